What follows belongs to an exercise in optimizing a design on an open flow for small area, a short achievable clock period and few clock cycles; a production flow would make more cautious choices. At most, simulation tests tie the RTL to the original design; equivalence was not proved. Runs are listed by start time; runs that overlapped did not see each other's results, and the first one shown may already differ from the original design. The series may have gaps, and a smaller design here may also do less where the tests do not look. The RTL of runs 3, 6 to 12, 16 to 18, 20 to 30 and 33 was laid out without a check of its function. Power is estimated from default activity; no workload was simulated.

==> flow/run.sh <==
#!/bin/bash
# synth_recipe.tcl (not shown) runs the flow's synth.tcl, then flattens the netlist and writes it again
# the make line also repeats each setting of config.mk as NAME=value (left out here)
make -C /OpenROAD-flow-scripts/flow DESIGN_CONFIG=/design/flow/config.mk WORK_HOME=/design/flow/orfs CLKGATE_MAP_FILE= SYNTH_SCRIPT=/design/flow/synth_recipe.tcl finish
==> flow/config.mk <==
export PLATFORM = sky130hd
export DESIGN_NAME = owd_core
export DESIGN_NICKNAME = owd_core
export VERILOG_FILES = /design/flow/design.v
export SDC_FILE = /design/flow/constraint.sdc
export NUM_CORES = 4
export LEC_CHECK = 0
export CAP_MARGIN = 20
export CORE_MARGIN = 2
export CORE_UTILIZATION = 40
export SLEW_MARGIN = 20
==> flow/constraint.sdc <==
create_clock -name core_clock -period 12.0 [get_ports {clk}]
set_input_delay 2.4000 -clock core_clock [delete_from_list [all_inputs] [get_ports {clk}]]
set_output_delay 2.4000 -clock core_clock [all_outputs]
set_load 0.01 [all_outputs]
==> flow/design.v <==
module owd_core (
    input              clk,
    input              rst,
    input              start,
    input              cancel,
    input      [31:0]  sample_rate_hz,
    input              force_overdrive,
    input              channel_valid,
    input      [7:0]   channel,
    output reg         cur_valid,
    output reg [1:0]   cur_cmd,
    output reg [31:0]  cur_n,
    input              cur_ack,
    input      [63:0]  cur_sample,
    input              cur_level,
    input              cur_eos,
    output reg         snk_valid,
    output reg [180:0] snk_data,
    output             idle,
    output             busy,
    output             halted,
    output reg [1:0]   halt_reason,
    output     [7:0]   chan
);
    localparam [31:0] MIN_SAMPLE_RATE_HZ = 32'd2000000;
    localparam [19:0] US_PER_S           = 20'd1000000;
    localparam [9:0] US_FLOOR   = 10'd10;     
    localparam [9:0] US_CHK     = 10'd15;     
    localparam [9:0] US_SP      = 10'd30;     
    localparam [9:0] US_STD_MIN = 10'd380;    
    localparam [9:0] US_STD_NOM = 10'd480;    
    localparam [9:0] US_OVD_MIN = 10'd40;     
    localparam [9:0] US_OVD_MAX = 10'd88;     
    localparam [9:0] US_GAP     = 10'd1000;   
    localparam [3:0] PH_IDLE = 4'd0,  PH_START = 4'd1,  PH_MEASURE = 4'd2,  PH_GLITCH = 4'd3,
                     PH_GAPCHK = 4'd4, PH_GAPFLUSH = 4'd5, PH_RSTCHK = 4'd6, PH_RSTACC = 4'd7,
                     PH_RSTRE = 4'd8, PH_CHKPT = 4'd9, PH_SPOINT = 4'd10, PH_ASM = 4'd11,
                     PH_EMIT = 4'd12, PH_PROGRESS = 4'd13, PH_CANCELCHK = 4'd14, PH_HALT = 4'd15;
    localparam [1:0] CMD_QUERY = 2'd0, CMD_ADV_EDGE = 2'd1, CMD_PEEK_EDGE = 2'd2, CMD_ADV_BY = 2'd3;
    localparam [1:0] REC_FRAME = 2'd0, REC_COMMIT = 2'd1, REC_MARKER = 2'd2, REC_PROGRESS = 2'd3;
    localparam [2:0] MK_INVALID = 3'd0, MK_START = 3'd1, MK_DOWNARROW = 3'd2, MK_ZERO = 3'd3,
                     MK_ONE = 3'd4;
    localparam [1:0] KIND_RESTART = 2'd0;
    localparam [1:0] LAYER_UNKNOWN = 2'd0, LAYER_DATA = 2'd1, LAYER_COMMAND = 2'd2,
                     LAYER_CRC = 2'd3;
    localparam [1:0] ST_UNKNOWN = 2'd0, ST_GAP = 2'd1, ST_RESET = 2'd2, ST_DECODING = 2'd3;
    localparam [1:0] HR_NONE = 2'd0, HR_CANCELLED = 2'd1, HR_EOS = 2'd2, HR_CONFIG = 2'd3;
    reg [3:0]  ph;
    reg [2:0]  sub;           
    reg [31:0] cfg_rate;
    reg        cfg_force;
    reg [7:0]  cfg_chan;
    reg [31:0] t_floor, t_chk, t_sp, t_std_min, t_std_nom, t_ovd_min, t_ovd_max, t_gap;
    reg [63:0] rise, fall, high_w, low_w, field_start;
    reg [47:0] acc;
    reg [5:0]  bits;
    reg [1:0]  layer;
    reg [1:0]  st;
    reg        bit_r;
    reg        overdrive;
    reg        defer;
    reg        rst_warn;
    reg [2:0]  thr_idx;
    reg [5:0]  div_cnt;
    reg [20:0] div_rem;
    reg [41:0] div_quo;
    assign idle   = (ph == PH_IDLE);
    assign halted = (ph == PH_HALT);
    assign busy   = !idle && !halted;
    assign chan   = cfg_chan;
    reg [9:0] thr_us;
    always @(*) begin
        case (thr_idx)
            3'd0:    thr_us = US_FLOOR;
            3'd1:    thr_us = US_CHK;
            3'd2:    thr_us = US_SP;
            3'd3:    thr_us = US_STD_MIN;
            3'd4:    thr_us = US_STD_NOM;
            3'd5:    thr_us = US_OVD_MIN;
            3'd6:    thr_us = US_OVD_MAX;
            default: thr_us = US_GAP;
        endcase
    end
    wire [41:0] div_dividend = cfg_rate * thr_us;
    wire [20:0] div_trial    = {div_rem[19:0], div_dividend[div_cnt]};
    wire        div_ge       = (div_trial >= {1'b0, US_PER_S});
    wire [20:0] div_next_rem = div_ge ? (div_trial - {1'b0, US_PER_S}) : div_trial;
    wire [41:0] div_next_quo = {div_quo[40:0], div_ge};
    wire od_eff      = cfg_force | overdrive;
    wire is_std      = (low_w > {32'd0, t_std_min});
    wire is_ovd      = od_eff && (low_w > {32'd0, t_ovd_min}) && (low_w < {32'd0, t_ovd_max});
    wire std_warn    = (low_w < {32'd0, t_std_nom});
    reg [5:0] layer_width;
    always @(*) begin
        case (layer)
            LAYER_DATA:    layer_width = 6'd16;
            LAYER_COMMAND: layer_width = 6'd48;
            default:       layer_width = 6'd8;
        endcase
    end
    always @(*) begin
        cur_valid = 1'b0;
        cur_cmd   = CMD_QUERY;
        cur_n     = 32'd0;
        case (ph)
            PH_START:    if (sub == 3'd2) cur_valid = 1'b1;
            PH_MEASURE: begin
                cur_valid = 1'b1;
                case (sub)
                    3'd0:    cur_cmd = CMD_QUERY;
                    3'd3:    cur_cmd = CMD_PEEK_EDGE;
                    default: cur_cmd = CMD_ADV_EDGE;
                endcase
            end
            PH_GLITCH: begin
                if (sub != 3'd0) begin
                    cur_valid = 1'b1;
                    cur_cmd   = (sub == 3'd3) ? CMD_PEEK_EDGE : CMD_ADV_EDGE;
                end
            end
            PH_RSTACC: if (sub == 3'd2) begin
                cur_valid = 1'b1;
                cur_cmd   = CMD_ADV_EDGE;
            end
            PH_CHKPT: begin
                cur_valid = 1'b1;
                cur_cmd   = CMD_ADV_BY;
                cur_n     = t_chk;
            end
            PH_SPOINT: begin
                cur_valid = 1'b1;
                cur_cmd   = CMD_ADV_BY;
                cur_n     = t_sp - t_chk;
            end
            PH_PROGRESS: cur_valid = 1'b1;
            default: ;
        endcase
    end
    wire ack = cur_valid && cur_ack;
    always @(posedge clk) begin
        if (rst) begin
            ph          <= PH_IDLE;
            sub         <= 3'd0;
            halt_reason <= HR_NONE;
            cfg_rate    <= 32'd0;
            cfg_force   <= 1'b0;
            cfg_chan    <= 8'd0;
            t_floor     <= 32'd0;
            t_chk       <= 32'd0;
            t_sp        <= 32'd0;
            t_std_min   <= 32'd0;
            t_std_nom   <= 32'd0;
            t_ovd_min   <= 32'd0;
            t_ovd_max   <= 32'd0;
            t_gap       <= 32'd0;
            rise        <= 64'd0;
            fall        <= 64'd0;
            high_w      <= 64'd0;
            low_w       <= 64'd0;
            field_start <= 64'd0;
            acc         <= 48'd0;
            bits        <= 6'd0;
            layer       <= LAYER_UNKNOWN;
            st          <= ST_UNKNOWN;
            bit_r       <= 1'b0;
            overdrive   <= 1'b0;
            defer       <= 1'b0;
            rst_warn    <= 1'b0;
            thr_idx     <= 3'd0;
            div_cnt     <= 6'd0;
            div_rem     <= 21'd0;
            div_quo     <= 42'd0;
            snk_valid   <= 1'b0;
            snk_data    <= 181'd0;
        end else begin
            snk_valid <= 1'b0;
            snk_data  <= 181'd0;
            if (ack && cur_eos) begin
                halt_reason <= HR_EOS;
                ph          <= PH_HALT;
                sub         <= 3'd0;
            end else begin
                case (ph)
                    PH_IDLE: begin
                        if (start) begin
                            ph  <= PH_START;
                            sub <= 3'd0;
                        end
                    end
                    PH_START: begin
                        case (sub)
                            3'd0: begin
                                if (sample_rate_hz < MIN_SAMPLE_RATE_HZ || !channel_valid) begin
                                    halt_reason <= HR_CONFIG;
                                    ph          <= PH_HALT;
                                end else begin
                                    cfg_rate    <= sample_rate_hz;
                                    cfg_force   <= force_overdrive;
                                    cfg_chan    <= channel;
                                    st          <= ST_UNKNOWN;
                                    layer       <= LAYER_UNKNOWN;
                                    bits        <= 6'd0;
                                    acc         <= 48'd0;
                                    field_start <= 64'd0;
                                    bit_r       <= 1'b0;
                                    rst_warn    <= 1'b0;
                                    defer       <= 1'b0;
                                    overdrive   <= force_overdrive;
                                    fall        <= 64'd0;
                                    high_w      <= 64'd0;
                                    low_w       <= 64'd0;
                                    halt_reason <= HR_NONE;
                                    thr_idx     <= 3'd0;
                                    div_cnt     <= 6'd41;
                                    div_rem     <= 21'd0;
                                    div_quo     <= 42'd0;
                                    sub         <= 3'd1;
                                end
                            end
                            3'd1: begin
                                div_rem <= div_next_rem;
                                div_quo <= div_next_quo;
                                if (div_cnt == 6'd0) begin
                                    case (thr_idx)
                                        3'd0:    t_floor   <= div_next_quo[31:0];
                                        3'd1:    t_chk     <= div_next_quo[31:0];
                                        3'd2:    t_sp      <= div_next_quo[31:0];
                                        3'd3:    t_std_min <= div_next_quo[31:0];
                                        3'd4:    t_std_nom <= div_next_quo[31:0];
                                        3'd5:    t_ovd_min <= div_next_quo[31:0];
                                        3'd6:    t_ovd_max <= div_next_quo[31:0];
                                        default: t_gap     <= div_next_quo[31:0];
                                    endcase
                                    div_rem <= 21'd0;
                                    div_quo <= 42'd0;
                                    div_cnt <= 6'd41;
                                    thr_idx <= thr_idx + 3'd1;
                                    if (thr_idx == 3'd7)
                                        sub <= 3'd2;
                                end else begin
                                    div_cnt <= div_cnt - 6'd1;
                                end
                            end
                            default: begin
                                if (ack) begin
                                    rise <= cur_sample;
                                    ph   <= PH_MEASURE;
                                    sub  <= 3'd0;
                                end
                            end
                        endcase
                    end
                    PH_MEASURE: begin
                        if (ack) begin
                            case (sub)
                                3'd0: sub <= cur_level ? 3'd2 : 3'd1;
                                3'd1: begin
                                    rise <= cur_sample;
                                    sub  <= 3'd2;
                                end
                                3'd2: begin
                                    fall   <= cur_sample;
                                    high_w <= cur_sample - rise;
                                    sub    <= 3'd3;
                                end
                                default: begin
                                    rise  <= cur_sample;
                                    low_w <= cur_sample - fall;
                                    ph    <= PH_GLITCH;
                                    sub   <= 3'd0;
                                end
                            endcase
                        end
                    end
                    PH_GLITCH: begin
                        case (sub)
                            3'd0: begin
                                if (!defer && high_w < {32'd0, t_floor}) begin
                                    snk_valid            <= 1'b1;
                                    snk_data[1:0]        <= REC_MARKER;
                                    snk_data[65:2]       <= fall;
                                    snk_data[68:66]      <= MK_INVALID;
                                    sub                  <= 3'd1;
                                end else if (!defer && low_w < {32'd0, t_floor}) begin
                                    snk_valid            <= 1'b1;
                                    snk_data[1:0]        <= REC_MARKER;
                                    snk_data[65:2]       <= fall;
                                    snk_data[68:66]      <= MK_INVALID;
                                    sub                  <= 3'd4;
                                end else begin
                                    defer <= 1'b0;
                                    ph    <= (st == ST_UNKNOWN) ? PH_GAPCHK : PH_RSTCHK;
                                end
                            end
                            3'd1: if (ack) begin
                                rise <= cur_sample;
                                sub  <= 3'd2;
                            end
                            3'd2: if (ack) begin
                                fall   <= cur_sample;
                                high_w <= cur_sample - rise;
                                sub    <= 3'd3;
                            end
                            3'd3: if (ack) begin
                                rise  <= cur_sample;
                                low_w <= cur_sample - fall;
                                sub   <= 3'd0;
                            end
                            3'd4: if (ack) begin
                                sub <= 3'd5;
                            end
                            default: if (ack) begin
                                fall   <= cur_sample;
                                high_w <= high_w + (cur_sample - fall);
                                sub    <= 3'd3;
                            end
                        endcase
                    end
                    PH_GAPCHK: begin
                        snk_valid       <= 1'b1;
                        snk_data[1:0]   <= REC_MARKER;
                        snk_data[65:2]  <= fall;
                        if (high_w > {32'd0, t_gap}) begin
                            st              <= ST_GAP;
                            snk_data[68:66] <= MK_START;
                            ph              <= PH_GAPFLUSH;
                        end else begin
                            snk_data[68:66] <= MK_DOWNARROW;
                            ph              <= PH_RSTCHK;
                        end
                    end
                    PH_GAPFLUSH: begin
                        snk_valid     <= 1'b1;
                        snk_data[1:0] <= REC_COMMIT;
                        layer         <= LAYER_DATA;
                        bits          <= 6'd0;
                        acc           <= 48'd0;
                        st            <= ST_DECODING;
                        ph            <= PH_RSTCHK;
                    end
                    PH_RSTCHK: begin
                        if (is_std || is_ovd) begin
                            rst_warn <= is_std && std_warn;
                            ph       <= PH_RSTACC;
                            sub      <= 3'd0;
                        end else begin
                            ph <= PH_CHKPT;
                        end
                    end
                    PH_RSTACC: begin
                        case (sub)
                            3'd0: begin
                                if (is_std)
                                    overdrive <= 1'b0;
                                st            <= ST_RESET;
                                snk_valid     <= 1'b1;
                                snk_data[1:0] <= REC_COMMIT;
                                sub           <= 3'd1;
                            end
                            3'd1: begin
                                snk_valid         <= 1'b1;
                                snk_data[1:0]     <= REC_FRAME;
                                snk_data[65:2]    <= fall;
                                snk_data[129:66]  <= rise;
                                snk_data[131:130] <= KIND_RESTART;
                                snk_data[180]     <= rst_warn;
                                sub               <= 3'd2;
                            end
                            default: if (ack) begin
                                ph  <= PH_RSTRE;
                                sub <= 3'd0;
                            end
                        endcase
                    end
                    PH_RSTRE: begin
                        layer <= LAYER_DATA;
                        bits  <= 6'd0;
                        acc   <= 48'd0;
                        defer <= 1'b1;
                        st    <= ST_DECODING;
                        ph    <= PH_PROGRESS;
                    end
                    PH_CHKPT: begin
                        if (ack) begin
                            if (cur_level) begin
                                snk_valid       <= 1'b1;
                                snk_data[1:0]   <= REC_MARKER;
                                snk_data[65:2]  <= cur_sample;
                                snk_data[68:66] <= MK_INVALID;
                                ph              <= PH_PROGRESS;
                            end else begin
                                ph <= PH_SPOINT;
                            end
                        end
                    end
                    PH_SPOINT: begin
                        if (ack) begin
                            bit_r           <= cur_level;
                            snk_valid       <= 1'b1;
                            snk_data[1:0]   <= REC_MARKER;
                            snk_data[65:2]  <= cur_sample;
                            snk_data[68:66] <= cur_level ? MK_ONE : MK_ZERO;
                            ph              <= PH_ASM;
                        end
                    end
                    PH_ASM: begin
                        if (layer == LAYER_UNKNOWN) begin
                            ph <= PH_PROGRESS;
                        end else begin
                            if (bits == 6'd0)
                                field_start <= fall;
                            acc  <= acc | ({47'd0, bit_r} << bits);
                            bits <= bits + 6'd1;
                            if (bits + 6'd1 == layer_width)
                                ph <= PH_EMIT;
                            else
                                ph <= PH_PROGRESS;
                        end
                    end
                    PH_EMIT: begin
                        snk_valid         <= 1'b1;
                        snk_data[1:0]     <= REC_FRAME;
                        snk_data[65:2]    <= field_start;
                        snk_data[129:66]  <= rise;
                        snk_data[131:130] <= layer;
                        snk_data[179:132] <= acc;
                        bits              <= 6'd0;
                        acc               <= 48'd0;
                        if (layer == LAYER_DATA)
                            layer <= LAYER_COMMAND;
                        else
                            layer <= LAYER_CRC;
                        ph <= PH_PROGRESS;
                    end
                    PH_PROGRESS: begin
                        if (ack) begin
                            snk_valid      <= 1'b1;
                            snk_data[1:0]  <= REC_PROGRESS;
                            snk_data[65:2] <= cur_sample;
                            ph             <= PH_CANCELCHK;
                        end
                    end
                    PH_CANCELCHK: begin
                        if (cancel) begin
                            halt_reason <= HR_CANCELLED;
                            ph          <= PH_HALT;
                        end else begin
                            ph  <= PH_MEASURE;
                            sub <= 3'd0;
                        end
                    end
                    default: ;  
                endcase
            end
        end
    end
endmodule
==> results_tabular.tex, run 1 <==
\begin{tabular}{lr}
\hline
Metric & Value \\
\hline
\multicolumn{2}{l}{\textbf{Critical path}} \\
Startpoint of the lowest-slack register-to-register path & thr\_idx[0] \\
Number of cells on the worst reg-to-reg path & 30 \\
Largest incremental delay on the critical path & 0.76 ns \\
R2R Setup Slk & 2.42 ns \\
Crit-path most repeated cell & sky130\_fd\_sc\_hd\_\_a21oi\_1 \\
Critical Path Sink Type & register \\
Startpoint of the worst setup timing path & cur\_sample[1] \\
Arrival time worst endpoint & 10.15 ns \\
Kind of start point of the critical path & primary input \\
Largest driver fanout on the critical path & 7 \\
Crit path max-delay cell type & sky130\_fd\_sc\_hd\_\_clkdlybuf4s50\_1 \\
Classification of the worst setup path & in2reg \\
Capturing instance or port of the critical path & high\_w[60] \\
Endpoint of the worst register-to-register path & div\_rem[8] \\
CP Data Required Time & 12.57 ns \\
\multicolumn{2}{l}{\textbf{Global route}} \\
First-pass GRT wire length & 318 mm \\
Vias in the first global route & 54.5k \\
Aggregate global-route resource usage & 25.2\% \\
Largest net degree at the start of global routing & 126 \\
Initial antenna violation count & 5 \\
Total congestion overflow & 0 \\
\multicolumn{2}{l}{\textbf{Final layout}} \\
Number of fill cells in the layout & 15.2k \\
Fin area & 0.0703 mm2 \\
Share of cells above drive strength 1 & 4.44\% \\
Number of standard cells in the layout, taps in and fillers out & 9967 \\
Number of nets in the layout & 8731 \\
Synthesis-to-finish area growth & 14.2\% \\
\multicolumn{2}{l}{\textbf{Synthesis}} \\
Simple-gate share of the synthesized area & 21.0\% \\
Number of warning messages in the yosys log & 1 \\
Seq cells post-synth & 930 \\
Post-synthesis instance area & 0.0616 mm2 \\
Primary FF master, synth & sky130\_fd\_sc\_hd\_\_dfxtp\_1 \\
Proportion of synthesized area in mux cells & 0.185\% \\
Async S/R FF share, synth & 0\% \\
Xor-xnor portion of the synthesized cell area & 3.31\% \\
Proportion of synthesized chip area in sequential cells & 30.2\% \\
Area share of fa/ha/maj cells after synthesis & 18.7\% \\
Number of flops mapped to enable cells by yosys & 0 \\
Dominant combinational cell family by area after synthesis & simple AND/OR/NAND/NOR gates \\
Synthesized instance count & 7807 \\
Count of different cell masters after synthesis & 100 \\
Share of the synthesized area in compound gates (AO/OA/AOI/OAI) & 20.2\% \\
Synthesized area per cell & 7.89 um2 \\
\multicolumn{2}{l}{\textbf{Power}} \\
Register share of total power & 30.4\% \\
Internal power contribution & 7.07 mW \\
Share of total power in combinational logic & 39.6\% \\
Clk network pwr share & 30.1\% \\
Static Leakage & 26.3 nW \\
Worst-case vdd ir drop & 0.147 mV \\
Pwr dens & 167 mW/mm2 \\
Proportion of total power due to net switching & 40.0\% \\
Switching power of the nets & 4.70 mW \\
\multicolumn{2}{l}{\textbf{Routing}} \\
Number of vias per cell & 5.66 \\
DRC errors left & 0 \\
Via count & 56.5k \\
Wire length per cell after detailed routing & 20.5 um \\
Number of routed nets with antenna violations & 0 \\
WL final & 204 mm \\
DR pass1 iterations & 7 \\
DRC violation total after the first TritonRoute iteration & 4694 \\
\multicolumn{2}{l}{\textbf{Timing}} \\
Timing-limited maximum frequency & 104 MHz \\
Fin crit period & 9.58 ns \\
Setup repair after global routing missed its margin & false \\
Number of hold violations in the final report & 0 \\
Total Neg Setup Slack & 0 ns \\
Transition time at the pin with the least slew margin & 1.10 ns \\
Final worst clock skew & 0.0490 ns \\
Final Slew Violations & 0 \\
Max transition margin & 26.6\% \\
Final clock period utilization by the worst path & 79.8\% \\
Setup-failing EPs final & 0 \\
\multicolumn{2}{l}{\textbf{Placed design}} \\
\# placed instances & 9764 \\
Placer's final routability congestion estimate & 0.935 \\
Instance area at placement & 0.0665 mm2 \\
Placed wire-length estimate after detailed placement & 147 mm \\
IO Port Bufs & 342 \\
\multicolumn{2}{l}{\textbf{Floorplan}} \\
I/O pins & 343 \\
Cell Rows & 143 \\
Die Outline Area & 0.157 mm2 \\
Die W & 396 um \\
Starting density of the core & 40.4\% \\
Height of the die & 396 um \\
Std-Cell Core Area & 0.152 mm2 \\
\multicolumn{2}{l}{\textbf{Clock network}} \\
Clk buf depth & 3 \\
Clock sinks & 930 \\
Clock input transition at the sequential cells of the worst setup and hold paths & 0.07 ns \\
CTS Root Cell & sky130\_fd\_sc\_hd\_\_clkbuf\_16 \\
CTS tree & built \\
Number of buffers created by CTS & 107 \\
Insertion delay to the later sink of the worst-skew pair & 0.74 ns \\
Number of buffers added for setup after CTS & 0 \\
PostCTS Resize Cnt & 0 \\
Cts hold-fix bufs & 0 \\
H-tree depth reported by CTS & 3 \\
\multicolumn{2}{l}{\textbf{Flow run}} \\
Number of max-cap violations & 0 \\
\multicolumn{2}{l}{\textbf{Hold path}} \\
Min-delay worst type & reg2reg \\
\multicolumn{2}{l}{\textbf{Run status}} \\
Outcome & finished clean \\
\hline
\end{tabular}
-- per-stage QoR --
step	setup WS, ns	hold slack, ns	power [mW]	util [%]
floorplan	3.89	0.429	6.71	-
global placement	2.07	0.438	8.16	43.6
detailed placement	1.82	0.443	8.20	43.6
CTS	2.09	0.451	11.8	46.1
global route	1.83	0.462	12.4	46.1
finish	2.42	0.449	11.8	46.1
-- layout make-up --
class | count | area, um2 | area share (%)
timing repair buffer | 423 | 4050 | 5.75
antenna | 1 | 2.50 | 0.00356
multi-input combinational | 5835 | 39200 | 55.8
clock inverter | 53 | 718 | 1.02
clock buffer | 148 | 3120 | 4.44
inverter | 547 | 2050 | 2.92
tap | 2030 | 2540 | 3.61
sequential | 930 | 18600 | 26.5
-- cells by family after synthesis --
group,Yosys count
multiplexers,10
flip-flops,930
buffers and inverters,1042
AND/OR/NAND/NOR,2847
adder cells (fa/ha/maj),774
XOR/XNOR,231
AO/OA/AOI/OAI,1973
-- power by group through the flow --
| stage | clock network, mW | registers [mW] | logic (mW) |
|---|---|---|---|
| 2_1_floorplan | 0 | 3.48 | 3.23 |
| 3_3_place_gp | 0 | 3.63 | 4.53 |
| 3_5_place_dp | 0 | 3.64 | 4.56 |
| 4_1_cts | 3.61 | 3.57 | 4.59 |
| 5_1_grt | 3.73 | 3.59 | 5.10 |
| 6_report | 3.54 | 3.57 | 4.66 |
-- routing by layer --
metal,routed length (um),global-route usage (%),part of all wire [%],vias up
li1,-,-,-,27100
met1,92300,34.7,45,27300
met2,94100,41.4,46,1800
met3,12300,3.51,6.0,311
met4,5360,6.71,2.6,4
met5,25,0,0.012,-
-- Yosys cell counts (11+ instances only) --
cell type	count	share of area, %
sky130_fd_sc_hd__o2111ai_1	12	0.17
sky130_fd_sc_hd__or2_2	11	0.11
sky130_fd_sc_hd__o21a_1	42	0.51
sky130_fd_sc_hd__nor4_1	32	0.33
sky130_fd_sc_hd__o221ai_1	13	0.18
sky130_fd_sc_hd__o21ai_1	24	0.20
sky130_fd_sc_hd__or4_1	12	0.15
sky130_fd_sc_hd__a221oi_1	49	0.70
sky130_fd_sc_hd__a21oi_1	919	7.5
sky130_fd_sc_hd__nand3_1	295	2.4
sky130_fd_sc_hd__nor2_1	459	2.8
sky130_fd_sc_hd__a31oi_1	37	0.38
sky130_fd_sc_hd__a222oi_1	64	1.0
sky130_fd_sc_hd__a211oi_1	51	0.62
sky130_fd_sc_hd__fa_1	242	7.9
sky130_fd_sc_hd__and3_1	176	1.8
sky130_fd_sc_hd__a2111oi_0	19	0.27
sky130_fd_sc_hd__a21o_1	225	2.7
sky130_fd_sc_hd__clkbuf_1	475	2.9
sky130_fd_sc_hd__o21ai_0	198	1.6
sky130_fd_sc_hd__or3_1	20	0.20
sky130_fd_sc_hd__o21bai_1	40	0.49
sky130_fd_sc_hd__ha_1	532	11
sky130_fd_sc_hd__and2_1	116	1.2
sky130_fd_sc_hd__nand2_1	1329	8.1
sky130_fd_sc_hd__nand2b_1	59	0.60
sky130_fd_sc_hd__xor2_1	88	1.3
sky130_fd_sc_hd__o211ai_1	34	0.41
sky130_fd_sc_hd__buf_1	15	0.091
sky130_fd_sc_hd__dfxtp_1	930	30
sky130_fd_sc_hd__nand4_1	74	0.75
sky130_fd_sc_hd__a22oi_1	42	0.51
sky130_fd_sc_hd__xnor2_1	142	2.0
sky130_fd_sc_hd__and4_1	15	0.21
sky130_fd_sc_hd__nand3b_1	12	0.15
sky130_fd_sc_hd__inv_1	546	3.3
sky130_fd_sc_hd__o31ai_1	16	0.20
sky130_fd_sc_hd__nor3_1	134	1.1
sky130_fd_sc_hd__o22ai_1	39	0.40
sky130_fd_sc_hd__nor2b_1	71	0.72
-- sequential cells by signal, summed over array words and instances, names as in the netlist, 8 cells and up --
signal       flops
acc             48
field_start     64
t_ovd_max       32
t_chk           32
t_sp            32
t_gap           32
div_quo         31
t_std_nom       32
fall            64
rise            64
cfg_rate        32
t_floor         32
cfg_chan         8
low_w           64
t_ovd_min       32
t_std_min       32
div_rem         20
snk_data       181
high_w          64
-- worst max-delay path: cells and delay by family --
kind | cells | cell delay [ns]
compound gates | 21 | 5.37
buf+inv | 2 | 0.98
fa+ha+maj | 2 | 0.92
xor+xnor | 2 | 0.36
simple gates | 1 | 0.08
-- cells in the final DEF, fill, tap and decap left out, drive strengths merged, types with 15 or more instances in the layout --
cell / instances
a2111oi: 19
a211oi: 54
a21o: 225
a21oi: 922
a221oi: 49
a222oi: 64
a22oi: 42
a31oi: 39
and2: 117
and3: 176
and4: 15
buf: 82
clkbuf: 148
clkdlybuf4s50: 341
clkinv: 23
dfxtp: 930
fa: 242
ha: 532
inv: 551
nand2: 1329
nand2b: 59
nand3: 295
nand4: 74
nor2: 459
nor2b: 71
nor3: 134
nor4: 32
o211ai: 35
o21a: 42
o21ai: 223
o21bai: 40
o22ai: 39
o31ai: 19
or2: 17
or3: 20
xnor2: 142
xor2: 88
-- worst min-delay path by stage --
| stage | start | endpoint | slack [ns] | cells past startpoint |
|---|---|---|---|---|
| 6_report | field_start[30] | field_start[30] | 0.45 | 2 |
| 5_1_grt | field_start[21] | field_start[21] | 0.46 | 2 |
| 4_1_cts | field_start[44] | field_start[44] | 0.45 | 2 |
| 3_5_place_dp | field_start[44] | field_start[44] | 0.44 | 2 |
| 3_3_place_gp | field_start[8] | field_start[8] | 0.44 | 2 |
| 2_1_floorplan | acc[0] | acc[0] | 0.43 | 2 |
Testbench counts, summed over its fixed seeds: cycles 154,937.
==> run 2: changes to the inputs <==
==> flow/design.v (replaced) <==
module owd_core (
    input              clk,
    input              rst,
    input              start,
    input              cancel,
    input      [31:0]  sample_rate_hz,
    input              force_overdrive,
    input              channel_valid,
    input      [7:0]   channel,
    output reg         cur_valid,
    output reg [1:0]   cur_cmd,
    output reg [31:0]  cur_n,
    input              cur_ack,
    input      [63:0]  cur_sample,
    input              cur_level,
    input              cur_eos,
    output             snk_valid,
    output     [180:0] snk_data,
    output             idle,
    output             busy,
    output             halted,
    output reg [1:0]   halt_reason,
    output     [7:0]   chan
);
    localparam [31:0] MIN_SAMPLE_RATE_HZ = 32'd2000000;
    localparam [21:0] ONE_E6             = 22'd1000000;
    localparam [21:0] TWO_E6             = 22'd2000000;
    localparam [1:0] CMD_QUERY = 2'd0, CMD_ADV_EDGE = 2'd1, CMD_PEEK_EDGE = 2'd2, CMD_ADV_BY = 2'd3;
    localparam [1:0] REC_FRAME = 2'd0, REC_COMMIT = 2'd1, REC_MARKER = 2'd2, REC_PROGRESS = 2'd3;
    localparam [2:0] MK_INVALID = 3'd0, MK_START = 3'd1, MK_DOWNARROW = 3'd2, MK_ZERO = 3'd3,
                     MK_ONE = 3'd4;
    localparam [1:0] LAYER_UNKNOWN = 2'd0, LAYER_DATA = 2'd1, LAYER_COMMAND = 2'd2,
                     LAYER_CRC = 2'd3;
    localparam [1:0] HR_NONE = 2'd0, HR_CANCELLED = 2'd1, HR_EOS = 2'd2, HR_CONFIG = 2'd3;
    localparam [4:0] S_IDLE = 5'd0,  S_HALT = 5'd1,  S_CFGE = 5'd2,  S_Q   = 5'd3,
                     S_M0   = 5'd4,  S_M1   = 5'd5,  S_M2   = 5'd6,  S_GAPF = 5'd7,
                     S_DISP = 5'd8,  S_RA   = 5'd9,  S_B    = 5'd10, S_C1  = 5'd11,
                     S_C2   = 5'd12, S_FR   = 5'd13, S_PR   = 5'd14, S_CX  = 5'd15,
                     S_FIX  = 5'd16, S_EFIX = 5'd17;
    localparam [1:0] PK_RISE = 2'd0, PK_CHK = 2'd1, PK_SP = 2'd2;
    reg [4:0]  ph;
    reg [7:0]  cfg_chan;
    reg [63:0] rise, fall, field_start;
    reg [47:0] acc;
    reg [5:0]  bits;
    reg [1:0]  layer;
    reg        unk;         
    reg        defer;       
    reg        warn;
    reg [23:0] hw;          
    reg        hacc;        
    reg        lvl;         
    reg        lazy;        
    reg [1:0]  pk;
    reg        ra_rec;
    reg        fr_done;
    reg        c_rst, c_warn, c_gtchk, c_gtsp;
    reg [15:0] t10;
    reg [15:0] t15;
    reg [16:0] t30;
    reg [17:0] t40;
    reg [18:0] t88;
    reg [20:0] t380;
    reg [20:0] t480;
    reg [22:0] t1000;
    reg [5:0]  tstep;
    reg [12:0] tQ;
    reg [19:0] tR;
    reg [22:0] tq;
    reg [19:0] trem;
    reg        rv;
    reg [1:0]  rtype;
    reg [1:0]  rbase;       
    reg [1:0]  roff;        
    reg [2:0]  rmk;
    reg        rfd;         
    reg        rfr;         
    assign idle   = (ph == S_IDLE);
    assign halted = (ph == S_HALT);
    assign busy   = !idle && !halted;
    assign chan   = cfg_chan;
    wire thr_ready = (tstep == 6'd49);
    reg        te_div, te_first, te_b;
    reg [3:0]  te_wr;       
    always @(*) begin
        te_div = 1'b0; te_first = 1'b0; te_b = 1'b0; te_wr = 4'd0;
        case (tstep)
            6'd0, 6'd1, 6'd2, 6'd3, 6'd4, 6'd5, 6'd6, 6'd7, 6'd8, 6'd9, 6'd10, 6'd11:
                te_div = 1'b1;
            6'd12: begin te_div = 1'b1; te_wr = 4'd1; end
            6'd13: begin te_first = 1'b1; te_b = 1'b1; end
            6'd14: te_b = 1'b1;
            6'd15: begin te_b = 1'b1; te_wr = 4'd3; end
            6'd16: te_wr = 4'd4;
            6'd17, 6'd18, 6'd19: ;
            6'd20: te_wr = 4'd8;
            6'd21: te_first = 1'b1;
            6'd22: te_b = 1'b1;
            6'd23: te_wr = 4'd2;
            6'd24: ;
            6'd25: te_wr = 4'd5;
            6'd26: te_first = 1'b1;
            6'd27, 6'd28: te_b = 1'b1;
            6'd29, 6'd30: ;
            6'd31: te_wr = 4'd6;
            6'd32: te_first = 1'b1;
            6'd33, 6'd34, 6'd35, 6'd36, 6'd37: te_b = 1'b1;
            6'd38: ;
            6'd39: te_wr = 4'd7;
            6'd40: begin te_first = 1'b1; te_b = 1'b1; end
            6'd41, 6'd42, 6'd43: te_b = 1'b1;
            6'd44: ;
            6'd45: te_b = 1'b1;
            6'd46, 6'd47: ;
            6'd48: te_wr = 4'd9;
            default: ;
        endcase
    end
    wire [3:0]  te_bitidx = 4'd12 - tstep[3:0];
    wire        te_ratebit = sample_rate_hz[te_bitidx];
    wire [19:0] te_sr = te_first ? tR : trem;
    wire [22:0] te_sq = te_first ? {10'd0, tQ} : tq;
    wire [21:0] te_t  = {1'b0, te_sr, 1'b0} +
                        (te_div ? {21'd0, te_ratebit} : (te_b ? {2'd0, tR} : 22'd0));
    wire        te_c2 = (te_t >= TWO_E6);
    wire        te_c1 = (te_t >= ONE_E6);
    wire [21:0] te_rn = te_c2 ? (te_t - TWO_E6) : te_c1 ? (te_t - ONE_E6) : te_t;
    wire [1:0]  te_c  = te_c2 ? 2'd2 : te_c1 ? 2'd1 : 2'd0;
    wire [22:0] te_qn = {te_sq[21:0], 1'b0} + ((!te_div && te_b) ? {10'd0, tQ} : 23'd0) +
                        {21'd0, te_c};
    function [23:0] sat24;
        input [63:0] v;
        sat24 = (v[63:24] != 40'd0) ? 24'hFFFFFF : v[23:0];
    endfunction
    wire [63:0] hsub_base = hacc ? fall : rise;
    wire [23:0] hdiff     = sat24(cur_sample - hsub_base);
    wire [24:0] hsum      = {1'b0, hw} + {1'b0, hdiff};
    wire [23:0] hw_next   = hacc ? (hsum[24] ? 24'hFFFFFF : hsum[23:0]) : hdiff;
    wire [23:0] d = sat24(cur_sample - fall);
    wire x_gh     = !defer && (hw < {8'd0, t10});
    wire x_gl     = !defer && (d < {8'd0, t10});
    wire x_std    = (d > {3'd0, t380});
    wire x_ovd    = force_overdrive && (d > {6'd0, t40}) && (d < {5'd0, t88});
    wire x_rst    = x_std || x_ovd;
    wire x_warn   = x_std && (d < {3'd0, t480});
    wire x_gtchk  = (d > {8'd0, t15});
    wire x_gtsp   = (d > {7'd0, t30});
    wire hw_gap   = (hw > {1'd0, t1000});
    reg [5:0] layer_width;
    always @(*) begin
        case (layer)
            LAYER_DATA:    layer_width = 6'd16;
            LAYER_COMMAND: layer_width = 6'd48;
            default:       layer_width = 6'd8;
        endcase
    end
    wire [5:0] bits_inc = bits + 6'd1;
    wire       asm_full = (bits_inc == layer_width);
    always @(*) begin
        cur_valid = 1'b0;
        cur_cmd   = CMD_ADV_EDGE;
        cur_n     = 32'd0;
        case (ph)
            S_Q:    begin cur_valid = 1'b1; cur_cmd = CMD_QUERY; end
            S_M0, S_M1, S_RA: cur_valid = 1'b1;
            S_M2:   begin cur_valid = thr_ready; cur_cmd = CMD_PEEK_EDGE; end
            S_B, S_FIX: begin cur_valid = 1'b1; cur_cmd = CMD_ADV_BY; cur_n = {15'd0, t30}; end
            S_C1, S_EFIX: begin cur_valid = 1'b1; cur_cmd = CMD_ADV_BY; cur_n = {16'd0, t15}; end
            S_C2:   begin cur_valid = 1'b1; cur_cmd = CMD_ADV_BY; cur_n = {15'd0, t30} - {16'd0, t15}; end
            default: ;
        endcase
    end
    wire ack = cur_valid && cur_ack;
    wire [63:0] s_base = (rbase == 2'd1) ? rise : (rbase == 2'd2) ? field_start : fall;
    wire [63:0] s_off  = (roff == 2'd1) ? {48'd0, t15} : (roff == 2'd2) ? {47'd0, t30} : 64'd0;
    wire [63:0] s_samp = s_base + s_off;
    wire        r_frame  = (rtype == REC_FRAME);
    wire        r_marker = (rtype == REC_MARKER);
    wire        r_commit = (rtype == REC_COMMIT);
    assign snk_valid        = rv;
    assign snk_data[1:0]    = rtype;
    assign snk_data[65:2]   = r_commit ? 64'd0 : s_samp;
    assign snk_data[68:66]  = r_marker ? rmk : r_frame ? rise[2:0] : 3'd0;
    assign snk_data[129:69] = r_frame ? rise[63:3] : 61'd0;
    assign snk_data[131:130] = rfd ? layer : 2'd0;
    assign snk_data[179:132] = rfd ? acc : 48'd0;
    assign snk_data[180]    = rfr & warn;
    wire f_rst   = (ph == S_DISP) ? c_rst   : x_rst;
    wire f_warn  = (ph == S_DISP) ? c_warn  : x_warn;
    wire f_gtchk = (ph == S_DISP) ? c_gtchk : x_gtchk;
    wire f_gtsp  = (ph == S_DISP) ? c_gtsp  : x_gtsp;
    wire m2_ok    = (ph == S_M2) && ack && !cur_eos;
    wire m2_pass  = m2_ok && !x_gh && !x_gl;
    wire do_disp  = (m2_pass && !unk) || (ph == S_DISP);
    wire bit_lazy = do_disp && !f_rst && f_gtsp;
    wire bit_by   = ((ph == S_B) || (ph == S_C2)) && ack && !cur_eos;
    wire do_asm   = bit_lazy || bit_by;
    wire bit_val  = bit_by ? cur_level : 1'b0;
    always @(posedge clk) begin
        if (rst) begin
            ph          <= S_IDLE;
            halt_reason <= HR_NONE;
            cfg_chan    <= 8'd0;
            rise        <= 64'd0;
            fall        <= 64'd0;
            field_start <= 64'd0;
            acc         <= 48'd0;
            bits        <= 6'd0;
            layer       <= LAYER_UNKNOWN;
            unk         <= 1'b1;
            defer       <= 1'b0;
            warn        <= 1'b0;
            hw          <= 24'd0;
            hacc        <= 1'b0;
            lvl         <= 1'b0;
            lazy        <= 1'b0;
            pk          <= PK_RISE;
            ra_rec      <= 1'b0;
            fr_done     <= 1'b0;
            c_rst       <= 1'b0;
            c_warn      <= 1'b0;
            c_gtchk     <= 1'b0;
            c_gtsp      <= 1'b0;
            t10         <= 16'd0;
            t15         <= 16'd0;
            t30         <= 17'd0;
            t40         <= 18'd0;
            t88         <= 19'd0;
            t380        <= 21'd0;
            t480        <= 21'd0;
            t1000       <= 23'd0;
            tstep       <= 6'd49;
            tQ          <= 13'd0;
            tR          <= 20'd0;
            tq          <= 23'd0;
            trem        <= 20'd0;
            rv          <= 1'b0;
            rtype       <= REC_FRAME;
            rbase       <= 2'd0;
            roff        <= 2'd0;
            rmk         <= MK_INVALID;
            rfd         <= 1'b0;
            rfr         <= 1'b0;
        end else begin
            rv  <= 1'b0;
            rfd <= 1'b0;
            rfr <= 1'b0;
            if (!thr_ready) begin
                tstep <= tstep + 6'd1;
                tq    <= te_qn;
                trem  <= te_rn[19:0];
                case (te_wr)
                    4'd1: begin tQ <= te_qn[12:0]; tR <= te_rn[19:0]; end
                    4'd2: t10   <= te_qn[15:0];
                    4'd3: t15   <= te_qn[15:0];
                    4'd4: t30   <= te_qn[16:0];
                    4'd5: t40   <= te_qn[17:0];
                    4'd6: t88   <= te_qn[18:0];
                    4'd7: t380  <= te_qn[20:0];
                    4'd8: t480  <= te_qn[20:0];
                    4'd9: t1000 <= te_qn[22:0];
                    default: ;
                endcase
            end
            if (ack && cur_eos) begin
                if (ph == S_B) begin
                    ph <= S_EFIX;
                end else begin
                    halt_reason <= HR_EOS;
                    ph          <= S_HALT;
                end
            end else begin
                case (ph)
                    S_IDLE: begin
                        if (start) begin
                            if (sample_rate_hz < MIN_SAMPLE_RATE_HZ || !channel_valid) begin
                                halt_reason <= HR_CONFIG;
                                ph          <= S_CFGE;
                            end else begin
                                cfg_chan    <= channel;
                                halt_reason <= HR_NONE;
                                layer       <= LAYER_UNKNOWN;
                                bits        <= 6'd0;
                                acc         <= 48'd0;
                                unk         <= 1'b1;
                                defer       <= 1'b0;
                                hacc        <= 1'b0;
                                lazy        <= 1'b0;
                                fr_done     <= 1'b0;
                                tstep       <= 6'd0;
                                tq          <= 23'd0;
                                trem        <= sample_rate_hz[31:13];
                                ph          <= S_Q;
                            end
                        end
                    end
                    S_CFGE: ph <= S_HALT;
                    S_Q: if (ack) begin
                        rise <= cur_sample;
                        lvl  <= cur_level;
                        ph   <= cur_level ? S_M1 : S_M0;
                    end
                    S_M0: if (ack) begin
                        rise <= cur_sample;
                        lazy <= 1'b0;
                        ph   <= S_M1;
                    end
                    S_M1: if (ack) begin
                        fall <= cur_sample;
                        hw   <= hw_next;
                        hacc <= 1'b0;
                        ph   <= S_M2;
                    end
                    S_M2: if (ack) begin
                        rise <= cur_sample;
                        if (x_gh || x_gl) begin
                            rv    <= 1'b1;
                            rtype <= REC_MARKER;
                            rbase <= 2'd0;
                            roff  <= 2'd0;
                            rmk   <= MK_INVALID;
                            hacc  <= !x_gh;
                            ph    <= S_M0;
                        end else begin
                            defer   <= 1'b0;
                            c_rst   <= x_rst;
                            c_warn  <= x_warn;
                            c_gtchk <= x_gtchk;
                            c_gtsp  <= x_gtsp;
                            if (unk) begin
                                rv    <= 1'b1;
                                rtype <= REC_MARKER;
                                rbase <= 2'd0;
                                roff  <= 2'd0;
                                rmk   <= hw_gap ? MK_START : MK_DOWNARROW;
                                ph    <= hw_gap ? S_GAPF : S_DISP;
                            end
                        end
                    end
                    S_GAPF: begin
                        rv    <= 1'b1;
                        rtype <= REC_COMMIT;
                        layer <= LAYER_DATA;
                        bits  <= 6'd0;
                        acc   <= 48'd0;
                        unk   <= 1'b0;
                        ph    <= S_DISP;
                    end
                    S_RA: begin
                        if (ra_rec) begin
                            rv     <= 1'b1;
                            rtype  <= REC_FRAME;
                            rbase  <= 2'd0;
                            roff   <= 2'd0;
                            rfr    <= 1'b1;
                            ra_rec <= 1'b0;
                        end
                        if (ack) begin
                            lvl  <= 1'b1;
                            pk   <= PK_RISE;
                            ph   <= S_PR;
                        end
                    end
                    S_C1: if (ack) begin
                        if (cur_level) begin
                            rv    <= 1'b1;
                            rtype <= REC_MARKER;
                            rbase <= 2'd0;
                            roff  <= 2'd1;
                            rmk   <= MK_INVALID;
                            lvl   <= 1'b1;
                            pk    <= PK_CHK;
                            ph    <= S_PR;
                        end else begin
                            ph <= S_C2;
                        end
                    end
                    S_FR: begin
                        rv      <= 1'b1;
                        rtype   <= REC_FRAME;
                        rbase   <= 2'd2;
                        roff    <= 2'd0;
                        rfd     <= 1'b1;
                        fr_done <= 1'b1;
                        ph      <= S_PR;
                    end
                    S_PR: begin
                        rv    <= 1'b1;
                        rtype <= REC_PROGRESS;
                        rbase <= (pk == PK_RISE) ? 2'd1 : 2'd0;
                        roff  <= (pk == PK_RISE) ? 2'd0 : (pk == PK_CHK) ? 2'd1 : 2'd2;
                        if (fr_done) begin
                            fr_done <= 1'b0;
                            bits    <= 6'd0;
                            acc     <= 48'd0;
                            layer   <= (layer == LAYER_DATA) ? LAYER_COMMAND : LAYER_CRC;
                        end
                        if (cancel)
                            ph <= lazy ? S_FIX : S_CX;
                        else
                            ph <= lvl ? S_M1 : S_M0;
                    end
                    S_CX: begin
                        halt_reason <= HR_CANCELLED;
                        ph          <= S_HALT;
                    end
                    S_FIX: if (ack) begin
                        halt_reason <= HR_CANCELLED;
                        ph          <= S_HALT;
                    end
                    S_EFIX: if (ack) begin
                        halt_reason <= HR_EOS;
                        ph          <= S_HALT;
                    end
                    default: ;  
                endcase
                if (do_disp) begin
                    if (f_rst) begin
                        rv     <= 1'b1;
                        rtype  <= REC_COMMIT;
                        warn   <= f_warn;
                        layer  <= LAYER_DATA;
                        bits   <= 6'd0;
                        acc    <= 48'd0;
                        unk    <= 1'b0;
                        defer  <= 1'b1;
                        ra_rec <= 1'b1;
                        ph     <= S_RA;
                    end else if (f_gtsp) begin
                        rv    <= 1'b1;
                        rtype <= REC_MARKER;
                        rbase <= 2'd0;
                        roff  <= 2'd2;
                        rmk   <= MK_ZERO;
                        lvl   <= 1'b0;
                        pk    <= PK_SP;
                        lazy  <= 1'b1;
                    end else if (f_gtchk) begin
                        ph <= S_B;
                    end else begin
                        ph <= S_C1;
                    end
                end
                if (bit_by) begin
                    rv    <= 1'b1;
                    rtype <= REC_MARKER;
                    rbase <= 2'd0;
                    roff  <= 2'd2;
                    rmk   <= cur_level ? MK_ONE : MK_ZERO;
                    lvl   <= cur_level;
                    pk    <= PK_SP;
                end
                if (do_asm) begin
                    if (layer == LAYER_UNKNOWN) begin
                        ph <= S_PR;
                    end else begin
                        if (bits == 6'd0)
                            field_start <= fall;
                        if (bit_val)
                            acc[bits] <= 1'b1;
                        bits <= bits_inc;
                        ph   <= asm_full ? S_FR : S_PR;
                    end
                end
            end
        end
    end
endmodule
==> run 2 against run 1 <==
Utilization up 0.55 points; register-to-register slack worse by 0.59 ns; sequential share of layout area down 6.1 points; critical endpoint is now acc[43]; largest cell class unchanged; highest routed layer unchanged.
==> results_tabular.tex, run 2 <==
\begin{tabular}{lr}
\hline
Metric & Value \\
\hline
\multicolumn{2}{l}{\textbf{Floorplan}} \\
Die Outline Area & 0.120 mm2 (was 0.157 mm2) \\
I/O pins & 343 (unchanged) \\
Std-Cell Core Area & 0.116 mm2 (was 0.152 mm2) \\
Die W & 346 um (was 396 um) \\
Height of the die & 346 um (was 396 um) \\
Cell Rows & 125 (was 143) \\
Starting density of the core & 40.3\% (was 40.4\%) \\
\multicolumn{2}{l}{\textbf{Final layout}} \\
Most common cell after layout, fill and taps aside & sky130\_fd\_sc\_hd\_\_nand2\_1 (unchanged) \\
Synthesis-to-finish area growth & 15.8\% (was 14.2\%) \\
Largest registers & fall (64), field\_start (64), rise (64) \\
Number of nets in the layout & 7119 (was 8731) \\
Share of cells above drive strength 1 & 5.62\% (was 4.44\%) \\
Commonest non-fill, non-tap cells in the layout & 951 x sky130\_fd\_sc\_hd\_\_nand2\_1, 725 x sky130\_fd\_sc\_hd\_\_a21oi\_1, 548 x sky130\_fd\_sc\_hd\_\_dfxtp\_1 (was 1328 x sky130\_fd\_sc\_hd\_\_nand2\_1, 930 x sky130\_fd\_sc\_hd\_\_dfxtp\_1, 918 x sky130\_fd\_sc\_hd\_\_a21oi\_1) \\
Fin area & 0.0543 mm2 (was 0.0703 mm2) \\
Number of fill cells in the layout & 11.7k (was 15.2k) \\
\multicolumn{2}{l}{\textbf{Routing}} \\
DRC errors left & 0 (unchanged) \\
Via count & 49.5k (was 56.5k) \\
DRC violation total after the first TritonRoute iteration & 5082 (was 4694) \\
DR pass1 iterations & 8 (was 7) \\
Number of vias per cell & 6.06 (was 5.66) \\
Wire length per cell after detailed routing & 23.7 um (was 20.5 um) \\
WL final & 193 mm (was 204 mm) \\
Number of routed nets with antenna violations & 0 (unchanged) \\
\multicolumn{2}{l}{\textbf{Run status}} \\
Outcome & finished clean (unchanged) \\
\multicolumn{2}{l}{\textbf{Power}} \\
Static Leakage & 19.2 nW (was 26.3 nW) \\
Clk network pwr share & 38.2\% (was 30.1\%) \\
Share of total power in combinational logic & 29.2\% (was 39.6\%) \\
Pwr dens & 112 mW/mm2 (was 167 mW/mm2) \\
Switching power of the nets & 2.19 mW (was 4.70 mW) \\
Worst-case vdd ir drop & 0.103 mV (was 0.147 mV) \\
Proportion of total power due to net switching & 36.1\% (was 40.0\%) \\
Register share of total power & 32.6\% (was 30.4\%) \\
Internal power contribution & 3.88 mW (was 7.07 mW) \\
\multicolumn{2}{l}{\textbf{Synthesis}} \\
Primary FF master, synth & sky130\_fd\_sc\_hd\_\_dfxtp\_1 (unchanged) \\
Seq cells post-synth & 552 (was 930) \\
Cell types with the largest area share after synthesis & sky130\_fd\_sc\_hd\_\_dfxtp\_1 24\%, sky130\_fd\_sc\_hd\_\_ha\_1 11\%, sky130\_fd\_sc\_hd\_\_a21oi\_1 7.8\% (was sky130\_fd\_sc\_hd\_\_dfxtp\_1 30\%, sky130\_fd\_sc\_hd\_\_ha\_1 11\%, sky130\_fd\_sc\_hd\_\_nand2\_1 8.1\%) \\
Synthesized instance count & 6457 (was 7807) \\
Synthesized area per cell & 7.26 um2 (was 7.89 um2) \\
Number of warning messages in the yosys log & 1 (unchanged) \\
Largest area contributor in the netlist & sky130\_fd\_sc\_hd\_\_dfxtp\_1 (unchanged) \\
Post-synthesis instance area & 0.0469 mm2 (was 0.0616 mm2) \\
Async S/R FF share, synth & 0\% (unchanged) \\
Number of flops mapped to enable cells by yosys & 0 (unchanged) \\
Most common cell in the synthesized netlist & sky130\_fd\_sc\_hd\_\_nand2\_1 (unchanged) \\
Most used standard cells in the synthesized netlist & 951 x sky130\_fd\_sc\_hd\_\_nand2\_1, 726 x sky130\_fd\_sc\_hd\_\_a21oi\_1, 552 x sky130\_fd\_sc\_hd\_\_dfxtp\_1, 457 x sky130\_fd\_sc\_hd\_\_nor2\_1, 410 x sky130\_fd\_sc\_hd\_\_ha\_1 (was 1329 x sky130\_fd\_sc\_hd\_\_nand2\_1, 930 x sky130\_fd\_sc\_hd\_\_dfxtp\_1, 919 x sky130\_fd\_sc\_hd\_\_a21oi\_1, 546 x sky130\_fd\_sc\_hd\_\_inv\_1, 532 x sky130\_fd\_sc\_hd\_\_ha\_1) \\
Count of different cell masters after synthesis & 102 (was 100) \\
Post-synth top area share & 23.6\% (was 30.2\%) \\
Proportion of synthesized chip area in sequential cells & 23.6\% (was 30.2\%) \\
\multicolumn{2}{l}{\textbf{Placed design}} \\
Placed wire-length estimate after detailed placement & 146 mm (was 147 mm) \\
Instance area at placement & 0.0518 mm2 (was 0.0665 mm2) \\
Placer's final routability congestion estimate & 1.03 (was 0.935) \\
IO Port Bufs & 342 (unchanged) \\
\multicolumn{2}{l}{\textbf{Critical path}} \\
Largest driver fanout on the critical path & 38 (was 7) \\
Kind of start point of the critical path & primary input (unchanged) \\
Crit-path most repeated cell & sky130\_fd\_sc\_hd\_\_nor4\_1 (was sky130\_fd\_sc\_hd\_\_a21oi\_1) \\
Classification of the worst setup path & in2reg (unchanged) \\
Startpoint of the worst setup timing path & cur\_sample[43] (was cur\_sample[1]) \\
Largest incremental delay on the critical path & 0.66 ns (was 0.76 ns) \\
Family with the most delay on the worst path & simple AND/OR/NAND/NOR gates (was compound AO/OA/AOI/OAI gates) \\
CP Data Required Time & 12.58 ns (was 12.57 ns) \\
Arrival time worst endpoint & 11.63 ns (was 10.15 ns) \\
Startpoint of the lowest-slack register-to-register path & te\_first (was thr\_idx[0]) \\
Critical Path Sink Type & register (unchanged) \\
Crit path buf inv count & 3 (was 2) \\
Crit path max-delay cell type & sky130\_fd\_sc\_hd\_\_ha\_1 (was sky130\_fd\_sc\_hd\_\_clkdlybuf4s50\_1) \\
\multicolumn{2}{l}{\textbf{Timing}} \\
Max transition margin & 20.6\% (was 26.6\%) \\
Final clock period utilization by the worst path & 92.0\% (was 79.8\%) \\
Number of hold violations in the final report & 0 (unchanged) \\
Total Neg Setup Slack & 0 ns (unchanged) \\
Final Slew Violations & 0 (unchanged) \\
Setup repair after global routing missed its margin & false (unchanged) \\
Transition time at the pin with the least slew margin & 1.18 ns (was 1.10 ns) \\
Setup-failing EPs final & 0 (unchanged) \\
Fin crit period & 11.05 ns (was 9.58 ns) \\
Final worst clock skew & 0.0510 ns (was 0.0490 ns) \\
Timing-limited maximum frequency & 90.5 MHz (was 104 MHz) \\
\multicolumn{2}{l}{\textbf{Global route}} \\
Met2 capacity usage during global routing & 48.7\% (was 41.4\%) \\
First-pass GRT wire length & 290 mm (was 318 mm) \\
Largest net degree at the start of global routing & 130 (was 126) \\
Met1 Track Usage GR & 41.2\% (was 34.7\%) \\
GR Util met3 & 6.99\% (was 3.51\%) \\
Vias in the first global route & 46.1k (was 54.5k) \\
Initial antenna violation count & 10 (was 5) \\
Total congestion overflow & 0 (unchanged) \\
Aggregate global-route resource usage & 30.9\% (was 25.2\%) \\
Most used routing layer in global routing & met2 (unchanged) \\
\multicolumn{2}{l}{\textbf{Clock network}} \\
Clock input transition at the sequential cells of the worst setup and hold paths & 0.06 ns (was 0.07 ns) \\
CTS Root Cell & sky130\_fd\_sc\_hd\_\_clkbuf\_16 (unchanged) \\
Number of buffers added for setup after CTS & 0 (unchanged) \\
CTS tree & built (unchanged) \\
PostCTS Resize Cnt & 0 (unchanged) \\
Cts hold-fix bufs & 0 (unchanged) \\
H-tree depth reported by CTS & 3 (unchanged) \\
Number of buffers created by CTS & 70 (was 107) \\
Clock sinks & 552 (was 930) \\
Insertion delay to the later sink of the worst-skew pair & 0.69 ns (was 0.74 ns) \\
Clk buf depth & 3 (unchanged) \\
\multicolumn{2}{l}{\textbf{Hold path}} \\
Launch instance of the worst min-delay path & tq[12] (was field\_start[30]) \\
Min-delay worst type & reg2reg (unchanged) \\
\multicolumn{2}{l}{\textbf{Flow run}} \\
Number of max-cap violations & 0 (unchanged) \\
\hline
\end{tabular}
run 2: power groups by stage:
stage | clock, mW | sequential [mW] | combinational [mW]
2_1_floorplan | 0 | 1.99 | 1.16
3_3_place_gp | 0 | 2.01 | 1.73
3_5_place_dp | 0 | 2.02 | 1.73
4_1_cts | 2.35 | 1.98 | 1.74
5_1_grt | 2.42 | 1.99 | 1.91
6_report | 2.32 | 1.98 | 1.77
run 2: routing by layer:
metal	routed length, um	up-vias
met4	7660	6
met3	17700	347
met1	82500	23700
li1	-	23400
met2	85400	2094
met5	43	-
run 2: worst paths after layout:
check | to | slack (ns) | cells after the start
worst min register to register | tq[12] | 0.45 | 2
worst max register to register | t15[15] | 1.83 | 31
worst min-delay path | tq[12] | 0.45 | 2
worst max-delay path | acc[43] | 0.95 | 31
run 2: layout make-up:
class                           instances  area [um2]  area share (%)
Clock inverter                         28         508           0.936
Antenna cell                            4        10.0          0.0184
Clock buffer                           95        1970            3.62
Multi-Input combinational cell       5158       33100            60.9
Tap cell                             1524        1910            3.51
Sequential cell                       552       11100            20.4
Inverter                              342        1280            2.37
Timing Repair Buffer                  464        4470            8.24
run 2: cell families after synthesis:
group	count (synthesis)	share of synthesized area, %
AOI/OAI and AO/OA	1831	24.7
and+or+nand+nor	2485	25.5
adders and majority gates	419	11.3
muxes	221	4.94
xor gates and xnor gates	202	3.77
DFF	552	23.6
buffers and inverters	747	6.23
run 2: worst min-delay path: stages, from the launching register on:
cell and delay, ns:
sky130_fd_sc_hd__dfxtp_1 0.30, sky130_fd_sc_hd__nand2_1 0.05, sky130_fd_sc_hd__a21oi_1 0.05
run 2: stage by stage:
stage | power (mW) | hold slack, ns | utilization [%] | worst slack [ns] | instances
floorplan | 3.15 | 0.424 | - | 2.64 | 6457
global placement | 3.74 | 0.438 | 44.6 | 0.565 | 8040
detailed placement | 3.75 | 0.441 | 44.6 | 0.378 | 8040
CTS | 6.06 | 0.450 | 46.7 | 1.08 | 8163
global route | 6.32 | 0.466 | 46.7 | 0.507 | 8165
finish | 6.07 | 0.447 | 46.7 | 0.955 | 8167
Testbench counts for the RTL of run 2, summed over its fixed seeds: cycles 58,992.
==> run 3: changes to the inputs <==
==> flow/design.v (replaced) <==
module owd_core (
    input              clk,
    input              rst,
    input              start,
    input              cancel,
    input      [31:0]  sample_rate_hz,
    input              force_overdrive,
    input              channel_valid,
    input      [7:0]   channel,
    output reg         cur_valid,
    output reg [1:0]   cur_cmd,
    output reg [31:0]  cur_n,
    input              cur_ack,
    input      [63:0]  cur_sample,
    input              cur_level,
    input              cur_eos,
    output             snk_valid,
    output     [180:0] snk_data,
    output             idle,
    output             busy,
    output             halted,
    output reg [1:0]   halt_reason,
    output     [7:0]   chan
);
    localparam [31:0] MIN_SAMPLE_RATE_HZ = 32'd2000000;
    localparam [1:0] CMD_QUERY = 2'd0, CMD_ADV_EDGE = 2'd1, CMD_PEEK_EDGE = 2'd2, CMD_ADV_BY = 2'd3;
    localparam [1:0] REC_FRAME = 2'd0, REC_COMMIT = 2'd1, REC_MARKER = 2'd2, REC_PROGRESS = 2'd3;
    localparam [2:0] MK_INVALID = 3'd0, MK_START = 3'd1, MK_DOWNARROW = 3'd2, MK_ZERO = 3'd3,
                     MK_ONE = 3'd4;
    localparam [1:0] LAYER_UNKNOWN = 2'd0, LAYER_DATA = 2'd1, LAYER_COMMAND = 2'd2,
                     LAYER_CRC = 2'd3;
    localparam [1:0] HR_NONE = 2'd0, HR_CANCELLED = 2'd1, HR_EOS = 2'd2, HR_CONFIG = 2'd3;
    localparam [4:0] S_IDLE = 5'd0,  S_HALT = 5'd1,  S_CFGE = 5'd2,  S_Q   = 5'd3,
                     S_M0   = 5'd4,  S_M1   = 5'd5,  S_M2   = 5'd6,  S_GAPF = 5'd7,
                     S_DISP = 5'd8,  S_RA   = 5'd9,  S_B    = 5'd10, S_C1  = 5'd11,
                     S_C2   = 5'd12, S_FR   = 5'd13, S_PR   = 5'd14, S_CX  = 5'd15,
                     S_FIX  = 5'd16, S_EFIX = 5'd17;
    reg [4:0]  ph;
    reg [7:0]  cfg_chan;
    reg [63:0] rise, fall, field_start;
    reg [47:0] acc;
    reg [5:0]  bits;
    reg [1:0]  layer;
    reg        unk;         
    reg        defer;       
    reg        warn;
    reg        h_lt10;      
    reg        h_gap;       
    reg        hacc;        
    reg        lvl;         
    reg        lazy;        
    reg        prog_rise;   
    reg        ra_rec;
    reg        fr_done;
    reg        asm_pend, asm_bit;
    reg        c_rst, c_warn, c_gtchk, c_gtsp;
    reg [15:0] t10;
    reg [15:0] t15;
    reg [16:0] t30;
    reg        c30;         
    reg [17:0] t40;
    reg [18:0] t88;
    reg [20:0] t380;
    reg [20:0] t480;
    reg [22:0] t1000;
    reg [5:0]  tstep;
    reg [12:0] tQ;
    reg [19:0] tR;
    reg [22:0] tqb;         
    reg [1:0]  tcp;
    reg [19:0] trem;
    reg        rv;
    reg [1:0]  rtype;
    reg [1:0]  rbase;       
    reg [2:0]  rmk;
    reg        rfd;         
    reg        rfr;         
    assign idle   = (ph == S_IDLE);
    assign halted = (ph == S_HALT);
    assign busy   = !idle && !halted;
    assign chan   = cfg_chan;
    wire thr_ready = (tstep == 6'd50);
    reg        te_div, te_first, te_b;
    reg [3:0]  te_wr;       
    always @(*) begin
        te_div = 1'b0; te_first = 1'b0; te_b = 1'b0; te_wr = 4'd0;
        case (tstep)
            6'd0, 6'd1, 6'd2, 6'd3, 6'd4, 6'd5, 6'd6, 6'd7, 6'd8, 6'd9, 6'd10, 6'd11, 6'd12:
                te_div = 1'b1;
            6'd13: te_wr = 4'd1;
            6'd14: te_b = 1'b1;
            6'd15: ;
            6'd16: te_wr = 4'd2;
            6'd17: ;
            6'd18: begin te_wr = 4'd5; te_first = 1'b1; te_b = 1'b1; end
            6'd19, 6'd20: te_b = 1'b1;
            6'd21: te_wr = 4'd3;
            6'd22: te_wr = 4'd4;
            6'd23, 6'd24, 6'd25: ;
            6'd26: begin te_wr = 4'd8; te_first = 1'b1; end
            6'd27, 6'd28: te_b = 1'b1;
            6'd29, 6'd30, 6'd31: ;
            6'd32: begin te_wr = 4'd6; te_first = 1'b1; end
            6'd33, 6'd34, 6'd35, 6'd36, 6'd37: te_b = 1'b1;
            6'd38, 6'd39: ;
            6'd40: begin te_wr = 4'd7; te_first = 1'b1; te_b = 1'b1; end
            6'd41, 6'd42, 6'd43: te_b = 1'b1;
            6'd44: ;
            6'd45: te_b = 1'b1;
            6'd46, 6'd47, 6'd48: ;
            6'd49: te_wr = 4'd9;
            default: ;
        endcase
    end
    wire [3:0]  te_bitidx  = 4'd12 - tstep[3:0];
    wire        te_ratebit = sample_rate_hz[te_bitidx];
    wire [19:0] te_sr  = te_first ? tR : trem;
    wire [22:0] te_sq  = te_first ? {10'd0, tQ} : tqb;
    wire [1:0]  te_scp = te_first ? 2'd0 : tcp;
    wire [19:0] te_add = te_div ? {19'd0, te_ratebit} : (te_b ? tR : 20'd0);
    wire [21:0] te_t0  = {1'b0, te_sr, 1'b0} + {2'd0, te_add};
    wire [22:0] te_t1  = {1'b0, te_t0} - 23'd1000000;
    wire [22:0] te_t2  = {1'b0, te_t0} - 23'd2000000;
    wire        te_c2  = !te_t2[22];
    wire        te_c1  = !te_t1[22];
    wire [19:0] te_rn  = te_c2 ? te_t2[19:0] : te_c1 ? te_t1[19:0] : te_t0[19:0];
    wire [1:0]  te_cn  = te_c2 ? 2'd2 : te_c1 ? 2'd1 : 2'd0;
    wire [22:0] te_qn  = {te_sq[21:0], 1'b0} + {20'd0, te_scp, 1'b0} +
                         ((!te_div && te_b) ? {10'd0, tQ} : 23'd0);
    wire [22:0] te_val = tqb + {21'd0, tcp};
    wire [63:0] sb      = (ph == S_M1) ? rise : fall;
    wire [24:0] dlo     = {1'b0, cur_sample[23:0]} - {1'b0, sb[23:0]};
    wire        d_eq0   = (cur_sample[63:24] == sb[63:24]);
    wire        d_eq1   = (cur_sample[63:24] == (sb[63:24] + 40'd1));
    wire        d_small = dlo[24] ? d_eq1 : d_eq0;
    wire [23:0] dd      = d_small ? dlo[23:0] : 24'hFFFFFF;
    wire dd_lt10   = (dd[23:16] == 8'd0) && (dd[15:0] < t10);
    wire dd_gt1000 = (dd > {1'b0, t1000});
    wire dd_gt15   = (dd[23:16] != 8'd0) || (dd[15:0] > t15);
    wire dd_gt30   = (dd[23:17] != 7'd0) || (dd[16:0] > t30);
    wire dd_gt40   = (dd[23:18] != 6'd0) || (dd[17:0] > t40);
    wire dd_lt88   = (dd[23:19] == 5'd0) && (dd[18:0] < t88);
    wire dd_gt380  = (dd[23:21] != 3'd0) || (dd[20:0] > t380);
    wire dd_lt480  = (dd[23:21] == 3'd0) && (dd[20:0] < t480);
    wire x_gh   = !defer && h_lt10;
    wire x_gl   = !defer && dd_lt10;
    wire x_rst  = dd_gt380 || (force_overdrive && dd_gt40 && dd_lt88);
    wire x_warn = dd_gt380 && dd_lt480;
    reg [5:0] layer_width;
    always @(*) begin
        case (layer)
            LAYER_DATA:    layer_width = 6'd16;
            LAYER_COMMAND: layer_width = 6'd48;
            default:       layer_width = 6'd8;
        endcase
    end
    wire asm_full = (bits + 6'd1 == layer_width);
    wire asm_on   = (layer != LAYER_UNKNOWN);
    wire [4:0] asm_next = !asm_on ? S_PR : asm_full ? S_FR : S_PR;
    always @(*) begin
        cur_valid = 1'b0;
        cur_cmd   = CMD_ADV_EDGE;
        cur_n     = 32'd0;
        case (ph)
            S_Q:    begin cur_valid = 1'b1; cur_cmd = CMD_QUERY; end
            S_M0, S_RA: cur_valid = 1'b1;
            S_M1:   cur_valid = thr_ready;
            S_M2:   begin cur_valid = 1'b1; cur_cmd = CMD_PEEK_EDGE; end
            S_B, S_FIX: begin cur_valid = 1'b1; cur_cmd = CMD_ADV_BY; cur_n = {15'd0, t30}; end
            S_C1, S_EFIX: begin cur_valid = 1'b1; cur_cmd = CMD_ADV_BY; cur_n = {16'd0, t15}; end
            S_C2:   begin cur_valid = 1'b1; cur_cmd = CMD_ADV_BY; cur_n = {16'd0, t15} + {31'd0, c30}; end
            default: ;
        endcase
    end
    wire ack = cur_valid && cur_ack;
    wire [63:0] s_samp   = (rbase == 2'd1) ? rise : (rbase == 2'd2) ? field_start : fall;
    wire        r_frame  = (rtype == REC_FRAME);
    wire        r_marker = (rtype == REC_MARKER);
    wire        r_commit = (rtype == REC_COMMIT);
    assign snk_valid         = rv;
    assign snk_data[1:0]     = rtype;
    assign snk_data[65:2]    = r_commit ? 64'd0 : s_samp;
    assign snk_data[68:66]   = r_marker ? rmk : r_frame ? rise[2:0] : 3'd0;
    assign snk_data[129:69]  = r_frame ? rise[63:3] : 61'd0;
    assign snk_data[131:130] = rfd ? layer : 2'd0;
    assign snk_data[179:132] = rfd ? acc : 48'd0;
    assign snk_data[180]     = rfr & warn;
    wire m2_ok   = (ph == S_M2) && ack && !cur_eos;
    wire do_disp = (m2_ok && !x_gh && !x_gl && !unk) || (ph == S_DISP);
    wire f_rst   = (ph == S_DISP) ? c_rst   : x_rst;
    wire f_warn  = (ph == S_DISP) ? c_warn  : x_warn;
    wire f_gtchk = (ph == S_DISP) ? c_gtchk : dd_gt15;
    wire f_gtsp  = (ph == S_DISP) ? c_gtsp  : dd_gt30;
    wire [63:0] fall_sp = fall + {47'd0, t30};
    always @(posedge clk) begin
        if (rst) begin
            ph          <= S_IDLE;
            halt_reason <= HR_NONE;
            cfg_chan    <= 8'd0;
            rv          <= 1'b0;
        end else begin
            rv  <= 1'b0;
            rfd <= 1'b0;
            rfr <= 1'b0;
            if (!thr_ready) begin
                tstep <= tstep + 6'd1;
                tqb   <= te_qn;
                tcp   <= te_cn;
                trem  <= te_rn;
                case (te_wr)
                    4'd1: begin tQ <= te_val[12:0]; tR <= trem; end
                    4'd2: t10   <= te_val[15:0];
                    4'd3: t15   <= te_val[15:0];
                    4'd4: begin t30 <= te_val[16:0]; c30 <= tcp[0]; end
                    4'd5: t40   <= te_val[17:0];
                    4'd6: t88   <= te_val[18:0];
                    4'd7: t380  <= te_val[20:0];
                    4'd8: t480  <= te_val[20:0];
                    4'd9: t1000 <= te_val[22:0];
                    default: ;
                endcase
            end
            if (asm_pend) begin
                asm_pend <= 1'b0;
                if (asm_on) begin
                    if (asm_bit)
                        acc[bits] <= 1'b1;
                    bits <= bits + 6'd1;
                end
            end
            if ((ph == S_M2) && ack && (bits == 6'd0))
                field_start <= fall;
            if (ack && cur_eos) begin
                if (ph == S_B) begin
                    ph <= S_EFIX;
                end else begin
                    halt_reason <= HR_EOS;
                    ph          <= S_HALT;
                end
            end else begin
                case (ph)
                    S_IDLE: begin
                        if (start) begin
                            if (sample_rate_hz < MIN_SAMPLE_RATE_HZ || !channel_valid) begin
                                halt_reason <= HR_CONFIG;
                                ph          <= S_CFGE;
                            end else begin
                                cfg_chan    <= channel;
                                halt_reason <= HR_NONE;
                                layer       <= LAYER_UNKNOWN;
                                bits        <= 6'd0;
                                acc         <= 48'd0;
                                unk         <= 1'b1;
                                defer       <= 1'b0;
                                hacc        <= 1'b0;
                                lazy        <= 1'b0;
                                fr_done     <= 1'b0;
                                asm_pend    <= 1'b0;
                                tstep       <= 6'd0;
                                tqb         <= 23'd0;
                                tcp         <= 2'd0;
                                trem        <= {1'b0, sample_rate_hz[31:13]};
                                ph          <= S_Q;
                            end
                        end
                    end
                    S_CFGE: ph <= S_HALT;
                    S_Q: if (ack) begin
                        rise <= cur_sample;
                        lvl  <= cur_level;
                        ph   <= cur_level ? S_M1 : S_M0;
                    end
                    S_M0: if (ack) begin
                        if (!hacc)
                            rise <= cur_sample;
                        hacc <= 1'b0;
                        lazy <= 1'b0;
                        ph   <= S_M1;
                    end
                    S_M1: if (ack) begin
                        fall   <= cur_sample;
                        h_lt10 <= dd_lt10;
                        h_gap  <= dd_gt1000;
                        ph     <= S_M2;
                    end
                    S_M2: if (ack) begin
                        if (!x_gl)
                            rise <= cur_sample;
                        if (x_gh || x_gl) begin
                            rv    <= 1'b1;
                            rtype <= REC_MARKER;
                            rbase <= 2'd0;
                            rmk   <= MK_INVALID;
                            hacc  <= !x_gh;
                            ph    <= S_M0;
                        end else begin
                            defer   <= 1'b0;
                            c_rst   <= x_rst;
                            c_warn  <= x_warn;
                            c_gtchk <= dd_gt15;
                            c_gtsp  <= dd_gt30;
                            if (unk) begin
                                rv    <= 1'b1;
                                rtype <= REC_MARKER;
                                rbase <= 2'd0;
                                rmk   <= h_gap ? MK_START : MK_DOWNARROW;
                                ph    <= h_gap ? S_GAPF : S_DISP;
                            end
                        end
                    end
                    S_GAPF: begin
                        rv    <= 1'b1;
                        rtype <= REC_COMMIT;
                        layer <= LAYER_DATA;
                        bits  <= 6'd0;
                        acc   <= 48'd0;
                        unk   <= 1'b0;
                        ph    <= S_DISP;
                    end
                    S_RA: begin
                        if (ra_rec) begin
                            rv     <= 1'b1;
                            rtype  <= REC_FRAME;
                            rbase  <= 2'd0;
                            rfr    <= 1'b1;
                            ra_rec <= 1'b0;
                            layer  <= LAYER_DATA;
                            bits   <= 6'd0;
                            acc    <= 48'd0;
                            unk    <= 1'b0;
                            defer  <= 1'b1;
                        end
                        if (ack) begin
                            lvl       <= 1'b1;
                            prog_rise <= 1'b1;
                            ph        <= S_PR;
                        end
                    end
                    S_B, S_C2: if (ack) begin
                        fall      <= cur_sample;
                        rv        <= 1'b1;
                        rtype     <= REC_MARKER;
                        rbase     <= 2'd0;
                        rmk       <= cur_level ? MK_ONE : MK_ZERO;
                        lvl       <= cur_level;
                        prog_rise <= 1'b0;
                        asm_pend  <= 1'b1;
                        asm_bit   <= cur_level;
                        ph        <= asm_next;
                    end
                    S_C1: if (ack) begin
                        fall <= cur_sample;
                        if (cur_level) begin
                            rv        <= 1'b1;
                            rtype     <= REC_MARKER;
                            rbase     <= 2'd0;
                            rmk       <= MK_INVALID;
                            lvl       <= 1'b1;
                            prog_rise <= 1'b0;
                            ph        <= S_PR;
                        end else begin
                            ph <= S_C2;
                        end
                    end
                    S_FR: begin
                        rv      <= 1'b1;
                        rtype   <= REC_FRAME;
                        rbase   <= 2'd2;
                        rfd     <= 1'b1;
                        fr_done <= 1'b1;
                        ph      <= S_PR;
                    end
                    S_PR: begin
                        rv    <= 1'b1;
                        rtype <= REC_PROGRESS;
                        rbase <= prog_rise ? 2'd1 : 2'd0;
                        if (fr_done) begin
                            fr_done <= 1'b0;
                            bits    <= 6'd0;
                            acc     <= 48'd0;
                            layer   <= (layer == LAYER_DATA) ? LAYER_COMMAND : LAYER_CRC;
                        end
                        if (cancel)
                            ph <= lazy ? S_FIX : S_CX;
                        else
                            ph <= lvl ? S_M1 : S_M0;
                    end
                    S_CX: begin
                        halt_reason <= HR_CANCELLED;
                        ph          <= S_HALT;
                    end
                    S_FIX: if (ack) begin
                        halt_reason <= HR_CANCELLED;
                        ph          <= S_HALT;
                    end
                    S_EFIX: if (ack) begin
                        halt_reason <= HR_EOS;
                        ph          <= S_HALT;
                    end
                    default: ;  
                endcase
                if (do_disp) begin
                    if (f_rst) begin
                        rv     <= 1'b1;
                        rtype  <= REC_COMMIT;
                        warn   <= f_warn;
                        ra_rec <= 1'b1;
                        ph     <= S_RA;
                    end else if (f_gtsp) begin
                        fall      <= fall_sp;
                        rv        <= 1'b1;
                        rtype     <= REC_MARKER;
                        rbase     <= 2'd0;
                        rmk       <= MK_ZERO;
                        lvl       <= 1'b0;
                        prog_rise <= 1'b0;
                        lazy      <= 1'b1;
                        asm_pend  <= 1'b1;
                        asm_bit   <= 1'b0;
                        ph        <= asm_next;
                    end else if (f_gtchk) begin
                        ph <= S_B;
                    end else begin
                        ph <= S_C1;
                    end
                end
            end
        end
    end
endmodule
==> run 3 against run 2 <==
Critical endpoint is now fall[4]; final cell count down 31%; clock power down 11%; setup slack worse by 0.48 ns; critical path type unchanged; combinational power up 51%; wire length down 34%; critical path depth up 2; maximum frequency down 4.1%; utilization up 1.0 points.
==> results_tabular.tex, run 3 <==
\begin{tabular}{lr}
\hline
Metric & Value \\
\hline
\multicolumn{2}{l}{\textbf{Run status}} \\
Outcome & finished clean (unchanged) \\
\multicolumn{2}{l}{\textbf{Timing}} \\
Final clock period utilization by the worst path & 96.0\% (was 92.0\%) \\
Max transition margin & 19.8\% (was 20.6\%) \\
Worst hold margin & 0.454 ns (was 0.447 ns) \\
Total Neg Setup Slack & 0 ns (unchanged) \\
Setup-failing EPs final & 0 (unchanged) \\
Timing-limited maximum frequency & 86.8 MHz (was 90.5 MHz) \\
Final worst clock skew & 0.0349 ns (was 0.0510 ns) \\
Final Slew Violations & 0 (unchanged) \\
Transition time at the pin with the least slew margin & 1.19 ns (was 1.18 ns) \\
Number of hold violations in the final report & 0 (unchanged) \\
Fin crit period & 11.52 ns (was 11.05 ns) \\
Setup repair after global routing missed its margin & false (unchanged) \\
\multicolumn{2}{l}{\textbf{Synthesis}} \\
Count of different cell masters after synthesis & 98 (was 102) \\
Cell types with the largest area share after synthesis & sky130\_fd\_sc\_hd\_\_edfxtp\_1 41\%, sky130\_fd\_sc\_hd\_\_ha\_1 8.3\%, sky130\_fd\_sc\_hd\_\_a21oi\_1 4.2\% (was sky130\_fd\_sc\_hd\_\_dfxtp\_1 24\%, sky130\_fd\_sc\_hd\_\_ha\_1 11\%, sky130\_fd\_sc\_hd\_\_a21oi\_1 7.8\%) \\
Post-synthesis instance area & 0.0377 mm2 (was 0.0469 mm2) \\
Async S/R FF share, synth & 0\% (unchanged) \\
Synthesized area per cell & 9.33 um2 (was 7.26 um2) \\
Largest area contributor in the netlist & sky130\_fd\_sc\_hd\_\_edfxtp\_1 (was sky130\_fd\_sc\_hd\_\_dfxtp\_1) \\
Seq cells post-synth & 533 (was 552) \\
Post-synth top area share & 40.6\% (was 23.6\%) \\
Proportion of synthesized chip area in sequential cells & 41.8\% (was 23.6\%) \\
Number of flops mapped to enable cells by yosys & 510 (was 0) \\
Synthesized instance count & 4045 (was 6457) \\
Number of warning messages in the yosys log & 1 (unchanged) \\
Most common cell in the synthesized netlist & sky130\_fd\_sc\_hd\_\_edfxtp\_1 (was sky130\_fd\_sc\_hd\_\_nand2\_1) \\
Most used standard cells in the synthesized netlist & 510 x sky130\_fd\_sc\_hd\_\_edfxtp\_1, 399 x sky130\_fd\_sc\_hd\_\_nand2\_1, 346 x sky130\_fd\_sc\_hd\_\_nor2\_1, 314 x sky130\_fd\_sc\_hd\_\_a21oi\_1, 249 x sky130\_fd\_sc\_hd\_\_ha\_1 (was 951 x sky130\_fd\_sc\_hd\_\_nand2\_1, 726 x sky130\_fd\_sc\_hd\_\_a21oi\_1, 552 x sky130\_fd\_sc\_hd\_\_dfxtp\_1, 457 x sky130\_fd\_sc\_hd\_\_nor2\_1, 410 x sky130\_fd\_sc\_hd\_\_ha\_1) \\
Primary FF master, synth & sky130\_fd\_sc\_hd\_\_edfxtp\_1 (was sky130\_fd\_sc\_hd\_\_dfxtp\_1) \\
\multicolumn{2}{l}{\textbf{Clock network}} \\
Clock sinks & 533 (was 552) \\
H-tree depth reported by CTS & 3 (unchanged) \\
Cts hold-fix bufs & 0 (unchanged) \\
CTS tree & built (unchanged) \\
Number of buffers created by CTS & 68 (was 70) \\
CTS Root Cell & sky130\_fd\_sc\_hd\_\_clkbuf\_16 (unchanged) \\
Clk buf depth & 3 (unchanged) \\
Clock input transition at the sequential cells of the worst setup and hold paths & 0.05 ns (was 0.06 ns) \\
Insertion delay to the later sink of the worst-skew pair & 0.65 ns (was 0.69 ns) \\
\multicolumn{2}{l}{\textbf{Final layout}} \\
Number of fill cells in the layout & 8930 (was 11.7k) \\
Count of antenna diodes in the layout & 0 (was 4) \\
Largest registers & fall (64), field\_start (64), rise (64) (unchanged) \\
Most common cell after layout, fill and taps aside & sky130\_fd\_sc\_hd\_\_edfxtp\_1 (was sky130\_fd\_sc\_hd\_\_nand2\_1) \\
Share of cells above drive strength 1 & 6.90\% (was 5.62\%) \\
Commonest non-fill, non-tap cells in the layout & 510 x sky130\_fd\_sc\_hd\_\_edfxtp\_1, 399 x sky130\_fd\_sc\_hd\_\_nand2\_1, 342 x sky130\_fd\_sc\_hd\_\_nor2\_1 (was 951 x sky130\_fd\_sc\_hd\_\_nand2\_1, 725 x sky130\_fd\_sc\_hd\_\_a21oi\_1, 548 x sky130\_fd\_sc\_hd\_\_dfxtp\_1) \\
FF+latch area & 0.0158 mm2 (was 0.0111 mm2) \\
Synthesis-to-finish area growth & 18.2\% (was 15.8\%) \\
Number of standard cells in the layout, taps in and fillers out & 5604 (was 8167) \\
Utilization after layout & 47.7\% (was 46.7\%) \\
Number of nets in the layout & 4666 (was 7119) \\
Area used by multi-input combinational logic & 0.0203 mm2 (was 0.0331 mm2) \\
\multicolumn{2}{l}{\textbf{Floorplan}} \\
I/O pins & 343 (unchanged) \\
Die W & 311 um (was 346 um) \\
Starting density of the core & 40.4\% (was 40.3\%) \\
Std-Cell Core Area & 0.0935 mm2 (was 0.116 mm2) \\
Height of the die & 311 um (was 346 um) \\
Cell Rows & 112 (was 125) \\
Die Outline Area & 0.0968 mm2 (was 0.120 mm2) \\
\multicolumn{2}{l}{\textbf{Global route}} \\
GR Util met3 & 4.88\% (was 6.99\%) \\
Initial antenna violation count & 4 (was 10) \\
Vias in the first global route & 31.5k (was 46.1k) \\
Largest net degree at the start of global routing & 76 (was 130) \\
Total congestion overflow & 0 (unchanged) \\
Most used routing layer in global routing & met2 (unchanged) \\
Met2 capacity usage during global routing & 40.9\% (was 48.7\%) \\
Met1 Track Usage GR & 35.6\% (was 41.2\%) \\
Aggregate global-route resource usage & 25.6\% (was 30.9\%) \\
First-pass GRT wire length & 195 mm (was 290 mm) \\
\multicolumn{2}{l}{\textbf{Routing}} \\
Via count & 32.9k (was 49.5k) \\
Number of vias per cell & 5.87 (was 6.06) \\
WL final & 128 mm (was 193 mm) \\
DR pass1 iterations & 6 (was 8) \\
DRC errors left & 0 (unchanged) \\
Number of routed nets with antenna violations & 0 (unchanged) \\
DRC violation total after the first TritonRoute iteration & 3102 (was 5082) \\
Wire length per cell after detailed routing & 22.8 um (was 23.7 um) \\
\multicolumn{2}{l}{\textbf{Critical path}} \\
Classification of the worst setup path & in2reg (unchanged) \\
Arrival time worst endpoint & 11.88 ns (was 11.63 ns) \\
Largest incremental delay on the critical path & 0.91 ns (was 0.66 ns) \\
Crit path max-delay cell type & sky130\_fd\_sc\_hd\_\_a2111oi\_1 (was sky130\_fd\_sc\_hd\_\_ha\_1) \\
Crit path buf inv count & 5 (was 3) \\
Largest driver fanout on the critical path & 23 (was 38) \\
Family with the most delay on the worst path & compound AO/OA/AOI/OAI gates (was simple AND/OR/NAND/NOR gates) \\
CP Data Required Time & 12.36 ns (was 12.58 ns) \\
Crit-path most repeated cell & sky130\_fd\_sc\_hd\_\_o21ai\_0 (was sky130\_fd\_sc\_hd\_\_nor4\_1) \\
Kind of start point of the critical path & primary input (unchanged) \\
Critical Path Sink Type & register (unchanged) \\
\multicolumn{2}{l}{\textbf{Placed design}} \\
Placed wire-length estimate after detailed placement & 92.7 mm (was 146 mm) \\
Placer's final routability congestion estimate & 0.999 (was 1.03) \\
IO Port Bufs & 327 (was 342) \\
\# placed instances & 5479 (was 8040) \\
\multicolumn{2}{l}{\textbf{Power}} \\
Static Leakage & 16.4 nW (was 19.2 nW) \\
Sum of internal, switching and leakage power & 7.40 mW (was 6.07 mW) \\
Pwr dens & 166 mW/mm2 (was 112 mW/mm2) \\
Worst-case vdd ir drop & 0.0940 mV (was 0.103 mV) \\
\multicolumn{2}{l}{\textbf{Flow run}} \\
Number of max-cap violations & 0 (unchanged) \\
\multicolumn{2}{l}{\textbf{Hold path}} \\
Min-delay worst type & reg2reg (unchanged) \\
\hline
\end{tabular}
## run 3: cell count changes after synthesis, sizes merged, moves of 60 or more
cell,change
ha,-161
inv,-105
clkbuf,-154
o31ai,-72
a211oi,-81
edfxtp,+510
dfxtp,-529
a21o,-60
mux2i,-96
a21oi,-414
nor2,-110
nand2,-551
o21ai,-132
## run 3: per-layer routing
| layer | wire length [um] | share of wire [%] |
|---|---|---|
| met1 | 56400 | 44 |
| met2 | 57600 | 45 |
| met3 | 10700 | 8.4 |
| met4 | 3110 | 2.4 |
| met5 | 45 | 0.035 |
## run 3: worst min-delay path: stages, from the launching register on
cell,delay [ns]
sky130_fd_sc_hd__dfxtp_1,0.30
sky130_fd_sc_hd__nand2_1,0.05
sky130_fd_sc_hd__a21oi_1,0.05
## run 3: final timing paths
check / start / endpoint / slack, ns / cells after the start
max reg2reg: ph[0] / fall[4] / 0.90 / 34
max: cur_sample[0] / fall[4] / 0.48 / 33
min: cfg_chan[2] / cfg_chan[2] / 0.45 / 2
min reg2reg: cfg_chan[2] / cfg_chan[2] / 0.45 / 2
## run 3: layout make-up
cell class	instances	area share, %
repair buffers	398	8.61
inverters	235	1.99
well taps	1254	3.52
flip-flops and latches	533	35.4
multi-input cells	3061	45.6
clock inverters	37	0.852
clock buffers	86	4.10
## run 3: cells by family after synthesis
| family | share of synthesized area (%) |
|---|---|
| AND/OR/NAND/NOR | 19.8 |
| adder cells (fa/ha/maj) | 8.63 |
| flip-flops | 41.8 |
| multiplexers | 3.84 |
| buffers and inverters | 4.97 |
| XOR/XNOR | 3.69 |
| other | 0.00994 |
| AO/OA/AOI/OAI | 17.3 |
## run 3: power breakdown
part,total (mW),switching [mW],internal [mW]
registers,2.66,0.216,2.44
logic,2.67,1.62,1.05
clock network,2.07,0.873,1.20
total,7.40,2.71,4.69
## run 3: metrics by stage
stage / setup WS, ns / area [um2]
after detailed placement: 0.0305 / 42400
after global placement: 0.191 / 42400
after floorplan: 0.458 / 37800
after global routing: 0.0352 / 44600
final: 0.479 / 44600
after CTS: 0.667 / 44600
## run 3: repair_timing
action | CTS | global route
setup endpoints to repair | 0 | 3
setup buffers | 0 | 0
gates resized for setup | 0 | 1
==> run 4: changes to the inputs <==
--- a/flow/design.v
+++ b/flow/design.v
@@ -55,20 +55,22 @@
     reg        asm_pend, asm_bit;
     reg        c_rst, c_warn, c_gtchk, c_gtsp;
     reg [15:0] t10;
+    reg [1:0]  t40lo;
     reg [15:0] t15;
-    reg [16:0] t30;
-    reg        c30;         
-    reg [17:0] t40;
+    reg        t30lo;
+    reg [3:0]  t480lo;
     reg [18:0] t88;
     reg [20:0] t380;
-    reg [20:0] t480;
     reg [22:0] t1000;
+    wire [16:0] t30  = {t15, t30lo};
+    wire [17:0] t40  = {t10, t40lo};
+    wire [20:0] t480 = {t15, t30lo, t480lo};
     reg [5:0]  tstep;
-    reg [12:0] tQ;
-    reg [19:0] tR;
-    reg [22:0] tqb;         
-    reg [1:0]  tcp;
-    reg [19:0] trem;
+    wire [12:0] tQ   = acc[12:0];
+    wire [19:0] tR   = acc[32:13];
+    wire [22:0] tqb  = field_start[22:0];    
+    wire [1:0]  tcp  = field_start[24:23];
+    wire [19:0] trem = field_start[44:25];
     reg        rv;
     reg [1:0]  rtype;
     reg [1:0]  rbase;       
@@ -131,17 +133,48 @@
     wire [63:0] sb      = (ph == S_M1) ? rise : fall;
     wire [24:0] dlo     = {1'b0, cur_sample[23:0]} - {1'b0, sb[23:0]};
     wire        d_eq0   = (cur_sample[63:24] == sb[63:24]);
-    wire        d_eq1   = (cur_sample[63:24] == (sb[63:24] + 40'd1));
-    wire        d_small = dlo[24] ? d_eq1 : d_eq0;
-    wire [23:0] dd      = d_small ? dlo[23:0] : 24'hFFFFFF;
-    wire dd_lt10   = (dd[23:16] == 8'd0) && (dd[15:0] < t10);
-    wire dd_gt1000 = (dd > {1'b0, t1000});
-    wire dd_gt15   = (dd[23:16] != 8'd0) || (dd[15:0] > t15);
-    wire dd_gt30   = (dd[23:17] != 7'd0) || (dd[16:0] > t30);
-    wire dd_gt40   = (dd[23:18] != 6'd0) || (dd[17:0] > t40);
-    wire dd_lt88   = (dd[23:19] == 5'd0) && (dd[18:0] < t88);
-    wire dd_gt380  = (dd[23:21] != 3'd0) || (dd[20:0] > t380);
-    wire dd_lt480  = (dd[23:21] == 3'd0) && (dd[20:0] < t480);
+    wire [39:0] sb_hi_p1 = sb[63:24] + 40'd1;
+    wire        d_eq1   = (cur_sample[63:24] == sb_hi_p1);
+    wire        d_small = dlo[24] ? d_eq1 : d_eq0;    
+    wire [23:0] dl      = dlo[23:0];
+    function lt24;
+        input [23:0] a, b;
+        reg [31:0] l0, e0;
+        reg [15:0] l1, e1;
+        reg [7:0]  l2, e2;
+        reg [3:0]  l3, e3;
+        reg [1:0]  l4, e4;
+        integer i;
+        begin
+            l0 = {8'd0, ~a & b};
+            e0 = {8'hFF, ~(a ^ b)};
+            for (i = 0; i < 16; i = i + 1) begin
+                l1[i] = l0[2*i+1] | (e0[2*i+1] & l0[2*i]);
+                e1[i] = e0[2*i+1] & e0[2*i];
+            end
+            for (i = 0; i < 8; i = i + 1) begin
+                l2[i] = l1[2*i+1] | (e1[2*i+1] & l1[2*i]);
+                e2[i] = e1[2*i+1] & e1[2*i];
+            end
+            for (i = 0; i < 4; i = i + 1) begin
+                l3[i] = l2[2*i+1] | (e2[2*i+1] & l2[2*i]);
+                e3[i] = e2[2*i+1] & e2[2*i];
+            end
+            for (i = 0; i < 2; i = i + 1) begin
+                l4[i] = l3[2*i+1] | (e3[2*i+1] & l3[2*i]);
+                e4[i] = e3[2*i+1] & e3[2*i];
+            end
+            lt24 = l4[1] | (e4[1] & l4[0]);
+        end
+    endfunction
+    wire dd_lt10   = d_small && lt24(dl, {8'd0, t10});
+    wire dd_gt1000 = !d_small || lt24({1'b0, t1000}, dl);
+    wire dd_gt15   = !d_small || lt24({8'd0, t15}, dl);
+    wire dd_gt30   = !d_small || lt24({7'd0, t30}, dl);
+    wire dd_gt40   = !d_small || lt24({6'd0, t40}, dl);
+    wire dd_lt88   = d_small && lt24(dl, {5'd0, t88});
+    wire dd_gt380  = !d_small || lt24({3'd0, t380}, dl);
+    wire dd_lt480  = d_small && lt24(dl, {3'd0, t480});
     wire x_gh   = !defer && h_lt10;
     wire x_gl   = !defer && dd_lt10;
     wire x_rst  = dd_gt380 || (force_overdrive && dd_gt40 && dd_lt88);
@@ -168,7 +201,7 @@
             S_M2:   begin cur_valid = 1'b1; cur_cmd = CMD_PEEK_EDGE; end
             S_B, S_FIX: begin cur_valid = 1'b1; cur_cmd = CMD_ADV_BY; cur_n = {15'd0, t30}; end
             S_C1, S_EFIX: begin cur_valid = 1'b1; cur_cmd = CMD_ADV_BY; cur_n = {16'd0, t15}; end
-            S_C2:   begin cur_valid = 1'b1; cur_cmd = CMD_ADV_BY; cur_n = {16'd0, t15} + {31'd0, c30}; end
+            S_C2:   begin cur_valid = 1'b1; cur_cmd = CMD_ADV_BY; cur_n = {16'd0, t15} + {31'd0, t30lo}; end
             default: ;
         endcase
     end
@@ -191,7 +224,8 @@
     wire f_warn  = (ph == S_DISP) ? c_warn  : x_warn;
     wire f_gtchk = (ph == S_DISP) ? c_gtchk : dd_gt15;
     wire f_gtsp  = (ph == S_DISP) ? c_gtsp  : dd_gt30;
-    wire [63:0] fall_sp = fall + {47'd0, t30};
+    wire [24:0] fsp_lo  = {1'b0, fall[23:0]} + {8'd0, t30};
+    wire [63:0] fall_sp = {fsp_lo[24] ? sb_hi_p1 : fall[63:24], fsp_lo[23:0]};
     always @(posedge clk) begin
         if (rst) begin
             ph          <= S_IDLE;
@@ -204,19 +238,17 @@
             rfr <= 1'b0;
             if (!thr_ready) begin
                 tstep <= tstep + 6'd1;
-                tqb   <= te_qn;
-                tcp   <= te_cn;
-                trem  <= te_rn;
+                field_start[44:0] <= {te_rn, te_cn, te_qn};
                 case (te_wr)
-                    4'd1: begin tQ <= te_val[12:0]; tR <= trem; end
-                    4'd2: t10   <= te_val[15:0];
-                    4'd3: t15   <= te_val[15:0];
-                    4'd4: begin t30 <= te_val[16:0]; c30 <= tcp[0]; end
-                    4'd5: t40   <= te_val[17:0];
-                    4'd6: t88   <= te_val[18:0];
-                    4'd7: t380  <= te_val[20:0];
-                    4'd8: t480  <= te_val[20:0];
-                    4'd9: t1000 <= te_val[22:0];
+                    4'd1: acc[32:0] <= {trem, te_val[12:0]};
+                    4'd2: t10    <= te_val[15:0];
+                    4'd3: t15    <= te_val[15:0];
+                    4'd4: t30lo  <= te_val[0];
+                    4'd5: t40lo  <= te_val[1:0];
+                    4'd6: t88    <= te_val[18:0];
+                    4'd7: t380   <= te_val[20:0];
+                    4'd8: t480lo <= te_val[3:0];
+                    4'd9: t1000  <= te_val[22:0];
                     default: ;
                 endcase
             end
@@ -249,7 +281,6 @@
                                 halt_reason <= HR_NONE;
                                 layer       <= LAYER_UNKNOWN;
                                 bits        <= 6'd0;
-                                acc         <= 48'd0;
                                 unk         <= 1'b1;
                                 defer       <= 1'b0;
                                 hacc        <= 1'b0;
@@ -257,9 +288,7 @@
                                 fr_done     <= 1'b0;
                                 asm_pend    <= 1'b0;
                                 tstep       <= 6'd0;
-                                tqb         <= 23'd0;
-                                tcp         <= 2'd0;
-                                trem        <= {1'b0, sample_rate_hz[31:13]};
+                                field_start[44:0] <= {1'b0, sample_rate_hz[31:13], 25'd0};
                                 ph          <= S_Q;
                             end
                         end
==> flow/config.mk (replaced) <==
export PLATFORM = sky130hd
export DESIGN_NAME = owd_core
export DESIGN_NICKNAME = owd_core
export VERILOG_FILES = /design/flow/design.v
export SDC_FILE = /design/flow/constraint.sdc
export NUM_CORES = 4
export LEC_CHECK = 0
export ABC_CLOCK_PERIOD_IN_PS = 5000
export CAP_MARGIN = 30
export CORE_MARGIN = 2
export CORE_UTILIZATION = 55
export SETUP_SLACK_MARGIN = 4
export SLEW_MARGIN = 30
==> run 4 against run 3 <==
Synthesized cell count fell by 6.4%; sequential power fell by 18%; utilization rose by 18 points; first-iteration DRC count is 31% higher; clock skew shrank 0.012 ns; highest routed layer unchanged; largest power group unchanged; final cell count down 14%; flip-flop and latch count down 128; non-clock buffer count shrank 4; critical path depth shrank 16; maximum frequency grew 47%.
==> results_tabular.tex, run 4 <==
\begin{tabular}{lr}
\hline
Metric & Value \\
\hline
\multicolumn{2}{l}{\textbf{Run status}} \\
Outcome & finished clean (unchanged) \\
\multicolumn{2}{l}{\textbf{Timing}} \\
Transition time at the pin with the least slew margin & 1.05 ns (was 1.19 ns) \\
Worst path setup slack after routing & 4.14 ns (was 0.479 ns) \\
Fin crit period & 7.86 ns (was 11.52 ns) \\
Total Neg Setup Slack & 0 ns (unchanged) \\
Setup repair after global routing missed its margin & true (was false) \\
Final clock period utilization by the worst path & 65.5\% (was 96.0\%) \\
Final Slew Violations & 0 (unchanged) \\
Max transition margin & 29.7\% (was 19.8\%) \\
Timing-limited maximum frequency & 127 MHz (was 86.8 MHz) \\
Setup-failing EPs final & 0 (unchanged) \\
Number of hold violations in the final report & 0 (unchanged) \\
Final worst clock skew & 0.0226 ns (was 0.0349 ns) \\
\multicolumn{2}{l}{\textbf{Hold path}} \\
Launch instance of the worst min-delay path & cfg\_chan[7] (was cfg\_chan[2]) \\
Min-delay worst type & reg2reg (unchanged) \\
\multicolumn{2}{l}{\textbf{Routing}} \\
Number of routed nets with antenna violations & 0 (unchanged) \\
DR pass1 iterations & 8 (was 6) \\
DRC errors left & 0 (unchanged) \\
Number of vias per cell & 6.67 (was 5.87) \\
DRC violation total after the first TritonRoute iteration & 4073 (was 3102) \\
Via count & 32.3k (was 32.9k) \\
Wire length per cell after detailed routing & 26.2 um (was 22.8 um) \\
WL final & 127 mm (was 128 mm) \\
\multicolumn{2}{l}{\textbf{Synthesis}} \\
Number of flops mapped to enable cells by yosys & 382 (was 510) \\
Xor-xnor portion of the synthesized cell area & 5.89\% (was 3.69\%) \\
Synthesized area per cell & 8.68 um2 (was 9.33 um2) \\
Async S/R FF share, synth & 0\% (unchanged) \\
Most used standard cells in the synthesized netlist & 508 x sky130\_fd\_sc\_hd\_\_nand2\_1, 382 x sky130\_fd\_sc\_hd\_\_edfxtp\_1, 311 x sky130\_fd\_sc\_hd\_\_nor2\_1, 283 x sky130\_fd\_sc\_hd\_\_a21oi\_1, 238 x sky130\_fd\_sc\_hd\_\_ha\_1 (was 510 x sky130\_fd\_sc\_hd\_\_edfxtp\_1, 399 x sky130\_fd\_sc\_hd\_\_nand2\_1, 346 x sky130\_fd\_sc\_hd\_\_nor2\_1, 314 x sky130\_fd\_sc\_hd\_\_a21oi\_1, 249 x sky130\_fd\_sc\_hd\_\_ha\_1) \\
Area share of fa/ha/maj cells after synthesis & 9.57\% (was 8.63\%) \\
Count of different cell masters after synthesis & 93 (was 98) \\
Seq cells post-synth & 405 (was 533) \\
Cell types with the largest area share after synthesis & sky130\_fd\_sc\_hd\_\_edfxtp\_1 35\%, sky130\_fd\_sc\_hd\_\_ha\_1 9.1\%, sky130\_fd\_sc\_hd\_\_nand2\_1 5.8\% (was sky130\_fd\_sc\_hd\_\_edfxtp\_1 41\%, sky130\_fd\_sc\_hd\_\_ha\_1 8.3\%, sky130\_fd\_sc\_hd\_\_a21oi\_1 4.2\%) \\
Number of warning messages in the yosys log & 1 (unchanged) \\
Proportion of synthesized chip area in sequential cells & 36.3\% (was 41.8\%) \\
Post-synthesis instance area & 0.0329 mm2 (was 0.0377 mm2) \\
Dominant combinational cell family by area after synthesis & simple AND/OR/NAND/NOR gates (unchanged) \\
Primary FF master, synth & sky130\_fd\_sc\_hd\_\_edfxtp\_1 (unchanged) \\
Synthesized instance count & 3788 (was 4045) \\
Proportion of synthesized area in mux cells & 4.03\% (was 3.84\%) \\
Share of the synthesized area in compound gates (AO/OA/AOI/OAI) & 18.4\% (was 17.3\%) \\
Post-synth top area share & 34.9\% (was 40.6\%) \\
Largest area contributor in the netlist & sky130\_fd\_sc\_hd\_\_edfxtp\_1 (unchanged) \\
Most common cell in the synthesized netlist & sky130\_fd\_sc\_hd\_\_nand2\_1 (was sky130\_fd\_sc\_hd\_\_edfxtp\_1) \\
Simple-gate share of the synthesized area & 21.1\% (was 19.8\%) \\
\multicolumn{2}{l}{\textbf{Final layout}} \\
Utilization after layout & 65.9\% (was 47.7\%) \\
Share of cells above drive strength 1 & 6.59\% (was 6.90\%) \\
Number of standard cells in the layout, taps in and fillers out & 4841 (was 5604) \\
Synthesis-to-finish area growth & 18.3\% (was 18.2\%) \\
Largest registers & fall (64), field\_start (64), rise (64) (unchanged) \\
Commonest non-fill, non-tap cells in the layout & 507 x sky130\_fd\_sc\_hd\_\_nand2\_1, 382 x sky130\_fd\_sc\_hd\_\_edfxtp\_1, 326 x sky130\_fd\_sc\_hd\_\_clkdlybuf4s50\_1 (was 510 x sky130\_fd\_sc\_hd\_\_edfxtp\_1, 399 x sky130\_fd\_sc\_hd\_\_nand2\_1, 342 x sky130\_fd\_sc\_hd\_\_nor2\_1) \\
Most common cell after layout, fill and taps aside & sky130\_fd\_sc\_hd\_\_nand2\_1 (was sky130\_fd\_sc\_hd\_\_edfxtp\_1) \\
Number of nets in the layout & 4386 (was 4666) \\
\multicolumn{2}{l}{\textbf{Clock network}} \\
CTS Root Cell & sky130\_fd\_sc\_hd\_\_clkbuf\_16 (unchanged) \\
Clk buf depth & 3 (unchanged) \\
Number of buffers created by CTS & 46 (was 68) \\
Insertion delay to the later sink of the worst-skew pair & 0.61 ns (was 0.65 ns) \\
Cts hold-fix bufs & 0 (unchanged) \\
CTS tree & built (unchanged) \\
Clock input transition at the sequential cells of the worst setup and hold paths & 0.07 ns (was 0.05 ns) \\
Clock sinks & 405 (was 533) \\
H-tree depth reported by CTS & 2 (was 3) \\
\multicolumn{2}{l}{\textbf{Critical path}} \\
Arrival time worst endpoint & 8.19 ns (was 11.88 ns) \\
Crit path max-delay cell type & sky130\_fd\_sc\_hd\_\_clkdlybuf4s50\_1 (was sky130\_fd\_sc\_hd\_\_a2111oi\_1) \\
Endpoint of the worst register-to-register path & fall[2] (was fall[4]) \\
Startpoint of the worst setup timing path & cur\_sample[12] (was cur\_sample[0]) \\
CP Cell Sequence & clkdlybuf4s50\_1 > ha\_1 > a21o\_1 > a21o\_1 > a21oi\_1 > o2111ai\_1 > a21oi\_1 > xor2\_1 > inv\_1 > a2111oi\_0 > nand3\_1 > or3\_4 > o32ai\_4 > buf\_4 > nand3\_4 > nor2\_1 > a31oi\_1 \\
CP Data Required Time & 12.33 ns (was 12.36 ns) \\
Number of cells on the worst reg-to-reg path & 21 (was 34) \\
Kind of start point of the critical path & primary input (unchanged) \\
R2R Setup Slk & 4.29 ns (was 0.90 ns) \\
Largest driver fanout on the critical path & 20 (was 23) \\
Capturing instance or port of the critical path & fall[2] (was fall[4]) \\
Startpoint of the lowest-slack register-to-register path & ph[2] (was ph[0]) \\
Classification of the worst setup path & in2reg (unchanged) \\
Crit path buf inv count & 3 (was 5) \\
Worst path depth & 17 (was 33) \\
Family with the most delay on the worst path & compound AO/OA/AOI/OAI gates (unchanged) \\
Largest incremental delay on the critical path & 0.56 ns (was 0.91 ns) \\
Critical Path Sink Type & register (unchanged) \\
\multicolumn{2}{l}{\textbf{Floorplan}} \\
I/O pins & 343 (unchanged) \\
Die W & 249 um (was 311 um) \\
Die Outline Area & 0.0618 mm2 (was 0.0968 mm2) \\
Cell Rows & 89 (was 112) \\
Height of the die & 249 um (was 311 um) \\
Starting density of the core & 55.7\% (was 40.4\%) \\
Std-Cell Core Area & 0.0590 mm2 (was 0.0935 mm2) \\
\multicolumn{2}{l}{\textbf{Placed design}} \\
Placer's final routability congestion estimate & 1.05 (was 0.999) \\
IO Port Bufs & 327 (unchanged) \\
Placed wire-length estimate after detailed placement & 92.7 mm (about the same) \\
Minimum setup slack after placement & 1.77 ns (was 0.0305 ns) \\
\# placed instances & 4737 (was 5479) \\
\multicolumn{2}{l}{\textbf{Power}} \\
Pwr dens & 176 mW/mm2 (was 166 mW/mm2) \\
Static Leakage & 14.8 nW (was 16.4 nW) \\
Sum of internal, switching and leakage power & 6.85 mW (was 7.40 mW) \\
Worst-case vdd ir drop & 0.137 mV (was 0.0940 mV) \\
\multicolumn{2}{l}{\textbf{Flow run}} \\
Number of max-cap violations & 0 (unchanged) \\
\multicolumn{2}{l}{\textbf{Global route}} \\
Largest net degree at the start of global routing & 65 (was 76) \\
Aggregate global-route resource usage & 39.0\% (was 25.6\%) \\
First-pass GRT wire length & 188 mm (was 195 mm) \\
Vias in the first global route & 31.1k (was 31.5k) \\
Initial antenna violation count & 3 (was 4) \\
Total congestion overflow & 0 (unchanged) \\
\hline
\end{tabular}
run 4: changes by cell type after synthesis, moves of 20 or more:
cell | before | now
sky130_fd_sc_hd__edfxtp_1 | 510 | 382
sky130_fd_sc_hd__nand2_1 | 399 | 508
sky130_fd_sc_hd__inv_1 | 234 | 159
sky130_fd_sc_hd__a31oi_1 | 73 | 122
sky130_fd_sc_hd__xnor2_1 | 99 | 136
sky130_fd_sc_hd__nor2_1 | 346 | 311
sky130_fd_sc_hd__a21oi_1 | 314 | 283
sky130_fd_sc_hd__nand4_1 | 87 | 59
sky130_fd_sc_hd__nor2b_1 | 60 | 34
sky130_fd_sc_hd__nand2b_1 | 58 | 36
sky130_fd_sc_hd__o21ai_0 | 156 | 178
sky130_fd_sc_hd__xor2_1 | 60 | 80
run 4: stage by stage:
step / instance area (um2) / hold WS, ns
final: 38900 / 0.456
after global routing: 38900 / 0.483
after CTS: 38700 / 0.458
after detailed placement: 36900 / 0.449
after global placement: 36800 / 0.444
after floorplan: 33000 / 0.472
run 4: worst min path at each step:
stage / to / cells after the start
6_report: cfg_chan[7] / 2
5_1_grt: cfg_chan[0] / 2
4_1_cts: cfg_chan[7] / 2
3_5_place_dp: cfg_chan[7] / 2
3_3_place_gp: cfg_chan[6] / 2
2_1_floorplan: field_start[63] / 0
run 4: timing repair:
| action | 4_1_cts | 5_1_grt |
|---|---|---|
| gates cloned | 3 | 2 |
| setup buffers | 6 | 4 |
| pin swaps | 3 | 2 |
| resized for setup | 18 | 24 |
| endpoints found under the setup margin | 187 | 166 |
run 4: final cells by class:
type                            instances  area (um2)
Antenna cell                            2        5.00
Clock buffer                           59        1270
Clock inverter                         27         340
Fill cell                            4816       20100
Inverter                              162         611
Multi-Input combinational cell       3019       19900
Sequential cell                       405       11900
Tap cell                              773         967
Timing Repair Buffer                  394        3830
run 4: power breakdown:
part           total [mW]  leakage [nW]  switching, mW  internal (mW)
Clock                1.54         0.786          0.636          0.903
Sequential           2.17          3.79          0.299           1.87
Combinational        3.14          10.2           1.87           1.27
Total                6.85          14.8           2.81           4.04
run 4: per-layer routing:
| layer | vias to the layer above | GRT usage [%] | wire length (um) |
|---|---|---|---|
| met1 | 15200 | 49.2 | 46300 |
| met2 | 2228 | 62.8 | 57700 |
| met4 | 4 | 23.4 | 9100 |
| met3 | 498 | 6.73 | 13500 |
| li1 | 14300 | - | - |
| met5 | - | 0 | 24 |
run 4: cells by family (layout without fill, tap and decap cells):
| kind of cell | Yosys count | count (layout) |
|---|---|---|
| xor gates and xnor gates | 218 | 218 |
| muxes | 120 | 120 |
| and+or+nand+nor | 1457 | 1462 |
| DFF | 405 | 405 |
| AOI/OAI and AO/OA | 956 | 956 |
| other | 1 | 17 |
| adders and majority gates | 248 | 248 |
| buffers and inverters | 383 | 642 |
run 4: worst register-to-register path, cell delays in order, from the launching register on:
cell                        delay, ns
sky130_fd_sc_hd__dfxtp_1         0.82
sky130_fd_sc_hd__nand3b_1        0.14
sky130_fd_sc_hd__buf_4           0.27
sky130_fd_sc_hd__nor2_4          0.38
sky130_fd_sc_hd__buf_4           0.47
sky130_fd_sc_hd__mux2i_1         0.26
sky130_fd_sc_hd__ha_1            0.31
sky130_fd_sc_hd__a21o_1          0.26
sky130_fd_sc_hd__a21o_1          0.19
sky130_fd_sc_hd__a21oi_1         0.47
sky130_fd_sc_hd__o2111ai_1       0.34
sky130_fd_sc_hd__a21oi_1         0.36
sky130_fd_sc_hd__xor2_1          0.35
sky130_fd_sc_hd__inv_1           0.10
sky130_fd_sc_hd__a2111oi_0       0.49
sky130_fd_sc_hd__nand3_1         0.46
sky130_fd_sc_hd__or3_4           0.53
sky130_fd_sc_hd__o32ai_4         0.38
sky130_fd_sc_hd__buf_4           0.22
sky130_fd_sc_hd__nand3_4         0.36
sky130_fd_sc_hd__nor2_1          0.22
sky130_fd_sc_hd__a31oi_1         0.06
Testbench counts for the RTL of run 4, summed over its fixed seeds: cycles 59,057.
==> run 5: changes to the inputs <==
==> flow/config.mk (replaced) <==
export PLATFORM = sky130hd
export DESIGN_NAME = owd_core
export DESIGN_NICKNAME = owd_core
export VERILOG_FILES = /design/flow/design.v
export SDC_FILE = /design/flow/constraint.sdc
export NUM_CORES = 4
export LEC_CHECK = 0
export ABC_CLOCK_PERIOD_IN_PS = 3500
export CAP_MARGIN = 30
export CORE_MARGIN = 2
export CORE_UTILIZATION = 55
export SETUP_SLACK_MARGIN = 5
export SLEW_MARGIN = 30
==> run 5 against run 4 <==
Non-clock buffer count grew 61; synthesized area did not move; count of clock-buffer cells in the layout decreased by 5; clock skew grew 0.0061 ns; highest routed layer is now met4; maximum frequency increased by 12%; utilization rose by 2.5 points; largest power group unchanged; cell area is 3.8% higher; wire length grew 4.6%.
==> results_tabular.tex, run 5 <==
\begin{tabular}{lr}
\hline
Metric & Value \\
\hline
\multicolumn{2}{l}{\textbf{Clock network}} \\
Clock input transition at the sequential cells of the worst setup and hold paths & 0.06 ns (was 0.07 ns) \\
H-tree depth reported by CTS & 2 (unchanged) \\
Clock sinks & 405 (unchanged) \\
CTS Root Cell & sky130\_fd\_sc\_hd\_\_clkbuf\_16 (unchanged) \\
CTS tree & built (unchanged) \\
Clk buf depth & 3 (unchanged) \\
Number of buffers created by CTS & 49 (was 46) \\
Insertion delay to the later sink of the worst-skew pair & 0.62 ns (was 0.61 ns) \\
Cts hold-fix bufs & 0 (unchanged) \\
\multicolumn{2}{l}{\textbf{Timing}} \\
Number of hold violations in the final report & 0 (unchanged) \\
Max transition margin & 31.2\% (was 29.7\%) \\
Setup repair after global routing missed its margin & true (unchanged) \\
Timing-limited maximum frequency & 142 MHz (was 127 MHz) \\
Final clock period utilization by the worst path & 58.6\% (was 65.5\%) \\
Transition time at the pin with the least slew margin & 1.03 ns (was 1.05 ns) \\
Total Neg Setup Slack & 0 ns (unchanged) \\
Final Slew Violations & 0 (unchanged) \\
Final worst clock skew & 0.0287 ns (was 0.0226 ns) \\
Fin crit period & 7.03 ns (was 7.86 ns) \\
Setup-failing EPs final & 0 (unchanged) \\
\multicolumn{2}{l}{\textbf{Critical path}} \\
CP Cell Sequence & clkdlybuf4s15\_2 > fa\_2 > a211oi\_4 > o21ai\_4 > o2111ai\_4 > a21oi\_4 > o21a\_4 > buf\_4 > a211oi\_1 > mux2i\_1 > a2111oi\_0 > nand3\_1 > buf\_4 > or3\_4 > o32ai\_4 > buf\_12 > buf\_12 > buf\_4 > nand3\_4 > nand2\_1 > o21ai\_1 (was clkdlybuf4s50\_1 > ha\_1 > a21o\_1 > a21o\_1 > a21oi\_1 > o2111ai\_1 > a21oi\_1 > xor2\_1 > inv\_1 > a2111oi\_0 > nand3\_1 > or3\_4 > o32ai\_4 > buf\_4 > nand3\_4 > nor2\_1 > a31oi\_1) \\
Crit path buf inv count & 6 (was 3) \\
CP Data Required Time & 12.36 ns (was 12.33 ns) \\
Family with the most delay on the worst path & compound AO/OA/AOI/OAI gates (unchanged) \\
Arrival time worst endpoint & 7.39 ns (was 8.19 ns) \\
Kind of start point of the critical path & primary input (unchanged) \\
Largest incremental delay on the critical path & 0.45 ns (was 0.56 ns) \\
Crit path max-delay cell type & sky130\_fd\_sc\_hd\_\_fa\_2 (was sky130\_fd\_sc\_hd\_\_clkdlybuf4s50\_1) \\
Largest driver fanout on the critical path & 32 (was 20) \\
Classification of the worst setup path & in2reg (unchanged) \\
Crit-path most repeated cell & sky130\_fd\_sc\_hd\_\_buf\_4 \\
Critical Path Sink Type & register (unchanged) \\
\multicolumn{2}{l}{\textbf{Synthesis}} \\
Synthesized instance count & 3788 (unchanged) \\
Synthesized area per cell & 8.68 um2 (unchanged) \\
Cell types with the largest area share after synthesis & sky130\_fd\_sc\_hd\_\_edfxtp\_1 35\%, sky130\_fd\_sc\_hd\_\_ha\_1 9.1\%, sky130\_fd\_sc\_hd\_\_nand2\_1 5.8\% (unchanged) \\
Post-synthesis instance area & 0.0329 mm2 (unchanged) \\
Post-synth top area share & 34.9\% (unchanged) \\
Most common cell in the synthesized netlist & sky130\_fd\_sc\_hd\_\_nand2\_1 (unchanged) \\
Most used standard cells in the synthesized netlist & 508 x sky130\_fd\_sc\_hd\_\_nand2\_1, 382 x sky130\_fd\_sc\_hd\_\_edfxtp\_1, 311 x sky130\_fd\_sc\_hd\_\_nor2\_1, 283 x sky130\_fd\_sc\_hd\_\_a21oi\_1, 238 x sky130\_fd\_sc\_hd\_\_ha\_1 (unchanged) \\
Primary FF master, synth & sky130\_fd\_sc\_hd\_\_edfxtp\_1 (unchanged) \\
Async S/R FF share, synth & 0\% (unchanged) \\
Seq cells post-synth & 405 (unchanged) \\
Count of different cell masters after synthesis & 93 (unchanged) \\
Largest area contributor in the netlist & sky130\_fd\_sc\_hd\_\_edfxtp\_1 (unchanged) \\
Number of flops mapped to enable cells by yosys & 382 (unchanged) \\
Number of warning messages in the yosys log & 1 (unchanged) \\
Proportion of synthesized chip area in sequential cells & 36.3\% (unchanged) \\
\multicolumn{2}{l}{\textbf{Final layout}} \\
Synthesis-to-finish area growth & 22.8\% (was 18.3\%) \\
Number of fill cells in the layout & 4564 (was 4816) \\
Share of cells above drive strength 1 & 10.3\% (was 6.59\%) \\
Most common cell after layout, fill and taps aside & sky130\_fd\_sc\_hd\_\_nand2\_1 (unchanged) \\
FF+latch area & 0.0119 mm2 (about the same) \\
Commonest non-fill, non-tap cells in the layout & 504 x sky130\_fd\_sc\_hd\_\_nand2\_1, 382 x sky130\_fd\_sc\_hd\_\_edfxtp\_1, 312 x sky130\_fd\_sc\_hd\_\_clkdlybuf4s50\_1 (was 507 x sky130\_fd\_sc\_hd\_\_nand2\_1, 382 x sky130\_fd\_sc\_hd\_\_edfxtp\_1, 326 x sky130\_fd\_sc\_hd\_\_clkdlybuf4s50\_1) \\
Area used by multi-input combinational logic & 0.0206 mm2 (was 0.0199 mm2) \\
Number of standard cells in the layout, taps in and fillers out & 4906 (was 4841) \\
Largest registers & fall (64), field\_start (64), rise (64) (unchanged) \\
Number of nets in the layout & 4447 (was 4386) \\
\multicolumn{2}{l}{\textbf{Global route}} \\
First-pass GRT wire length & 196 mm (was 188 mm) \\
Total congestion overflow & 0 (unchanged) \\
Largest net degree at the start of global routing & 65 (unchanged) \\
Vias in the first global route & 31.7k (was 31.1k) \\
Aggregate global-route resource usage & 40.8\% (was 39.0\%) \\
Initial antenna violation count & 1 (was 3) \\
\multicolumn{2}{l}{\textbf{Routing}} \\
Number of routed nets with antenna violations & 0 (unchanged) \\
WL final & 132 mm (was 127 mm) \\
DRC violation total after the first TritonRoute iteration & 4546 (was 4073) \\
Wire length per cell after detailed routing & 27.0 um (was 26.2 um) \\
Via count & 33.4k (was 32.3k) \\
DRC errors left & 0 (unchanged) \\
DR pass1 iterations & 7 (was 8) \\
Number of vias per cell & 6.81 (was 6.67) \\
\multicolumn{2}{l}{\textbf{Run status}} \\
Outcome & finished clean (unchanged) \\
\multicolumn{2}{l}{\textbf{Placed design}} \\
Placer's final routability congestion estimate & 1.03 (was 1.05) \\
IO Port Bufs & 327 (unchanged) \\
Placed wire-length estimate after detailed placement & 94.8 mm (was 92.7 mm) \\
\# placed instances & 4730 (was 4737) \\
\multicolumn{2}{l}{\textbf{Hold path}} \\
Min-delay worst type & reg2reg (unchanged) \\
\multicolumn{2}{l}{\textbf{Floorplan}} \\
Starting density of the core & 55.7\% (unchanged) \\
Cell Rows & 89 (unchanged) \\
Die W & 249 um (unchanged) \\
I/O pins & 343 (unchanged) \\
Height of the die & 249 um (unchanged) \\
Die Outline Area & 0.0618 mm2 (unchanged) \\
Std-Cell Core Area & 0.0590 mm2 (unchanged) \\
\multicolumn{2}{l}{\textbf{Flow run}} \\
Number of max-cap violations & 0 (unchanged) \\
\multicolumn{2}{l}{\textbf{Power}} \\
Pwr dens & 174 mW/mm2 (was 176 mW/mm2) \\
Static Leakage & 15.4 nW (was 14.8 nW) \\
Worst-case vdd ir drop & 0.187 mV (was 0.137 mV) \\
\hline
\end{tabular}
==> run 5: cell counts after synthesis <==
Identical to the previous run, type by type.
==> run 5: timing repair <==
action / in CTS / in global routing
setup buffers: 32 / 38
cloned: 6 / 5
pin swaps: 18 / 30
setup endpoints to repair: 199 / 181
endpoints found under the hold margin: 0 / 0
gates resized for setup: 99 / 108
==> run 5: per-stage QoR <==
step                power [mW]  setup slack [ns]  cell area, um2  hold WS [ns]  utilization [%]
detailed placement        5.21              2.07           36900         0.450             62.6
CTS                       6.83              4.99           39500         0.455             66.9
global route              7.36              4.81           40400         0.465             68.4
global placement          5.10              2.32           36900         0.443             62.5
finish                    7.04              4.97           40400         0.452             68.4
floorplan                 4.13              4.74           33100         0.472                -
==> run 5: area by class of cell <==
type,instances,share of cell area [%]
tap,773,2.40
clock inverter,37,0.871
timing repair buffer,455,11.3
antenna,4,0.0248
clock buffer,54,3.19
multi-input combinational,3016,51.1
inverter,162,1.55
sequential,405,29.6
==> run 5: path summary, 6_finish.rpt <==
check,start,endpoint,slack (ns),depth (start not counted)
min,cfg_chan[3],cfg_chan[3],0.45,2
max,cur_sample[1],fall[24],4.97,21
max reg2reg,ph[1],fall[24],5.05,25
min reg2reg,cfg_chan[3],cfg_chan[3],0.45,2
==> run 5: layer usage <==
| metal | vias to the layer above | track usage, % | share of wire [%] | wire (um) |
|---|---|---|---|---|
| met5 | - | 0 | 0 | 0 |
| met4 | 0 | 23.6 | 7.2 | 9530 |
| met3 | 607 | 6.97 | 11 | 14600 |
| met2 | 2581 | 65.5 | 45 | 60200 |
| met1 | 15800 | 51.9 | 36 | 48200 |
| li1 | 14400 | - | - | - |
==> run 5: cell families (layout without fill, tap and decap cells) <==
kind of cell,Yosys count,count (layout),synth area share (%)
AOI/OAI and AO/OA,956,956,18.4
and+or+nand+nor,1457,1459,21.1
muxes,120,120,4.03
buffers and inverters,383,708,4.64
other,1,19,0.0114
adders and majority gates,248,248,9.57
DFF,405,405,36.3
xor gates and xnor gates,218,218,5.89
==> run 5: worst min-delay path, cell delays in order (launching register included) <==
cell                      delay, ns
sky130_fd_sc_hd__dfxtp_1       0.30
sky130_fd_sc_hd__nand2_1       0.05
sky130_fd_sc_hd__a21oi_1       0.05
==> run 5: where the power goes <==
part           total [mW]  internal [mW]  leakage, nW  switching [mW]
logic                3.29           1.35         10.8            1.93
clock network        1.55          0.889        0.792           0.665
registers            2.19           1.87         3.80           0.323
total                7.04           4.11         15.4            2.92
==> run 6: changes to the inputs <==
--- a/flow/design.v
+++ b/flow/design.v
@@ -34,7 +34,7 @@
                      S_M0   = 5'd4,  S_M1   = 5'd5,  S_M2   = 5'd6,  S_GAPF = 5'd7,
                      S_DISP = 5'd8,  S_RA   = 5'd9,  S_B    = 5'd10, S_C1  = 5'd11,
                      S_C2   = 5'd12, S_FR   = 5'd13, S_PR   = 5'd14, S_CX  = 5'd15,
-                     S_FIX  = 5'd16, S_EFIX = 5'd17;
+                     S_FIX  = 5'd16, S_EFIX = 5'd17, S_RQ  = 5'd18, S_GQ  = 5'd19;
     reg [4:0]  ph;
     reg [7:0]  cfg_chan;
     reg [63:0] rise, fall, field_start;
@@ -50,7 +50,6 @@
     reg        lvl;         
     reg        lazy;        
     reg        prog_rise;   
-    reg        ra_rec;
     reg        fr_done;
     reg        asm_pend, asm_bit;
     reg        c_rst, c_warn, c_gtchk, c_gtsp;
@@ -131,12 +130,10 @@
                          ((!te_div && te_b) ? {10'd0, tQ} : 23'd0);
     wire [22:0] te_val = tqb + {21'd0, tcp};
     wire [63:0] sb      = (ph == S_M1) ? rise : fall;
-    wire [24:0] dlo     = {1'b0, cur_sample[23:0]} - {1'b0, sb[23:0]};
-    wire        d_eq0   = (cur_sample[63:24] == sb[63:24]);
     wire [39:0] sb_hi_p1 = sb[63:24] + 40'd1;
-    wire        d_eq1   = (cur_sample[63:24] == sb_hi_p1);
-    wire        d_small = dlo[24] ? d_eq1 : d_eq0;    
-    wire [23:0] dl      = dlo[23:0];
+    wire        d_eq0    = (cur_sample[63:24] == sb[63:24]);
+    wire        d_eq1    = (cur_sample[63:24] == sb_hi_p1);
+    wire [23:0] cur_lo   = cur_sample[23:0];
     function lt24;
         input [23:0] a, b;
         reg [31:0] l0, e0;
@@ -167,14 +164,33 @@
             lt24 = l4[1] | (e4[1] & l4[0]);
         end
     endfunction
-    wire dd_lt10   = d_small && lt24(dl, {8'd0, t10});
-    wire dd_gt1000 = !d_small || lt24({1'b0, t1000}, dl);
-    wire dd_gt15   = !d_small || lt24({8'd0, t15}, dl);
-    wire dd_gt30   = !d_small || lt24({7'd0, t30}, dl);
-    wire dd_gt40   = !d_small || lt24({6'd0, t40}, dl);
-    wire dd_lt88   = d_small && lt24(dl, {5'd0, t88});
-    wire dd_gt380  = !d_small || lt24({3'd0, t380}, dl);
-    wire dd_lt480  = d_small && lt24(dl, {3'd0, t480});
+    function below;
+        input [24:0] bnd;
+        input [23:0] c;
+        input        eq0, eq1;
+        reg          l;
+        begin
+            l = lt24(c, bnd[23:0]);
+            below = bnd[24] ? (eq0 | (eq1 & l)) : (eq0 & l);
+        end
+    endfunction
+    wire [23:0] sb_lo = sb[23:0];
+    wire [24:0] b10   = {1'b0, sb_lo} + {9'd0, t10};
+    wire [24:0] b1000 = {1'b0, sb_lo} + {2'd0, t1000} + 25'd1;
+    wire [24:0] b15   = {1'b0, sb_lo} + {9'd0, t15} + 25'd1;
+    wire [24:0] b30   = {1'b0, sb_lo} + {8'd0, t30} + 25'd1;
+    wire [24:0] b40   = {1'b0, sb_lo} + {7'd0, t40} + 25'd1;
+    wire [24:0] b88   = {1'b0, sb_lo} + {6'd0, t88};
+    wire [24:0] b380  = {1'b0, sb_lo} + {4'd0, t380} + 25'd1;
+    wire [24:0] b480  = {1'b0, sb_lo} + {4'd0, t480};
+    wire dd_lt10   =  below(b10,   cur_lo, d_eq0, d_eq1);
+    wire dd_gt1000 = !below(b1000, cur_lo, d_eq0, d_eq1);
+    wire dd_gt15   = !below(b15,   cur_lo, d_eq0, d_eq1);
+    wire dd_gt30   = !below(b30,   cur_lo, d_eq0, d_eq1);
+    wire dd_gt40   = !below(b40,   cur_lo, d_eq0, d_eq1);
+    wire dd_lt88   =  below(b88,   cur_lo, d_eq0, d_eq1);
+    wire dd_gt380  = !below(b380,  cur_lo, d_eq0, d_eq1);
+    wire dd_lt480  =  below(b480,  cur_lo, d_eq0, d_eq1);
     wire x_gh   = !defer && h_lt10;
     wire x_gl   = !defer && dd_lt10;
     wire x_rst  = dd_gt380 || (force_overdrive && dd_gt40 && dd_lt88);
@@ -195,7 +211,7 @@
         cur_cmd   = CMD_ADV_EDGE;
         cur_n     = 32'd0;
         case (ph)
-            S_Q:    begin cur_valid = 1'b1; cur_cmd = CMD_QUERY; end
+            S_Q, S_RQ, S_GQ: begin cur_valid = 1'b1; cur_cmd = CMD_QUERY; end
             S_M0, S_RA: cur_valid = 1'b1;
             S_M1:   cur_valid = thr_ready;
             S_M2:   begin cur_valid = 1'b1; cur_cmd = CMD_PEEK_EDGE; end
@@ -313,15 +329,13 @@
                         ph     <= S_M2;
                     end
                     S_M2: if (ack) begin
+                        fall <= fall_sp;
                         if (!x_gl)
                             rise <= cur_sample;
                         if (x_gh || x_gl) begin
-                            rv    <= 1'b1;
-                            rtype <= REC_MARKER;
-                            rbase <= 2'd0;
                             rmk   <= MK_INVALID;
                             hacc  <= !x_gh;
-                            ph    <= S_M0;
+                            ph    <= S_GQ;
                         end else begin
                             defer   <= 1'b0;
                             c_rst   <= x_rst;
@@ -329,14 +343,32 @@
                             c_gtchk <= dd_gt15;
                             c_gtsp  <= dd_gt30;
                             if (unk) begin
-                                rv    <= 1'b1;
-                                rtype <= REC_MARKER;
-                                rbase <= 2'd0;
                                 rmk   <= h_gap ? MK_START : MK_DOWNARROW;
-                                ph    <= h_gap ? S_GAPF : S_DISP;
+                                ph    <= S_GQ;
                             end
                         end
                     end
+                    S_GQ: if (ack) begin
+                        fall  <= cur_sample;
+                        rv    <= 1'b1;
+                        rtype <= REC_MARKER;
+                        rbase <= 2'd0;
+                        ph    <= !unk ? S_M0 : (rmk == MK_START) ? S_GAPF :
+                                 (rmk == MK_DOWNARROW) ? S_DISP : S_M0;
+                    end
+                    S_RQ: if (ack) begin
+                        fall   <= cur_sample;
+                        rv     <= 1'b1;
+                        rtype  <= REC_FRAME;
+                        rbase  <= 2'd0;
+                        rfr    <= 1'b1;
+                        layer  <= LAYER_DATA;
+                        bits   <= 6'd0;
+                        acc    <= 48'd0;
+                        unk    <= 1'b0;
+                        defer  <= 1'b1;
+                        ph     <= S_RA;
+                    end
                     S_GAPF: begin
                         rv    <= 1'b1;
                         rtype <= REC_COMMIT;
@@ -347,18 +379,6 @@
                         ph    <= S_DISP;
                     end
                     S_RA: begin
-                        if (ra_rec) begin
-                            rv     <= 1'b1;
-                            rtype  <= REC_FRAME;
-                            rbase  <= 2'd0;
-                            rfr    <= 1'b1;
-                            ra_rec <= 1'b0;
-                            layer  <= LAYER_DATA;
-                            bits   <= 6'd0;
-                            acc    <= 48'd0;
-                            unk    <= 1'b0;
-                            defer  <= 1'b1;
-                        end
                         if (ack) begin
                             lvl       <= 1'b1;
                             prog_rise <= 1'b1;
@@ -433,8 +453,7 @@
                         rv     <= 1'b1;
                         rtype  <= REC_COMMIT;
                         warn   <= f_warn;
-                        ra_rec <= 1'b1;
-                        ph     <= S_RA;
+                        ph     <= S_RQ;
                     end else if (f_gtsp) begin
                         fall      <= fall_sp;
                         rv        <= 1'b1;
==> run 6 against run 5 <==
Clock power down 4%; largest cell class unchanged; first-iteration DRC count is 15% higher; global-route usage is 0.72 points higher.
==> results_tabular.tex, run 6 <==
\begin{tabular}{lr}
\hline
Metric & Value \\
\hline
\multicolumn{2}{l}{\textbf{Final layout}} \\
Share of cells above drive strength 1 & 7.71\% (was 10.3\%) \\
Number of nets in the layout & 5756 (was 4447) \\
Synthesis-to-finish area growth & 15.8\% (was 22.8\%) \\
Commonest non-fill, non-tap cells in the layout & 543 x sky130\_fd\_sc\_hd\_\_nand2\_1, 411 x sky130\_fd\_sc\_hd\_\_ha\_1, 409 x sky130\_fd\_sc\_hd\_\_nor2\_1 (was 504 x sky130\_fd\_sc\_hd\_\_nand2\_1, 382 x sky130\_fd\_sc\_hd\_\_edfxtp\_1, 312 x sky130\_fd\_sc\_hd\_\_clkdlybuf4s50\_1) \\
Number of fill cells in the layout & 6661 (was 4564) \\
Most common cell after layout, fill and taps aside & sky130\_fd\_sc\_hd\_\_nand2\_1 (unchanged) \\
FF+latch area & 0.0119 mm2 (about the same) \\
Largest registers & fall (64), field\_start (64), rise (64) (unchanged) \\
Area used by multi-input combinational logic & 0.0288 mm2 (was 0.0206 mm2) \\
\multicolumn{2}{l}{\textbf{Power}} \\
Clk network pwr share & 20.6\% (was 22.1\%) \\
Share of total power in combinational logic & 49.4\% (was 46.7\%) \\
Switching power of the nets & 3.08 mW (was 2.92 mW) \\
Proportion of total power due to net switching & 42.5\% (was 41.5\%) \\
Internal power contribution & 4.17 mW (was 4.11 mW) \\
Worst-case vdd ir drop & 0.156 mV (was 0.187 mV) \\
Pwr dens & 150 mW/mm2 (was 174 mW/mm2) \\
Static Leakage & 18.8 nW (was 15.4 nW) \\
Register share of total power & 30.0\% (was 31.2\%) \\
\multicolumn{2}{l}{\textbf{Clock network}} \\
Clk buf depth & 3 (unchanged) \\
H-tree depth reported by CTS & 2 (unchanged) \\
Clock sinks & 404 (was 405) \\
Insertion delay to the later sink of the worst-skew pair & 0.63 ns (was 0.62 ns) \\
Clock input transition at the sequential cells of the worst setup and hold paths & 0.06 ns (about the same) \\
Number of buffers created by CTS & 47 (was 49) \\
CTS tree & built (unchanged) \\
CTS Root Cell & sky130\_fd\_sc\_hd\_\_clkbuf\_16 (unchanged) \\
\multicolumn{2}{l}{\textbf{Global route}} \\
Initial antenna violation count & 2 (was 1) \\
Total congestion overflow & 0 (unchanged) \\
First-pass GRT wire length & 248 mm (was 196 mm) \\
Aggregate global-route resource usage & 41.5\% (was 40.8\%) \\
Largest net degree at the start of global routing & 68 (was 65) \\
Vias in the first global route & 40.3k (was 31.7k) \\
\multicolumn{2}{l}{\textbf{Timing}} \\
Transition time at the pin with the least slew margin & 1.21 ns (was 1.03 ns) \\
Timing-limited maximum frequency & 144 MHz (was 142 MHz) \\
Final Slew Violations & 0 (unchanged) \\
Max transition margin & 18.4\% (was 31.2\%) \\
Setup repair after global routing missed its margin & true (unchanged) \\
Final worst clock skew & 0.0386 ns (was 0.0287 ns) \\
Worst hold margin & 0.453 ns (was 0.452 ns) \\
Final clock period utilization by the worst path & 57.7\% (was 58.6\%) \\
Setup-failing EPs final & 0 (unchanged) \\
Total Neg Setup Slack & 0 ns (unchanged) \\
Number of hold violations in the final report & 0 (unchanged) \\
Fin crit period & 6.93 ns (was 7.03 ns) \\
\multicolumn{2}{l}{\textbf{Synthesis}} \\
Post-synthesis instance area & 0.0418 mm2 (was 0.0329 mm2) \\
Most common cell in the synthesized netlist & sky130\_fd\_sc\_hd\_\_nand2\_1 (unchanged) \\
Largest area contributor in the netlist & sky130\_fd\_sc\_hd\_\_edfxtp\_1 (unchanged) \\
Synthesized area per cell & 8.33 um2 (was 8.68 um2) \\
Cell types with the largest area share after synthesis & sky130\_fd\_sc\_hd\_\_edfxtp\_1 27\%, sky130\_fd\_sc\_hd\_\_ha\_1 12\%, sky130\_fd\_sc\_hd\_\_xnor2\_1 5.0\% (was sky130\_fd\_sc\_hd\_\_edfxtp\_1 35\%, sky130\_fd\_sc\_hd\_\_ha\_1 9.1\%, sky130\_fd\_sc\_hd\_\_nand2\_1 5.8\%) \\
Proportion of synthesized chip area in sequential cells & 28.5\% (was 36.3\%) \\
Count of different cell masters after synthesis & 109 (was 93) \\
Async S/R FF share, synth & 0\% (unchanged) \\
Number of flops mapped to enable cells by yosys & 381 (was 382) \\
Most used standard cells in the synthesized netlist & 552 x sky130\_fd\_sc\_hd\_\_nand2\_1, 419 x sky130\_fd\_sc\_hd\_\_nor2\_1, 413 x sky130\_fd\_sc\_hd\_\_ha\_1, 408 x sky130\_fd\_sc\_hd\_\_a21oi\_1, 381 x sky130\_fd\_sc\_hd\_\_edfxtp\_1 (was 508 x sky130\_fd\_sc\_hd\_\_nand2\_1, 382 x sky130\_fd\_sc\_hd\_\_edfxtp\_1, 311 x sky130\_fd\_sc\_hd\_\_nor2\_1, 283 x sky130\_fd\_sc\_hd\_\_a21oi\_1, 238 x sky130\_fd\_sc\_hd\_\_ha\_1) \\
Number of warning messages in the yosys log & 1 (unchanged) \\
Synthesized instance count & 5015 (was 3788) \\
Post-synth top area share & 27.4\% (was 34.9\%) \\
Seq cells post-synth & 404 (was 405) \\
Primary FF master, synth & sky130\_fd\_sc\_hd\_\_edfxtp\_1 (unchanged) \\
\multicolumn{2}{l}{\textbf{Floorplan}} \\
Cell Rows & 101 (was 89) \\
Die W & 280 um (was 249 um) \\
I/O pins & 343 (unchanged) \\
Die Outline Area & 0.0782 mm2 (was 0.0618 mm2) \\
Height of the die & 280 um (was 249 um) \\
Std-Cell Core Area & 0.0756 mm2 (was 0.0590 mm2) \\
Starting density of the core & 55.3\% (was 55.7\%) \\
\multicolumn{2}{l}{\textbf{Placed design}} \\
Placed wire-length estimate after detailed placement & 120 mm (was 94.8 mm) \\
IO Port Bufs & 327 (unchanged) \\
Placer's final routability congestion estimate & 1.02 (was 1.03) \\
\multicolumn{2}{l}{\textbf{Routing}} \\
Via count & 42.5k (was 33.4k) \\
Number of routed nets with antenna violations & 0 (unchanged) \\
DRC violation total after the first TritonRoute iteration & 5247 (was 4546) \\
WL final & 169 mm (was 132 mm) \\
Number of vias per cell & 6.82 (was 6.81) \\
DR pass1 iterations & 7 (unchanged) \\
Wire length per cell after detailed routing & 27.1 um (was 27.0 um) \\
DRC errors left & 0 (unchanged) \\
\multicolumn{2}{l}{\textbf{Critical path}} \\
Startpoint of the worst setup timing path & ph[2] (was cur\_sample[1]) \\
Largest driver fanout on the critical path & 23 (was 32) \\
Arrival time worst endpoint & 7.26 ns (was 7.39 ns) \\
R2R Setup Slk & 5.07 ns (was 5.05 ns) \\
Startpoint of the lowest-slack register-to-register path & ph[2] (was ph[1]) \\
Largest incremental delay on the critical path & 0.44 ns (was 0.45 ns) \\
Classification of the worst setup path & reg2reg (was in2reg) \\
Critical Path Sink Type & register (unchanged) \\
CP Data Required Time & 12.33 ns (was 12.36 ns) \\
Crit path max-delay cell type & sky130\_fd\_sc\_hd\_\_dfxtp\_1 (was sky130\_fd\_sc\_hd\_\_fa\_2) \\
Endpoint of the worst register-to-register path & fall[20] (was fall[24]) \\
Kind of start point of the critical path & register (was primary input) \\
Number of cells on the worst reg-to-reg path & 33 (was 25) \\
Capturing instance or port of the critical path & fall[20] (was fall[24]) \\
\multicolumn{2}{l}{\textbf{Hold path}} \\
Min-delay worst type & reg2reg (unchanged) \\
\multicolumn{2}{l}{\textbf{Flow run}} \\
Number of max-cap violations & 0 (unchanged) \\
\multicolumn{2}{l}{\textbf{Run status}} \\
Outcome & finished clean (unchanged) \\
\hline
\end{tabular}
## run 6: critical path: cells and delay by family, from the launching register on
kind	cells	cell delay, ns
AOI/OAI and AO/OA	13	2.76
xor gates and xnor gates	1	0.13
DFF	1	0.44
buffers and inverters	3	0.54
and+or+nand+nor	14	2.19
adders and majority gates	2	0.55
## run 6: worst min path at each step
stage                      startpoint               to  slack, ns  cells after the start
final                     cfg_chan[2]      cfg_chan[2]       0.45                      2
after global routing      cfg_chan[5]      cfg_chan[5]       0.48                      2
after CTS                 cfg_chan[7]      cfg_chan[7]       0.45                      2
after detailed placement  cfg_chan[7]      cfg_chan[7]       0.45                      2
after global placement    cfg_chan[2]      cfg_chan[2]       0.44                      2
after floorplan              fall[45]  field_start[45]       0.42                      0
## run 6: cells by family (layout without fill, tap and decap cells)
family / Yosys count / count (layout) / synth area share (%)
AO/OA/AOI/OAI: 1468 / 1472 / 22.9
XOR/XNOR: 320 / 320 / 6.74
adder cells (fa/ha/maj): 428 / 428 / 13.1
buffers and inverters: 453 / 668 / 4.50
flip-flops: 404 / 404 / 28.5
multiplexers: 108 / 108 / 2.83
other: 1 / 16 / 0.00897
AND/OR/NAND/NOR: 1833 / 1838 / 21.4
## run 6: area by class of cell
| class | instances | area share [%] |
|---|---|---|
| diodes | 1 | 0.00517 |
| clock buffers | 61 | 2.66 |
| clock inverters | 25 | 0.522 |
| inverters | 152 | 1.19 |
| multi-input cells | 4181 | 59.6 |
| flip-flops and latches | 404 | 24.6 |
| well taps | 978 | 2.53 |
| repair buffers | 430 | 8.91 |
## run 6: per-layer routing
| layer | up-vias | GRT usage [%] | wire length, um |
|---|---|---|---|
| met5 | - | 0 | 23 |
| met4 | 4 | 26.3 | 12800 |
| met3 | 671 | 8.63 | 17900 |
| met2 | 2696 | 66.6 | 76000 |
| met1 | 20000 | 50.9 | 62000 |
| li1 | 19100 | - | - |
## run 6: per-stage QoR
stage          area [um2]  utilization (%)  total power [mW]  instances  setup WS (ns)
6_report            48400             64.1              7.24       6232           5.07
3_3_place_gp        45800             60.6              5.56       6093           3.48
2_1_floorplan       42100                -              4.50       5029           4.81
3_5_place_dp        45800             60.7              5.61       6093           3.36
5_1_grt             48400             64.1              7.64       6231           4.90
4_1_cts             47900             63.4              7.13       6209           5.02
## run 6: repair_timing
action / CTS / global route
gates cloned: 7 / 5
hold buffers: 0 / 0
pin swaps: 17 / 18
hold endpoints to repair: 0 / 0
gates resized for setup: 36 / 79
setup buffers: 23 / 15
endpoints found under the setup margin: 157 / 135
## run 6: power by group through the flow
stage	Combinational, mW	Clock, mW	Sequential (mW)
2_1_floorplan	2.51	0	1.99
3_3_place_gp	3.38	0	2.18
3_5_place_dp	3.42	0	2.18
4_1_cts	3.48	1.49	2.16
5_1_grt	3.91	1.54	2.19
6_report	3.58	1.49	2.17
==> run 7: changes to the inputs <==
--- a/flow/design.v
+++ b/flow/design.v
@@ -130,10 +130,12 @@
                          ((!te_div && te_b) ? {10'd0, tQ} : 23'd0);
     wire [22:0] te_val = tqb + {21'd0, tcp};
     wire [63:0] sb      = (ph == S_M1) ? rise : fall;
+    wire [24:0] dlo     = {1'b0, cur_sample[23:0]} - {1'b0, sb[23:0]};
+    wire        d_eq0   = (cur_sample[63:24] == sb[63:24]);
     wire [39:0] sb_hi_p1 = sb[63:24] + 40'd1;
-    wire        d_eq0    = (cur_sample[63:24] == sb[63:24]);
-    wire        d_eq1    = (cur_sample[63:24] == sb_hi_p1);
-    wire [23:0] cur_lo   = cur_sample[23:0];
+    wire        d_eq1   = (cur_sample[63:24] == sb_hi_p1);
+    wire        d_small = dlo[24] ? d_eq1 : d_eq0;    
+    wire [23:0] dl      = dlo[23:0];
     function lt24;
         input [23:0] a, b;
         reg [31:0] l0, e0;
@@ -164,33 +166,14 @@
             lt24 = l4[1] | (e4[1] & l4[0]);
         end
     endfunction
-    function below;
-        input [24:0] bnd;
-        input [23:0] c;
-        input        eq0, eq1;
-        reg          l;
-        begin
-            l = lt24(c, bnd[23:0]);
-            below = bnd[24] ? (eq0 | (eq1 & l)) : (eq0 & l);
-        end
-    endfunction
-    wire [23:0] sb_lo = sb[23:0];
-    wire [24:0] b10   = {1'b0, sb_lo} + {9'd0, t10};
-    wire [24:0] b1000 = {1'b0, sb_lo} + {2'd0, t1000} + 25'd1;
-    wire [24:0] b15   = {1'b0, sb_lo} + {9'd0, t15} + 25'd1;
-    wire [24:0] b30   = {1'b0, sb_lo} + {8'd0, t30} + 25'd1;
-    wire [24:0] b40   = {1'b0, sb_lo} + {7'd0, t40} + 25'd1;
-    wire [24:0] b88   = {1'b0, sb_lo} + {6'd0, t88};
-    wire [24:0] b380  = {1'b0, sb_lo} + {4'd0, t380} + 25'd1;
-    wire [24:0] b480  = {1'b0, sb_lo} + {4'd0, t480};
-    wire dd_lt10   =  below(b10,   cur_lo, d_eq0, d_eq1);
-    wire dd_gt1000 = !below(b1000, cur_lo, d_eq0, d_eq1);
-    wire dd_gt15   = !below(b15,   cur_lo, d_eq0, d_eq1);
-    wire dd_gt30   = !below(b30,   cur_lo, d_eq0, d_eq1);
-    wire dd_gt40   = !below(b40,   cur_lo, d_eq0, d_eq1);
-    wire dd_lt88   =  below(b88,   cur_lo, d_eq0, d_eq1);
-    wire dd_gt380  = !below(b380,  cur_lo, d_eq0, d_eq1);
-    wire dd_lt480  =  below(b480,  cur_lo, d_eq0, d_eq1);
+    wire dd_lt10   = d_small && lt24(dl, {8'd0, t10});
+    wire dd_gt1000 = !d_small || lt24({1'b0, t1000}, dl);
+    wire dd_gt15   = !d_small || lt24({8'd0, t15}, dl);
+    wire dd_gt30   = !d_small || lt24({7'd0, t30}, dl);
+    wire dd_gt40   = !d_small || lt24({6'd0, t40}, dl);
+    wire dd_lt88   = d_small && lt24(dl, {5'd0, t88});
+    wire dd_gt380  = !d_small || lt24({3'd0, t380}, dl);
+    wire dd_lt480  = d_small && lt24(dl, {3'd0, t480});
     wire x_gh   = !defer && h_lt10;
     wire x_gl   = !defer && dd_lt10;
     wire x_rst  = dd_gt380 || (force_overdrive && dd_gt40 && dd_lt88);
@@ -211,8 +194,8 @@
         cur_cmd   = CMD_ADV_EDGE;
         cur_n     = 32'd0;
         case (ph)
-            S_Q, S_RQ, S_GQ: begin cur_valid = 1'b1; cur_cmd = CMD_QUERY; end
-            S_M0, S_RA: cur_valid = 1'b1;
+            S_Q, S_GQ: begin cur_valid = 1'b1; cur_cmd = CMD_QUERY; end
+            S_M0, S_RA, S_RQ: cur_valid = 1'b1;
             S_M1:   cur_valid = thr_ready;
             S_M2:   begin cur_valid = 1'b1; cur_cmd = CMD_PEEK_EDGE; end
             S_B, S_FIX: begin cur_valid = 1'b1; cur_cmd = CMD_ADV_BY; cur_n = {15'd0, t30}; end
@@ -329,7 +312,8 @@
                         ph     <= S_M2;
                     end
                     S_M2: if (ack) begin
-                        fall <= fall_sp;
+                        if (!x_rst)
+                            fall <= fall_sp;
                         if (!x_gl)
                             rise <= cur_sample;
                         if (x_gh || x_gl) begin
@@ -356,8 +340,7 @@
                         ph    <= !unk ? S_M0 : (rmk == MK_START) ? S_GAPF :
                                  (rmk == MK_DOWNARROW) ? S_DISP : S_M0;
                     end
-                    S_RQ: if (ack) begin
-                        fall   <= cur_sample;
+                    S_RQ: begin
                         rv     <= 1'b1;
                         rtype  <= REC_FRAME;
                         rbase  <= 2'd0;
@@ -367,7 +350,13 @@
                         acc    <= 48'd0;
                         unk    <= 1'b0;
                         defer  <= 1'b1;
-                        ph     <= S_RA;
+                        if (ack) begin
+                            lvl       <= 1'b1;
+                            prog_rise <= 1'b1;
+                            ph        <= S_PR;
+                        end else begin
+                            ph        <= S_RA;
+                        end
                     end
                     S_GAPF: begin
                         rv    <= 1'b1;
--- a/flow/config.mk
+++ b/flow/config.mk
@@ -5,9 +5,9 @@
 export SDC_FILE = /design/flow/constraint.sdc
 export NUM_CORES = 4
 export LEC_CHECK = 0
-export ABC_CLOCK_PERIOD_IN_PS = 3500
+export ABC_CLOCK_PERIOD_IN_PS = 2500
 export CAP_MARGIN = 30
 export CORE_MARGIN = 2
-export CORE_UTILIZATION = 55
+export CORE_UTILIZATION = 60
 export SETUP_SLACK_MARGIN = 5
 export SLEW_MARGIN = 30
==> run 7 against run 6 <==
Flip-flop and latch count unchanged; count of clock-buffer cells in the layout is 4 lower; highest routed layer unchanged; combinational power increased by 54%; first-iteration DRC count increased by 0.65%; clock power up 3%; largest power group unchanged; critical endpoint is now fall[32].
==> results_tabular.tex, run 7 <==
\begin{tabular}{lr}
\hline
Metric & Value \\
\hline
\multicolumn{2}{l}{\textbf{Floorplan}} \\
Height of the die & 244 um (was 280 um) \\
I/O pins & 343 (unchanged) \\
Die Outline Area & 0.0596 mm2 (was 0.0782 mm2) \\
Cell Rows & 88 (was 101) \\
Die W & 244 um (was 280 um) \\
Starting density of the core & 60.3\% (was 55.3\%) \\
Std-Cell Core Area & 0.0574 mm2 (was 0.0756 mm2) \\
\multicolumn{2}{l}{\textbf{Critical path}} \\
Arrival time worst endpoint & 7.53 ns (was 7.26 ns) \\
Classification of the worst setup path & in2reg (was reg2reg) \\
R2R Setup Slk & 5.04 ns (was 5.07 ns) \\
Endpoint of the worst register-to-register path & fall[18] (was fall[20]) \\
Startpoint of the lowest-slack register-to-register path & ph[4] (was ph[2]) \\
Largest driver fanout on the critical path & 10 (was 23) \\
Number of cells on the worst reg-to-reg path & 24 (was 33) \\
Kind of start point of the critical path & primary input (was register) \\
CP Data Required Time & 12.48 ns (was 12.33 ns) \\
Startpoint of the worst setup timing path & cur\_sample[0] (was ph[2]) \\
Critical Path Sink Type & register (unchanged) \\
\multicolumn{2}{l}{\textbf{Synthesis}} \\
Proportion of synthesized chip area in sequential cells & 34.4\% (was 28.5\%) \\
Most common cell in the synthesized netlist & sky130\_fd\_sc\_hd\_\_nand2\_1 (unchanged) \\
Primary FF master, synth & sky130\_fd\_sc\_hd\_\_edfxtp\_1 (unchanged) \\
Async S/R FF share, synth & 0\% (unchanged) \\
Post-synth top area share & 33.1\% (was 27.4\%) \\
Number of flops mapped to enable cells by yosys & 381 (unchanged) \\
Count of different cell masters after synthesis & 99 (was 109) \\
Most used standard cells in the synthesized netlist & 472 x sky130\_fd\_sc\_hd\_\_nand2\_1, 381 x sky130\_fd\_sc\_hd\_\_edfxtp\_1, 339 x sky130\_fd\_sc\_hd\_\_a21oi\_1, 264 x sky130\_fd\_sc\_hd\_\_nor2\_1, 235 x sky130\_fd\_sc\_hd\_\_ha\_1 (was 552 x sky130\_fd\_sc\_hd\_\_nand2\_1, 419 x sky130\_fd\_sc\_hd\_\_nor2\_1, 413 x sky130\_fd\_sc\_hd\_\_ha\_1, 408 x sky130\_fd\_sc\_hd\_\_a21oi\_1, 381 x sky130\_fd\_sc\_hd\_\_edfxtp\_1) \\
Largest area contributor in the netlist & sky130\_fd\_sc\_hd\_\_edfxtp\_1 (unchanged) \\
Cell types with the largest area share after synthesis & sky130\_fd\_sc\_hd\_\_edfxtp\_1 33\%, sky130\_fd\_sc\_hd\_\_ha\_1 8.5\%, sky130\_fd\_sc\_hd\_\_nand2\_1 5.1\% (was sky130\_fd\_sc\_hd\_\_edfxtp\_1 27\%, sky130\_fd\_sc\_hd\_\_ha\_1 12\%, sky130\_fd\_sc\_hd\_\_xnor2\_1 5.0\%) \\
Number of warning messages in the yosys log & 1 (unchanged) \\
Seq cells post-synth & 404 (unchanged) \\
Synthesized instance count & 4022 (was 5015) \\
Post-synthesis instance area & 0.0346 mm2 (was 0.0418 mm2) \\
Synthesized area per cell & 8.60 um2 (was 8.33 um2) \\
\multicolumn{2}{l}{\textbf{Global route}} \\
Met2 capacity usage during global routing & 64.3\% (was 66.6\%) \\
Total congestion overflow & 0 (unchanged) \\
Met1 Track Usage GR & 58.9\% (was 50.9\%) \\
Most used routing layer in global routing & met2 (unchanged) \\
Aggregate global-route resource usage & 42.8\% (was 41.5\%) \\
Largest net degree at the start of global routing & 77 (was 68) \\
GR Util met3 & 10.4\% (was 8.63\%) \\
First-pass GRT wire length & 196 mm (was 248 mm) \\
Vias in the first global route & 32.1k (was 40.3k) \\
Initial antenna violation count & 5 (was 2) \\
\multicolumn{2}{l}{\textbf{Timing}} \\
Total Neg Setup Slack & 0 ns (unchanged) \\
Final Slew Violations & 0 (unchanged) \\
Setup-failing EPs final & 0 (unchanged) \\
Final clock period utilization by the worst path & 58.8\% (was 57.7\%) \\
Timing-limited maximum frequency & 142 MHz (was 144 MHz) \\
Number of hold violations in the final report & 0 (unchanged) \\
Transition time at the pin with the least slew margin & 1.11 ns (was 1.21 ns) \\
Setup repair after global routing missed its margin & true (unchanged) \\
Fin crit period & 7.06 ns (was 6.93 ns) \\
Final worst clock skew & 0.0316 ns (was 0.0386 ns) \\
Max transition margin & 25.8\% (was 18.4\%) \\
\multicolumn{2}{l}{\textbf{Routing}} \\
DR pass1 iterations & 9 (was 7) \\
Number of vias per cell & 6.98 (was 6.82) \\
DRC violation total after the first TritonRoute iteration & 5281 (was 5247) \\
Wire length per cell after detailed routing & 26.4 um (was 27.1 um) \\
WL final & 134 mm (was 169 mm) \\
Via count & 35.5k (was 42.5k) \\
DRC errors left & 0 (unchanged) \\
Number of routed nets with antenna violations & 0 (unchanged) \\
\multicolumn{2}{l}{\textbf{Final layout}} \\
Share of cells above drive strength 1 & 10.9\% (was 7.71\%) \\
Most common cell after layout, fill and taps aside & sky130\_fd\_sc\_hd\_\_nand2\_1 (unchanged) \\
Commonest non-fill, non-tap cells in the layout & 467 x sky130\_fd\_sc\_hd\_\_nand2\_1, 381 x sky130\_fd\_sc\_hd\_\_edfxtp\_1, 329 x sky130\_fd\_sc\_hd\_\_a21oi\_1 (was 543 x sky130\_fd\_sc\_hd\_\_nand2\_1, 411 x sky130\_fd\_sc\_hd\_\_ha\_1, 409 x sky130\_fd\_sc\_hd\_\_nor2\_1) \\
Area used by multi-input combinational logic & 0.0221 mm2 (was 0.0288 mm2) \\
Number of nets in the layout & 4638 (was 5756) \\
Number of fill cells in the layout & 4354 (was 6661) \\
FF+latch area & 0.0119 mm2 (unchanged) \\
Utilization after layout & 72.8\% (was 64.1\%) \\
Largest registers & fall (64), field\_start (64), rise (64) (unchanged) \\
Synthesis-to-finish area growth & 20.6\% (was 15.8\%) \\
\multicolumn{2}{l}{\textbf{Clock network}} \\
Clock sinks & 404 (unchanged) \\
CTS tree & built (unchanged) \\
Clk buf depth & 3 (unchanged) \\
Insertion delay to the later sink of the worst-skew pair & 0.62 ns (was 0.63 ns) \\
Number of buffers created by CTS & 47 (unchanged) \\
CTS Root Cell & sky130\_fd\_sc\_hd\_\_clkbuf\_16 (unchanged) \\
Clock input transition at the sequential cells of the worst setup and hold paths & 0.06 ns (about the same) \\
H-tree depth reported by CTS & 2 (unchanged) \\
\multicolumn{2}{l}{\textbf{Hold path}} \\
Launch instance of the worst min-delay path & cfg\_chan[6] (was cfg\_chan[2]) \\
Number of cells on the worst hold path & 2 (unchanged) \\
Endpoint with the worst hold slack & cfg\_chan[6] (was cfg\_chan[2]) \\
Min-delay worst type & reg2reg (unchanged) \\
\multicolumn{2}{l}{\textbf{Power}} \\
Pwr dens & 227 mW/mm2 (was 150 mW/mm2) \\
Worst-case vdd ir drop & 0.196 mV (was 0.156 mV) \\
Static Leakage & 15.8 nW (was 18.8 nW) \\
\multicolumn{2}{l}{\textbf{Placed design}} \\
Placer's final routability congestion estimate & 1.02 (about the same) \\
IO Port Bufs & 327 (unchanged) \\
Placed wire-length estimate after detailed placement & 94.2 mm (was 120 mm) \\
\multicolumn{2}{l}{\textbf{Flow run}} \\
Number of max-cap violations & 0 (unchanged) \\
\multicolumn{2}{l}{\textbf{Run status}} \\
Outcome & finished clean (unchanged) \\
\hline
\end{tabular}
run 7: critical path, cell delays in order:
cell	delay [ns]
sky130_fd_sc_hd__buf_12	0.11
sky130_fd_sc_hd__inv_12	0.04
sky130_fd_sc_hd__ha_4	0.12
sky130_fd_sc_hd__inv_2	0.04
sky130_fd_sc_hd__fa_2	0.44
sky130_fd_sc_hd__buf_4	0.17
sky130_fd_sc_hd__buf_12	0.12
sky130_fd_sc_hd__xor2_4	0.19
sky130_fd_sc_hd__inv_1	0.12
sky130_fd_sc_hd__ha_1	0.31
sky130_fd_sc_hd__a21oi_1	0.18
sky130_fd_sc_hd__a21boi_0	0.20
sky130_fd_sc_hd__o211ai_1	0.30
sky130_fd_sc_hd__a21oi_2	0.11
sky130_fd_sc_hd__a221oi_2	0.29
sky130_fd_sc_hd__o21ai_1	0.13
sky130_fd_sc_hd__maj3_2	0.36
sky130_fd_sc_hd__a221oi_4	0.43
sky130_fd_sc_hd__nor3_4	0.07
sky130_fd_sc_hd__a21oi_2	0.19
sky130_fd_sc_hd__and4b_1	0.26
sky130_fd_sc_hd__a311oi_4	0.06
sky130_fd_sc_hd__buf_6	0.17
sky130_fd_sc_hd__bufbuf_16	0.29
sky130_fd_sc_hd__or3_1	0.37
sky130_fd_sc_hd__nand2_1	0.07
run 7: kinds of logic (layout without fill, tap and decap cells):
family                   after synthesis  after routing  synth area share (%)
XOR/XNOR                             167            167                  4.23
AO/OA/AOI/OAI                       1228           1228                  23.3
other                                  1             18                0.0108
multiplexers                         124            124                  3.86
flip-flops                           404            404                  34.4
adder cells (fa/ha/maj)              244            244                  8.96
buffers and inverters                442            725                  5.11
AND/OR/NAND/NOR                     1412           1412                  20.2
run 7: repair_timing:
item / 4_1_cts / 5_1_grt
setup buffers: 27 / 45
pin swaps: 27 / 69
resized for setup: 112 / 115
endpoints found under the hold margin: 0 / 0
hold buffers: 0 / 0
setup endpoints to repair: 160 / 137
cloned: 3 / 1
run 7: worst max path at each step:
stage / to / cells past startpoint
after floorplan: rise[0] / 19
after global placement: fall[18] / 20
after detailed placement: fall[18] / 20
after CTS: fall[32] / 24
after global routing: fall[32] / 26
final: fall[32] / 26
run 7: per-layer routing:
metal | up-vias | share of wire, %
met5 | - | 0.019
met4 | 4 | 5.5
met3 | 500 | 14
met2 | 2725 | 43
met1 | 16700 | 38
li1 | 15500 | -
run 7: final cells by class:
type	count	share of cell area (%)
Multi-Input combinational cell	3190	53.0
Sequential cell	404	28.5
Timing Repair Buffer	469	10.7
Clock buffer	57	2.96
Tap cell	765	2.29
Inverter	171	1.60
Clock inverter	28	0.863
Antenna cell	3	0.0180
run 7: where the power goes:
group | leakage [nW] | internal, mW | switching [mW]
clock network | 0.774 | 0.904 | 0.638
registers | 3.78 | 1.97 | 0.410
logic | 11.2 | 2.28 | 3.26
total | 15.8 | 5.15 | 4.30
run 7: per-stage QoR:
stage	power [mW]	cells	area (um2)	setup WS, ns	hold WS [ns]
2_1_floorplan	5.57	4036	34800	4.97	0.424
3_3_place_gp	7.17	4923	38500	3.03	0.441
3_5_place_dp	7.24	4923	38500	2.90	0.447
4_1_cts	8.95	5038	40900	5.00	0.454
5_1_grt	9.94	5087	41700	4.76	0.482
6_report	9.45	5087	41700	4.94	0.455
==> run 8: changes to the inputs <==
--- a/flow/config.mk
+++ b/flow/config.mk
@@ -5,9 +5,9 @@
 export SDC_FILE = /design/flow/constraint.sdc
 export NUM_CORES = 4
 export LEC_CHECK = 0
-export ABC_CLOCK_PERIOD_IN_PS = 2500
+export ABC_CLOCK_PERIOD_IN_PS = 3500
 export CAP_MARGIN = 30
 export CORE_MARGIN = 2
-export CORE_UTILIZATION = 60
+export CORE_UTILIZATION = 55
 export SETUP_SLACK_MARGIN = 5
 export SLEW_MARGIN = 30
==> run 8 against run 7 <==
Die area grew 8.9%; critical path depth shrank 5; cell area shrank 0.35%; critical path type unchanged; critical endpoint is now fall[28]; largest cell class unchanged.
==> results_tabular.tex, run 8 <==
\begin{tabular}{lr}
\hline
Metric & Value \\
\hline
\multicolumn{2}{l}{\textbf{Run status}} \\
Outcome & finished clean (unchanged) \\
\multicolumn{2}{l}{\textbf{Clock network}} \\
CTS Root Cell & sky130\_fd\_sc\_hd\_\_clkbuf\_16 (unchanged) \\
Number of buffers created by CTS & 47 (unchanged) \\
Cts hold-fix bufs & 0 (unchanged) \\
Insertion delay to the later sink of the worst-skew pair & 0.61 ns (was 0.62 ns) \\
H-tree depth reported by CTS & 2 (unchanged) \\
Clock input transition at the sequential cells of the worst setup and hold paths & 0.07 ns (was 0.06 ns) \\
Clock sinks & 404 (unchanged) \\
CTS tree & built (unchanged) \\
Clk buf depth & 3 (unchanged) \\
\multicolumn{2}{l}{\textbf{Floorplan}} \\
Starting density of the core & 55.9\% (was 60.3\%) \\
Die W & 255 um (was 244 um) \\
I/O pins & 343 (unchanged) \\
Height of the die & 255 um (was 244 um) \\
Cell Rows & 91 (was 88) \\
Std-Cell Core Area & 0.0619 mm2 (was 0.0574 mm2) \\
Die Outline Area & 0.0649 mm2 (was 0.0596 mm2) \\
\multicolumn{2}{l}{\textbf{Final layout}} \\
Share of cells above drive strength 1 & 10.3\% (was 10.9\%) \\
Number of nets in the layout & 4629 (was 4638) \\
Synthesis-to-finish area growth & 20.2\% (was 20.6\%) \\
Most common cell after layout, fill and taps aside & sky130\_fd\_sc\_hd\_\_nand2\_1 (unchanged) \\
Commonest non-fill, non-tap cells in the layout & 466 x sky130\_fd\_sc\_hd\_\_nand2\_1, 381 x sky130\_fd\_sc\_hd\_\_edfxtp\_1, 331 x sky130\_fd\_sc\_hd\_\_a21oi\_1 (was 467 x sky130\_fd\_sc\_hd\_\_nand2\_1, 381 x sky130\_fd\_sc\_hd\_\_edfxtp\_1, 329 x sky130\_fd\_sc\_hd\_\_a21oi\_1) \\
Largest registers & fall (64), field\_start (64), rise (64) (unchanged) \\
\multicolumn{2}{l}{\textbf{Global route}} \\
Total congestion overflow & 0 (unchanged) \\
Vias in the first global route & 32.1k (unchanged) \\
First-pass GRT wire length & 199 mm (was 196 mm) \\
Initial antenna violation count & 4 (was 5) \\
Aggregate global-route resource usage & 40.3\% (was 42.8\%) \\
Largest net degree at the start of global routing & 65 (was 77) \\
\multicolumn{2}{l}{\textbf{Critical path}} \\
Largest driver fanout on the critical path & 19 (was 10) \\
R2R Setup Slk & 5.03 ns (was 5.04 ns) \\
Crit-path most repeated cell & sky130\_fd\_sc\_hd\_\_buf\_6 \\
Arrival time worst endpoint & 7.42 ns (was 7.53 ns) \\
Critical Path Sink Type & register (unchanged) \\
Kind of start point of the critical path & primary input (unchanged) \\
Crit path max-delay cell type & sky130\_fd\_sc\_hd\_\_or4b\_4 (was sky130\_fd\_sc\_hd\_\_fa\_2) \\
CP Cell Sequence & buf\_6 > inv\_12 > ha\_4 > inv\_2 > fa\_2 > a211oi\_4 > o211ai\_1 > and4\_4 > o21a\_4 > nor2\_2 > buf\_6 > a41oi\_2 > or3\_1 > or4b\_4 > nor4\_4 > and3\_4 > and4b\_1 > a311oi\_4 > buf\_6 > buf\_16 > o31ai\_1 \\
Family with the most delay on the worst path & simple AND/OR/NAND/NOR gates (was compound AO/OA/AOI/OAI gates) \\
Crit path buf inv count & 6 (was 8) \\
Largest incremental delay on the critical path & 0.59 ns (was 0.44 ns) \\
Classification of the worst setup path & in2reg (unchanged) \\
CP Data Required Time & 12.40 ns (was 12.48 ns) \\
\multicolumn{2}{l}{\textbf{Power}} \\
Register share of total power & 25.7\% (was 25.2\%) \\
Share of total power in combinational logic & 58.2\% (was 58.5\%) \\
Pwr dens & 223 mW/mm2 (was 227 mW/mm2) \\
Proportion of total power due to net switching & 45.8\% (was 45.5\%) \\
Clk network pwr share & 16.1\% (was 16.3\%) \\
Worst-case vdd ir drop & 0.175 mV (was 0.196 mV) \\
Switching power of the nets & 4.24 mW (was 4.30 mW) \\
Internal power contribution & 5.03 mW (was 5.15 mW) \\
Static Leakage & 15.7 nW (was 15.8 nW) \\
\multicolumn{2}{l}{\textbf{Synthesis}} \\
Most used standard cells in the synthesized netlist & 472 x sky130\_fd\_sc\_hd\_\_nand2\_1, 381 x sky130\_fd\_sc\_hd\_\_edfxtp\_1, 339 x sky130\_fd\_sc\_hd\_\_a21oi\_1, 264 x sky130\_fd\_sc\_hd\_\_nor2\_1, 235 x sky130\_fd\_sc\_hd\_\_ha\_1 (unchanged) \\
Most common cell in the synthesized netlist & sky130\_fd\_sc\_hd\_\_nand2\_1 (unchanged) \\
Largest area contributor in the netlist & sky130\_fd\_sc\_hd\_\_edfxtp\_1 (unchanged) \\
Cell types with the largest area share after synthesis & sky130\_fd\_sc\_hd\_\_edfxtp\_1 33\%, sky130\_fd\_sc\_hd\_\_ha\_1 8.5\%, sky130\_fd\_sc\_hd\_\_nand2\_1 5.1\% (unchanged) \\
Number of warning messages in the yosys log & 1 (unchanged) \\
Synthesized area per cell & 8.60 um2 (unchanged) \\
Proportion of synthesized chip area in sequential cells & 34.4\% (unchanged) \\
Count of different cell masters after synthesis & 99 (unchanged) \\
Post-synth top area share & 33.1\% (unchanged) \\
Post-synthesis instance area & 0.0346 mm2 (unchanged) \\
Number of flops mapped to enable cells by yosys & 381 (unchanged) \\
Synthesized instance count & 4022 (unchanged) \\
Async S/R FF share, synth & 0\% (unchanged) \\
Primary FF master, synth & sky130\_fd\_sc\_hd\_\_edfxtp\_1 (unchanged) \\
Seq cells post-synth & 404 (unchanged) \\
\multicolumn{2}{l}{\textbf{Timing}} \\
Final Slew Violations & 0 (unchanged) \\
Final clock period utilization by the worst path & 58.5\% (was 58.8\%) \\
Setup-failing EPs final & 0 (unchanged) \\
Transition time at the pin with the least slew margin & 1.10 ns (was 1.11 ns) \\
Number of hold violations in the final report & 0 (unchanged) \\
Fin crit period & 7.02 ns (was 7.06 ns) \\
Timing-limited maximum frequency & 142 MHz (about the same) \\
Final worst clock skew & 0.0392 ns (was 0.0316 ns) \\
Setup repair after global routing missed its margin & true (unchanged) \\
Worst hold margin & 0.457 ns (was 0.455 ns) \\
Max transition margin & 26.1\% (was 25.8\%) \\
Total Neg Setup Slack & 0 ns (unchanged) \\
\multicolumn{2}{l}{\textbf{Routing}} \\
Wire length per cell after detailed routing & 26.5 um (was 26.4 um) \\
WL final & 136 mm (was 134 mm) \\
Detailed-route wire length on metal 1 & 54.0 mm (was 50.5 mm) \\
Number of routed nets with antenna violations & 0 (unchanged) \\
Via count & 34.9k (was 35.5k) \\
DRC violation total after the first TritonRoute iteration & 4584 (was 5281) \\
DR pass1 iterations & 6 (was 9) \\
Met3 Wirelength & 16.7 mm (was 18.8 mm) \\
Number of vias per cell & 6.77 (was 6.98) \\
Met2 routed WL & 60.0 mm (was 57.8 mm) \\
Highest metal layer used by the detailed router & met5 (unchanged) \\
DRC errors left & 0 (unchanged) \\
\multicolumn{2}{l}{\textbf{Hold path}} \\
Min-delay worst type & reg2reg (unchanged) \\
\multicolumn{2}{l}{\textbf{Placed design}} \\
Placer's final routability congestion estimate & 1.02 (about the same) \\
Placed wire-length estimate after detailed placement & 97.2 mm (was 94.2 mm) \\
IO Port Bufs & 327 (unchanged) \\
\multicolumn{2}{l}{\textbf{Flow run}} \\
Number of max-cap violations & 0 (unchanged) \\
\hline
\end{tabular}
[run 8: cell counts after synthesis]
Identical to the previous run, type by type.
[run 8: metal layers]
| metal | track usage [%] | vias up |
|---|---|---|
| met2 | 61.6 | 2396 |
| met4 | 15.4 | 2 |
| li1 | - | 15500 |
| met5 | 0 | - |
| met3 | 7.70 | 388 |
| met1 | 56.4 | 16600 |
[run 8: final timing paths]
kind / cells past startpoint / end / startpoint
worst min register to register: 2 / cfg_chan[4] / cfg_chan[4]
worst max-delay path: 21 / fall[28] / cur_sample[0]
worst min-delay path: 2 / cfg_chan[4] / cfg_chan[4]
worst max register to register: 26 / fall[28] / ph[2]
[run 8: per-stage QoR]
step	cell area (um2)	std cells	setup slack (ns)	power, mW	utilization (%)
2_1_floorplan	34800	4036	4.97	5.57	-
3_3_place_gp	38600	4994	2.85	7.20	62.3
3_5_place_dp	38600	4995	2.70	7.26	62.4
4_1_cts	40900	5111	4.94	8.91	66.0
5_1_grt	41600	5149	4.90	9.76	67.1
6_report	41600	5151	4.98	9.27	67.2
[run 8: power by group through the flow]
stage	logic (mW)	registers, mW	clock network (mW)
CTS	5.06	2.36	1.49
global placement	4.82	2.38	0
detailed placement	4.88	2.38	0
finish	5.39	2.38	1.49
floorplan	3.44	2.13	0
global route	5.83	2.40	1.54
[run 8: timing repair]
| item | in CTS | in global routing |
|---|---|---|
| setup endpoints to repair | 160 | 136 |
| setup buffers | 28 | 34 |
| gates cloned | 2 | 2 |
| pin swaps | 24 | 55 |
| resized for setup | 97 | 109 |
[run 8: final cells by class]
class,count,area [um2]
fill,5241,20300
clock buffer,67,1340
timing repair buffer,458,4340
clock inverter,19,205
inverter,171,664
multi-input combinational,3192,22100
tap,837,1050
antenna,3,7.51
sequential,404,11900
[run 8: logic make-up after synthesis]
group	count (synthesis)	synth area share [%]
AOI/OAI and AO/OA	1228	23.3
xor gates and xnor gates	167	4.23
adders and majority gates	244	8.96
buffers and inverters	442	5.11
DFF	404	34.4
muxes	124	3.86
other	1	0.0108
and+or+nand+nor	1412	20.2
[run 8: worst reg2reg max path, delay by kind of cell, from the launching register on]
| kind | cells | cell delay [ns] |
|---|---|---|
| AOI/OAI and AO/OA | 7 | 1.48 |
| adders and majority gates | 2 | 0.48 |
| buffers and inverters | 7 | 1.47 |
| DFF | 1 | 0.34 |
| and+or+nand+nor | 10 | 3.03 |
==> run 9: changes to the inputs <==
--- a/flow/design.v
+++ b/flow/design.v
@@ -130,12 +130,11 @@
                          ((!te_div && te_b) ? {10'd0, tQ} : 23'd0);
     wire [22:0] te_val = tqb + {21'd0, tcp};
     wire [63:0] sb      = (ph == S_M1) ? rise : fall;
-    wire [24:0] dlo     = {1'b0, cur_sample[23:0]} - {1'b0, sb[23:0]};
-    wire        d_eq0   = (cur_sample[63:24] == sb[63:24]);
     wire [39:0] sb_hi_p1 = sb[63:24] + 40'd1;
+    wire        d_eq0   = (cur_sample[63:24] == sb[63:24]);
     wire        d_eq1   = (cur_sample[63:24] == sb_hi_p1);
-    wire        d_small = dlo[24] ? d_eq1 : d_eq0;    
-    wire [23:0] dl      = dlo[23:0];
+    wire [23:0] cur_lo  = cur_sample[23:0];
+    wire [23:0] sb_lo   = sb[23:0];
     function lt24;
         input [23:0] a, b;
         reg [31:0] l0, e0;
@@ -166,14 +165,31 @@
             lt24 = l4[1] | (e4[1] & l4[0]);
         end
     endfunction
-    wire dd_lt10   = d_small && lt24(dl, {8'd0, t10});
-    wire dd_gt1000 = !d_small || lt24({1'b0, t1000}, dl);
-    wire dd_gt15   = !d_small || lt24({8'd0, t15}, dl);
-    wire dd_gt30   = !d_small || lt24({7'd0, t30}, dl);
-    wire dd_gt40   = !d_small || lt24({6'd0, t40}, dl);
-    wire dd_lt88   = d_small && lt24(dl, {5'd0, t88});
-    wire dd_gt380  = !d_small || lt24({3'd0, t380}, dl);
-    wire dd_lt480  = d_small && lt24(dl, {3'd0, t480});
+    wire d_bw    = lt24(cur_lo, sb_lo);
+    wire d_small = d_bw ? d_eq1 : d_eq0;
+    function below;
+        input [23:0] c, s, t;
+        input        k2;
+        input        bw;
+        reg   [25:0] x, y, z, sm, cy, u;
+        begin
+            x  = {2'b00, c};
+            y  = {2'b11, ~s};
+            z  = {2'b11, ~t};
+            sm = x ^ y ^ z;
+            cy = (x & y) | (x & z) | (y & z);
+            u  = sm + {cy[24:0], k2} + 26'd1;
+            below = bw ? (u[25] & ~u[24]) : u[25];
+        end
+    endfunction
+    wire dd_lt10   = d_small &&  below(cur_lo, sb_lo, {8'd0, t10},   1'b1, d_bw);
+    wire dd_gt1000 = !d_small || !below(cur_lo, sb_lo, {1'b0, t1000}, 1'b0, d_bw);
+    wire dd_gt15   = !d_small || !below(cur_lo, sb_lo, {8'd0, t15},   1'b0, d_bw);
+    wire dd_gt30   = !d_small || !below(cur_lo, sb_lo, {7'd0, t30},   1'b0, d_bw);
+    wire dd_gt40   = !d_small || !below(cur_lo, sb_lo, {6'd0, t40},   1'b0, d_bw);
+    wire dd_lt88   = d_small &&  below(cur_lo, sb_lo, {5'd0, t88},   1'b1, d_bw);
+    wire dd_gt380  = !d_small || !below(cur_lo, sb_lo, {3'd0, t380},  1'b0, d_bw);
+    wire dd_lt480  = d_small &&  below(cur_lo, sb_lo, {3'd0, t480},  1'b1, d_bw);
     wire x_gh   = !defer && h_lt10;
     wire x_gl   = !defer && dd_lt10;
     wire x_rst  = dd_gt380 || (force_overdrive && dd_gt40 && dd_lt88);
==> run 9 against run 8 <==
Via count up 11%; count of clock-buffer cells in the layout unchanged; highest routed layer unchanged; wire length is 16% higher; still clean on timing, DRC and antenna.
==> results_tabular.tex, run 9 <==
\begin{tabular}{lr}
\hline
Metric & Value \\
\hline
\multicolumn{2}{l}{\textbf{Run status}} \\
Outcome & finished clean (unchanged) \\
\multicolumn{2}{l}{\textbf{Timing}} \\
Fin crit period & 6.93 ns (was 7.02 ns) \\
Setup repair after global routing missed its margin & false (was true) \\
Timing-limited maximum frequency & 144 MHz (was 142 MHz) \\
Final Slew Violations & 0 (unchanged) \\
Number of hold violations in the final report & 0 (unchanged) \\
Setup-failing EPs final & 0 (unchanged) \\
Max transition margin & 23.9\% (was 26.1\%) \\
Worst path setup slack after routing & 5.07 ns (was 4.98 ns) \\
Transition time at the pin with the least slew margin & 1.14 ns (was 1.10 ns) \\
Final clock period utilization by the worst path & 57.7\% (was 58.5\%) \\
Total Neg Setup Slack & 0 ns (unchanged) \\
Final worst clock skew & 0.0156 ns (was 0.0392 ns) \\
\multicolumn{2}{l}{\textbf{Floorplan}} \\
Height of the die & 271 um (was 255 um) \\
Std-Cell Core Area & 0.0701 mm2 (was 0.0619 mm2) \\
Starting density of the core & 55.7\% (was 55.9\%) \\
Cell Rows & 97 (was 91) \\
Die W & 271 um (was 255 um) \\
Die Outline Area & 0.0732 mm2 (was 0.0649 mm2) \\
I/O pins & 343 (unchanged) \\
\multicolumn{2}{l}{\textbf{Synthesis}} \\
Synthesized area per cell & 8.56 um2 (was 8.60 um2) \\
Cell types with the largest area share after synthesis & sky130\_fd\_sc\_hd\_\_edfxtp\_1 29\%, sky130\_fd\_sc\_hd\_\_ha\_1 8.4\%, sky130\_fd\_sc\_hd\_\_fa\_1 6.4\% (was sky130\_fd\_sc\_hd\_\_edfxtp\_1 33\%, sky130\_fd\_sc\_hd\_\_ha\_1 8.5\%, sky130\_fd\_sc\_hd\_\_nand2\_1 5.1\%) \\
Most common cell in the synthesized netlist & sky130\_fd\_sc\_hd\_\_nand2\_1 (unchanged) \\
Most used standard cells in the synthesized netlist & 530 x sky130\_fd\_sc\_hd\_\_nand2\_1, 381 x sky130\_fd\_sc\_hd\_\_edfxtp\_1, 327 x sky130\_fd\_sc\_hd\_\_a21oi\_1, 326 x sky130\_fd\_sc\_hd\_\_inv\_1, 298 x sky130\_fd\_sc\_hd\_\_nor2\_1 (was 472 x sky130\_fd\_sc\_hd\_\_nand2\_1, 381 x sky130\_fd\_sc\_hd\_\_edfxtp\_1, 339 x sky130\_fd\_sc\_hd\_\_a21oi\_1, 264 x sky130\_fd\_sc\_hd\_\_nor2\_1, 235 x sky130\_fd\_sc\_hd\_\_ha\_1) \\
Largest area contributor in the netlist & sky130\_fd\_sc\_hd\_\_edfxtp\_1 (unchanged) \\
Post-synthesis instance area & 0.0391 mm2 (was 0.0346 mm2) \\
Post-synth top area share & 29.3\% (was 33.1\%) \\
Count of different cell masters after synthesis & 103 (was 99) \\
Primary FF master, synth & sky130\_fd\_sc\_hd\_\_edfxtp\_1 (unchanged) \\
Synthesized instance count & 4569 (was 4022) \\
Seq cells post-synth & 404 (unchanged) \\
Proportion of synthesized chip area in sequential cells & 30.4\% (was 34.4\%) \\
Async S/R FF share, synth & 0\% (unchanged) \\
Number of flops mapped to enable cells by yosys & 381 (unchanged) \\
Number of warning messages in the yosys log & 1 (unchanged) \\
\multicolumn{2}{l}{\textbf{Clock network}} \\
Clock sinks & 404 (unchanged) \\
Number of buffers created by CTS & 50 (was 47) \\
H-tree depth reported by CTS & 2 (unchanged) \\
CTS Root Cell & sky130\_fd\_sc\_hd\_\_clkbuf\_16 (unchanged) \\
Clock input transition at the sequential cells of the worst setup and hold paths & 0.06 ns (was 0.07 ns) \\
Clk buf depth & 3 (unchanged) \\
CTS tree & built (unchanged) \\
Insertion delay to the later sink of the worst-skew pair & 0.62 ns (was 0.61 ns) \\
\multicolumn{2}{l}{\textbf{Placed design}} \\
Placer's final routability congestion estimate & 1.01 (was 1.02) \\
Placed wire-length estimate after detailed placement & 114 mm (was 97.2 mm) \\
Minimum setup slack after placement & 2.78 ns (was 2.70 ns) \\
Instance area at placement & 0.0431 mm2 (was 0.0386 mm2) \\
IO Port Bufs & 327 (unchanged) \\
\multicolumn{2}{l}{\textbf{Routing}} \\
DRC errors left & 0 (unchanged) \\
DRC violation total after the first TritonRoute iteration & 4952 (was 4584) \\
Via count & 38.8k (was 34.9k) \\
Number of routed nets with antenna violations & 0 (unchanged) \\
WL final & 158 mm (was 136 mm) \\
Wire length per cell after detailed routing & 27.4 um (was 26.5 um) \\
DR pass1 iterations & 6 (unchanged) \\
Number of vias per cell & 6.72 (was 6.77) \\
\multicolumn{2}{l}{\textbf{Global route}} \\
Initial antenna violation count & 6 (was 4) \\
First-pass GRT wire length & 231 mm (was 199 mm) \\
Vias in the first global route & 36.4k (was 32.1k) \\
Aggregate global-route resource usage & 41.4\% (was 40.3\%) \\
Largest net degree at the start of global routing & 73 (was 65) \\
Total congestion overflow & 0 (unchanged) \\
\multicolumn{2}{l}{\textbf{Critical path}} \\
CP Cell Sequence & clkdlybuf4s50\_1 > inv\_1 > or4\_1 > a311o\_1 > a311oi\_4 > buf\_4 > buf\_4 > o21ai\_4 > buf\_4 > a211o\_1 > a221oi\_2 > and4b\_2 > nand3\_4 > o31ai\_4 > buf\_4 > buf\_16 > o22ai\_1 (was buf\_6 > inv\_12 > ha\_4 > inv\_2 > fa\_2 > a211oi\_4 > o211ai\_1 > and4\_4 > o21a\_4 > nor2\_2 > buf\_6 > a41oi\_2 > or3\_1 > or4b\_4 > nor4\_4 > and3\_4 > and4b\_1 > a311oi\_4 > buf\_6 > buf\_16 > o31ai\_1) \\
Crit-path most repeated cell & sky130\_fd\_sc\_hd\_\_buf\_4 (was sky130\_fd\_sc\_hd\_\_buf\_6) \\
Family with the most delay on the worst path & buffers and inverters (was simple AND/OR/NAND/NOR gates) \\
Kind of start point of the critical path & primary input (unchanged) \\
Largest incremental delay on the critical path & 0.75 ns (was 0.59 ns) \\
Classification of the worst setup path & in2reg (unchanged) \\
Crit path buf inv count & 7 (was 6) \\
Critical Path Sink Type & register (unchanged) \\
Largest driver fanout on the critical path & 32 (was 19) \\
Crit path max-delay cell type & sky130\_fd\_sc\_hd\_\_clkdlybuf4s50\_1 (was sky130\_fd\_sc\_hd\_\_or4b\_4) \\
Arrival time worst endpoint & 7.28 ns (was 7.42 ns) \\
CP Data Required Time & 12.35 ns (was 12.40 ns) \\
\multicolumn{2}{l}{\textbf{Final layout}} \\
Fin area & 0.0457 mm2 (was 0.0416 mm2) \\
Number of nets in the layout & 5279 (was 4629) \\
Number of fill cells in the layout & 6041 (was 5241) \\
Most common cell after layout, fill and taps aside & sky130\_fd\_sc\_hd\_\_nand2\_1 (unchanged) \\
Share of cells above drive strength 1 & 7.82\% (was 10.3\%) \\
Commonest non-fill, non-tap cells in the layout & 524 x sky130\_fd\_sc\_hd\_\_nand2\_1, 381 x sky130\_fd\_sc\_hd\_\_edfxtp\_1, 325 x sky130\_fd\_sc\_hd\_\_a21oi\_1 (was 466 x sky130\_fd\_sc\_hd\_\_nand2\_1, 381 x sky130\_fd\_sc\_hd\_\_edfxtp\_1, 331 x sky130\_fd\_sc\_hd\_\_a21oi\_1) \\
Synthesis-to-finish area growth & 16.8\% (was 20.2\%) \\
Largest registers & fall (64), field\_start (64), rise (64) (unchanged) \\
\multicolumn{2}{l}{\textbf{Power}} \\
Worst-case vdd ir drop & 0.176 mV (was 0.175 mV) \\
Pwr dens & 176 mW/mm2 (was 223 mW/mm2) \\
Static Leakage & 17.9 nW (was 15.7 nW) \\
\multicolumn{2}{l}{\textbf{Flow run}} \\
Number of max-cap violations & 0 (unchanged) \\
\multicolumn{2}{l}{\textbf{Hold path}} \\
Min-delay worst type & reg2reg (unchanged) \\
\hline
\end{tabular}
run 9: cell families after synthesis:
kind of cell / after synthesis / share of synthesized area [%]
and+or+nand+nor: 1524 / 18.9
muxes: 116 / 3.21
DFF: 404 / 30.4
AOI/OAI and AO/OA: 1310 / 21.9
adders and majority gates: 388 / 14.8
xor gates and xnor gates: 193 / 4.32
other: 1 / 0.00959
buffers and inverters: 633 / 6.41
run 9: where the power goes:
| group | internal [mW] | switching, mW |
|---|---|---|
| Clock | 1.01 | 0.679 |
| Sequential | 1.91 | 0.368 |
| Combinational | 1.63 | 2.44 |
run 9: worst paths after layout:
check	end	slack [ns]	from	cells past startpoint
worst max-delay path	fall[53]	5.07	cur_sample[9]	17
worst min register to register	cfg_chan[5]	0.45	cfg_chan[5]	2
worst min-delay path	cfg_chan[5]	0.45	cfg_chan[5]	2
worst max register to register	fall[53]	5.13	ph[0]	20
run 9: timing repair:
item,4_1_cts,5_1_grt
pin swaps,7,10
resized for setup,34,47
setup endpoints to repair,152,134
setup buffers,27,25
hold buffers,0,0
cloned,1,4
run 9: stage by stage:
step           utilization, %  instances  total power [mW]  hold slack, ns
6_report                 65.1       5764              8.03           0.452
5_1_grt                  65.1       5761              8.45           0.477
4_1_cts                  64.4       5731              7.90           0.454
3_5_place_dp             61.4       5609              6.18           0.449
3_3_place_gp             61.3       5606              6.12           0.442
2_1_floorplan               -       4583              4.84           0.424
run 9: worst reg2reg max path: stages, from the launching register on:
cell,delay [ns]
sky130_fd_sc_hd__dfxtp_1,0.31
sky130_fd_sc_hd__buf_4,0.35
sky130_fd_sc_hd__or3b_1,0.39
sky130_fd_sc_hd__buf_4,0.31
sky130_fd_sc_hd__nor2_4,0.24
sky130_fd_sc_hd__buf_4,0.37
sky130_fd_sc_hd__o21ai_0,0.37
sky130_fd_sc_hd__ha_1,0.44
sky130_fd_sc_hd__nand4_1,0.24
sky130_fd_sc_hd__or4_4,0.55
sky130_fd_sc_hd__or2_2,0.38
sky130_fd_sc_hd__o21a_4,0.30
sky130_fd_sc_hd__o41ai_1,0.38
sky130_fd_sc_hd__a21oi_1,0.09
sky130_fd_sc_hd__a211oi_2,0.30
sky130_fd_sc_hd__and4b_2,0.38
sky130_fd_sc_hd__nand3_4,0.18
sky130_fd_sc_hd__o31ai_4,0.46
sky130_fd_sc_hd__buf_4,0.21
sky130_fd_sc_hd__buf_16,0.23
sky130_fd_sc_hd__o22ai_1,0.14
run 9: routing by layer:
layer,track usage (%),vias up,wire length [um],share of wire (%)
li1,-,17000,-,-
met1,54.5,18600,59700,38
met2,65.1,2578,70500,45
met3,7.62,578,17800,11
met4,21.9,6,9950,6.3
met5,0,-,43,0.027
run 9: layout make-up:
| type | instances | area (um2) | share of cell area [%] |
|---|---|---|---|
| Clock buffer | 67 | 1430 | 3.13 |
| Inverter | 328 | 1290 | 2.82 |
| Tap cell | 940 | 1180 | 2.58 |
| Timing Repair Buffer | 446 | 4300 | 9.43 |
| Sequential cell | 404 | 11900 | 26.1 |
| Multi-Input combinational cell | 3549 | 25200 | 55.2 |
| Clock inverter | 27 | 343 | 0.751 |
| Antenna cell | 3 | 7.51 | 0.0164 |
==> run 10: changes to the inputs <==
--- a/flow/config.mk
+++ b/flow/config.mk
@@ -5,9 +5,9 @@
 export SDC_FILE = /design/flow/constraint.sdc
 export NUM_CORES = 4
 export LEC_CHECK = 0
-export ABC_CLOCK_PERIOD_IN_PS = 3500
+export ABC_CLOCK_PERIOD_IN_PS = 2500
 export CAP_MARGIN = 30
 export CORE_MARGIN = 2
-export CORE_UTILIZATION = 55
+export CORE_UTILIZATION = 60
 export SETUP_SLACK_MARGIN = 5
 export SLEW_MARGIN = 30
==> run 10 against run 9 <==
Synthesized area did not move; final cell count fell by 1.8%; utilization rose by 4.9 points; sequential power barely moved; clock power fell by about 10%; global-route usage rose by 2.7 points; sequential share of layout area rose by 0.31 points; register-to-register slack got worse by 0.10 ns; flip-flop and latch count did not move; critical path depth rose by 4; first-iteration DRC count rose by 9.4%; via count rose by 0.38%.
==> results_tabular.tex, run 10 <==
\begin{tabular}{lr}
\hline
Metric & Value \\
\hline
\multicolumn{2}{l}{\textbf{Synthesis}} \\
Cell types with the largest area share after synthesis & sky130\_fd\_sc\_hd\_\_edfxtp\_1 29\%, sky130\_fd\_sc\_hd\_\_ha\_1 8.4\%, sky130\_fd\_sc\_hd\_\_fa\_1 6.4\% (unchanged) \\
Count of different cell masters after synthesis & 103 (unchanged) \\
Async S/R FF share, synth & 0\% (unchanged) \\
Synthesized area per cell & 8.56 um2 (unchanged) \\
Number of warning messages in the yosys log & 1 (unchanged) \\
Proportion of synthesized chip area in sequential cells & 30.4\% (unchanged) \\
Most used standard cells in the synthesized netlist & 530 x sky130\_fd\_sc\_hd\_\_nand2\_1, 381 x sky130\_fd\_sc\_hd\_\_edfxtp\_1, 327 x sky130\_fd\_sc\_hd\_\_a21oi\_1, 326 x sky130\_fd\_sc\_hd\_\_inv\_1, 298 x sky130\_fd\_sc\_hd\_\_nor2\_1 (unchanged) \\
Largest area contributor in the netlist & sky130\_fd\_sc\_hd\_\_edfxtp\_1 (unchanged) \\
Most common cell in the synthesized netlist & sky130\_fd\_sc\_hd\_\_nand2\_1 (unchanged) \\
Number of flops mapped to enable cells by yosys & 381 (unchanged) \\
Post-synth top area share & 29.3\% (unchanged) \\
Primary FF master, synth & sky130\_fd\_sc\_hd\_\_edfxtp\_1 (unchanged) \\
Post-synthesis instance area & 0.0391 mm2 (unchanged) \\
Seq cells post-synth & 404 (unchanged) \\
Synthesized instance count & 4569 (unchanged) \\
\multicolumn{2}{l}{\textbf{Global route}} \\
Initial antenna violation count & 5 (was 6) \\
Aggregate global-route resource usage & 44.2\% (was 41.4\%) \\
Total congestion overflow & 0 (unchanged) \\
Largest net degree at the start of global routing & 66 (was 73) \\
Vias in the first global route & 36.2k (was 36.4k) \\
First-pass GRT wire length & 226 mm (was 231 mm) \\
\multicolumn{2}{l}{\textbf{Critical path}} \\
Kind of start point of the critical path & register (was primary input) \\
Worst path depth & 21 (was 17) \\
Number of cells on the worst reg-to-reg path & 21 (was 20) \\
CP Data Required Time & 12.33 ns (was 12.35 ns) \\
Critical Path Sink Type & register (unchanged) \\
Crit path buf inv count & 3 (was 7) \\
CP Cell Sequence & buf\_4 > nor2b\_2 > nand2\_4 > nand2\_1 > nand2\_1 > ha\_1 > a41oi\_1 > o221ai\_1 > a31oi\_1 > or2\_2 > o21a\_4 > o41ai\_1 > a21oi\_1 > a211oi\_1 > and4b\_2 > nand3\_4 > o31ai\_4 > buf\_4 > buf\_6 > a31o\_2 > a22oi\_1 (was clkdlybuf4s50\_1 > inv\_1 > or4\_1 > a311o\_1 > a311oi\_4 > buf\_4 > buf\_4 > o21ai\_4 > buf\_4 > a211o\_1 > a221oi\_2 > and4b\_2 > nand3\_4 > o31ai\_4 > buf\_4 > buf\_16 > o22ai\_1) \\
Arrival time worst endpoint & 7.31 ns (was 7.28 ns) \\
Family with the most delay on the worst path & simple AND/OR/NAND/NOR gates (was buffers and inverters) \\
Crit path max-delay cell type & sky130\_fd\_sc\_hd\_\_nor2b\_2 (was sky130\_fd\_sc\_hd\_\_clkdlybuf4s50\_1) \\
Largest driver fanout on the critical path & 28 (was 32) \\
Classification of the worst setup path & reg2reg (was in2reg) \\
Largest incremental delay on the critical path & 0.55 ns (was 0.75 ns) \\
\multicolumn{2}{l}{\textbf{Final layout}} \\
Share of cells above drive strength 1 & 7.12\% (was 7.82\%) \\
Utilization after layout & 70.0\% (was 65.1\%) \\
Fin area & 0.0451 mm2 (was 0.0457 mm2) \\
Commonest non-fill, non-tap cells in the layout & 527 x sky130\_fd\_sc\_hd\_\_nand2\_1, 381 x sky130\_fd\_sc\_hd\_\_edfxtp\_1, 325 x sky130\_fd\_sc\_hd\_\_a21oi\_1 (was 524 x sky130\_fd\_sc\_hd\_\_nand2\_1, 381 x sky130\_fd\_sc\_hd\_\_edfxtp\_1, 325 x sky130\_fd\_sc\_hd\_\_a21oi\_1) \\
Largest registers & fall (64), field\_start (64), rise (64) (unchanged) \\
Number of nets in the layout & 5263 (was 5279) \\
Number of fill cells in the layout & 5233 (was 6041) \\
Synthesis-to-finish area growth & 15.4\% (was 16.8\%) \\
Number of standard cells in the layout, taps in and fillers out & 5660 (was 5764) \\
Most common cell after layout, fill and taps aside & sky130\_fd\_sc\_hd\_\_nand2\_1 (unchanged) \\
\multicolumn{2}{l}{\textbf{Floorplan}} \\
Die W & 259 um (was 271 um) \\
Starting density of the core & 60.6\% (was 55.7\%) \\
Cell Rows & 93 (was 97) \\
Die Outline Area & 0.0672 mm2 (was 0.0732 mm2) \\
I/O pins & 343 (unchanged) \\
Std-Cell Core Area & 0.0645 mm2 (was 0.0701 mm2) \\
Height of the die & 259 um (was 271 um) \\
\multicolumn{2}{l}{\textbf{Timing}} \\
Setup-failing EPs final & 0 (unchanged) \\
Fin crit period & 6.97 ns (was 6.93 ns) \\
Final clock period utilization by the worst path & 58.1\% (was 57.7\%) \\
Setup repair after global routing missed its margin & true (was false) \\
Max transition margin & 29.8\% (was 23.9\%) \\
Final worst clock skew & 0.0260 ns (was 0.0156 ns) \\
Number of hold violations in the final report & 0 (unchanged) \\
Total Neg Setup Slack & 0 ns (unchanged) \\
Final Slew Violations & 0 (unchanged) \\
Timing-limited maximum frequency & 143 MHz (was 144 MHz) \\
Transition time at the pin with the least slew margin & 1.03 ns (was 1.14 ns) \\
\multicolumn{2}{l}{\textbf{Hold path}} \\
Number of cells on the worst hold path & 2 (unchanged) \\
Min-delay worst type & reg2reg (unchanged) \\
\multicolumn{2}{l}{\textbf{Placed design}} \\
Instance area at placement & 0.0429 mm2 (was 0.0431 mm2) \\
\# placed instances & 5519 (was 5609) \\
Placed wire-length estimate after detailed placement & 110 mm (was 114 mm) \\
IO Port Bufs & 327 (unchanged) \\
Placer's final routability congestion estimate & 1.04 (was 1.01) \\
\multicolumn{2}{l}{\textbf{Routing}} \\
WL final & 153 mm (was 158 mm) \\
Wire length per cell after detailed routing & 27.0 um (was 27.4 um) \\
Via count & 38.9k (was 38.8k) \\
DRC violation total after the first TritonRoute iteration & 5416 (was 4952) \\
DRC errors left & 0 (unchanged) \\
Number of routed nets with antenna violations & 0 (unchanged) \\
DR pass1 iterations & 8 (was 6) \\
Number of vias per cell & 6.87 (was 6.72) \\
\multicolumn{2}{l}{\textbf{Clock network}} \\
Clock input transition at the sequential cells of the worst setup and hold paths & 0.06 ns (about the same) \\
Clock sinks & 404 (unchanged) \\
H-tree depth reported by CTS & 2 (unchanged) \\
Insertion delay to the later sink of the worst-skew pair & 0.63 ns (was 0.62 ns) \\
CTS tree & built (unchanged) \\
Clk buf depth & 3 (unchanged) \\
CTS Root Cell & sky130\_fd\_sc\_hd\_\_clkbuf\_16 (unchanged) \\
Number of buffers created by CTS & 49 (was 50) \\
\multicolumn{2}{l}{\textbf{Power}} \\
Static Leakage & 17.6 nW (was 17.9 nW) \\
Sum of internal, switching and leakage power & 7.84 mW (was 8.03 mW) \\
Pwr dens & 174 mW/mm2 (was 176 mW/mm2) \\
Worst-case vdd ir drop & 0.162 mV (was 0.176 mV) \\
\multicolumn{2}{l}{\textbf{Run status}} \\
Outcome & finished clean (unchanged) \\
\multicolumn{2}{l}{\textbf{Flow run}} \\
Number of max-cap violations & 0 (unchanged) \\
\hline
\end{tabular}
run 10: changes by cell type in the layout (fill, tap and decap cells not counted), moves of 4 or more:
cell	before	now
sky130_fd_sc_hd__buf_4	107	93
sky130_fd_sc_hd__bufinv_16	8	2
sky130_fd_sc_hd__clkbuf_1	9	15
sky130_fd_sc_hd__clkbuf_16	54	50
sky130_fd_sc_hd__clkbuf_8	5	9
sky130_fd_sc_hd__clkdlybuf4s50_1	318	322
sky130_fd_sc_hd__clkinvlp_4	18	14
sky130_fd_sc_hd__dlymetal6s2s_1	7	3
sky130_fd_sc_hd__nand2_2	6	2
run 10: repair_timing:
item	CTS	global route
endpoints found under the setup margin	158	73
setup buffers	22	21
gates resized for setup	28	35
hold buffers	0	0
pin swaps	7	5
gates cloned	0	4
run 10: routing by layer:
layer  up-vias  track usage (%)  routed length, um
li1      17000                -                  -
met1     18400             57.4              55600
met2      2913             68.5              67200
met3       617             9.31              19600
met4         4             25.6              10600
met5         -                0                 26
run 10: cells by family after synthesis:
| kind of cell | count (synthesis) | share of synthesized area (%) |
|---|---|---|
| adders and majority gates | 388 | 14.8 |
| and+or+nand+nor | 1524 | 18.9 |
| AOI/OAI and AO/OA | 1310 | 21.9 |
| buffers and inverters | 633 | 6.41 |
| DFF | 404 | 30.4 |
| other | 1 | 0.00959 |
| xor gates and xnor gates | 193 | 4.32 |
| muxes | 116 | 3.21 |
run 10: final cells by class:
cell class              instances  area [um2]  area share (%)
diodes                          2        5.00          0.0111
clock buffers                  72        1390            3.09
clock inverters                19         164           0.363
inverters                     328        1280            2.83
multi-input cells            3547       25100            55.7
flip-flops and latches        404       11900            26.4
well taps                     855        1070            2.37
repair buffers                432        4170            9.24
repair inverters                1        5.00          0.0111
run 10: per-stage QoR:
stage / hold slack (ns) / worst slack, ns
finish: 0.456 / 5.03
global placement: 0.441 / 3.19
detailed placement: 0.448 / 3.01
floorplan: 0.424 / 5.07
global route: 0.477 / 4.96
CTS: 0.454 / 5.00
run 10: report_power, final:
group	internal, mW	switching (mW)
logic	1.62	2.44
clock network	0.848	0.661
registers	1.91	0.364
run 10: tightest hold or removal path: cells and delay by family (launching register included):
| family | cells | cell delay, ns |
|---|---|---|
| flops | 1 | 0.31 |
| simple gates | 1 | 0.05 |
| compound gates | 1 | 0.05 |
run 10: path summary, 6_finish.rpt:
path	from	to	slack, ns
setup / recovery	ph[2]	fall[20]	5.03
hold / removal	cfg_chan[3]	cfg_chan[3]	0.46
setup reg to reg	ph[2]	fall[20]	5.03
hold reg to reg	cfg_chan[3]	cfg_chan[3]	0.46
==> run 11: changes to the inputs <==
--- a/flow/design.v
+++ b/flow/design.v
@@ -67,9 +67,8 @@
     reg [5:0]  tstep;
     wire [12:0] tQ   = acc[12:0];
     wire [19:0] tR   = acc[32:13];
-    wire [22:0] tqb  = field_start[22:0];    
-    wire [1:0]  tcp  = field_start[24:23];
-    wire [19:0] trem = field_start[44:25];
+    wire [22:0] tqb  = field_start[22:0];
+    wire [19:0] trem = field_start[42:23];
     reg        rv;
     reg [1:0]  rtype;
     reg [1:0]  rbase;       
@@ -117,18 +116,15 @@
     wire        te_ratebit = sample_rate_hz[te_bitidx];
     wire [19:0] te_sr  = te_first ? tR : trem;
     wire [22:0] te_sq  = te_first ? {10'd0, tQ} : tqb;
-    wire [1:0]  te_scp = te_first ? 2'd0 : tcp;
     wire [19:0] te_add = te_div ? {19'd0, te_ratebit} : (te_b ? tR : 20'd0);
     wire [21:0] te_t0  = {1'b0, te_sr, 1'b0} + {2'd0, te_add};
-    wire [22:0] te_t1  = {1'b0, te_t0} - 23'd1000000;
-    wire [22:0] te_t2  = {1'b0, te_t0} - 23'd2000000;
-    wire        te_c2  = !te_t2[22];
-    wire        te_c1  = !te_t1[22];
-    wire [19:0] te_rn  = te_c2 ? te_t2[19:0] : te_c1 ? te_t1[19:0] : te_t0[19:0];
-    wire [1:0]  te_cn  = te_c2 ? 2'd2 : te_c1 ? 2'd1 : 2'd0;
-    wire [22:0] te_qn  = {te_sq[21:0], 1'b0} + {20'd0, te_scp, 1'b0} +
+    wire        te_c2  = (te_t0 >= 22'd2000000);
+    wire        te_c1  = (te_t0 >= 22'd1000000);
+    wire [21:0] te_rm  = te_t0 - (te_c2 ? 22'd2000000 : te_c1 ? 22'd1000000 : 22'd0);
+    wire [19:0] te_rn  = te_rm[19:0];
+    wire [1:0]  te_cn  = {te_c2, te_c1 & !te_c2};
+    wire [22:0] te_qn  = {te_sq[21:0], 1'b0} + {21'd0, te_cn} +
                          ((!te_div && te_b) ? {10'd0, tQ} : 23'd0);
-    wire [22:0] te_val = tqb + {21'd0, tcp};
     wire [63:0] sb      = (ph == S_M1) ? rise : fall;
     wire [39:0] sb_hi_p1 = sb[63:24] + 40'd1;
     wire        d_eq0   = (cur_sample[63:24] == sb[63:24]);
@@ -183,17 +179,19 @@
         end
     endfunction
     wire dd_lt10   = d_small &&  below(cur_lo, sb_lo, {8'd0, t10},   1'b1, d_bw);
-    wire dd_gt1000 = !d_small || !below(cur_lo, sb_lo, {1'b0, t1000}, 1'b0, d_bw);
+    wire [22:0] tb_sel  = (ph == S_M1) ? t1000 : (ph == S_RQ) ? {2'd0, t480} : {2'd0, t380};
+    wire        b_below = below(cur_lo, sb_lo, {1'b0, tb_sel}, (ph == S_RQ), d_bw);
+    wire dd_gt1000 = !d_small || !b_below;
     wire dd_gt15   = !d_small || !below(cur_lo, sb_lo, {8'd0, t15},   1'b0, d_bw);
     wire dd_gt30   = !d_small || !below(cur_lo, sb_lo, {7'd0, t30},   1'b0, d_bw);
     wire dd_gt40   = !d_small || !below(cur_lo, sb_lo, {6'd0, t40},   1'b0, d_bw);
     wire dd_lt88   = d_small &&  below(cur_lo, sb_lo, {5'd0, t88},   1'b1, d_bw);
-    wire dd_gt380  = !d_small || !below(cur_lo, sb_lo, {3'd0, t380},  1'b0, d_bw);
-    wire dd_lt480  = d_small &&  below(cur_lo, sb_lo, {3'd0, t480},  1'b1, d_bw);
+    wire dd_gt380  = !d_small || !b_below;
+    wire dd_lt480  = d_small && b_below;
     wire x_gh   = !defer && h_lt10;
     wire x_gl   = !defer && dd_lt10;
     wire x_rst  = dd_gt380 || (force_overdrive && dd_gt40 && dd_lt88);
-    wire x_warn = dd_gt380 && dd_lt480;
+    wire x_warn = dd_gt380;      
     reg [5:0] layer_width;
     always @(*) begin
         case (layer)
@@ -210,8 +208,8 @@
         cur_cmd   = CMD_ADV_EDGE;
         cur_n     = 32'd0;
         case (ph)
-            S_Q, S_GQ: begin cur_valid = 1'b1; cur_cmd = CMD_QUERY; end
-            S_M0, S_RA, S_RQ: cur_valid = 1'b1;
+            S_Q, S_GQ, S_RA: begin cur_valid = 1'b1; cur_cmd = CMD_QUERY; end
+            S_M0, S_RQ: cur_valid = 1'b1;
             S_M1:   cur_valid = thr_ready;
             S_M2:   begin cur_valid = 1'b1; cur_cmd = CMD_PEEK_EDGE; end
             S_B, S_FIX: begin cur_valid = 1'b1; cur_cmd = CMD_ADV_BY; cur_n = {15'd0, t30}; end
@@ -253,17 +251,17 @@
             rfr <= 1'b0;
             if (!thr_ready) begin
                 tstep <= tstep + 6'd1;
-                field_start[44:0] <= {te_rn, te_cn, te_qn};
+                field_start[42:0] <= {te_rn, te_qn};
                 case (te_wr)
-                    4'd1: acc[32:0] <= {trem, te_val[12:0]};
-                    4'd2: t10    <= te_val[15:0];
-                    4'd3: t15    <= te_val[15:0];
-                    4'd4: t30lo  <= te_val[0];
-                    4'd5: t40lo  <= te_val[1:0];
-                    4'd6: t88    <= te_val[18:0];
-                    4'd7: t380   <= te_val[20:0];
-                    4'd8: t480lo <= te_val[3:0];
-                    4'd9: t1000  <= te_val[22:0];
+                    4'd1: acc[32:0] <= {trem, tqb[12:0]};
+                    4'd2: t10    <= tqb[15:0];
+                    4'd3: t15    <= tqb[15:0];
+                    4'd4: t30lo  <= tqb[0];
+                    4'd5: t40lo  <= tqb[1:0];
+                    4'd6: t88    <= tqb[18:0];
+                    4'd7: t380   <= tqb[20:0];
+                    4'd8: t480lo <= tqb[3:0];
+                    4'd9: t1000  <= tqb[22:0];
                     default: ;
                 endcase
             end
@@ -303,7 +301,7 @@
                                 fr_done     <= 1'b0;
                                 asm_pend    <= 1'b0;
                                 tstep       <= 6'd0;
-                                field_start[44:0] <= {1'b0, sample_rate_hz[31:13], 25'd0};
+                                field_start[42:0] <= {1'b0, sample_rate_hz[31:13], 23'd0};
                                 ph          <= S_Q;
                             end
                         end
@@ -328,8 +326,7 @@
                         ph     <= S_M2;
                     end
                     S_M2: if (ack) begin
-                        if (!x_rst)
-                            fall <= fall_sp;
+                        fall <= fall_sp;
                         if (!x_gl)
                             rise <= cur_sample;
                         if (x_gh || x_gl) begin
@@ -356,7 +353,8 @@
                         ph    <= !unk ? S_M0 : (rmk == MK_START) ? S_GAPF :
                                  (rmk == MK_DOWNARROW) ? S_DISP : S_M0;
                     end
-                    S_RQ: begin
+                    S_RQ: if (ack) begin
+                        warn   <= warn && dd_lt480;
                         rv     <= 1'b1;
                         rtype  <= REC_FRAME;
                         rbase  <= 2'd0;
@@ -366,13 +364,9 @@
                         acc    <= 48'd0;
                         unk    <= 1'b0;
                         defer  <= 1'b1;
-                        if (ack) begin
-                            lvl       <= 1'b1;
-                            prog_rise <= 1'b1;
-                            ph        <= S_PR;
-                        end else begin
-                            ph        <= S_RA;
-                        end
+                        lvl       <= 1'b1;
+                        prog_rise <= 1'b1;
+                        ph        <= S_PR;
                     end
                     S_GAPF: begin
                         rv    <= 1'b1;
@@ -383,12 +377,9 @@
                         unk   <= 1'b0;
                         ph    <= S_DISP;
                     end
-                    S_RA: begin
-                        if (ack) begin
-                            lvl       <= 1'b1;
-                            prog_rise <= 1'b1;
-                            ph        <= S_PR;
-                        end
+                    S_RA: if (ack) begin
+                        fall <= cur_sample;
+                        ph   <= S_RQ;
                     end
                     S_B, S_C2: if (ack) begin
                         fall      <= cur_sample;
@@ -458,7 +449,7 @@
                         rv     <= 1'b1;
                         rtype  <= REC_COMMIT;
                         warn   <= f_warn;
-                        ph     <= S_RQ;
+                        ph     <= (ph == S_DISP) ? S_RQ : S_RA;
                     end else if (f_gtsp) begin
                         fall      <= fall_sp;
                         rv        <= 1'b1;
--- a/flow/config.mk
+++ b/flow/config.mk
@@ -5,9 +5,9 @@
 export SDC_FILE = /design/flow/constraint.sdc
 export NUM_CORES = 4
 export LEC_CHECK = 0
-export ABC_CLOCK_PERIOD_IN_PS = 2500
+export ABC_CLOCK_PERIOD_IN_PS = 3500
 export CAP_MARGIN = 30
 export CORE_MARGIN = 2
-export CORE_UTILIZATION = 60
+export CORE_UTILIZATION = 55
 export SETUP_SLACK_MARGIN = 5
 export SLEW_MARGIN = 30
==> run 11 against run 10 <==
Sequential power shrank 4%; sequential share of layout area grew 0.73 points; critical path depth is the same; count of clock-buffer cells in the layout shrank 9; clock skew shrank 0.0049 ns; utilization shrank 3.3 points; register-to-register slack gained 0.13 ns; setup slack gained 0.071 ns; via count shrank 8.7%; maximum frequency grew 1.0%; critical path type is now in2reg; critical endpoint is now fall[28].
==> results_tabular.tex, run 11 <==
\begin{tabular}{lr}
\hline
Metric & Value \\
\hline
\multicolumn{2}{l}{\textbf{Hold path}} \\
Launch instance of the worst min-delay path & cfg\_chan[4] (was cfg\_chan[3]) \\
Endpoint with the worst hold slack & cfg\_chan[4] (was cfg\_chan[3]) \\
Min-delay worst type & reg2reg (unchanged) \\
Number of cells on the worst hold path & 2 (unchanged) \\
\multicolumn{2}{l}{\textbf{Final layout}} \\
Share of cells above drive strength 1 & 10.6\% (was 7.12\%) \\
Largest registers & fall (64), field\_start (64), rise (64) (unchanged) \\
Number of standard cells in the layout, taps in and fillers out & 5429 (was 5660) \\
Number of nets in the layout & 4978 (was 5263) \\
Most common cell after layout, fill and taps aside & sky130\_fd\_sc\_hd\_\_nand2\_1 (unchanged) \\
Synthesis-to-finish area growth & 20.0\% (was 15.4\%) \\
Commonest non-fill, non-tap cells in the layout & 514 x sky130\_fd\_sc\_hd\_\_nand2\_1, 381 x sky130\_fd\_sc\_hd\_\_edfxtp\_1, 321 x sky130\_fd\_sc\_hd\_\_clkdlybuf4s50\_1 (was 527 x sky130\_fd\_sc\_hd\_\_nand2\_1, 381 x sky130\_fd\_sc\_hd\_\_edfxtp\_1, 325 x sky130\_fd\_sc\_hd\_\_a21oi\_1) \\
Utilization after layout & 66.7\% (was 70.0\%) \\
\multicolumn{2}{l}{\textbf{Routing}} \\
DR pass1 iterations & 6 (was 8) \\
DRC errors left & 0 (unchanged) \\
DRC violation total after the first TritonRoute iteration & 4690 (was 5416) \\
WL final & 141 mm (was 153 mm) \\
Via count & 35.5k (was 38.9k) \\
Wire length per cell after detailed routing & 26.0 um (was 27.0 um) \\
Number of routed nets with antenna violations & 0 (unchanged) \\
Number of vias per cell & 6.55 (was 6.87) \\
\multicolumn{2}{l}{\textbf{Floorplan}} \\
Cell Rows & 94 (was 93) \\
Starting density of the core & 55.5\% (was 60.6\%) \\
Die Outline Area & 0.0686 mm2 (was 0.0672 mm2) \\
I/O pins & 343 (unchanged) \\
Std-Cell Core Area & 0.0659 mm2 (was 0.0645 mm2) \\
Height of the die & 262 um (was 259 um) \\
Die W & 262 um (was 259 um) \\
\multicolumn{2}{l}{\textbf{Clock network}} \\
Clk buf depth & 3 (unchanged) \\
Cts hold-fix bufs & 0 (unchanged) \\
Clock sinks & 404 (unchanged) \\
Insertion delay to the later sink of the worst-skew pair & 0.63 ns (about the same) \\
H-tree depth reported by CTS & 2 (unchanged) \\
CTS Root Cell & sky130\_fd\_sc\_hd\_\_clkbuf\_16 (unchanged) \\
Number of buffers created by CTS & 50 (was 49) \\
CTS tree & built (unchanged) \\
Clock input transition at the sequential cells of the worst setup and hold paths & 0.06 ns (about the same) \\
\multicolumn{2}{l}{\textbf{Synthesis}} \\
Most used standard cells in the synthesized netlist & 518 x sky130\_fd\_sc\_hd\_\_nand2\_1, 381 x sky130\_fd\_sc\_hd\_\_edfxtp\_1, 319 x sky130\_fd\_sc\_hd\_\_inv\_1, 302 x sky130\_fd\_sc\_hd\_\_nor2\_1, 301 x sky130\_fd\_sc\_hd\_\_a21oi\_1 (was 530 x sky130\_fd\_sc\_hd\_\_nand2\_1, 381 x sky130\_fd\_sc\_hd\_\_edfxtp\_1, 327 x sky130\_fd\_sc\_hd\_\_a21oi\_1, 326 x sky130\_fd\_sc\_hd\_\_inv\_1, 298 x sky130\_fd\_sc\_hd\_\_nor2\_1) \\
Count of different cell masters after synthesis & 99 (was 103) \\
Synthesized instance count & 4230 (was 4569) \\
Largest area contributor in the netlist & sky130\_fd\_sc\_hd\_\_edfxtp\_1 (unchanged) \\
Most common cell in the synthesized netlist & sky130\_fd\_sc\_hd\_\_nand2\_1 (unchanged) \\
Seq cells post-synth & 404 (unchanged) \\
Dominant combinational cell family by area after synthesis & compound AO/OA/AOI/OAI gates (unchanged) \\
Primary FF master, synth & sky130\_fd\_sc\_hd\_\_edfxtp\_1 (unchanged) \\
Cell types with the largest area share after synthesis & sky130\_fd\_sc\_hd\_\_edfxtp\_1 31\%, sky130\_fd\_sc\_hd\_\_ha\_1 7.9\%, sky130\_fd\_sc\_hd\_\_fa\_1 6.1\% (was sky130\_fd\_sc\_hd\_\_edfxtp\_1 29\%, sky130\_fd\_sc\_hd\_\_ha\_1 8.4\%, sky130\_fd\_sc\_hd\_\_fa\_1 6.4\%) \\
Number of warning messages in the yosys log & 1 (unchanged) \\
Post-synthesis instance area & 0.0366 mm2 (was 0.0391 mm2) \\
Synthesized area per cell & 8.65 um2 (was 8.56 um2) \\
Share of the synthesized area in compound gates (AO/OA/AOI/OAI) & 20.5\% (was 21.9\%) \\
Simple-gate share of the synthesized area & 19.8\% (was 18.9\%) \\
Xor-xnor portion of the synthesized cell area & 3.23\% (was 4.32\%) \\
Number of flops mapped to enable cells by yosys & 381 (unchanged) \\
Async S/R FF share, synth & 0\% (unchanged) \\
Area share of fa/ha/maj cells after synthesis & 14.1\% (was 14.8\%) \\
Proportion of synthesized chip area in sequential cells & 32.5\% (was 30.4\%) \\
Post-synth top area share & 31.3\% (was 29.3\%) \\
Proportion of synthesized area in mux cells & 3.43\% (was 3.21\%) \\
\multicolumn{2}{l}{\textbf{Global route}} \\
Aggregate global-route resource usage & 40.0\% (was 44.2\%) \\
Met2 capacity usage during global routing & 57.5\% (was 68.5\%) \\
Vias in the first global route & 32.5k (was 36.2k) \\
First-pass GRT wire length & 208 mm (was 226 mm) \\
GR Util met3 & 8.95\% (was 9.31\%) \\
Total congestion overflow & 0 (unchanged) \\
Met1 Track Usage GR & 58.8\% (was 57.4\%) \\
Most used routing layer in global routing & met1 (was met2) \\
Initial antenna violation count & 4 (was 5) \\
Largest net degree at the start of global routing & 80 (was 66) \\
\multicolumn{2}{l}{\textbf{Critical path}} \\
Startpoint of the lowest-slack register-to-register path & ph[3] (was ph[2]) \\
Largest driver fanout on the critical path & 10 (was 28) \\
Critical Path Sink Type & register (unchanged) \\
Arrival time worst endpoint & 7.33 ns (was 7.31 ns) \\
Number of cells on the worst reg-to-reg path & 23 (was 21) \\
CP Data Required Time & 12.43 ns (was 12.33 ns) \\
Endpoint of the worst register-to-register path & fall[28] (was fall[20]) \\
Classification of the worst setup path & in2reg (was reg2reg) \\
R2R Setup Slk & 5.16 ns (was 5.03 ns) \\
Kind of start point of the critical path & primary input (was register) \\
\multicolumn{2}{l}{\textbf{Placed design}} \\
Placed wire-length estimate after detailed placement & 99.8 mm (was 110 mm) \\
Placer's final routability congestion estimate & 0.978 (was 1.04) \\
\# placed instances & 5232 (was 5519) \\
IO Port Bufs & 327 (unchanged) \\
\multicolumn{2}{l}{\textbf{Timing}} \\
Total Neg Setup Slack & 0 ns (unchanged) \\
Transition time at the pin with the least slew margin & 1.05 ns (was 1.03 ns) \\
Timing-limited maximum frequency & 145 MHz (was 143 MHz) \\
Max transition margin & 30.2\% (was 29.8\%) \\
Worst hold margin & 0.458 ns (was 0.456 ns) \\
Number of hold violations in the final report & 0 (unchanged) \\
Setup repair after global routing missed its margin & false (was true) \\
Final Slew Violations & 0 (unchanged) \\
Final worst clock skew & 0.0211 ns (was 0.0260 ns) \\
Fin crit period & 6.90 ns (was 6.97 ns) \\
Setup-failing EPs final & 0 (unchanged) \\
Final clock period utilization by the worst path & 57.5\% (was 58.1\%) \\
\multicolumn{2}{l}{\textbf{Run status}} \\
Outcome & finished clean (unchanged) \\
\multicolumn{2}{l}{\textbf{Power}} \\
Worst-case vdd ir drop & 0.156 mV (was 0.162 mV) \\
Pwr dens & 179 mW/mm2 (was 174 mW/mm2) \\
Static Leakage & 17.0 nW (was 17.6 nW) \\
\multicolumn{2}{l}{\textbf{Flow run}} \\
Number of max-cap violations & 0 (unchanged) \\
\hline
\end{tabular}
[run 11: changes by cell type after synthesis, moves of 26 or more]
cell,change
sky130_fd_sc_hd__o21ai_0,-81
sky130_fd_sc_hd__xnor2_1,-54
sky130_fd_sc_hd__ha_1,-33
sky130_fd_sc_hd__o22ai_1,+30
sky130_fd_sc_hd__o21a_1,-28
sky130_fd_sc_hd__a21oi_1,-26
sky130_fd_sc_hd__clkbuf_1,-26
[run 11: cell type report]
type	instances	area, um2
sequential	404	11900
multi-input combinational	3252	23100
timing repair buffer	496	4850
clock inverter	28	309
antenna	2	5.00
inverter	320	1260
clock buffer	63	1380
tap	864	1080
fill	5532	21900
[run 11: critical path, cell delays in order]
cell	delay [ns]
sky130_fd_sc_hd__clkdlybuf4s50_1	0.53
sky130_fd_sc_hd__clkinvlp_4	0.18
sky130_fd_sc_hd__buf_4	0.17
sky130_fd_sc_hd__fa_1	0.54
sky130_fd_sc_hd__inv_1	0.05
sky130_fd_sc_hd__ha_1	0.26
sky130_fd_sc_hd__o21ai_0	0.07
sky130_fd_sc_hd__o21ai_0	0.36
sky130_fd_sc_hd__a211oi_2	0.16
sky130_fd_sc_hd__o21ai_0	0.32
sky130_fd_sc_hd__a21oi_2	0.13
sky130_fd_sc_hd__o21ai_0	0.42
sky130_fd_sc_hd__maj3_1	0.34
sky130_fd_sc_hd__nor2_2	0.08
sky130_fd_sc_hd__a31o_2	0.28
sky130_fd_sc_hd__a211oi_4	0.20
sky130_fd_sc_hd__buf_4	0.17
sky130_fd_sc_hd__buf_12	0.14
sky130_fd_sc_hd__buf_16	0.17
sky130_fd_sc_hd__nor2_1	0.06
sky130_fd_sc_hd__o32ai_1	0.26
[run 11: worst max-delay path by stage]
stage,slack [ns],start,depth (start not counted),endpoint
after floorplan,4.96,ph[3],27,rise[0]
final,5.10,cur_sample[2],21,fall[28]
after CTS,5.00,cur_sample[5],21,fall[23]
after global routing,4.86,te_div,36,field_start[15]
after global placement,2.80,cur_sample[13],18,fall[20]
after detailed placement,2.81,cur_sample[13],18,fall[20]
[run 11: kinds of logic (layout without fill, tap and decap cells)]
group / after synthesis / after routing
and+or+nand+nor: 1489 / 1489
AOI/OAI and AO/OA: 1152 / 1152
buffers and inverters: 588 / 907
DFF: 404 / 404
adders and majority gates: 346 / 346
xor gates and xnor gates: 135 / 135
muxes: 115 / 115
other: 1 / 17
[run 11: metrics by stage]
step | setup WS, ns | instance area, um2 | power (mW)
6_report | 5.10 | 43900 | 7.88
5_1_grt | 4.86 | 43900 | 8.31
4_1_cts | 5.00 | 43000 | 7.58
3_5_place_dp | 2.81 | 40600 | 5.81
3_3_place_gp | 2.80 | 40500 | 5.76
2_1_floorplan | 4.96 | 36700 | 4.59
[run 11: repair_timing]
item                                   CTS  global route
pin swaps                               12            32
endpoints found under the hold margin    0             0
setup buffers                           22            74
gates cloned                             6             2
resized for setup                       85            81
setup endpoints to repair              168           166
[run 11: layer usage]
metal / part of all wire, % / wire (um)
met5: 0.016 / 23
met4: 4.0 / 5650
met3: 13 / 18300
met2: 42 / 59100
met1: 41 / 58100
[run 11: power by group]
part | switching, mW | internal, mW
clock | 0.667 | 0.925
combinational | 2.36 | 1.73
sequential | 0.321 | 1.88
==> run 12: changes to the inputs <==
--- a/flow/design.v
+++ b/flow/design.v
@@ -208,8 +208,8 @@
         cur_cmd   = CMD_ADV_EDGE;
         cur_n     = 32'd0;
         case (ph)
-            S_Q, S_GQ, S_RA: begin cur_valid = 1'b1; cur_cmd = CMD_QUERY; end
-            S_M0, S_RQ: cur_valid = 1'b1;
+            S_Q, S_GQ: begin cur_valid = 1'b1; cur_cmd = CMD_QUERY; end
+            S_M0, S_RA, S_RQ: cur_valid = 1'b1;
             S_M1:   cur_valid = thr_ready;
             S_M2:   begin cur_valid = 1'b1; cur_cmd = CMD_PEEK_EDGE; end
             S_B, S_FIX: begin cur_valid = 1'b1; cur_cmd = CMD_ADV_BY; cur_n = {15'd0, t30}; end
@@ -326,7 +326,8 @@
                         ph     <= S_M2;
                     end
                     S_M2: if (ack) begin
-                        fall <= fall_sp;
+                        if (!x_rst)
+                            fall <= fall_sp;
                         if (!x_gl)
                             rise <= cur_sample;
                         if (x_gh || x_gl) begin
@@ -377,9 +378,12 @@
                         unk   <= 1'b0;
                         ph    <= S_DISP;
                     end
-                    S_RA: if (ack) begin
-                        fall <= cur_sample;
-                        ph   <= S_RQ;
+                    S_RA: begin
+                        if (ack) begin
+                            lvl       <= 1'b1;
+                            prog_rise <= 1'b1;
+                            ph        <= S_PR;
+                        end
                     end
                     S_B, S_C2: if (ack) begin
                         fall      <= cur_sample;
@@ -449,7 +453,7 @@
                         rv     <= 1'b1;
                         rtype  <= REC_COMMIT;
                         warn   <= f_warn;
-                        ph     <= (ph == S_DISP) ? S_RQ : S_RA;
+                        ph     <= S_RQ;
                     end else if (f_gtsp) begin
                         fall      <= fall_sp;
                         rv        <= 1'b1;
==> run 12 against run 11 <==
Die area rose by 0.94%; non-clock buffer count rose by 10; critical path depth fell by 4; setup slack got worse by 0.024 ns; synthesized area rose by 0.95%; via count rose by 4.8%; global-route usage rose by 2.3 points; largest cell class unchanged.
==> results_tabular.tex, run 12 <==
\begin{tabular}{lr}
\hline
Metric & Value \\
\hline
\multicolumn{2}{l}{\textbf{Clock network}} \\
H-tree depth reported by CTS & 2 (unchanged) \\
Clk buf depth & 3 (unchanged) \\
CTS Root Cell & sky130\_fd\_sc\_hd\_\_clkbuf\_16 (unchanged) \\
Clock sinks & 404 (unchanged) \\
Clock input transition at the sequential cells of the worst setup and hold paths & 0.06 ns (about the same) \\
CTS tree & built (unchanged) \\
Insertion delay to the later sink of the worst-skew pair & 0.64 ns (was 0.63 ns) \\
Number of buffers created by CTS & 48 (was 50) \\
\multicolumn{2}{l}{\textbf{Routing}} \\
WL final & 151 mm (was 141 mm) \\
DR pass1 iterations & 8 (was 6) \\
Number of routed nets with antenna violations & 0 (unchanged) \\
Wire length per cell after detailed routing & 27.2 um (was 26.0 um) \\
DRC violation total after the first TritonRoute iteration & 5347 (was 4690) \\
Number of vias per cell & 6.70 (was 6.55) \\
DRC errors left & 0 (unchanged) \\
Via count & 37.2k (was 35.5k) \\
\multicolumn{2}{l}{\textbf{Timing}} \\
Transition time at the pin with the least slew margin & 1.13 ns (was 1.05 ns) \\
Fin crit period & 6.92 ns (was 6.90 ns) \\
Final clock period utilization by the worst path & 57.7\% (was 57.5\%) \\
Max transition margin & 24.4\% (was 30.2\%) \\
Final worst clock skew & 0.0287 ns (was 0.0211 ns) \\
Timing-limited maximum frequency & 144 MHz (was 145 MHz) \\
Total Neg Setup Slack & 0 ns (unchanged) \\
Setup-failing EPs final & 0 (unchanged) \\
Number of hold violations in the final report & 0 (unchanged) \\
Final Slew Violations & 0 (unchanged) \\
Setup repair after global routing missed its margin & false (unchanged) \\
\multicolumn{2}{l}{\textbf{Floorplan}} \\
Cell Rows & 95 (was 94) \\
I/O pins & 343 (unchanged) \\
Std-Cell Core Area & 0.0668 mm2 (was 0.0659 mm2) \\
Starting density of the core & 55.3\% (was 55.5\%) \\
Die Outline Area & 0.0692 mm2 (was 0.0686 mm2) \\
Height of the die & 263 um (was 262 um) \\
Die W & 263 um (was 262 um) \\
\multicolumn{2}{l}{\textbf{Placed design}} \\
IO Port Bufs & 327 (unchanged) \\
Placer's final routability congestion estimate & 1.05 (was 0.978) \\
Placed wire-length estimate after detailed placement & 107 mm (was 99.8 mm) \\
\# placed instances & 5364 (was 5232) \\
Instance area at placement & 0.0411 mm2 (was 0.0406 mm2) \\
\multicolumn{2}{l}{\textbf{Final layout}} \\
Fin area & 0.0441 mm2 (was 0.0439 mm2) \\
Number of nets in the layout & 5100 (was 4978) \\
Synthesis-to-finish area growth & 19.4\% (was 20.0\%) \\
Commonest non-fill, non-tap cells in the layout & 559 x sky130\_fd\_sc\_hd\_\_nand2\_1, 381 x sky130\_fd\_sc\_hd\_\_edfxtp\_1, 325 x sky130\_fd\_sc\_hd\_\_a21oi\_1 (was 514 x sky130\_fd\_sc\_hd\_\_nand2\_1, 381 x sky130\_fd\_sc\_hd\_\_edfxtp\_1, 321 x sky130\_fd\_sc\_hd\_\_clkdlybuf4s50\_1) \\
Largest registers & fall (64), field\_start (64), rise (64) (unchanged) \\
Share of cells above drive strength 1 & 10.7\% (was 10.6\%) \\
Number of standard cells in the layout, taps in and fillers out & 5559 (was 5429) \\
Most common cell after layout, fill and taps aside & sky130\_fd\_sc\_hd\_\_nand2\_1 (unchanged) \\
\multicolumn{2}{l}{\textbf{Global route}} \\
Largest net degree at the start of global routing & 65 (was 80) \\
Aggregate global-route resource usage & 42.3\% (was 40.0\%) \\
Vias in the first global route & 34.2k (was 32.5k) \\
Initial antenna violation count & 9 (was 4) \\
First-pass GRT wire length & 223 mm (was 208 mm) \\
Total congestion overflow & 0 (unchanged) \\
\multicolumn{2}{l}{\textbf{Critical path}} \\
Kind of start point of the critical path & primary input (unchanged) \\
Startpoint of the worst setup timing path & cur\_sample[22] (was cur\_sample[2]) \\
Crit-path most repeated cell & sky130\_fd\_sc\_hd\_\_or4\_1 (was sky130\_fd\_sc\_hd\_\_o21ai\_0) \\
R2R Setup Slk & 5.10 ns (was 5.16 ns) \\
Number of cells on the worst reg-to-reg path & 19 (was 23) \\
Arrival time worst endpoint & 7.49 ns (was 7.33 ns) \\
Critical Path Sink Type & register (unchanged) \\
CP Cell Sequence & clkdlybuf4s50\_1 > inv\_2 > ha\_1 > inv\_2 > nor4\_4 > buf\_4 > a221oi\_4 > o221ai\_1 > or4\_1 > or4\_1 > or4\_4 > nor3\_4 > buf\_6 > a2111o\_2 > o21ai\_2 > or4\_1 > a21oi\_2 (was clkdlybuf4s50\_1 > clkinvlp\_4 > buf\_4 > fa\_1 > inv\_1 > ha\_1 > o21ai\_0 > o21ai\_0 > a211oi\_2 > o21ai\_0 > a21oi\_2 > o21ai\_0 > maj3\_1 > nor2\_2 > a31o\_2 > a211oi\_4 > buf\_4 > buf\_12 > buf\_16 > nor2\_1 > o32ai\_1) \\
Endpoint of the worst register-to-register path & ph[3] (was fall[28]) \\
Largest incremental delay on the critical path & 0.60 ns (was 0.54 ns) \\
Largest driver fanout on the critical path & 8 (was 10) \\
CP Data Required Time & 12.56 ns (was 12.43 ns) \\
Startpoint of the lowest-slack register-to-register path & ph[4] (was ph[3]) \\
Capturing instance or port of the critical path & ph[3] (was fall[28]) \\
Classification of the worst setup path & in2reg (unchanged) \\
Crit path max-delay cell type & sky130\_fd\_sc\_hd\_\_or4\_4 (was sky130\_fd\_sc\_hd\_\_fa\_1) \\
\multicolumn{2}{l}{\textbf{Synthesis}} \\
Synthesized area per cell & 8.48 um2 (was 8.65 um2) \\
Count of different cell masters after synthesis & 98 (was 99) \\
Number of warning messages in the yosys log & 1 (unchanged) \\
Largest area contributor in the netlist & sky130\_fd\_sc\_hd\_\_edfxtp\_1 (unchanged) \\
Post-synth top area share & 31.0\% (was 31.3\%) \\
Most used standard cells in the synthesized netlist & 571 x sky130\_fd\_sc\_hd\_\_nand2\_1, 381 x sky130\_fd\_sc\_hd\_\_edfxtp\_1, 333 x sky130\_fd\_sc\_hd\_\_a21oi\_1, 333 x sky130\_fd\_sc\_hd\_\_inv\_1, 280 x sky130\_fd\_sc\_hd\_\_o21ai\_0 (was 518 x sky130\_fd\_sc\_hd\_\_nand2\_1, 381 x sky130\_fd\_sc\_hd\_\_edfxtp\_1, 319 x sky130\_fd\_sc\_hd\_\_inv\_1, 302 x sky130\_fd\_sc\_hd\_\_nor2\_1, 301 x sky130\_fd\_sc\_hd\_\_a21oi\_1) \\
Most common cell in the synthesized netlist & sky130\_fd\_sc\_hd\_\_nand2\_1 (unchanged) \\
Number of flops mapped to enable cells by yosys & 381 (unchanged) \\
Primary FF master, synth & sky130\_fd\_sc\_hd\_\_edfxtp\_1 (unchanged) \\
Synthesized instance count & 4355 (was 4230) \\
Cell types with the largest area share after synthesis & sky130\_fd\_sc\_hd\_\_edfxtp\_1 31\%, sky130\_fd\_sc\_hd\_\_ha\_1 7.8\%, sky130\_fd\_sc\_hd\_\_fa\_1 6.0\% (was sky130\_fd\_sc\_hd\_\_edfxtp\_1 31\%, sky130\_fd\_sc\_hd\_\_ha\_1 7.9\%, sky130\_fd\_sc\_hd\_\_fa\_1 6.1\%) \\
Async S/R FF share, synth & 0\% (unchanged) \\
Proportion of synthesized chip area in sequential cells & 32.2\% (was 32.5\%) \\
Post-synthesis instance area & 0.0369 mm2 (was 0.0366 mm2) \\
Seq cells post-synth & 404 (unchanged) \\
\multicolumn{2}{l}{\textbf{Hold path}} \\
Min-delay worst type & reg2reg (unchanged) \\
\multicolumn{2}{l}{\textbf{Power}} \\
Static Leakage & 17.4 nW (was 17.0 nW) \\
Pwr dens & 191 mW/mm2 (was 179 mW/mm2) \\
Worst-case vdd ir drop & 0.173 mV (was 0.156 mV) \\
\multicolumn{2}{l}{\textbf{Run status}} \\
Outcome & finished clean (unchanged) \\
\multicolumn{2}{l}{\textbf{Flow run}} \\
Number of max-cap violations & 0 (unchanged) \\
\hline
\end{tabular}
## run 12: changes by cell type after synthesis, moves of 14 or more
cell                       change
sky130_fd_sc_hd__a22oi_1      -38
sky130_fd_sc_hd__a31oi_1      +26
sky130_fd_sc_hd__o21ai_0      +86
sky130_fd_sc_hd__mux2i_1      -17
sky130_fd_sc_hd__o211ai_1     +16
sky130_fd_sc_hd__clkbuf_1     +21
sky130_fd_sc_hd__nor2_1       -35
sky130_fd_sc_hd__a21oi_1      +32
sky130_fd_sc_hd__inv_1        +14
sky130_fd_sc_hd__nand2_1      +53
sky130_fd_sc_hd__o22ai_1      -44
## run 12: stage by stage
stage	hold WS, ns	power [mW]	setup slack, ns	utilization (%)
floorplan	0.424	5.07	4.88	-
global placement	0.442	6.48	2.92	61.5
detailed placement	0.447	6.53	2.80	61.6
CTS	0.455	8.11	5.00	64.7
global route	0.468	8.89	4.88	66.0
finish	0.454	8.43	5.08	66.0
## run 12: how the worst min path moves through the flow
stage / startpoint / endpoint / slack [ns] / cells after the start
3_5_place_dp: cfg_chan[6] / cfg_chan[6] / 0.45 / 2
5_1_grt: cfg_chan[6] / cfg_chan[6] / 0.47 / 2
3_3_place_gp: cfg_chan[4] / cfg_chan[4] / 0.44 / 2
4_1_cts: cfg_chan[5] / cfg_chan[5] / 0.45 / 2
2_1_floorplan: fall[43] / field_start[43] / 0.42 / 0
6_report: cfg_chan[4] / cfg_chan[4] / 0.45 / 2
## run 12: what timing repair did
| action | in CTS | in global routing |
|---|---|---|
| pin swaps | 21 | 36 |
| cloned | 4 | 1 |
| resized for setup | 56 | 121 |
| setup endpoints to repair | 171 | 161 |
| hold buffers | 0 | 0 |
| setup buffers | 43 | 57 |
## run 12: where the power goes
part	switching, mW	internal (mW)	total (mW)
registers	0.384	1.94	2.32
logic	2.72	1.95	4.67
clock network	0.656	0.776	1.43
## run 12: cells by family after synthesis
kind of cell	Yosys count	synth area share (%)
xor gates and xnor gates	122	2.89
and+or+nand+nor	1522	19.9
AOI/OAI and AO/OA	1253	21.7
DFF	404	32.2
muxes	94	2.85
other	1	0.0102
adders and majority gates	344	13.9
buffers and inverters	615	6.54
## run 12: per-layer routing
layer | up-vias | global-route usage (%) | wire [um]
met5 | - | 0.277 | 44
met4 | 8 | 17.0 | 7470
met3 | 452 | 10.8 | 20100
met2 | 2745 | 61.8 | 63600
met1 | 17700 | 59.8 | 60200
li1 | 16400 | - | -
## run 12: layout make-up
class / instances / area [um2]
Multi-Input combinational cell: 3353 / 23500
Fill cell: 5623 / 22700
Sequential cell: 404 / 11900
Timing Repair Buffer: 506 / 4770
Inverter: 333 / 1330
Clock buffer: 61 / 1270
Tap cell: 873 / 1090
Clock inverter: 25 / 188
Antenna cell: 4 / 10.0
## run 12: critical path: cells and delay by family
family	cells	cell delay, ns
AND/OR/NAND/NOR	6	2.55
AO/OA/AOI/OAI	5	1.19
adder cells (fa/ha/maj)	1	0.31
buffers and inverters	5	1.04
==> run 13: changes to the inputs <==
--- a/flow/design.v
+++ b/flow/design.v
@@ -167,15 +167,41 @@
         input [23:0] c, s, t;
         input        k2;
         input        bw;
-        reg   [25:0] x, y, z, sm, cy, u;
+        reg   [25:0] x, y, z, sm, cy, a, b;
+        reg   [23:0] g0, p0;
+        reg   [11:0] g1, p1;
+        reg   [5:0]  g2, p2;
+        reg   [2:0]  g3, p3;
+        reg          c24, c25, u24, u25;
+        integer i;
         begin
             x  = {2'b00, c};
             y  = {2'b11, ~s};
             z  = {2'b11, ~t};
             sm = x ^ y ^ z;
             cy = (x & y) | (x & z) | (y & z);
-            u  = sm + {cy[24:0], k2} + 26'd1;
-            below = bw ? (u[25] & ~u[24]) : u[25];
+            a  = sm;
+            b  = {cy[24:0], k2};
+            g0 = a[23:0] & b[23:0];
+            p0 = a[23:0] | b[23:0];
+            g0[0] = p0[0];
+            for (i = 0; i < 12; i = i + 1) begin
+                g1[i] = g0[2*i+1] | (p0[2*i+1] & g0[2*i]);
+                p1[i] = p0[2*i+1] & p0[2*i];
+            end
+            for (i = 0; i < 6; i = i + 1) begin
+                g2[i] = g1[2*i+1] | (p1[2*i+1] & g1[2*i]);
+                p2[i] = p1[2*i+1] & p1[2*i];
+            end
+            for (i = 0; i < 3; i = i + 1) begin
+                g3[i] = g2[2*i+1] | (p2[2*i+1] & g2[2*i]);
+                p3[i] = p2[2*i+1] & p2[2*i];
+            end
+            c24 = g3[2] | (p3[2] & (g3[1] | (p3[1] & g3[0])));
+            u24 = a[24] ^ b[24] ^ c24;
+            c25 = (a[24] & b[24]) | ((a[24] | b[24]) & c24);
+            u25 = a[25] ^ b[25] ^ c25;
+            below = bw ? (u25 & ~u24) : u25;
         end
     endfunction
     wire dd_lt10   = d_small &&  below(cur_lo, sb_lo, {8'd0, t10},   1'b1, d_bw);
@@ -208,8 +234,8 @@
         cur_cmd   = CMD_ADV_EDGE;
         cur_n     = 32'd0;
         case (ph)
-            S_Q, S_GQ: begin cur_valid = 1'b1; cur_cmd = CMD_QUERY; end
-            S_M0, S_RA, S_RQ: cur_valid = 1'b1;
+            S_Q, S_GQ, S_RA: begin cur_valid = 1'b1; cur_cmd = CMD_QUERY; end
+            S_M0, S_RQ: cur_valid = 1'b1;
             S_M1:   cur_valid = thr_ready;
             S_M2:   begin cur_valid = 1'b1; cur_cmd = CMD_PEEK_EDGE; end
             S_B, S_FIX: begin cur_valid = 1'b1; cur_cmd = CMD_ADV_BY; cur_n = {15'd0, t30}; end
@@ -326,8 +352,7 @@
                         ph     <= S_M2;
                     end
                     S_M2: if (ack) begin
-                        if (!x_rst)
-                            fall <= fall_sp;
+                        fall <= fall_sp;
                         if (!x_gl)
                             rise <= cur_sample;
                         if (x_gh || x_gl) begin
@@ -378,12 +403,9 @@
                         unk   <= 1'b0;
                         ph    <= S_DISP;
                     end
-                    S_RA: begin
-                        if (ack) begin
-                            lvl       <= 1'b1;
-                            prog_rise <= 1'b1;
-                            ph        <= S_PR;
-                        end
+                    S_RA: if (ack) begin
+                        fall <= cur_sample;
+                        ph   <= S_RQ;
                     end
                     S_B, S_C2: if (ack) begin
                         fall      <= cur_sample;
@@ -453,9 +475,10 @@
                         rv     <= 1'b1;
                         rtype  <= REC_COMMIT;
                         warn   <= f_warn;
-                        ph     <= S_RQ;
+                        ph     <= (ph == S_DISP) ? S_RQ : S_RA;
                     end else if (f_gtsp) begin
-                        fall      <= fall_sp;
+                        if (ph == S_DISP)
+                            fall  <= fall_sp;
                         rv        <= 1'b1;
                         rtype     <= REC_MARKER;
                         rbase     <= 2'd0;
--- a/flow/config.mk
+++ b/flow/config.mk
@@ -5,7 +5,7 @@
 export SDC_FILE = /design/flow/constraint.sdc
 export NUM_CORES = 4
 export LEC_CHECK = 0
-export ABC_CLOCK_PERIOD_IN_PS = 3500
+export ABC_CLOCK_PERIOD_IN_PS = 5000
 export CAP_MARGIN = 30
 export CORE_MARGIN = 2
 export CORE_UTILIZATION = 55
==> run 13 against run 12 <==
Still clean on timing, DRC and antenna; synthesized area down 5.6%; via count down 8.7%; clock skew about the same; count of clock-buffer cells in the layout down 1; flip-flop and latch count unchanged; critical endpoint is now rmk[1].
==> results_tabular.tex, run 13 <==
\begin{tabular}{lr}
\hline
Metric & Value \\
\hline
\multicolumn{2}{l}{\textbf{Run status}} \\
Outcome & finished clean (unchanged) \\
\multicolumn{2}{l}{\textbf{Power}} \\
Worst-case vdd ir drop & 0.173 mV (about the same) \\
Proportion of total power due to net switching & 45.2\% (was 44.7\%) \\
Pwr dens & 210 mW/mm2 (was 191 mW/mm2) \\
Static Leakage & 15.0 nW (was 17.4 nW) \\
Internal power contribution & 4.73 mW (was 4.66 mW) \\
Switching power of the nets & 3.89 mW (was 3.76 mW) \\
Register share of total power & 27.0\% (was 27.6\%) \\
Sum of internal, switching and leakage power & 8.62 mW (was 8.43 mW) \\
Share of total power in combinational logic & 56.0\% (was 55.4\%) \\
Clk network pwr share & 17.0\% (about the same) \\
\multicolumn{2}{l}{\textbf{Routing}} \\
Number of routed nets with antenna violations & 0 (unchanged) \\
WL final & 134 mm (was 151 mm) \\
Number of vias per cell & 6.65 (was 6.70) \\
DRC errors left & 0 (unchanged) \\
DR pass1 iterations & 6 (was 8) \\
Wire length per cell after detailed routing & 26.2 um (was 27.2 um) \\
Via count & 34.0k (was 37.2k) \\
DRC violation total after the first TritonRoute iteration & 4778 (was 5347) \\
\multicolumn{2}{l}{\textbf{Floorplan}} \\
Std-Cell Core Area & 0.0629 mm2 (was 0.0668 mm2) \\
Starting density of the core & 55.5\% (was 55.3\%) \\
Height of the die & 256 um (was 263 um) \\
Die Outline Area & 0.0654 mm2 (was 0.0692 mm2) \\
Cell Rows & 92 (was 95) \\
I/O pins & 343 (unchanged) \\
Die W & 256 um (was 263 um) \\
\multicolumn{2}{l}{\textbf{Placed design}} \\
\# placed instances & 4992 (was 5364) \\
Placer's final routability congestion estimate & 0.992 (was 1.05) \\
IO Port Bufs & 327 (unchanged) \\
Placed wire-length estimate after detailed placement & 96.0 mm (was 107 mm) \\
\multicolumn{2}{l}{\textbf{Timing}} \\
Worst hold margin & 0.456 ns (was 0.454 ns) \\
Final Slew Violations & 0 (unchanged) \\
Transition time at the pin with the least slew margin & 1.08 ns (was 1.13 ns) \\
Total Neg Setup Slack & 0 ns (unchanged) \\
Final worst clock skew & 0.0289 ns (was 0.0287 ns) \\
Fin crit period & 6.82 ns (was 6.92 ns) \\
Timing-limited maximum frequency & 147 MHz (was 144 MHz) \\
Setup-failing EPs final & 0 (unchanged) \\
Final clock period utilization by the worst path & 56.8\% (was 57.7\%) \\
Number of hold violations in the final report & 0 (unchanged) \\
Max transition margin & 27.9\% (was 24.4\%) \\
Setup repair after global routing missed its margin & false (unchanged) \\
\multicolumn{2}{l}{\textbf{Global route}} \\
Total congestion overflow & 0 (unchanged) \\
Vias in the first global route & 31.6k (was 34.2k) \\
Initial antenna violation count & 2 (was 9) \\
First-pass GRT wire length & 200 mm (was 223 mm) \\
Largest net degree at the start of global routing & 65 (unchanged) \\
Aggregate global-route resource usage & 39.5\% (was 42.3\%) \\
\multicolumn{2}{l}{\textbf{Hold path}} \\
Number of cells on the worst hold path & 2 (unchanged) \\
Min-delay worst type & reg2reg (unchanged) \\
Launch instance of the worst min-delay path & cfg\_chan[7] (was cfg\_chan[4]) \\
Endpoint with the worst hold slack & cfg\_chan[7] (was cfg\_chan[4]) \\
\multicolumn{2}{l}{\textbf{Clock network}} \\
CTS tree & built (unchanged) \\
H-tree depth reported by CTS & 2 (unchanged) \\
Clock input transition at the sequential cells of the worst setup and hold paths & 0.07 ns (was 0.06 ns) \\
Insertion delay to the later sink of the worst-skew pair & 0.63 ns (was 0.64 ns) \\
Clk buf depth & 3 (unchanged) \\
Cts hold-fix bufs & 0 (unchanged) \\
Number of buffers created by CTS & 47 (was 48) \\
CTS Root Cell & sky130\_fd\_sc\_hd\_\_clkbuf\_16 (unchanged) \\
Clock sinks & 404 (unchanged) \\
\multicolumn{2}{l}{\textbf{Final layout}} \\
Share of cells above drive strength 1 & 7.95\% (was 10.7\%) \\
Utilization after layout & 65.3\% (was 66.0\%) \\
Commonest non-fill, non-tap cells in the layout & 537 x sky130\_fd\_sc\_hd\_\_nand2\_1, 381 x sky130\_fd\_sc\_hd\_\_edfxtp\_1, 322 x sky130\_fd\_sc\_hd\_\_clkdlybuf4s50\_1 (was 559 x sky130\_fd\_sc\_hd\_\_nand2\_1, 381 x sky130\_fd\_sc\_hd\_\_edfxtp\_1, 325 x sky130\_fd\_sc\_hd\_\_a21oi\_1) \\
Number of nets in the layout & 4565 (was 5100) \\
Largest registers & fall (64), field\_start (64), rise (64) (unchanged) \\
Number of standard cells in the layout, taps in and fillers out & 5110 (was 5559) \\
Synthesis-to-finish area growth & 17.6\% (was 19.4\%) \\
Most common cell after layout, fill and taps aside & sky130\_fd\_sc\_hd\_\_nand2\_1 (unchanged) \\
\multicolumn{2}{l}{\textbf{Critical path}} \\
Startpoint of the lowest-slack register-to-register path & ph[1] (was ph[4]) \\
R2R Setup Slk & 5.27 ns (was 5.10 ns) \\
Number of cells on the worst reg-to-reg path & 21 (was 19) \\
Kind of start point of the critical path & primary input (unchanged) \\
Largest driver fanout on the critical path & 9 (was 8) \\
Largest incremental delay on the critical path & 0.51 ns (was 0.60 ns) \\
Arrival time worst endpoint & 7.20 ns (was 7.49 ns) \\
Endpoint of the worst register-to-register path & rmk[1] (was ph[3]) \\
Classification of the worst setup path & in2reg (unchanged) \\
CP Cell Sequence & dlygate4sd2\_1 > inv\_2 > fa\_1 > maj3\_1 > maj3\_2 > maj3\_1 > maj3\_2 > maj3\_1 > maj3\_2 > o21ai\_1 > or4b\_4 > a211oi\_2 > and2b\_2 > a21oi\_2 > nor2\_4 > a211o\_1 (was clkdlybuf4s50\_1 > inv\_2 > ha\_1 > inv\_2 > nor4\_4 > buf\_4 > a221oi\_4 > o221ai\_1 > or4\_1 > or4\_1 > or4\_4 > nor3\_4 > buf\_6 > a2111o\_2 > o21ai\_2 > or4\_1 > a21oi\_2) \\
CP Data Required Time & 12.38 ns (was 12.56 ns) \\
Critical Path Sink Type & register (unchanged) \\
Crit path max-delay cell type & sky130\_fd\_sc\_hd\_\_fa\_1 (was sky130\_fd\_sc\_hd\_\_or4\_4) \\
\multicolumn{2}{l}{\textbf{Flow run}} \\
Number of max-cap violations & 0 (unchanged) \\
\multicolumn{2}{l}{\textbf{Synthesis}} \\
Number of warning messages in the yosys log & 1 (unchanged) \\
Seq cells post-synth & 404 (unchanged) \\
Cell types with the largest area share after synthesis & sky130\_fd\_sc\_hd\_\_edfxtp\_1 33\%, sky130\_fd\_sc\_hd\_\_fa\_1 6.4\%, sky130\_fd\_sc\_hd\_\_nand2\_1 5.8\% (was sky130\_fd\_sc\_hd\_\_edfxtp\_1 31\%, sky130\_fd\_sc\_hd\_\_ha\_1 7.8\%, sky130\_fd\_sc\_hd\_\_fa\_1 6.0\%) \\
Post-synthesis instance area & 0.0349 mm2 (was 0.0369 mm2) \\
Synthesized area per cell & 8.72 um2 (was 8.48 um2) \\
Count of different cell masters after synthesis & 104 (was 98) \\
Proportion of synthesized chip area in sequential cells & 34.1\% (was 32.2\%) \\
Primary FF master, synth & sky130\_fd\_sc\_hd\_\_edfxtp\_1 (unchanged) \\
Most common cell in the synthesized netlist & sky130\_fd\_sc\_hd\_\_nand2\_1 (unchanged) \\
Synthesized instance count & 3997 (was 4355) \\
Post-synth top area share & 32.8\% (was 31.0\%) \\
Most used standard cells in the synthesized netlist & 538 x sky130\_fd\_sc\_hd\_\_nand2\_1, 381 x sky130\_fd\_sc\_hd\_\_edfxtp\_1, 318 x sky130\_fd\_sc\_hd\_\_a21oi\_1, 272 x sky130\_fd\_sc\_hd\_\_nor2\_1, 213 x sky130\_fd\_sc\_hd\_\_o21ai\_0 (was 571 x sky130\_fd\_sc\_hd\_\_nand2\_1, 381 x sky130\_fd\_sc\_hd\_\_edfxtp\_1, 333 x sky130\_fd\_sc\_hd\_\_a21oi\_1, 333 x sky130\_fd\_sc\_hd\_\_inv\_1, 280 x sky130\_fd\_sc\_hd\_\_o21ai\_0) \\
Async S/R FF share, synth & 0\% (unchanged) \\
Number of flops mapped to enable cells by yosys & 381 (unchanged) \\
Largest area contributor in the netlist & sky130\_fd\_sc\_hd\_\_edfxtp\_1 (unchanged) \\
\hline
\end{tabular}
run 13: power by group through the flow:
stage	Combinational, mW	Sequential, mW	Clock [mW]
6_report	4.83	2.33	1.47
3_3_place_gp	4.51	2.34	0
2_1_floorplan	3.08	2.11	0
3_5_place_dp	4.54	2.34	0
5_1_grt	5.21	2.35	1.52
4_1_cts	4.63	2.30	1.47
run 13: worst max-delay path by stage:
stage	start	endpoint	slack, ns
2_1_floorplan	te_first	field_start[21]	5.03
3_3_place_gp	te_first	field_start[20]	3.83
3_5_place_dp	te_first	field_start[22]	3.70
4_1_cts	cur_sample[9]	rmk[1]	4.98
5_1_grt	te_b	field_start[15]	4.96
6_report	cur_sample[0]	rmk[1]	5.18
run 13: timing repair:
action,CTS,global route
pin swaps,6,21
setup endpoints to repair,95,101
resized for setup,31,50
setup buffers,10,16
cloned,0,1
run 13: through the flow:
step	cell area [um2]	worst slack [ns]
final	41000	5.18
after global routing	41000	4.96
after CTS	40600	4.98
after detailed placement	38900	3.70
after global placement	38900	3.83
after floorplan	34900	5.03
run 13: cell families (layout without fill, tap and decap cells):
logic type / count (synthesis) / in the layout / share of synthesized area [%]
AND/OR/NAND/NOR: 1490 / 1490 / 20.9
buffers and inverters: 449 / 701 / 5.16
adder cells (fa/ha/maj): 271 / 271 / 11.8
multiplexers: 98 / 98 / 3.10
XOR/XNOR: 160 / 160 / 4.02
AO/OA/AOI/OAI: 1124 / 1124 / 20.8
flip-flops: 404 / 404 / 34.1
other: 1 / 16 / 0.0108
run 13: layout make-up:
| type | count | area, um2 |
|---|---|---|
| clock inverters | 26 | 268 |
| inverters | 186 | 718 |
| clock buffers | 60 | 1240 |
| fillers | 5458 | 21800 |
| repair buffers | 429 | 4130 |
| well taps | 846 | 1060 |
| diodes | 1 | 2.50 |
| flip-flops and latches | 404 | 11900 |
| multi-input cells | 3158 | 21700 |
run 13: layer usage:
layer  GRT usage [%]  vias to the layer above  wire, um
li1                -                    15100         -
met5               0                        -        10
met2            56.4                     2320     56300
met4            14.6                        2      5180
met3            8.94                      270     17400
met1            58.4                    16300     55200
run 13: critical path, delay by kind of cell:
family                     cells  cell delay (ns)
AOI/OAI and AO/OA              4             0.81
buffers and inverters          2             0.52
adders and majority gates      7             2.55
and+or+nand+nor                3             0.90
Testbench counts for the RTL of run 13, summed over its fixed seeds: cycles 59,345.
==> run 14: changes to the inputs <==
--- a/flow/config.mk
+++ b/flow/config.mk
@@ -5,7 +5,7 @@
 export SDC_FILE = /design/flow/constraint.sdc
 export NUM_CORES = 4
 export LEC_CHECK = 0
-export ABC_CLOCK_PERIOD_IN_PS = 5000
+export ABC_CLOCK_PERIOD_IN_PS = 2800
 export CAP_MARGIN = 30
 export CORE_MARGIN = 2
 export CORE_UTILIZATION = 55
==> run 14 against run 13 <==
Wire length unchanged; register-to-register slack hardly changed; synthesized cell count is the same; die area unchanged; count of clock-buffer cells in the layout unchanged; final cell count did not move; total power unchanged; sequential share of layout area is the same; critical path depth is the same; hold slack did not move; maximum frequency unchanged; critical path type unchanged; highest routed layer unchanged.
==> results_tabular.tex, run 14 <==
\begin{tabular}{lr}
\hline
Metric & Value \\
\hline
\multicolumn{2}{l}{\textbf{Clock network}} \\
Clock sinks & 404 (unchanged) \\
Number of buffers created by CTS & 47 (unchanged) \\
CTS Root Cell & sky130\_fd\_sc\_hd\_\_clkbuf\_16 (unchanged) \\
Clock input transition at the sequential cells of the worst setup and hold paths & 0.07 ns (about the same) \\
Clk buf depth & 3 (unchanged) \\
Insertion delay to the later sink of the worst-skew pair & 0.63 ns (about the same) \\
Cts hold-fix bufs & 0 (unchanged) \\
H-tree depth reported by CTS & 2 (unchanged) \\
CTS tree & built (unchanged) \\
\multicolumn{2}{l}{\textbf{Timing}} \\
Final Slew Violations & 0 (unchanged) \\
Setup-failing EPs final & 0 (unchanged) \\
Max transition margin & 27.9\% (unchanged) \\
Worst hold margin & 0.456 ns (unchanged) \\
Setup repair after global routing missed its margin & false (unchanged) \\
Fin crit period & 6.82 ns (unchanged) \\
Total Neg Setup Slack & 0 ns (unchanged) \\
Final worst clock skew & 0.0289 ns (unchanged) \\
Timing-limited maximum frequency & 147 MHz (unchanged) \\
Transition time at the pin with the least slew margin & 1.08 ns (unchanged) \\
Final clock period utilization by the worst path & 56.8\% (unchanged) \\
Number of hold violations in the final report & 0 (unchanged) \\
\multicolumn{2}{l}{\textbf{Flow run}} \\
Number of max-cap violations & 0 (unchanged) \\
\multicolumn{2}{l}{\textbf{Final layout}} \\
Share of cells above drive strength 1 & 7.95\% (unchanged) \\
Most common cell after layout, fill and taps aside & sky130\_fd\_sc\_hd\_\_nand2\_1 (unchanged) \\
Commonest non-fill, non-tap cells in the layout & 537 x sky130\_fd\_sc\_hd\_\_nand2\_1, 381 x sky130\_fd\_sc\_hd\_\_edfxtp\_1, 322 x sky130\_fd\_sc\_hd\_\_clkdlybuf4s50\_1 (unchanged) \\
Number of fill cells in the layout & 5458 (unchanged) \\
Number of nets in the layout & 4565 (unchanged) \\
Largest registers & fall (64), field\_start (64), rise (64) (unchanged) \\
Synthesis-to-finish area growth & 17.6\% (unchanged) \\
\multicolumn{2}{l}{\textbf{Hold path}} \\
Min-delay worst type & reg2reg (unchanged) \\
\multicolumn{2}{l}{\textbf{Synthesis}} \\
Number of flops mapped to enable cells by yosys & 381 (unchanged) \\
Proportion of synthesized chip area in sequential cells & 34.1\% (unchanged) \\
Synthesized instance count & 3997 (unchanged) \\
Cell types with the largest area share after synthesis & sky130\_fd\_sc\_hd\_\_edfxtp\_1 33\%, sky130\_fd\_sc\_hd\_\_fa\_1 6.4\%, sky130\_fd\_sc\_hd\_\_nand2\_1 5.8\% (unchanged) \\
Most used standard cells in the synthesized netlist & 538 x sky130\_fd\_sc\_hd\_\_nand2\_1, 381 x sky130\_fd\_sc\_hd\_\_edfxtp\_1, 318 x sky130\_fd\_sc\_hd\_\_a21oi\_1, 272 x sky130\_fd\_sc\_hd\_\_nor2\_1, 213 x sky130\_fd\_sc\_hd\_\_o21ai\_0 (unchanged) \\
Most common cell in the synthesized netlist & sky130\_fd\_sc\_hd\_\_nand2\_1 (unchanged) \\
Post-synthesis instance area & 0.0349 mm2 (unchanged) \\
Primary FF master, synth & sky130\_fd\_sc\_hd\_\_edfxtp\_1 (unchanged) \\
Count of different cell masters after synthesis & 104 (unchanged) \\
Number of warning messages in the yosys log & 1 (unchanged) \\
Largest area contributor in the netlist & sky130\_fd\_sc\_hd\_\_edfxtp\_1 (unchanged) \\
Post-synth top area share & 32.8\% (unchanged) \\
Seq cells post-synth & 404 (unchanged) \\
Synthesized area per cell & 8.72 um2 (unchanged) \\
Async S/R FF share, synth & 0\% (unchanged) \\
\multicolumn{2}{l}{\textbf{Global route}} \\
Total congestion overflow & 0 (unchanged) \\
Largest net degree at the start of global routing & 65 (unchanged) \\
Met1 Track Usage GR & 58.4\% (unchanged) \\
Most used routing layer in global routing & met1 (unchanged) \\
Initial antenna violation count & 2 (unchanged) \\
GR Util met3 & 8.94\% (unchanged) \\
Met2 capacity usage during global routing & 56.4\% (unchanged) \\
Vias in the first global route & 31.6k (unchanged) \\
First-pass GRT wire length & 200 mm (unchanged) \\
Aggregate global-route resource usage & 39.5\% (unchanged) \\
\multicolumn{2}{l}{\textbf{Routing}} \\
Via count & 34.0k (unchanged) \\
DRC violation total after the first TritonRoute iteration & 4778 (unchanged) \\
DRC errors left & 0 (unchanged) \\
DR pass1 iterations & 6 (unchanged) \\
WL final & 134 mm (unchanged) \\
Wire length per cell after detailed routing & 26.2 um (unchanged) \\
Number of vias per cell & 6.65 (unchanged) \\
Number of routed nets with antenna violations & 0 (unchanged) \\
\multicolumn{2}{l}{\textbf{Placed design}} \\
IO Port Bufs & 327 (unchanged) \\
Placed wire-length estimate after detailed placement & 96.0 mm (unchanged) \\
Placer's final routability congestion estimate & 0.992 (unchanged) \\
\multicolumn{2}{l}{\textbf{Floorplan}} \\
Height of the die & 256 um (unchanged) \\
Starting density of the core & 55.5\% (unchanged) \\
Std-Cell Core Area & 0.0629 mm2 (unchanged) \\
I/O pins & 343 (unchanged) \\
Die W & 256 um (unchanged) \\
Die Outline Area & 0.0654 mm2 (unchanged) \\
Cell Rows & 92 (unchanged) \\
\multicolumn{2}{l}{\textbf{Critical path}} \\
CP Data Required Time & 12.38 ns (about the same) \\
Kind of start point of the critical path & primary input (unchanged) \\
Critical Path Sink Type & register (unchanged) \\
Classification of the worst setup path & in2reg (unchanged) \\
Arrival time worst endpoint & 7.20 ns (about the same) \\
Largest driver fanout on the critical path & 9 (unchanged) \\
\multicolumn{2}{l}{\textbf{Power}} \\
Pwr dens & 210 mW/mm2 (unchanged) \\
Sum of internal, switching and leakage power & 8.62 mW (unchanged) \\
Worst-case vdd ir drop & 0.173 mV (unchanged) \\
Static Leakage & 15.0 nW (unchanged) \\
\multicolumn{2}{l}{\textbf{Run status}} \\
Outcome & finished clean (unchanged) \\
\hline
\end{tabular}
## run 14: path summary, 6_finish.rpt
kind                               startpoint     endpoint  slack, ns  cells after the start
worst max-delay path            cur_sample[0]       rmk[1]       5.18                     16
worst min-delay path              cfg_chan[7]  cfg_chan[7]       0.46                      2
worst max register to register          ph[1]       rmk[1]       5.27                     21
worst min register to register    cfg_chan[7]  cfg_chan[7]       0.46                      2
## run 14: report_power, final
group          internal [mW]  switching, mW
Sequential              1.93          0.400
Combinational           1.97           2.85
Clock                  0.822          0.643
## run 14: per-layer routing
| layer | vias up | wire length (um) | share of wire, % |
|---|---|---|---|
| li1 | 15100 | - | - |
| met1 | 16300 | 55200 | 41 |
| met2 | 2320 | 56300 | 42 |
| met3 | 270 | 17400 | 13 |
| met4 | 2 | 5180 | 3.9 |
| met5 | - | 10 | 0.0075 |
## run 14: critical path, stage by stage
cell and delay (ns):
sky130_fd_sc_hd__dlygate4sd2_1 0.36, sky130_fd_sc_hd__inv_2 0.16, sky130_fd_sc_hd__fa_1 0.51, sky130_fd_sc_hd__maj3_1 0.37, sky130_fd_sc_hd__maj3_2 0.32, sky130_fd_sc_hd__maj3_1 0.36
sky130_fd_sc_hd__maj3_2 0.31, sky130_fd_sc_hd__maj3_1 0.36, sky130_fd_sc_hd__maj3_2 0.32, sky130_fd_sc_hd__o21ai_1 0.07, sky130_fd_sc_hd__or4b_4 0.49, sky130_fd_sc_hd__a211oi_2 0.26
sky130_fd_sc_hd__and2b_2 0.29, sky130_fd_sc_hd__a21oi_2 0.25, sky130_fd_sc_hd__nor2_4 0.12, sky130_fd_sc_hd__a211o_1 0.23
## run 14: logic make-up (layout without fill, tap and decap cells)
group	Yosys count	in the layout	synth area share (%)
adder cells (fa/ha/maj)	271	271	11.8
XOR/XNOR	160	160	4.02
buffers and inverters	449	701	5.16
AND/OR/NAND/NOR	1490	1490	20.9
other	1	16	0.0108
multiplexers	98	98	3.10
flip-flops	404	404	34.1
AO/OA/AOI/OAI	1124	1124	20.8
## run 14: metrics by stage
step                      utilization [%]  area [um2]  cells  setup WS [ns]
final                                65.3       41000   5110           5.18
after global routing                 65.2       41000   5109           4.96
after CTS                            64.6       40600   5088           4.98
after detailed placement             61.9       38900   4992           3.70
after global placement               61.8       38900   4991           3.83
after floorplan                         -       34900   4011           5.03
## run 14: repair_timing
action                     4_1_cts  5_1_grt
setup endpoints to repair       95      101
setup buffers                   10       16
pin swaps                        6       21
resized for setup               31       50
cloned                           0        1
## run 14: layout make-up
class	instances	area, um2	area share, %
diodes	1	2.50	0.00610
repair buffers	429	4130	10.1
well taps	846	1060	2.58
inverters	186	718	1.75
clock inverters	26	268	0.653
flip-flops and latches	404	11900	29.0
multi-input cells	3158	21700	52.9
clock buffers	60	1240	3.04
==> run 15: changes to the inputs <==
--- a/flow/config.mk
+++ b/flow/config.mk
@@ -5,7 +5,7 @@
 export SDC_FILE = /design/flow/constraint.sdc
 export NUM_CORES = 4
 export LEC_CHECK = 0
-export ABC_CLOCK_PERIOD_IN_PS = 2800
+export ABC_CLOCK_PERIOD_IN_PS = 2000
 export CAP_MARGIN = 30
 export CORE_MARGIN = 2
 export CORE_UTILIZATION = 55
==> run 15 against run 14 <==
Combinational power barely moved; count of clock-buffer cells in the layout did not move; utilization did not move; sequential power barely moved; synthesized area did not move; sequential share of layout area did not move; largest power group unchanged.
==> results_tabular.tex, run 15 <==
\begin{tabular}{lr}
\hline
Metric & Value \\
\hline
\multicolumn{2}{l}{\textbf{Clock network}} \\
CTS Root Cell & sky130\_fd\_sc\_hd\_\_clkbuf\_16 (unchanged) \\
Number of buffers created by CTS & 47 (unchanged) \\
Clock sinks & 404 (unchanged) \\
CTS tree & built (unchanged) \\
H-tree depth reported by CTS & 2 (unchanged) \\
Insertion delay to the later sink of the worst-skew pair & 0.63 ns (about the same) \\
Clock input transition at the sequential cells of the worst setup and hold paths & 0.07 ns (about the same) \\
Clk buf depth & 3 (unchanged) \\
\multicolumn{2}{l}{\textbf{Hold path}} \\
Min-delay worst type & reg2reg (unchanged) \\
\multicolumn{2}{l}{\textbf{Routing}} \\
Number of routed nets with antenna violations & 0 (unchanged) \\
Wire length per cell after detailed routing & 26.2 um (unchanged) \\
WL final & 134 mm (unchanged) \\
Via count & 34.0k (unchanged) \\
DR pass1 iterations & 6 (unchanged) \\
DRC errors left & 0 (unchanged) \\
DRC violation total after the first TritonRoute iteration & 4778 (unchanged) \\
Number of vias per cell & 6.65 (unchanged) \\
\multicolumn{2}{l}{\textbf{Synthesis}} \\
Share of the synthesized area in compound gates (AO/OA/AOI/OAI) & 20.8\% (unchanged) \\
Proportion of synthesized chip area in sequential cells & 34.1\% (unchanged) \\
Cell types with the largest area share after synthesis & sky130\_fd\_sc\_hd\_\_edfxtp\_1 33\%, sky130\_fd\_sc\_hd\_\_fa\_1 6.4\%, sky130\_fd\_sc\_hd\_\_nand2\_1 5.8\% (unchanged) \\
Xor-xnor portion of the synthesized cell area & 4.02\% (unchanged) \\
Largest area contributor in the netlist & sky130\_fd\_sc\_hd\_\_edfxtp\_1 (unchanged) \\
Most common cell in the synthesized netlist & sky130\_fd\_sc\_hd\_\_nand2\_1 (unchanged) \\
Dominant combinational cell family by area after synthesis & simple AND/OR/NAND/NOR gates (unchanged) \\
Proportion of synthesized area in mux cells & 3.10\% (unchanged) \\
Area share of fa/ha/maj cells after synthesis & 11.8\% (unchanged) \\
Synthesized area per cell & 8.72 um2 (unchanged) \\
Primary FF master, synth & sky130\_fd\_sc\_hd\_\_edfxtp\_1 (unchanged) \\
Count of different cell masters after synthesis & 104 (unchanged) \\
Synthesized instance count & 3997 (unchanged) \\
Seq cells post-synth & 404 (unchanged) \\
Post-synthesis instance area & 0.0349 mm2 (unchanged) \\
Simple-gate share of the synthesized area & 20.9\% (unchanged) \\
Number of flops mapped to enable cells by yosys & 381 (unchanged) \\
Number of warning messages in the yosys log & 1 (unchanged) \\
Most used standard cells in the synthesized netlist & 538 x sky130\_fd\_sc\_hd\_\_nand2\_1, 381 x sky130\_fd\_sc\_hd\_\_edfxtp\_1, 318 x sky130\_fd\_sc\_hd\_\_a21oi\_1, 272 x sky130\_fd\_sc\_hd\_\_nor2\_1, 213 x sky130\_fd\_sc\_hd\_\_o21ai\_0 (unchanged) \\
Async S/R FF share, synth & 0\% (unchanged) \\
Post-synth top area share & 32.8\% (unchanged) \\
\multicolumn{2}{l}{\textbf{Timing}} \\
Final worst clock skew & 0.0289 ns (unchanged) \\
Max transition margin & 27.9\% (unchanged) \\
Timing-limited maximum frequency & 147 MHz (unchanged) \\
Final Slew Violations & 0 (unchanged) \\
Worst hold margin & 0.456 ns (unchanged) \\
Total Neg Setup Slack & 0 ns (unchanged) \\
Number of hold violations in the final report & 0 (unchanged) \\
Setup-failing EPs final & 0 (unchanged) \\
Fin crit period & 6.82 ns (unchanged) \\
Final clock period utilization by the worst path & 56.8\% (unchanged) \\
Transition time at the pin with the least slew margin & 1.08 ns (unchanged) \\
Worst path setup slack after routing & 5.18 ns (unchanged) \\
Setup repair after global routing missed its margin & false (unchanged) \\
\multicolumn{2}{l}{\textbf{Critical path}} \\
Critical Path Sink Type & register (unchanged) \\
CP Data Required Time & 12.38 ns (about the same) \\
Arrival time worst endpoint & 7.20 ns (about the same) \\
Largest incremental delay on the critical path & 0.51 ns (about the same) \\
Crit path buf inv count & 2 (unchanged) \\
Family with the most delay on the worst path & adder cells (unchanged) \\
Largest driver fanout on the critical path & 9 (unchanged) \\
CP Cell Sequence & dlygate4sd2\_1 > inv\_2 > fa\_1 > maj3\_1 > maj3\_2 > maj3\_1 > maj3\_2 > maj3\_1 > maj3\_2 > o21ai\_1 > or4b\_4 > a211oi\_2 > and2b\_2 > a21oi\_2 > nor2\_4 > a211o\_1 (unchanged) \\
Classification of the worst setup path & in2reg (unchanged) \\
Kind of start point of the critical path & primary input (unchanged) \\
Crit path max-delay cell type & sky130\_fd\_sc\_hd\_\_fa\_1 (unchanged) \\
\multicolumn{2}{l}{\textbf{Floorplan}} \\
Die Outline Area & 0.0654 mm2 (unchanged) \\
Starting density of the core & 55.5\% (unchanged) \\
I/O pins & 343 (unchanged) \\
Die W & 256 um (unchanged) \\
Height of the die & 256 um (unchanged) \\
Cell Rows & 92 (unchanged) \\
Std-Cell Core Area & 0.0629 mm2 (unchanged) \\
\multicolumn{2}{l}{\textbf{Global route}} \\
First-pass GRT wire length & 200 mm (unchanged) \\
Aggregate global-route resource usage & 39.5\% (unchanged) \\
Largest net degree at the start of global routing & 65 (unchanged) \\
Total congestion overflow & 0 (unchanged) \\
Initial antenna violation count & 2 (unchanged) \\
Vias in the first global route & 31.6k (unchanged) \\
\multicolumn{2}{l}{\textbf{Placed design}} \\
Placed wire-length estimate after detailed placement & 96.0 mm (unchanged) \\
\# placed instances & 4992 (unchanged) \\
Minimum setup slack after placement & 3.70 ns (unchanged) \\
IO Port Bufs & 327 (unchanged) \\
Placer's final routability congestion estimate & 0.992 (unchanged) \\
Instance area at placement & 0.0389 mm2 (unchanged) \\
\multicolumn{2}{l}{\textbf{Final layout}} \\
Number of nets in the layout & 4565 (unchanged) \\
Share of cells above drive strength 1 & 7.95\% (unchanged) \\
Utilization after layout & 65.3\% (unchanged) \\
Fin area & 0.0410 mm2 (unchanged) \\
Number of fill cells in the layout & 5458 (unchanged) \\
Number of standard cells in the layout, taps in and fillers out & 5110 (unchanged) \\
Commonest non-fill, non-tap cells in the layout & 537 x sky130\_fd\_sc\_hd\_\_nand2\_1, 381 x sky130\_fd\_sc\_hd\_\_edfxtp\_1, 322 x sky130\_fd\_sc\_hd\_\_clkdlybuf4s50\_1 (unchanged) \\
Largest registers & fall (64), field\_start (64), rise (64) (unchanged) \\
Synthesis-to-finish area growth & 17.6\% (unchanged) \\
Most common cell after layout, fill and taps aside & sky130\_fd\_sc\_hd\_\_nand2\_1 (unchanged) \\
\multicolumn{2}{l}{\textbf{Power}} \\
Static Leakage & 15.0 nW (unchanged) \\
Worst-case vdd ir drop & 0.173 mV (unchanged) \\
Sum of internal, switching and leakage power & 8.62 mW (unchanged) \\
Pwr dens & 210 mW/mm2 (unchanged) \\
\multicolumn{2}{l}{\textbf{Run status}} \\
Outcome & finished clean (unchanged) \\
\multicolumn{2}{l}{\textbf{Flow run}} \\
Number of max-cap violations & 0 (unchanged) \\
\hline
\end{tabular}
## run 15: cell counts in the layout (fill, tap and decap cells not counted)
Identical to the previous run, type by type.
## run 15: path summary, 6_finish.rpt
path	startpoint	to	slack, ns	depth (start not counted)
setup / recovery	cur_sample[0]	rmk[1]	5.18	16
setup reg to reg	ph[1]	rmk[1]	5.27	21
hold / removal	cfg_chan[7]	cfg_chan[7]	0.46	2
hold reg to reg	cfg_chan[7]	cfg_chan[7]	0.46	2
## run 15: per-layer routing
layer	global-route usage [%]	vias up	part of all wire [%]
li1	-	15100	-
met1	58.4	16300	41
met2	56.4	2320	42
met3	8.94	270	13
met4	14.6	2	3.9
met5	0	-	0.0075
## run 15: worst min-delay path, cell delays in order (launching register included)
cell                      delay (ns)
sky130_fd_sc_hd__dfxtp_1        0.31
sky130_fd_sc_hd__nand2_1        0.05
sky130_fd_sc_hd__a21oi_1        0.05
## run 15: logic make-up (layout without fill, tap and decap cells)
| family | after synthesis | count (layout) |
|---|---|---|
| and+or+nand+nor | 1490 | 1490 |
| DFF | 404 | 404 |
| other | 1 | 16 |
| xor gates and xnor gates | 160 | 160 |
| adders and majority gates | 271 | 271 |
| buffers and inverters | 449 | 701 |
| AOI/OAI and AO/OA | 1124 | 1124 |
| muxes | 98 | 98 |
## run 15: power breakdown
group          internal [mW]  switching [mW]
logic                   1.97            2.85
registers               1.93           0.400
clock network          0.822           0.643
total                   4.73            3.89
## run 15: layout make-up
type	instances	area [um2]	area share, %
antenna	1	2.50	0.00610
timing repair buffer	429	4130	10.1
tap	846	1060	2.58
sequential	404	11900	29.0
inverter	186	718	1.75
multi-input combinational	3158	21700	52.9
clock inverter	26	268	0.653
clock buffer	60	1240	3.04
## run 15: timing repair
| item | CTS | global route |
|---|---|---|
| hold buffers | 0 | 0 |
| setup buffers | 10 | 16 |
| gates resized for setup | 31 | 50 |
| setup endpoints to repair | 95 | 101 |
| pin swaps | 6 | 21 |
| cloned | 0 | 1 |
==> run 16: changes to the inputs <==
--- a/flow/design.v
+++ b/flow/design.v
@@ -127,91 +127,21 @@
                          ((!te_div && te_b) ? {10'd0, tQ} : 23'd0);
     wire [63:0] sb      = (ph == S_M1) ? rise : fall;
     wire [39:0] sb_hi_p1 = sb[63:24] + 40'd1;
-    wire        d_eq0   = (cur_sample[63:24] == sb[63:24]);
-    wire        d_eq1   = (cur_sample[63:24] == sb_hi_p1);
-    wire [23:0] cur_lo  = cur_sample[23:0];
-    wire [23:0] sb_lo   = sb[23:0];
-    function lt24;
-        input [23:0] a, b;
-        reg [31:0] l0, e0;
-        reg [15:0] l1, e1;
-        reg [7:0]  l2, e2;
-        reg [3:0]  l3, e3;
-        reg [1:0]  l4, e4;
-        integer i;
-        begin
-            l0 = {8'd0, ~a & b};
-            e0 = {8'hFF, ~(a ^ b)};
-            for (i = 0; i < 16; i = i + 1) begin
-                l1[i] = l0[2*i+1] | (e0[2*i+1] & l0[2*i]);
-                e1[i] = e0[2*i+1] & e0[2*i];
-            end
-            for (i = 0; i < 8; i = i + 1) begin
-                l2[i] = l1[2*i+1] | (e1[2*i+1] & l1[2*i]);
-                e2[i] = e1[2*i+1] & e1[2*i];
-            end
-            for (i = 0; i < 4; i = i + 1) begin
-                l3[i] = l2[2*i+1] | (e2[2*i+1] & l2[2*i]);
-                e3[i] = e2[2*i+1] & e2[2*i];
-            end
-            for (i = 0; i < 2; i = i + 1) begin
-                l4[i] = l3[2*i+1] | (e3[2*i+1] & l3[2*i]);
-                e4[i] = e3[2*i+1] & e3[2*i];
-            end
-            lt24 = l4[1] | (e4[1] & l4[0]);
-        end
-    endfunction
-    wire d_bw    = lt24(cur_lo, sb_lo);
-    wire d_small = d_bw ? d_eq1 : d_eq0;
-    function below;
-        input [23:0] c, s, t;
-        input        k2;
-        input        bw;
-        reg   [25:0] x, y, z, sm, cy, a, b;
-        reg   [23:0] g0, p0;
-        reg   [11:0] g1, p1;
-        reg   [5:0]  g2, p2;
-        reg   [2:0]  g3, p3;
-        reg          c24, c25, u24, u25;
-        integer i;
-        begin
-            x  = {2'b00, c};
-            y  = {2'b11, ~s};
-            z  = {2'b11, ~t};
-            sm = x ^ y ^ z;
-            cy = (x & y) | (x & z) | (y & z);
-            a  = sm;
-            b  = {cy[24:0], k2};
-            g0 = a[23:0] & b[23:0];
-            p0 = a[23:0] | b[23:0];
-            g0[0] = p0[0];
-            for (i = 0; i < 12; i = i + 1) begin
-                g1[i] = g0[2*i+1] | (p0[2*i+1] & g0[2*i]);
-                p1[i] = p0[2*i+1] & p0[2*i];
-            end
-            for (i = 0; i < 6; i = i + 1) begin
-                g2[i] = g1[2*i+1] | (p1[2*i+1] & g1[2*i]);
-                p2[i] = p1[2*i+1] & p1[2*i];
-            end
-            for (i = 0; i < 3; i = i + 1) begin
-                g3[i] = g2[2*i+1] | (p2[2*i+1] & g2[2*i]);
-                p3[i] = p2[2*i+1] & p2[2*i];
-            end
-            c24 = g3[2] | (p3[2] & (g3[1] | (p3[1] & g3[0])));
-            u24 = a[24] ^ b[24] ^ c24;
-            c25 = (a[24] & b[24]) | ((a[24] | b[24]) & c24);
-            u25 = a[25] ^ b[25] ^ c25;
-            below = bw ? (u25 & ~u24) : u25;
-        end
-    endfunction
-    wire dd_lt10   = d_small &&  below(cur_lo, sb_lo, {8'd0, t10},   1'b1, d_bw);
     wire [22:0] tb_sel  = (ph == S_M1) ? t1000 : (ph == S_RQ) ? {2'd0, t480} : {2'd0, t380};
-    wire        b_below = below(cur_lo, sb_lo, {1'b0, tb_sel}, (ph == S_RQ), d_bw);
+    wire        d_small, c_lt10, c_gt15, c_gt30, c_gt40, c_lt88, b_below;
+    owd_meas meas (
+        .cur(cur_sample), .sb(sb), .sb_hi_p1(sb_hi_p1),
+        .t10(t10), .t15(t15), .t30(t30), .t40(t40), .t88(t88),
+        .tb(tb_sel), .kb(ph == S_RQ),
+        .dsmall(d_small), .lt10(c_lt10), .gt15(c_gt15), .gt30(c_gt30), .gt40(c_gt40),
+        .lt88(c_lt88), .bb(b_below)
+    );
+    wire dd_lt10   = d_small && c_lt10;
     wire dd_gt1000 = !d_small || !b_below;
-    wire dd_gt15   = !d_small || !below(cur_lo, sb_lo, {8'd0, t15},   1'b0, d_bw);
-    wire dd_gt30   = !d_small || !below(cur_lo, sb_lo, {7'd0, t30},   1'b0, d_bw);
-    wire dd_gt40   = !d_small || !below(cur_lo, sb_lo, {6'd0, t40},   1'b0, d_bw);
-    wire dd_lt88   = d_small &&  below(cur_lo, sb_lo, {5'd0, t88},   1'b1, d_bw);
+    wire dd_gt15   = !d_small || c_gt15;
+    wire dd_gt30   = !d_small || c_gt30;
+    wire dd_gt40   = !d_small || c_gt40;
+    wire dd_lt88   = d_small && c_lt88;
     wire dd_gt380  = !d_small || !b_below;
     wire dd_lt480  = d_small && b_below;
     wire x_gh   = !defer && h_lt10;
@@ -499,3 +429,106 @@
         end
     end
 endmodule
+module owd_meas (
+    input  [63:0] cur,
+    input  [63:0] sb,
+    input  [39:0] sb_hi_p1,
+    input  [15:0] t10,
+    input  [15:0] t15,
+    input  [16:0] t30,
+    input  [17:0] t40,
+    input  [18:0] t88,
+    input  [22:0] tb,
+    input         kb,
+    output        dsmall,
+    output        lt10,
+    output        gt15,
+    output        gt30,
+    output        gt40,
+    output        lt88,
+    output        bb
+);
+    function lt24;
+        input [23:0] a, b;
+        reg [31:0] l0, e0;
+        reg [15:0] l1, e1;
+        reg [7:0]  l2, e2;
+        reg [3:0]  l3, e3;
+        reg [1:0]  l4, e4;
+        integer i;
+        begin
+            l0 = {8'd0, ~a & b};
+            e0 = {8'hFF, ~(a ^ b)};
+            for (i = 0; i < 16; i = i + 1) begin
+                l1[i] = l0[2*i+1] | (e0[2*i+1] & l0[2*i]);
+                e1[i] = e0[2*i+1] & e0[2*i];
+            end
+            for (i = 0; i < 8; i = i + 1) begin
+                l2[i] = l1[2*i+1] | (e1[2*i+1] & l1[2*i]);
+                e2[i] = e1[2*i+1] & e1[2*i];
+            end
+            for (i = 0; i < 4; i = i + 1) begin
+                l3[i] = l2[2*i+1] | (e2[2*i+1] & l2[2*i]);
+                e3[i] = e2[2*i+1] & e2[2*i];
+            end
+            for (i = 0; i < 2; i = i + 1) begin
+                l4[i] = l3[2*i+1] | (e3[2*i+1] & l3[2*i]);
+                e4[i] = e3[2*i+1] & e3[2*i];
+            end
+            lt24 = l4[1] | (e4[1] & l4[0]);
+        end
+    endfunction
+    wire [23:0] cur_lo = cur[23:0];
+    wire [23:0] sb_lo  = sb[23:0];
+    wire        d_eq0  = (cur[63:24] == sb[63:24]);
+    wire        d_eq1  = (cur[63:24] == sb_hi_p1);
+    wire        d_bw   = lt24(cur_lo, sb_lo);
+    assign dsmall = d_bw ? d_eq1 : d_eq0;
+    function below;
+        input [23:0] c, s, t;
+        input        k2;
+        input        bw;
+        reg   [25:0] x, y, z, sm, cy, a, b;
+        reg   [23:0] g0, p0;
+        reg   [11:0] g1, p1;
+        reg   [5:0]  g2, p2;
+        reg   [2:0]  g3, p3;
+        reg          c24, c25, u24, u25;
+        integer i;
+        begin
+            x  = {2'b00, c};
+            y  = {2'b11, ~s};
+            z  = {2'b11, ~t};
+            sm = x ^ y ^ z;
+            cy = (x & y) | (x & z) | (y & z);
+            a  = sm;
+            b  = {cy[24:0], k2};
+            g0 = a[23:0] & b[23:0];
+            p0 = a[23:0] | b[23:0];
+            g0[0] = p0[0];
+            for (i = 0; i < 12; i = i + 1) begin
+                g1[i] = g0[2*i+1] | (p0[2*i+1] & g0[2*i]);
+                p1[i] = p0[2*i+1] & p0[2*i];
+            end
+            for (i = 0; i < 6; i = i + 1) begin
+                g2[i] = g1[2*i+1] | (p1[2*i+1] & g1[2*i]);
+                p2[i] = p1[2*i+1] & p1[2*i];
+            end
+            for (i = 0; i < 3; i = i + 1) begin
+                g3[i] = g2[2*i+1] | (p2[2*i+1] & g2[2*i]);
+                p3[i] = p2[2*i+1] & p2[2*i];
+            end
+            c24 = g3[2] | (p3[2] & (g3[1] | (p3[1] & g3[0])));
+            u24 = a[24] ^ b[24] ^ c24;
+            c25 = (a[24] & b[24]) | ((a[24] | b[24]) & c24);
+            u25 = a[25] ^ b[25] ^ c25;
+            below = bw ? (u25 & ~u24) : u25;
+        end
+    endfunction
+    assign lt10 =  below(cur_lo, sb_lo, {8'd0, t10}, 1'b1, d_bw);
+    assign gt15 = !below(cur_lo, sb_lo, {8'd0, t15}, 1'b0, d_bw);
+    assign gt30 = !below(cur_lo, sb_lo, {7'd0, t30}, 1'b0, d_bw);
+    assign gt40 = !below(cur_lo, sb_lo, {6'd0, t40}, 1'b0, d_bw);
+    assign lt88 =  below(cur_lo, sb_lo, {5'd0, t88}, 1'b1, d_bw);
+    assign bb   =  below(cur_lo, sb_lo, {1'b0, tb}, kb, d_bw);
+endmodule
--- a/flow/config.mk
+++ b/flow/config.mk
@@ -5,9 +5,9 @@
 export SDC_FILE = /design/flow/constraint.sdc
 export NUM_CORES = 4
 export LEC_CHECK = 0
-export ABC_CLOCK_PERIOD_IN_PS = 2000
 export CAP_MARGIN = 30
 export CORE_MARGIN = 2
 export CORE_UTILIZATION = 55
 export SETUP_SLACK_MARGIN = 5
 export SLEW_MARGIN = 30
+export SYNTH_HIERARCHICAL = 1
==> run 16 against run 15 <==
Still clean; final cell count shrank 3.8%; synthesized area is 3.2% lower; maximum frequency fell by 2.4%; sequential share of layout area grew 0.47 points.
==> results_tabular.tex, run 16 <==
\begin{tabular}{lr}
\hline
Metric & Value \\
\hline
\multicolumn{2}{l}{\textbf{Run status}} \\
Outcome & finished clean (unchanged) \\
\multicolumn{2}{l}{\textbf{Hold path}} \\
Number of cells on the worst hold path & 2 (unchanged) \\
Min-delay worst type & reg2reg (unchanged) \\
Launch instance of the worst min-delay path & halt\_reason[0] (was cfg\_chan[7]) \\
\multicolumn{2}{l}{\textbf{Global route}} \\
First-pass GRT wire length & 192 mm (was 200 mm) \\
Initial antenna violation count & 6 (was 2) \\
Largest net degree at the start of global routing & 68 (was 65) \\
Total congestion overflow & 0 (unchanged) \\
Aggregate global-route resource usage & 39.6\% (was 39.5\%) \\
Vias in the first global route & 31.8k (was 31.6k) \\
\multicolumn{2}{l}{\textbf{Placed design}} \\
IO Port Bufs & 327 (unchanged) \\
Placer's final routability congestion estimate & 1.01 (was 0.992) \\
Placed wire-length estimate after detailed placement & 91.5 mm (was 96.0 mm) \\
\multicolumn{2}{l}{\textbf{Clock network}} \\
Clock sinks & 404 (unchanged) \\
CTS tree & built (unchanged) \\
Insertion delay to the later sink of the worst-skew pair & 0.62 ns (was 0.63 ns) \\
Cts hold-fix bufs & 0 (unchanged) \\
CTS Root Cell & sky130\_fd\_sc\_hd\_\_clkbuf\_16 (unchanged) \\
H-tree depth reported by CTS & 2 (unchanged) \\
Number of buffers created by CTS & 46 (was 47) \\
Clock input transition at the sequential cells of the worst setup and hold paths & 0.07 ns (about the same) \\
Clk buf depth & 3 (unchanged) \\
\multicolumn{2}{l}{\textbf{Synthesis}} \\
Proportion of synthesized chip area in sequential cells & 35.3\% (was 34.1\%) \\
Most used standard cells in the synthesized netlist & 546 x sky130\_fd\_sc\_hd\_\_nand2\_1, 381 x sky130\_fd\_sc\_hd\_\_edfxtp\_1, 272 x sky130\_fd\_sc\_hd\_\_nor2\_1, 255 x sky130\_fd\_sc\_hd\_\_inv\_1, 250 x sky130\_fd\_sc\_hd\_\_a21oi\_1 (was 538 x sky130\_fd\_sc\_hd\_\_nand2\_1, 381 x sky130\_fd\_sc\_hd\_\_edfxtp\_1, 318 x sky130\_fd\_sc\_hd\_\_a21oi\_1, 272 x sky130\_fd\_sc\_hd\_\_nor2\_1, 213 x sky130\_fd\_sc\_hd\_\_o21ai\_0) \\
Number of warning messages in the yosys log & 8 (was 1) \\
Number of flops mapped to enable cells by yosys & 381 (unchanged) \\
Most common cell in the synthesized netlist & sky130\_fd\_sc\_hd\_\_nand2\_1 (unchanged) \\
Synthesized instance count & 3808 (was 3997) \\
Post-synth top area share & 33.9\% (was 32.8\%) \\
Synthesized area per cell & 8.86 um2 (was 8.72 um2) \\
Primary FF master, synth & sky130\_fd\_sc\_hd\_\_edfxtp\_1 (unchanged) \\
Count of different cell masters after synthesis & 98 (was 104) \\
Seq cells post-synth & 404 (unchanged) \\
Async S/R FF share, synth & 0\% (unchanged) \\
Largest area contributor in the netlist & sky130\_fd\_sc\_hd\_\_edfxtp\_1 (unchanged) \\
Post-synthesis instance area & 0.0337 mm2 (was 0.0349 mm2) \\
Cell types with the largest area share after synthesis & sky130\_fd\_sc\_hd\_\_edfxtp\_1 34\%, sky130\_fd\_sc\_hd\_\_fa\_1 6.6\%, sky130\_fd\_sc\_hd\_\_nand2\_1 6.1\% (was sky130\_fd\_sc\_hd\_\_edfxtp\_1 33\%, sky130\_fd\_sc\_hd\_\_fa\_1 6.4\%, sky130\_fd\_sc\_hd\_\_nand2\_1 5.8\%) \\
\multicolumn{2}{l}{\textbf{Timing}} \\
Total Neg Setup Slack & 0 ns (unchanged) \\
Number of hold violations in the final report & 0 (unchanged) \\
Max transition margin & 30.0\% (was 27.9\%) \\
Timing-limited maximum frequency & 143 MHz (was 147 MHz) \\
Setup-failing EPs final & 0 (unchanged) \\
Fin crit period & 6.98 ns (was 6.82 ns) \\
Final Slew Violations & 0 (unchanged) \\
Final worst clock skew & 0.0363 ns (was 0.0289 ns) \\
Setup repair after global routing missed its margin & false (unchanged) \\
Transition time at the pin with the least slew margin & 1.05 ns (was 1.08 ns) \\
Final clock period utilization by the worst path & 58.2\% (was 56.8\%) \\
\multicolumn{2}{l}{\textbf{Flow run}} \\
Number of max-cap violations & 0 (unchanged) \\
\multicolumn{2}{l}{\textbf{Floorplan}} \\
Cell Rows & 90 (was 92) \\
Starting density of the core & 55.8\% (was 55.5\%) \\
I/O pins & 343 (unchanged) \\
Height of the die & 252 um (was 256 um) \\
Die W & 252 um (was 256 um) \\
Die Outline Area & 0.0633 mm2 (was 0.0654 mm2) \\
Std-Cell Core Area & 0.0605 mm2 (was 0.0629 mm2) \\
\multicolumn{2}{l}{\textbf{Routing}} \\
Via count & 32.5k (was 34.0k) \\
Number of vias per cell & 6.62 (was 6.65) \\
DR pass1 iterations & 6 (unchanged) \\
Wire length per cell after detailed routing & 26.3 um (was 26.2 um) \\
DRC errors left & 0 (unchanged) \\
Number of routed nets with antenna violations & 0 (unchanged) \\
DRC violation total after the first TritonRoute iteration & 4285 (was 4778) \\
WL final & 129 mm (was 134 mm) \\
\multicolumn{2}{l}{\textbf{Critical path}} \\
Number of cells on the worst reg-to-reg path & 33 (was 21) \\
Largest driver fanout on the critical path & 52 (was 9) \\
Kind of start point of the critical path & primary input (unchanged) \\
Startpoint of the lowest-slack register-to-register path & ph[1] (unchanged) \\
Startpoint of the worst setup timing path & cur\_sample[4] (was cur\_sample[0]) \\
Classification of the worst setup path & in2reg (unchanged) \\
Arrival time worst endpoint & 7.26 ns (was 7.20 ns) \\
CP Data Required Time & 12.27 ns (was 12.38 ns) \\
Critical Path Sink Type & register (unchanged) \\
\multicolumn{2}{l}{\textbf{Final layout}} \\
Commonest non-fill, non-tap cells in the layout & 543 x sky130\_fd\_sc\_hd\_\_nand2\_1, 381 x sky130\_fd\_sc\_hd\_\_edfxtp\_1, 314 x sky130\_fd\_sc\_hd\_\_clkdlybuf4s50\_1 (was 537 x sky130\_fd\_sc\_hd\_\_nand2\_1, 381 x sky130\_fd\_sc\_hd\_\_edfxtp\_1, 322 x sky130\_fd\_sc\_hd\_\_clkdlybuf4s50\_1) \\
Share of cells above drive strength 1 & 8.19\% (was 7.95\%) \\
Largest registers & fall (64), field\_start (64), rise (64) (unchanged) \\
Utilization after layout & 66.7\% (was 65.3\%) \\
Synthesis-to-finish area growth & 19.6\% (was 17.6\%) \\
Number of nets in the layout & 4453 (was 4565) \\
Most common cell after layout, fill and taps aside & sky130\_fd\_sc\_hd\_\_nand2\_1 (unchanged) \\
\multicolumn{2}{l}{\textbf{Power}} \\
Worst-case vdd ir drop & 0.137 mV (was 0.173 mV) \\
Static Leakage & 15.8 nW (was 15.0 nW) \\
Pwr dens & 183 mW/mm2 (was 210 mW/mm2) \\
\hline
\end{tabular}
run 16: changes by cell type after synthesis, sizes merged, moves of 18 or more:
cell,delta
xor2,+24
a22oi,+19
nor2b,-24
a21o,+18
mux2i,+47
a21oi,-69
clkbuf,-51
ha,+21
o21ai,-64
and3,-18
inv,+70
o22ai,+33
nor3,-24
run 16: metal layers:
layer	share of wire, %	vias to the layer above	track usage (%)	wire length, um
met5	0.010	-	0	13
li1	-	14200	-	-
met1	37	15600	51.3	48300
met3	11	455	7.68	14600
met4	6.0	2	20.3	7730
met2	45	2285	63.2	58600
run 16: per-stage QoR:
| stage | power (mW) | setup WS (ns) | std cells | hold WS (ns) | instance area, um2 |
|---|---|---|---|---|---|
| 4_1_cts | 7.25 | 4.96 | 4869 | 0.452 | 39700 |
| 3_3_place_gp | 5.56 | 3.69 | 4765 | 0.445 | 37700 |
| 5_1_grt | 7.79 | 4.85 | 4914 | 0.481 | 40400 |
| 3_5_place_dp | 5.63 | 3.54 | 4765 | 0.443 | 37700 |
| 6_report | 7.40 | 5.02 | 4914 | 0.453 | 40400 |
| 2_1_floorplan | 4.49 | 4.54 | 3822 | 0.451 | 33900 |
run 16: worst max-delay path, stage by stage:
cell,delay (ns)
sky130_fd_sc_hd__clkdlybuf4s50_1,0.59
sky130_fd_sc_hd__clkinvlp_4,0.23
sky130_fd_sc_hd__ha_4,0.20
sky130_fd_sc_hd__a21o_1,0.15
sky130_fd_sc_hd__a21o_1,0.15
sky130_fd_sc_hd__a21oi_1,0.22
sky130_fd_sc_hd__o221ai_2,0.21
sky130_fd_sc_hd__o21a_4,0.32
sky130_fd_sc_hd__nor2_4,0.11
sky130_fd_sc_hd__buf_12,0.15
sky130_fd_sc_hd__buf_4,0.14
sky130_fd_sc_hd__mux2i_1,0.19
sky130_fd_sc_hd__a22oi_1,0.11
sky130_fd_sc_hd__nand4_1,0.14
sky130_fd_sc_hd__nor3_2,0.06
sky130_fd_sc_hd__buf_4,0.17
sky130_fd_sc_hd__and2_4,0.17
sky130_fd_sc_hd__a21o_1,0.16
sky130_fd_sc_hd__mux2i_1,0.23
sky130_fd_sc_hd__a21oi_2,0.13
sky130_fd_sc_hd__nor4_4,0.27
sky130_fd_sc_hd__buf_4,0.30
sky130_fd_sc_hd__buf_12,0.28
run 16: what timing repair did:
item                       4_1_cts  5_1_grt
resized for setup               56       65
gates cloned                     6        3
setup buffers                   15       36
pin swaps                       15       26
setup endpoints to repair      102       79
run 16: layout make-up:
cell class | instances | area, um2
multi-input combinational | 2950 | 20600
fill | 4788 | 20100
sequential | 404 | 11900
timing repair buffer | 434 | 4360
clock buffer | 52 | 1190
inverter | 257 | 978
tap | 782 | 978
clock inverter | 31 | 358
antenna | 4 | 10.0
run 16: cell families after synthesis:
group	synth area share, %
AND/OR/NAND/NOR	18.9
buffers and inverters	5.50
multiplexers	4.40
flip-flops	35.3
other	0.0111
XOR/XNOR	4.54
adder cells (fa/ha/maj)	12.6
AO/OA/AOI/OAI	18.8
run 16: where the power goes:
part	leakage (nW)	internal, mW	switching [mW]
Sequential	3.79	1.88	0.339
Combinational	11.2	1.53	2.13
Clock	0.741	0.854	0.658
run 16: worst paths after layout:
check / end / slack [ns]
max reg2reg: ph[4] / 5.16
min: halt_reason[0] / 0.45
max: rise[23] / 5.02
min reg2reg: halt_reason[0] / 0.45
run 16: Yosys stat by module, one instance, submodules excluded:
module | cell area [um2] | cells | times used | flip-flops and latches
owd_core | 27000 | 2994 | 1 | 404
owd_meas | 6700 | 814 | 1 | 0
==> run 17: changes to the inputs <==
--- a/flow/design.v
+++ b/flow/design.v
@@ -127,23 +127,52 @@
                          ((!te_div && te_b) ? {10'd0, tQ} : 23'd0);
     wire [63:0] sb      = (ph == S_M1) ? rise : fall;
     wire [39:0] sb_hi_p1 = sb[63:24] + 40'd1;
+    wire [24:0] dlo     = {1'b0, cur_sample[23:0]} - {1'b0, sb[23:0]};
+    wire        d_eq0   = (cur_sample[63:24] == sb[63:24]);
+    wire        d_eq1   = (cur_sample[63:24] == sb_hi_p1);
+    wire        d_small = dlo[24] ? d_eq1 : d_eq0;    
+    wire [23:0] dl      = dlo[23:0];
+    function lt24;
+        input [23:0] a, b;
+        reg [31:0] l0, e0;
+        reg [15:0] l1, e1;
+        reg [7:0]  l2, e2;
+        reg [3:0]  l3, e3;
+        reg [1:0]  l4, e4;
+        integer i;
+        begin
+            l0 = {8'd0, ~a & b};
+            e0 = {8'hFF, ~(a ^ b)};
+            for (i = 0; i < 16; i = i + 1) begin
+                l1[i] = l0[2*i+1] | (e0[2*i+1] & l0[2*i]);
+                e1[i] = e0[2*i+1] & e0[2*i];
+            end
+            for (i = 0; i < 8; i = i + 1) begin
+                l2[i] = l1[2*i+1] | (e1[2*i+1] & l1[2*i]);
+                e2[i] = e1[2*i+1] & e1[2*i];
+            end
+            for (i = 0; i < 4; i = i + 1) begin
+                l3[i] = l2[2*i+1] | (e2[2*i+1] & l2[2*i]);
+                e3[i] = e2[2*i+1] & e2[2*i];
+            end
+            for (i = 0; i < 2; i = i + 1) begin
+                l4[i] = l3[2*i+1] | (e3[2*i+1] & l3[2*i]);
+                e4[i] = e3[2*i+1] & e3[2*i];
+            end
+            lt24 = l4[1] | (e4[1] & l4[0]);
+        end
+    endfunction
     wire [22:0] tb_sel  = (ph == S_M1) ? t1000 : (ph == S_RQ) ? {2'd0, t480} : {2'd0, t380};
-    wire        d_small, c_lt10, c_gt15, c_gt30, c_gt40, c_lt88, b_below;
-    owd_meas meas (
-        .cur(cur_sample), .sb(sb), .sb_hi_p1(sb_hi_p1),
-        .t10(t10), .t15(t15), .t30(t30), .t40(t40), .t88(t88),
-        .tb(tb_sel), .kb(ph == S_RQ),
-        .dsmall(d_small), .lt10(c_lt10), .gt15(c_gt15), .gt30(c_gt30), .gt40(c_gt40),
-        .lt88(c_lt88), .bb(b_below)
-    );
-    wire dd_lt10   = d_small && c_lt10;
-    wire dd_gt1000 = !d_small || !b_below;
-    wire dd_gt15   = !d_small || c_gt15;
-    wire dd_gt30   = !d_small || c_gt30;
-    wire dd_gt40   = !d_small || c_gt40;
-    wire dd_lt88   = d_small && c_lt88;
-    wire dd_gt380  = !d_small || !b_below;
-    wire dd_lt480  = d_small && b_below;
+    wire        b_lt    = lt24(dl, {1'b0, tb_sel});
+    wire        b_gt    = lt24({1'b0, tb_sel}, dl);
+    wire dd_lt10   = d_small && lt24(dl, {8'd0, t10});
+    wire dd_gt1000 = !d_small || b_gt;
+    wire dd_gt15   = !d_small || lt24({8'd0, t15}, dl);
+    wire dd_gt30   = !d_small || lt24({7'd0, t30}, dl);
+    wire dd_gt40   = !d_small || lt24({6'd0, t40}, dl);
+    wire dd_lt88   = d_small && lt24(dl, {5'd0, t88});
+    wire dd_gt380  = !d_small || b_gt;
+    wire dd_lt480  = d_small && b_lt;
     wire x_gh   = !defer && h_lt10;
     wire x_gl   = !defer && dd_lt10;
     wire x_rst  = dd_gt380 || (force_overdrive && dd_gt40 && dd_lt88);
@@ -429,106 +458,3 @@
         end
     end
 endmodule
-module owd_meas (
-    input  [63:0] cur,
-    input  [63:0] sb,
-    input  [39:0] sb_hi_p1,
-    input  [15:0] t10,
-    input  [15:0] t15,
-    input  [16:0] t30,
-    input  [17:0] t40,
-    input  [18:0] t88,
-    input  [22:0] tb,
-    input         kb,
-    output        dsmall,
-    output        lt10,
-    output        gt15,
-    output        gt30,
-    output        gt40,
-    output        lt88,
-    output        bb
-);
-    function lt24;
-        input [23:0] a, b;
-        reg [31:0] l0, e0;
-        reg [15:0] l1, e1;
-        reg [7:0]  l2, e2;
-        reg [3:0]  l3, e3;
-        reg [1:0]  l4, e4;
-        integer i;
-        begin
-            l0 = {8'd0, ~a & b};
-            e0 = {8'hFF, ~(a ^ b)};
-            for (i = 0; i < 16; i = i + 1) begin
-                l1[i] = l0[2*i+1] | (e0[2*i+1] & l0[2*i]);
-                e1[i] = e0[2*i+1] & e0[2*i];
-            end
-            for (i = 0; i < 8; i = i + 1) begin
-                l2[i] = l1[2*i+1] | (e1[2*i+1] & l1[2*i]);
-                e2[i] = e1[2*i+1] & e1[2*i];
-            end
-            for (i = 0; i < 4; i = i + 1) begin
-                l3[i] = l2[2*i+1] | (e2[2*i+1] & l2[2*i]);
-                e3[i] = e2[2*i+1] & e2[2*i];
-            end
-            for (i = 0; i < 2; i = i + 1) begin
-                l4[i] = l3[2*i+1] | (e3[2*i+1] & l3[2*i]);
-                e4[i] = e3[2*i+1] & e3[2*i];
-            end
-            lt24 = l4[1] | (e4[1] & l4[0]);
-        end
-    endfunction
-    wire [23:0] cur_lo = cur[23:0];
-    wire [23:0] sb_lo  = sb[23:0];
-    wire        d_eq0  = (cur[63:24] == sb[63:24]);
-    wire        d_eq1  = (cur[63:24] == sb_hi_p1);
-    wire        d_bw   = lt24(cur_lo, sb_lo);
-    assign dsmall = d_bw ? d_eq1 : d_eq0;
-    function below;
-        input [23:0] c, s, t;
-        input        k2;
-        input        bw;
-        reg   [25:0] x, y, z, sm, cy, a, b;
-        reg   [23:0] g0, p0;
-        reg   [11:0] g1, p1;
-        reg   [5:0]  g2, p2;
-        reg   [2:0]  g3, p3;
-        reg          c24, c25, u24, u25;
-        integer i;
-        begin
-            x  = {2'b00, c};
-            y  = {2'b11, ~s};
-            z  = {2'b11, ~t};
-            sm = x ^ y ^ z;
-            cy = (x & y) | (x & z) | (y & z);
-            a  = sm;
-            b  = {cy[24:0], k2};
-            g0 = a[23:0] & b[23:0];
-            p0 = a[23:0] | b[23:0];
-            g0[0] = p0[0];
-            for (i = 0; i < 12; i = i + 1) begin
-                g1[i] = g0[2*i+1] | (p0[2*i+1] & g0[2*i]);
-                p1[i] = p0[2*i+1] & p0[2*i];
-            end
-            for (i = 0; i < 6; i = i + 1) begin
-                g2[i] = g1[2*i+1] | (p1[2*i+1] & g1[2*i]);
-                p2[i] = p1[2*i+1] & p1[2*i];
-            end
-            for (i = 0; i < 3; i = i + 1) begin
-                g3[i] = g2[2*i+1] | (p2[2*i+1] & g2[2*i]);
-                p3[i] = p2[2*i+1] & p2[2*i];
-            end
-            c24 = g3[2] | (p3[2] & (g3[1] | (p3[1] & g3[0])));
-            u24 = a[24] ^ b[24] ^ c24;
-            c25 = (a[24] & b[24]) | ((a[24] | b[24]) & c24);
-            u25 = a[25] ^ b[25] ^ c25;
-            below = bw ? (u25 & ~u24) : u25;
-        end
-    endfunction
-    assign lt10 =  below(cur_lo, sb_lo, {8'd0, t10}, 1'b1, d_bw);
-    assign gt15 = !below(cur_lo, sb_lo, {8'd0, t15}, 1'b0, d_bw);
-    assign gt30 = !below(cur_lo, sb_lo, {7'd0, t30}, 1'b0, d_bw);
-    assign gt40 = !below(cur_lo, sb_lo, {6'd0, t40}, 1'b0, d_bw);
-    assign lt88 =  below(cur_lo, sb_lo, {5'd0, t88}, 1'b1, d_bw);
-    assign bb   =  below(cur_lo, sb_lo, {1'b0, tb}, kb, d_bw);
-endmodule
--- a/flow/config.mk
+++ b/flow/config.mk
@@ -7,7 +7,7 @@
 export LEC_CHECK = 0
 export CAP_MARGIN = 30
 export CORE_MARGIN = 2
-export CORE_UTILIZATION = 55
+export CORE_UTILIZATION = 65
+export GPL_TIMING_DRIVEN = 1
 export SETUP_SLACK_MARGIN = 5
 export SLEW_MARGIN = 30
-export SYNTH_HIERARCHICAL = 1
==> run 17 against run 16 <==
Combinational power up 13%; die area down 15%; critical endpoint is now ph[2]; setup slack worse by 0.084 ns; cell area up 0.70%; sequential share of layout area down 0.20 points; synthesized area down 0.20%.
==> results_tabular.tex, run 17 <==
\begin{tabular}{lr}
\hline
Metric & Value \\
\hline
\multicolumn{2}{l}{\textbf{Global route}} \\
First-pass GRT wire length & 204 mm (was 192 mm) \\
Aggregate global-route resource usage & 49.6\% (was 39.6\%) \\
Initial antenna violation count & 4 (was 6) \\
Vias in the first global route & 34.7k (was 31.8k) \\
Total congestion overflow & 0 (unchanged) \\
Largest net degree at the start of global routing & 67 (was 68) \\
\multicolumn{2}{l}{\textbf{Synthesis}} \\
Seq cells post-synth & 404 (unchanged) \\
Post-synthesis instance area & 0.0337 mm2 (about the same) \\
Most used standard cells in the synthesized netlist & 480 x sky130\_fd\_sc\_hd\_\_nand2\_1, 381 x sky130\_fd\_sc\_hd\_\_edfxtp\_1, 279 x sky130\_fd\_sc\_hd\_\_a21oi\_1, 256 x sky130\_fd\_sc\_hd\_\_nor2\_1, 232 x sky130\_fd\_sc\_hd\_\_ha\_1 (was 546 x sky130\_fd\_sc\_hd\_\_nand2\_1, 381 x sky130\_fd\_sc\_hd\_\_edfxtp\_1, 272 x sky130\_fd\_sc\_hd\_\_nor2\_1, 255 x sky130\_fd\_sc\_hd\_\_inv\_1, 250 x sky130\_fd\_sc\_hd\_\_a21oi\_1) \\
Async S/R FF share, synth & 0\% (unchanged) \\
Primary FF master, synth & sky130\_fd\_sc\_hd\_\_edfxtp\_1 (unchanged) \\
Number of warning messages in the yosys log & 1 (was 8) \\
Synthesized instance count & 3858 (was 3808) \\
Count of different cell masters after synthesis & 104 (was 98) \\
Synthesized area per cell & 8.73 um2 (was 8.86 um2) \\
Largest area contributor in the netlist & sky130\_fd\_sc\_hd\_\_edfxtp\_1 (unchanged) \\
Number of flops mapped to enable cells by yosys & 381 (unchanged) \\
Cell types with the largest area share after synthesis & sky130\_fd\_sc\_hd\_\_edfxtp\_1 34\%, sky130\_fd\_sc\_hd\_\_ha\_1 8.6\%, sky130\_fd\_sc\_hd\_\_nand2\_1 5.4\% (was sky130\_fd\_sc\_hd\_\_edfxtp\_1 34\%, sky130\_fd\_sc\_hd\_\_fa\_1 6.6\%, sky130\_fd\_sc\_hd\_\_nand2\_1 6.1\%) \\
Proportion of synthesized chip area in sequential cells & 35.3\% (about the same) \\
Post-synth top area share & 34.0\% (was 33.9\%) \\
Most common cell in the synthesized netlist & sky130\_fd\_sc\_hd\_\_nand2\_1 (unchanged) \\
\multicolumn{2}{l}{\textbf{Clock network}} \\
Clock sinks & 404 (unchanged) \\
Clk buf depth & 3 (unchanged) \\
Number of buffers created by CTS & 46 (unchanged) \\
H-tree depth reported by CTS & 2 (unchanged) \\
CTS tree & built (unchanged) \\
CTS Root Cell & sky130\_fd\_sc\_hd\_\_clkbuf\_16 (unchanged) \\
Insertion delay to the later sink of the worst-skew pair & 0.63 ns (was 0.62 ns) \\
Clock input transition at the sequential cells of the worst setup and hold paths & 0.07 ns (about the same) \\
\multicolumn{2}{l}{\textbf{Routing}} \\
DRC violation total after the first TritonRoute iteration & 6199 (was 4285) \\
Via count & 36.0k (was 32.5k) \\
DR pass1 iterations & 9 (was 6) \\
Wire length per cell after detailed routing & 28.8 um (was 26.3 um) \\
Number of vias per cell & 7.44 (was 6.62) \\
WL final & 140 mm (was 129 mm) \\
DRC errors left & 0 (unchanged) \\
Number of routed nets with antenna violations & 0 (unchanged) \\
\multicolumn{2}{l}{\textbf{Critical path}} \\
R2R Setup Slk & 4.93 ns (was 5.16 ns) \\
Largest incremental delay on the critical path & 0.64 ns (was 0.59 ns) \\
Classification of the worst setup path & reg2reg (was in2reg) \\
Worst path depth & 29 (was 23) \\
Crit path max-delay cell type & sky130\_fd\_sc\_hd\_\_mux2i\_1 (was sky130\_fd\_sc\_hd\_\_clkdlybuf4s50\_1) \\
Crit path buf inv count & 5 (was 7) \\
Endpoint of the worst register-to-register path & ph[2] (was ph[4]) \\
Family with the most delay on the worst path & compound AO/OA/AOI/OAI gates (was buffers and inverters) \\
Number of cells on the worst reg-to-reg path & 29 (was 33) \\
Crit-path most repeated cell & sky130\_fd\_sc\_hd\_\_buf\_4 \\
Startpoint of the lowest-slack register-to-register path & ph[2] (was ph[1]) \\
Capturing instance or port of the critical path & ph[2] (was rise[23]) \\
Critical Path Sink Type & register (unchanged) \\
Arrival time worst endpoint & 7.59 ns (was 7.26 ns) \\
Kind of start point of the critical path & register (was primary input) \\
CP Data Required Time & 12.52 ns (was 12.27 ns) \\
Startpoint of the worst setup timing path & ph[2] (was cur\_sample[4]) \\
Largest driver fanout on the critical path & 30 (was 52) \\
\multicolumn{2}{l}{\textbf{Timing}} \\
Final worst clock skew & 0.0249 ns (was 0.0363 ns) \\
Fin crit period & 7.07 ns (was 6.98 ns) \\
Transition time at the pin with the least slew margin & 1.03 ns (was 1.05 ns) \\
Max transition margin & 30.9\% (was 30.0\%) \\
Final clock period utilization by the worst path & 58.9\% (was 58.2\%) \\
Worst hold margin & 0.459 ns (was 0.453 ns) \\
Timing-limited maximum frequency & 142 MHz (was 143 MHz) \\
Total Neg Setup Slack & 0 ns (unchanged) \\
Setup-failing EPs final & 0 (unchanged) \\
Setup repair after global routing missed its margin & false (unchanged) \\
Number of hold violations in the final report & 0 (unchanged) \\
Final Slew Violations & 0 (unchanged) \\
\multicolumn{2}{l}{\textbf{Final layout}} \\
Commonest non-fill, non-tap cells in the layout & 473 x sky130\_fd\_sc\_hd\_\_nand2\_1, 381 x sky130\_fd\_sc\_hd\_\_edfxtp\_1, 313 x sky130\_fd\_sc\_hd\_\_clkdlybuf4s50\_1 (was 543 x sky130\_fd\_sc\_hd\_\_nand2\_1, 381 x sky130\_fd\_sc\_hd\_\_edfxtp\_1, 314 x sky130\_fd\_sc\_hd\_\_clkdlybuf4s50\_1) \\
Number of nets in the layout & 4476 (was 4453) \\
Largest registers & fall (64), field\_start (64), rise (64) (unchanged) \\
Synthesis-to-finish area growth & 20.7\% (was 19.6\%) \\
Most common cell after layout, fill and taps aside & sky130\_fd\_sc\_hd\_\_nand2\_1 (unchanged) \\
Share of cells above drive strength 1 & 10.9\% (was 8.19\%) \\
\multicolumn{2}{l}{\textbf{Hold path}} \\
Min-delay worst type & reg2reg (unchanged) \\
\multicolumn{2}{l}{\textbf{Placed design}} \\
Placer's final routability congestion estimate & 1.04 (was 1.01) \\
IO Port Bufs & 327 (unchanged) \\
Placed wire-length estimate after detailed placement & 96.1 mm (was 91.5 mm) \\
\multicolumn{2}{l}{\textbf{Floorplan}} \\
I/O pins & 343 (unchanged) \\
Die Outline Area & 0.0536 mm2 (was 0.0633 mm2) \\
Std-Cell Core Area & 0.0513 mm2 (was 0.0605 mm2) \\
Cell Rows & 83 (was 90) \\
Die W & 232 um (was 252 um) \\
Starting density of the core & 65.6\% (was 55.8\%) \\
Height of the die & 232 um (was 252 um) \\
\multicolumn{2}{l}{\textbf{Run status}} \\
Outcome & finished clean (unchanged) \\
\multicolumn{2}{l}{\textbf{Power}} \\
Pwr dens & 191 mW/mm2 (was 183 mW/mm2) \\
Static Leakage & 15.6 nW (was 15.8 nW) \\
Worst-case vdd ir drop & 0.219 mV (was 0.137 mV) \\
\multicolumn{2}{l}{\textbf{Flow run}} \\
Number of max-cap violations & 0 (unchanged) \\
\hline
\end{tabular}
==> run 17: cell count changes after synthesis, sizes merged, moves of 21 or more <==
cell,before,now
fa,111,5
nand2b,55,28
maj3,31,1
a21oi,250,279
clkbuf,153,189
inv,256,157
nand3,81,124
o22ai,83,51
mux2i,100,79
a22oi,141,115
a21o,39,90
o21ai,162,195
ha,136,232
nand2,546,480
==> run 17: cell families (layout without fill, tap and decap cells) <==
kind of cell | after synthesis | in the layout | share of synthesized area [%]
AO/OA/AOI/OAI | 1129 | 1130 | 22.1
XOR/XNOR | 181 | 181 | 4.84
adder cells (fa/ha/maj) | 238 | 238 | 8.95
buffers and inverters | 403 | 690 | 4.84
flip-flops | 404 | 404 | 35.3
multiplexers | 118 | 118 | 3.79
other | 1 | 22 | 0.0111
AND/OR/NAND/NOR | 1384 | 1384 | 20.1
==> run 17: timing repair <==
action	4_1_cts	5_1_grt
hold buffers	0	0
endpoints found under the setup margin	107	101
pin swaps	38	67
resized for setup	108	127
cloned	4	1
setup buffers	40	20
==> run 17: worst reg2reg max path: cells and delay by family (launching register included) <==
family,cells,cell delay (ns)
AO/OA/AOI/OAI,12,2.11
XOR/XNOR,1,0.18
adder cells (fa/ha/maj),2,0.69
buffers and inverters,5,1.26
flip-flops,1,0.33
multiplexers,1,0.64
AND/OR/NAND/NOR,8,1.76
==> run 17: cell type report <==
class,count,area (um2)
clock buffer,59,1250
antenna,7,17.5
multi-input combinational,3066,21500
sequential,404,11900
inverter,158,598
timing repair buffer,450,4370
fill,3149,10700
clock inverter,23,166
tap,680,851
==> run 17: report_power, final <==
group / total, mW / internal (mW) / switching (mW)
Clock: 1.41 / 0.776 / 0.636
Combinational: 4.13 / 1.73 / 2.40
Sequential: 2.24 / 1.87 / 0.370
==> run 17: routing by layer <==
metal / up-vias / wire length, um / GRT usage, %
met5: - / 0 / 0.184
met2: 3500 / 60500 / 75.5
li1: 14900 / - / -
met4: 0 / 11600 / 34.1
met3: 945 / 21000 / 14.3
met1: 16700 / 46700 / 61.0
==> run 17: worst min path at each step <==
stage,depth (start not counted),endpoint,start
floorplan,0,field_start[45],fall[45]
global placement,2,cfg_chan[4],cfg_chan[4]
detailed placement,2,cfg_chan[4],cfg_chan[4]
CTS,2,cfg_chan[4],cfg_chan[4]
global route,2,cfg_chan[5],cfg_chan[5]
finish,2,cfg_chan[4],cfg_chan[4]
==> run 17: per-stage QoR <==
stage	area, um2	setup slack, ns	util [%]	instances	power (mW)
after detailed placement	37500	2.91	73.1	4691	5.77
after floorplan	33800	5.00	-	3872	4.49
after global placement	37500	3.03	73.0	4689	5.62
after CTS	39800	5.01	77.6	4817	7.35
final	40600	4.93	79.2	4847	7.78
after global routing	40600	4.80	79.2	4843	8.05
==> run 18: changes to the inputs <==
--- a/flow/config.mk
+++ b/flow/config.mk
@@ -7,7 +7,6 @@
 export LEC_CHECK = 0
 export CAP_MARGIN = 30
 export CORE_MARGIN = 2
-export CORE_UTILIZATION = 65
-export GPL_TIMING_DRIVEN = 1
+export CORE_UTILIZATION = 55
 export SETUP_SLACK_MARGIN = 5
 export SLEW_MARGIN = 30
==> run 18 against run 17 <==
Still clean; hold slack got worse by 0.0011 ns; synthesized area unchanged; register-to-register slack improved by 0.20 ns; sequential share of layout area decreased by 0.15 points; synthesized cell count unchanged; setup slack improved by 0.19 ns; first-iteration DRC count decreased by 27%; global-route usage decreased by 7.4 points; non-clock buffer count increased by 8; count of clock-buffer cells in the layout increased by 2; die area increased by 18%; combinational power decreased by 2%; largest cell class unchanged; largest power group unchanged; highest routed layer unchanged.
==> results_tabular.tex, run 18 <==
\begin{tabular}{lr}
\hline
Metric & Value \\
\hline
\multicolumn{2}{l}{\textbf{Hold path}} \\
Launch instance of the worst min-delay path & cfg\_chan[0] (was cfg\_chan[4]) \\
Min-delay worst type & reg2reg (unchanged) \\
Endpoint with the worst hold slack & cfg\_chan[0] (was cfg\_chan[4]) \\
Number of cells on the worst hold path & 2 (unchanged) \\
\multicolumn{2}{l}{\textbf{Floorplan}} \\
Die Outline Area & 0.0632 mm2 (was 0.0536 mm2) \\
Height of the die & 251 um (was 232 um) \\
Std-Cell Core Area & 0.0605 mm2 (was 0.0513 mm2) \\
Die W & 251 um (was 232 um) \\
I/O pins & 343 (unchanged) \\
Cell Rows & 90 (was 83) \\
Starting density of the core & 55.7\% (was 65.6\%) \\
\multicolumn{2}{l}{\textbf{Synthesis}} \\
Most used standard cells in the synthesized netlist & 480 x sky130\_fd\_sc\_hd\_\_nand2\_1, 381 x sky130\_fd\_sc\_hd\_\_edfxtp\_1, 279 x sky130\_fd\_sc\_hd\_\_a21oi\_1, 256 x sky130\_fd\_sc\_hd\_\_nor2\_1, 232 x sky130\_fd\_sc\_hd\_\_ha\_1 (unchanged) \\
Primary FF master, synth & sky130\_fd\_sc\_hd\_\_edfxtp\_1 (unchanged) \\
Post-synthesis instance area & 0.0337 mm2 (unchanged) \\
Cell types with the largest area share after synthesis & sky130\_fd\_sc\_hd\_\_edfxtp\_1 34\%, sky130\_fd\_sc\_hd\_\_ha\_1 8.6\%, sky130\_fd\_sc\_hd\_\_nand2\_1 5.4\% (unchanged) \\
Synthesized area per cell & 8.73 um2 (unchanged) \\
Number of warning messages in the yosys log & 1 (unchanged) \\
Number of flops mapped to enable cells by yosys & 381 (unchanged) \\
Async S/R FF share, synth & 0\% (unchanged) \\
Seq cells post-synth & 404 (unchanged) \\
Synthesized instance count & 3858 (unchanged) \\
Count of different cell masters after synthesis & 104 (unchanged) \\
Proportion of synthesized chip area in sequential cells & 35.3\% (unchanged) \\
Largest area contributor in the netlist & sky130\_fd\_sc\_hd\_\_edfxtp\_1 (unchanged) \\
Most common cell in the synthesized netlist & sky130\_fd\_sc\_hd\_\_nand2\_1 (unchanged) \\
Post-synth top area share & 34.0\% (unchanged) \\
\multicolumn{2}{l}{\textbf{Global route}} \\
Aggregate global-route resource usage & 42.2\% (was 49.6\%) \\
Initial antenna violation count & 3 (was 4) \\
Largest net degree at the start of global routing & 66 (was 67) \\
First-pass GRT wire length & 205 mm (was 204 mm) \\
Vias in the first global route & 33.5k (was 34.7k) \\
Total congestion overflow & 0 (unchanged) \\
\multicolumn{2}{l}{\textbf{Final layout}} \\
Most common cell after layout, fill and taps aside & sky130\_fd\_sc\_hd\_\_nand2\_1 (unchanged) \\
Share of cells above drive strength 1 & 10.6\% (was 10.9\%) \\
Fin area & 0.0409 mm2 (was 0.0406 mm2) \\
Commonest non-fill, non-tap cells in the layout & 474 x sky130\_fd\_sc\_hd\_\_nand2\_1, 381 x sky130\_fd\_sc\_hd\_\_edfxtp\_1, 315 x sky130\_fd\_sc\_hd\_\_clkdlybuf4s50\_1 (was 473 x sky130\_fd\_sc\_hd\_\_nand2\_1, 381 x sky130\_fd\_sc\_hd\_\_edfxtp\_1, 313 x sky130\_fd\_sc\_hd\_\_clkdlybuf4s50\_1) \\
Synthesis-to-finish area growth & 21.3\% (was 20.7\%) \\
Largest registers & fall (64), field\_start (64), rise (64) (unchanged) \\
Number of nets in the layout & 4484 (was 4476) \\
\multicolumn{2}{l}{\textbf{Routing}} \\
Via count & 34.6k (was 36.0k) \\
WL final & 138 mm (was 140 mm) \\
DRC violation total after the first TritonRoute iteration & 4510 (was 6199) \\
Number of routed nets with antenna violations & 0 (unchanged) \\
Wire length per cell after detailed routing & 27.8 um (was 28.8 um) \\
Number of vias per cell & 6.98 (was 7.44) \\
DRC errors left & 0 (unchanged) \\
DR pass1 iterations & 6 (was 9) \\
\multicolumn{2}{l}{\textbf{Timing}} \\
Setup-failing EPs final & 0 (unchanged) \\
Timing-limited maximum frequency & 145 MHz (was 142 MHz) \\
Worst path setup slack after routing & 5.12 ns (was 4.93 ns) \\
Transition time at the pin with the least slew margin & 1.09 ns (was 1.03 ns) \\
Setup repair after global routing missed its margin & false (unchanged) \\
Number of hold violations in the final report & 0 (unchanged) \\
Final Slew Violations & 0 (unchanged) \\
Total Neg Setup Slack & 0 ns (unchanged) \\
Final clock period utilization by the worst path & 57.3\% (was 58.9\%) \\
Fin crit period & 6.88 ns (was 7.07 ns) \\
Max transition margin & 27.5\% (was 30.9\%) \\
Final worst clock skew & 0.0282 ns (was 0.0249 ns) \\
\multicolumn{2}{l}{\textbf{Clock network}} \\
H-tree depth reported by CTS & 2 (unchanged) \\
Cts hold-fix bufs & 0 (unchanged) \\
Number of buffers created by CTS & 47 (was 46) \\
Clk buf depth & 3 (unchanged) \\
CTS Root Cell & sky130\_fd\_sc\_hd\_\_clkbuf\_16 (unchanged) \\
Insertion delay to the later sink of the worst-skew pair & 0.63 ns (about the same) \\
CTS tree & built (unchanged) \\
Clock input transition at the sequential cells of the worst setup and hold paths & 0.06 ns (was 0.07 ns) \\
Clock sinks & 404 (unchanged) \\
\multicolumn{2}{l}{\textbf{Placed design}} \\
Placer's final routability congestion estimate & 1.00 (was 1.04) \\
IO Port Bufs & 327 (unchanged) \\
Placed wire-length estimate after detailed placement & 98.3 mm (was 96.1 mm) \\
Minimum setup slack after placement & 3.21 ns (was 2.91 ns) \\
Instance area at placement & 0.0377 mm2 (was 0.0375 mm2) \\
\multicolumn{2}{l}{\textbf{Critical path}} \\
Startpoint of the lowest-slack register-to-register path & te\_first (was ph[2]) \\
Classification of the worst setup path & in2reg (was reg2reg) \\
Largest driver fanout on the critical path & 64 (was 30) \\
Arrival time worst endpoint & 7.12 ns (was 7.59 ns) \\
Kind of start point of the critical path & primary input (was register) \\
Number of cells on the worst reg-to-reg path & 34 (was 29) \\
R2R Setup Slk & 5.13 ns (was 4.93 ns) \\
Critical Path Sink Type & register (unchanged) \\
Endpoint of the worst register-to-register path & field\_start[15] (was ph[2]) \\
CP Data Required Time & 12.23 ns (was 12.52 ns) \\
\multicolumn{2}{l}{\textbf{Flow run}} \\
Number of max-cap violations & 0 (unchanged) \\
\multicolumn{2}{l}{\textbf{Power}} \\
Pwr dens & 192 mW/mm2 (was 191 mW/mm2) \\
Worst-case vdd ir drop & 0.163 mV (was 0.219 mV) \\
Sum of internal, switching and leakage power & 7.84 mW (was 7.78 mW) \\
Static Leakage & 15.7 nW (was 15.6 nW) \\
\multicolumn{2}{l}{\textbf{Run status}} \\
Outcome & finished clean (unchanged) \\
\hline
\end{tabular}
[run 18: area by class of cell]
| type | instances | area [um2] |
|---|---|---|
| Timing Repair Buffer | 458 | 4450 |
| Inverter | 158 | 596 |
| Tap cell | 782 | 978 |
| Clock inverter | 27 | 393 |
| Clock buffer | 61 | 1230 |
| Sequential cell | 404 | 11900 |
| Fill cell | 4674 | 19600 |
| Multi-Input combinational cell | 3065 | 21300 |
| Antenna cell | 3 | 7.51 |
[run 18: timing repair]
| action | CTS | global route |
|---|---|---|
| gates cloned | 2 | 2 |
| pin swaps | 36 | 51 |
| hold endpoints to repair | 0 | 0 |
| resized for setup | 100 | 112 |
| setup endpoints to repair | 108 | 101 |
| setup buffers | 39 | 19 |
[run 18: how the worst max path moves through the flow]
stage / start / to / slack, ns / cells after the start
after detailed placement: cur_sample[0] / rmk[2] / 3.21 / 23
after floorplan: te_first / field_start[19] / 5.00 / 32
final: cur_sample[11] / rise[39] / 5.12 / 17
after CTS: te_first / field_start[13] / 5.00 / 32
after global placement: cur_sample[0] / rmk[2] / 3.34 / 23
after global routing: te_first / field_start[15] / 4.89 / 34
[run 18: per-stage QoR]
stage	utilization, %	instances	hold WS [ns]
floorplan	-	3872	0.424
global placement	62.3	4801	0.444
detailed placement	62.4	4804	0.458
CTS	66.3	4933	0.463
global route	67.5	4956	0.486
finish	67.6	4958	0.458
[run 18: worst max-delay path, cell delays in order]
cell and delay, ns:
sky130_fd_sc_hd__clkdlybuf4s50_1 0.51, sky130_fd_sc_hd__ha_1 0.31, sky130_fd_sc_hd__a211o_1 0.30, sky130_fd_sc_hd__a21oi_1 0.27, sky130_fd_sc_hd__o2bb2ai_1 0.20, sky130_fd_sc_hd__a211oi_2 0.07
sky130_fd_sc_hd__buf_4 0.18, sky130_fd_sc_hd__o211ai_1 0.20, sky130_fd_sc_hd__buf_4 0.30, sky130_fd_sc_hd__nand2_1 0.36, sky130_fd_sc_hd__or2_2 0.42, sky130_fd_sc_hd__a211oi_1 0.45
sky130_fd_sc_hd__nand2_1 0.17, sky130_fd_sc_hd__nor4b_4 0.28, sky130_fd_sc_hd__buf_4 0.19, sky130_fd_sc_hd__a21oi_4 0.05, sky130_fd_sc_hd__clkbuf_8 0.35
[run 18: kinds of logic (layout without fill, tap and decap cells)]
kind of cell / after synthesis / in the layout / share of synthesized area, %
compound gates: 1129 / 1129 / 22.1
fa+ha+maj: 238 / 238 / 8.95
mux: 118 / 118 / 3.79
other cells: 1 / 18 / 0.0111
flops: 404 / 404 / 35.3
simple gates: 1384 / 1384 / 20.1
xor+xnor: 181 / 181 / 4.84
buf+inv: 403 / 704 / 4.84
[run 18: routing by layer]
layer	part of all wire (%)	global-route usage [%]
met1	37	53.7
met2	45	67.2
met3	12	8.73
met4	6.8	24.0
met5	0	0
[run 18: power by group]
| part | total, mW | switching (mW) | internal (mW) |
|---|---|---|---|
| clock network | 1.57 | 0.649 | 0.922 |
| registers | 2.21 | 0.341 | 1.87 |
| logic | 4.06 | 2.35 | 1.72 |
==> run 19: changes to the inputs <==
==> flow/design.v: back to that of run 13 <==
--- a/flow/config.mk
+++ b/flow/config.mk
@@ -5,6 +5,7 @@
 export SDC_FILE = /design/flow/constraint.sdc
 export NUM_CORES = 4
 export LEC_CHECK = 0
+export ABC_CLOCK_PERIOD_IN_PS = 3500
 export CAP_MARGIN = 30
 export CORE_MARGIN = 2
 export CORE_UTILIZATION = 55
==> run 19 against run 18 <==
Combinational power is 19% higher; still clean on timing, DRC and antenna; flip-flop and latch count stayed put; highest routed layer is now met5; utilization is 2.3 points lower; synthesized area is 3.6% higher; global-route usage is 2.7 points lower; non-clock buffer count is 29 lower; setup slack better by 0.063 ns; via count is 1.7% lower.
==> results_tabular.tex, run 19 <==
\begin{tabular}{lr}
\hline
Metric & Value \\
\hline
\multicolumn{2}{l}{\textbf{Synthesis}} \\
Count of different cell masters after synthesis & 104 (unchanged) \\
Seq cells post-synth & 404 (unchanged) \\
Post-synth top area share & 32.8\% (was 34.0\%) \\
Most common cell in the synthesized netlist & sky130\_fd\_sc\_hd\_\_nand2\_1 (unchanged) \\
Number of warning messages in the yosys log & 1 (unchanged) \\
Most used standard cells in the synthesized netlist & 538 x sky130\_fd\_sc\_hd\_\_nand2\_1, 381 x sky130\_fd\_sc\_hd\_\_edfxtp\_1, 318 x sky130\_fd\_sc\_hd\_\_a21oi\_1, 272 x sky130\_fd\_sc\_hd\_\_nor2\_1, 213 x sky130\_fd\_sc\_hd\_\_o21ai\_0 (was 480 x sky130\_fd\_sc\_hd\_\_nand2\_1, 381 x sky130\_fd\_sc\_hd\_\_edfxtp\_1, 279 x sky130\_fd\_sc\_hd\_\_a21oi\_1, 256 x sky130\_fd\_sc\_hd\_\_nor2\_1, 232 x sky130\_fd\_sc\_hd\_\_ha\_1) \\
Post-synthesis instance area & 0.0349 mm2 (was 0.0337 mm2) \\
Cell types with the largest area share after synthesis & sky130\_fd\_sc\_hd\_\_edfxtp\_1 33\%, sky130\_fd\_sc\_hd\_\_fa\_1 6.4\%, sky130\_fd\_sc\_hd\_\_nand2\_1 5.8\% (was sky130\_fd\_sc\_hd\_\_edfxtp\_1 34\%, sky130\_fd\_sc\_hd\_\_ha\_1 8.6\%, sky130\_fd\_sc\_hd\_\_nand2\_1 5.4\%) \\
Largest area contributor in the netlist & sky130\_fd\_sc\_hd\_\_edfxtp\_1 (unchanged) \\
Synthesized instance count & 3997 (was 3858) \\
Synthesized area per cell & 8.72 um2 (was 8.73 um2) \\
Primary FF master, synth & sky130\_fd\_sc\_hd\_\_edfxtp\_1 (unchanged) \\
Number of flops mapped to enable cells by yosys & 381 (unchanged) \\
Async S/R FF share, synth & 0\% (unchanged) \\
Proportion of synthesized chip area in sequential cells & 34.1\% (was 35.3\%) \\
\multicolumn{2}{l}{\textbf{Global route}} \\
First-pass GRT wire length & 200 mm (was 205 mm) \\
Vias in the first global route & 31.6k (was 33.5k) \\
Aggregate global-route resource usage & 39.5\% (was 42.2\%) \\
Largest net degree at the start of global routing & 65 (was 66) \\
Total congestion overflow & 0 (unchanged) \\
Initial antenna violation count & 2 (was 3) \\
\multicolumn{2}{l}{\textbf{Placed design}} \\
Placer's final routability congestion estimate & 0.992 (was 1.00) \\
\# placed instances & 4992 (was 4804) \\
IO Port Bufs & 327 (unchanged) \\
Placed wire-length estimate after detailed placement & 96.0 mm (was 98.3 mm) \\
\multicolumn{2}{l}{\textbf{Hold path}} \\
Endpoint with the worst hold slack & cfg\_chan[7] (was cfg\_chan[0]) \\
Launch instance of the worst min-delay path & cfg\_chan[7] (was cfg\_chan[0]) \\
Min-delay worst type & reg2reg (unchanged) \\
Number of cells on the worst hold path & 2 (unchanged) \\
\multicolumn{2}{l}{\textbf{Timing}} \\
Setup-failing EPs final & 0 (unchanged) \\
Final worst clock skew & 0.0289 ns (was 0.0282 ns) \\
Transition time at the pin with the least slew margin & 1.08 ns (was 1.09 ns) \\
Number of hold violations in the final report & 0 (unchanged) \\
Timing-limited maximum frequency & 147 MHz (was 145 MHz) \\
Max transition margin & 27.9\% (was 27.5\%) \\
Setup repair after global routing missed its margin & false (unchanged) \\
Final Slew Violations & 0 (unchanged) \\
Total Neg Setup Slack & 0 ns (unchanged) \\
Final clock period utilization by the worst path & 56.8\% (was 57.3\%) \\
Fin crit period & 6.82 ns (was 6.88 ns) \\
\multicolumn{2}{l}{\textbf{Critical path}} \\
Arrival time worst endpoint & 7.20 ns (was 7.12 ns) \\
Classification of the worst setup path & in2reg (unchanged) \\
Number of cells on the worst reg-to-reg path & 21 (was 34) \\
Kind of start point of the critical path & primary input (unchanged) \\
Critical Path Sink Type & register (unchanged) \\
R2R Setup Slk & 5.27 ns (was 5.13 ns) \\
Startpoint of the lowest-slack register-to-register path & ph[1] (was te\_first) \\
CP Data Required Time & 12.38 ns (was 12.23 ns) \\
Endpoint of the worst register-to-register path & rmk[1] (was field\_start[15]) \\
Largest driver fanout on the critical path & 9 (was 64) \\
\multicolumn{2}{l}{\textbf{Clock network}} \\
CTS tree & built (unchanged) \\
H-tree depth reported by CTS & 2 (unchanged) \\
Clk buf depth & 3 (unchanged) \\
CTS Root Cell & sky130\_fd\_sc\_hd\_\_clkbuf\_16 (unchanged) \\
Cts hold-fix bufs & 0 (unchanged) \\
Insertion delay to the later sink of the worst-skew pair & 0.63 ns (about the same) \\
Clock sinks & 404 (unchanged) \\
Clock input transition at the sequential cells of the worst setup and hold paths & 0.07 ns (was 0.06 ns) \\
Number of buffers created by CTS & 47 (unchanged) \\
\multicolumn{2}{l}{\textbf{Routing}} \\
DR pass1 iterations & 6 (unchanged) \\
Number of vias per cell & 6.65 (was 6.98) \\
WL final & 134 mm (was 138 mm) \\
DRC violation total after the first TritonRoute iteration & 4778 (was 4510) \\
DRC errors left & 0 (unchanged) \\
Via count & 34.0k (was 34.6k) \\
Number of routed nets with antenna violations & 0 (unchanged) \\
Wire length per cell after detailed routing & 26.2 um (was 27.8 um) \\
\multicolumn{2}{l}{\textbf{Power}} \\
Sum of internal, switching and leakage power & 8.62 mW (was 7.84 mW) \\
Switching power of the nets & 3.89 mW (was 3.34 mW) \\
Share of total power in combinational logic & 56.0\% (was 51.8\%) \\
Static Leakage & 15.0 nW (was 15.7 nW) \\
Proportion of total power due to net switching & 45.2\% (was 42.5\%) \\
Clk network pwr share & 17.0\% (was 20.0\%) \\
Pwr dens & 210 mW/mm2 (was 192 mW/mm2) \\
Register share of total power & 27.0\% (was 28.2\%) \\
Internal power contribution & 4.73 mW (was 4.51 mW) \\
Worst-case vdd ir drop & 0.173 mV (was 0.163 mV) \\
\multicolumn{2}{l}{\textbf{Final layout}} \\
Most common cell after layout, fill and taps aside & sky130\_fd\_sc\_hd\_\_nand2\_1 (unchanged) \\
Number of standard cells in the layout, taps in and fillers out & 5110 (was 4958) \\
Number of nets in the layout & 4565 (was 4484) \\
Synthesis-to-finish area growth & 17.6\% (was 21.3\%) \\
Number of fill cells in the layout & 5458 (was 4674) \\
Commonest non-fill, non-tap cells in the layout & 537 x sky130\_fd\_sc\_hd\_\_nand2\_1, 381 x sky130\_fd\_sc\_hd\_\_edfxtp\_1, 322 x sky130\_fd\_sc\_hd\_\_clkdlybuf4s50\_1 (was 474 x sky130\_fd\_sc\_hd\_\_nand2\_1, 381 x sky130\_fd\_sc\_hd\_\_edfxtp\_1, 315 x sky130\_fd\_sc\_hd\_\_clkdlybuf4s50\_1) \\
Share of cells above drive strength 1 & 7.95\% (was 10.6\%) \\
Largest registers & fall (64), field\_start (64), rise (64) (unchanged) \\
\multicolumn{2}{l}{\textbf{Floorplan}} \\
Die Outline Area & 0.0654 mm2 (was 0.0632 mm2) \\
Starting density of the core & 55.5\% (was 55.7\%) \\
Std-Cell Core Area & 0.0629 mm2 (was 0.0605 mm2) \\
Height of the die & 256 um (was 251 um) \\
I/O pins & 343 (unchanged) \\
Cell Rows & 92 (was 90) \\
Die W & 256 um (was 251 um) \\
\multicolumn{2}{l}{\textbf{Run status}} \\
Outcome & finished clean (unchanged) \\
\multicolumn{2}{l}{\textbf{Flow run}} \\
Number of max-cap violations & 0 (unchanged) \\
\hline
\end{tabular}
[run 19: critical path, cell delays in order]
cell and delay (ns):
sky130_fd_sc_hd__dlygate4sd2_1 0.36, sky130_fd_sc_hd__inv_2 0.16, sky130_fd_sc_hd__fa_1 0.51, sky130_fd_sc_hd__maj3_1 0.37
sky130_fd_sc_hd__maj3_2 0.32, sky130_fd_sc_hd__maj3_1 0.36, sky130_fd_sc_hd__maj3_2 0.31, sky130_fd_sc_hd__maj3_1 0.36
sky130_fd_sc_hd__maj3_2 0.32, sky130_fd_sc_hd__o21ai_1 0.07, sky130_fd_sc_hd__or4b_4 0.49, sky130_fd_sc_hd__a211oi_2 0.26
sky130_fd_sc_hd__and2b_2 0.29, sky130_fd_sc_hd__a21oi_2 0.25, sky130_fd_sc_hd__nor2_4 0.12, sky130_fd_sc_hd__a211o_1 0.23
[run 19: metrics by stage]
| step | area, um2 | utilization (%) | hold slack (ns) | setup WS, ns |
|---|---|---|---|---|
| 2_1_floorplan | 34900 | - | 0.421 | 5.03 |
| 3_3_place_gp | 38900 | 61.8 | 0.442 | 3.83 |
| 3_5_place_dp | 38900 | 61.9 | 0.447 | 3.70 |
| 4_1_cts | 40600 | 64.6 | 0.456 | 4.98 |
| 5_1_grt | 41000 | 65.2 | 0.489 | 4.96 |
| 6_report | 41000 | 65.3 | 0.456 | 5.18 |
[run 19: per-layer routing]
layer  up-vias  wire length (um)  track usage, %  part of all wire (%)
li1      15100                 -               -                     -
met1     16300             55200            58.4                    41
met2      2320             56300            56.4                    42
met3       270             17400            8.94                    13
met4         2              5180            14.6                   3.9
met5         -                10               0                0.0075
[run 19: worst max-delay path by stage]
stage                  startpoint         endpoint  slack (ns)  cells past startpoint
floorplan                te_first  field_start[21]        5.03                     33
global placement         te_first  field_start[20]        3.83                     27
detailed placement       te_first  field_start[22]        3.70                     27
CTS                 cur_sample[9]           rmk[1]        4.98                     16
global route                 te_b  field_start[15]        4.96                     34
finish              cur_sample[0]           rmk[1]        5.18                     16
[run 19: power groups by stage]
stage / Sequential, mW / Combinational, mW / Clock (mW)
3_5_place_dp: 2.34 / 4.54 / 0
2_1_floorplan: 2.11 / 3.08 / 0
3_3_place_gp: 2.34 / 4.51 / 0
6_report: 2.33 / 4.83 / 1.47
5_1_grt: 2.35 / 5.21 / 1.52
4_1_cts: 2.30 / 4.63 / 1.47
[run 19: layout make-up]
type,instances,area [um2],share of cell area (%)
diodes,1,2.50,0.00610
well taps,846,1060,2.58
repair buffers,429,4130,10.1
flip-flops and latches,404,11900,29.0
multi-input cells,3158,21700,52.9
clock inverters,26,268,0.653
clock buffers,60,1240,3.04
inverters,186,718,1.75
[run 19: repair_timing]
action	CTS	global route
setup endpoints to repair	95	101
gates cloned	0	1
gates resized for setup	31	50
setup buffers	10	16
hold endpoints to repair	0	0
pin swaps	6	21
[run 19: logic make-up after synthesis]
logic type                 count (synthesis)  share of synthesized area, %
and+or+nand+nor                         1490                          20.9
AOI/OAI and AO/OA                       1124                          20.8
buffers and inverters                    449                          5.16
DFF                                      404                          34.1
adders and majority gates                271                          11.8
xor gates and xnor gates                 160                          4.02
muxes                                     98                          3.10
other                                      1                        0.0108
Testbench counts for the RTL of run 19, summed over its fixed seeds: cycles 59,345.
==> run 20: changes to the inputs <==
--- a/flow/design.v
+++ b/flow/design.v
@@ -31,28 +31,29 @@
                      LAYER_CRC = 2'd3;
     localparam [1:0] HR_NONE = 2'd0, HR_CANCELLED = 2'd1, HR_EOS = 2'd2, HR_CONFIG = 2'd3;
     localparam [4:0] S_IDLE = 5'd0,  S_HALT = 5'd1,  S_CFGE = 5'd2,  S_Q   = 5'd3,
-                     S_M0   = 5'd4,  S_M1   = 5'd5,  S_M2   = 5'd6,  S_GAPF = 5'd7,
-                     S_DISP = 5'd8,  S_RA   = 5'd9,  S_B    = 5'd10, S_C1  = 5'd11,
-                     S_C2   = 5'd12, S_FR   = 5'd13, S_PR   = 5'd14, S_CX  = 5'd15,
-                     S_FIX  = 5'd16, S_EFIX = 5'd17, S_RQ  = 5'd18, S_GQ  = 5'd19;
+                     S_M0   = 5'd4,  S_M1   = 5'd5,  S_M2   = 5'd6,  S_D   = 5'd7,
+                     S_GAPF = 5'd8,  S_RQ   = 5'd9,  S_RA   = 5'd10, S_B   = 5'd11,
+                     S_C1   = 5'd12, S_C2   = 5'd13, S_FR   = 5'd14, S_PR  = 5'd15,
+                     S_CX   = 5'd16, S_FIX  = 5'd17, S_EFIX = 5'd18;
     reg [4:0]  ph;
     reg [7:0]  cfg_chan;
-    reg [63:0] rise, fall, field_start;
+    reg [63:0] ex, ey, field_start;
     reg [47:0] acc;
     reg [5:0]  bits;
     reg [1:0]  layer;
     reg        unk;         
     reg        defer;       
+    reg        gapped;      
     reg        warn;
-    reg        h_lt10;      
-    reg        h_gap;       
+    reg [23:0] hw;          
+    reg        hw_ok;       
     reg        hacc;        
     reg        lvl;         
     reg        lazy;        
     reg        prog_rise;   
+    reg        ra_rec;
     reg        fr_done;
     reg        asm_pend, asm_bit;
-    reg        c_rst, c_warn, c_gtchk, c_gtsp;
     reg [15:0] t10;
     reg [1:0]  t40lo;
     reg [15:0] t15;
@@ -125,12 +126,12 @@
     wire [1:0]  te_cn  = {te_c2, te_c1 & !te_c2};
     wire [22:0] te_qn  = {te_sq[21:0], 1'b0} + {21'd0, te_cn} +
                          ((!te_div && te_b) ? {10'd0, tQ} : 23'd0);
-    wire [63:0] sb      = (ph == S_M1) ? rise : fall;
-    wire [39:0] sb_hi_p1 = sb[63:24] + 40'd1;
-    wire        d_eq0   = (cur_sample[63:24] == sb[63:24]);
-    wire        d_eq1   = (cur_sample[63:24] == sb_hi_p1);
-    wire [23:0] cur_lo  = cur_sample[23:0];
-    wire [23:0] sb_lo   = sb[23:0];
+    wire [39:0] ex_hi_p1 = ex[63:24] + 40'd1;
+    wire [24:0] dlo      = {1'b0, ey[23:0]} - {1'b0, ex[23:0]};
+    wire        d_small  = dlo[24] ? (ey[63:24] == ex_hi_p1) : (ey[63:24] == ex[63:24]);
+    wire [23:0] dw       = d_small ? dlo[23:0] : 24'hFFFFFF;
+    wire [24:0] hsum     = {1'b0, hw} + {1'b0, dw};
+    wire [23:0] hw_acc   = hsum[24] ? 24'hFFFFFF : hsum[23:0];
     function lt24;
         input [23:0] a, b;
         reg [31:0] l0, e0;
@@ -161,63 +162,19 @@
             lt24 = l4[1] | (e4[1] & l4[0]);
         end
     endfunction
-    wire d_bw    = lt24(cur_lo, sb_lo);
-    wire d_small = d_bw ? d_eq1 : d_eq0;
-    function below;
-        input [23:0] c, s, t;
-        input        k2;
-        input        bw;
-        reg   [25:0] x, y, z, sm, cy, a, b;
-        reg   [23:0] g0, p0;
-        reg   [11:0] g1, p1;
-        reg   [5:0]  g2, p2;
-        reg   [2:0]  g3, p3;
-        reg          c24, c25, u24, u25;
-        integer i;
-        begin
-            x  = {2'b00, c};
-            y  = {2'b11, ~s};
-            z  = {2'b11, ~t};
-            sm = x ^ y ^ z;
-            cy = (x & y) | (x & z) | (y & z);
-            a  = sm;
-            b  = {cy[24:0], k2};
-            g0 = a[23:0] & b[23:0];
-            p0 = a[23:0] | b[23:0];
-            g0[0] = p0[0];
-            for (i = 0; i < 12; i = i + 1) begin
-                g1[i] = g0[2*i+1] | (p0[2*i+1] & g0[2*i]);
-                p1[i] = p0[2*i+1] & p0[2*i];
-            end
-            for (i = 0; i < 6; i = i + 1) begin
-                g2[i] = g1[2*i+1] | (p1[2*i+1] & g1[2*i]);
-                p2[i] = p1[2*i+1] & p1[2*i];
-            end
-            for (i = 0; i < 3; i = i + 1) begin
-                g3[i] = g2[2*i+1] | (p2[2*i+1] & g2[2*i]);
-                p3[i] = p2[2*i+1] & p2[2*i];
-            end
-            c24 = g3[2] | (p3[2] & (g3[1] | (p3[1] & g3[0])));
-            u24 = a[24] ^ b[24] ^ c24;
-            c25 = (a[24] & b[24]) | ((a[24] | b[24]) & c24);
-            u25 = a[25] ^ b[25] ^ c25;
-            below = bw ? (u25 & ~u24) : u25;
-        end
-    endfunction
-    wire dd_lt10   = d_small &&  below(cur_lo, sb_lo, {8'd0, t10},   1'b1, d_bw);
-    wire [22:0] tb_sel  = (ph == S_M1) ? t1000 : (ph == S_RQ) ? {2'd0, t480} : {2'd0, t380};
-    wire        b_below = below(cur_lo, sb_lo, {1'b0, tb_sel}, (ph == S_RQ), d_bw);
-    wire dd_gt1000 = !d_small || !b_below;
-    wire dd_gt15   = !d_small || !below(cur_lo, sb_lo, {8'd0, t15},   1'b0, d_bw);
-    wire dd_gt30   = !d_small || !below(cur_lo, sb_lo, {7'd0, t30},   1'b0, d_bw);
-    wire dd_gt40   = !d_small || !below(cur_lo, sb_lo, {6'd0, t40},   1'b0, d_bw);
-    wire dd_lt88   = d_small &&  below(cur_lo, sb_lo, {5'd0, t88},   1'b1, d_bw);
-    wire dd_gt380  = !d_small || !b_below;
-    wire dd_lt480  = d_small && b_below;
-    wire x_gh   = !defer && h_lt10;
-    wire x_gl   = !defer && dd_lt10;
-    wire x_rst  = dd_gt380 || (force_overdrive && dd_gt40 && dd_lt88);
-    wire x_warn = dd_gt380;      
+    wire h_lt10    = lt24(hw, {8'd0, t10});
+    wire h_gt1000  = lt24({1'b0, t1000}, hw);
+    wire d_lt10    = lt24(dw, {8'd0, t10});
+    wire d_gt15    = lt24({8'd0, t15}, dw);
+    wire d_gt30    = lt24({7'd0, t30}, dw);
+    wire d_gt40    = lt24({6'd0, t40}, dw);
+    wire d_lt88    = lt24(dw, {5'd0, t88});
+    wire d_gt380   = lt24({3'd0, t380}, dw);
+    wire d_lt480   = lt24(dw, {3'd0, t480});
+    wire x_gh   = !defer && !gapped && h_lt10;
+    wire x_gl   = !defer && !gapped && d_lt10;
+    wire x_rst  = d_gt380 || (force_overdrive && d_gt40 && d_lt88);
+    wire x_warn = d_gt380 && d_lt480;
     reg [5:0] layer_width;
     always @(*) begin
         case (layer)
@@ -234,8 +191,8 @@
         cur_cmd   = CMD_ADV_EDGE;
         cur_n     = 32'd0;
         case (ph)
-            S_Q, S_GQ, S_RA: begin cur_valid = 1'b1; cur_cmd = CMD_QUERY; end
-            S_M0, S_RQ: cur_valid = 1'b1;
+            S_Q:    begin cur_valid = 1'b1; cur_cmd = CMD_QUERY; end
+            S_M0, S_RQ, S_RA: cur_valid = 1'b1;
             S_M1:   cur_valid = thr_ready;
             S_M2:   begin cur_valid = 1'b1; cur_cmd = CMD_PEEK_EDGE; end
             S_B, S_FIX: begin cur_valid = 1'b1; cur_cmd = CMD_ADV_BY; cur_n = {15'd0, t30}; end
@@ -245,26 +202,20 @@
         endcase
     end
     wire ack = cur_valid && cur_ack;
-    wire [63:0] s_samp   = (rbase == 2'd1) ? rise : (rbase == 2'd2) ? field_start : fall;
+    wire [63:0] s_samp   = (rbase == 2'd1) ? ey : (rbase == 2'd2) ? field_start : ex;
     wire        r_frame  = (rtype == REC_FRAME);
     wire        r_marker = (rtype == REC_MARKER);
     wire        r_commit = (rtype == REC_COMMIT);
     assign snk_valid         = rv;
     assign snk_data[1:0]     = rtype;
     assign snk_data[65:2]    = r_commit ? 64'd0 : s_samp;
-    assign snk_data[68:66]   = r_marker ? rmk : r_frame ? rise[2:0] : 3'd0;
-    assign snk_data[129:69]  = r_frame ? rise[63:3] : 61'd0;
+    assign snk_data[68:66]   = r_marker ? rmk : r_frame ? ey[2:0] : 3'd0;
+    assign snk_data[129:69]  = r_frame ? ey[63:3] : 61'd0;
     assign snk_data[131:130] = rfd ? layer : 2'd0;
     assign snk_data[179:132] = rfd ? acc : 48'd0;
     assign snk_data[180]     = rfr & warn;
-    wire m2_ok   = (ph == S_M2) && ack && !cur_eos;
-    wire do_disp = (m2_ok && !x_gh && !x_gl && !unk) || (ph == S_DISP);
-    wire f_rst   = (ph == S_DISP) ? c_rst   : x_rst;
-    wire f_warn  = (ph == S_DISP) ? c_warn  : x_warn;
-    wire f_gtchk = (ph == S_DISP) ? c_gtchk : dd_gt15;
-    wire f_gtsp  = (ph == S_DISP) ? c_gtsp  : dd_gt30;
-    wire [24:0] fsp_lo  = {1'b0, fall[23:0]} + {8'd0, t30};
-    wire [63:0] fall_sp = {fsp_lo[24] ? sb_hi_p1 : fall[63:24], fsp_lo[23:0]};
+    wire [24:0] xsp_lo  = {1'b0, ex[23:0]} + {8'd0, t30};
+    wire [63:0] ex_sp   = {xsp_lo[24] ? ex_hi_p1 : ex[63:24], xsp_lo[23:0]};
     always @(posedge clk) begin
         if (rst) begin
             ph          <= S_IDLE;
@@ -299,8 +250,6 @@
                     bits <= bits + 6'd1;
                 end
             end
-            if ((ph == S_M2) && ack && (bits == 6'd0))
-                field_start <= fall;
             if (ack && cur_eos) begin
                 if (ph == S_B) begin
                     ph <= S_EFIX;
@@ -322,6 +271,7 @@
                                 bits        <= 6'd0;
                                 unk         <= 1'b1;
                                 defer       <= 1'b0;
+                                gapped      <= 1'b0;
                                 hacc        <= 1'b0;
                                 lazy        <= 1'b0;
                                 fr_done     <= 1'b0;
@@ -334,66 +284,83 @@
                     end
                     S_CFGE: ph <= S_HALT;
                     S_Q: if (ack) begin
-                        rise <= cur_sample;
-                        lvl  <= cur_level;
-                        ph   <= cur_level ? S_M1 : S_M0;
+                        ey  <= cur_sample;
+                        lvl <= cur_level;
+                        ph  <= cur_level ? S_M1 : S_M0;
                     end
                     S_M0: if (ack) begin
-                        if (!hacc)
-                            rise <= cur_sample;
-                        hacc <= 1'b0;
+                        if (!hacc) begin
+                            ex <= ey;
+                            ey <= cur_sample;
+                        end
                         lazy <= 1'b0;
                         ph   <= S_M1;
                     end
                     S_M1: if (ack) begin
-                        fall   <= cur_sample;
-                        h_lt10 <= dd_lt10;
-                        h_gap  <= dd_gt1000;
-                        ph     <= S_M2;
-                    end
-                    S_M2: if (ack) begin
-                        fall <= fall_sp;
-                        if (!x_gl)
-                            rise <= cur_sample;
+                        if (!hacc)
+                            ex <= ey;
+                        ey    <= cur_sample;
+                        hw_ok <= 1'b0;
+                        ph    <= S_M2;
+                    end
+                    S_M2: begin
+                        if (!hw_ok) begin
+                            hw    <= hacc ? hw_acc : dw;
+                            hw_ok <= 1'b1;
+                            hacc  <= 1'b0;
+                        end
+                        if (ack) begin
+                            ex      <= ey;
+                            ey      <= cur_sample;
+                            gapped  <= 1'b0;
+                            ph      <= S_D;
+                        end
+                    end
+                    S_D: begin
+                        if (bits == 6'd0)
+                            field_start <= ex;
                         if (x_gh || x_gl) begin
+                            rv    <= 1'b1;
+                            rtype <= REC_MARKER;
+                            rbase <= 2'd0;
                             rmk   <= MK_INVALID;
                             hacc  <= !x_gh;
-                            ph    <= S_GQ;
+                            ph    <= S_M0;
+                        end else if (unk && !gapped) begin
+                            defer  <= 1'b0;
+                            gapped <= 1'b1;
+                            rv     <= 1'b1;
+                            rtype  <= REC_MARKER;
+                            rbase  <= 2'd0;
+                            rmk    <= h_gt1000 ? MK_START : MK_DOWNARROW;
+                            ph     <= h_gt1000 ? S_GAPF : S_D;
                         end else begin
-                            defer   <= 1'b0;
-                            c_rst   <= x_rst;
-                            c_warn  <= x_warn;
-                            c_gtchk <= dd_gt15;
-                            c_gtsp  <= dd_gt30;
-                            if (unk) begin
-                                rmk   <= h_gap ? MK_START : MK_DOWNARROW;
-                                ph    <= S_GQ;
+                            defer <= 1'b0;
+                            if (x_rst) begin
+                                rv     <= 1'b1;
+                                rtype  <= REC_COMMIT;
+                                warn   <= x_warn;
+                                ra_rec <= 1'b1;
+                                ph     <= S_RQ;
+                            end else if (d_gt30) begin
+                                ex        <= ex_sp;
+                                rv        <= 1'b1;
+                                rtype     <= REC_MARKER;
+                                rbase     <= 2'd0;
+                                rmk       <= MK_ZERO;
+                                lvl       <= 1'b0;
+                                prog_rise <= 1'b0;
+                                lazy      <= 1'b1;
+                                asm_pend  <= 1'b1;
+                                asm_bit   <= 1'b0;
+                                ph        <= asm_next;
+                            end else if (d_gt15) begin
+                                ph <= S_B;
+                            end else begin
+                                ph <= S_C1;
                             end
                         end
                     end
-                    S_GQ: if (ack) begin
-                        fall  <= cur_sample;
-                        rv    <= 1'b1;
-                        rtype <= REC_MARKER;
-                        rbase <= 2'd0;
-                        ph    <= !unk ? S_M0 : (rmk == MK_START) ? S_GAPF :
-                                 (rmk == MK_DOWNARROW) ? S_DISP : S_M0;
-                    end
-                    S_RQ: if (ack) begin
-                        warn   <= warn && dd_lt480;
-                        rv     <= 1'b1;
-                        rtype  <= REC_FRAME;
-                        rbase  <= 2'd0;
-                        rfr    <= 1'b1;
-                        layer  <= LAYER_DATA;
-                        bits   <= 6'd0;
-                        acc    <= 48'd0;
-                        unk    <= 1'b0;
-                        defer  <= 1'b1;
-                        lvl       <= 1'b1;
-                        prog_rise <= 1'b1;
-                        ph        <= S_PR;
-                    end
                     S_GAPF: begin
                         rv    <= 1'b1;
                         rtype <= REC_COMMIT;
@@ -401,14 +368,31 @@
                         bits  <= 6'd0;
                         acc   <= 48'd0;
                         unk   <= 1'b0;
-                        ph    <= S_DISP;
+                        ph    <= S_D;
                     end
-                    S_RA: if (ack) begin
-                        fall <= cur_sample;
-                        ph   <= S_RQ;
+                    S_RQ, S_RA: begin
+                        if (ra_rec) begin
+                            rv     <= 1'b1;
+                            rtype  <= REC_FRAME;
+                            rbase  <= 2'd0;
+                            rfr    <= 1'b1;
+                            ra_rec <= 1'b0;
+                            layer  <= LAYER_DATA;
+                            bits   <= 6'd0;
+                            acc    <= 48'd0;
+                            unk    <= 1'b0;
+                            defer  <= 1'b1;
+                        end
+                        if (ack) begin
+                            lvl       <= 1'b1;
+                            prog_rise <= 1'b1;
+                            ph        <= S_PR;
+                        end else begin
+                            ph        <= S_RA;
+                        end
                     end
                     S_B, S_C2: if (ack) begin
-                        fall      <= cur_sample;
+                        ex        <= cur_sample;
                         rv        <= 1'b1;
                         rtype     <= REC_MARKER;
                         rbase     <= 2'd0;
@@ -420,7 +404,7 @@
                         ph        <= asm_next;
                     end
                     S_C1: if (ack) begin
-                        fall <= cur_sample;
+                        ex <= cur_sample;
                         if (cur_level) begin
                             rv        <= 1'b1;
                             rtype     <= REC_MARKER;
@@ -470,31 +454,6 @@
                     end
                     default: ;  
                 endcase
-                if (do_disp) begin
-                    if (f_rst) begin
-                        rv     <= 1'b1;
-                        rtype  <= REC_COMMIT;
-                        warn   <= f_warn;
-                        ph     <= (ph == S_DISP) ? S_RQ : S_RA;
-                    end else if (f_gtsp) begin
-                        if (ph == S_DISP)
-                            fall  <= fall_sp;
-                        rv        <= 1'b1;
-                        rtype     <= REC_MARKER;
-                        rbase     <= 2'd0;
-                        rmk       <= MK_ZERO;
-                        lvl       <= 1'b0;
-                        prog_rise <= 1'b0;
-                        lazy      <= 1'b1;
-                        asm_pend  <= 1'b1;
-                        asm_bit   <= 1'b0;
-                        ph        <= asm_next;
-                    end else if (f_gtchk) begin
-                        ph <= S_B;
-                    end else begin
-                        ph <= S_C1;
-                    end
-                end
             end
         end
     end
--- a/flow/config.mk
+++ b/flow/config.mk
@@ -5,7 +5,6 @@
 export SDC_FILE = /design/flow/constraint.sdc
 export NUM_CORES = 4
 export LEC_CHECK = 0
-export ABC_CLOCK_PERIOD_IN_PS = 3500
 export CAP_MARGIN = 30
 export CORE_MARGIN = 2
 export CORE_UTILIZATION = 55
==> run 20 against run 19 <==
Final cell count decreased by 5.3%; global-route usage about the same; wire length is 4.2% lower; non-clock buffer count is 54 higher; critical path depth increased by 16; count of clock-buffer cells in the layout fell by 6; maximum frequency down 7.6%; hold slack gained 0.010 ns; flip-flop and latch count grew 21; first-iteration DRC count fell by 16%; combinational power down 46%; critical endpoint is now hw[13]; highest routed layer unchanged.
==> results_tabular.tex, run 20 <==
\begin{tabular}{lr}
\hline
Metric & Value \\
\hline
\multicolumn{2}{l}{\textbf{Critical path}} \\
Classification of the worst setup path & reg2reg (was in2reg) \\
Largest driver fanout on the critical path & 8 (was 9) \\
CP Data Required Time & 12.36 ns (was 12.38 ns) \\
Crit path max-delay cell type & sky130\_fd\_sc\_hd\_\_or4b\_4 (was sky130\_fd\_sc\_hd\_\_fa\_1) \\
Kind of start point of the critical path & register (was primary input) \\
Largest incremental delay on the critical path & 0.54 ns (was 0.51 ns) \\
Arrival time worst endpoint & 7.73 ns (was 7.20 ns) \\
Critical Path Sink Type & register (unchanged) \\
\multicolumn{2}{l}{\textbf{Routing}} \\
Number of routed nets with antenna violations & 0 (unchanged) \\
DRC violation total after the first TritonRoute iteration & 4031 (was 4778) \\
Via count & 32.4k (was 34.0k) \\
Number of vias per cell & 6.70 (was 6.65) \\
WL final & 128 mm (was 134 mm) \\
DR pass1 iterations & 8 (was 6) \\
Wire length per cell after detailed routing & 26.6 um (was 26.2 um) \\
DRC errors left & 0 (unchanged) \\
\multicolumn{2}{l}{\textbf{Synthesis}} \\
Simple-gate share of the synthesized area & 18.4\% (was 20.9\%) \\
Proportion of synthesized chip area in sequential cells & 37.6\% (was 34.1\%) \\
Number of warning messages in the yosys log & 1 (unchanged) \\
Post-synth top area share & 36.2\% (was 32.8\%) \\
Post-synthesis instance area & 0.0333 mm2 (was 0.0349 mm2) \\
Area share of fa/ha/maj cells after synthesis & 11.3\% (was 11.8\%) \\
Share of the synthesized area in compound gates (AO/OA/AOI/OAI) & 20.0\% (was 20.8\%) \\
Primary FF master, synth & sky130\_fd\_sc\_hd\_\_edfxtp\_1 (unchanged) \\
Synthesized instance count & 3663 (was 3997) \\
Largest area contributor in the netlist & sky130\_fd\_sc\_hd\_\_edfxtp\_1 (unchanged) \\
Dominant combinational cell family by area after synthesis & compound AO/OA/AOI/OAI gates (was simple AND/OR/NAND/NOR gates) \\
Most used standard cells in the synthesized netlist & 402 x sky130\_fd\_sc\_hd\_\_edfxtp\_1, 402 x sky130\_fd\_sc\_hd\_\_nand2\_1, 290 x sky130\_fd\_sc\_hd\_\_ha\_1, 268 x sky130\_fd\_sc\_hd\_\_a21oi\_1, 239 x sky130\_fd\_sc\_hd\_\_nor2\_1 (was 538 x sky130\_fd\_sc\_hd\_\_nand2\_1, 381 x sky130\_fd\_sc\_hd\_\_edfxtp\_1, 318 x sky130\_fd\_sc\_hd\_\_a21oi\_1, 272 x sky130\_fd\_sc\_hd\_\_nor2\_1, 213 x sky130\_fd\_sc\_hd\_\_o21ai\_0) \\
Xor-xnor portion of the synthesized cell area & 5.60\% (was 4.02\%) \\
Count of different cell masters after synthesis & 91 (was 104) \\
Proportion of synthesized area in mux cells & 2.30\% (was 3.10\%) \\
Cell types with the largest area share after synthesis & sky130\_fd\_sc\_hd\_\_edfxtp\_1 36\%, sky130\_fd\_sc\_hd\_\_ha\_1 11\%, sky130\_fd\_sc\_hd\_\_nand2\_1 4.5\% (was sky130\_fd\_sc\_hd\_\_edfxtp\_1 33\%, sky130\_fd\_sc\_hd\_\_fa\_1 6.4\%, sky130\_fd\_sc\_hd\_\_nand2\_1 5.8\%) \\
Async S/R FF share, synth & 0\% (unchanged) \\
Number of flops mapped to enable cells by yosys & 402 (was 381) \\
Synthesized area per cell & 9.10 um2 (was 8.72 um2) \\
Seq cells post-synth & 425 (was 404) \\
\multicolumn{2}{l}{\textbf{Hold path}} \\
Min-delay worst type & reg2reg (unchanged) \\
\multicolumn{2}{l}{\textbf{Clock network}} \\
Insertion delay to the later sink of the worst-skew pair & 0.62 ns (was 0.63 ns) \\
CTS Root Cell & sky130\_fd\_sc\_hd\_\_clkbuf\_16 (unchanged) \\
Clock input transition at the sequential cells of the worst setup and hold paths & 0.07 ns (about the same) \\
CTS tree & built (unchanged) \\
H-tree depth reported by CTS & 2 (unchanged) \\
Clock sinks & 425 (was 404) \\
Cts hold-fix bufs & 0 (unchanged) \\
Clk buf depth & 3 (unchanged) \\
Number of buffers created by CTS & 49 (was 47) \\
\multicolumn{2}{l}{\textbf{Final layout}} \\
Count of antenna diodes in the layout & 0 (was 1) \\
Commonest non-fill, non-tap cells in the layout & 402 x sky130\_fd\_sc\_hd\_\_edfxtp\_1, 382 x sky130\_fd\_sc\_hd\_\_nand2\_1, 327 x sky130\_fd\_sc\_hd\_\_clkdlybuf4s50\_1 (was 537 x sky130\_fd\_sc\_hd\_\_nand2\_1, 381 x sky130\_fd\_sc\_hd\_\_edfxtp\_1, 322 x sky130\_fd\_sc\_hd\_\_clkdlybuf4s50\_1) \\
Most common cell after layout, fill and taps aside & sky130\_fd\_sc\_hd\_\_edfxtp\_1 (was sky130\_fd\_sc\_hd\_\_nand2\_1) \\
FF+latch area & 0.0125 mm2 (was 0.0119 mm2) \\
Largest registers & ex (64), ey (64), field\_start (64) (was fall (64), field\_start (64), rise (64)) \\
Number of nets in the layout & 4427 (was 4565) \\
Share of cells above drive strength 1 & 12.2\% (was 7.95\%) \\
Synthesis-to-finish area growth & 24.0\% (was 17.6\%) \\
Area used by multi-input combinational logic & 0.0205 mm2 (was 0.0217 mm2) \\
Number of fill cells in the layout & 4593 (was 5458) \\
\multicolumn{2}{l}{\textbf{Timing}} \\
Final Slew Violations & 0 (unchanged) \\
Timing-limited maximum frequency & 136 MHz (was 147 MHz) \\
Transition time at the pin with the least slew margin & 1.13 ns (was 1.08 ns) \\
Fin crit period & 7.38 ns (was 6.82 ns) \\
Setup-failing EPs final & 0 (unchanged) \\
Total Neg Setup Slack & 0 ns (unchanged) \\
Final worst clock skew & 0.0295 ns (was 0.0289 ns) \\
Final clock period utilization by the worst path & 61.5\% (was 56.8\%) \\
Setup repair after global routing missed its margin & true (was false) \\
Max transition margin & 24.2\% (was 27.9\%) \\
Number of hold violations in the final report & 0 (unchanged) \\
Worst hold margin & 0.466 ns (was 0.456 ns) \\
\multicolumn{2}{l}{\textbf{Floorplan}} \\
Std-Cell Core Area & 0.0601 mm2 (was 0.0629 mm2) \\
Starting density of the core & 55.4\% (was 55.5\%) \\
Cell Rows & 90 (was 92) \\
Die W & 250 um (was 256 um) \\
Height of the die & 250 um (was 256 um) \\
I/O pins & 343 (unchanged) \\
Die Outline Area & 0.0626 mm2 (was 0.0654 mm2) \\
\multicolumn{2}{l}{\textbf{Global route}} \\
Vias in the first global route & 32.0k (was 31.6k) \\
Aggregate global-route resource usage & 39.6\% (was 39.5\%) \\
First-pass GRT wire length & 191 mm (was 200 mm) \\
Largest net degree at the start of global routing & 74 (was 65) \\
Initial antenna violation count & 3 (was 2) \\
Total congestion overflow & 0 (unchanged) \\
\multicolumn{2}{l}{\textbf{Placed design}} \\
IO Port Bufs & 327 (unchanged) \\
Placed wire-length estimate after detailed placement & 92.8 mm (was 96.0 mm) \\
Placer's final routability congestion estimate & 1.01 (was 0.992) \\
\multicolumn{2}{l}{\textbf{Run status}} \\
Outcome & finished clean (unchanged) \\
\multicolumn{2}{l}{\textbf{Power}} \\
Pwr dens & 158 mW/mm2 (was 210 mW/mm2) \\
Static Leakage & 16.1 nW (was 15.0 nW) \\
Worst-case vdd ir drop & 0.265 mV (was 0.173 mV) \\
\multicolumn{2}{l}{\textbf{Flow run}} \\
Number of max-cap violations & 0 (unchanged) \\
\hline
\end{tabular}
## run 20: logic make-up after synthesis
group,after synthesis
XOR/XNOR,213
other,1
buffers and inverters,401
AND/OR/NAND/NOR,1230
AO/OA/AOI/OAI,1029
adder cells (fa/ha/maj),297
multiplexers,67
flip-flops,425
## run 20: routing by layer
metal	vias up	part of all wire (%)	global-route usage, %
met3	488	9.2	6.97
met4	6	7.1	23.8
met2	1990	47	65.5
met1	15700	37	48.4
met5	-	0.031	0
li1	14300	-	-
## run 20: worst max-delay path: cells and delay by family, from the launching register on
kind	cells	cell delay, ns
AO/OA/AOI/OAI	13	2.69
AND/OR/NAND/NOR	8	1.71
buffers and inverters	7	1.18
adder cells (fa/ha/maj)	4	1.05
flip-flops	1	0.44
## run 20: area by class of cell
cell class / instances / area share [%]
Multi-Input combinational cell: 2852 / 49.6
Clock inverter: 37 / 1.22
Inverter: 206 / 1.89
Timing Repair Buffer: 483 / 11.4
Sequential cell: 425 / 30.3
Tap cell: 782 / 2.37
Clock buffer: 54 / 3.12
## run 20: final timing paths
kind	to	cells after the start	slack [ns]	start
max	hw[13]	32	4.62	ex[0]
min	cfg_chan[5]	2	0.47	cfg_chan[5]
max reg2reg	hw[13]	32	4.62	ex[0]
min reg2reg	cfg_chan[5]	2	0.47	cfg_chan[5]
## run 20: repair_timing
| action | 4_1_cts | 5_1_grt |
|---|---|---|
| endpoints found under the hold margin | 0 | 0 |
| resized for setup | 119 | 107 |
| endpoints found under the setup margin | 133 | 121 |
| gates cloned | 4 | 4 |
| setup buffers | 74 | 32 |
| pin swaps | 49 | 63 |
## run 20: report_power, final
group	switching, mW	internal [mW]
clock	0.679	1.03
sequential	0.303	1.91
combinational	1.47	1.13
## run 20: metrics by stage
step / utilization (%) / total power, mW / setup WS, ns / instance area (um2) / instances
CTS: 67.3 / 6.34 / 4.87 / 40500 / 4803
global route: 68.7 / 6.82 / 4.40 / 41300 / 4839
finish: 68.7 / 6.52 / 4.62 / 41300 / 4839
detailed placement: 62.2 / 4.54 / 3.22 / 37400 / 4634
global placement: 62.1 / 4.48 / 3.31 / 37300 / 4632
floorplan: - / 3.76 / 5.01 / 33500 / 3677
==> run 21: changes to the inputs <==
--- a/flow/design.v
+++ b/flow/design.v
@@ -45,7 +45,7 @@
     reg        defer;       
     reg        gapped;      
     reg        warn;
-    reg [23:0] hw;          
+    reg [24:0] hw;          
     reg        hw_ok;       
     reg        hacc;        
     reg        lvl;         
@@ -129,9 +129,10 @@
     wire [39:0] ex_hi_p1 = ex[63:24] + 40'd1;
     wire [24:0] dlo      = {1'b0, ey[23:0]} - {1'b0, ex[23:0]};
     wire        d_small  = dlo[24] ? (ey[63:24] == ex_hi_p1) : (ey[63:24] == ex[63:24]);
-    wire [23:0] dw       = d_small ? dlo[23:0] : 24'hFFFFFF;
-    wire [24:0] hsum     = {1'b0, hw} + {1'b0, dw};
-    wire [23:0] hw_acc   = hsum[24] ? 24'hFFFFFF : hsum[23:0];
+    wire [23:0] dl       = dlo[23:0];
+    wire [24:0] hsum     = {1'b0, hw[23:0]} + {1'b0, dl};
+    wire [24:0] hw_new   = !d_small ? 25'h1000000 : {1'b0, dl};
+    wire [24:0] hw_acc   = !d_small ? 25'h1000000 : {hw[24] | hsum[24], hsum[23:0]};
     function lt24;
         input [23:0] a, b;
         reg [31:0] l0, e0;
@@ -162,15 +163,15 @@
             lt24 = l4[1] | (e4[1] & l4[0]);
         end
     endfunction
-    wire h_lt10    = lt24(hw, {8'd0, t10});
-    wire h_gt1000  = lt24({1'b0, t1000}, hw);
-    wire d_lt10    = lt24(dw, {8'd0, t10});
-    wire d_gt15    = lt24({8'd0, t15}, dw);
-    wire d_gt30    = lt24({7'd0, t30}, dw);
-    wire d_gt40    = lt24({6'd0, t40}, dw);
-    wire d_lt88    = lt24(dw, {5'd0, t88});
-    wire d_gt380   = lt24({3'd0, t380}, dw);
-    wire d_lt480   = lt24(dw, {3'd0, t480});
+    wire h_lt10    = !hw[24] && lt24(hw[23:0], {8'd0, t10});
+    wire h_gt1000  =  hw[24] || lt24({1'b0, t1000}, hw[23:0]);
+    wire d_lt10    =  d_small && lt24(dl, {8'd0, t10});
+    wire d_gt15    = !d_small || lt24({8'd0, t15}, dl);
+    wire d_gt30    = !d_small || lt24({7'd0, t30}, dl);
+    wire d_gt40    = !d_small || lt24({6'd0, t40}, dl);
+    wire d_lt88    =  d_small && lt24(dl, {5'd0, t88});
+    wire d_gt380   = !d_small || lt24({3'd0, t380}, dl);
+    wire d_lt480   =  d_small && lt24(dl, {3'd0, t480});
     wire x_gh   = !defer && !gapped && h_lt10;
     wire x_gl   = !defer && !gapped && d_lt10;
     wire x_rst  = d_gt380 || (force_overdrive && d_gt40 && d_lt88);
@@ -305,7 +306,7 @@
                     end
                     S_M2: begin
                         if (!hw_ok) begin
-                            hw    <= hacc ? hw_acc : dw;
+                            hw    <= hacc ? hw_acc : hw_new;
                             hw_ok <= 1'b1;
                             hacc  <= 1'b0;
                         end
==> run 21 against run 20 <==
Still clean; sequential power about the same; utilization shrank 3.0 points; synthesized area grew 0.56%; total power is 7.0% lower; global-route usage fell by 1.4 points; wire length fell by 3.5%; flip-flop and latch count is 1 higher; clock skew is 0.011 ns lower; combinational power decreased by 15%; maximum frequency rose by 8.5%; non-clock buffer count down 92; hold slack got worse by 0.0052 ns.
==> results_tabular.tex, run 21 <==
\begin{tabular}{lr}
\hline
Metric & Value \\
\hline
\multicolumn{2}{l}{\textbf{Timing}} \\
Number of hold violations in the final report & 0 (unchanged) \\
Transition time at the pin with the least slew margin & 1.03 ns (was 1.13 ns) \\
Worst hold margin & 0.461 ns (was 0.466 ns) \\
Final clock period utilization by the worst path & 56.7\% (was 61.5\%) \\
Setup-failing EPs final & 0 (unchanged) \\
Final Slew Violations & 0 (unchanged) \\
Max transition margin & 30.8\% (was 24.2\%) \\
Fin crit period & 6.80 ns (was 7.38 ns) \\
Final worst clock skew & 0.0187 ns (was 0.0295 ns) \\
Timing-limited maximum frequency & 147 MHz (was 136 MHz) \\
Setup repair after global routing missed its margin & true (unchanged) \\
Total Neg Setup Slack & 0 ns (unchanged) \\
\multicolumn{2}{l}{\textbf{Synthesis}} \\
Synthesized area per cell & 9.02 um2 (was 9.10 um2) \\
Cell types with the largest area share after synthesis & sky130\_fd\_sc\_hd\_\_edfxtp\_1 36\%, sky130\_fd\_sc\_hd\_\_ha\_1 11\%, sky130\_fd\_sc\_hd\_\_nand2\_1 4.5\% (unchanged) \\
Count of different cell masters after synthesis & 102 (was 91) \\
Most common cell in the synthesized netlist & sky130\_fd\_sc\_hd\_\_edfxtp\_1 \\
Async S/R FF share, synth & 0\% (unchanged) \\
Largest area contributor in the netlist & sky130\_fd\_sc\_hd\_\_edfxtp\_1 (unchanged) \\
Number of warning messages in the yosys log & 1 (unchanged) \\
Post-synth top area share & 36.1\% (was 36.2\%) \\
Proportion of synthesized chip area in sequential cells & 37.5\% (was 37.6\%) \\
Number of flops mapped to enable cells by yosys & 403 (was 402) \\
Post-synthesis instance area & 0.0335 mm2 (was 0.0333 mm2) \\
Primary FF master, synth & sky130\_fd\_sc\_hd\_\_edfxtp\_1 (unchanged) \\
Seq cells post-synth & 426 (was 425) \\
Most used standard cells in the synthesized netlist & 403 x sky130\_fd\_sc\_hd\_\_edfxtp\_1, 401 x sky130\_fd\_sc\_hd\_\_nand2\_1, 289 x sky130\_fd\_sc\_hd\_\_a21oi\_1, 289 x sky130\_fd\_sc\_hd\_\_ha\_1, 236 x sky130\_fd\_sc\_hd\_\_nor2\_1 (was 402 x sky130\_fd\_sc\_hd\_\_edfxtp\_1, 402 x sky130\_fd\_sc\_hd\_\_nand2\_1, 290 x sky130\_fd\_sc\_hd\_\_ha\_1, 268 x sky130\_fd\_sc\_hd\_\_a21oi\_1, 239 x sky130\_fd\_sc\_hd\_\_nor2\_1) \\
Synthesized instance count & 3714 (was 3663) \\
\multicolumn{2}{l}{\textbf{Critical path}} \\
Startpoint of the worst setup timing path & te\_first (was ex[0]) \\
Critical Path Sink Type & register (unchanged) \\
CP Data Required Time & 12.33 ns (was 12.36 ns) \\
Endpoint of the worst register-to-register path & field\_start[14] (was hw[13]) \\
Startpoint of the lowest-slack register-to-register path & te\_first (was ex[0]) \\
Largest driver fanout on the critical path & 9 (was 8) \\
Classification of the worst setup path & reg2reg (unchanged) \\
Crit path max-delay cell type & sky130\_fd\_sc\_hd\_\_fa\_2 (was sky130\_fd\_sc\_hd\_\_or4b\_4) \\
Largest incremental delay on the critical path & 0.58 ns (was 0.54 ns) \\
Capturing instance or port of the critical path & field\_start[14] (was hw[13]) \\
Number of cells on the worst reg-to-reg path & 29 (was 32) \\
R2R Setup Slk & 5.20 ns (was 4.62 ns) \\
Kind of start point of the critical path & register (unchanged) \\
Arrival time worst endpoint & 7.13 ns (was 7.73 ns) \\
\multicolumn{2}{l}{\textbf{Clock network}} \\
Clock input transition at the sequential cells of the worst setup and hold paths & 0.06 ns (was 0.07 ns) \\
CTS tree & built (unchanged) \\
Insertion delay to the later sink of the worst-skew pair & 0.61 ns (was 0.62 ns) \\
H-tree depth reported by CTS & 2 (unchanged) \\
Clk buf depth & 3 (unchanged) \\
Number of buffers created by CTS & 49 (unchanged) \\
Cts hold-fix bufs & 0 (unchanged) \\
CTS Root Cell & sky130\_fd\_sc\_hd\_\_clkbuf\_16 (unchanged) \\
Clock sinks & 426 (was 425) \\
\multicolumn{2}{l}{\textbf{Floorplan}} \\
Std-Cell Core Area & 0.0602 mm2 (was 0.0601 mm2) \\
I/O pins & 343 (unchanged) \\
Starting density of the core & 55.6\% (was 55.4\%) \\
Cell Rows & 90 (unchanged) \\
Height of the die & 251 um (was 250 um) \\
Die W & 251 um (was 250 um) \\
Die Outline Area & 0.0629 mm2 (was 0.0626 mm2) \\
\multicolumn{2}{l}{\textbf{Global route}} \\
Initial antenna violation count & 4 (was 3) \\
Total congestion overflow & 0 (unchanged) \\
First-pass GRT wire length & 185 mm (was 191 mm) \\
Largest net degree at the start of global routing & 75 (was 74) \\
Vias in the first global route & 31.2k (was 32.0k) \\
Aggregate global-route resource usage & 38.2\% (was 39.6\%) \\
\multicolumn{2}{l}{\textbf{Power}} \\
Worst-case vdd ir drop & 0.133 mV (was 0.265 mV) \\
Pwr dens & 153 mW/mm2 (was 158 mW/mm2) \\
Static Leakage & 15.4 nW (was 16.1 nW) \\
\multicolumn{2}{l}{\textbf{Flow run}} \\
Number of max-cap violations & 0 (unchanged) \\
\multicolumn{2}{l}{\textbf{Run status}} \\
Outcome & finished clean (unchanged) \\
\multicolumn{2}{l}{\textbf{Placed design}} \\
Placed wire-length estimate after detailed placement & 92.4 mm (was 92.8 mm) \\
Placer's final routability congestion estimate & 1.03 (was 1.01) \\
\# placed instances & 4677 (was 4634) \\
IO Port Bufs & 327 (unchanged) \\
\multicolumn{2}{l}{\textbf{Final layout}} \\
Share of cells above drive strength 1 & 7.09\% (was 12.2\%) \\
Number of nets in the layout & 4375 (was 4427) \\
Commonest non-fill, non-tap cells in the layout & 403 x sky130\_fd\_sc\_hd\_\_edfxtp\_1, 399 x sky130\_fd\_sc\_hd\_\_nand2\_1, 327 x sky130\_fd\_sc\_hd\_\_clkdlybuf4s50\_1 (was 402 x sky130\_fd\_sc\_hd\_\_edfxtp\_1, 382 x sky130\_fd\_sc\_hd\_\_nand2\_1, 327 x sky130\_fd\_sc\_hd\_\_clkdlybuf4s50\_1) \\
Largest registers & ex (64), ey (64), field\_start (64) (unchanged) \\
Number of standard cells in the layout, taps in and fillers out & 4789 (was 4839) \\
Most common cell after layout, fill and taps aside & sky130\_fd\_sc\_hd\_\_edfxtp\_1 (unchanged) \\
Synthesis-to-finish area growth & 18.2\% (was 24.0\%) \\
\multicolumn{2}{l}{\textbf{Hold path}} \\
Min-delay worst type & reg2reg (unchanged) \\
\multicolumn{2}{l}{\textbf{Routing}} \\
DRC errors left & 0 (unchanged) \\
Number of routed nets with antenna violations & 0 (unchanged) \\
DR pass1 iterations & 6 (was 8) \\
WL final & 124 mm (was 128 mm) \\
DRC violation total after the first TritonRoute iteration & 3733 (was 4031) \\
Via count & 31.9k (was 32.4k) \\
Wire length per cell after detailed routing & 25.9 um (was 26.6 um) \\
Number of vias per cell & 6.67 (was 6.70) \\
\hline
\end{tabular}
==> run 21: metal layers <==
layer  share of wire, %  global-route usage [%]
met3                8.8                    5.83
met4                6.7                    22.3
met5              0.035                       0
met2                 47                    63.4
met1                 38                    47.4
==> run 21: cells by family after synthesis <==
| family | share of synthesized area (%) |
|---|---|
| other | 0.0112 |
| DFF | 37.5 |
| AOI/OAI and AO/OA | 20.1 |
| buffers and inverters | 4.95 |
| adders and majority gates | 11.2 |
| and+or+nand+nor | 18.7 |
| xor gates and xnor gates | 5.33 |
| muxes | 2.23 |
==> run 21: worst min path at each step <==
| stage | startpoint | to | slack, ns | depth (start not counted) |
|---|---|---|---|---|
| after detailed placement | cfg_chan[4] | cfg_chan[4] | 0.45 | 2 |
| after CTS | cfg_chan[4] | cfg_chan[4] | 0.46 | 2 |
| after floorplan | ex[50] | field_start[50] | 0.42 | 0 |
| after global placement | cfg_chan[6] | cfg_chan[6] | 0.44 | 2 |
| after global routing | cfg_chan[4] | cfg_chan[4] | 0.49 | 2 |
| final | cfg_chan[4] | cfg_chan[4] | 0.46 | 2 |
==> run 21: area by class of cell <==
type                            instances  area [um2]
Multi-Input combinational cell       2886       19700
Fill cell                            4862       20600
Tap cell                              782         978
Sequential cell                       426       12600
Clock inverter                         28         428
Antenna cell                            1        2.50
Clock buffer                           62        1330
Timing Repair Buffer                  391        3840
Inverter                              213         802
==> run 21: critical path: cells and delay by family, from the launching register on <==
family | cells | cell delay (ns)
adders and majority gates | 4 | 1.40
DFF | 1 | 0.39
buffers and inverters | 4 | 0.52
xor gates and xnor gates | 2 | 0.28
AOI/OAI and AO/OA | 18 | 3.61
muxes | 1 | 0.33
==> run 21: power breakdown <==
group	internal (mW)	total (mW)	leakage, nW	switching (mW)
sequential	1.88	2.18	3.92	0.300
clock	1.00	1.67	0.834	0.669
combinational	0.911	2.21	10.7	1.30
==> run 21: metrics by stage <==
step	cell area, um2	power, mW	utilization, %	setup slack (ns)
after global routing	39600	6.31	65.7	4.87
after CTS	39300	5.94	65.3	5.01
final	39600	6.06	65.7	5.20
after global placement	37400	4.19	62.1	4.50
after detailed placement	37500	4.23	62.2	4.19
after floorplan	33600	3.51	-	5.02
==> run 21: timing repair <==
| item | in CTS | in global routing |
|---|---|---|
| resized for setup | 14 | 24 |
| pin swaps | 6 | 10 |
| endpoints found under the setup margin | 12 | 80 |
| cloned | 0 | 1 |
| setup buffers | 8 | 12 |
==> run 22: changes to the inputs <==
--- a/flow/design.v
+++ b/flow/design.v
@@ -31,29 +31,28 @@
                      LAYER_CRC = 2'd3;
     localparam [1:0] HR_NONE = 2'd0, HR_CANCELLED = 2'd1, HR_EOS = 2'd2, HR_CONFIG = 2'd3;
     localparam [4:0] S_IDLE = 5'd0,  S_HALT = 5'd1,  S_CFGE = 5'd2,  S_Q   = 5'd3,
-                     S_M0   = 5'd4,  S_M1   = 5'd5,  S_M2   = 5'd6,  S_D   = 5'd7,
-                     S_GAPF = 5'd8,  S_RQ   = 5'd9,  S_RA   = 5'd10, S_B   = 5'd11,
-                     S_C1   = 5'd12, S_C2   = 5'd13, S_FR   = 5'd14, S_PR  = 5'd15,
-                     S_CX   = 5'd16, S_FIX  = 5'd17, S_EFIX = 5'd18;
+                     S_M0   = 5'd4,  S_M1   = 5'd5,  S_M2   = 5'd6,  S_GAPF = 5'd7,
+                     S_DISP = 5'd8,  S_RA   = 5'd9,  S_B    = 5'd10, S_C1  = 5'd11,
+                     S_C2   = 5'd12, S_FR   = 5'd13, S_PR   = 5'd14, S_CX  = 5'd15,
+                     S_FIX  = 5'd16, S_EFIX = 5'd17, S_RQ  = 5'd18, S_GQ  = 5'd19;
     reg [4:0]  ph;
     reg [7:0]  cfg_chan;
-    reg [63:0] ex, ey, field_start;
+    reg [63:0] rise, fall, field_start;
     reg [47:0] acc;
     reg [5:0]  bits;
     reg [1:0]  layer;
     reg        unk;         
     reg        defer;       
-    reg        gapped;      
     reg        warn;
-    reg [24:0] hw;          
-    reg        hw_ok;       
+    reg        h_lt10;      
+    reg        h_gap;       
     reg        hacc;        
     reg        lvl;         
     reg        lazy;        
     reg        prog_rise;   
-    reg        ra_rec;
     reg        fr_done;
     reg        asm_pend, asm_bit;
+    reg        c_rst, c_warn, c_gtchk, c_gtsp;
     reg [15:0] t10;
     reg [1:0]  t40lo;
     reg [15:0] t15;
@@ -61,7 +60,7 @@
     reg [3:0]  t480lo;
     reg [18:0] t88;
     reg [20:0] t380;
-    reg [22:0] t1000;
+    wire [22:0] t1000 = acc[22:0];
     wire [16:0] t30  = {t15, t30lo};
     wire [17:0] t40  = {t10, t40lo};
     wire [20:0] t480 = {t15, t30lo, t480lo};
@@ -126,13 +125,12 @@
     wire [1:0]  te_cn  = {te_c2, te_c1 & !te_c2};
     wire [22:0] te_qn  = {te_sq[21:0], 1'b0} + {21'd0, te_cn} +
                          ((!te_div && te_b) ? {10'd0, tQ} : 23'd0);
-    wire [39:0] ex_hi_p1 = ex[63:24] + 40'd1;
-    wire [24:0] dlo      = {1'b0, ey[23:0]} - {1'b0, ex[23:0]};
-    wire        d_small  = dlo[24] ? (ey[63:24] == ex_hi_p1) : (ey[63:24] == ex[63:24]);
-    wire [23:0] dl       = dlo[23:0];
-    wire [24:0] hsum     = {1'b0, hw[23:0]} + {1'b0, dl};
-    wire [24:0] hw_new   = !d_small ? 25'h1000000 : {1'b0, dl};
-    wire [24:0] hw_acc   = !d_small ? 25'h1000000 : {hw[24] | hsum[24], hsum[23:0]};
+    wire [63:0] sb      = (ph == S_M1) ? rise : fall;
+    wire [39:0] sb_hi_p1 = sb[63:24] + 40'd1;
+    wire        d_eq0   = (cur_sample[63:24] == sb[63:24]);
+    wire        d_eq1   = (cur_sample[63:24] == sb_hi_p1);
+    wire [23:0] cur_lo  = cur_sample[23:0];
+    wire [23:0] sb_lo   = sb[23:0];
     function lt24;
         input [23:0] a, b;
         reg [31:0] l0, e0;
@@ -163,19 +161,63 @@
             lt24 = l4[1] | (e4[1] & l4[0]);
         end
     endfunction
-    wire h_lt10    = !hw[24] && lt24(hw[23:0], {8'd0, t10});
-    wire h_gt1000  =  hw[24] || lt24({1'b0, t1000}, hw[23:0]);
-    wire d_lt10    =  d_small && lt24(dl, {8'd0, t10});
-    wire d_gt15    = !d_small || lt24({8'd0, t15}, dl);
-    wire d_gt30    = !d_small || lt24({7'd0, t30}, dl);
-    wire d_gt40    = !d_small || lt24({6'd0, t40}, dl);
-    wire d_lt88    =  d_small && lt24(dl, {5'd0, t88});
-    wire d_gt380   = !d_small || lt24({3'd0, t380}, dl);
-    wire d_lt480   =  d_small && lt24(dl, {3'd0, t480});
-    wire x_gh   = !defer && !gapped && h_lt10;
-    wire x_gl   = !defer && !gapped && d_lt10;
-    wire x_rst  = d_gt380 || (force_overdrive && d_gt40 && d_lt88);
-    wire x_warn = d_gt380 && d_lt480;
+    wire d_bw    = lt24(cur_lo, sb_lo);
+    wire d_small = d_bw ? d_eq1 : d_eq0;
+    function below;
+        input [23:0] c, s, t;
+        input        k2;
+        input        bw;
+        reg   [25:0] x, y, z, sm, cy, a, b;
+        reg   [23:0] g0, p0;
+        reg   [11:0] g1, p1;
+        reg   [5:0]  g2, p2;
+        reg   [2:0]  g3, p3;
+        reg          c24, c25, u24, u25;
+        integer i;
+        begin
+            x  = {2'b00, c};
+            y  = {2'b11, ~s};
+            z  = {2'b11, ~t};
+            sm = x ^ y ^ z;
+            cy = (x & y) | (x & z) | (y & z);
+            a  = sm;
+            b  = {cy[24:0], k2};
+            g0 = a[23:0] & b[23:0];
+            p0 = a[23:0] | b[23:0];
+            g0[0] = p0[0];
+            for (i = 0; i < 12; i = i + 1) begin
+                g1[i] = g0[2*i+1] | (p0[2*i+1] & g0[2*i]);
+                p1[i] = p0[2*i+1] & p0[2*i];
+            end
+            for (i = 0; i < 6; i = i + 1) begin
+                g2[i] = g1[2*i+1] | (p1[2*i+1] & g1[2*i]);
+                p2[i] = p1[2*i+1] & p1[2*i];
+            end
+            for (i = 0; i < 3; i = i + 1) begin
+                g3[i] = g2[2*i+1] | (p2[2*i+1] & g2[2*i]);
+                p3[i] = p2[2*i+1] & p2[2*i];
+            end
+            c24 = g3[2] | (p3[2] & (g3[1] | (p3[1] & g3[0])));
+            u24 = a[24] ^ b[24] ^ c24;
+            c25 = (a[24] & b[24]) | ((a[24] | b[24]) & c24);
+            u25 = a[25] ^ b[25] ^ c25;
+            below = bw ? (u25 & ~u24) : u25;
+        end
+    endfunction
+    wire dd_lt10   = d_small &&  below(cur_lo, sb_lo, {8'd0, t10},   1'b1, d_bw);
+    wire [22:0] tb_sel  = (ph == S_M1) ? t1000 : (ph == S_RQ) ? {2'd0, t480} : {2'd0, t380};
+    wire        b_below = below(cur_lo, sb_lo, {1'b0, tb_sel}, (ph == S_RQ), d_bw);
+    wire dd_gt1000 = !d_small || !b_below;
+    wire dd_gt15   = !d_small || !below(cur_lo, sb_lo, {8'd0, t15},   1'b0, d_bw);
+    wire dd_gt30   = !d_small || !below(cur_lo, sb_lo, {7'd0, t30},   1'b0, d_bw);
+    wire dd_gt40   = !d_small || !below(cur_lo, sb_lo, {6'd0, t40},   1'b0, d_bw);
+    wire dd_lt88   = d_small &&  below(cur_lo, sb_lo, {5'd0, t88},   1'b1, d_bw);
+    wire dd_gt380  = !d_small || !b_below;
+    wire dd_lt480  = d_small && b_below;
+    wire x_gh   = !defer && h_lt10;
+    wire x_gl   = !defer && dd_lt10;
+    wire x_rst  = dd_gt380 || (force_overdrive && dd_gt40 && dd_lt88);
+    wire x_warn = dd_gt380;      
     reg [5:0] layer_width;
     always @(*) begin
         case (layer)
@@ -192,8 +234,8 @@
         cur_cmd   = CMD_ADV_EDGE;
         cur_n     = 32'd0;
         case (ph)
-            S_Q:    begin cur_valid = 1'b1; cur_cmd = CMD_QUERY; end
-            S_M0, S_RQ, S_RA: cur_valid = 1'b1;
+            S_Q, S_GQ, S_RA: begin cur_valid = 1'b1; cur_cmd = CMD_QUERY; end
+            S_M0, S_RQ: cur_valid = 1'b1;
             S_M1:   cur_valid = thr_ready;
             S_M2:   begin cur_valid = 1'b1; cur_cmd = CMD_PEEK_EDGE; end
             S_B, S_FIX: begin cur_valid = 1'b1; cur_cmd = CMD_ADV_BY; cur_n = {15'd0, t30}; end
@@ -203,20 +245,26 @@
         endcase
     end
     wire ack = cur_valid && cur_ack;
-    wire [63:0] s_samp   = (rbase == 2'd1) ? ey : (rbase == 2'd2) ? field_start : ex;
+    wire [63:0] s_samp   = (rbase == 2'd1) ? rise : (rbase == 2'd2) ? field_start : fall;
     wire        r_frame  = (rtype == REC_FRAME);
     wire        r_marker = (rtype == REC_MARKER);
     wire        r_commit = (rtype == REC_COMMIT);
     assign snk_valid         = rv;
     assign snk_data[1:0]     = rtype;
     assign snk_data[65:2]    = r_commit ? 64'd0 : s_samp;
-    assign snk_data[68:66]   = r_marker ? rmk : r_frame ? ey[2:0] : 3'd0;
-    assign snk_data[129:69]  = r_frame ? ey[63:3] : 61'd0;
+    assign snk_data[68:66]   = r_marker ? rmk : r_frame ? rise[2:0] : 3'd0;
+    assign snk_data[129:69]  = r_frame ? rise[63:3] : 61'd0;
     assign snk_data[131:130] = rfd ? layer : 2'd0;
     assign snk_data[179:132] = rfd ? acc : 48'd0;
     assign snk_data[180]     = rfr & warn;
-    wire [24:0] xsp_lo  = {1'b0, ex[23:0]} + {8'd0, t30};
-    wire [63:0] ex_sp   = {xsp_lo[24] ? ex_hi_p1 : ex[63:24], xsp_lo[23:0]};
+    wire m2_ok   = (ph == S_M2) && ack && !cur_eos;
+    wire do_disp = (m2_ok && !x_gh && !x_gl && !unk) || (ph == S_DISP);
+    wire f_rst   = (ph == S_DISP) ? c_rst   : x_rst;
+    wire f_warn  = (ph == S_DISP) ? c_warn  : x_warn;
+    wire f_gtchk = (ph == S_DISP) ? c_gtchk : dd_gt15;
+    wire f_gtsp  = (ph == S_DISP) ? c_gtsp  : dd_gt30;
+    wire [24:0] fsp_lo  = {1'b0, fall[23:0]} + {8'd0, t30};
+    wire [63:0] fall_sp = {fsp_lo[24] ? sb_hi_p1 : fall[63:24], fsp_lo[23:0]};
     always @(posedge clk) begin
         if (rst) begin
             ph          <= S_IDLE;
@@ -239,7 +287,7 @@
                     4'd6: t88    <= tqb[18:0];
                     4'd7: t380   <= tqb[20:0];
                     4'd8: t480lo <= tqb[3:0];
-                    4'd9: t1000  <= tqb[22:0];
+                    4'd9: acc[22:0] <= tqb[22:0];
                     default: ;
                 endcase
             end
@@ -251,6 +299,8 @@
                     bits <= bits + 6'd1;
                 end
             end
+            if ((ph == S_M2) && ack && (bits == 6'd0))
+                field_start <= fall;
             if (ack && cur_eos) begin
                 if (ph == S_B) begin
                     ph <= S_EFIX;
@@ -272,7 +322,6 @@
                                 bits        <= 6'd0;
                                 unk         <= 1'b1;
                                 defer       <= 1'b0;
-                                gapped      <= 1'b0;
                                 hacc        <= 1'b0;
                                 lazy        <= 1'b0;
                                 fr_done     <= 1'b0;
@@ -285,83 +334,66 @@
                     end
                     S_CFGE: ph <= S_HALT;
                     S_Q: if (ack) begin
-                        ey  <= cur_sample;
-                        lvl <= cur_level;
-                        ph  <= cur_level ? S_M1 : S_M0;
+                        rise <= cur_sample;
+                        lvl  <= cur_level;
+                        ph   <= cur_level ? S_M1 : S_M0;
                     end
                     S_M0: if (ack) begin
-                        if (!hacc) begin
-                            ex <= ey;
-                            ey <= cur_sample;
-                        end
+                        if (!hacc)
+                            rise <= cur_sample;
+                        hacc <= 1'b0;
                         lazy <= 1'b0;
                         ph   <= S_M1;
                     end
                     S_M1: if (ack) begin
-                        if (!hacc)
-                            ex <= ey;
-                        ey    <= cur_sample;
-                        hw_ok <= 1'b0;
-                        ph    <= S_M2;
-                    end
-                    S_M2: begin
-                        if (!hw_ok) begin
-                            hw    <= hacc ? hw_acc : hw_new;
-                            hw_ok <= 1'b1;
-                            hacc  <= 1'b0;
-                        end
-                        if (ack) begin
-                            ex      <= ey;
-                            ey      <= cur_sample;
-                            gapped  <= 1'b0;
-                            ph      <= S_D;
-                        end
-                    end
-                    S_D: begin
-                        if (bits == 6'd0)
-                            field_start <= ex;
+                        fall   <= cur_sample;
+                        h_lt10 <= dd_lt10;
+                        h_gap  <= dd_gt1000;
+                        ph     <= S_M2;
+                    end
+                    S_M2: if (ack) begin
+                        fall <= fall_sp;
+                        if (!x_gl)
+                            rise <= cur_sample;
                         if (x_gh || x_gl) begin
-                            rv    <= 1'b1;
-                            rtype <= REC_MARKER;
-                            rbase <= 2'd0;
                             rmk   <= MK_INVALID;
                             hacc  <= !x_gh;
-                            ph    <= S_M0;
-                        end else if (unk && !gapped) begin
-                            defer  <= 1'b0;
-                            gapped <= 1'b1;
-                            rv     <= 1'b1;
-                            rtype  <= REC_MARKER;
-                            rbase  <= 2'd0;
-                            rmk    <= h_gt1000 ? MK_START : MK_DOWNARROW;
-                            ph     <= h_gt1000 ? S_GAPF : S_D;
+                            ph    <= S_GQ;
                         end else begin
-                            defer <= 1'b0;
-                            if (x_rst) begin
-                                rv     <= 1'b1;
-                                rtype  <= REC_COMMIT;
-                                warn   <= x_warn;
-                                ra_rec <= 1'b1;
-                                ph     <= S_RQ;
-                            end else if (d_gt30) begin
-                                ex        <= ex_sp;
-                                rv        <= 1'b1;
-                                rtype     <= REC_MARKER;
-                                rbase     <= 2'd0;
-                                rmk       <= MK_ZERO;
-                                lvl       <= 1'b0;
-                                prog_rise <= 1'b0;
-                                lazy      <= 1'b1;
-                                asm_pend  <= 1'b1;
-                                asm_bit   <= 1'b0;
-                                ph        <= asm_next;
-                            end else if (d_gt15) begin
-                                ph <= S_B;
-                            end else begin
-                                ph <= S_C1;
+                            defer   <= 1'b0;
+                            c_rst   <= x_rst;
+                            c_warn  <= x_warn;
+                            c_gtchk <= dd_gt15;
+                            c_gtsp  <= dd_gt30;
+                            if (unk) begin
+                                rmk   <= h_gap ? MK_START : MK_DOWNARROW;
+                                ph    <= S_GQ;
                             end
                         end
                     end
+                    S_GQ: if (ack) begin
+                        fall  <= cur_sample;
+                        rv    <= 1'b1;
+                        rtype <= REC_MARKER;
+                        rbase <= 2'd0;
+                        ph    <= !unk ? S_M0 : (rmk == MK_START) ? S_GAPF :
+                                 (rmk == MK_DOWNARROW) ? S_DISP : S_M0;
+                    end
+                    S_RQ: if (ack) begin
+                        warn   <= warn && dd_lt480;
+                        rv     <= 1'b1;
+                        rtype  <= REC_FRAME;
+                        rbase  <= 2'd0;
+                        rfr    <= 1'b1;
+                        layer  <= LAYER_DATA;
+                        bits   <= 6'd0;
+                        acc    <= 48'd0;
+                        unk    <= 1'b0;
+                        defer  <= 1'b1;
+                        lvl       <= 1'b1;
+                        prog_rise <= 1'b1;
+                        ph        <= S_PR;
+                    end
                     S_GAPF: begin
                         rv    <= 1'b1;
                         rtype <= REC_COMMIT;
@@ -369,31 +401,14 @@
                         bits  <= 6'd0;
                         acc   <= 48'd0;
                         unk   <= 1'b0;
-                        ph    <= S_D;
+                        ph    <= S_DISP;
                     end
-                    S_RQ, S_RA: begin
-                        if (ra_rec) begin
-                            rv     <= 1'b1;
-                            rtype  <= REC_FRAME;
-                            rbase  <= 2'd0;
-                            rfr    <= 1'b1;
-                            ra_rec <= 1'b0;
-                            layer  <= LAYER_DATA;
-                            bits   <= 6'd0;
-                            acc    <= 48'd0;
-                            unk    <= 1'b0;
-                            defer  <= 1'b1;
-                        end
-                        if (ack) begin
-                            lvl       <= 1'b1;
-                            prog_rise <= 1'b1;
-                            ph        <= S_PR;
-                        end else begin
-                            ph        <= S_RA;
-                        end
+                    S_RA: if (ack) begin
+                        fall <= cur_sample;
+                        ph   <= S_RQ;
                     end
                     S_B, S_C2: if (ack) begin
-                        ex        <= cur_sample;
+                        fall      <= cur_sample;
                         rv        <= 1'b1;
                         rtype     <= REC_MARKER;
                         rbase     <= 2'd0;
@@ -405,7 +420,7 @@
                         ph        <= asm_next;
                     end
                     S_C1: if (ack) begin
-                        ex <= cur_sample;
+                        fall <= cur_sample;
                         if (cur_level) begin
                             rv        <= 1'b1;
                             rtype     <= REC_MARKER;
@@ -455,6 +470,31 @@
                     end
                     default: ;  
                 endcase
+                if (do_disp) begin
+                    if (f_rst) begin
+                        rv     <= 1'b1;
+                        rtype  <= REC_COMMIT;
+                        warn   <= f_warn;
+                        ph     <= (ph == S_DISP) ? S_RQ : S_RA;
+                    end else if (f_gtsp) begin
+                        if (ph == S_DISP)
+                            fall  <= fall_sp;
+                        rv        <= 1'b1;
+                        rtype     <= REC_MARKER;
+                        rbase     <= 2'd0;
+                        rmk       <= MK_ZERO;
+                        lvl       <= 1'b0;
+                        prog_rise <= 1'b0;
+                        lazy      <= 1'b1;
+                        asm_pend  <= 1'b1;
+                        asm_bit   <= 1'b0;
+                        ph        <= asm_next;
+                    end else if (f_gtchk) begin
+                        ph <= S_B;
+                    end else begin
+                        ph <= S_C1;
+                    end
+                end
             end
         end
     end
--- a/flow/config.mk
+++ b/flow/config.mk
@@ -5,8 +5,10 @@
 export SDC_FILE = /design/flow/constraint.sdc
 export NUM_CORES = 4
 export LEC_CHECK = 0
+export ABC_CLOCK_PERIOD_IN_PS = 3500
 export CAP_MARGIN = 30
 export CORE_MARGIN = 2
 export CORE_UTILIZATION = 55
 export SETUP_SLACK_MARGIN = 5
 export SLEW_MARGIN = 30
+export TNS_END_PERCENT = 10
==> run 22 against run 21 <==
Still clean on timing, DRC and antenna; combinational power increased by 74%; non-clock buffer count increased by 35; die area increased by 1.8%; largest power group unchanged; highest routed layer unchanged.
==> results_tabular.tex, run 22 <==
\begin{tabular}{lr}
\hline
Metric & Value \\
\hline
\multicolumn{2}{l}{\textbf{Final layout}} \\
Commonest non-fill, non-tap cells in the layout & 518 x sky130\_fd\_sc\_hd\_\_nand2\_1, 358 x sky130\_fd\_sc\_hd\_\_edfxtp\_1, 322 x sky130\_fd\_sc\_hd\_\_clkdlybuf4s50\_1 (was 403 x sky130\_fd\_sc\_hd\_\_edfxtp\_1, 399 x sky130\_fd\_sc\_hd\_\_nand2\_1, 327 x sky130\_fd\_sc\_hd\_\_clkdlybuf4s50\_1) \\
Largest registers & fall (64), field\_start (64), rise (64) (was ex (64), ey (64), field\_start (64)) \\
Number of nets in the layout & 4499 (was 4375) \\
Share of cells above drive strength 1 & 8.19\% (was 7.09\%) \\
Most common cell after layout, fill and taps aside & sky130\_fd\_sc\_hd\_\_nand2\_1 (was sky130\_fd\_sc\_hd\_\_edfxtp\_1) \\
Synthesis-to-finish area growth & 18.4\% (was 18.2\%) \\
\multicolumn{2}{l}{\textbf{Floorplan}} \\
I/O pins & 343 (unchanged) \\
Height of the die & 253 um (was 251 um) \\
Starting density of the core & 55.5\% (was 55.6\%) \\
Std-Cell Core Area & 0.0615 mm2 (was 0.0602 mm2) \\
Cell Rows & 91 (was 90) \\
Die Outline Area & 0.0640 mm2 (was 0.0629 mm2) \\
Die W & 253 um (was 251 um) \\
\multicolumn{2}{l}{\textbf{Clock network}} \\
Clk buf depth & 3 (unchanged) \\
CTS Root Cell & sky130\_fd\_sc\_hd\_\_clkbuf\_16 (unchanged) \\
Clock sinks & 381 (was 426) \\
H-tree depth reported by CTS & 2 (unchanged) \\
Number of buffers created by CTS & 47 (was 49) \\
Insertion delay to the later sink of the worst-skew pair & 0.62 ns (was 0.61 ns) \\
Clock input transition at the sequential cells of the worst setup and hold paths & 0.06 ns (about the same) \\
CTS tree & built (unchanged) \\
\multicolumn{2}{l}{\textbf{Placed design}} \\
Placed wire-length estimate after detailed placement & 101 mm (was 92.4 mm) \\
Minimum setup slack after placement & 3.71 ns (was 4.19 ns) \\
IO Port Bufs & 327 (unchanged) \\
Placer's final routability congestion estimate & 1.04 (was 1.03) \\
\multicolumn{2}{l}{\textbf{Synthesis}} \\
Synthesized area per cell & 8.70 um2 (was 9.02 um2) \\
Number of flops mapped to enable cells by yosys & 358 (was 403) \\
Primary FF master, synth & sky130\_fd\_sc\_hd\_\_edfxtp\_1 (unchanged) \\
Async S/R FF share, synth & 0\% (unchanged) \\
Proportion of synthesized chip area in sequential cells & 32.9\% (was 37.5\%) \\
Post-synthesis instance area & 0.0341 mm2 (was 0.0335 mm2) \\
Most common cell in the synthesized netlist & sky130\_fd\_sc\_hd\_\_nand2\_1 (was sky130\_fd\_sc\_hd\_\_edfxtp\_1) \\
Largest area contributor in the netlist & sky130\_fd\_sc\_hd\_\_edfxtp\_1 (unchanged) \\
Post-synth top area share & 31.5\% (was 36.1\%) \\
Synthesized instance count & 3922 (was 3714) \\
Most used standard cells in the synthesized netlist & 523 x sky130\_fd\_sc\_hd\_\_nand2\_1, 358 x sky130\_fd\_sc\_hd\_\_edfxtp\_1, 299 x sky130\_fd\_sc\_hd\_\_a21oi\_1, 272 x sky130\_fd\_sc\_hd\_\_nor2\_1, 197 x sky130\_fd\_sc\_hd\_\_o21ai\_0 (was 403 x sky130\_fd\_sc\_hd\_\_edfxtp\_1, 401 x sky130\_fd\_sc\_hd\_\_nand2\_1, 289 x sky130\_fd\_sc\_hd\_\_a21oi\_1, 289 x sky130\_fd\_sc\_hd\_\_ha\_1, 236 x sky130\_fd\_sc\_hd\_\_nor2\_1) \\
Number of warning messages in the yosys log & 1 (unchanged) \\
Seq cells post-synth & 381 (was 426) \\
Cell types with the largest area share after synthesis & sky130\_fd\_sc\_hd\_\_edfxtp\_1 32\%, sky130\_fd\_sc\_hd\_\_fa\_1 6.5\%, sky130\_fd\_sc\_hd\_\_nand2\_1 5.8\% (was sky130\_fd\_sc\_hd\_\_edfxtp\_1 36\%, sky130\_fd\_sc\_hd\_\_ha\_1 11\%, sky130\_fd\_sc\_hd\_\_nand2\_1 4.5\%) \\
Count of different cell masters after synthesis & 108 (was 102) \\
\multicolumn{2}{l}{\textbf{Critical path}} \\
Crit path max-delay cell type & sky130\_fd\_sc\_hd\_\_clkdlybuf4s50\_1 (was sky130\_fd\_sc\_hd\_\_fa\_2) \\
Number of cells on the worst reg-to-reg path & 21 (was 29) \\
Critical Path Sink Type & register (unchanged) \\
Largest incremental delay on the critical path & 0.59 ns (was 0.58 ns) \\
Kind of start point of the critical path & primary input (was register) \\
Arrival time worst endpoint & 7.35 ns (was 7.13 ns) \\
Largest driver fanout on the critical path & 12 (was 9) \\
CP Cell Sequence & clkdlybuf4s50\_1 > clkinvlp\_4 > ha\_1 > a211oi\_1 > o21ai\_0 > o21ba\_2 > nor3\_4 > nor2\_1 > nor2\_1 > a221o\_1 > nor4\_1 > o211ai\_1 > nand3\_1 > o22ai\_1 > and2\_4 > a211o\_1 \\
CP Data Required Time & 12.37 ns (was 12.33 ns) \\
Classification of the worst setup path & in2reg (was reg2reg) \\
Crit-path most repeated cell & sky130\_fd\_sc\_hd\_\_nor2\_1 \\
\multicolumn{2}{l}{\textbf{Global route}} \\
Aggregate global-route resource usage & 42.1\% (was 38.2\%) \\
Initial antenna violation count & 8 (was 4) \\
Total congestion overflow & 0 (unchanged) \\
Largest net degree at the start of global routing & 65 (was 75) \\
First-pass GRT wire length & 202 mm (was 185 mm) \\
Vias in the first global route & 31.1k (was 31.2k) \\
\multicolumn{2}{l}{\textbf{Timing}} \\
Setup repair after global routing missed its margin & true (unchanged) \\
Worst path setup slack after routing & 5.02 ns (was 5.20 ns) \\
Final clock period utilization by the worst path & 58.1\% (was 56.7\%) \\
Timing-limited maximum frequency & 143 MHz (was 147 MHz) \\
Total Neg Setup Slack & 0 ns (unchanged) \\
Fin crit period & 6.98 ns (was 6.80 ns) \\
Max transition margin & 29.7\% (was 30.8\%) \\
Number of hold violations in the final report & 0 (unchanged) \\
Transition time at the pin with the least slew margin & 1.05 ns (was 1.03 ns) \\
Setup-failing EPs final & 0 (unchanged) \\
Final Slew Violations & 0 (unchanged) \\
Final worst clock skew & 0.0163 ns (was 0.0187 ns) \\
\multicolumn{2}{l}{\textbf{Routing}} \\
Number of vias per cell & 6.81 (was 6.67) \\
Number of routed nets with antenna violations & 0 (unchanged) \\
WL final & 138 mm (was 124 mm) \\
Wire length per cell after detailed routing & 27.7 um (was 25.9 um) \\
DRC violation total after the first TritonRoute iteration & 4862 (was 3733) \\
DR pass1 iterations & 6 (unchanged) \\
Via count & 34.0k (was 31.9k) \\
DRC errors left & 0 (unchanged) \\
\multicolumn{2}{l}{\textbf{Hold path}} \\
Number of cells on the worst hold path & 2 (unchanged) \\
Min-delay worst type & reg2reg (unchanged) \\
\multicolumn{2}{l}{\textbf{Power}} \\
Pwr dens & 184 mW/mm2 (was 153 mW/mm2) \\
Worst-case vdd ir drop & 0.204 mV (was 0.133 mV) \\
Static Leakage & 14.8 nW (was 15.4 nW) \\
\multicolumn{2}{l}{\textbf{Flow run}} \\
Number of max-cap violations & 0 (unchanged) \\
\multicolumn{2}{l}{\textbf{Run status}} \\
Outcome & finished clean (unchanged) \\
\hline
\end{tabular}
[run 22: changes by cell type in the layout (fill, tap and decap cells not counted), sizes merged, moves of 42 or more]
cell	change
ha	-174
nand2	+123
fa	+105
maj3	+50
edfxtp	-45
a21o	-42
mux2i	+42
[run 22: cells by family (layout without fill, tap and decap cells)]
logic type | after synthesis | in the layout | synth area share [%]
flip-flops | 381 | 381 | 32.9
AO/OA/AOI/OAI | 1111 | 1111 | 21.5
other | 1 | 18 | 0.0110
AND/OR/NAND/NOR | 1429 | 1430 | 20.3
XOR/XNOR | 166 | 166 | 4.26
multiplexers | 108 | 108 | 3.46
buffers and inverters | 448 | 710 | 5.34
adder cells (fa/ha/maj) | 278 | 278 | 12.3
[run 22: through the flow]
stage	hold WS [ns]	total power [mW]	area [um2]	util (%)	std cells
after floorplan	0.424	4.45	34200	-	3936
after global placement	0.441	5.60	37900	61.7	4861
after detailed placement	0.448	5.64	38000	61.9	4865
after CTS	0.457	7.19	39900	64.8	4959
after global routing	0.480	7.83	40400	65.7	4991
final	0.457	7.44	40400	65.7	4992
[run 22: power by group]
group	internal, mW	total [mW]	leakage, nW	switching, mW
logic	1.61	3.84	10.5	2.23
clock network	0.831	1.47	0.754	0.636
registers	1.78	2.13	3.59	0.352
[run 22: worst paths after layout]
path	startpoint	slack [ns]	endpoint
max	cur_sample[14]	5.02	rmk[1]
min reg2reg	cfg_chan[5]	0.46	cfg_chan[5]
max reg2reg	ph[4]	5.18	rmk[1]
min	cfg_chan[5]	0.46	cfg_chan[5]
[run 22: per-layer routing]
metal / wire (um) / global-route usage [%]
met5: 66 / 0
met4: 5970 / 16.3
met3: 19500 / 9.86
met1: 55400 / 61.5
met2: 57100 / 60.2
[run 22: timing repair]
action                                  in CTS  in global routing
pin swaps                                    5                 18
hold buffers                                 0                  0
setup buffers                                4                 28
resized for setup                           40                 61
gates cloned                                 2                  2
endpoints found under the setup margin     105                 87
[run 22: worst max-delay path, delay by kind of cell]
kind	cells	cell delay [ns]
adder cells (fa/ha/maj)	1	0.35
buffers and inverters	2	0.83
AND/OR/NAND/NOR	6	1.59
AO/OA/AOI/OAI	7	2.14
[run 22: cell type report]
type	count	area, um2
Clock inverter	32	253
Clock buffer	56	1280
Multi-Input combinational cell	3108	21700
Tap cell	790	988
Inverter	196	769
Antenna cell	3	7.51
Fill cell	5183	21100
Timing Repair Buffer	426	4180
Sequential cell	381	11200
==> run 23: changes to the inputs <==
--- a/flow/config.mk
+++ b/flow/config.mk
@@ -11,4 +11,3 @@
 export CORE_UTILIZATION = 55
 export SETUP_SLACK_MARGIN = 5
 export SLEW_MARGIN = 30
-export TNS_END_PERCENT = 10
==> run 23 against run 22 <==
Still clean on timing, DRC and antenna; wire length fell by 1.2%; first-iteration DRC count fell by 0.37%; sequential power barely moved; clock skew rose by 0.0025 ns; hold slack got worse by 0.0032 ns; die area did not move; highest routed layer unchanged.
==> results_tabular.tex, run 23 <==
\begin{tabular}{lr}
\hline
Metric & Value \\
\hline
\multicolumn{2}{l}{\textbf{Run status}} \\
Outcome & finished clean (unchanged) \\
\multicolumn{2}{l}{\textbf{Final layout}} \\
Number of nets in the layout & 4496 (was 4499) \\
Synthesis-to-finish area growth & 18.2\% (was 18.4\%) \\
Commonest non-fill, non-tap cells in the layout & 519 x sky130\_fd\_sc\_hd\_\_nand2\_1, 358 x sky130\_fd\_sc\_hd\_\_edfxtp\_1, 325 x sky130\_fd\_sc\_hd\_\_clkdlybuf4s50\_1 (was 518 x sky130\_fd\_sc\_hd\_\_nand2\_1, 358 x sky130\_fd\_sc\_hd\_\_edfxtp\_1, 322 x sky130\_fd\_sc\_hd\_\_clkdlybuf4s50\_1) \\
Largest registers & fall (64), field\_start (64), rise (64) (unchanged) \\
Most common cell after layout, fill and taps aside & sky130\_fd\_sc\_hd\_\_nand2\_1 (unchanged) \\
Fin area & 0.0403 mm2 (was 0.0404 mm2) \\
Number of standard cells in the layout, taps in and fillers out & 4987 (was 4992) \\
Utilization after layout & 65.6\% (was 65.7\%) \\
Share of cells above drive strength 1 & 8.08\% (was 8.19\%) \\
\multicolumn{2}{l}{\textbf{Synthesis}} \\
Cell types with the largest area share after synthesis & sky130\_fd\_sc\_hd\_\_edfxtp\_1 32\%, sky130\_fd\_sc\_hd\_\_fa\_1 6.5\%, sky130\_fd\_sc\_hd\_\_nand2\_1 5.8\% (unchanged) \\
Number of flops mapped to enable cells by yosys & 358 (unchanged) \\
Post-synth top area share & 31.5\% (unchanged) \\
Synthesized area per cell & 8.70 um2 (unchanged) \\
Most common cell in the synthesized netlist & sky130\_fd\_sc\_hd\_\_nand2\_1 (unchanged) \\
Seq cells post-synth & 381 (unchanged) \\
Most used standard cells in the synthesized netlist & 523 x sky130\_fd\_sc\_hd\_\_nand2\_1, 358 x sky130\_fd\_sc\_hd\_\_edfxtp\_1, 299 x sky130\_fd\_sc\_hd\_\_a21oi\_1, 272 x sky130\_fd\_sc\_hd\_\_nor2\_1, 197 x sky130\_fd\_sc\_hd\_\_o21ai\_0 (unchanged) \\
Largest area contributor in the netlist & sky130\_fd\_sc\_hd\_\_edfxtp\_1 (unchanged) \\
Post-synthesis instance area & 0.0341 mm2 (unchanged) \\
Count of different cell masters after synthesis & 108 (unchanged) \\
Proportion of synthesized chip area in sequential cells & 32.9\% (unchanged) \\
Synthesized instance count & 3922 (unchanged) \\
Number of warning messages in the yosys log & 1 (unchanged) \\
Async S/R FF share, synth & 0\% (unchanged) \\
Primary FF master, synth & sky130\_fd\_sc\_hd\_\_edfxtp\_1 (unchanged) \\
\multicolumn{2}{l}{\textbf{Timing}} \\
Total Neg Setup Slack & 0 ns (unchanged) \\
Fin crit period & 6.94 ns (was 6.98 ns) \\
Transition time at the pin with the least slew margin & 1.05 ns (about the same) \\
Number of hold violations in the final report & 0 (unchanged) \\
Final worst clock skew & 0.0188 ns (was 0.0163 ns) \\
Max transition margin & 29.3\% (was 29.7\%) \\
Timing-limited maximum frequency & 144 MHz (was 143 MHz) \\
Final clock period utilization by the worst path & 57.9\% (was 58.1\%) \\
Setup-failing EPs final & 0 (unchanged) \\
Final Slew Violations & 0 (unchanged) \\
Setup repair after global routing missed its margin & false (was true) \\
\multicolumn{2}{l}{\textbf{Critical path}} \\
Crit path max-delay cell type & sky130\_fd\_sc\_hd\_\_clkdlybuf4s50\_1 (unchanged) \\
Largest incremental delay on the critical path & 0.56 ns (was 0.59 ns) \\
Family with the most delay on the worst path & adder cells (was compound AO/OA/AOI/OAI gates) \\
CP Data Required Time & 12.37 ns (about the same) \\
Classification of the worst setup path & in2reg (unchanged) \\
CP Cell Sequence & clkdlybuf4s50\_1 > clkinvlp\_4 > fa\_2 > a21oi\_1 > o21ai\_1 > o21ai\_0 > maj3\_1 > nand2\_1 > maj3\_1 > maj3\_1 > maj3\_1 > a221oi\_4 > o211ai\_1 > nand3\_2 > o22ai\_1 > and2\_4 > a211o\_1 (was clkdlybuf4s50\_1 > clkinvlp\_4 > ha\_1 > a211oi\_1 > o21ai\_0 > o21ba\_2 > nor3\_4 > nor2\_1 > nor2\_1 > a221o\_1 > nor4\_1 > o211ai\_1 > nand3\_1 > o22ai\_1 > and2\_4 > a211o\_1) \\
Arrival time worst endpoint & 7.31 ns (was 7.35 ns) \\
Kind of start point of the critical path & primary input (unchanged) \\
Critical Path Sink Type & register (unchanged) \\
Largest driver fanout on the critical path & 12 (unchanged) \\
Crit path buf inv count & 2 (unchanged) \\
Crit-path most repeated cell & sky130\_fd\_sc\_hd\_\_maj3\_1 (was sky130\_fd\_sc\_hd\_\_nor2\_1) \\
\multicolumn{2}{l}{\textbf{Placed design}} \\
\# placed instances & 4856 (was 4865) \\
Placer's final routability congestion estimate & 0.976 (was 1.04) \\
IO Port Bufs & 327 (unchanged) \\
Placed wire-length estimate after detailed placement & 98.0 mm (was 101 mm) \\
Instance area at placement & 0.0380 mm2 (about the same) \\
\multicolumn{2}{l}{\textbf{Floorplan}} \\
Std-Cell Core Area & 0.0615 mm2 (unchanged) \\
I/O pins & 343 (unchanged) \\
Die W & 253 um (unchanged) \\
Die Outline Area & 0.0640 mm2 (unchanged) \\
Height of the die & 253 um (unchanged) \\
Starting density of the core & 55.5\% (unchanged) \\
Cell Rows & 91 (unchanged) \\
\multicolumn{2}{l}{\textbf{Routing}} \\
DRC errors left & 0 (unchanged) \\
DR pass1 iterations & 9 (was 6) \\
Via count & 33.9k (was 34.0k) \\
WL final & 136 mm (was 138 mm) \\
Number of routed nets with antenna violations & 0 (unchanged) \\
DRC violation total after the first TritonRoute iteration & 4844 (was 4862) \\
Wire length per cell after detailed routing & 27.3 um (was 27.7 um) \\
Number of vias per cell & 6.80 (was 6.81) \\
\multicolumn{2}{l}{\textbf{Clock network}} \\
H-tree depth reported by CTS & 2 (unchanged) \\
Clock input transition at the sequential cells of the worst setup and hold paths & 0.06 ns (about the same) \\
CTS tree & built (unchanged) \\
Number of buffers created by CTS & 46 (was 47) \\
Clk buf depth & 3 (unchanged) \\
CTS Root Cell & sky130\_fd\_sc\_hd\_\_clkbuf\_16 (unchanged) \\
Clock sinks & 381 (unchanged) \\
Insertion delay to the later sink of the worst-skew pair & 0.62 ns (about the same) \\
\multicolumn{2}{l}{\textbf{Global route}} \\
First-pass GRT wire length & 200 mm (was 202 mm) \\
Largest net degree at the start of global routing & 67 (was 65) \\
Initial antenna violation count & 3 (was 8) \\
Aggregate global-route resource usage & 41.3\% (was 42.1\%) \\
Vias in the first global route & 31.0k (was 31.1k) \\
Total congestion overflow & 0 (unchanged) \\
\multicolumn{2}{l}{\textbf{Power}} \\
Pwr dens & 182 mW/mm2 (was 184 mW/mm2) \\
Worst-case vdd ir drop & 0.185 mV (was 0.204 mV) \\
Static Leakage & 14.8 nW (about the same) \\
\multicolumn{2}{l}{\textbf{Flow run}} \\
Number of max-cap violations & 0 (unchanged) \\
\multicolumn{2}{l}{\textbf{Hold path}} \\
Min-delay worst type & reg2reg (unchanged) \\
\hline
\end{tabular}
==> run 23: changes by cell type in the layout (fill, tap and decap cells not counted), sizes merged, moves of 2 or more <==
| cell | delta |
|---|---|
| clkdlybuf4s50 | +3 |
| clkbuf | -5 |
| buf | -2 |
| bufinv | +2 |
| clkinv | +2 |
| dlymetal6s2s | -2 |
==> run 23: worst paths after layout <==
kind                                     to  depth (start not counted)     startpoint  slack [ns]
worst max-delay path                 rmk[1]                         17  cur_sample[1]        5.06
worst min-delay path            cfg_chan[5]                          2    cfg_chan[5]        0.45
worst max register to register       rmk[1]                         21          ph[4]        5.17
worst min register to register  cfg_chan[5]                          2    cfg_chan[5]        0.45
==> run 23: routing by layer <==
metal / vias to the layer above / track usage, % / share of wire, %
li1: 14900 / - / -
met1: 16200 / 61.9 / 41
met2: 2508 / 57.6 / 41
met3: 340 / 9.83 / 14
met4: 2 / 14.9 / 4.5
met5: - / 0 / 0.011
==> run 23: cell families (layout without fill, tap and decap cells) <==
kind of cell	after synthesis	after routing	share of synthesized area, %
flops	381	381	32.9
xor+xnor	166	166	4.26
simple gates	1429	1429	20.3
mux	108	108	3.46
fa+ha+maj	278	278	12.3
other cells	1	18	0.0110
compound gates	1111	1111	21.5
buf+inv	448	706	5.34
==> run 23: area by class of cell <==
cell class | instances | area, um2
Multi-Input combinational cell | 3107 | 21700
Clock inverter | 34 | 329
Sequential cell | 381 | 11200
Antenna cell | 3 | 7.51
Tap cell | 790 | 988
Timing Repair Buffer | 425 | 4180
Inverter | 196 | 759
Clock buffer | 51 | 1170
Fill cell | 5234 | 21100
==> run 23: timing repair <==
item,4_1_cts,5_1_grt
resized for setup,37,59
hold buffers,0,0
gates cloned,2,2
pin swaps,5,26
setup endpoints to repair,100,88
setup buffers,8,31
==> run 23: where the power goes <==
part,switching [mW],internal (mW),leakage [nW]
clock network,0.631,0.815,0.727
registers,0.360,1.78,3.59
logic,2.19,1.58,10.5
==> run 23: per-stage QoR <==
stage	hold slack, ns	total power, mW	worst slack, ns
after floorplan	0.424	4.45	5.05
after global placement	0.441	5.59	3.83
after detailed placement	0.447	5.61	3.66
after CTS	0.455	7.13	4.94
after global routing	0.477	7.75	4.93
final	0.454	7.36	5.06
==> run 23: worst reg2reg max path: stages (launching register included) <==
cell                      delay [ns]
sky130_fd_sc_hd__dfxtp_1        0.30
sky130_fd_sc_hd__buf_4          0.22
sky130_fd_sc_hd__or3_4          0.64
sky130_fd_sc_hd__nor2_8         0.41
sky130_fd_sc_hd__buf_16         0.31
sky130_fd_sc_hd__mux2i_1        0.17
sky130_fd_sc_hd__inv_1          0.11
sky130_fd_sc_hd__ha_1           0.35
sky130_fd_sc_hd__nand4_1        0.29
sky130_fd_sc_hd__nor4_4         0.34
sky130_fd_sc_hd__buf_4          0.19
sky130_fd_sc_hd__a22oi_1        0.24
sky130_fd_sc_hd__or2_1          0.38
sky130_fd_sc_hd__a221o_1        0.35
sky130_fd_sc_hd__nor3_1         0.23
sky130_fd_sc_hd__nand4_1        0.25
sky130_fd_sc_hd__nor4_4         0.47
sky130_fd_sc_hd__nand3_2        0.18
sky130_fd_sc_hd__or3_4          0.40
sky130_fd_sc_hd__o21a_1         0.24
sky130_fd_sc_hd__and2_4         0.23
sky130_fd_sc_hd__a211o_1        0.28
==> run 24: changes to the inputs <==
--- a/flow/design.v
+++ b/flow/design.v
@@ -255,7 +255,9 @@
     assign snk_data[68:66]   = r_marker ? rmk : r_frame ? rise[2:0] : 3'd0;
     assign snk_data[129:69]  = r_frame ? rise[63:3] : 61'd0;
     assign snk_data[131:130] = rfd ? layer : 2'd0;
-    assign snk_data[179:132] = rfd ? acc : 48'd0;
+    wire [47:0] fval = (layer == LAYER_DATA)    ? {32'd0, acc[47:32]} :
+                       (layer == LAYER_COMMAND) ? acc : {40'd0, acc[47:40]};
+    assign snk_data[179:132] = rfd ? fval : 48'd0;
     assign snk_data[180]     = rfr & warn;
     wire m2_ok   = (ph == S_M2) && ack && !cur_eos;
     wire do_disp = (m2_ok && !x_gh && !x_gl && !unk) || (ph == S_DISP);
@@ -294,8 +296,7 @@
             if (asm_pend) begin
                 asm_pend <= 1'b0;
                 if (asm_on) begin
-                    if (asm_bit)
-                        acc[bits] <= 1'b1;
+                    acc  <= {asm_bit, acc[47:1]};
                     bits <= bits + 6'd1;
                 end
             end
--- a/flow/config.mk
+++ b/flow/config.mk
@@ -5,9 +5,8 @@
 export SDC_FILE = /design/flow/constraint.sdc
 export NUM_CORES = 4
 export LEC_CHECK = 0
-export ABC_CLOCK_PERIOD_IN_PS = 3500
 export CAP_MARGIN = 30
 export CORE_MARGIN = 2
-export CORE_UTILIZATION = 55
+export CORE_UTILIZATION = 45
 export SETUP_SLACK_MARGIN = 5
 export SLEW_MARGIN = 30
==> run 24 against run 23 <==
Utilization shrank 10 points; register-to-register slack lost 0.03 ns; combinational power grew 25%; total power grew 16%; non-clock buffer count grew 46; hold slack gained 0.0015 ns; critical path type unchanged; largest cell class unchanged.
==> results_tabular.tex, run 24 <==
\begin{tabular}{lr}
\hline
Metric & Value \\
\hline
\multicolumn{2}{l}{\textbf{Final layout}} \\
Number of standard cells in the layout, taps in and fillers out & 5239 (was 4987) \\
Share of cells above drive strength 1 & 10.2\% (was 8.08\%) \\
Commonest non-fill, non-tap cells in the layout & 513 x sky130\_fd\_sc\_hd\_\_nand2\_1, 358 x sky130\_fd\_sc\_hd\_\_edfxtp\_1, 318 x sky130\_fd\_sc\_hd\_\_a21oi\_1 (was 519 x sky130\_fd\_sc\_hd\_\_nand2\_1, 358 x sky130\_fd\_sc\_hd\_\_edfxtp\_1, 325 x sky130\_fd\_sc\_hd\_\_clkdlybuf4s50\_1) \\
Most common cell after layout, fill and taps aside & sky130\_fd\_sc\_hd\_\_nand2\_1 (unchanged) \\
Fin area & 0.0413 mm2 (was 0.0403 mm2) \\
Utilization after layout & 55.2\% (was 65.6\%) \\
Number of nets in the layout & 4564 (was 4496) \\
Largest registers & fall (64), field\_start (64), rise (64) (unchanged) \\
Synthesis-to-finish area growth & 21.1\% (was 18.2\%) \\
\multicolumn{2}{l}{\textbf{Power}} \\
Sum of internal, switching and leakage power & 8.50 mW (was 7.36 mW) \\
Worst-case vdd ir drop & 0.152 mV (was 0.185 mV) \\
Static Leakage & 15.3 nW (was 14.8 nW) \\
Pwr dens & 206 mW/mm2 (was 182 mW/mm2) \\
\multicolumn{2}{l}{\textbf{Synthesis}} \\
Cell types with the largest area share after synthesis & sky130\_fd\_sc\_hd\_\_edfxtp\_1 31\%, sky130\_fd\_sc\_hd\_\_fa\_1 6.5\%, sky130\_fd\_sc\_hd\_\_nand2\_1 5.7\% (was sky130\_fd\_sc\_hd\_\_edfxtp\_1 32\%, sky130\_fd\_sc\_hd\_\_fa\_1 6.5\%, sky130\_fd\_sc\_hd\_\_nand2\_1 5.8\%) \\
Post-synthesis instance area & 0.0341 mm2 (about the same) \\
Most used standard cells in the synthesized netlist & 515 x sky130\_fd\_sc\_hd\_\_nand2\_1, 358 x sky130\_fd\_sc\_hd\_\_edfxtp\_1, 324 x sky130\_fd\_sc\_hd\_\_a21oi\_1, 264 x sky130\_fd\_sc\_hd\_\_nor2\_1, 243 x sky130\_fd\_sc\_hd\_\_o21ai\_0 (was 523 x sky130\_fd\_sc\_hd\_\_nand2\_1, 358 x sky130\_fd\_sc\_hd\_\_edfxtp\_1, 299 x sky130\_fd\_sc\_hd\_\_a21oi\_1, 272 x sky130\_fd\_sc\_hd\_\_nor2\_1, 197 x sky130\_fd\_sc\_hd\_\_o21ai\_0) \\
Seq cells post-synth & 381 (unchanged) \\
Number of flops mapped to enable cells by yosys & 358 (unchanged) \\
Most common cell in the synthesized netlist & sky130\_fd\_sc\_hd\_\_nand2\_1 (unchanged) \\
Synthesized instance count & 3938 (was 3922) \\
Async S/R FF share, synth & 0\% (unchanged) \\
Post-synth top area share & 31.5\% (about the same) \\
Count of different cell masters after synthesis & 101 (was 108) \\
Primary FF master, synth & sky130\_fd\_sc\_hd\_\_edfxtp\_1 (unchanged) \\
Proportion of synthesized chip area in sequential cells & 32.8\% (was 32.9\%) \\
Synthesized area per cell & 8.67 um2 (was 8.70 um2) \\
Largest area contributor in the netlist & sky130\_fd\_sc\_hd\_\_edfxtp\_1 (unchanged) \\
Number of warning messages in the yosys log & 1 (unchanged) \\
\multicolumn{2}{l}{\textbf{Clock network}} \\
Insertion delay to the later sink of the worst-skew pair & 0.62 ns (about the same) \\
Clock sinks & 381 (unchanged) \\
Clk buf depth & 3 (unchanged) \\
Number of buffers created by CTS & 48 (was 46) \\
Cts hold-fix bufs & 0 (unchanged) \\
CTS tree & built (unchanged) \\
Clock input transition at the sequential cells of the worst setup and hold paths & 0.06 ns (about the same) \\
CTS Root Cell & sky130\_fd\_sc\_hd\_\_clkbuf\_16 (unchanged) \\
H-tree depth reported by CTS & 2 (unchanged) \\
\multicolumn{2}{l}{\textbf{Global route}} \\
First-pass GRT wire length & 215 mm (was 200 mm) \\
Initial antenna violation count & 9 (was 3) \\
Total congestion overflow & 0 (unchanged) \\
Aggregate global-route resource usage & 36.7\% (was 41.3\%) \\
Vias in the first global route & 31.5k (was 31.0k) \\
Largest net degree at the start of global routing & 65 (was 67) \\
\multicolumn{2}{l}{\textbf{Critical path}} \\
CP Data Required Time & 12.37 ns (about the same) \\
Largest driver fanout on the critical path & 16 (was 12) \\
Classification of the worst setup path & in2reg (unchanged) \\
R2R Setup Slk & 5.14 ns (was 5.17 ns) \\
Number of cells on the worst reg-to-reg path & 33 (was 21) \\
Arrival time worst endpoint & 7.24 ns (was 7.31 ns) \\
Critical Path Sink Type & register (unchanged) \\
Kind of start point of the critical path & primary input (unchanged) \\
\multicolumn{2}{l}{\textbf{Floorplan}} \\
I/O pins & 343 (unchanged) \\
Die Outline Area & 0.0781 mm2 (was 0.0640 mm2) \\
Height of the die & 279 um (was 253 um) \\
Starting density of the core & 45.6\% (was 55.5\%) \\
Cell Rows & 100 (was 91) \\
Std-Cell Core Area & 0.0748 mm2 (was 0.0615 mm2) \\
Die W & 279 um (was 253 um) \\
\multicolumn{2}{l}{\textbf{Placed design}} \\
Placed wire-length estimate after detailed placement & 106 mm (was 98.0 mm) \\
\# placed instances & 5067 (was 4856) \\
Placer's final routability congestion estimate & 0.982 (was 0.976) \\
Minimum setup slack after placement & 3.15 ns (was 3.66 ns) \\
IO Port Bufs & 327 (unchanged) \\
Instance area at placement & 0.0384 mm2 (was 0.0380 mm2) \\
\multicolumn{2}{l}{\textbf{Timing}} \\
Total Neg Setup Slack & 0 ns (unchanged) \\
Transition time at the pin with the least slew margin & 1.03 ns (was 1.05 ns) \\
Timing-limited maximum frequency & 146 MHz (was 144 MHz) \\
Setup-failing EPs final & 0 (unchanged) \\
Fin crit period & 6.87 ns (was 6.94 ns) \\
Final clock period utilization by the worst path & 57.3\% (was 57.9\%) \\
Max transition margin & 31.2\% (was 29.3\%) \\
Number of hold violations in the final report & 0 (unchanged) \\
Worst hold margin & 0.455 ns (was 0.454 ns) \\
Setup repair after global routing missed its margin & true (was false) \\
Final Slew Violations & 0 (unchanged) \\
Final worst clock skew & 0.0205 ns (was 0.0188 ns) \\
Worst path setup slack after routing & 5.13 ns (was 5.06 ns) \\
\multicolumn{2}{l}{\textbf{Run status}} \\
Outcome & finished clean (unchanged) \\
\multicolumn{2}{l}{\textbf{Routing}} \\
Via count & 33.8k (was 33.9k) \\
DRC violation total after the first TritonRoute iteration & 4060 (was 4844) \\
Number of vias per cell & 6.45 (was 6.80) \\
DR pass1 iterations & 6 (was 9) \\
Wire length per cell after detailed routing & 28.2 um (was 27.3 um) \\
WL final & 148 mm (was 136 mm) \\
DRC errors left & 0 (unchanged) \\
Number of routed nets with antenna violations & 0 (unchanged) \\
\multicolumn{2}{l}{\textbf{Hold path}} \\
Number of cells on the worst hold path & 2 (unchanged) \\
Min-delay worst type & reg2reg (unchanged) \\
\multicolumn{2}{l}{\textbf{Flow run}} \\
Number of max-cap violations & 0 (unchanged) \\
\hline
\end{tabular}
==> run 24: cell types whose count changed in the layout (fill, tap and decap cells not counted), sizes merged, moves of 12 or more <==
| cell | previous run | this run |
|---|---|---|
| clkbuf | 53 | 65 |
| buf | 94 | 141 |
| a221oi | 29 | 16 |
| xnor2 | 109 | 91 |
| o21ai | 201 | 246 |
| nor4 | 42 | 14 |
| mux2i | 65 | 96 |
| and4 | 3 | 17 |
| a31oi | 66 | 36 |
| nand3 | 93 | 78 |
| a21oi | 300 | 325 |
| nor3 | 99 | 86 |
| a211oi | 35 | 68 |
==> run 24: area by class of cell <==
type | count | area (um2)
multi-input combinational | 3133 | 22000
sequential | 381 | 11200
timing repair buffer | 471 | 4520
inverter | 192 | 756
antenna | 4 | 10.0
fill | 6966 | 33500
tap | 969 | 1210
clock inverter | 28 | 285
clock buffer | 61 | 1330
==> run 24: final timing paths <==
| kind | startpoint | end |
|---|---|---|
| worst min-delay path | cfg_chan[5] | cfg_chan[5] |
| worst max-delay path | cur_sample[19] | rmk[1] |
| worst min register to register | cfg_chan[5] | cfg_chan[5] |
| worst max register to register | te_first | field_start[15] |
==> run 24: logic make-up (layout without fill, tap and decap cells) <==
kind of cell,count (synthesis),after routing,synth area share (%)
buffers and inverters,440,752,5.12
AOI/OAI and AO/OA,1160,1160,22.0
other,1,19,0.0110
adders and majority gates,268,268,11.9
xor gates and xnor gates,152,152,3.94
and+or+nand+nor,1400,1402,19.9
muxes,136,136,4.27
DFF,381,381,32.8
==> run 24: where the power goes <==
group,switching (mW),internal (mW)
Clock,0.640,0.892
Sequential,0.416,1.83
Combinational,2.70,2.02
Total,3.75,4.75
==> run 24: repair_timing <==
action,in CTS,in global routing
pin swaps,22,27
gates resized for setup,93,84
setup buffers,37,36
setup endpoints to repair,111,96
gates cloned,5,0
==> run 24: metal layers <==
layer | up-vias | GRT usage (%) | part of all wire, %
li1 | 15000 | - | -
met4 | 6 | 10.1 | 2.6
met5 | - | 0 | 0.025
met3 | 219 | 6.98 | 11
met1 | 16600 | 55.3 | 44
met2 | 1934 | 53.5 | 42
==> run 24: worst max-delay path, stage by stage <==
cell and delay [ns]:
sky130_fd_sc_hd__clkdlybuf4s50_1 0.56, sky130_fd_sc_hd__inv_1 0.12, sky130_fd_sc_hd__ha_1 0.39, sky130_fd_sc_hd__nand2_1 0.15, sky130_fd_sc_hd__o21ai_2 0.24, sky130_fd_sc_hd__a211oi_2 0.10
sky130_fd_sc_hd__buf_4 0.22, sky130_fd_sc_hd__and4_1 0.22, sky130_fd_sc_hd__a31oi_1 0.18, sky130_fd_sc_hd__nand4_1 0.12, sky130_fd_sc_hd__or4_1 0.54, sky130_fd_sc_hd__or4_4 0.56
sky130_fd_sc_hd__nor3_4 0.25, sky130_fd_sc_hd__nand4b_1 0.27, sky130_fd_sc_hd__mux2i_2 0.33, sky130_fd_sc_hd__nor3_4 0.07, sky130_fd_sc_hd__buf_12 0.15, sky130_fd_sc_hd__or3_1 0.35
==> run 25: changes to the inputs <==
--- a/flow/config.mk
+++ b/flow/config.mk
@@ -5,8 +5,9 @@
 export SDC_FILE = /design/flow/constraint.sdc
 export NUM_CORES = 4
 export LEC_CHECK = 0
+export ABC_CLOCK_PERIOD_IN_PS = 3500
 export CAP_MARGIN = 30
 export CORE_MARGIN = 2
-export CORE_UTILIZATION = 45
+export CORE_UTILIZATION = 55
 export SETUP_SLACK_MARGIN = 5
 export SLEW_MARGIN = 30
==> run 25 against run 24 <==
Combinational power barely moved; global-route usage increased by 5.2 points; cell area fell by 0.83%; critical path depth unchanged; via count increased by 1.9%; final cell count fell by 3.3%; synthesized cell count unchanged; synthesized area did not move; sequential power about the same; wire length fell by 6.0%; flip-flop and latch count is the same; count of clock-buffer cells in the layout shrank 9; largest power group unchanged; highest routed layer is now met4.
==> results_tabular.tex, run 25 <==
\begin{tabular}{lr}
\hline
Metric & Value \\
\hline
\multicolumn{2}{l}{\textbf{Flow run}} \\
Number of max-cap violations & 0 (unchanged) \\
\multicolumn{2}{l}{\textbf{Timing}} \\
Number of hold violations in the final report & 0 (unchanged) \\
Final clock period utilization by the worst path & 57.7\% (was 57.3\%) \\
Max transition margin & 29.0\% (was 31.2\%) \\
Total Neg Setup Slack & 0 ns (unchanged) \\
Setup-failing EPs final & 0 (unchanged) \\
Setup repair after global routing missed its margin & true (unchanged) \\
Final Slew Violations & 0 (unchanged) \\
Final worst clock skew & 0.0206 ns (was 0.0205 ns) \\
Timing-limited maximum frequency & 144 MHz (was 146 MHz) \\
Fin crit period & 6.92 ns (was 6.87 ns) \\
Transition time at the pin with the least slew margin & 1.06 ns (was 1.03 ns) \\
\multicolumn{2}{l}{\textbf{Power}} \\
Static Leakage & 15.2 nW (was 15.3 nW) \\
Register share of total power & 26.9\% (was 26.5\%) \\
Proportion of total power due to net switching & 44.5\% (was 44.1\%) \\
Switching power of the nets & 3.70 mW (was 3.75 mW) \\
Sum of internal, switching and leakage power & 8.32 mW (was 8.50 mW) \\
Clk network pwr share & 16.6\% (was 18.0\%) \\
Worst-case vdd ir drop & 0.195 mV (was 0.152 mV) \\
Internal power contribution & 4.62 mW (was 4.75 mW) \\
Share of total power in combinational logic & 56.5\% (was 55.5\%) \\
Pwr dens & 203 mW/mm2 (was 206 mW/mm2) \\
\multicolumn{2}{l}{\textbf{Clock network}} \\
H-tree depth reported by CTS & 2 (unchanged) \\
Clock sinks & 381 (unchanged) \\
Insertion delay to the later sink of the worst-skew pair & 0.61 ns (was 0.62 ns) \\
CTS tree & built (unchanged) \\
Clk buf depth & 3 (unchanged) \\
Number of buffers created by CTS & 46 (was 48) \\
CTS Root Cell & sky130\_fd\_sc\_hd\_\_clkbuf\_16 (unchanged) \\
Clock input transition at the sequential cells of the worst setup and hold paths & 0.07 ns (was 0.06 ns) \\
\multicolumn{2}{l}{\textbf{Final layout}} \\
Share of cells above drive strength 1 & 10.3\% (was 10.2\%) \\
Synthesis-to-finish area growth & 20.1\% (was 21.1\%) \\
Number of nets in the layout & 4573 (was 4564) \\
Commonest non-fill, non-tap cells in the layout & 515 x sky130\_fd\_sc\_hd\_\_nand2\_1, 358 x sky130\_fd\_sc\_hd\_\_edfxtp\_1, 314 x sky130\_fd\_sc\_hd\_\_a21oi\_1 (was 513 x sky130\_fd\_sc\_hd\_\_nand2\_1, 358 x sky130\_fd\_sc\_hd\_\_edfxtp\_1, 318 x sky130\_fd\_sc\_hd\_\_a21oi\_1) \\
Number of standard cells in the layout, taps in and fillers out & 5064 (was 5239) \\
Utilization after layout & 66.7\% (was 55.2\%) \\
Largest registers & fall (64), field\_start (64), rise (64) (unchanged) \\
Number of fill cells in the layout & 5154 (was 6966) \\
Most common cell after layout, fill and taps aside & sky130\_fd\_sc\_hd\_\_nand2\_1 (unchanged) \\
\multicolumn{2}{l}{\textbf{Global route}} \\
Total congestion overflow & 0 (unchanged) \\
Largest net degree at the start of global routing & 72 (was 65) \\
Vias in the first global route & 31.5k (about the same) \\
Aggregate global-route resource usage & 41.9\% (was 36.7\%) \\
Initial antenna violation count & 5 (was 9) \\
First-pass GRT wire length & 202 mm (was 215 mm) \\
\multicolumn{2}{l}{\textbf{Synthesis}} \\
Seq cells post-synth & 381 (unchanged) \\
Cell types with the largest area share after synthesis & sky130\_fd\_sc\_hd\_\_edfxtp\_1 31\%, sky130\_fd\_sc\_hd\_\_fa\_1 6.5\%, sky130\_fd\_sc\_hd\_\_nand2\_1 5.7\% (unchanged) \\
Number of warning messages in the yosys log & 1 (unchanged) \\
Largest area contributor in the netlist & sky130\_fd\_sc\_hd\_\_edfxtp\_1 (unchanged) \\
Proportion of synthesized area in mux cells & 4.27\% (unchanged) \\
Number of flops mapped to enable cells by yosys & 358 (unchanged) \\
Synthesized area per cell & 8.67 um2 (unchanged) \\
Post-synth top area share & 31.5\% (unchanged) \\
Most used standard cells in the synthesized netlist & 515 x sky130\_fd\_sc\_hd\_\_nand2\_1, 358 x sky130\_fd\_sc\_hd\_\_edfxtp\_1, 324 x sky130\_fd\_sc\_hd\_\_a21oi\_1, 264 x sky130\_fd\_sc\_hd\_\_nor2\_1, 243 x sky130\_fd\_sc\_hd\_\_o21ai\_0 (unchanged) \\
Most common cell in the synthesized netlist & sky130\_fd\_sc\_hd\_\_nand2\_1 (unchanged) \\
Area share of fa/ha/maj cells after synthesis & 11.9\% (unchanged) \\
Async S/R FF share, synth & 0\% (unchanged) \\
Count of different cell masters after synthesis & 101 (unchanged) \\
Xor-xnor portion of the synthesized cell area & 3.94\% (unchanged) \\
Share of the synthesized area in compound gates (AO/OA/AOI/OAI) & 22.0\% (unchanged) \\
Synthesized instance count & 3938 (unchanged) \\
Simple-gate share of the synthesized area & 19.9\% (unchanged) \\
Post-synthesis instance area & 0.0341 mm2 (unchanged) \\
Primary FF master, synth & sky130\_fd\_sc\_hd\_\_edfxtp\_1 (unchanged) \\
Dominant combinational cell family by area after synthesis & compound AO/OA/AOI/OAI gates (unchanged) \\
Proportion of synthesized chip area in sequential cells & 32.8\% (unchanged) \\
\multicolumn{2}{l}{\textbf{Routing}} \\
DRC violation total after the first TritonRoute iteration & 5095 (was 4060) \\
Number of routed nets with antenna violations & 0 (unchanged) \\
DRC errors left & 0 (unchanged) \\
Via count & 34.5k (was 33.8k) \\
WL final & 139 mm (was 148 mm) \\
Wire length per cell after detailed routing & 27.4 um (was 28.2 um) \\
DR pass1 iterations & 8 (was 6) \\
Number of vias per cell & 6.80 (was 6.45) \\
\multicolumn{2}{l}{\textbf{Floorplan}} \\
Cell Rows & 91 (was 100) \\
Die W & 253 um (was 279 um) \\
Die Outline Area & 0.0641 mm2 (was 0.0781 mm2) \\
Std-Cell Core Area & 0.0615 mm2 (was 0.0748 mm2) \\
Starting density of the core & 55.5\% (was 45.6\%) \\
Height of the die & 253 um (was 279 um) \\
I/O pins & 343 (unchanged) \\
\multicolumn{2}{l}{\textbf{Placed design}} \\
Placer's final routability congestion estimate & 0.993 (was 0.982) \\
Placed wire-length estimate after detailed placement & 99.3 mm (was 106 mm) \\
IO Port Bufs & 327 (unchanged) \\
\# placed instances & 4892 (was 5067) \\
\multicolumn{2}{l}{\textbf{Critical path}} \\
Critical Path Sink Type & register (unchanged) \\
CP Data Required Time & 12.47 ns (was 12.37 ns) \\
Arrival time worst endpoint & 7.39 ns (was 7.24 ns) \\
R2R Setup Slk & 5.17 ns (was 5.14 ns) \\
Kind of start point of the critical path & primary input (unchanged) \\
Classification of the worst setup path & in2reg (unchanged) \\
Largest driver fanout on the critical path & 3 (was 16) \\
\multicolumn{2}{l}{\textbf{Run status}} \\
Outcome & finished clean (unchanged) \\
\multicolumn{2}{l}{\textbf{Hold path}} \\
Min-delay worst type & reg2reg (unchanged) \\
\hline
\end{tabular}
## run 25: cell counts after synthesis
No cell type changed its count.
## run 25: metal layers
metal  vias to the layer above  global-route usage [%]  part of all wire (%)
li1                      15100                       -                     -
met1                     16500                    61.2                    40
met2                      2560                    59.9                    42
met3                       312                    11.3                    14
met4                         0                    14.1                   3.5
met5                         -                       0                     0
## run 25: worst paths after layout
kind                  from           to  cells after the start
min reg2reg    cfg_chan[6]  cfg_chan[6]                      2
max reg2reg          ph[1]       rmk[1]                     21
max          cur_sample[1]        ph[0]                     18
min            cfg_chan[6]  cfg_chan[6]                      2
## run 25: timing repair
item                                    in CTS  in global routing
hold endpoints to repair                     0                  0
setup buffers                               33                 48
resized for setup                           80                 94
pin swaps                                   21                 32
hold buffers                                 0                  0
endpoints found under the setup margin     111                 95
gates cloned                                 5                  0
## run 25: stage by stage
step,worst slack (ns),hold WS [ns],instance area [um2]
after detailed placement,3.10,0.446,38200
after floorplan,5.03,0.424,34300
after CTS,5.00,0.454,40300
after global routing,4.90,0.476,41000
final,5.08,0.453,41000
after global placement,2.86,0.442,38100
## run 25: power by group through the flow
stage          Sequential (mW)  Combinational, mW  Clock [mW]
6_report                  2.24               4.70        1.38
5_1_grt                   2.25               5.09        1.43
4_1_cts                   2.21               4.43        1.38
3_5_place_dp              2.24               4.24           0
3_3_place_gp              2.23               4.19           0
2_1_floorplan             2.02               3.01           0
## run 25: final cells by class
class	count	area, um2	share of cell area, %
diodes	3	7.51	0.0183
clock buffers	52	1190	2.92
clock inverters	31	224	0.546
inverters	192	773	1.89
multi-input cells	3133	22000	53.7
flip-flops and latches	381	11200	27.4
well taps	790	988	2.41
repair buffers	482	4570	11.1
## run 25: cell families (layout without fill, tap and decap cells)
| logic type | after synthesis | in the layout |
|---|---|---|
| buf+inv | 440 | 757 |
| fa+ha+maj | 268 | 268 |
| compound gates | 1160 | 1160 |
| flops | 381 | 381 |
| mux | 136 | 136 |
| other cells | 1 | 18 |
| simple gates | 1400 | 1402 |
| xor+xnor | 152 | 152 |
## run 25: worst max-delay path, stage by stage
cell	delay, ns
sky130_fd_sc_hd__clkdlybuf4s15_1	0.27
sky130_fd_sc_hd__clkinvlp_4	0.15
sky130_fd_sc_hd__buf_4	0.17
sky130_fd_sc_hd__fa_1	0.48
sky130_fd_sc_hd__maj3_1	0.34
sky130_fd_sc_hd__maj3_1	0.36
sky130_fd_sc_hd__maj3_1	0.38
sky130_fd_sc_hd__maj3_1	0.41
sky130_fd_sc_hd__maj3_1	0.38
sky130_fd_sc_hd__maj3_1	0.38
sky130_fd_sc_hd__maj3_1	0.36
sky130_fd_sc_hd__o21ai_0	0.29
sky130_fd_sc_hd__maj3_1	0.29
sky130_fd_sc_hd__a221o_1	0.17
sky130_fd_sc_hd__a211o_1	0.16
sky130_fd_sc_hd__o21ai_0	0.13
sky130_fd_sc_hd__nand3_1	0.15
sky130_fd_sc_hd__a311oi_1	0.10
==> run 26: changes to the inputs <==
--- a/flow/design.v
+++ b/flow/design.v
@@ -255,9 +255,7 @@
     assign snk_data[68:66]   = r_marker ? rmk : r_frame ? rise[2:0] : 3'd0;
     assign snk_data[129:69]  = r_frame ? rise[63:3] : 61'd0;
     assign snk_data[131:130] = rfd ? layer : 2'd0;
-    wire [47:0] fval = (layer == LAYER_DATA)    ? {32'd0, acc[47:32]} :
-                       (layer == LAYER_COMMAND) ? acc : {40'd0, acc[47:40]};
-    assign snk_data[179:132] = rfd ? fval : 48'd0;
+    assign snk_data[179:132] = rfd ? acc : 48'd0;
     assign snk_data[180]     = rfr & warn;
     wire m2_ok   = (ph == S_M2) && ack && !cur_eos;
     wire do_disp = (m2_ok && !x_gh && !x_gl && !unk) || (ph == S_DISP);
@@ -296,7 +294,8 @@
             if (asm_pend) begin
                 asm_pend <= 1'b0;
                 if (asm_on) begin
-                    acc  <= {asm_bit, acc[47:1]};
+                    if (asm_bit)
+                        acc[bits] <= 1'b1;
                     bits <= bits + 6'd1;
                 end
             end
==> flow/config.mk (replaced) <==
export PLATFORM = sky130hd
export DESIGN_NAME = owd_core
export DESIGN_NICKNAME = owd_core
export VERILOG_FILES = /design/flow/design.v
export SDC_FILE = /design/flow/constraint.sdc
export NUM_CORES = 4
export LEC_CHECK = 0
export CAP_MARGIN = 25
export CORE_MARGIN = 2
export CORE_UTILIZATION = 60
export SETUP_SLACK_MARGIN = 5
export SLEW_MARGIN = 25
==> run 26 against run 25 <==
Still clean on timing, DRC and antenna; critical path depth up 15; die area down 8.2%; via count up 4.0%; non-clock buffer count down 58; final cell count down 2.2%; clock skew up 0.012 ns; total power down 9.7%; sequential power down 4%; utilization up 5.0 points; critical path type is now reg2reg; largest cell class unchanged; largest power group unchanged.
==> results_tabular.tex, run 26 <==
\begin{tabular}{lr}
\hline
Metric & Value \\
\hline
\multicolumn{2}{l}{\textbf{Critical path}} \\
Arrival time worst endpoint & 7.31 ns (was 7.39 ns) \\
R2R Setup Slk & 5.03 ns (was 5.17 ns) \\
Largest incremental delay on the critical path & 0.42 ns (was 0.48 ns) \\
Kind of start point of the critical path & register (was primary input) \\
CP Data Required Time & 12.34 ns (was 12.47 ns) \\
Largest driver fanout on the critical path & 13 (was 3) \\
Critical Path Sink Type & register (unchanged) \\
Classification of the worst setup path & reg2reg (was in2reg) \\
Crit path max-delay cell type & sky130\_fd\_sc\_hd\_\_o311ai\_4 (was sky130\_fd\_sc\_hd\_\_fa\_1) \\
\multicolumn{2}{l}{\textbf{Final layout}} \\
Number of fill cells in the layout & 4138 (was 5154) \\
Largest registers & fall (64), field\_start (64), rise (64) (unchanged) \\
Utilization after layout & 71.6\% (was 66.7\%) \\
Share of cells above drive strength 1 & 8.40\% (was 10.3\%) \\
Number of nets in the layout & 4496 (was 4573) \\
FF+latch area & 0.0112 mm2 (unchanged) \\
Most common cell after layout, fill and taps aside & sky130\_fd\_sc\_hd\_\_nand2\_1 (unchanged) \\
Commonest non-fill, non-tap cells in the layout & 519 x sky130\_fd\_sc\_hd\_\_nand2\_1, 358 x sky130\_fd\_sc\_hd\_\_edfxtp\_1, 319 x sky130\_fd\_sc\_hd\_\_clkdlybuf4s50\_1 (was 515 x sky130\_fd\_sc\_hd\_\_nand2\_1, 358 x sky130\_fd\_sc\_hd\_\_edfxtp\_1, 314 x sky130\_fd\_sc\_hd\_\_a21oi\_1) \\
Synthesis-to-finish area growth & 18.1\% (was 20.1\%) \\
Area used by multi-input combinational logic & 0.0218 mm2 (was 0.0220 mm2) \\
\multicolumn{2}{l}{\textbf{Routing}} \\
DRC errors left & 0 (unchanged) \\
DR pass1 iterations & 16 (was 8) \\
WL final & 143 mm (was 139 mm) \\
Highest metal layer used by the detailed router & met5 (was met4) \\
Met3 Wirelength & 23.1 mm (was 20.1 mm) \\
Detailed-route wire length on metal 1 & 51.4 mm (was 55.9 mm) \\
Wire length per cell after detailed routing & 28.8 um (was 27.4 um) \\
Number of routed nets with antenna violations & 0 (unchanged) \\
Number of vias per cell & 7.24 (was 6.80) \\
Met2 routed WL & 58.6 mm (was 57.9 mm) \\
DRC violation total after the first TritonRoute iteration & 6850 (was 5095) \\
Via count & 35.8k (was 34.5k) \\
\multicolumn{2}{l}{\textbf{Clock network}} \\
Clock sinks & 381 (unchanged) \\
CTS Root Cell & sky130\_fd\_sc\_hd\_\_clkbuf\_16 (unchanged) \\
H-tree depth reported by CTS & 2 (unchanged) \\
Clock input transition at the sequential cells of the worst setup and hold paths & 0.06 ns (was 0.07 ns) \\
Clk buf depth & 3 (unchanged) \\
Insertion delay to the later sink of the worst-skew pair & 0.63 ns (was 0.61 ns) \\
Number of buffers created by CTS & 44 (was 46) \\
CTS tree & built (unchanged) \\
\multicolumn{2}{l}{\textbf{Power}} \\
Static Leakage & 14.8 nW (was 15.2 nW) \\
Pwr dens & 186 mW/mm2 (was 203 mW/mm2) \\
Worst-case vdd ir drop & 0.265 mV (was 0.195 mV) \\
Sum of internal, switching and leakage power & 7.52 mW (was 8.32 mW) \\
\multicolumn{2}{l}{\textbf{Timing}} \\
Final clock period utilization by the worst path & 58.1\% (was 57.7\%) \\
Final Slew Violations & 0 (unchanged) \\
Max transition margin & 21.2\% (was 29.0\%) \\
Setup repair after global routing missed its margin & true (unchanged) \\
Number of hold violations in the final report & 0 (unchanged) \\
Total Neg Setup Slack & 0 ns (unchanged) \\
Fin crit period & 6.97 ns (was 6.92 ns) \\
Final worst clock skew & 0.0322 ns (was 0.0206 ns) \\
Timing-limited maximum frequency & 143 MHz (was 144 MHz) \\
Setup-failing EPs final & 0 (unchanged) \\
Worst path setup slack after routing & 5.03 ns (was 5.08 ns) \\
Transition time at the pin with the least slew margin & 1.17 ns (was 1.06 ns) \\
\multicolumn{2}{l}{\textbf{Synthesis}} \\
Synthesized instance count & 3922 (was 3938) \\
Post-synthesis instance area & 0.0341 mm2 (about the same) \\
Most common cell in the synthesized netlist & sky130\_fd\_sc\_hd\_\_nand2\_1 (unchanged) \\
Number of warning messages in the yosys log & 1 (unchanged) \\
Number of flops mapped to enable cells by yosys & 358 (unchanged) \\
Count of different cell masters after synthesis & 108 (was 101) \\
Synthesized area per cell & 8.70 um2 (was 8.67 um2) \\
Cell types with the largest area share after synthesis & sky130\_fd\_sc\_hd\_\_edfxtp\_1 32\%, sky130\_fd\_sc\_hd\_\_fa\_1 6.5\%, sky130\_fd\_sc\_hd\_\_nand2\_1 5.8\% (was sky130\_fd\_sc\_hd\_\_edfxtp\_1 31\%, sky130\_fd\_sc\_hd\_\_fa\_1 6.5\%, sky130\_fd\_sc\_hd\_\_nand2\_1 5.7\%) \\
Most used standard cells in the synthesized netlist & 523 x sky130\_fd\_sc\_hd\_\_nand2\_1, 358 x sky130\_fd\_sc\_hd\_\_edfxtp\_1, 299 x sky130\_fd\_sc\_hd\_\_a21oi\_1, 272 x sky130\_fd\_sc\_hd\_\_nor2\_1, 197 x sky130\_fd\_sc\_hd\_\_o21ai\_0 (was 515 x sky130\_fd\_sc\_hd\_\_nand2\_1, 358 x sky130\_fd\_sc\_hd\_\_edfxtp\_1, 324 x sky130\_fd\_sc\_hd\_\_a21oi\_1, 264 x sky130\_fd\_sc\_hd\_\_nor2\_1, 243 x sky130\_fd\_sc\_hd\_\_o21ai\_0) \\
Seq cells post-synth & 381 (unchanged) \\
Async S/R FF share, synth & 0\% (unchanged) \\
Primary FF master, synth & sky130\_fd\_sc\_hd\_\_edfxtp\_1 (unchanged) \\
Post-synth top area share & 31.5\% (about the same) \\
Largest area contributor in the netlist & sky130\_fd\_sc\_hd\_\_edfxtp\_1 (unchanged) \\
Proportion of synthesized chip area in sequential cells & 32.9\% (was 32.8\%) \\
\multicolumn{2}{l}{\textbf{Floorplan}} \\
Cell Rows & 87 (was 91) \\
Starting density of the core & 60.6\% (was 55.5\%) \\
Die Outline Area & 0.0588 mm2 (was 0.0641 mm2) \\
I/O pins & 343 (unchanged) \\
Die W & 242 um (was 253 um) \\
Height of the die & 242 um (was 253 um) \\
Std-Cell Core Area & 0.0563 mm2 (was 0.0615 mm2) \\
\multicolumn{2}{l}{\textbf{Placed design}} \\
IO Port Bufs & 327 (unchanged) \\
Minimum setup slack after placement & 3.35 ns (was 3.10 ns) \\
Placed wire-length estimate after detailed placement & 102 mm (was 99.3 mm) \\
Placer's final routability congestion estimate & 1.02 (was 0.993) \\
\multicolumn{2}{l}{\textbf{Run status}} \\
Outcome & finished clean (unchanged) \\
\multicolumn{2}{l}{\textbf{Global route}} \\
Vias in the first global route & 33.5k (was 31.5k) \\
Total congestion overflow & 0 (unchanged) \\
First-pass GRT wire length & 209 mm (was 202 mm) \\
Aggregate global-route resource usage & 46.5\% (was 41.9\%) \\
Largest net degree at the start of global routing & 70 (was 72) \\
Initial antenna violation count & 3 (was 5) \\
\multicolumn{2}{l}{\textbf{Hold path}} \\
Min-delay worst type & reg2reg (unchanged) \\
\multicolumn{2}{l}{\textbf{Flow run}} \\
Number of max-cap violations & 0 (unchanged) \\
\hline
\end{tabular}
-- run 26: changes by cell type in the layout (fill, tap and decap cells not counted), moves of 19 or more --
cell / before / now
sky130_fd_sc_hd__o21ai_0: 228 / 188
sky130_fd_sc_hd__buf_4: 142 / 87
sky130_fd_sc_hd__mux2i_1: 94 / 65
sky130_fd_sc_hd__a211oi_1: 63 / 28
sky130_fd_sc_hd__a31oi_1: 34 / 62
sky130_fd_sc_hd__xnor2_1: 88 / 107
sky130_fd_sc_hd__a21oi_1: 314 / 291
sky130_fd_sc_hd__nor4_1: 11 / 31
-- run 26: layout make-up --
type,count,area share [%]
clock inverters,26,0.720
multi-input cells,3110,54.0
well taps,756,2.35
clock buffers,55,2.96
inverters,196,1.91
repair buffers,424,10.2
flip-flops and latches,381,27.8
diodes,4,0.0248
-- run 26: critical path: cells and delay by family (launching register included) --
family	cells	cell delay [ns]
buffers and inverters	4	0.52
xor gates and xnor gates	2	0.29
DFF	1	0.40
muxes	1	0.34
and+or+nand+nor	6	0.74
AOI/OAI and AO/OA	16	3.58
adders and majority gates	4	0.82
-- run 26: metal layers --
| metal | vias up | global-route usage, % |
|---|---|---|
| met5 | - | 0 |
| met4 | 2 | 25.1 |
| met3 | 700 | 14.6 |
| met2 | 3510 | 66.7 |
| met1 | 16700 | 62.6 |
| li1 | 14900 | - |
-- run 26: per-stage QoR --
stage / hold WS [ns] / instance area [um2] / instances
finish: 0.459 / 40300 / 4952
global route: 0.482 / 40300 / 4949
CTS: 0.462 / 39800 / 4919
detailed placement: 0.446 / 37900 / 4820
global placement: 0.443 / 37800 / 4819
floorplan: 0.424 / 34200 / 3936
-- run 26: worst paths after layout --
check / startpoint / end / depth (start not counted)
worst min register to register: cfg_chan[0] / cfg_chan[0] / 2
worst min-delay path: cfg_chan[0] / cfg_chan[0] / 2
worst max register to register: te_first / field_start[20] / 33
worst max-delay path: te_first / field_start[20] / 33
-- run 26: cells by family (layout without fill, tap and decap cells) --
logic type | Yosys count | count (layout) | share of synthesized area, %
mux | 108 | 108 | 3.46
simple gates | 1429 | 1431 | 20.3
other cells | 1 | 19 | 0.0110
fa+ha+maj | 278 | 278 | 12.3
xor+xnor | 166 | 166 | 4.26
compound gates | 1111 | 1112 | 21.5
buf+inv | 448 | 701 | 5.34
flops | 381 | 381 | 32.9
-- run 26: what timing repair did --
item                       4_1_cts  5_1_grt
setup endpoints to repair      109       91
resized for setup               52       67
pin swaps                       10       21
cloned                           5        1
setup buffers                   13       26
hold buffers                     0        0
-- run 26: power breakdown --
group / switching, mW / internal (mW) / total [mW]
clock network: 0.625 / 0.816 / 1.44
registers: 0.369 / 1.78 / 2.15
logic: 2.33 / 1.60 / 3.92
==> run 27: changes to the inputs <==
==> flow/config.mk (replaced) <==
export PLATFORM = sky130hd
export DESIGN_NAME = owd_core
export DESIGN_NICKNAME = owd_core
export VERILOG_FILES = /design/flow/design.v
export SDC_FILE = /design/flow/constraint.sdc
export NUM_CORES = 4
export LEC_CHECK = 0
export CAP_MARGIN = 20
export CORE_MARGIN = 2
export CORE_UTILIZATION = 55
export SETUP_SLACK_MARGIN = 5
export SLEW_MARGIN = 20
==> run 27 against run 26 <==
Still clean on timing, DRC and antenna; synthesized area did not move; clock skew fell by 0.016 ns; clock power rose by 3%; critical path depth fell by 17; flip-flop and latch count did not move; sequential share of layout area barely moved.
==> results_tabular.tex, run 27 <==
\begin{tabular}{lr}
\hline
Metric & Value \\
\hline
\multicolumn{2}{l}{\textbf{Floorplan}} \\
Cell Rows & 91 (was 87) \\
I/O pins & 343 (unchanged) \\
Std-Cell Core Area & 0.0615 mm2 (was 0.0563 mm2) \\
Die Outline Area & 0.0640 mm2 (was 0.0588 mm2) \\
Height of the die & 253 um (was 242 um) \\
Starting density of the core & 55.5\% (was 60.6\%) \\
Die W & 253 um (was 242 um) \\
\multicolumn{2}{l}{\textbf{Final layout}} \\
Most common cell after layout, fill and taps aside & sky130\_fd\_sc\_hd\_\_nand2\_1 (unchanged) \\
Number of nets in the layout & 4498 (was 4496) \\
Largest registers & fall (64), field\_start (64), rise (64) (unchanged) \\
Commonest non-fill, non-tap cells in the layout & 520 x sky130\_fd\_sc\_hd\_\_nand2\_1, 358 x sky130\_fd\_sc\_hd\_\_edfxtp\_1, 325 x sky130\_fd\_sc\_hd\_\_clkdlybuf4s50\_1 (was 519 x sky130\_fd\_sc\_hd\_\_nand2\_1, 358 x sky130\_fd\_sc\_hd\_\_edfxtp\_1, 319 x sky130\_fd\_sc\_hd\_\_clkdlybuf4s50\_1) \\
Number of fill cells in the layout & 5214 (was 4138) \\
Synthesis-to-finish area growth & 18.3\% (was 18.1\%) \\
Share of cells above drive strength 1 & 8.17\% (was 8.40\%) \\
Utilization after layout & 65.7\% (was 71.6\%) \\
Number of standard cells in the layout, taps in and fillers out & 4990 (was 4952) \\
\multicolumn{2}{l}{\textbf{Global route}} \\
Vias in the first global route & 31.1k (was 33.5k) \\
First-pass GRT wire length & 200 mm (was 209 mm) \\
Initial antenna violation count & 5 (was 3) \\
Aggregate global-route resource usage & 41.4\% (was 46.5\%) \\
Largest net degree at the start of global routing & 67 (was 70) \\
Total congestion overflow & 0 (unchanged) \\
\multicolumn{2}{l}{\textbf{Clock network}} \\
Number of buffers created by CTS & 47 (was 44) \\
Clock sinks & 381 (unchanged) \\
CTS tree & built (unchanged) \\
Insertion delay to the later sink of the worst-skew pair & 0.60 ns (was 0.63 ns) \\
H-tree depth reported by CTS & 2 (unchanged) \\
CTS Root Cell & sky130\_fd\_sc\_hd\_\_clkbuf\_16 (unchanged) \\
Clock input transition at the sequential cells of the worst setup and hold paths & 0.06 ns (about the same) \\
Clk buf depth & 3 (unchanged) \\
\multicolumn{2}{l}{\textbf{Power}} \\
Proportion of total power due to net switching & 42.8\% (was 44.2\%) \\
Internal power contribution & 4.23 mW (was 4.20 mW) \\
Share of total power in combinational logic & 51.1\% (was 52.2\%) \\
Pwr dens & 183 mW/mm2 (was 186 mW/mm2) \\
Static Leakage & 14.8 nW (about the same) \\
Switching power of the nets & 3.17 mW (was 3.32 mW) \\
Worst-case vdd ir drop & 0.164 mV (was 0.265 mV) \\
Register share of total power & 29.0\% (was 28.6\%) \\
Clk network pwr share & 20.0\% (was 19.2\%) \\
\multicolumn{2}{l}{\textbf{Critical path}} \\
Arrival time worst endpoint & 7.41 ns (was 7.31 ns) \\
CP Data Required Time & 12.46 ns (was 12.34 ns) \\
Crit-path most repeated cell & sky130\_fd\_sc\_hd\_\_maj3\_1 \\
Largest driver fanout on the critical path & 7 (was 13) \\
Startpoint of the worst setup timing path & cur\_sample[1] (was te\_first) \\
Largest incremental delay on the critical path & 0.56 ns (was 0.42 ns) \\
Crit path max-delay cell type & sky130\_fd\_sc\_hd\_\_clkdlybuf4s50\_1 (was sky130\_fd\_sc\_hd\_\_o311ai\_4) \\
Critical Path Sink Type & register (unchanged) \\
Number of cells on the worst reg-to-reg path & 20 (was 33) \\
CP Cell Sequence & clkdlybuf4s50\_1 > clkinvlp\_4 > fa\_1 > maj3\_1 > maj3\_1 > maj3\_1 > maj3\_1 > a221o\_1 > a221oi\_1 > nor3\_1 > or4\_1 > o211ai\_1 > or3\_1 > o32ai\_1 > a221oi\_2 > a221oi\_2 \\
Kind of start point of the critical path & primary input (was register) \\
Startpoint of the lowest-slack register-to-register path & ph[4] (was te\_first) \\
Classification of the worst setup path & in2reg (was reg2reg) \\
\multicolumn{2}{l}{\textbf{Hold path}} \\
Number of cells on the worst hold path & 2 (unchanged) \\
Min-delay worst type & reg2reg (unchanged) \\
Launch instance of the worst min-delay path & cfg\_chan[2] (was cfg\_chan[0]) \\
\multicolumn{2}{l}{\textbf{Synthesis}} \\
Synthesized area per cell & 8.70 um2 (unchanged) \\
Most used standard cells in the synthesized netlist & 523 x sky130\_fd\_sc\_hd\_\_nand2\_1, 358 x sky130\_fd\_sc\_hd\_\_edfxtp\_1, 299 x sky130\_fd\_sc\_hd\_\_a21oi\_1, 272 x sky130\_fd\_sc\_hd\_\_nor2\_1, 197 x sky130\_fd\_sc\_hd\_\_o21ai\_0 (unchanged) \\
Post-synthesis instance area & 0.0341 mm2 (unchanged) \\
Proportion of synthesized chip area in sequential cells & 32.9\% (unchanged) \\
Seq cells post-synth & 381 (unchanged) \\
Count of different cell masters after synthesis & 108 (unchanged) \\
Primary FF master, synth & sky130\_fd\_sc\_hd\_\_edfxtp\_1 (unchanged) \\
Largest area contributor in the netlist & sky130\_fd\_sc\_hd\_\_edfxtp\_1 (unchanged) \\
Synthesized instance count & 3922 (unchanged) \\
Number of flops mapped to enable cells by yosys & 358 (unchanged) \\
Most common cell in the synthesized netlist & sky130\_fd\_sc\_hd\_\_nand2\_1 (unchanged) \\
Async S/R FF share, synth & 0\% (unchanged) \\
Number of warning messages in the yosys log & 1 (unchanged) \\
Cell types with the largest area share after synthesis & sky130\_fd\_sc\_hd\_\_edfxtp\_1 32\%, sky130\_fd\_sc\_hd\_\_fa\_1 6.5\%, sky130\_fd\_sc\_hd\_\_nand2\_1 5.8\% (unchanged) \\
Post-synth top area share & 31.5\% (unchanged) \\
\multicolumn{2}{l}{\textbf{Placed design}} \\
Placed wire-length estimate after detailed placement & 97.9 mm (was 102 mm) \\
\# placed instances & 4854 (was 4820) \\
IO Port Bufs & 327 (unchanged) \\
Placer's final routability congestion estimate & 0.976 (was 1.02) \\
Minimum setup slack after placement & 3.69 ns (was 3.35 ns) \\
\multicolumn{2}{l}{\textbf{Timing}} \\
Number of hold violations in the final report & 0 (unchanged) \\
Fin crit period & 6.95 ns (was 6.97 ns) \\
Setup repair after global routing missed its margin & false (was true) \\
Final Slew Violations & 0 (unchanged) \\
Total Neg Setup Slack & 0 ns (unchanged) \\
Max transition margin & 20.1\% (was 21.2\%) \\
Final clock period utilization by the worst path & 57.9\% (was 58.1\%) \\
Transition time at the pin with the least slew margin & 1.19 ns (was 1.17 ns) \\
Timing-limited maximum frequency & 144 MHz (was 143 MHz) \\
Worst path setup slack after routing & 5.05 ns (was 5.03 ns) \\
Final worst clock skew & 0.0167 ns (was 0.0322 ns) \\
Worst hold margin & 0.452 ns (was 0.459 ns) \\
Setup-failing EPs final & 0 (unchanged) \\
\multicolumn{2}{l}{\textbf{Routing}} \\
DRC errors left & 0 (unchanged) \\
DRC violation total after the first TritonRoute iteration & 5331 (was 6850) \\
DR pass1 iterations & 10 (was 16) \\
Via count & 33.9k (was 35.8k) \\
WL final & 136 mm (was 143 mm) \\
Number of routed nets with antenna violations & 0 (unchanged) \\
Wire length per cell after detailed routing & 27.3 um (was 28.8 um) \\
Number of vias per cell & 6.79 (was 7.24) \\
\multicolumn{2}{l}{\textbf{Run status}} \\
Outcome & finished clean (unchanged) \\
\multicolumn{2}{l}{\textbf{Flow run}} \\
Number of max-cap violations & 0 (unchanged) \\
\hline
\end{tabular}
[run 27: cell counts after synthesis]
No cell type changed its count.
[run 27: cells by family after synthesis]
group	Yosys count	share of synthesized area (%)
AND/OR/NAND/NOR	1429	20.3
AO/OA/AOI/OAI	1111	21.5
buffers and inverters	448	5.34
flip-flops	381	32.9
adder cells (fa/ha/maj)	278	12.3
XOR/XNOR	166	4.26
multiplexers	108	3.46
other	1	0.0110
[run 27: layout make-up]
type,instances,area (um2),area share [%]
clock buffers,62,1280,3.18
clock inverters,25,264,0.654
flip-flops and latches,381,11200,27.8
well taps,790,988,2.45
multi-input cells,3107,21700,53.7
repair buffers,426,4180,10.3
diodes,3,7.51,0.0186
inverters,196,763,1.89
[run 27: stage by stage]
stage | total power [mW] | instance area (um2)
2_1_floorplan | 4.45 | 34200
3_3_place_gp | 5.59 | 37900
3_5_place_dp | 5.61 | 37900
4_1_cts | 7.17 | 39800
5_1_grt | 7.81 | 40400
6_report | 7.40 | 40400
[run 27: worst paths after layout]
path                                    end  slack [ns]
worst max-delay path                  ph[0]        5.05
worst min-delay path            cfg_chan[2]        0.45
worst max register to register       rmk[1]        5.19
worst min register to register  cfg_chan[2]        0.45
[run 27: metal layers]
metal,wire length (um),track usage (%),up-vias,share of wire (%)
met2,55900,58.3,2497,41
met5,0,0,-,0
met4,5330,13.8,0,3.9
li1,-,-,14900,-
met3,19700,10.5,325,14
met1,55200,61.5,16200,41
[run 27: worst max-delay path: cells and delay by family]
family	cells	cell delay, ns
adders and majority gates	5	2.03
AOI/OAI and AO/OA	6	1.28
and+or+nand+nor	3	0.86
buffers and inverters	2	0.83
[run 27: repair_timing]
| item | in CTS | in global routing |
|---|---|---|
| resized for setup | 39 | 59 |
| hold buffers | 0 | 0 |
| cloned | 2 | 2 |
| setup buffers | 10 | 31 |
| setup endpoints to repair | 100 | 100 |
| pin swaps | 9 | 20 |
[run 27: power groups by stage]
stage / sequential [mW] / combinational [mW] / clock (mW)
after floorplan: 1.93 / 2.52 / 0
after global placement: 2.14 / 3.45 / 0
after detailed placement: 2.14 / 3.47 / 0
after CTS: 2.12 / 3.57 / 1.48
after global routing: 2.15 / 4.12 / 1.53
final: 2.14 / 3.78 / 1.48
==> run 28: changes to the inputs <==
--- a/flow/design.v
+++ b/flow/design.v
@@ -352,7 +352,8 @@
                         ph     <= S_M2;
                     end
                     S_M2: if (ack) begin
-                        fall <= fall_sp;
+                        if (!x_rst)
+                            fall <= fall_sp;
                         if (!x_gl)
                             rise <= cur_sample;
                         if (x_gh || x_gl) begin
@@ -475,7 +476,7 @@
                         rv     <= 1'b1;
                         rtype  <= REC_COMMIT;
                         warn   <= f_warn;
-                        ph     <= (ph == S_DISP) ? S_RQ : S_RA;
+                        ph     <= S_RQ;
                     end else if (f_gtsp) begin
                         if (ph == S_DISP)
                             fall  <= fall_sp;
--- a/flow/config.mk
+++ b/flow/config.mk
@@ -5,8 +5,9 @@
 export SDC_FILE = /design/flow/constraint.sdc
 export NUM_CORES = 4
 export LEC_CHECK = 0
-export CAP_MARGIN = 20
+export ABC_CLOCK_PERIOD_IN_PS = 3500
+export CAP_MARGIN = 30
 export CORE_MARGIN = 2
 export CORE_UTILIZATION = 55
 export SETUP_SLACK_MARGIN = 5
-export SLEW_MARGIN = 20
+export SLEW_MARGIN = 30
==> run 28 against run 27 <==
Register-to-register slack lost 0.06 ns; first-iteration DRC count grew 7.7%; setup slack gained 0.081 ns; sequential power grew 2%; non-clock buffer count grew 10; critical endpoint is now rv.
==> results_tabular.tex, run 28 <==
\begin{tabular}{lr}
\hline
Metric & Value \\
\hline
\multicolumn{2}{l}{\textbf{Synthesis}} \\
Primary FF master, synth & sky130\_fd\_sc\_hd\_\_edfxtp\_1 (unchanged) \\
Area share of fa/ha/maj cells after synthesis & 11.3\% (was 12.3\%) \\
Synthesized area per cell & 8.64 um2 (was 8.70 um2) \\
Post-synth top area share & 30.8\% (was 31.5\%) \\
Number of warning messages in the yosys log & 1 (unchanged) \\
Most common cell in the synthesized netlist & sky130\_fd\_sc\_hd\_\_nand2\_1 (unchanged) \\
Xor-xnor portion of the synthesized cell area & 2.96\% (was 4.26\%) \\
Proportion of synthesized area in mux cells & 3.11\% (was 3.46\%) \\
Simple-gate share of the synthesized area & 21.4\% (was 20.3\%) \\
Proportion of synthesized chip area in sequential cells & 32.1\% (was 32.9\%) \\
Count of different cell masters after synthesis & 113 (was 108) \\
Cell types with the largest area share after synthesis & sky130\_fd\_sc\_hd\_\_edfxtp\_1 31\%, sky130\_fd\_sc\_hd\_\_fa\_1 6.4\%, sky130\_fd\_sc\_hd\_\_nand2\_1 5.5\% (was sky130\_fd\_sc\_hd\_\_edfxtp\_1 32\%, sky130\_fd\_sc\_hd\_\_fa\_1 6.5\%, sky130\_fd\_sc\_hd\_\_nand2\_1 5.8\%) \\
Synthesized instance count & 4041 (was 3922) \\
Number of flops mapped to enable cells by yosys & 358 (unchanged) \\
Dominant combinational cell family by area after synthesis & compound AO/OA/AOI/OAI gates (unchanged) \\
Seq cells post-synth & 381 (unchanged) \\
Post-synthesis instance area & 0.0349 mm2 (was 0.0341 mm2) \\
Async S/R FF share, synth & 0\% (unchanged) \\
Share of the synthesized area in compound gates (AO/OA/AOI/OAI) & 23.9\% (was 21.5\%) \\
Most used standard cells in the synthesized netlist & 508 x sky130\_fd\_sc\_hd\_\_nand2\_1, 358 x sky130\_fd\_sc\_hd\_\_edfxtp\_1, 292 x sky130\_fd\_sc\_hd\_\_a21oi\_1, 274 x sky130\_fd\_sc\_hd\_\_nor2\_1, 229 x sky130\_fd\_sc\_hd\_\_o21ai\_0 (was 523 x sky130\_fd\_sc\_hd\_\_nand2\_1, 358 x sky130\_fd\_sc\_hd\_\_edfxtp\_1, 299 x sky130\_fd\_sc\_hd\_\_a21oi\_1, 272 x sky130\_fd\_sc\_hd\_\_nor2\_1, 197 x sky130\_fd\_sc\_hd\_\_o21ai\_0) \\
Largest area contributor in the netlist & sky130\_fd\_sc\_hd\_\_edfxtp\_1 (unchanged) \\
\multicolumn{2}{l}{\textbf{Critical path}} \\
Crit path buf inv count & 4 (was 2) \\
Arrival time worst endpoint & 7.33 ns (was 7.41 ns) \\
Worst path depth & 17 (was 16) \\
Largest driver fanout on the critical path & 6 (was 7) \\
Number of cells on the worst reg-to-reg path & 23 (was 20) \\
Classification of the worst setup path & in2reg (unchanged) \\
Family with the most delay on the worst path & compound AO/OA/AOI/OAI gates (was adder cells) \\
Kind of start point of the critical path & primary input (unchanged) \\
CP Data Required Time & 12.46 ns (about the same) \\
Critical Path Sink Type & register (unchanged) \\
CP Cell Sequence & clkdlybuf4s50\_1 > clkinvlp\_4 > buf\_4 > fa\_1 > nor2\_1 > nor4b\_1 > o21ai\_2 > a211o\_1 > maj3\_1 > a2111oi\_4 > buf\_4 > nor3\_1 > nand4\_1 > o21ai\_0 > nand2\_1 > nand2\_1 > a21boi\_0 (was clkdlybuf4s50\_1 > clkinvlp\_4 > fa\_1 > maj3\_1 > maj3\_1 > maj3\_1 > maj3\_1 > a221o\_1 > a221oi\_1 > nor3\_1 > or4\_1 > o211ai\_1 > or3\_1 > o32ai\_1 > a221oi\_2 > a221oi\_2) \\
Crit path max-delay cell type & sky130\_fd\_sc\_hd\_\_clkdlybuf4s50\_1 (unchanged) \\
Largest incremental delay on the critical path & 0.69 ns (was 0.56 ns) \\
\multicolumn{2}{l}{\textbf{Routing}} \\
Number of vias per cell & 6.95 (was 6.79) \\
DR pass1 iterations & 12 (was 10) \\
WL final & 145 mm (was 136 mm) \\
Wire length per cell after detailed routing & 28.2 um (was 27.3 um) \\
Number of routed nets with antenna violations & 0 (unchanged) \\
DRC violation total after the first TritonRoute iteration & 5742 (was 5331) \\
DRC errors left & 0 (unchanged) \\
Via count & 35.8k (was 33.9k) \\
\multicolumn{2}{l}{\textbf{Floorplan}} \\
Height of the die & 256 um (was 253 um) \\
Die Outline Area & 0.0655 mm2 (was 0.0640 mm2) \\
I/O pins & 343 (unchanged) \\
Cell Rows & 92 (was 91) \\
Std-Cell Core Area & 0.0630 mm2 (was 0.0615 mm2) \\
Die W & 256 um (was 253 um) \\
Starting density of the core & 55.5\% (about the same) \\
\multicolumn{2}{l}{\textbf{Run status}} \\
Outcome & finished clean (unchanged) \\
\multicolumn{2}{l}{\textbf{Timing}} \\
Number of hold violations in the final report & 0 (unchanged) \\
Worst hold margin & 0.455 ns (was 0.452 ns) \\
Fin crit period & 6.87 ns (was 6.95 ns) \\
Setup repair after global routing missed its margin & true (was false) \\
Final clock period utilization by the worst path & 57.3\% (was 57.9\%) \\
Final Slew Violations & 0 (unchanged) \\
Transition time at the pin with the least slew margin & 1.05 ns (was 1.19 ns) \\
Setup-failing EPs final & 0 (unchanged) \\
Timing-limited maximum frequency & 145 MHz (was 144 MHz) \\
Max transition margin & 30.0\% (was 20.1\%) \\
Total Neg Setup Slack & 0 ns (unchanged) \\
Final worst clock skew & 0.0149 ns (was 0.0167 ns) \\
\multicolumn{2}{l}{\textbf{Clock network}} \\
Clk buf depth & 3 (unchanged) \\
Number of buffers created by CTS & 47 (unchanged) \\
CTS Root Cell & sky130\_fd\_sc\_hd\_\_clkbuf\_16 (unchanged) \\
CTS tree & built (unchanged) \\
Clock input transition at the sequential cells of the worst setup and hold paths & 0.06 ns (about the same) \\
Clock sinks & 381 (unchanged) \\
H-tree depth reported by CTS & 2 (unchanged) \\
Insertion delay to the later sink of the worst-skew pair & 0.63 ns (was 0.60 ns) \\
\multicolumn{2}{l}{\textbf{Placed design}} \\
IO Port Bufs & 327 (unchanged) \\
Placer's final routability congestion estimate & 1.02 (was 0.976) \\
Placed wire-length estimate after detailed placement & 103 mm (was 97.9 mm) \\
\multicolumn{2}{l}{\textbf{Final layout}} \\
Most common cell after layout, fill and taps aside & sky130\_fd\_sc\_hd\_\_nand2\_1 (unchanged) \\
Largest registers & fall (64), field\_start (64), rise (64) (unchanged) \\
Commonest non-fill, non-tap cells in the layout & 507 x sky130\_fd\_sc\_hd\_\_nand2\_1, 358 x sky130\_fd\_sc\_hd\_\_edfxtp\_1, 323 x sky130\_fd\_sc\_hd\_\_clkdlybuf4s50\_1 (was 520 x sky130\_fd\_sc\_hd\_\_nand2\_1, 358 x sky130\_fd\_sc\_hd\_\_edfxtp\_1, 325 x sky130\_fd\_sc\_hd\_\_clkdlybuf4s50\_1) \\
Synthesis-to-finish area growth & 18.2\% (was 18.3\%) \\
Number of nets in the layout & 4606 (was 4498) \\
Share of cells above drive strength 1 & 9.22\% (was 8.17\%) \\
\multicolumn{2}{l}{\textbf{Power}} \\
Register share of total power & 28.3\% (was 29.0\%) \\
Static Leakage & 15.2 nW (was 14.8 nW) \\
Switching power of the nets & 3.41 mW (was 3.17 mW) \\
Clk network pwr share & 19.8\% (was 20.0\%) \\
Pwr dens & 187 mW/mm2 (was 183 mW/mm2) \\
Worst-case vdd ir drop & 0.297 mV (was 0.164 mV) \\
Proportion of total power due to net switching & 44.0\% (was 42.8\%) \\
Internal power contribution & 4.33 mW (was 4.23 mW) \\
Share of total power in combinational logic & 52.0\% (was 51.1\%) \\
\multicolumn{2}{l}{\textbf{Global route}} \\
Aggregate global-route resource usage & 42.5\% (was 41.4\%) \\
Largest net degree at the start of global routing & 70 (was 67) \\
Total congestion overflow & 0 (unchanged) \\
Vias in the first global route & 32.4k (was 31.1k) \\
First-pass GRT wire length & 212 mm (was 200 mm) \\
Initial antenna violation count & 6 (was 5) \\
\multicolumn{2}{l}{\textbf{Hold path}} \\
Number of cells on the worst hold path & 2 (unchanged) \\
Min-delay worst type & reg2reg (unchanged) \\
\multicolumn{2}{l}{\textbf{Flow run}} \\
Number of max-cap violations & 0 (unchanged) \\
\hline
\end{tabular}
[run 28: power groups by stage]
stage	clock network (mW)	registers, mW	logic (mW)
finish	1.53	2.19	4.02
global route	1.57	2.19	4.34
CTS	1.53	2.16	3.81
detailed placement	0	2.19	3.67
global placement	0	2.19	3.65
floorplan	0	1.96	2.61
[run 28: path summary, 6_finish.rpt]
kind                       from          end  slack, ns
hold / removal      cfg_chan[4]  cfg_chan[4]       0.46
hold reg to reg     cfg_chan[4]  cfg_chan[4]       0.46
setup / recovery  cur_sample[2]           rv       5.13
setup reg to reg          ph[2]     fall[18]       5.13
[run 28: layout make-up]
cell class	count	area [um2]
clock buffer	57	1220
tap	846	1060
timing repair buffer	436	4190
clock inverter	30	367
fill	5349	21700
multi-input combinational	3229	22500
sequential	381	11200
inverter	172	678
antenna	1	2.50
[run 28: tightest hold or removal path: stages (launching register included)]
cell                      delay, ns
sky130_fd_sc_hd__dfxtp_1       0.31
sky130_fd_sc_hd__nand2_1       0.05
sky130_fd_sc_hd__a21oi_1       0.05
[run 28: repair_timing]
action | in CTS | in global routing
cloned | 3 | 1
hold buffers | 0 | 0
pin swaps | 11 | 20
hold endpoints to repair | 0 | 0
setup endpoints to repair | 158 | 95
setup buffers | 28 | 8
resized for setup | 68 | 51
[run 28: kinds of logic after synthesis]
group                    Yosys count
AO/OA/AOI/OAI                   1243
XOR/XNOR                         118
adder cells (fa/ha/maj)          255
buffers and inverters            448
flip-flops                       381
multiplexers                      98
other                              1
AND/OR/NAND/NOR                 1497
[run 28: per-layer routing]
layer	vias up	GRT usage [%]	routed length (um)
li1	15500	-	-
met1	17200	61.5	57300
met2	2778	60.9	60300
met3	366	11.6	21700
met4	4	14.7	5880
met5	-	0	23
[run 28: stage by stage]
stage	util, %	worst slack, ns	total power [mW]	std cells	instance area (um2)
after CTS	65.0	5.01	7.50	5140	40900
after floorplan	-	5.12	4.58	4055	35000
after global placement	61.6	3.00	5.83	5021	38800
final	65.6	5.13	7.74	5152	41300
after detailed placement	61.6	3.03	5.86	5022	38800
after global routing	65.5	4.90	8.10	5151	41300
==> run 29: changes to the inputs <==
--- a/flow/config.mk
+++ b/flow/config.mk
@@ -5,9 +5,9 @@
 export SDC_FILE = /design/flow/constraint.sdc
 export NUM_CORES = 4
 export LEC_CHECK = 0
-export ABC_CLOCK_PERIOD_IN_PS = 3500
 export CAP_MARGIN = 30
 export CORE_MARGIN = 2
 export CORE_UTILIZATION = 55
+export PLACE_DENSITY_LB_ADDON = 0.1
 export SETUP_SLACK_MARGIN = 5
 export SLEW_MARGIN = 30
==> run 29 against run 28 <==
Still clean; synthesized area stayed put; global-route usage is 0.35 points higher; via count is 0.16% higher; first-iteration DRC count is 4.8% lower; clock power hardly changed; maximum frequency is 0.43% higher.
==> results_tabular.tex, run 29 <==
\begin{tabular}{lr}
\hline
Metric & Value \\
\hline
\multicolumn{2}{l}{\textbf{Run status}} \\
Outcome & finished clean (unchanged) \\
\multicolumn{2}{l}{\textbf{Hold path}} \\
Min-delay worst type & reg2reg (unchanged) \\
\multicolumn{2}{l}{\textbf{Clock network}} \\
H-tree depth reported by CTS & 2 (unchanged) \\
Clock input transition at the sequential cells of the worst setup and hold paths & 0.06 ns (about the same) \\
CTS Root Cell & sky130\_fd\_sc\_hd\_\_clkbuf\_16 (unchanged) \\
Insertion delay to the later sink of the worst-skew pair & 0.63 ns (about the same) \\
Clk buf depth & 3 (unchanged) \\
Number of buffers created by CTS & 46 (was 47) \\
CTS tree & built (unchanged) \\
Clock sinks & 381 (unchanged) \\
\multicolumn{2}{l}{\textbf{Final layout}} \\
Share of cells above drive strength 1 & 9.37\% (was 9.22\%) \\
Most common cell after layout, fill and taps aside & sky130\_fd\_sc\_hd\_\_nand2\_1 (unchanged) \\
Largest registers & fall (64), field\_start (64), rise (64) (unchanged) \\
Commonest non-fill, non-tap cells in the layout & 507 x sky130\_fd\_sc\_hd\_\_nand2\_1, 358 x sky130\_fd\_sc\_hd\_\_edfxtp\_1, 318 x sky130\_fd\_sc\_hd\_\_clkdlybuf4s50\_1 (was 507 x sky130\_fd\_sc\_hd\_\_nand2\_1, 358 x sky130\_fd\_sc\_hd\_\_edfxtp\_1, 323 x sky130\_fd\_sc\_hd\_\_clkdlybuf4s50\_1) \\
Synthesis-to-finish area growth & 18.3\% (was 18.2\%) \\
Number of standard cells in the layout, taps in and fillers out & 5151 (was 5152) \\
Number of nets in the layout & 4604 (was 4606) \\
Utilization after layout & 65.6\% (about the same) \\
Fin area & 0.0413 mm2 (about the same) \\
Number of fill cells in the layout & 5409 (was 5349) \\
\multicolumn{2}{l}{\textbf{Timing}} \\
Setup repair after global routing missed its margin & false (was true) \\
Number of hold violations in the final report & 0 (unchanged) \\
Timing-limited maximum frequency & 146 MHz (was 145 MHz) \\
Final worst clock skew & 0.0372 ns (was 0.0149 ns) \\
Total Neg Setup Slack & 0 ns (unchanged) \\
Transition time at the pin with the least slew margin & 1.00 ns (was 1.05 ns) \\
Max transition margin & 32.8\% (was 30.0\%) \\
Final Slew Violations & 0 (unchanged) \\
Final clock period utilization by the worst path & 57.0\% (was 57.3\%) \\
Setup-failing EPs final & 0 (unchanged) \\
Fin crit period & 6.84 ns (was 6.87 ns) \\
Worst hold margin & 0.451 ns (was 0.455 ns) \\
Worst path setup slack after routing & 5.16 ns (was 5.13 ns) \\
\multicolumn{2}{l}{\textbf{Critical path}} \\
Arrival time worst endpoint & 7.21 ns (was 7.33 ns) \\
Largest driver fanout on the critical path & 15 (was 6) \\
Crit-path most repeated cell & sky130\_fd\_sc\_hd\_\_buf\_4 \\
Kind of start point of the critical path & primary input (unchanged) \\
Largest incremental delay on the critical path & 0.59 ns (was 0.69 ns) \\
Number of cells on the worst reg-to-reg path & 22 (was 23) \\
CP Data Required Time & 12.36 ns (was 12.46 ns) \\
Endpoint of the worst register-to-register path & fall[39] (was fall[18]) \\
R2R Setup Slk & 5.18 ns (was 5.13 ns) \\
Crit path max-delay cell type & sky130\_fd\_sc\_hd\_\_or4\_1 (was sky130\_fd\_sc\_hd\_\_clkdlybuf4s50\_1) \\
Classification of the worst setup path & in2reg (unchanged) \\
Capturing instance or port of the critical path & rmk[1] (was rv) \\
CP Cell Sequence & clkdlybuf4s50\_1 > clkinvlp\_4 > ha\_1 > nand4\_1 > nor2\_1 > a221oi\_2 > buf\_4 > a21oi\_1 > buf\_6 > nor2\_4 > or4\_1 > a211o\_1 > nor4\_4 > buf\_4 > nand3\_1 > o22ai\_1 > and3b\_4 > a311o\_1 (was clkdlybuf4s50\_1 > clkinvlp\_4 > buf\_4 > fa\_1 > nor2\_1 > nor4b\_1 > o21ai\_2 > a211o\_1 > maj3\_1 > a2111oi\_4 > buf\_4 > nor3\_1 > nand4\_1 > o21ai\_0 > nand2\_1 > nand2\_1 > a21boi\_0) \\
Critical Path Sink Type & register (unchanged) \\
Startpoint of the worst setup timing path & cur\_sample[14] (was cur\_sample[2]) \\
Startpoint of the lowest-slack register-to-register path & ph[1] (was ph[2]) \\
\multicolumn{2}{l}{\textbf{Global route}} \\
Vias in the first global route & 32.8k (was 32.4k) \\
Initial antenna violation count & 6 (unchanged) \\
First-pass GRT wire length & 214 mm (was 212 mm) \\
Total congestion overflow & 0 (unchanged) \\
Aggregate global-route resource usage & 42.8\% (was 42.5\%) \\
Largest net degree at the start of global routing & 74 (was 70) \\
\multicolumn{2}{l}{\textbf{Synthesis}} \\
Synthesized area per cell & 8.64 um2 (unchanged) \\
Most common cell in the synthesized netlist & sky130\_fd\_sc\_hd\_\_nand2\_1 (unchanged) \\
Proportion of synthesized chip area in sequential cells & 32.1\% (unchanged) \\
Largest area contributor in the netlist & sky130\_fd\_sc\_hd\_\_edfxtp\_1 (unchanged) \\
Post-synth top area share & 30.8\% (unchanged) \\
Primary FF master, synth & sky130\_fd\_sc\_hd\_\_edfxtp\_1 (unchanged) \\
Synthesized instance count & 4041 (unchanged) \\
Cell types with the largest area share after synthesis & sky130\_fd\_sc\_hd\_\_edfxtp\_1 31\%, sky130\_fd\_sc\_hd\_\_fa\_1 6.4\%, sky130\_fd\_sc\_hd\_\_nand2\_1 5.5\% (unchanged) \\
Most used standard cells in the synthesized netlist & 508 x sky130\_fd\_sc\_hd\_\_nand2\_1, 358 x sky130\_fd\_sc\_hd\_\_edfxtp\_1, 292 x sky130\_fd\_sc\_hd\_\_a21oi\_1, 274 x sky130\_fd\_sc\_hd\_\_nor2\_1, 229 x sky130\_fd\_sc\_hd\_\_o21ai\_0 (unchanged) \\
Number of flops mapped to enable cells by yosys & 358 (unchanged) \\
Seq cells post-synth & 381 (unchanged) \\
Count of different cell masters after synthesis & 113 (unchanged) \\
Post-synthesis instance area & 0.0349 mm2 (unchanged) \\
Number of warning messages in the yosys log & 1 (unchanged) \\
Async S/R FF share, synth & 0\% (unchanged) \\
\multicolumn{2}{l}{\textbf{Routing}} \\
Number of vias per cell & 6.96 (was 6.95) \\
Wire length per cell after detailed routing & 28.3 um (was 28.2 um) \\
Met3 Wirelength & 21.6 mm (was 21.7 mm) \\
Detailed-route wire length on metal 1 & 58.0 mm (was 57.3 mm) \\
Met2 routed WL & 59.8 mm (was 60.3 mm) \\
Highest metal layer used by the detailed router & met5 (unchanged) \\
DR pass1 iterations & 8 (was 12) \\
DRC violation total after the first TritonRoute iteration & 5465 (was 5742) \\
Number of routed nets with antenna violations & 0 (unchanged) \\
Via count & 35.9k (was 35.8k) \\
DRC errors left & 0 (unchanged) \\
WL final & 146 mm (was 145 mm) \\
\multicolumn{2}{l}{\textbf{Floorplan}} \\
Cell Rows & 92 (unchanged) \\
I/O pins & 343 (unchanged) \\
Starting density of the core & 55.5\% (unchanged) \\
Die Outline Area & 0.0655 mm2 (unchanged) \\
Height of the die & 256 um (unchanged) \\
Die W & 256 um (unchanged) \\
Std-Cell Core Area & 0.0630 mm2 (unchanged) \\
\multicolumn{2}{l}{\textbf{Placed design}} \\
Placer's final routability congestion estimate & 1.02 (about the same) \\
Placed wire-length estimate after detailed placement & 104 mm (was 103 mm) \\
\# placed instances & 5023 (was 5022) \\
IO Port Bufs & 327 (unchanged) \\
Minimum setup slack after placement & 2.91 ns (was 3.03 ns) \\
Instance area at placement & 0.0388 mm2 (about the same) \\
\multicolumn{2}{l}{\textbf{Flow run}} \\
Number of max-cap violations & 0 (unchanged) \\
\multicolumn{2}{l}{\textbf{Power}} \\
Sum of internal, switching and leakage power & 7.73 mW (was 7.74 mW) \\
Static Leakage & 15.2 nW (about the same) \\
Worst-case vdd ir drop & 0.332 mV (was 0.297 mV) \\
Pwr dens & 187 mW/mm2 (about the same) \\
\hline
\end{tabular}
run 29: cell types whose count changed in the layout (fill, tap and decap cells not counted), moves of 3 or more:
cell / before / now
sky130_fd_sc_hd__a21oi_1: 289 / 285
sky130_fd_sc_hd__a21oi_2: 2 / 5
sky130_fd_sc_hd__buf_4: 97 / 93
sky130_fd_sc_hd__buf_6: 3 / 6
sky130_fd_sc_hd__clkdlybuf4s50_1: 323 / 318
sky130_fd_sc_hd__clkinv_2: 11 / 5
sky130_fd_sc_hd__dlymetal6s2s_1: 0 / 3
run 29: cell families (layout without fill, tap and decap cells):
family                   count (synthesis)  after routing  share of synthesized area, %
adder cells (fa/ha/maj)                255            255                          11.3
buffers and inverters                  448            693                          5.23
AND/OR/NAND/NOR                       1497           1498                          21.4
other                                    1             17                        0.0107
XOR/XNOR                               118            118                          2.96
multiplexers                            98             98                          3.11
AO/OA/AOI/OAI                         1243           1245                          23.9
flip-flops                             381            381                          32.1
run 29: worst min-delay path by stage:
stage,from,end,cells after the start
floorplan,fall[44],field_start[44],0
global placement,cfg_chan[3],cfg_chan[3],2
detailed placement,cfg_chan[4],cfg_chan[4],2
CTS,cfg_chan[4],cfg_chan[4],2
global route,cfg_chan[2],cfg_chan[2],2
finish,cfg_chan[0],cfg_chan[0],2
run 29: layout make-up:
type                            count  area (um2)  share of cell area (%)
Sequential cell                   381       11200                    27.1
Clock buffer                       59        1240                    3.00
Multi-Input combinational cell   3229       22600                    54.6
Tap cell                          846        1060                    2.56
Inverter                          172         678                    1.64
Timing Repair Buffer              435        4240                    10.3
Clock inverter                     27         315                   0.763
Antenna cell                        2        5.00                  0.0121
run 29: repair_timing:
action | in CTS | in global routing
cloned | 5 | 0
pin swaps | 14 | 25
endpoints found under the hold margin | 0 | 0
endpoints found under the setup margin | 175 | 151
resized for setup | 69 | 67
hold buffers | 0 | 0
setup buffers | 22 | 12
run 29: routing by layer:
metal,up-vias,GRT usage (%)
met5,-,0
met4,6,16.1
met3,402,12.0
met2,2781,60.7
met1,17200,62.0
li1,15500,-
run 29: where the power goes:
group / internal [mW] / switching (mW) / total (mW)
clock: 0.862 / 0.635 / 1.50
sequential: 1.80 / 0.383 / 2.18
combinational: 1.66 / 2.39 / 4.05
total: 4.31 / 3.41 / 7.73
run 29: critical path: cells and delay by family:
family | cells | cell delay, ns
buf+inv | 5 | 1.34
simple gates | 7 | 1.89
fa+ha+maj | 1 | 0.35
compound gates | 5 | 1.21
==> run 30: changes to the inputs <==
--- a/flow/config.mk
+++ b/flow/config.mk
@@ -7,7 +7,6 @@
 export LEC_CHECK = 0
 export CAP_MARGIN = 30
 export CORE_MARGIN = 2
-export CORE_UTILIZATION = 55
-export PLACE_DENSITY_LB_ADDON = 0.1
+export CORE_UTILIZATION = 50
 export SETUP_SLACK_MARGIN = 5
 export SLEW_MARGIN = 30
==> run 30 against run 29 <==
Still clean on timing, DRC and antenna; sequential power about the same; synthesized cell count unchanged; clock power up 4%; highest routed layer unchanged.
==> results_tabular.tex, run 30 <==
\begin{tabular}{lr}
\hline
Metric & Value \\
\hline
\multicolumn{2}{l}{\textbf{Run status}} \\
Outcome & finished clean (unchanged) \\
\multicolumn{2}{l}{\textbf{Power}} \\
Worst-case vdd ir drop & 0.228 mV (was 0.332 mV) \\
Pwr dens & 188 mW/mm2 (was 187 mW/mm2) \\
Static Leakage & 15.3 nW (was 15.2 nW) \\
\multicolumn{2}{l}{\textbf{Synthesis}} \\
Primary FF master, synth & sky130\_fd\_sc\_hd\_\_edfxtp\_1 (unchanged) \\
Most used standard cells in the synthesized netlist & 508 x sky130\_fd\_sc\_hd\_\_nand2\_1, 358 x sky130\_fd\_sc\_hd\_\_edfxtp\_1, 292 x sky130\_fd\_sc\_hd\_\_a21oi\_1, 274 x sky130\_fd\_sc\_hd\_\_nor2\_1, 229 x sky130\_fd\_sc\_hd\_\_o21ai\_0 (unchanged) \\
Area share of fa/ha/maj cells after synthesis & 11.3\% (unchanged) \\
Share of the synthesized area in compound gates (AO/OA/AOI/OAI) & 23.9\% (unchanged) \\
Synthesized area per cell & 8.64 um2 (unchanged) \\
Largest area contributor in the netlist & sky130\_fd\_sc\_hd\_\_edfxtp\_1 (unchanged) \\
Simple-gate share of the synthesized area & 21.4\% (unchanged) \\
Proportion of synthesized area in mux cells & 3.11\% (unchanged) \\
Seq cells post-synth & 381 (unchanged) \\
Proportion of synthesized chip area in sequential cells & 32.1\% (unchanged) \\
Dominant combinational cell family by area after synthesis & compound AO/OA/AOI/OAI gates (unchanged) \\
Count of different cell masters after synthesis & 113 (unchanged) \\
Post-synth top area share & 30.8\% (unchanged) \\
Most common cell in the synthesized netlist & sky130\_fd\_sc\_hd\_\_nand2\_1 (unchanged) \\
Number of warning messages in the yosys log & 1 (unchanged) \\
Synthesized instance count & 4041 (unchanged) \\
Cell types with the largest area share after synthesis & sky130\_fd\_sc\_hd\_\_edfxtp\_1 31\%, sky130\_fd\_sc\_hd\_\_fa\_1 6.4\%, sky130\_fd\_sc\_hd\_\_nand2\_1 5.5\% (unchanged) \\
Post-synthesis instance area & 0.0349 mm2 (unchanged) \\
Async S/R FF share, synth & 0\% (unchanged) \\
Number of flops mapped to enable cells by yosys & 358 (unchanged) \\
Xor-xnor portion of the synthesized cell area & 2.96\% (unchanged) \\
\multicolumn{2}{l}{\textbf{Global route}} \\
Aggregate global-route resource usage & 39.7\% (was 42.8\%) \\
First-pass GRT wire length & 214 mm (about the same) \\
Total congestion overflow & 0 (unchanged) \\
Initial antenna violation count & 7 (was 6) \\
Largest net degree at the start of global routing & 65 (was 74) \\
Vias in the first global route & 32.1k (was 32.8k) \\
\multicolumn{2}{l}{\textbf{Final layout}} \\
Share of cells above drive strength 1 & 10.5\% (was 9.37\%) \\
Largest registers & fall (64), field\_start (64), rise (64) (unchanged) \\
Most common cell after layout, fill and taps aside & sky130\_fd\_sc\_hd\_\_nand2\_1 (unchanged) \\
Fin area & 0.0418 mm2 (was 0.0413 mm2) \\
FF+latch area & 0.0112 mm2 (unchanged) \\
Commonest non-fill, non-tap cells in the layout & 507 x sky130\_fd\_sc\_hd\_\_nand2\_1, 358 x sky130\_fd\_sc\_hd\_\_edfxtp\_1, 324 x sky130\_fd\_sc\_hd\_\_clkdlybuf4s50\_1 (was 507 x sky130\_fd\_sc\_hd\_\_nand2\_1, 358 x sky130\_fd\_sc\_hd\_\_edfxtp\_1, 318 x sky130\_fd\_sc\_hd\_\_clkdlybuf4s50\_1) \\
Number of nets in the layout & 4634 (was 4604) \\
Area used by multi-input combinational logic & 0.0227 mm2 (was 0.0226 mm2) \\
Utilization after layout & 60.7\% (was 65.6\%) \\
Synthesis-to-finish area growth & 19.7\% (was 18.3\%) \\
Number of fill cells in the layout & 6125 (was 5409) \\
Count of antenna diodes in the layout & 0 (was 2) \\
\multicolumn{2}{l}{\textbf{Critical path}} \\
Crit-path most repeated cell & sky130\_fd\_sc\_hd\_\_buf\_4 (unchanged) \\
Startpoint of the worst setup timing path & cur\_sample[15] (was cur\_sample[14]) \\
Number of cells on the worst reg-to-reg path & 24 (was 22) \\
Arrival time worst endpoint & 7.40 ns (was 7.21 ns) \\
Largest incremental delay on the critical path & 0.57 ns (was 0.59 ns) \\
R2R Setup Slk & 5.11 ns (was 5.18 ns) \\
CP Data Required Time & 12.45 ns (was 12.36 ns) \\
Classification of the worst setup path & in2reg (unchanged) \\
Largest driver fanout on the critical path & 13 (was 15) \\
Critical Path Sink Type & register (unchanged) \\
CP Cell Sequence & clkdlybuf4s50\_1 > clkinvlp\_4 > buf\_4 > fa\_1 > nor2b\_1 > a221o\_1 > nor3\_1 > o311ai\_0 > buf\_4 > a2111oi\_0 > o21ai\_0 > nand2\_1 > nand4b\_4 > nor2\_4 > buf\_4 > a21oi\_4 > a22oi\_1 > o22ai\_1 (was clkdlybuf4s50\_1 > clkinvlp\_4 > ha\_1 > nand4\_1 > nor2\_1 > a221oi\_2 > buf\_4 > a21oi\_1 > buf\_6 > nor2\_4 > or4\_1 > a211o\_1 > nor4\_4 > buf\_4 > nand3\_1 > o22ai\_1 > and3b\_4 > a311o\_1) \\
Family with the most delay on the worst path & compound AO/OA/AOI/OAI gates (was simple AND/OR/NAND/NOR gates) \\
Crit path buf inv count & 5 (unchanged) \\
Endpoint of the worst register-to-register path & fall[44] (was fall[39]) \\
Kind of start point of the critical path & primary input (unchanged) \\
Worst path depth & 18 (unchanged) \\
Startpoint of the lowest-slack register-to-register path & ph[4] (was ph[1]) \\
Crit path max-delay cell type & sky130\_fd\_sc\_hd\_\_a2111oi\_0 (was sky130\_fd\_sc\_hd\_\_or4\_1) \\
Capturing instance or port of the critical path & fall[44] (was rmk[1]) \\
\multicolumn{2}{l}{\textbf{Routing}} \\
WL final & 149 mm (was 146 mm) \\
DR pass1 iterations & 6 (was 8) \\
DRC errors left & 0 (unchanged) \\
Number of vias per cell & 6.75 (was 6.96) \\
Wire length per cell after detailed routing & 28.2 um (was 28.3 um) \\
Via count & 35.6k (was 35.9k) \\
Number of routed nets with antenna violations & 0 (unchanged) \\
DRC violation total after the first TritonRoute iteration & 5038 (was 5465) \\
\multicolumn{2}{l}{\textbf{Floorplan}} \\
I/O pins & 343 (unchanged) \\
Starting density of the core & 50.7\% (was 55.5\%) \\
Cell Rows & 96 (was 92) \\
Die Outline Area & 0.0720 mm2 (was 0.0655 mm2) \\
Std-Cell Core Area & 0.0688 mm2 (was 0.0630 mm2) \\
Height of the die & 268 um (was 256 um) \\
Die W & 268 um (was 256 um) \\
\multicolumn{2}{l}{\textbf{Timing}} \\
Fin crit period & 6.96 ns (was 6.84 ns) \\
Final Slew Violations & 0 (unchanged) \\
Number of hold violations in the final report & 0 (unchanged) \\
Setup repair after global routing missed its margin & false (unchanged) \\
Transition time at the pin with the least slew margin & 0.980 ns (was 1.00 ns) \\
Max transition margin & 34.5\% (was 32.8\%) \\
Timing-limited maximum frequency & 144 MHz (was 146 MHz) \\
Setup-failing EPs final & 0 (unchanged) \\
Final clock period utilization by the worst path & 58.0\% (was 57.0\%) \\
Total Neg Setup Slack & 0 ns (unchanged) \\
Final worst clock skew & 0.0236 ns (was 0.0372 ns) \\
\multicolumn{2}{l}{\textbf{Flow run}} \\
Number of max-cap violations & 0 (unchanged) \\
\multicolumn{2}{l}{\textbf{Placed design}} \\
Placer's final routability congestion estimate & 0.998 (was 1.02) \\
IO Port Bufs & 327 (unchanged) \\
Placed wire-length estimate after detailed placement & 106 mm (was 104 mm) \\
Instance area at placement & 0.0390 mm2 (was 0.0388 mm2) \\
\multicolumn{2}{l}{\textbf{Clock network}} \\
H-tree depth reported by CTS & 2 (unchanged) \\
Clock input transition at the sequential cells of the worst setup and hold paths & 0.06 ns (about the same) \\
Clock sinks & 381 (unchanged) \\
Clk buf depth & 3 (unchanged) \\
CTS Root Cell & sky130\_fd\_sc\_hd\_\_clkbuf\_16 (unchanged) \\
CTS tree & built (unchanged) \\
Insertion delay to the later sink of the worst-skew pair & 0.62 ns (was 0.63 ns) \\
Number of buffers created by CTS & 48 (was 46) \\
\multicolumn{2}{l}{\textbf{Hold path}} \\
Min-delay worst type & reg2reg (unchanged) \\
Launch instance of the worst min-delay path & cfg\_chan[6] (was cfg\_chan[0]) \\
\hline
\end{tabular}
[run 30: worst min path at each step]
stage / endpoint / slack, ns / depth (start not counted)
floorplan: field_start[44] / 0.42 / 0
global placement: cfg_chan[2] / 0.44 / 2
detailed placement: cfg_chan[2] / 0.45 / 2
CTS: cfg_chan[2] / 0.46 / 2
global route: cfg_chan[5] / 0.47 / 2
finish: cfg_chan[6] / 0.46 / 2
[run 30: where the power goes]
group          switching [mW]  internal [mW]  total (mW)  leakage [nW]
Sequential              0.359           1.80        2.15          3.58
Combinational            2.44           1.72        4.17          10.9
Clock                   0.651          0.905        1.56         0.773
[run 30: worst register-to-register path, stage by stage (launching register included)]
cell and delay (ns):
sky130_fd_sc_hd__dfxtp_1 0.43, sky130_fd_sc_hd__buf_4 0.32, sky130_fd_sc_hd__nor3b_1 0.23, sky130_fd_sc_hd__buf_4 0.23
sky130_fd_sc_hd__nand2_1 0.07, sky130_fd_sc_hd__buf_4 0.30, sky130_fd_sc_hd__clkinvlp_4 0.36, sky130_fd_sc_hd__nand2_1 0.12
sky130_fd_sc_hd__a21oi_1 0.39, sky130_fd_sc_hd__a21oi_2 0.17, sky130_fd_sc_hd__fa_1 0.57, sky130_fd_sc_hd__nor2b_1 0.06
sky130_fd_sc_hd__a221o_1 0.25, sky130_fd_sc_hd__nor3_1 0.30, sky130_fd_sc_hd__o311ai_0 0.21, sky130_fd_sc_hd__buf_4 0.20
sky130_fd_sc_hd__a2111oi_0 0.57, sky130_fd_sc_hd__o21ai_0 0.43, sky130_fd_sc_hd__nand2_1 0.21, sky130_fd_sc_hd__nand4b_4 0.19
sky130_fd_sc_hd__nor2_4 0.06, sky130_fd_sc_hd__buf_4 0.16, sky130_fd_sc_hd__a21oi_4 0.56, sky130_fd_sc_hd__a22oi_1 0.15
sky130_fd_sc_hd__o22ai_1 0.19
[run 30: logic make-up after synthesis]
group	Yosys count
simple gates	1497
mux	98
flops	381
fa+ha+maj	255
xor+xnor	118
compound gates	1243
buf+inv	448
other cells	1
[run 30: area by class of cell]
cell class / count / area share, %
Timing Repair Buffer: 463 / 10.6
Tap cell: 931 / 2.79
Clock inverter: 37 / 0.931
Clock buffer: 53 / 2.99
Multi-Input combinational cell: 3229 / 54.2
Inverter: 172 / 1.65
Sequential cell: 381 / 26.8
[run 30: metrics by stage]
step,hold WS [ns],cells,power (mW),setup WS (ns)
4_1_cts,0.457,5234,7.57,5.00
5_1_grt,0.473,5266,8.26,4.87
3_5_place_dp,0.448,5114,5.89,3.07
6_report,0.457,5266,7.88,5.04
2_1_floorplan,0.424,4055,4.58,5.12
3_3_place_gp,0.444,5111,5.87,2.60
[run 30: what timing repair did]
action                                  in CTS  in global routing
setup buffers                               28                 30
endpoints found under the setup margin     165                 95
pin swaps                                   14                 31
hold endpoints to repair                     0                  0
gates resized for setup                     64                 87
cloned                                       2                  2
hold buffers                                 0                  0
[run 30: layer usage]
layer	routed length, um	up-vias	GRT usage (%)
met5	50	-	0
met4	5120	8	12.3
met3	19500	328	9.59
met2	61500	2432	56.4
met1	62300	17200	59.3
li1	-	15600	-
==> run 31: changes to the inputs <==
--- a/flow/design.v
+++ b/flow/design.v
@@ -266,12 +266,7 @@
     wire [24:0] fsp_lo  = {1'b0, fall[23:0]} + {8'd0, t30};
     wire [63:0] fall_sp = {fsp_lo[24] ? sb_hi_p1 : fall[63:24], fsp_lo[23:0]};
     always @(posedge clk) begin
-        if (rst) begin
-            ph          <= S_IDLE;
-            halt_reason <= HR_NONE;
-            cfg_chan    <= 8'd0;
-            rv          <= 1'b0;
-        end else begin
+        begin
             rv  <= 1'b0;
             rfd <= 1'b0;
             rfr <= 1'b0;
@@ -498,5 +493,11 @@
                 end
             end
         end
+        if (rst) begin
+            ph          <= S_IDLE;
+            halt_reason <= HR_NONE;
+            cfg_chan    <= 8'd0;
+            rv          <= 1'b0;
+        end
     end
 endmodule
--- a/flow/config.mk
+++ b/flow/config.mk
@@ -5,8 +5,9 @@
 export SDC_FILE = /design/flow/constraint.sdc
 export NUM_CORES = 4
 export LEC_CHECK = 0
+export ABC_CLOCK_PERIOD_IN_PS = 3500
 export CAP_MARGIN = 30
 export CORE_MARGIN = 2
-export CORE_UTILIZATION = 50
+export CORE_UTILIZATION = 55
 export SETUP_SLACK_MARGIN = 5
 export SLEW_MARGIN = 30
==> run 31 against run 30 <==
Setup slack got worse by 0.054 ns; critical endpoint is now fall[31]; maximum frequency shrank 0.78%; utilization increased by 5.9 points; synthesized area fell by 5.1%; sequential share of layout area decreased by 1.1 points; still clean on timing, DRC and antenna; sequential power up 11%; clock power down about 10%; combinational power increased by 19%; final cell count shrank 4.3%; global-route usage rose by 2.2 points; via count decreased by 3.2%; flip-flop and latch count unchanged.
==> results_tabular.tex, run 31 <==
\begin{tabular}{lr}
\hline
Metric & Value \\
\hline
\multicolumn{2}{l}{\textbf{Final layout}} \\
Commonest non-fill, non-tap cells in the layout & 507 x sky130\_fd\_sc\_hd\_\_nand2\_1, 320 x sky130\_fd\_sc\_hd\_\_clkdlybuf4s50\_1, 293 x sky130\_fd\_sc\_hd\_\_a21oi\_1 (was 507 x sky130\_fd\_sc\_hd\_\_nand2\_1, 358 x sky130\_fd\_sc\_hd\_\_edfxtp\_1, 324 x sky130\_fd\_sc\_hd\_\_clkdlybuf4s50\_1) \\
Utilization after layout & 66.6\% (was 60.7\%) \\
Number of fill cells in the layout & 5058 (was 6125) \\
Largest registers & fall (64), field\_start (64), rise (64) (unchanged) \\
Number of standard cells in the layout, taps in and fillers out & 5038 (was 5266) \\
FF+latch area & 0.0102 mm2 (was 0.0112 mm2) \\
Area used by multi-input combinational logic & 0.0219 mm2 (was 0.0227 mm2) \\
Fin area & 0.0395 mm2 (was 0.0418 mm2) \\
Synthesis-to-finish area growth & 19.1\% (was 19.7\%) \\
Most common cell after layout, fill and taps aside & sky130\_fd\_sc\_hd\_\_nand2\_1 (unchanged) \\
Number of nets in the layout & 4567 (was 4634) \\
Share of cells above drive strength 1 & 9.43\% (was 10.5\%) \\
\multicolumn{2}{l}{\textbf{Global route}} \\
Initial antenna violation count & 5 (was 7) \\
Total congestion overflow & 0 (unchanged) \\
Vias in the first global route & 31.1k (was 32.1k) \\
First-pass GRT wire length & 200 mm (was 214 mm) \\
Largest net degree at the start of global routing & 69 (was 65) \\
Aggregate global-route resource usage & 42.0\% (was 39.7\%) \\
\multicolumn{2}{l}{\textbf{Critical path}} \\
Crit-path most repeated cell & sky130\_fd\_sc\_hd\_\_nand3\_1 (was sky130\_fd\_sc\_hd\_\_buf\_4) \\
Critical Path Sink Type & register (unchanged) \\
CP Cell Sequence & clkdlybuf4s50\_1 > clkinvlp\_4 > fa\_1 > or2\_2 > nand3\_1 > a211oi\_1 > a2111oi\_2 > maj3\_1 > o21ai\_0 > nand2b\_1 > a22oi\_1 > o221a\_4 > o41ai\_2 > nand3\_1 > buf\_8 > and2\_4 > a221o\_1 (was clkdlybuf4s50\_1 > clkinvlp\_4 > buf\_4 > fa\_1 > nor2b\_1 > a221o\_1 > nor3\_1 > o311ai\_0 > buf\_4 > a2111oi\_0 > o21ai\_0 > nand2\_1 > nand4b\_4 > nor2\_4 > buf\_4 > a21oi\_4 > a22oi\_1 > o22ai\_1) \\
CP Data Required Time & 12.36 ns (was 12.45 ns) \\
Crit path buf inv count & 3 (was 5) \\
Endpoint of the worst register-to-register path & field\_start[17] (was fall[44]) \\
Largest incremental delay on the critical path & 0.60 ns (was 0.57 ns) \\
Crit path max-delay cell type & sky130\_fd\_sc\_hd\_\_fa\_1 (was sky130\_fd\_sc\_hd\_\_a2111oi\_0) \\
R2R Setup Slk & 5.17 ns (was 5.11 ns) \\
Startpoint of the worst setup timing path & cur\_sample[3] (was cur\_sample[15]) \\
Number of cells on the worst reg-to-reg path & 31 (was 24) \\
Family with the most delay on the worst path & compound AO/OA/AOI/OAI gates (unchanged) \\
Classification of the worst setup path & in2reg (unchanged) \\
Kind of start point of the critical path & primary input (unchanged) \\
Arrival time worst endpoint & 7.37 ns (was 7.40 ns) \\
Largest driver fanout on the critical path & 25 (was 13) \\
Startpoint of the lowest-slack register-to-register path & te\_first (was ph[4]) \\
\multicolumn{2}{l}{\textbf{Hold path}} \\
Endpoint with the worst hold slack & cfg\_chan[2] (was cfg\_chan[6]) \\
Number of cells on the worst hold path & 2 (unchanged) \\
Min-delay worst type & reg2reg (unchanged) \\
Launch instance of the worst min-delay path & cfg\_chan[2] (was cfg\_chan[6]) \\
\multicolumn{2}{l}{\textbf{Clock network}} \\
Cts hold-fix bufs & 0 (unchanged) \\
H-tree depth reported by CTS & 2 (unchanged) \\
CTS Root Cell & sky130\_fd\_sc\_hd\_\_clkbuf\_16 (unchanged) \\
CTS tree & built (unchanged) \\
Clock sinks & 381 (unchanged) \\
Number of buffers created by CTS & 45 (was 48) \\
Insertion delay to the later sink of the worst-skew pair & 0.63 ns (was 0.62 ns) \\
Clock input transition at the sequential cells of the worst setup and hold paths & 0.06 ns (about the same) \\
Clk buf depth & 3 (unchanged) \\
\multicolumn{2}{l}{\textbf{Run status}} \\
Outcome & finished clean (unchanged) \\
\multicolumn{2}{l}{\textbf{Timing}} \\
Final Slew Violations & 0 (unchanged) \\
Total Neg Setup Slack & 0 ns (unchanged) \\
Fin crit period & 7.01 ns (was 6.96 ns) \\
Max transition margin & 31.3\% (was 34.5\%) \\
Final worst clock skew & 0.0187 ns (was 0.0236 ns) \\
Setup repair after global routing missed its margin & false (unchanged) \\
Number of hold violations in the final report & 0 (unchanged) \\
Transition time at the pin with the least slew margin & 1.03 ns (was 0.980 ns) \\
Setup-failing EPs final & 0 (unchanged) \\
Final clock period utilization by the worst path & 58.4\% (was 58.0\%) \\
Timing-limited maximum frequency & 143 MHz (was 144 MHz) \\
\multicolumn{2}{l}{\textbf{Synthesis}} \\
Number of warning messages in the yosys log & 1 (unchanged) \\
Cell types with the largest area share after synthesis & sky130\_fd\_sc\_hd\_\_edfxtp\_1 23\%, sky130\_fd\_sc\_hd\_\_dfxtp\_1 7.8\%, sky130\_fd\_sc\_hd\_\_fa\_1 6.7\% (was sky130\_fd\_sc\_hd\_\_edfxtp\_1 31\%, sky130\_fd\_sc\_hd\_\_fa\_1 6.4\%, sky130\_fd\_sc\_hd\_\_nand2\_1 5.5\%) \\
Post-synthesis instance area & 0.0331 mm2 (was 0.0349 mm2) \\
Most used standard cells in the synthesized netlist & 510 x sky130\_fd\_sc\_hd\_\_nand2\_1, 301 x sky130\_fd\_sc\_hd\_\_a21oi\_1, 256 x sky130\_fd\_sc\_hd\_\_o21ai\_0, 252 x sky130\_fd\_sc\_hd\_\_edfxtp\_1, 248 x sky130\_fd\_sc\_hd\_\_nor2\_1 (was 508 x sky130\_fd\_sc\_hd\_\_nand2\_1, 358 x sky130\_fd\_sc\_hd\_\_edfxtp\_1, 292 x sky130\_fd\_sc\_hd\_\_a21oi\_1, 274 x sky130\_fd\_sc\_hd\_\_nor2\_1, 229 x sky130\_fd\_sc\_hd\_\_o21ai\_0) \\
Synthesized instance count & 3957 (was 4041) \\
Synthesized area per cell & 8.37 um2 (was 8.64 um2) \\
Proportion of synthesized chip area in sequential cells & 30.6\% (was 32.1\%) \\
Count of different cell masters after synthesis & 100 (was 113) \\
Most common cell in the synthesized netlist & sky130\_fd\_sc\_hd\_\_nand2\_1 (unchanged) \\
Primary FF master, synth & sky130\_fd\_sc\_hd\_\_edfxtp\_1 (unchanged) \\
Post-synth top area share & 22.8\% (was 30.8\%) \\
Largest area contributor in the netlist & sky130\_fd\_sc\_hd\_\_edfxtp\_1 (unchanged) \\
Number of flops mapped to enable cells by yosys & 252 (was 358) \\
Seq cells post-synth & 381 (unchanged) \\
Async S/R FF share, synth & 0\% (unchanged) \\
\multicolumn{2}{l}{\textbf{Placed design}} \\
IO Port Bufs & 327 (unchanged) \\
\# placed instances & 4889 (was 5114) \\
Placer's final routability congestion estimate & 1.01 (was 0.998) \\
Instance area at placement & 0.0370 mm2 (was 0.0390 mm2) \\
Placed wire-length estimate after detailed placement & 99.6 mm (was 106 mm) \\
\multicolumn{2}{l}{\textbf{Power}} \\
Worst-case vdd ir drop & 0.214 mV (was 0.228 mV) \\
Static Leakage & 14.8 nW (was 15.3 nW) \\
Pwr dens & 222 mW/mm2 (was 188 mW/mm2) \\
\multicolumn{2}{l}{\textbf{Floorplan}} \\
Die W & 249 um (was 268 um) \\
Std-Cell Core Area & 0.0592 mm2 (was 0.0688 mm2) \\
Cell Rows & 89 (was 96) \\
I/O pins & 343 (unchanged) \\
Starting density of the core & 55.9\% (was 50.7\%) \\
Die Outline Area & 0.0622 mm2 (was 0.0720 mm2) \\
Height of the die & 249 um (was 268 um) \\
\multicolumn{2}{l}{\textbf{Routing}} \\
WL final & 136 mm (was 149 mm) \\
DRC errors left & 0 (unchanged) \\
DR pass1 iterations & 9 (was 6) \\
Wire length per cell after detailed routing & 27.0 um (was 28.2 um) \\
Number of routed nets with antenna violations & 0 (unchanged) \\
Number of vias per cell & 6.83 (was 6.75) \\
Via count & 34.4k (was 35.6k) \\
DRC violation total after the first TritonRoute iteration & 4653 (was 5038) \\
\multicolumn{2}{l}{\textbf{Flow run}} \\
Number of max-cap violations & 0 (unchanged) \\
\hline
\end{tabular}
==> run 31: cell count changes in the layout (fill, tap and decap cells not counted), moves of 11 or more <==
cell,change
sky130_fd_sc_hd__dfxtp_1,+106
sky130_fd_sc_hd__edfxtp_1,-106
sky130_fd_sc_hd__a22oi_1,-35
sky130_fd_sc_hd__a221o_1,+30
sky130_fd_sc_hd__nor2_1,-23
sky130_fd_sc_hd__o21ai_0,+21
sky130_fd_sc_hd__xor2_1,-20
sky130_fd_sc_hd__inv_1,+18
sky130_fd_sc_hd__xnor2_1,+18
sky130_fd_sc_hd__a221oi_1,-15
sky130_fd_sc_hd__nor3_1,+15
sky130_fd_sc_hd__a21o_1,-14
sky130_fd_sc_hd__maj3_1,+11
==> run 31: kinds of logic after synthesis <==
group                      after synthesis  synth area share, %
AOI/OAI and AO/OA                     1188                 23.6
xor gates and xnor gates               115                 3.04
adders and majority gates              266                 12.3
buffers and inverters                  434                 5.37
DFF                                    381                 30.6
muxes                                   97                 3.24
other                                    1               0.0113
and+or+nand+nor                       1475                 21.8
==> run 31: worst max-delay path by stage <==
stage	to	slack (ns)	cells after the start
finish	fall[31]	4.99	17
CTS	ph[1]	5.00	17
floorplan	rise[0]	5.00	23
global route	fall[32]	4.84	18
detailed placement	fall[38]	3.53	16
global placement	fall[54]	3.18	17
==> run 31: routing by layer <==
layer,vias to the layer above,share of wire (%),GRT usage (%)
met1,16400,40,60.2
li1,15100,-,-
met5,-,0.0088,0
met3,409,14,10.2
met4,2,5.5,20.4
met2,2548,41,59.0
==> run 31: what timing repair did <==
action | in CTS | in global routing
setup buffers | 22 | 38
cloned | 4 | 1
endpoints found under the setup margin | 163 | 95
gates resized for setup | 51 | 87
pin swaps | 23 | 31
==> run 31: through the flow <==
step	total power [mW]	setup slack, ns	hold WS, ns
after floorplan	5.26	5.00	0.424
after global placement	6.99	3.18	0.440
after detailed placement	7.04	3.53	0.449
after CTS	8.50	5.00	0.457
after global routing	9.21	4.84	0.481
final	8.75	4.99	0.454
==> run 31: final cells by class <==
cell class	count	share of cell area [%]
antenna	1	0.00634
clock buffer	52	3.00
clock inverter	31	0.691
inverter	190	1.91
multi-input combinational	3161	55.4
sequential	381	25.7
tap	773	2.45
timing repair buffer	449	10.8
==> run 31: report_power, final <==
group	internal, mW	switching [mW]
combinational	2.08	2.90
sequential	1.77	0.603
clock	0.763	0.635
total	4.62	4.14
==> run 31: worst min-delay path, stage by stage (launching register included) <==
cell                      delay, ns
sky130_fd_sc_hd__dfxtp_1       0.31
sky130_fd_sc_hd__nand2_1       0.05
sky130_fd_sc_hd__a21oi_1       0.05
Testbench counts for the RTL of run 31, summed over its fixed seeds: cycles 58,474.
==> run 32: changes to the inputs <==
--- a/flow/design.v
+++ b/flow/design.v
@@ -296,14 +296,7 @@
             end
             if ((ph == S_M2) && ack && (bits == 6'd0))
                 field_start <= fall;
-            if (ack && cur_eos) begin
-                if (ph == S_B) begin
-                    ph <= S_EFIX;
-                end else begin
-                    halt_reason <= HR_EOS;
-                    ph          <= S_HALT;
-                end
-            end else begin
+            begin
                 case (ph)
                     S_IDLE: begin
                         if (start) begin
@@ -493,6 +486,15 @@
                 end
             end
         end
+        if (ack && cur_eos) begin
+            rv <= 1'b0;
+            if (ph == S_B) begin
+                ph <= S_EFIX;
+            end else begin
+                halt_reason <= HR_EOS;
+                ph          <= S_HALT;
+            end
+        end
         if (rst) begin
             ph          <= S_IDLE;
             halt_reason <= HR_NONE;
==> run 32 against run 31 <==
Synthesized cell count decreased by 0.96%; maximum frequency grew 1.5%; critical path type unchanged; clock power rose by 6%; total power is 11% lower; utilization is 0.29 points higher.
==> results_tabular.tex, run 32 <==
\begin{tabular}{lr}
\hline
Metric & Value \\
\hline
\multicolumn{2}{l}{\textbf{Final layout}} \\
Synthesis-to-finish area growth & 20.0\% (was 19.1\%) \\
Utilization after layout & 66.9\% (was 66.6\%) \\
Number of nets in the layout & 4520 (was 4567) \\
Share of cells above drive strength 1 & 9.17\% (was 9.43\%) \\
Commonest non-fill, non-tap cells in the layout & 498 x sky130\_fd\_sc\_hd\_\_nand2\_1, 321 x sky130\_fd\_sc\_hd\_\_clkdlybuf4s50\_1, 308 x sky130\_fd\_sc\_hd\_\_a21oi\_1 (was 507 x sky130\_fd\_sc\_hd\_\_nand2\_1, 320 x sky130\_fd\_sc\_hd\_\_clkdlybuf4s50\_1, 293 x sky130\_fd\_sc\_hd\_\_a21oi\_1) \\
Number of fill cells in the layout & 4622 (was 5058) \\
Most common cell after layout, fill and taps aside & sky130\_fd\_sc\_hd\_\_nand2\_1 (unchanged) \\
FF+latch area & 0.00939 mm2 (was 0.0102 mm2) \\
Area used by multi-input combinational logic & 0.0217 mm2 (was 0.0219 mm2) \\
Number of standard cells in the layout, taps in and fillers out & 4983 (was 5038) \\
Count of antenna diodes in the layout & 0 (was 1) \\
Largest registers & fall (64), field\_start (64), rise (64) (unchanged) \\
\multicolumn{2}{l}{\textbf{Floorplan}} \\
Starting density of the core & 55.8\% (was 55.9\%) \\
Die Outline Area & 0.0606 mm2 (was 0.0622 mm2) \\
Height of the die & 246 um (was 249 um) \\
Std-Cell Core Area & 0.0578 mm2 (was 0.0592 mm2) \\
I/O pins & 343 (unchanged) \\
Cell Rows & 88 (was 89) \\
Die W & 246 um (was 249 um) \\
\multicolumn{2}{l}{\textbf{Clock network}} \\
Clock sinks & 381 (unchanged) \\
H-tree depth reported by CTS & 2 (unchanged) \\
Cts hold-fix bufs & 0 (unchanged) \\
CTS tree & built (unchanged) \\
CTS Root Cell & sky130\_fd\_sc\_hd\_\_clkbuf\_16 (unchanged) \\
Insertion delay to the later sink of the worst-skew pair & 0.64 ns (was 0.63 ns) \\
Clk buf depth & 3 (unchanged) \\
Number of buffers created by CTS & 46 (was 45) \\
Clock input transition at the sequential cells of the worst setup and hold paths & 0.06 ns (about the same) \\
\multicolumn{2}{l}{\textbf{Synthesis}} \\
Number of flops mapped to enable cells by yosys & 176 (was 252) \\
Async S/R FF share, synth & 0\% (unchanged) \\
Seq cells post-synth & 381 (unchanged) \\
Post-synthesis instance area & 0.0322 mm2 (was 0.0331 mm2) \\
Cell types with the largest area share after synthesis & sky130\_fd\_sc\_hd\_\_edfxtp\_1 16\%, sky130\_fd\_sc\_hd\_\_dfxtp\_1 13\%, sky130\_fd\_sc\_hd\_\_fa\_1 6.9\% (was sky130\_fd\_sc\_hd\_\_edfxtp\_1 23\%, sky130\_fd\_sc\_hd\_\_dfxtp\_1 7.8\%, sky130\_fd\_sc\_hd\_\_fa\_1 6.7\%) \\
Most common cell in the synthesized netlist & sky130\_fd\_sc\_hd\_\_nand2\_1 (unchanged) \\
Largest area contributor in the netlist & sky130\_fd\_sc\_hd\_\_edfxtp\_1 (unchanged) \\
Most used standard cells in the synthesized netlist & 500 x sky130\_fd\_sc\_hd\_\_nand2\_1, 314 x sky130\_fd\_sc\_hd\_\_a21oi\_1, 253 x sky130\_fd\_sc\_hd\_\_o21ai\_0, 232 x sky130\_fd\_sc\_hd\_\_nor2\_1, 205 x sky130\_fd\_sc\_hd\_\_dfxtp\_1 (was 510 x sky130\_fd\_sc\_hd\_\_nand2\_1, 301 x sky130\_fd\_sc\_hd\_\_a21oi\_1, 256 x sky130\_fd\_sc\_hd\_\_o21ai\_0, 252 x sky130\_fd\_sc\_hd\_\_edfxtp\_1, 248 x sky130\_fd\_sc\_hd\_\_nor2\_1) \\
Primary FF master, synth & sky130\_fd\_sc\_hd\_\_dfxtp\_1 (was sky130\_fd\_sc\_hd\_\_edfxtp\_1) \\
Count of different cell masters after synthesis & 115 (was 100) \\
Synthesized area per cell & 8.22 um2 (was 8.37 um2) \\
Proportion of synthesized chip area in sequential cells & 29.1\% (was 30.6\%) \\
Synthesized instance count & 3919 (was 3957) \\
Post-synth top area share & 16.4\% (was 22.8\%) \\
Number of warning messages in the yosys log & 1 (unchanged) \\
\multicolumn{2}{l}{\textbf{Placed design}} \\
\# placed instances & 4838 (was 4889) \\
Minimum setup slack after placement & 3.27 ns (was 3.53 ns) \\
IO Port Bufs & 327 (unchanged) \\
Placed wire-length estimate after detailed placement & 101 mm (was 99.6 mm) \\
Placer's final routability congestion estimate & 1.07 (was 1.01) \\
\multicolumn{2}{l}{\textbf{Routing}} \\
Number of vias per cell & 6.99 (was 6.83) \\
DRC violation total after the first TritonRoute iteration & 4873 (was 4653) \\
Number of routed nets with antenna violations & 0 (unchanged) \\
WL final & 139 mm (was 136 mm) \\
Via count & 34.8k (was 34.4k) \\
Wire length per cell after detailed routing & 27.8 um (was 27.0 um) \\
DR pass1 iterations & 19 (was 9) \\
DRC errors left & 0 (unchanged) \\
\multicolumn{2}{l}{\textbf{Timing}} \\
Total Neg Setup Slack & 0 ns (unchanged) \\
Final worst clock skew & 0.0419 ns (was 0.0187 ns) \\
Worst hold margin & 0.460 ns (was 0.454 ns) \\
Worst path setup slack after routing & 5.09 ns (was 4.99 ns) \\
Setup-failing EPs final & 0 (unchanged) \\
Setup repair after global routing missed its margin & true (was false) \\
Transition time at the pin with the least slew margin & 0.979 ns (was 1.03 ns) \\
Max transition margin & 34.5\% (was 31.3\%) \\
Number of hold violations in the final report & 0 (unchanged) \\
Fin crit period & 6.91 ns (was 7.01 ns) \\
Final Slew Violations & 0 (unchanged) \\
Timing-limited maximum frequency & 145 MHz (was 143 MHz) \\
Final clock period utilization by the worst path & 57.6\% (was 58.4\%) \\
\multicolumn{2}{l}{\textbf{Global route}} \\
Aggregate global-route resource usage & 43.9\% (was 42.0\%) \\
Largest net degree at the start of global routing & 69 (unchanged) \\
Initial antenna violation count & 1 (was 5) \\
First-pass GRT wire length & 203 mm (was 200 mm) \\
Vias in the first global route & 32.5k (was 31.1k) \\
Total congestion overflow & 0 (unchanged) \\
\multicolumn{2}{l}{\textbf{Hold path}} \\
Min-delay worst type & reg2reg (unchanged) \\
\multicolumn{2}{l}{\textbf{Power}} \\
Static Leakage & 14.4 nW (was 14.8 nW) \\
Pwr dens & 202 mW/mm2 (was 222 mW/mm2) \\
Worst-case vdd ir drop & 0.208 mV (was 0.214 mV) \\
\multicolumn{2}{l}{\textbf{Critical path}} \\
Kind of start point of the critical path & primary input (unchanged) \\
Arrival time worst endpoint & 7.41 ns (was 7.37 ns) \\
Critical Path Sink Type & register (unchanged) \\
Classification of the worst setup path & in2reg (unchanged) \\
Largest driver fanout on the critical path & 12 (was 25) \\
CP Data Required Time & 12.50 ns (was 12.36 ns) \\
\multicolumn{2}{l}{\textbf{Flow run}} \\
Number of max-cap violations & 0 (unchanged) \\
\multicolumn{2}{l}{\textbf{Run status}} \\
Outcome & finished clean (unchanged) \\
\hline
\end{tabular}
run 32: changes by cell type after synthesis, moves of 13 or more:
cell and change:
sky130_fd_sc_hd__nor2_1 -16, sky130_fd_sc_hd__o211ai_1 -14, sky130_fd_sc_hd__dfxtp_1 +76, sky130_fd_sc_hd__nand3_1 +13, sky130_fd_sc_hd__o21ai_1 +13, sky130_fd_sc_hd__edfxtp_1 -76
sky130_fd_sc_hd__o22ai_1 -19, sky130_fd_sc_hd__a22oi_1 +31, sky130_fd_sc_hd__a21oi_1 +13, sky130_fd_sc_hd__a221o_1 -18, sky130_fd_sc_hd__inv_1 -17, sky130_fd_sc_hd__a211oi_1 +19
sky130_fd_sc_hd__and2_1 -23
run 32: kinds of logic (layout without fill, tap and decap cells):
group / after synthesis / in the layout / synth area share (%)
adders and majority gates: 261 / 261 / 12.4
other: 1 / 15 / 0.0116
muxes: 92 / 92 / 3.16
DFF: 381 / 381 / 29.1
AOI/OAI and AO/OA: 1205 / 1206 / 24.5
buffers and inverters: 423 / 706 / 5.42
and+or+nand+nor: 1439 / 1440 / 22.1
xor gates and xnor gates: 117 / 117 / 3.20
run 32: power by group:
group          internal (mW)  leakage, nW  switching [mW]  total (mW)
sequential              1.67         3.31           0.480        2.15
clock                  0.840        0.772           0.648        1.49
combinational           1.67         10.3            2.49        4.16
run 32: through the flow:
step | power (mW) | area [um2]
6_report | 7.79 | 38700
5_1_grt | 8.13 | 38700
4_1_cts | 7.53 | 38000
3_5_place_dp | 5.96 | 36100
3_3_place_gp | 5.82 | 36000
2_1_floorplan | 4.51 | 32300
run 32: critical path, stage by stage:
cell and delay, ns:
sky130_fd_sc_hd__clkdlybuf4s50_1 0.66, sky130_fd_sc_hd__inv_1 0.20, sky130_fd_sc_hd__ha_1 0.23, sky130_fd_sc_hd__a21oi_1 0.22, sky130_fd_sc_hd__o21ai_0 0.23, sky130_fd_sc_hd__a41oi_2 0.43
sky130_fd_sc_hd__o211ai_1 0.29, sky130_fd_sc_hd__buf_4 0.24, sky130_fd_sc_hd__a311oi_2 0.24, sky130_fd_sc_hd__a41oi_1 0.13, sky130_fd_sc_hd__a2111oi_2 0.44, sky130_fd_sc_hd__nand4b_1 0.15
sky130_fd_sc_hd__buf_4 0.18, sky130_fd_sc_hd__or4_1 0.48, sky130_fd_sc_hd__o21a_1 0.29, sky130_fd_sc_hd__nand2_1 0.19, sky130_fd_sc_hd__nor2_4 0.11, sky130_fd_sc_hd__a211o_1 0.29
run 32: worst paths after layout:
check	cells after the start	slack (ns)	startpoint	end
worst max-delay path	18	5.09	cur_sample[0]	rmk[1]
worst min-delay path	2	0.46	cfg_chan[7]	cfg_chan[7]
worst max register to register	27	5.16	te_first	field_start[20]
worst min register to register	2	0.46	cfg_chan[7]	cfg_chan[7]
run 32: what timing repair did:
action | 4_1_cts | 5_1_grt
gates cloned | 2 | 4
endpoints found under the hold margin | 0 | 0
endpoints found under the setup margin | 173 | 166
pin swaps | 5 | 21
setup buffers | 6 | 46
gates resized for setup | 58 | 56
run 32: cell type report:
cell class / count / share of cell area (%)
sequential: 381 / 24.3
tap: 765 / 2.47
multi-input combinational: 3131 / 56.2
timing repair buffer: 447 / 11.2
clock buffer: 63 / 3.37
inverter: 174 / 1.74
clock inverter: 22 / 0.712
run 32: per-layer routing:
metal	up-vias	GRT usage, %	wire length, um
li1	14900	-	-
met1	16500	59.5	51800
met2	2799	64.3	57400
met3	600	11.0	19800
met4	2	23.4	9570
met5	-	0	8
Testbench counts for the RTL of run 32, summed over its fixed seeds: cycles 58,474.
==> run 33: changes to the inputs <==
--- a/flow/design.v
+++ b/flow/design.v
@@ -299,6 +299,16 @@
             begin
                 case (ph)
                     S_IDLE: begin
+                        layer       <= LAYER_UNKNOWN;
+                        bits        <= 6'd0;
+                        unk         <= 1'b1;
+                        defer       <= 1'b0;
+                        hacc        <= 1'b0;
+                        lazy        <= 1'b0;
+                        fr_done     <= 1'b0;
+                        asm_pend    <= 1'b0;
+                        tstep       <= 6'd0;
+                        field_start[42:0] <= {1'b0, sample_rate_hz[31:13], 23'd0};
                         if (start) begin
                             if (sample_rate_hz < MIN_SAMPLE_RATE_HZ || !channel_valid) begin
                                 halt_reason <= HR_CONFIG;
@@ -306,16 +316,6 @@
                             end else begin
                                 cfg_chan    <= channel;
                                 halt_reason <= HR_NONE;
-                                layer       <= LAYER_UNKNOWN;
-                                bits        <= 6'd0;
-                                unk         <= 1'b1;
-                                defer       <= 1'b0;
-                                hacc        <= 1'b0;
-                                lazy        <= 1'b0;
-                                fr_done     <= 1'b0;
-                                asm_pend    <= 1'b0;
-                                tstep       <= 6'd0;
-                                field_start[42:0] <= {1'b0, sample_rate_hz[31:13], 23'd0};
                                 ph          <= S_Q;
                             end
                         end
==> run 33 against run 32 <==
Clock skew fell by 0.014 ns; non-clock buffer count rose by 8; sequential power fell by 18%; cell area rose by 0.47%; flip-flop and latch count did not move; via count fell by 0.86%; setup slack got worse by 0.024 ns; first-iteration DRC count rose by 2.4%; critical path type unchanged.
==> results_tabular.tex, run 33 <==
\begin{tabular}{lr}
\hline
Metric & Value \\
\hline
\multicolumn{2}{l}{\textbf{Routing}} \\
Wire length per cell after detailed routing & 26.9 um (was 27.8 um) \\
DRC violation total after the first TritonRoute iteration & 4992 (was 4873) \\
DR pass1 iterations & 7 (was 19) \\
Via count & 34.5k (was 34.8k) \\
Number of vias per cell & 6.81 (was 6.99) \\
WL final & 137 mm (was 139 mm) \\
DRC errors left & 0 (unchanged) \\
Number of routed nets with antenna violations & 0 (unchanged) \\
\multicolumn{2}{l}{\textbf{Critical path}} \\
Startpoint of the lowest-slack register-to-register path & te\_first (unchanged) \\
Startpoint of the worst setup timing path & cur\_sample[14] (was cur\_sample[0]) \\
CP Data Required Time & 12.51 ns (was 12.50 ns) \\
Critical Path Sink Type & register (unchanged) \\
Largest driver fanout on the critical path & 64 (was 12) \\
R2R Setup Slk & 5.17 ns (was 5.16 ns) \\
Arrival time worst endpoint & 7.44 ns (was 7.41 ns) \\
Number of cells on the worst reg-to-reg path & 32 (was 27) \\
Largest incremental delay on the critical path & 0.67 ns (was 0.66 ns) \\
Endpoint of the worst register-to-register path & field\_start[18] (was field\_start[20]) \\
Capturing instance or port of the critical path & fall[21] (was rmk[1]) \\
Crit path max-delay cell type & sky130\_fd\_sc\_hd\_\_clkdlybuf4s50\_1 (unchanged) \\
Kind of start point of the critical path & primary input (unchanged) \\
CP Cell Sequence & clkdlybuf4s50\_1 > clkinvlp\_4 > ha\_1 > nand4\_1 > or4\_4 > a311oi\_1 > o2111a\_2 > or4\_4 > a2bb2oi\_1 > or4\_1 > nor4\_4 > and3\_4 > and3\_4 > nor2\_4 > buf\_12 > o2bb2ai\_1 > a221o\_1 (was clkdlybuf4s50\_1 > inv\_1 > ha\_1 > a21oi\_1 > o21ai\_0 > a41oi\_2 > o211ai\_1 > buf\_4 > a311oi\_2 > a41oi\_1 > a2111oi\_2 > nand4b\_1 > buf\_4 > or4\_1 > o21a\_1 > nand2\_1 > nor2\_4 > a211o\_1) \\
Classification of the worst setup path & in2reg (unchanged) \\
\multicolumn{2}{l}{\textbf{Timing}} \\
Worst path setup slack after routing & 5.07 ns (was 5.09 ns) \\
Max transition margin & 31.2\% (was 34.5\%) \\
Final Slew Violations & 0 (unchanged) \\
Timing-limited maximum frequency & 144 MHz (was 145 MHz) \\
Setup repair after global routing missed its margin & false (was true) \\
Number of hold violations in the final report & 0 (unchanged) \\
Final clock period utilization by the worst path & 57.8\% (was 57.6\%) \\
Final worst clock skew & 0.0282 ns (was 0.0419 ns) \\
Fin crit period & 6.93 ns (was 6.91 ns) \\
Total Neg Setup Slack & 0 ns (unchanged) \\
Setup-failing EPs final & 0 (unchanged) \\
Transition time at the pin with the least slew margin & 1.02 ns (was 0.979 ns) \\
Worst hold margin & 0.467 ns (was 0.460 ns) \\
\multicolumn{2}{l}{\textbf{Clock network}} \\
Number of buffers created by CTS & 45 (was 46) \\
CTS tree & built (unchanged) \\
CTS Root Cell & sky130\_fd\_sc\_hd\_\_clkbuf\_16 (unchanged) \\
Insertion delay to the later sink of the worst-skew pair & 0.63 ns (was 0.64 ns) \\
H-tree depth reported by CTS & 2 (unchanged) \\
Cts hold-fix bufs & 0 (unchanged) \\
Clk buf depth & 3 (unchanged) \\
Clock input transition at the sequential cells of the worst setup and hold paths & 0.06 ns (about the same) \\
Clock sinks & 381 (unchanged) \\
\multicolumn{2}{l}{\textbf{Power}} \\
Static Leakage & 14.0 nW (was 14.4 nW) \\
Worst-case vdd ir drop & 0.179 mV (was 0.208 mV) \\
Proportion of total power due to net switching & 40.3\% (was 46.4\%) \\
Clk network pwr share & 27.5\% (was 19.1\%) \\
Register share of total power & 32.3\% (was 27.6\%) \\
Switching power of the nets & 2.21 mW (was 3.62 mW) \\
Share of total power in combinational logic & 40.2\% (was 53.3\%) \\
Pwr dens & 141 mW/mm2 (was 202 mW/mm2) \\
Internal power contribution & 3.27 mW (was 4.17 mW) \\
\multicolumn{2}{l}{\textbf{Final layout}} \\
Number of fill cells in the layout & 4978 (was 4622) \\
Most common cell after layout, fill and taps aside & sky130\_fd\_sc\_hd\_\_nand2\_1 (unchanged) \\
Commonest non-fill, non-tap cells in the layout & 466 x sky130\_fd\_sc\_hd\_\_nand2\_1, 340 x sky130\_fd\_sc\_hd\_\_a21oi\_1, 327 x sky130\_fd\_sc\_hd\_\_nor2\_1 (was 498 x sky130\_fd\_sc\_hd\_\_nand2\_1, 321 x sky130\_fd\_sc\_hd\_\_clkdlybuf4s50\_1, 308 x sky130\_fd\_sc\_hd\_\_a21oi\_1) \\
Share of cells above drive strength 1 & 8.91\% (was 9.17\%) \\
Number of nets in the layout & 4577 (was 4520) \\
Largest registers & fall (64), field\_start (64), rise (64) (unchanged) \\
Synthesis-to-finish area growth & 19.9\% (was 20.0\%) \\
\multicolumn{2}{l}{\textbf{Synthesis}} \\
Most common cell in the synthesized netlist & sky130\_fd\_sc\_hd\_\_nand2\_1 (unchanged) \\
Primary FF master, synth & sky130\_fd\_sc\_hd\_\_edfxtp\_1 (was sky130\_fd\_sc\_hd\_\_dfxtp\_1) \\
Post-synth top area share & 18.1\% (was 16.4\%) \\
Count of different cell masters after synthesis & 95 (was 115) \\
Largest area contributor in the netlist & sky130\_fd\_sc\_hd\_\_edfxtp\_1 (unchanged) \\
Most used standard cells in the synthesized netlist & 470 x sky130\_fd\_sc\_hd\_\_nand2\_1, 351 x sky130\_fd\_sc\_hd\_\_a21oi\_1, 331 x sky130\_fd\_sc\_hd\_\_nor2\_1, 205 x sky130\_fd\_sc\_hd\_\_o21ai\_0, 201 x sky130\_fd\_sc\_hd\_\_clkbuf\_1 (was 500 x sky130\_fd\_sc\_hd\_\_nand2\_1, 314 x sky130\_fd\_sc\_hd\_\_a21oi\_1, 253 x sky130\_fd\_sc\_hd\_\_o21ai\_0, 232 x sky130\_fd\_sc\_hd\_\_nor2\_1, 205 x sky130\_fd\_sc\_hd\_\_dfxtp\_1) \\
Cell types with the largest area share after synthesis & sky130\_fd\_sc\_hd\_\_edfxtp\_1 18\%, sky130\_fd\_sc\_hd\_\_dfxtp\_1 11\%, sky130\_fd\_sc\_hd\_\_nand2\_1 5.4\% (was sky130\_fd\_sc\_hd\_\_edfxtp\_1 16\%, sky130\_fd\_sc\_hd\_\_dfxtp\_1 13\%, sky130\_fd\_sc\_hd\_\_fa\_1 6.9\%) \\
Seq cells post-synth & 381 (unchanged) \\
Synthesized area per cell & 8.04 um2 (was 8.22 um2) \\
Number of warning messages in the yosys log & 1 (unchanged) \\
Async S/R FF share, synth & 0\% (unchanged) \\
Number of flops mapped to enable cells by yosys & 195 (was 176) \\
Proportion of synthesized chip area in sequential cells & 29.5\% (was 29.1\%) \\
Post-synthesis instance area & 0.0324 mm2 (was 0.0322 mm2) \\
Synthesized instance count & 4032 (was 3919) \\
\multicolumn{2}{l}{\textbf{Global route}} \\
GR Util met3 & 13.0\% (was 11.0\%) \\
Aggregate global-route resource usage & 43.4\% (was 43.9\%) \\
Total congestion overflow & 0 (unchanged) \\
Largest net degree at the start of global routing & 65 (was 69) \\
Initial antenna violation count & 10 (was 1) \\
Most used routing layer in global routing & met2 (unchanged) \\
First-pass GRT wire length & 199 mm (was 203 mm) \\
Met1 Track Usage GR & 60.7\% (was 59.5\%) \\
Met2 capacity usage during global routing & 62.2\% (was 64.3\%) \\
Vias in the first global route & 31.1k (was 32.5k) \\
\multicolumn{2}{l}{\textbf{Run status}} \\
Outcome & finished clean (unchanged) \\
\multicolumn{2}{l}{\textbf{Hold path}} \\
Min-delay worst type & reg2reg (unchanged) \\
\multicolumn{2}{l}{\textbf{Floorplan}} \\
Starting density of the core & 55.9\% (was 55.8\%) \\
Std-Cell Core Area & 0.0580 mm2 (was 0.0578 mm2) \\
Height of the die & 247 um (was 246 um) \\
Die Outline Area & 0.0609 mm2 (was 0.0606 mm2) \\
I/O pins & 343 (unchanged) \\
Die W & 247 um (was 246 um) \\
Cell Rows & 88 (unchanged) \\
\multicolumn{2}{l}{\textbf{Placed design}} \\
Minimum setup slack after placement & 3.23 ns (was 3.27 ns) \\
Placed wire-length estimate after detailed placement & 98.6 mm (was 101 mm) \\
Placer's final routability congestion estimate & 1.06 (was 1.07) \\
IO Port Bufs & 327 (unchanged) \\
\multicolumn{2}{l}{\textbf{Flow run}} \\
Number of max-cap violations & 0 (unchanged) \\
\hline
\end{tabular}
-- run 33: metrics by stage --
| step | util, % | std cells | instance area, um2 | power (mW) |
|---|---|---|---|---|
| after CTS | 66.0 | 5029 | 38300 | 5.35 |
| after detailed placement | 62.5 | 4924 | 36300 | 3.84 |
| after floorplan | - | 4046 | 32500 | 3.10 |
| after global routing | 67.0 | 5066 | 38800 | 5.71 |
| final | 67.0 | 5069 | 38900 | 5.49 |
| after global placement | 62.4 | 4922 | 36200 | 3.82 |
-- run 33: repair_timing --
item	CTS	global route
setup buffers	19	35
pin swaps	21	29
endpoints found under the setup margin	176	128
resized for setup	50	61
hold endpoints to repair	0	0
gates cloned	2	0
-- run 33: cells by family (layout without fill, tap and decap cells) --
logic type / after synthesis / after routing / synth area share [%]
mux: 95 / 95 / 3.25
simple gates: 1467 / 1467 / 21.8
buf+inv: 469 / 722 / 5.74
compound gates: 1236 / 1236 / 24.8
xor+xnor: 154 / 154 / 4.16
fa+ha+maj: 229 / 229 / 10.7
other cells: 1 / 20 / 0.0116
flops: 381 / 381 / 29.5
-- run 33: power groups by stage --
stage	registers (mW)	logic (mW)	clock network (mW)
after floorplan	1.64	1.45	0
after detailed placement	1.78	2.06	0
final	1.77	2.21	1.51
after global placement	1.78	2.05	0
after global routing	1.78	2.38	1.55
after CTS	1.75	2.10	1.50
-- run 33: how the worst min path moves through the flow --
stage                        start              end  slack, ns  depth (start not counted)
after global placement     acc[39]          acc[39]       0.45                          2
after detailed placement   acc[33]          acc[33]       0.45                          2
after CTS                  acc[39]          acc[39]       0.47                          2
final                      acc[39]          acc[39]       0.47                          2
after global routing       acc[39]          acc[39]       0.49                          2
after floorplan           fall[50]  field_start[50]       0.40                          0
-- run 33: cell type report --
| type | instances | area, um2 | share of cell area, % |
|---|---|---|---|
| Antenna cell | 5 | 12.5 | 0.0322 |
| Clock buffer | 55 | 1290 | 3.32 |
| Clock inverter | 29 | 317 | 0.815 |
| Inverter | 183 | 709 | 1.83 |
| Multi-Input combinational cell | 3196 | 21600 | 55.6 |
| Sequential cell | 381 | 9580 | 24.7 |
| Tap cell | 765 | 957 | 2.46 |
| Timing Repair Buffer | 455 | 4400 | 11.3 |
-- run 33: per-layer routing --
metal,part of all wire (%),up-vias,wire length [um]
met1,39,16300,53600
met4,4.6,12,6310
met5,0.087,-,119
li1,-,15200,-
met2,41,2634,56100
met3,15,413,20400
-- run 33: critical path: cells and delay by family --
family / cells / cell delay [ns]
buffers and inverters: 3 / 1.06
AND/OR/NAND/NOR: 8 / 2.31
adder cells (fa/ha/maj): 1 / 0.37
AO/OA/AOI/OAI: 5 / 1.21

==> afterwards: timing with drivers on the ports <==
No port has a modelled driver above. Below, the same layouts with a new extraction and two added sets of constraints. Step 1, drivers: a clkbuf_16 drives clk and a buf_2 each remaining input, both assumed. Step 2 times the ports against the registers' clock, not the clock port: input delays grow and output delays shrink by t, the midpoint of the rising clock arrivals with the driver on. a / b / c = no drivers / after step 1 / after step 2; a / b = the first two.
run	t, ns	setup slack, ns	clock arrival spread, ns	pins driven straight from the clock port
run 1	0.789	2.420 / 2.425 / 1.684	0.057 / 0.057	1
run 2	0.738	0.955 / 1.004 / 0.266	0.051 / 0.051	1
run 3	0.697	0.479 / 0.518 / -0.178	0.039 / 0.039	1
run 4	0.667	4.141 / 4.185 / 3.519	0.023 / 0.023	1
run 5	0.674	4.971 / 4.991 / 4.316	0.029 / 0.029	1
run 6	0.683	5.073 / 5.073 / 4.649	0.039 / 0.039	1
run 7	0.678	4.941 / 4.954 / 4.276	0.032 / 0.032	1
run 8	0.660	4.977 / 5.006 / 4.354	0.040 / 0.040	1
run 9	0.685	5.073 / 5.107 / 4.422	0.016 / 0.017	1
run 10	0.693	5.030 / 5.030 / 4.414	0.026 / 0.026	1
run 11	0.684	5.101 / 5.139 / 4.455	0.021 / 0.021	1
run 12	0.692	5.076 / 5.101 / 4.417	0.029 / 0.029	1
run 13	0.681	5.181 / 5.230 / 4.549	0.030 / 0.030	1
run 14	0.681	5.181 / 5.230 / 4.549	0.030 / 0.030	1
run 15	0.681	5.181 / 5.230 / 4.549	0.030 / 0.030	1
run 16	0.669	5.017 / 5.034 / 4.366	0.037 / 0.037	1
run 17	0.678	4.933 / 4.933 / 4.411	0.025 / 0.025	1
run 18	0.683	5.119 / 5.127 / 4.473	0.029 / 0.028	1
run 19	0.681	5.181 / 5.230 / 4.549	0.030 / 0.030	1
run 20	0.671	4.622 / 4.622 / 4.622	0.029 / 0.030	1
run 21	0.669	5.200 / 5.200 / 4.671	0.019 / 0.019	1
run 22	0.677	5.022 / 5.060 / 4.384	0.016 / 0.017	1
run 23	0.675	5.057 / 5.092 / 4.417	0.019 / 0.019	1
run 24	0.681	5.130 / 5.142 / 4.493	0.020 / 0.021	1
run 25	0.664	5.077 / 5.101 / 4.437	0.022 / 0.022	1
run 26	0.676	5.030 / 5.030 / 4.429	0.032 / 0.033	1
run 27	0.662	5.046 / 4.995 / 4.421	0.017 / 0.016	1
run 28	0.688	5.127 / 5.135 / 4.487	0.015 / 0.015	1
run 29	0.677	5.156 / 5.183 / 4.519	0.037 / 0.037	1
run 30	0.675	5.043 / 5.089 / 4.414	0.023 / 0.024	1
run 31	0.681	4.989 / 4.963 / 4.282	0.019 / 0.019	1
run 32	0.683	5.089 / 5.127 / 4.444	0.042 / 0.042	1
run 33	0.676	5.066 / 5.028 / 4.352	0.028 / 0.029	1
Met with ideal ports but missed after step 2: setup timing in run 3. For run 1, which loses most, drivers alone change the setup slack by +0.005 ns; drivers and shift together by -0.736 ns.
